Background: an optimization exercise with open tools, aiming at small area, a short achievable clock period and few clock cycles per item. Do not read the settings as production practice. The RTL was checked by simulation tests, not by an equivalence proof against the original design. Runs are listed by start time; runs that overlapped did not see each other's results, and the first one shown may already differ from the original design. Some runs may be left out. An edit can pass the tests and still lose a function that they never use.

## design/flow/design.v

```verilog
module fp32_mul (
    input  wire [31:0] a,
    input  wire [31:0] b,
    output reg  [31:0] y
);
    wire       sa = a[31];
    wire       sb = b[31];
    wire [7:0] ea = a[30:23];
    wire [7:0] eb = b[30:23];
    wire       s  = sa ^ sb;
    wire a_nan  = (ea == 8'hFF) && (a[22:0] != 0);
    wire b_nan  = (eb == 8'hFF) && (b[22:0] != 0);
    wire a_inf  = (ea == 8'hFF) && (a[22:0] == 0);
    wire b_inf  = (eb == 8'hFF) && (b[22:0] == 0);
    wire a_zero = (a[30:0] == 0);
    wire b_zero = (b[30:0] == 0);
    wire [23:0] ma = {ea != 0, a[22:0]};
    wire [23:0] mb = {eb != 0, b[22:0]};
    wire [9:0]  ea1 = (ea == 0) ? 10'd1 : {2'b0, ea};
    wire [9:0]  eb1 = (eb == 0) ? 10'd1 : {2'b0, eb};
    wire [47:0] m = ma * mb;
    reg [5:0] k;
    integer i;
    always @* begin
        k = 6'd0;
        for (i = 0; i < 48; i = i + 1)
            if (m[i]) k = i[5:0];
    end
    wire signed [11:0] e_norm = $signed({6'b0, k}) + $signed({2'b0, ea1}) + $signed({2'b0, eb1}) - 12'sd173;
    wire [47:0] mn = m << (6'd47 - k);
    reg [47:0] ms;
    reg        sticky_r;
    reg [11:0] rsh;
    always @* begin
        ms       = mn;
        sticky_r = 1'b0;
        rsh      = 12'd0;
        if (e_norm < 12'sd1) begin
            rsh = 12'd1 - e_norm;
            if (rsh > 12'd48) begin
                ms       = 48'd0;
                sticky_r = (mn != 0);
            end else begin
                ms       = mn >> rsh;
                sticky_r = ((mn & ((48'd1 << rsh) - 48'd1)) != 0);
            end
        end
    end
    wire [7:0]  e_field = (e_norm < 12'sd1) ? 8'd0 : e_norm[7:0];
    wire        guard   = ms[23];
    wire        sticky  = (ms[22:0] != 0) | sticky_r;
    wire        rup     = guard & (sticky | ms[24]);
    wire [30:0] packed_r  = {e_field, ms[46:24]};
    wire [30:0] rounded = packed_r + {30'd0, rup};
    always @* begin
        if (a_nan || b_nan || (a_inf && b_zero) || (b_inf && a_zero))
            y = 32'h7FC00000;
        else if (a_inf || b_inf)
            y = {s, 8'hFF, 23'd0};
        else if (a_zero || b_zero)
            y = {s, 31'd0};
        else if (e_norm > 12'sd254)
            y = {s, 8'hFF, 23'd0};
        else
            y = {s, rounded};
    end
endmodule
module fp32_add (
    input  wire [31:0] a,
    input  wire [31:0] b,
    output reg  [31:0] y
);
    wire a_nan = (a[30:23] == 8'hFF) && (a[22:0] != 0);
    wire b_nan = (b[30:23] == 8'hFF) && (b[22:0] != 0);
    wire a_inf = (a[30:23] == 8'hFF) && (a[22:0] == 0);
    wire b_inf = (b[30:23] == 8'hFF) && (b[22:0] == 0);
    wire        swap = (b[30:0] > a[30:0]);
    wire [31:0] p    = swap ? b : a;
    wire [31:0] q    = swap ? a : b;
    wire [7:0]  ep   = (p[30:23] == 0) ? 8'd1 : p[30:23];
    wire [7:0]  eq   = (q[30:23] == 0) ? 8'd1 : q[30:23];
    wire [23:0] mp   = {p[30:23] != 0, p[22:0]};
    wire [23:0] mq   = {q[30:23] != 0, q[22:0]};
    wire [7:0]  d    = ep - eq;
    wire        sub  = p[31] ^ q[31];
    wire [26:0] qx = {mq, 3'b000};
    reg  [26:0] qa;
    always @* begin
        if (d > 8'd26)
            qa = {26'd0, (mq != 0)};
        else
            qa = (qx >> d) | {26'd0, ((qx & ((27'd1 << d) - 27'd1)) != 0)};
    end
    wire [27:0] px  = {1'b0, mp, 3'b000};
    wire [27:0] sum = sub ? (px - {1'b0, qa}) : (px + {1'b0, qa});
    reg [27:0] n;
    reg [8:0]  e;
    reg [4:0]  lz;
    reg        found;
    integer i;
    always @* begin
        n = sum;
        e = {1'b0, ep};
        lz = 5'd0;
        found = 1'b0;
        if (sum[27]) begin
            n = {1'b0, sum[27:2], sum[1] | sum[0]};
            e = e + 9'd1;
        end else begin
            for (i = 26; i >= 0; i = i - 1)
                if (!found) begin
                    if (sum[i]) found = 1'b1;
                    else lz = lz + 5'd1;
                end
            if ({4'b0, lz} > e - 9'd1) begin
                n = sum << (e - 9'd1);
                e = 9'd1;
            end else begin
                n = sum << lz;
                e = e - {4'b0, lz};
            end
        end
    end
    wire [7:0]  e_field = n[26] ? e[7:0] : 8'd0;
    wire        guard   = n[2];
    wire        sticky  = n[1] | n[0];
    wire        rup     = guard & (sticky | n[3]);
    wire [30:0] packed_r  = {e_field, n[25:3]};
    wire [30:0] rounded = packed_r + {30'd0, rup};
    always @* begin
        if (a_nan || b_nan || (a_inf && b_inf && (a[31] != b[31])))
            y = 32'h7FC00000;
        else if (a_inf)
            y = a;
        else if (b_inf)
            y = b;
        else if (sum == 0)
            y = {a[31] & b[31], 31'd0};
        else if (e > 9'd254)
            y = {p[31], 8'hFF, 23'd0};
        else
            y = {p[31], rounded};
    end
endmodule
module lac_mma (
    input  wire        clk,
    input  wire        rst_n,
    input  wire        in_valid,
    output wire        in_ready,
    input  wire        in_op,
    input  wire [31:0] in_a,
    input  wire [31:0] in_b,
    input  wire [31:0] in_c,
    input  wire [31:0] in_d,
    output reg         out_valid,
    input  wire        out_ready,
    output reg  [31:0] out_data
);
    localparam [31:0] DECAY = 32'h3F7F5C29;
    localparam [31:0] CW    = 32'h3B23D70A;
    wire [31:0] t_decay;    
    wire [31:0] t_m1;       
    wire [31:0] t_m2;       
    wire [31:0] t_sum;
    fp32_mul u_decay (.a(in_a),                .b(DECAY),               .y(t_decay));
    fp32_mul u_m1    (.a(in_op ? in_b : CW),   .b(in_op ? in_c : in_b), .y(t_m1));
    fp32_mul u_m2    (.a(t_m1),                .b(in_op ? in_d : in_c), .y(t_m2));
    fp32_add u_add   (.a(in_op ? in_a : t_decay), .b(t_m2),             .y(t_sum));
    assign in_ready = !out_valid || out_ready;
    always @(posedge clk) begin
        if (!rst_n) begin
            out_valid <= 1'b0;
        end else if (in_valid && in_ready) begin
            out_valid <= 1'b1;
        end else if (out_ready) begin
            out_valid <= 1'b0;
        end
    end
    always @(posedge clk) begin
        if (in_valid && in_ready)
            out_data <= t_sum;
    end
endmodule
```

## design/flow/constraint.sdc

```tcl
create_clock -name core_clock -period 75.0 [get_ports {clk}]
set_input_delay 15.0000 -clock core_clock [delete_from_list [all_inputs] [get_ports {clk}]]
set_output_delay 15.0000 -clock core_clock [all_outputs]
set_load 0.01 [all_outputs]
```

## design/flow/run.sh

```bash
#!/bin/bash
# synth_recipe.tcl (not shown) runs the flow's synth.tcl, then flattens the netlist and writes it again
# the make line also repeats each setting of config.mk as NAME=value (left out here)
make -C /OpenROAD-flow-scripts/flow DESIGN_CONFIG=/design/flow/config.mk WORK_HOME=/design/flow/orfs CLKGATE_MAP_FILE= SYNTH_SCRIPT=/design/flow/synth_recipe.tcl finish
```

## design/flow/config.mk

```make
export PLATFORM = sky130hd
export DESIGN_NAME = lac_mma
export DESIGN_NICKNAME = lac_mma
export VERILOG_FILES = /design/flow/design.v
export SDC_FILE = /design/flow/constraint.sdc
export NUM_CORES = 4
export LEC_CHECK = 0
export CAP_MARGIN = 20
export CORE_MARGIN = 2
export CORE_UTILIZATION = 40
export SLEW_MARGIN = 20
```

==> results.sh, run 1 <==
export IMPL_track_usage=0.423
export IMPL_final_cell_mix="2001 x buf_4, 1728 x nand2_1, 1663 x inv_1, 1205 x fa_1, 1140 x nor2_1"
export IMPL_vias=118000
export IMPL_hold_start="out_valid$_SDFFE_PN0P_"
export IMPL_start_util=0.401
export IMPL_synth_cell_type_count=142
export IMPL_yosys_area_top_type_share=0.242
export IMPL_synth_compound_area_share=0.244
export IMPL_ctsHoldBuffers=0
export IMPL_synth_fp_nets=16000
export IMPL_rows=184
export IMPL_routed_wl_um=564000
export IMPL_htree_levels=2
export IMPL_syn_inst=13800
export IMPL_clock_sinks=33
export IMPL_grt_pass1_vias=116000
export IMPL_fin_util=0.490
export IMPL_drtAntennaViolNets=0
export IMPL_synth_edf_count=32
export IMPL_synthTopCellsByArea="fa_1 24%, ha_1 9.6%, nand2_1 6.5%"
export IMPL_end_kind="flip-flop"
export IMPL_fillerInstances=25700
export IMPL_crit_path_max_fanout=21
export IMPL_rr_worst_depth=3
export IMPL_path_buf_inv=44
export IMPL_cpPeakStageDelay_ns=0.69
export IMPL_overflow=0
export IMPL_synthAdderAreaFrac=0.339
export IMPL_area_delta_synth_final_pct=22.2
export IMPL_port_buffers=166
export IMPL_synthSimpleGateAreaFrac=0.232
export IMPL_post_synth_top_area_cell="fa_1"
export IMPL_top_layer="met5"
export IMPL_cts_max_path_buffers=2
export IMPL_cts_tree="done"
export IMPL_initialDrtViolationCount=14300
export IMPL_cts_root_buffer="clkbuf_16"
export IMPL_regArea_um2=981
export IMPL_layout_cells_most_common="buf_4"
export IMPL_worstMarginPinSlew_ns=1.23
export IMPL_grt_max_degree=76
export IMPL_critPathLaunchType="input port"
export IMPL_timing_rr_end="out_data[22]$_SDFFCE_PP1P_"
export IMPL_critPathKind="input port to flip-flop"
export IMPL_slew_limit_headroom=0.171
export IMPL_met1Wirelength_um=220000
export IMPL_max_freq_mhz=13.8
export IMPL_vias_per_cell=6.32
export IMPL_critical_path_top_delay_family="compound AO/OA/AOI/OAI gates"
export IMPL_die_area_um2=256000
export IMPL_cts_clk_slew_worst_paths_ns=0.05
export IMPL_min_path_type="flip-flop to flip-flop"
export IMPL_whs_ns=0.531
export IMPL_drv_slew=0
export IMPL_die_height_um=506
export IMPL_nets=17400
export IMPL_coreArea_um2=251000
export IMPL_drive_gt1_frac=0.190
export IMPL_finalSetupViolCount=0
export IMPL_arrival_ns=72.53
export IMPL_ys_flop_type="edfxtp_1"
export IMPL_finalCriticalPeriod_ns=72.40
export IMPL_worst_path_most_repeated_cell="nor2_1"
export IMPL_yosys_warnings=3
export IMPL_routabilityCongestion=1.10
export IMPL_muxShareOfSynthArea=0.0470
export IMPL_grt_pass1_wl_um=810000
export IMPL_cts_buffers_inserted=5
export IMPL_status="finished clean"
export IMPL_wire_per_inst_um=30.1
export IMPL_synth_comb_area_leader="adder cells"
export IMPL_synth_avg_cell_area_um2=7.28
export IMPL_cp_slowest_cell="fa_2"
export IMPL_io_pins=167
export IMPL_ys_seq_elements=33
export IMPL_worst_hold_path_endpoint="out_valid$_SDFFE_PN0P_"
export IMPL_whs_path_depth=2
export IMPL_drc_errors=0
export IMPL_dp_hpwl_um=464000
export IMPL_skew_ns=0.00397
export IMPL_dr_pass1_iters=7
export IMPL_rr_startpoint="out_valid$_SDFFE_PN0P_"
export IMPL_antenna_found_initial=39
export IMPL_cap_violations=0
export IMPL_netlist_area_um2=101000
export IMPL_async_reset_ff_frac=0
export IMPL_timing_final_crit_share=0.965
export IMPL_dr_wl_met3_um=54200
export IMPL_route_met2_wl_um=245000
export IMPL_critPathRequiredTime_ns=75.12
export IMPL_fp_dieW_um=506
export IMPL_reg2reg_slack_ns=73.75
export IMPL_hold_viol_final=0
export IMPL_multi_input_area_um2=93200
export IMPL_ys_seq_area_frac=0.00974
export IMPL_clkLatencyLatePin_ns=0.28
export IMPL_synth_xor_area_frac=0.0354
## metrics by stage
stage	worst slack, ns	std cells	setup TNS [ns]	instance area, um2
2_1_floorplan	0.00752	13800	0	101000
3_3_place_gp	-0.794	18600	-13.15	119000
4_1_cts	0.0243	18600	0	120000
6_report	2.60	18700	0	123000
3_5_place_dp	-0.819	18600	-14.41	119000
5_1_grt	-0.369	18700	-6.02	123000
## area by class of cell
class / count / share of cell area
multi-input cells: 11300 / 0.757
flip-flops and latches: 33 / 0.00797
repair buffers: 2248 / 0.147
well taps: 3348 / 0.0340
inverters: 1691 / 0.0517
clock buffers: 8 / 0.00119
diodes: 21 / 0.000427
## worst max path at each step
stage | start | to | slack [ns] | cells past startpoint
after floorplan | in_op | out_data[26]$_SDFFCE_PP1P_ | 0.008 | 314
after global placement | in_b[19] | out_data[25]$_SDFFCE_PP1P_ | -0.79 | 310
after detailed placement | in_op | out_data[26]$_SDFFCE_PP1P_ | -0.82 | 312
after CTS | in_op | out_data[25]$_SDFFCE_PP1P_ | 0.02 | 304
after global routing | in_c[23] | out_data[29]$_SDFFCE_PP1P_ | -0.37 | 316
final | in_c[23] | out_data[26]$_SDFFCE_PP1P_ | 2.60 | 301
## logic make-up after synthesis
logic type | Yosys count
mux | 428
compound gates | 3559
flops | 33
buf+inv | 2466
fa+ha+maj | 1998
xor+xnor | 385
simple gates | 4973
## cells in the mapped netlist, types with 36 or more instances
cell / count
nor4_1: 127
nor2_1: 1177
nand2_1: 1748
clkbuf_1: 647
o211ai_1: 142
or2_2: 67
mux2_2: 138
buf_2: 53
a21oi_1: 787
a22oi_1: 119
nand4_1: 133
xor2_1: 131
a221oi_1: 76
fa_1: 1218
a32oi_1: 38
o21ai_1: 36
a31oi_1: 135
or3_1: 86
buf_1: 72
o221ai_1: 102
a311oi_1: 39
mux2i_1: 267
a221o_1: 45
o21a_1: 91
and2_1: 197
or4_1: 42
a21boi_0: 38
o21bai_1: 61
inv_1: 1670
a211oi_1: 165
o22ai_1: 171
o21ai_0: 597
ha_1: 771
o31ai_1: 86
nand2b_1: 105
a21o_1: 160
o2111ai_1: 45
nor2b_1: 71
nand3_1: 440
a211o_1: 50
a2111oi_0: 50
xnor2_1: 239
and3_1: 275
nor3_1: 314
o32ai_1: 43
## worst min-delay path, delay by kind of cell, from the launching register on
family	cells	cell delay [ns]
compound gates	1	0.08
flops	1	0.31
simple gates	1	0.09
## routing by layer
metal  up-vias  track usage
met4        26        0.252
met5         -            0
met3      1775       0.0800
li1      51700            -
met1     57700        0.542
met2      6905        0.661
## repair_timing
action,CTS,global route
gates cloned,0,4
pin swaps,0,140
resized for setup,25,552
setup buffers,0,94
setup endpoints to repair,29,31
## state kept, by name, summed over array words and instances (netlist names)
signal	cells
out_data	32
out_valid	1
Testbench counts, summed over its fixed seeds: cycles 9,608, items 9,600.
Power of run 1 is left out: the tool's default activity adds up to more than one toggle a clock period on the data nets, which glitch-free logic cannot reach.
==> run 2: changes to the inputs <==
==> design/flow/design.v (replaced) <==
module fp32_mul (
    input  wire [31:0] a,
    input  wire [31:0] b,
    output reg  [31:0] y
);
    wire [7:0] ea = a[30:23];
    wire [7:0] eb = b[30:23];
    wire       s  = a[31] ^ b[31];
    wire a_max  = &ea;
    wire b_max  = &eb;
    wire a_fz   = ~|a[22:0];
    wire b_fz   = ~|b[22:0];
    wire a_zero = ~|ea & a_fz;
    wire b_zero = ~|eb & b_fz;
    wire a_nan  = a_max & ~a_fz;
    wire b_nan  = b_max & ~b_fz;
    wire a_inf  = a_max & a_fz;
    wire b_inf  = b_max & b_fz;
    wire [23:0] ma = {|ea, a[22:0]};
    wire [23:0] mb = {|eb, b[22:0]};
    wire [47:0] p;
    mul24 u_mul (.a(ma), .b(mb), .p(p));
    wire signed [10:0] e0 = $signed({3'b0, ea}) + $signed({3'b0, eb})
                          + $signed({10'b0, ~|ea}) + $signed({10'b0, ~|eb}) - 11'sd127;
    reg [4:0] tza, tzb;
    reg [4:0] z;
    integer i;
    always @* begin
        tza = 5'd24;
        tzb = 5'd24;
        for (i = 23; i >= 0; i = i - 1) begin
            if (ma[i]) tza = i[4:0];
            if (mb[i]) tzb = i[4:0];
        end
    end
    always @* begin
        z = 5'd25;
        for (i = 23; i <= 47; i = i + 1)
            if (p[i]) z = 47 - i;
    end
    wire        right = e0[10];                       
    wire [4:0]  e0s   = (|e0[9:5]) ? 5'd31 : e0[4:0];   
    wire [4:0]  sh    = (z < e0s) ? z : e0s;          
    wire [10:0] nege0 = -e0;
    wire [4:0]  r     = (|nege0[9:5]) ? 5'd31 : nege0[4:0];  
    wire [5:0]  u   = right ? (6'd24 + {1'b0, r}) : (6'd24 - {1'b0, sh});
    wire [71:0] v   = {p, 24'd0} >> u;
    wire [24:0] m   = v[47:23];
    wire [5:0]  tzp = {1'b0, tza} + {1'b0, tzb};
    wire        sticky = ({1'b0, tzp} + 7'd2) <= {1'b0, u};
    wire [9:0]  eres   = e0[9:0] + 10'd1 - {5'b0, sh};    
    wire        norm   = m[24];
    wire [7:0]  e_field = (norm && !right) ? eres[7:0] : 8'd0;
    wire        ovf    = !right && norm && (eres > 10'd254);
    wire        guard  = m[0];
    wire        rup    = guard & (sticky | m[1]);
    wire [30:0] rounded = {e_field, m[23:1]} + {30'd0, rup};
    always @* begin
        if (a_nan || b_nan || (a_inf && b_zero) || (b_inf && a_zero))
            y = 32'h7FC00000;
        else if (a_inf || b_inf || ovf)
            y = {s, 8'hFF, 23'd0};
        else if (a_zero || b_zero)
            y = {s, 31'd0};
        else
            y = {s, rounded};
    end
endmodule
module fp32_mul_decay (
    input  wire [31:0] a,
    output wire [31:0] y
);
    wire [7:0]  ea   = a[30:23];
    wire        a_fz = ~|a[22:0];
    wire [23:0] ma   = {|ea, a[22:0]};
    wire [47:0] p;
    mul24_decay u_mul (.a(ma), .p(p));
    wire        hi    = p[47] | (ea[7:1] == 7'd0);
    wire [7:0]  e_field = p[47] ? ea : (hi ? 8'd0 : ea - 8'd1);
    wire [22:0] mant  = hi ? p[46:24] : p[45:23];
    wire        guard = hi ? p[23] : p[22];
    wire        sticky = hi ? ~a_fz : (|a[21:0]);
    wire        rup   = guard & (sticky | mant[0]);
    wire [30:0] rounded = {e_field, mant} + {30'd0, rup};
    assign y = (&ea) ? (a_fz ? {a[31], 8'hFF, 23'd0} : 32'h7FC00000)
             : (ea == 8'd0 && a_fz) ? {a[31], 31'd0}
             : {a[31], rounded};
endmodule
module mul24 (
    input  wire [23:0] a,
    input  wire [23:0] b,
    output wire [47:0] p
);
    wire bo0 = b[0] ^ 1'b0;
    wire bt0 = (b[1] & ~b[0] & ~1'b0) | (~b[1] & b[0] & 1'b0);
    wire bn0 = b[1] & ~(b[0] & 1'b0);
    wire w1 = ((bo0 & a[0]) | (bt0 & 1'b0)) ^ bn0;
    wire w2 = ((bo0 & a[1]) | (bt0 & a[0])) ^ bn0;
    wire w3 = ((bo0 & a[2]) | (bt0 & a[1])) ^ bn0;
    wire w4 = ((bo0 & a[3]) | (bt0 & a[2])) ^ bn0;
    wire w5 = ((bo0 & a[4]) | (bt0 & a[3])) ^ bn0;
    wire w6 = ((bo0 & a[5]) | (bt0 & a[4])) ^ bn0;
    wire w7 = ((bo0 & a[6]) | (bt0 & a[5])) ^ bn0;
    wire w8 = ((bo0 & a[7]) | (bt0 & a[6])) ^ bn0;
    wire w9 = ((bo0 & a[8]) | (bt0 & a[7])) ^ bn0;
    wire w10 = ((bo0 & a[9]) | (bt0 & a[8])) ^ bn0;
    wire w11 = ((bo0 & a[10]) | (bt0 & a[9])) ^ bn0;
    wire w12 = ((bo0 & a[11]) | (bt0 & a[10])) ^ bn0;
    wire w13 = ((bo0 & a[12]) | (bt0 & a[11])) ^ bn0;
    wire w14 = ((bo0 & a[13]) | (bt0 & a[12])) ^ bn0;
    wire w15 = ((bo0 & a[14]) | (bt0 & a[13])) ^ bn0;
    wire w16 = ((bo0 & a[15]) | (bt0 & a[14])) ^ bn0;
    wire w17 = ((bo0 & a[16]) | (bt0 & a[15])) ^ bn0;
    wire w18 = ((bo0 & a[17]) | (bt0 & a[16])) ^ bn0;
    wire w19 = ((bo0 & a[18]) | (bt0 & a[17])) ^ bn0;
    wire w20 = ((bo0 & a[19]) | (bt0 & a[18])) ^ bn0;
    wire w21 = ((bo0 & a[20]) | (bt0 & a[19])) ^ bn0;
    wire w22 = ((bo0 & a[21]) | (bt0 & a[20])) ^ bn0;
    wire w23 = ((bo0 & a[22]) | (bt0 & a[21])) ^ bn0;
    wire w24 = ((bo0 & a[23]) | (bt0 & a[22])) ^ bn0;
    wire w25 = ((bo0 & 1'b0) | (bt0 & a[23])) ^ bn0;
    wire w26 = ~bn0;
    wire bo1 = b[2] ^ b[1];
    wire bt1 = (b[3] & ~b[2] & ~b[1]) | (~b[3] & b[2] & b[1]);
    wire bn1 = b[3] & ~(b[2] & b[1]);
    wire w27 = ((bo1 & a[0]) | (bt1 & 1'b0)) ^ bn1;
    wire w28 = ((bo1 & a[1]) | (bt1 & a[0])) ^ bn1;
    wire w29 = ((bo1 & a[2]) | (bt1 & a[1])) ^ bn1;
    wire w30 = ((bo1 & a[3]) | (bt1 & a[2])) ^ bn1;
    wire w31 = ((bo1 & a[4]) | (bt1 & a[3])) ^ bn1;
    wire w32 = ((bo1 & a[5]) | (bt1 & a[4])) ^ bn1;
    wire w33 = ((bo1 & a[6]) | (bt1 & a[5])) ^ bn1;
    wire w34 = ((bo1 & a[7]) | (bt1 & a[6])) ^ bn1;
    wire w35 = ((bo1 & a[8]) | (bt1 & a[7])) ^ bn1;
    wire w36 = ((bo1 & a[9]) | (bt1 & a[8])) ^ bn1;
    wire w37 = ((bo1 & a[10]) | (bt1 & a[9])) ^ bn1;
    wire w38 = ((bo1 & a[11]) | (bt1 & a[10])) ^ bn1;
    wire w39 = ((bo1 & a[12]) | (bt1 & a[11])) ^ bn1;
    wire w40 = ((bo1 & a[13]) | (bt1 & a[12])) ^ bn1;
    wire w41 = ((bo1 & a[14]) | (bt1 & a[13])) ^ bn1;
    wire w42 = ((bo1 & a[15]) | (bt1 & a[14])) ^ bn1;
    wire w43 = ((bo1 & a[16]) | (bt1 & a[15])) ^ bn1;
    wire w44 = ((bo1 & a[17]) | (bt1 & a[16])) ^ bn1;
    wire w45 = ((bo1 & a[18]) | (bt1 & a[17])) ^ bn1;
    wire w46 = ((bo1 & a[19]) | (bt1 & a[18])) ^ bn1;
    wire w47 = ((bo1 & a[20]) | (bt1 & a[19])) ^ bn1;
    wire w48 = ((bo1 & a[21]) | (bt1 & a[20])) ^ bn1;
    wire w49 = ((bo1 & a[22]) | (bt1 & a[21])) ^ bn1;
    wire w50 = ((bo1 & a[23]) | (bt1 & a[22])) ^ bn1;
    wire w51 = ((bo1 & 1'b0) | (bt1 & a[23])) ^ bn1;
    wire w52 = ~bn1;
    wire bo2 = b[4] ^ b[3];
    wire bt2 = (b[5] & ~b[4] & ~b[3]) | (~b[5] & b[4] & b[3]);
    wire bn2 = b[5] & ~(b[4] & b[3]);
    wire w53 = ((bo2 & a[0]) | (bt2 & 1'b0)) ^ bn2;
    wire w54 = ((bo2 & a[1]) | (bt2 & a[0])) ^ bn2;
    wire w55 = ((bo2 & a[2]) | (bt2 & a[1])) ^ bn2;
    wire w56 = ((bo2 & a[3]) | (bt2 & a[2])) ^ bn2;
    wire w57 = ((bo2 & a[4]) | (bt2 & a[3])) ^ bn2;
    wire w58 = ((bo2 & a[5]) | (bt2 & a[4])) ^ bn2;
    wire w59 = ((bo2 & a[6]) | (bt2 & a[5])) ^ bn2;
    wire w60 = ((bo2 & a[7]) | (bt2 & a[6])) ^ bn2;
    wire w61 = ((bo2 & a[8]) | (bt2 & a[7])) ^ bn2;
    wire w62 = ((bo2 & a[9]) | (bt2 & a[8])) ^ bn2;
    wire w63 = ((bo2 & a[10]) | (bt2 & a[9])) ^ bn2;
    wire w64 = ((bo2 & a[11]) | (bt2 & a[10])) ^ bn2;
    wire w65 = ((bo2 & a[12]) | (bt2 & a[11])) ^ bn2;
    wire w66 = ((bo2 & a[13]) | (bt2 & a[12])) ^ bn2;
    wire w67 = ((bo2 & a[14]) | (bt2 & a[13])) ^ bn2;
    wire w68 = ((bo2 & a[15]) | (bt2 & a[14])) ^ bn2;
    wire w69 = ((bo2 & a[16]) | (bt2 & a[15])) ^ bn2;
    wire w70 = ((bo2 & a[17]) | (bt2 & a[16])) ^ bn2;
    wire w71 = ((bo2 & a[18]) | (bt2 & a[17])) ^ bn2;
    wire w72 = ((bo2 & a[19]) | (bt2 & a[18])) ^ bn2;
    wire w73 = ((bo2 & a[20]) | (bt2 & a[19])) ^ bn2;
    wire w74 = ((bo2 & a[21]) | (bt2 & a[20])) ^ bn2;
    wire w75 = ((bo2 & a[22]) | (bt2 & a[21])) ^ bn2;
    wire w76 = ((bo2 & a[23]) | (bt2 & a[22])) ^ bn2;
    wire w77 = ((bo2 & 1'b0) | (bt2 & a[23])) ^ bn2;
    wire w78 = ~bn2;
    wire bo3 = b[6] ^ b[5];
    wire bt3 = (b[7] & ~b[6] & ~b[5]) | (~b[7] & b[6] & b[5]);
    wire bn3 = b[7] & ~(b[6] & b[5]);
    wire w79 = ((bo3 & a[0]) | (bt3 & 1'b0)) ^ bn3;
    wire w80 = ((bo3 & a[1]) | (bt3 & a[0])) ^ bn3;
    wire w81 = ((bo3 & a[2]) | (bt3 & a[1])) ^ bn3;
    wire w82 = ((bo3 & a[3]) | (bt3 & a[2])) ^ bn3;
    wire w83 = ((bo3 & a[4]) | (bt3 & a[3])) ^ bn3;
    wire w84 = ((bo3 & a[5]) | (bt3 & a[4])) ^ bn3;
    wire w85 = ((bo3 & a[6]) | (bt3 & a[5])) ^ bn3;
    wire w86 = ((bo3 & a[7]) | (bt3 & a[6])) ^ bn3;
    wire w87 = ((bo3 & a[8]) | (bt3 & a[7])) ^ bn3;
    wire w88 = ((bo3 & a[9]) | (bt3 & a[8])) ^ bn3;
    wire w89 = ((bo3 & a[10]) | (bt3 & a[9])) ^ bn3;
    wire w90 = ((bo3 & a[11]) | (bt3 & a[10])) ^ bn3;
    wire w91 = ((bo3 & a[12]) | (bt3 & a[11])) ^ bn3;
    wire w92 = ((bo3 & a[13]) | (bt3 & a[12])) ^ bn3;
    wire w93 = ((bo3 & a[14]) | (bt3 & a[13])) ^ bn3;
    wire w94 = ((bo3 & a[15]) | (bt3 & a[14])) ^ bn3;
    wire w95 = ((bo3 & a[16]) | (bt3 & a[15])) ^ bn3;
    wire w96 = ((bo3 & a[17]) | (bt3 & a[16])) ^ bn3;
    wire w97 = ((bo3 & a[18]) | (bt3 & a[17])) ^ bn3;
    wire w98 = ((bo3 & a[19]) | (bt3 & a[18])) ^ bn3;
    wire w99 = ((bo3 & a[20]) | (bt3 & a[19])) ^ bn3;
    wire w100 = ((bo3 & a[21]) | (bt3 & a[20])) ^ bn3;
    wire w101 = ((bo3 & a[22]) | (bt3 & a[21])) ^ bn3;
    wire w102 = ((bo3 & a[23]) | (bt3 & a[22])) ^ bn3;
    wire w103 = ((bo3 & 1'b0) | (bt3 & a[23])) ^ bn3;
    wire w104 = ~bn3;
    wire bo4 = b[8] ^ b[7];
    wire bt4 = (b[9] & ~b[8] & ~b[7]) | (~b[9] & b[8] & b[7]);
    wire bn4 = b[9] & ~(b[8] & b[7]);
    wire w105 = ((bo4 & a[0]) | (bt4 & 1'b0)) ^ bn4;
    wire w106 = ((bo4 & a[1]) | (bt4 & a[0])) ^ bn4;
    wire w107 = ((bo4 & a[2]) | (bt4 & a[1])) ^ bn4;
    wire w108 = ((bo4 & a[3]) | (bt4 & a[2])) ^ bn4;
    wire w109 = ((bo4 & a[4]) | (bt4 & a[3])) ^ bn4;
    wire w110 = ((bo4 & a[5]) | (bt4 & a[4])) ^ bn4;
    wire w111 = ((bo4 & a[6]) | (bt4 & a[5])) ^ bn4;
    wire w112 = ((bo4 & a[7]) | (bt4 & a[6])) ^ bn4;
    wire w113 = ((bo4 & a[8]) | (bt4 & a[7])) ^ bn4;
    wire w114 = ((bo4 & a[9]) | (bt4 & a[8])) ^ bn4;
    wire w115 = ((bo4 & a[10]) | (bt4 & a[9])) ^ bn4;
    wire w116 = ((bo4 & a[11]) | (bt4 & a[10])) ^ bn4;
    wire w117 = ((bo4 & a[12]) | (bt4 & a[11])) ^ bn4;
    wire w118 = ((bo4 & a[13]) | (bt4 & a[12])) ^ bn4;
    wire w119 = ((bo4 & a[14]) | (bt4 & a[13])) ^ bn4;
    wire w120 = ((bo4 & a[15]) | (bt4 & a[14])) ^ bn4;
    wire w121 = ((bo4 & a[16]) | (bt4 & a[15])) ^ bn4;
    wire w122 = ((bo4 & a[17]) | (bt4 & a[16])) ^ bn4;
    wire w123 = ((bo4 & a[18]) | (bt4 & a[17])) ^ bn4;
    wire w124 = ((bo4 & a[19]) | (bt4 & a[18])) ^ bn4;
    wire w125 = ((bo4 & a[20]) | (bt4 & a[19])) ^ bn4;
    wire w126 = ((bo4 & a[21]) | (bt4 & a[20])) ^ bn4;
    wire w127 = ((bo4 & a[22]) | (bt4 & a[21])) ^ bn4;
    wire w128 = ((bo4 & a[23]) | (bt4 & a[22])) ^ bn4;
    wire w129 = ((bo4 & 1'b0) | (bt4 & a[23])) ^ bn4;
    wire w130 = ~bn4;
    wire bo5 = b[10] ^ b[9];
    wire bt5 = (b[11] & ~b[10] & ~b[9]) | (~b[11] & b[10] & b[9]);
    wire bn5 = b[11] & ~(b[10] & b[9]);
    wire w131 = ((bo5 & a[0]) | (bt5 & 1'b0)) ^ bn5;
    wire w132 = ((bo5 & a[1]) | (bt5 & a[0])) ^ bn5;
    wire w133 = ((bo5 & a[2]) | (bt5 & a[1])) ^ bn5;
    wire w134 = ((bo5 & a[3]) | (bt5 & a[2])) ^ bn5;
    wire w135 = ((bo5 & a[4]) | (bt5 & a[3])) ^ bn5;
    wire w136 = ((bo5 & a[5]) | (bt5 & a[4])) ^ bn5;
    wire w137 = ((bo5 & a[6]) | (bt5 & a[5])) ^ bn5;
    wire w138 = ((bo5 & a[7]) | (bt5 & a[6])) ^ bn5;
    wire w139 = ((bo5 & a[8]) | (bt5 & a[7])) ^ bn5;
    wire w140 = ((bo5 & a[9]) | (bt5 & a[8])) ^ bn5;
    wire w141 = ((bo5 & a[10]) | (bt5 & a[9])) ^ bn5;
    wire w142 = ((bo5 & a[11]) | (bt5 & a[10])) ^ bn5;
    wire w143 = ((bo5 & a[12]) | (bt5 & a[11])) ^ bn5;
    wire w144 = ((bo5 & a[13]) | (bt5 & a[12])) ^ bn5;
    wire w145 = ((bo5 & a[14]) | (bt5 & a[13])) ^ bn5;
    wire w146 = ((bo5 & a[15]) | (bt5 & a[14])) ^ bn5;
    wire w147 = ((bo5 & a[16]) | (bt5 & a[15])) ^ bn5;
    wire w148 = ((bo5 & a[17]) | (bt5 & a[16])) ^ bn5;
    wire w149 = ((bo5 & a[18]) | (bt5 & a[17])) ^ bn5;
    wire w150 = ((bo5 & a[19]) | (bt5 & a[18])) ^ bn5;
    wire w151 = ((bo5 & a[20]) | (bt5 & a[19])) ^ bn5;
    wire w152 = ((bo5 & a[21]) | (bt5 & a[20])) ^ bn5;
    wire w153 = ((bo5 & a[22]) | (bt5 & a[21])) ^ bn5;
    wire w154 = ((bo5 & a[23]) | (bt5 & a[22])) ^ bn5;
    wire w155 = ((bo5 & 1'b0) | (bt5 & a[23])) ^ bn5;
    wire w156 = ~bn5;
    wire bo6 = b[12] ^ b[11];
    wire bt6 = (b[13] & ~b[12] & ~b[11]) | (~b[13] & b[12] & b[11]);
    wire bn6 = b[13] & ~(b[12] & b[11]);
    wire w157 = ((bo6 & a[0]) | (bt6 & 1'b0)) ^ bn6;
    wire w158 = ((bo6 & a[1]) | (bt6 & a[0])) ^ bn6;
    wire w159 = ((bo6 & a[2]) | (bt6 & a[1])) ^ bn6;
    wire w160 = ((bo6 & a[3]) | (bt6 & a[2])) ^ bn6;
    wire w161 = ((bo6 & a[4]) | (bt6 & a[3])) ^ bn6;
    wire w162 = ((bo6 & a[5]) | (bt6 & a[4])) ^ bn6;
    wire w163 = ((bo6 & a[6]) | (bt6 & a[5])) ^ bn6;
    wire w164 = ((bo6 & a[7]) | (bt6 & a[6])) ^ bn6;
    wire w165 = ((bo6 & a[8]) | (bt6 & a[7])) ^ bn6;
    wire w166 = ((bo6 & a[9]) | (bt6 & a[8])) ^ bn6;
    wire w167 = ((bo6 & a[10]) | (bt6 & a[9])) ^ bn6;
    wire w168 = ((bo6 & a[11]) | (bt6 & a[10])) ^ bn6;
    wire w169 = ((bo6 & a[12]) | (bt6 & a[11])) ^ bn6;
    wire w170 = ((bo6 & a[13]) | (bt6 & a[12])) ^ bn6;
    wire w171 = ((bo6 & a[14]) | (bt6 & a[13])) ^ bn6;
    wire w172 = ((bo6 & a[15]) | (bt6 & a[14])) ^ bn6;
    wire w173 = ((bo6 & a[16]) | (bt6 & a[15])) ^ bn6;
    wire w174 = ((bo6 & a[17]) | (bt6 & a[16])) ^ bn6;
    wire w175 = ((bo6 & a[18]) | (bt6 & a[17])) ^ bn6;
    wire w176 = ((bo6 & a[19]) | (bt6 & a[18])) ^ bn6;
    wire w177 = ((bo6 & a[20]) | (bt6 & a[19])) ^ bn6;
    wire w178 = ((bo6 & a[21]) | (bt6 & a[20])) ^ bn6;
    wire w179 = ((bo6 & a[22]) | (bt6 & a[21])) ^ bn6;
    wire w180 = ((bo6 & a[23]) | (bt6 & a[22])) ^ bn6;
    wire w181 = ((bo6 & 1'b0) | (bt6 & a[23])) ^ bn6;
    wire w182 = ~bn6;
    wire bo7 = b[14] ^ b[13];
    wire bt7 = (b[15] & ~b[14] & ~b[13]) | (~b[15] & b[14] & b[13]);
    wire bn7 = b[15] & ~(b[14] & b[13]);
    wire w183 = ((bo7 & a[0]) | (bt7 & 1'b0)) ^ bn7;
    wire w184 = ((bo7 & a[1]) | (bt7 & a[0])) ^ bn7;
    wire w185 = ((bo7 & a[2]) | (bt7 & a[1])) ^ bn7;
    wire w186 = ((bo7 & a[3]) | (bt7 & a[2])) ^ bn7;
    wire w187 = ((bo7 & a[4]) | (bt7 & a[3])) ^ bn7;
    wire w188 = ((bo7 & a[5]) | (bt7 & a[4])) ^ bn7;
    wire w189 = ((bo7 & a[6]) | (bt7 & a[5])) ^ bn7;
    wire w190 = ((bo7 & a[7]) | (bt7 & a[6])) ^ bn7;
    wire w191 = ((bo7 & a[8]) | (bt7 & a[7])) ^ bn7;
    wire w192 = ((bo7 & a[9]) | (bt7 & a[8])) ^ bn7;
    wire w193 = ((bo7 & a[10]) | (bt7 & a[9])) ^ bn7;
    wire w194 = ((bo7 & a[11]) | (bt7 & a[10])) ^ bn7;
    wire w195 = ((bo7 & a[12]) | (bt7 & a[11])) ^ bn7;
    wire w196 = ((bo7 & a[13]) | (bt7 & a[12])) ^ bn7;
    wire w197 = ((bo7 & a[14]) | (bt7 & a[13])) ^ bn7;
    wire w198 = ((bo7 & a[15]) | (bt7 & a[14])) ^ bn7;
    wire w199 = ((bo7 & a[16]) | (bt7 & a[15])) ^ bn7;
    wire w200 = ((bo7 & a[17]) | (bt7 & a[16])) ^ bn7;
    wire w201 = ((bo7 & a[18]) | (bt7 & a[17])) ^ bn7;
    wire w202 = ((bo7 & a[19]) | (bt7 & a[18])) ^ bn7;
    wire w203 = ((bo7 & a[20]) | (bt7 & a[19])) ^ bn7;
    wire w204 = ((bo7 & a[21]) | (bt7 & a[20])) ^ bn7;
    wire w205 = ((bo7 & a[22]) | (bt7 & a[21])) ^ bn7;
    wire w206 = ((bo7 & a[23]) | (bt7 & a[22])) ^ bn7;
    wire w207 = ((bo7 & 1'b0) | (bt7 & a[23])) ^ bn7;
    wire w208 = ~bn7;
    wire bo8 = b[16] ^ b[15];
    wire bt8 = (b[17] & ~b[16] & ~b[15]) | (~b[17] & b[16] & b[15]);
    wire bn8 = b[17] & ~(b[16] & b[15]);
    wire w209 = ((bo8 & a[0]) | (bt8 & 1'b0)) ^ bn8;
    wire w210 = ((bo8 & a[1]) | (bt8 & a[0])) ^ bn8;
    wire w211 = ((bo8 & a[2]) | (bt8 & a[1])) ^ bn8;
    wire w212 = ((bo8 & a[3]) | (bt8 & a[2])) ^ bn8;
    wire w213 = ((bo8 & a[4]) | (bt8 & a[3])) ^ bn8;
    wire w214 = ((bo8 & a[5]) | (bt8 & a[4])) ^ bn8;
    wire w215 = ((bo8 & a[6]) | (bt8 & a[5])) ^ bn8;
    wire w216 = ((bo8 & a[7]) | (bt8 & a[6])) ^ bn8;
    wire w217 = ((bo8 & a[8]) | (bt8 & a[7])) ^ bn8;
    wire w218 = ((bo8 & a[9]) | (bt8 & a[8])) ^ bn8;
    wire w219 = ((bo8 & a[10]) | (bt8 & a[9])) ^ bn8;
    wire w220 = ((bo8 & a[11]) | (bt8 & a[10])) ^ bn8;
    wire w221 = ((bo8 & a[12]) | (bt8 & a[11])) ^ bn8;
    wire w222 = ((bo8 & a[13]) | (bt8 & a[12])) ^ bn8;
    wire w223 = ((bo8 & a[14]) | (bt8 & a[13])) ^ bn8;
    wire w224 = ((bo8 & a[15]) | (bt8 & a[14])) ^ bn8;
    wire w225 = ((bo8 & a[16]) | (bt8 & a[15])) ^ bn8;
    wire w226 = ((bo8 & a[17]) | (bt8 & a[16])) ^ bn8;
    wire w227 = ((bo8 & a[18]) | (bt8 & a[17])) ^ bn8;
    wire w228 = ((bo8 & a[19]) | (bt8 & a[18])) ^ bn8;
    wire w229 = ((bo8 & a[20]) | (bt8 & a[19])) ^ bn8;
    wire w230 = ((bo8 & a[21]) | (bt8 & a[20])) ^ bn8;
    wire w231 = ((bo8 & a[22]) | (bt8 & a[21])) ^ bn8;
    wire w232 = ((bo8 & a[23]) | (bt8 & a[22])) ^ bn8;
    wire w233 = ((bo8 & 1'b0) | (bt8 & a[23])) ^ bn8;
    wire w234 = ~bn8;
    wire bo9 = b[18] ^ b[17];
    wire bt9 = (b[19] & ~b[18] & ~b[17]) | (~b[19] & b[18] & b[17]);
    wire bn9 = b[19] & ~(b[18] & b[17]);
    wire w235 = ((bo9 & a[0]) | (bt9 & 1'b0)) ^ bn9;
    wire w236 = ((bo9 & a[1]) | (bt9 & a[0])) ^ bn9;
    wire w237 = ((bo9 & a[2]) | (bt9 & a[1])) ^ bn9;
    wire w238 = ((bo9 & a[3]) | (bt9 & a[2])) ^ bn9;
    wire w239 = ((bo9 & a[4]) | (bt9 & a[3])) ^ bn9;
    wire w240 = ((bo9 & a[5]) | (bt9 & a[4])) ^ bn9;
    wire w241 = ((bo9 & a[6]) | (bt9 & a[5])) ^ bn9;
    wire w242 = ((bo9 & a[7]) | (bt9 & a[6])) ^ bn9;
    wire w243 = ((bo9 & a[8]) | (bt9 & a[7])) ^ bn9;
    wire w244 = ((bo9 & a[9]) | (bt9 & a[8])) ^ bn9;
    wire w245 = ((bo9 & a[10]) | (bt9 & a[9])) ^ bn9;
    wire w246 = ((bo9 & a[11]) | (bt9 & a[10])) ^ bn9;
    wire w247 = ((bo9 & a[12]) | (bt9 & a[11])) ^ bn9;
    wire w248 = ((bo9 & a[13]) | (bt9 & a[12])) ^ bn9;
    wire w249 = ((bo9 & a[14]) | (bt9 & a[13])) ^ bn9;
    wire w250 = ((bo9 & a[15]) | (bt9 & a[14])) ^ bn9;
    wire w251 = ((bo9 & a[16]) | (bt9 & a[15])) ^ bn9;
    wire w252 = ((bo9 & a[17]) | (bt9 & a[16])) ^ bn9;
    wire w253 = ((bo9 & a[18]) | (bt9 & a[17])) ^ bn9;
    wire w254 = ((bo9 & a[19]) | (bt9 & a[18])) ^ bn9;
    wire w255 = ((bo9 & a[20]) | (bt9 & a[19])) ^ bn9;
    wire w256 = ((bo9 & a[21]) | (bt9 & a[20])) ^ bn9;
    wire w257 = ((bo9 & a[22]) | (bt9 & a[21])) ^ bn9;
    wire w258 = ((bo9 & a[23]) | (bt9 & a[22])) ^ bn9;
    wire w259 = ((bo9 & 1'b0) | (bt9 & a[23])) ^ bn9;
    wire w260 = ~bn9;
    wire bo10 = b[20] ^ b[19];
    wire bt10 = (b[21] & ~b[20] & ~b[19]) | (~b[21] & b[20] & b[19]);
    wire bn10 = b[21] & ~(b[20] & b[19]);
    wire w261 = ((bo10 & a[0]) | (bt10 & 1'b0)) ^ bn10;
    wire w262 = ((bo10 & a[1]) | (bt10 & a[0])) ^ bn10;
    wire w263 = ((bo10 & a[2]) | (bt10 & a[1])) ^ bn10;
    wire w264 = ((bo10 & a[3]) | (bt10 & a[2])) ^ bn10;
    wire w265 = ((bo10 & a[4]) | (bt10 & a[3])) ^ bn10;
    wire w266 = ((bo10 & a[5]) | (bt10 & a[4])) ^ bn10;
    wire w267 = ((bo10 & a[6]) | (bt10 & a[5])) ^ bn10;
    wire w268 = ((bo10 & a[7]) | (bt10 & a[6])) ^ bn10;
    wire w269 = ((bo10 & a[8]) | (bt10 & a[7])) ^ bn10;
    wire w270 = ((bo10 & a[9]) | (bt10 & a[8])) ^ bn10;
    wire w271 = ((bo10 & a[10]) | (bt10 & a[9])) ^ bn10;
    wire w272 = ((bo10 & a[11]) | (bt10 & a[10])) ^ bn10;
    wire w273 = ((bo10 & a[12]) | (bt10 & a[11])) ^ bn10;
    wire w274 = ((bo10 & a[13]) | (bt10 & a[12])) ^ bn10;
    wire w275 = ((bo10 & a[14]) | (bt10 & a[13])) ^ bn10;
    wire w276 = ((bo10 & a[15]) | (bt10 & a[14])) ^ bn10;
    wire w277 = ((bo10 & a[16]) | (bt10 & a[15])) ^ bn10;
    wire w278 = ((bo10 & a[17]) | (bt10 & a[16])) ^ bn10;
    wire w279 = ((bo10 & a[18]) | (bt10 & a[17])) ^ bn10;
    wire w280 = ((bo10 & a[19]) | (bt10 & a[18])) ^ bn10;
    wire w281 = ((bo10 & a[20]) | (bt10 & a[19])) ^ bn10;
    wire w282 = ((bo10 & a[21]) | (bt10 & a[20])) ^ bn10;
    wire w283 = ((bo10 & a[22]) | (bt10 & a[21])) ^ bn10;
    wire w284 = ((bo10 & a[23]) | (bt10 & a[22])) ^ bn10;
    wire w285 = ((bo10 & 1'b0) | (bt10 & a[23])) ^ bn10;
    wire w286 = ~bn10;
    wire bo11 = b[22] ^ b[21];
    wire bt11 = (b[23] & ~b[22] & ~b[21]) | (~b[23] & b[22] & b[21]);
    wire bn11 = b[23] & ~(b[22] & b[21]);
    wire w287 = ((bo11 & a[0]) | (bt11 & 1'b0)) ^ bn11;
    wire w288 = ((bo11 & a[1]) | (bt11 & a[0])) ^ bn11;
    wire w289 = ((bo11 & a[2]) | (bt11 & a[1])) ^ bn11;
    wire w290 = ((bo11 & a[3]) | (bt11 & a[2])) ^ bn11;
    wire w291 = ((bo11 & a[4]) | (bt11 & a[3])) ^ bn11;
    wire w292 = ((bo11 & a[5]) | (bt11 & a[4])) ^ bn11;
    wire w293 = ((bo11 & a[6]) | (bt11 & a[5])) ^ bn11;
    wire w294 = ((bo11 & a[7]) | (bt11 & a[6])) ^ bn11;
    wire w295 = ((bo11 & a[8]) | (bt11 & a[7])) ^ bn11;
    wire w296 = ((bo11 & a[9]) | (bt11 & a[8])) ^ bn11;
    wire w297 = ((bo11 & a[10]) | (bt11 & a[9])) ^ bn11;
    wire w298 = ((bo11 & a[11]) | (bt11 & a[10])) ^ bn11;
    wire w299 = ((bo11 & a[12]) | (bt11 & a[11])) ^ bn11;
    wire w300 = ((bo11 & a[13]) | (bt11 & a[12])) ^ bn11;
    wire w301 = ((bo11 & a[14]) | (bt11 & a[13])) ^ bn11;
    wire w302 = ((bo11 & a[15]) | (bt11 & a[14])) ^ bn11;
    wire w303 = ((bo11 & a[16]) | (bt11 & a[15])) ^ bn11;
    wire w304 = ((bo11 & a[17]) | (bt11 & a[16])) ^ bn11;
    wire w305 = ((bo11 & a[18]) | (bt11 & a[17])) ^ bn11;
    wire w306 = ((bo11 & a[19]) | (bt11 & a[18])) ^ bn11;
    wire w307 = ((bo11 & a[20]) | (bt11 & a[19])) ^ bn11;
    wire w308 = ((bo11 & a[21]) | (bt11 & a[20])) ^ bn11;
    wire w309 = ((bo11 & a[22]) | (bt11 & a[21])) ^ bn11;
    wire w310 = ((bo11 & a[23]) | (bt11 & a[22])) ^ bn11;
    wire w311 = ((bo11 & 1'b0) | (bt11 & a[23])) ^ bn11;
    wire w312 = ~bn11;
    wire bo12 = 1'b0 ^ b[23];
    wire bt12 = (1'b0 & ~1'b0 & ~b[23]) | (~1'b0 & 1'b0 & b[23]);
    wire bn12 = 1'b0 & ~(1'b0 & b[23]);
    wire w313 = ((bo12 & a[0]) | (bt12 & 1'b0)) ^ bn12;
    wire w314 = ((bo12 & a[1]) | (bt12 & a[0])) ^ bn12;
    wire w315 = ((bo12 & a[2]) | (bt12 & a[1])) ^ bn12;
    wire w316 = ((bo12 & a[3]) | (bt12 & a[2])) ^ bn12;
    wire w317 = ((bo12 & a[4]) | (bt12 & a[3])) ^ bn12;
    wire w318 = ((bo12 & a[5]) | (bt12 & a[4])) ^ bn12;
    wire w319 = ((bo12 & a[6]) | (bt12 & a[5])) ^ bn12;
    wire w320 = ((bo12 & a[7]) | (bt12 & a[6])) ^ bn12;
    wire w321 = ((bo12 & a[8]) | (bt12 & a[7])) ^ bn12;
    wire w322 = ((bo12 & a[9]) | (bt12 & a[8])) ^ bn12;
    wire w323 = ((bo12 & a[10]) | (bt12 & a[9])) ^ bn12;
    wire w324 = ((bo12 & a[11]) | (bt12 & a[10])) ^ bn12;
    wire w325 = ((bo12 & a[12]) | (bt12 & a[11])) ^ bn12;
    wire w326 = ((bo12 & a[13]) | (bt12 & a[12])) ^ bn12;
    wire w327 = ((bo12 & a[14]) | (bt12 & a[13])) ^ bn12;
    wire w328 = ((bo12 & a[15]) | (bt12 & a[14])) ^ bn12;
    wire w329 = ((bo12 & a[16]) | (bt12 & a[15])) ^ bn12;
    wire w330 = ((bo12 & a[17]) | (bt12 & a[16])) ^ bn12;
    wire w331 = ((bo12 & a[18]) | (bt12 & a[17])) ^ bn12;
    wire w332 = ((bo12 & a[19]) | (bt12 & a[18])) ^ bn12;
    wire w333 = ((bo12 & a[20]) | (bt12 & a[19])) ^ bn12;
    wire w334 = ((bo12 & a[21]) | (bt12 & a[20])) ^ bn12;
    wire w335 = ((bo12 & a[22]) | (bt12 & a[21])) ^ bn12;
    wire w336 = ((bo12 & a[23]) | (bt12 & a[22])) ^ bn12;
    wire w337 = ((bo12 & 1'b0) | (bt12 & a[23])) ^ bn12;
    wire w338 = ~bn12;
    wire w339 = w25 ^ w49;
    wire w340 = w25 & w49;
    wire w341 = w26 ^ w50 ^ w74;
    wire w342 = (w26 & w50) | (w26 & w74) | (w50 & w74);
    wire w343 = w51 ^ w75;
    wire w344 = w51 & w75;
    wire w345 = w17 ^ w41;
    wire w346 = w17 & w41;
    wire w347 = w18 ^ w42;
    wire w348 = w18 & w42;
    wire w349 = w19 ^ w43 ^ w67;
    wire w350 = (w19 & w43) | (w19 & w67) | (w43 & w67);
    wire w351 = w91 ^ w115;
    wire w352 = w91 & w115;
    wire w353 = w20 ^ w44 ^ w68;
    wire w354 = (w20 & w44) | (w20 & w68) | (w44 & w68);
    wire w355 = w92 ^ w116;
    wire w356 = w92 & w116;
    wire w357 = w21 ^ w45 ^ w69;
    wire w358 = (w21 & w45) | (w21 & w69) | (w45 & w69);
    wire w359 = w93 ^ w117 ^ w141;
    wire w360 = (w93 & w117) | (w93 & w141) | (w117 & w141);
    wire w361 = w165 ^ w189;
    wire w362 = w165 & w189;
    wire w363 = w22 ^ w46 ^ w70;
    wire w364 = (w22 & w46) | (w22 & w70) | (w46 & w70);
    wire w365 = w94 ^ w118 ^ w142;
    wire w366 = (w94 & w118) | (w94 & w142) | (w118 & w142);
    wire w367 = w166 ^ w190;
    wire w368 = w166 & w190;
    wire w369 = w23 ^ w47 ^ w71;
    wire w370 = (w23 & w47) | (w23 & w71) | (w47 & w71);
    wire w371 = w95 ^ w119 ^ w143;
    wire w372 = (w95 & w119) | (w95 & w143) | (w119 & w143);
    wire w373 = w167 ^ w191 ^ w215;
    wire w374 = (w167 & w191) | (w167 & w215) | (w191 & w215);
    wire w375 = w239 ^ w263;
    wire w376 = w239 & w263;
    wire w377 = w24 ^ w48 ^ w72;
    wire w378 = (w24 & w48) | (w24 & w72) | (w48 & w72);
    wire w379 = w96 ^ w120 ^ w144;
    wire w380 = (w96 & w120) | (w96 & w144) | (w120 & w144);
    wire w381 = w168 ^ w192 ^ w216;
    wire w382 = (w168 & w192) | (w168 & w216) | (w192 & w216);
    wire w383 = w240 ^ w264;
    wire w384 = w240 & w264;
    wire w385 = w339 ^ w73 ^ w97;
    wire w386 = (w339 & w73) | (w339 & w97) | (w73 & w97);
    wire w387 = w121 ^ w145 ^ w169;
    wire w388 = (w121 & w145) | (w121 & w169) | (w145 & w169);
    wire w389 = w193 ^ w217 ^ w241;
    wire w390 = (w193 & w217) | (w193 & w241) | (w217 & w241);
    wire w391 = w265 ^ w289 ^ w313;
    wire w392 = (w265 & w289) | (w265 & w313) | (w289 & w313);
    wire w393 = w341 ^ w98 ^ w122;
    wire w394 = (w341 & w98) | (w341 & w122) | (w98 & w122);
    wire w395 = w146 ^ w170 ^ w194;
    wire w396 = (w146 & w170) | (w146 & w194) | (w170 & w194);
    wire w397 = w218 ^ w242 ^ w266;
    wire w398 = (w218 & w242) | (w218 & w266) | (w242 & w266);
    wire w399 = w290 ^ w314 ^ 1'b1;
    wire w400 = (w290 & w314) | (w290 & 1'b1) | (w314 & 1'b1);
    wire w401 = w343 ^ w99 ^ w123;
    wire w402 = (w343 & w99) | (w343 & w123) | (w99 & w123);
    wire w403 = w147 ^ w171 ^ w195;
    wire w404 = (w147 & w171) | (w147 & w195) | (w171 & w195);
    wire w405 = w219 ^ w243 ^ w267;
    wire w406 = (w219 & w243) | (w219 & w267) | (w243 & w267);
    wire w407 = w291 ^ w315 ^ 1'b1;
    wire w408 = (w291 & w315) | (w291 & 1'b1) | (w315 & 1'b1);
    wire w409 = w52 ^ w76 ^ w100;
    wire w410 = (w52 & w76) | (w52 & w100) | (w76 & w100);
    wire w411 = w124 ^ w148 ^ w172;
    wire w412 = (w124 & w148) | (w124 & w172) | (w148 & w172);
    wire w413 = w196 ^ w220 ^ w244;
    wire w414 = (w196 & w220) | (w196 & w244) | (w220 & w244);
    wire w415 = w268 ^ w292 ^ w316;
    wire w416 = (w268 & w292) | (w268 & w316) | (w292 & w316);
    wire w417 = w77 ^ w101 ^ w125;
    wire w418 = (w77 & w101) | (w77 & w125) | (w101 & w125);
    wire w419 = w149 ^ w173 ^ w197;
    wire w420 = (w149 & w173) | (w149 & w197) | (w173 & w197);
    wire w421 = w221 ^ w245 ^ w269;
    wire w422 = (w221 & w245) | (w221 & w269) | (w245 & w269);
    wire w423 = w293 ^ w317;
    wire w424 = w293 & w317;
    wire w425 = w78 ^ w102 ^ w126;
    wire w426 = (w78 & w102) | (w78 & w126) | (w102 & w126);
    wire w427 = w150 ^ w174 ^ w198;
    wire w428 = (w150 & w174) | (w150 & w198) | (w174 & w198);
    wire w429 = w222 ^ w246 ^ w270;
    wire w430 = (w222 & w246) | (w222 & w270) | (w246 & w270);
    wire w431 = w103 ^ w127 ^ w151;
    wire w432 = (w103 & w127) | (w103 & w151) | (w127 & w151);
    wire w433 = w175 ^ w199 ^ w223;
    wire w434 = (w175 & w199) | (w175 & w223) | (w199 & w223);
    wire w435 = w247 ^ w271;
    wire w436 = w247 & w271;
    wire w437 = w104 ^ w128 ^ w152;
    wire w438 = (w104 & w128) | (w104 & w152) | (w128 & w152);
    wire w439 = w176 ^ w200 ^ w224;
    wire w440 = (w176 & w200) | (w176 & w224) | (w200 & w224);
    wire w441 = w129 ^ w153 ^ w177;
    wire w442 = (w129 & w153) | (w129 & w177) | (w153 & w177);
    wire w443 = w201 ^ w225;
    wire w444 = w201 & w225;
    wire w445 = w130 ^ w154 ^ w178;
    wire w446 = (w130 & w154) | (w130 & w178) | (w154 & w178);
    wire w447 = w155 ^ w179;
    wire w448 = w155 & w179;
    wire w449 = w11 ^ w35;
    wire w450 = w11 & w35;
    wire w451 = w12 ^ w36;
    wire w452 = w12 & w36;
    wire w453 = w13 ^ w37 ^ w61;
    wire w454 = (w13 & w37) | (w13 & w61) | (w37 & w61);
    wire w455 = w85 ^ w109;
    wire w456 = w85 & w109;
    wire w457 = w14 ^ w38 ^ w62;
    wire w458 = (w14 & w38) | (w14 & w62) | (w38 & w62);
    wire w459 = w86 ^ w110;
    wire w460 = w86 & w110;
    wire w461 = w15 ^ w39 ^ w63;
    wire w462 = (w15 & w39) | (w15 & w63) | (w39 & w63);
    wire w463 = w87 ^ w111 ^ w135;
    wire w464 = (w87 & w111) | (w87 & w135) | (w111 & w135);
    wire w465 = w159 ^ w183;
    wire w466 = w159 & w183;
    wire w467 = w16 ^ w40 ^ w64;
    wire w468 = (w16 & w40) | (w16 & w64) | (w40 & w64);
    wire w469 = w88 ^ w112 ^ w136;
    wire w470 = (w88 & w112) | (w88 & w136) | (w112 & w136);
    wire w471 = w160 ^ w184;
    wire w472 = w160 & w184;
    wire w473 = w345 ^ w65 ^ w89;
    wire w474 = (w345 & w65) | (w345 & w89) | (w65 & w89);
    wire w475 = w113 ^ w137 ^ w161;
    wire w476 = (w113 & w137) | (w113 & w161) | (w137 & w161);
    wire w477 = w185 ^ w209 ^ bn8;
    wire w478 = (w185 & w209) | (w185 & bn8) | (w209 & bn8);
    wire w479 = w347 ^ w66 ^ w90;
    wire w480 = (w347 & w66) | (w347 & w90) | (w66 & w90);
    wire w481 = w114 ^ w138 ^ w162;
    wire w482 = (w114 & w138) | (w114 & w162) | (w138 & w162);
    wire w483 = w186 ^ w210 ^ w346;
    wire w484 = (w186 & w210) | (w186 & w346) | (w210 & w346);
    wire w485 = w349 ^ w351 ^ w139;
    wire w486 = (w349 & w351) | (w349 & w139) | (w351 & w139);
    wire w487 = w163 ^ w187 ^ w211;
    wire w488 = (w163 & w187) | (w163 & w211) | (w187 & w211);
    wire w489 = w235 ^ bn9 ^ w348;
    wire w490 = (w235 & bn9) | (w235 & w348) | (bn9 & w348);
    wire w491 = w353 ^ w355 ^ w140;
    wire w492 = (w353 & w355) | (w353 & w140) | (w355 & w140);
    wire w493 = w164 ^ w188 ^ w212;
    wire w494 = (w164 & w188) | (w164 & w212) | (w188 & w212);
    wire w495 = w236 ^ w350 ^ w352;
    wire w496 = (w236 & w350) | (w236 & w352) | (w350 & w352);
    wire w497 = w357 ^ w359 ^ w361;
    wire w498 = (w357 & w359) | (w357 & w361) | (w359 & w361);
    wire w499 = w213 ^ w237 ^ w261;
    wire w500 = (w213 & w237) | (w213 & w261) | (w237 & w261);
    wire w501 = bn10 ^ w354 ^ w356;
    wire w502 = (bn10 & w354) | (bn10 & w356) | (w354 & w356);
    wire w503 = w363 ^ w365 ^ w367;
    wire w504 = (w363 & w365) | (w363 & w367) | (w365 & w367);
    wire w505 = w214 ^ w238 ^ w262;
    wire w506 = (w214 & w238) | (w214 & w262) | (w238 & w262);
    wire w507 = w358 ^ w360 ^ w362;
    wire w508 = (w358 & w360) | (w358 & w362) | (w360 & w362);
    wire w509 = w369 ^ w371 ^ w373;
    wire w510 = (w369 & w371) | (w369 & w373) | (w371 & w373);
    wire w511 = w375 ^ w287 ^ bn11;
    wire w512 = (w375 & w287) | (w375 & bn11) | (w287 & bn11);
    wire w513 = w364 ^ w366 ^ w368;
    wire w514 = (w364 & w366) | (w364 & w368) | (w366 & w368);
    wire w515 = w377 ^ w379 ^ w381;
    wire w516 = (w377 & w379) | (w377 & w381) | (w379 & w381);
    wire w517 = w383 ^ w288 ^ w370;
    wire w518 = (w383 & w288) | (w383 & w370) | (w288 & w370);
    wire w519 = w372 ^ w374 ^ w376;
    wire w520 = (w372 & w374) | (w372 & w376) | (w374 & w376);
    wire w521 = w385 ^ w387 ^ w389;
    wire w522 = (w385 & w387) | (w385 & w389) | (w387 & w389);
    wire w523 = w391 ^ bn12 ^ w378;
    wire w524 = (w391 & bn12) | (w391 & w378) | (bn12 & w378);
    wire w525 = w380 ^ w382 ^ w384;
    wire w526 = (w380 & w382) | (w380 & w384) | (w382 & w384);
    wire w527 = w393 ^ w395 ^ w397;
    wire w528 = (w393 & w395) | (w393 & w397) | (w395 & w397);
    wire w529 = w399 ^ w340 ^ w386;
    wire w530 = (w399 & w340) | (w399 & w386) | (w340 & w386);
    wire w531 = w388 ^ w390 ^ w392;
    wire w532 = (w388 & w390) | (w388 & w392) | (w390 & w392);
    wire w533 = w401 ^ w403 ^ w405;
    wire w534 = (w401 & w403) | (w401 & w405) | (w403 & w405);
    wire w535 = w407 ^ w342 ^ w394;
    wire w536 = (w407 & w342) | (w407 & w394) | (w342 & w394);
    wire w537 = w396 ^ w398 ^ w400;
    wire w538 = (w396 & w398) | (w396 & w400) | (w398 & w400);
    wire w539 = w409 ^ w411 ^ w413;
    wire w540 = (w409 & w411) | (w409 & w413) | (w411 & w413);
    wire w541 = w415 ^ w344 ^ w402;
    wire w542 = (w415 & w344) | (w415 & w402) | (w344 & w402);
    wire w543 = w404 ^ w406 ^ w408;
    wire w544 = (w404 & w406) | (w404 & w408) | (w406 & w408);
    wire w545 = w417 ^ w419 ^ w421;
    wire w546 = (w417 & w419) | (w417 & w421) | (w419 & w421);
    wire w547 = w423 ^ 1'b1 ^ w410;
    wire w548 = (w423 & 1'b1) | (w423 & w410) | (1'b1 & w410);
    wire w549 = w412 ^ w414 ^ w416;
    wire w550 = (w412 & w414) | (w412 & w416) | (w414 & w416);
    wire w551 = w425 ^ w427 ^ w429;
    wire w552 = (w425 & w427) | (w425 & w429) | (w427 & w429);
    wire w553 = w294 ^ w318 ^ w418;
    wire w554 = (w294 & w318) | (w294 & w418) | (w318 & w418);
    wire w555 = w420 ^ w422 ^ w424;
    wire w556 = (w420 & w422) | (w420 & w424) | (w422 & w424);
    wire w557 = w431 ^ w433 ^ w435;
    wire w558 = (w431 & w433) | (w431 & w435) | (w433 & w435);
    wire w559 = w295 ^ w319 ^ 1'b1;
    wire w560 = (w295 & w319) | (w295 & 1'b1) | (w319 & 1'b1);
    wire w561 = w426 ^ w428 ^ w430;
    wire w562 = (w426 & w428) | (w426 & w430) | (w428 & w430);
    wire w563 = w437 ^ w439 ^ w248;
    wire w564 = (w437 & w439) | (w437 & w248) | (w439 & w248);
    wire w565 = w272 ^ w296 ^ w320;
    wire w566 = (w272 & w296) | (w272 & w320) | (w296 & w320);
    wire w567 = w432 ^ w434 ^ w436;
    wire w568 = (w432 & w434) | (w432 & w436) | (w434 & w436);
    wire w569 = w441 ^ w443 ^ w249;
    wire w570 = (w441 & w443) | (w441 & w249) | (w443 & w249);
    wire w571 = w273 ^ w297 ^ w321;
    wire w572 = (w273 & w297) | (w273 & w321) | (w297 & w321);
    wire w573 = 1'b1 ^ w438 ^ w440;
    wire w574 = (1'b1 & w438) | (1'b1 & w440) | (w438 & w440);
    wire w575 = w445 ^ w202 ^ w226;
    wire w576 = (w445 & w202) | (w445 & w226) | (w202 & w226);
    wire w577 = w250 ^ w274 ^ w298;
    wire w578 = (w250 & w274) | (w250 & w298) | (w274 & w298);
    wire w579 = w322 ^ w442 ^ w444;
    wire w580 = (w322 & w442) | (w322 & w444) | (w442 & w444);
    wire w581 = w447 ^ w203 ^ w227;
    wire w582 = (w447 & w203) | (w447 & w227) | (w203 & w227);
    wire w583 = w251 ^ w275 ^ w299;
    wire w584 = (w251 & w275) | (w251 & w299) | (w275 & w299);
    wire w585 = w323 ^ 1'b1 ^ w446;
    wire w586 = (w323 & 1'b1) | (w323 & w446) | (1'b1 & w446);
    wire w587 = w156 ^ w180 ^ w204;
    wire w588 = (w156 & w180) | (w156 & w204) | (w180 & w204);
    wire w589 = w228 ^ w252 ^ w276;
    wire w590 = (w228 & w252) | (w228 & w276) | (w252 & w276);
    wire w591 = w300 ^ w324 ^ w448;
    wire w592 = (w300 & w324) | (w300 & w448) | (w324 & w448);
    wire w593 = w181 ^ w205 ^ w229;
    wire w594 = (w181 & w205) | (w181 & w229) | (w205 & w229);
    wire w595 = w253 ^ w277 ^ w301;
    wire w596 = (w253 & w277) | (w253 & w301) | (w277 & w301);
    wire w597 = w325 ^ 1'b1;
    wire w598 = w325 & 1'b1;
    wire w599 = w182 ^ w206 ^ w230;
    wire w600 = (w182 & w206) | (w182 & w230) | (w206 & w230);
    wire w601 = w254 ^ w278 ^ w302;
    wire w602 = (w254 & w278) | (w254 & w302) | (w278 & w302);
    wire w603 = w207 ^ w231 ^ w255;
    wire w604 = (w207 & w231) | (w207 & w255) | (w231 & w255);
    wire w605 = w279 ^ w303;
    wire w606 = w279 & w303;
    wire w607 = w208 ^ w232 ^ w256;
    wire w608 = (w208 & w232) | (w208 & w256) | (w232 & w256);
    wire w609 = w233 ^ w257;
    wire w610 = w233 & w257;
    wire w611 = w7 ^ w31;
    wire w612 = w7 & w31;
    wire w613 = w8 ^ w32;
    wire w614 = w8 & w32;
    wire w615 = w9 ^ w33 ^ w57;
    wire w616 = (w9 & w33) | (w9 & w57) | (w33 & w57);
    wire w617 = w81 ^ w105;
    wire w618 = w81 & w105;
    wire w619 = w10 ^ w34 ^ w58;
    wire w620 = (w10 & w34) | (w10 & w58) | (w34 & w58);
    wire w621 = w82 ^ w106;
    wire w622 = w82 & w106;
    wire w623 = w449 ^ w59 ^ w83;
    wire w624 = (w449 & w59) | (w449 & w83) | (w59 & w83);
    wire w625 = w107 ^ w131 ^ bn5;
    wire w626 = (w107 & w131) | (w107 & bn5) | (w131 & bn5);
    wire w627 = w451 ^ w60 ^ w84;
    wire w628 = (w451 & w60) | (w451 & w84) | (w60 & w84);
    wire w629 = w108 ^ w132 ^ w450;
    wire w630 = (w108 & w132) | (w108 & w450) | (w132 & w450);
    wire w631 = w453 ^ w455 ^ w133;
    wire w632 = (w453 & w455) | (w453 & w133) | (w455 & w133);
    wire w633 = w157 ^ bn6 ^ w452;
    wire w634 = (w157 & bn6) | (w157 & w452) | (bn6 & w452);
    wire w635 = w457 ^ w459 ^ w134;
    wire w636 = (w457 & w459) | (w457 & w134) | (w459 & w134);
    wire w637 = w158 ^ w454 ^ w456;
    wire w638 = (w158 & w454) | (w158 & w456) | (w454 & w456);
    wire w639 = w461 ^ w463 ^ w465;
    wire w640 = (w461 & w463) | (w461 & w465) | (w463 & w465);
    wire w641 = bn7 ^ w458 ^ w460;
    wire w642 = (bn7 & w458) | (bn7 & w460) | (w458 & w460);
    wire w643 = w467 ^ w469 ^ w471;
    wire w644 = (w467 & w469) | (w467 & w471) | (w469 & w471);
    wire w645 = w462 ^ w464 ^ w466;
    wire w646 = (w462 & w464) | (w462 & w466) | (w464 & w466);
    wire w647 = w473 ^ w475 ^ w477;
    wire w648 = (w473 & w475) | (w473 & w477) | (w475 & w477);
    wire w649 = w468 ^ w470 ^ w472;
    wire w650 = (w468 & w470) | (w468 & w472) | (w470 & w472);
    wire w651 = w479 ^ w481 ^ w483;
    wire w652 = (w479 & w481) | (w479 & w483) | (w481 & w483);
    wire w653 = w474 ^ w476 ^ w478;
    wire w654 = (w474 & w476) | (w474 & w478) | (w476 & w478);
    wire w655 = w485 ^ w487 ^ w489;
    wire w656 = (w485 & w487) | (w485 & w489) | (w487 & w489);
    wire w657 = w480 ^ w482 ^ w484;
    wire w658 = (w480 & w482) | (w480 & w484) | (w482 & w484);
    wire w659 = w491 ^ w493 ^ w495;
    wire w660 = (w491 & w493) | (w491 & w495) | (w493 & w495);
    wire w661 = w486 ^ w488 ^ w490;
    wire w662 = (w486 & w488) | (w486 & w490) | (w488 & w490);
    wire w663 = w497 ^ w499 ^ w501;
    wire w664 = (w497 & w499) | (w497 & w501) | (w499 & w501);
    wire w665 = w492 ^ w494 ^ w496;
    wire w666 = (w492 & w494) | (w492 & w496) | (w494 & w496);
    wire w667 = w503 ^ w505 ^ w507;
    wire w668 = (w503 & w505) | (w503 & w507) | (w505 & w507);
    wire w669 = w498 ^ w500 ^ w502;
    wire w670 = (w498 & w500) | (w498 & w502) | (w500 & w502);
    wire w671 = w509 ^ w511 ^ w513;
    wire w672 = (w509 & w511) | (w509 & w513) | (w511 & w513);
    wire w673 = w504 ^ w506 ^ w508;
    wire w674 = (w504 & w506) | (w504 & w508) | (w506 & w508);
    wire w675 = w515 ^ w517 ^ w519;
    wire w676 = (w515 & w517) | (w515 & w519) | (w517 & w519);
    wire w677 = w510 ^ w512 ^ w514;
    wire w678 = (w510 & w512) | (w510 & w514) | (w512 & w514);
    wire w679 = w521 ^ w523 ^ w525;
    wire w680 = (w521 & w523) | (w521 & w525) | (w523 & w525);
    wire w681 = w516 ^ w518 ^ w520;
    wire w682 = (w516 & w518) | (w516 & w520) | (w518 & w520);
    wire w683 = w527 ^ w529 ^ w531;
    wire w684 = (w527 & w529) | (w527 & w531) | (w529 & w531);
    wire w685 = w522 ^ w524 ^ w526;
    wire w686 = (w522 & w524) | (w522 & w526) | (w524 & w526);
    wire w687 = w533 ^ w535 ^ w537;
    wire w688 = (w533 & w535) | (w533 & w537) | (w535 & w537);
    wire w689 = w528 ^ w530 ^ w532;
    wire w690 = (w528 & w530) | (w528 & w532) | (w530 & w532);
    wire w691 = w539 ^ w541 ^ w543;
    wire w692 = (w539 & w541) | (w539 & w543) | (w541 & w543);
    wire w693 = w534 ^ w536 ^ w538;
    wire w694 = (w534 & w536) | (w534 & w538) | (w536 & w538);
    wire w695 = w545 ^ w547 ^ w549;
    wire w696 = (w545 & w547) | (w545 & w549) | (w547 & w549);
    wire w697 = w540 ^ w542 ^ w544;
    wire w698 = (w540 & w542) | (w540 & w544) | (w542 & w544);
    wire w699 = w551 ^ w553 ^ w555;
    wire w700 = (w551 & w553) | (w551 & w555) | (w553 & w555);
    wire w701 = w546 ^ w548 ^ w550;
    wire w702 = (w546 & w548) | (w546 & w550) | (w548 & w550);
    wire w703 = w557 ^ w559 ^ w561;
    wire w704 = (w557 & w559) | (w557 & w561) | (w559 & w561);
    wire w705 = w552 ^ w554 ^ w556;
    wire w706 = (w552 & w554) | (w552 & w556) | (w554 & w556);
    wire w707 = w563 ^ w565 ^ w567;
    wire w708 = (w563 & w565) | (w563 & w567) | (w565 & w567);
    wire w709 = w558 ^ w560 ^ w562;
    wire w710 = (w558 & w560) | (w558 & w562) | (w560 & w562);
    wire w711 = w569 ^ w571 ^ w573;
    wire w712 = (w569 & w571) | (w569 & w573) | (w571 & w573);
    wire w713 = w564 ^ w566 ^ w568;
    wire w714 = (w564 & w566) | (w564 & w568) | (w566 & w568);
    wire w715 = w575 ^ w577 ^ w579;
    wire w716 = (w575 & w577) | (w575 & w579) | (w577 & w579);
    wire w717 = w570 ^ w572 ^ w574;
    wire w718 = (w570 & w572) | (w570 & w574) | (w572 & w574);
    wire w719 = w581 ^ w583 ^ w585;
    wire w720 = (w581 & w583) | (w581 & w585) | (w583 & w585);
    wire w721 = w576 ^ w578 ^ w580;
    wire w722 = (w576 & w578) | (w576 & w580) | (w578 & w580);
    wire w723 = w587 ^ w589 ^ w591;
    wire w724 = (w587 & w589) | (w587 & w591) | (w589 & w591);
    wire w725 = w582 ^ w584 ^ w586;
    wire w726 = (w582 & w584) | (w582 & w586) | (w584 & w586);
    wire w727 = w593 ^ w595 ^ w597;
    wire w728 = (w593 & w595) | (w593 & w597) | (w595 & w597);
    wire w729 = w588 ^ w590 ^ w592;
    wire w730 = (w588 & w590) | (w588 & w592) | (w590 & w592);
    wire w731 = w599 ^ w601 ^ w326;
    wire w732 = (w599 & w601) | (w599 & w326) | (w601 & w326);
    wire w733 = w594 ^ w596 ^ w598;
    wire w734 = (w594 & w596) | (w594 & w598) | (w596 & w598);
    wire w735 = w603 ^ w605 ^ w327;
    wire w736 = (w603 & w605) | (w603 & w327) | (w605 & w327);
    wire w737 = 1'b1 ^ w600 ^ w602;
    wire w738 = (1'b1 & w600) | (1'b1 & w602) | (w600 & w602);
    wire w739 = w607 ^ w280 ^ w304;
    wire w740 = (w607 & w280) | (w607 & w304) | (w280 & w304);
    wire w741 = w328 ^ w604 ^ w606;
    wire w742 = (w328 & w604) | (w328 & w606) | (w604 & w606);
    wire w743 = w609 ^ w281 ^ w305;
    wire w744 = (w609 & w281) | (w609 & w305) | (w281 & w305);
    wire w745 = w329 ^ 1'b1 ^ w608;
    wire w746 = (w329 & 1'b1) | (w329 & w608) | (1'b1 & w608);
    wire w747 = w234 ^ w258 ^ w282;
    wire w748 = (w234 & w258) | (w234 & w282) | (w258 & w282);
    wire w749 = w306 ^ w330 ^ w610;
    wire w750 = (w306 & w330) | (w306 & w610) | (w330 & w610);
    wire w751 = w259 ^ w283 ^ w307;
    wire w752 = (w259 & w283) | (w259 & w307) | (w283 & w307);
    wire w753 = w331 ^ 1'b1;
    wire w754 = w331 & 1'b1;
    wire w755 = w260 ^ w284 ^ w308;
    wire w756 = (w260 & w284) | (w260 & w308) | (w284 & w308);
    wire w757 = w285 ^ w309;
    wire w758 = w285 & w309;
    wire w759 = w5 ^ w29;
    wire w760 = w5 & w29;
    wire w761 = w6 ^ w30;
    wire w762 = w6 & w30;
    wire w763 = w611 ^ w55 ^ w79;
    wire w764 = (w611 & w55) | (w611 & w79) | (w55 & w79);
    wire w765 = w613 ^ w56 ^ w80;
    wire w766 = (w613 & w56) | (w613 & w80) | (w56 & w80);
    wire w767 = w615 ^ w617 ^ bn4;
    wire w768 = (w615 & w617) | (w615 & bn4) | (w617 & bn4);
    wire w769 = w619 ^ w621 ^ w616;
    wire w770 = (w619 & w621) | (w619 & w616) | (w621 & w616);
    wire w771 = w623 ^ w625 ^ w620;
    wire w772 = (w623 & w625) | (w623 & w620) | (w625 & w620);
    wire w773 = w627 ^ w629 ^ w624;
    wire w774 = (w627 & w629) | (w627 & w624) | (w629 & w624);
    wire w775 = w631 ^ w633 ^ w628;
    wire w776 = (w631 & w633) | (w631 & w628) | (w633 & w628);
    wire w777 = w635 ^ w637 ^ w632;
    wire w778 = (w635 & w637) | (w635 & w632) | (w637 & w632);
    wire w779 = w639 ^ w641 ^ w636;
    wire w780 = (w639 & w641) | (w639 & w636) | (w641 & w636);
    wire w781 = w643 ^ w645 ^ w640;
    wire w782 = (w643 & w645) | (w643 & w640) | (w645 & w640);
    wire w783 = w647 ^ w649 ^ w644;
    wire w784 = (w647 & w649) | (w647 & w644) | (w649 & w644);
    wire w785 = w651 ^ w653 ^ w648;
    wire w786 = (w651 & w653) | (w651 & w648) | (w653 & w648);
    wire w787 = w655 ^ w657 ^ w652;
    wire w788 = (w655 & w657) | (w655 & w652) | (w657 & w652);
    wire w789 = w659 ^ w661 ^ w656;
    wire w790 = (w659 & w661) | (w659 & w656) | (w661 & w656);
    wire w791 = w663 ^ w665 ^ w660;
    wire w792 = (w663 & w665) | (w663 & w660) | (w665 & w660);
    wire w793 = w667 ^ w669 ^ w664;
    wire w794 = (w667 & w669) | (w667 & w664) | (w669 & w664);
    wire w795 = w671 ^ w673 ^ w668;
    wire w796 = (w671 & w673) | (w671 & w668) | (w673 & w668);
    wire w797 = w675 ^ w677 ^ w672;
    wire w798 = (w675 & w677) | (w675 & w672) | (w677 & w672);
    wire w799 = w679 ^ w681 ^ w676;
    wire w800 = (w679 & w681) | (w679 & w676) | (w681 & w676);
    wire w801 = w683 ^ w685 ^ w680;
    wire w802 = (w683 & w685) | (w683 & w680) | (w685 & w680);
    wire w803 = w687 ^ w689 ^ w684;
    wire w804 = (w687 & w689) | (w687 & w684) | (w689 & w684);
    wire w805 = w691 ^ w693 ^ w688;
    wire w806 = (w691 & w693) | (w691 & w688) | (w693 & w688);
    wire w807 = w695 ^ w697 ^ w692;
    wire w808 = (w695 & w697) | (w695 & w692) | (w697 & w692);
    wire w809 = w699 ^ w701 ^ w696;
    wire w810 = (w699 & w701) | (w699 & w696) | (w701 & w696);
    wire w811 = w703 ^ w705 ^ w700;
    wire w812 = (w703 & w705) | (w703 & w700) | (w705 & w700);
    wire w813 = w707 ^ w709 ^ w704;
    wire w814 = (w707 & w709) | (w707 & w704) | (w709 & w704);
    wire w815 = w711 ^ w713 ^ w708;
    wire w816 = (w711 & w713) | (w711 & w708) | (w713 & w708);
    wire w817 = w715 ^ w717 ^ w712;
    wire w818 = (w715 & w717) | (w715 & w712) | (w717 & w712);
    wire w819 = w719 ^ w721 ^ w716;
    wire w820 = (w719 & w721) | (w719 & w716) | (w721 & w716);
    wire w821 = w723 ^ w725 ^ w720;
    wire w822 = (w723 & w725) | (w723 & w720) | (w725 & w720);
    wire w823 = w727 ^ w729 ^ w724;
    wire w824 = (w727 & w729) | (w727 & w724) | (w729 & w724);
    wire w825 = w731 ^ w733 ^ w728;
    wire w826 = (w731 & w733) | (w731 & w728) | (w733 & w728);
    wire w827 = w735 ^ w737 ^ w732;
    wire w828 = (w735 & w737) | (w735 & w732) | (w737 & w732);
    wire w829 = w739 ^ w741 ^ w736;
    wire w830 = (w739 & w741) | (w739 & w736) | (w741 & w736);
    wire w831 = w743 ^ w745 ^ w740;
    wire w832 = (w743 & w745) | (w743 & w740) | (w745 & w740);
    wire w833 = w747 ^ w749 ^ w744;
    wire w834 = (w747 & w749) | (w747 & w744) | (w749 & w744);
    wire w835 = w751 ^ w753 ^ w748;
    wire w836 = (w751 & w753) | (w751 & w748) | (w753 & w748);
    wire w837 = w755 ^ w332 ^ w752;
    wire w838 = (w755 & w332) | (w755 & w752) | (w332 & w752);
    wire w839 = w757 ^ w333 ^ 1'b1;
    wire w840 = (w757 & w333) | (w757 & 1'b1) | (w333 & 1'b1);
    wire w841 = w286 ^ w310 ^ w334;
    wire w842 = (w286 & w310) | (w286 & w334) | (w310 & w334);
    wire w843 = w311 ^ w335;
    wire w844 = w311 & w335;
    wire w845 = w3 ^ w27;
    wire w846 = w3 & w27;
    wire w847 = w4 ^ w28;
    wire w848 = w4 & w28;
    wire w849 = w759 ^ w53 ^ bn2;
    wire w850 = (w759 & w53) | (w759 & bn2) | (w53 & bn2);
    wire w851 = w761 ^ w54 ^ w760;
    wire w852 = (w761 & w54) | (w761 & w760) | (w54 & w760);
    wire w853 = w763 ^ bn3 ^ w762;
    wire w854 = (w763 & bn3) | (w763 & w762) | (bn3 & w762);
    wire w855 = w765 ^ w612 ^ w764;
    wire w856 = (w765 & w612) | (w765 & w764) | (w612 & w764);
    wire w857 = w767 ^ w614 ^ w766;
    wire w858 = (w767 & w614) | (w767 & w766) | (w614 & w766);
    wire w859 = w769 ^ w618 ^ w768;
    wire w860 = (w769 & w618) | (w769 & w768) | (w618 & w768);
    wire w861 = w771 ^ w622 ^ w770;
    wire w862 = (w771 & w622) | (w771 & w770) | (w622 & w770);
    wire w863 = w773 ^ w626 ^ w772;
    wire w864 = (w773 & w626) | (w773 & w772) | (w626 & w772);
    wire w865 = w775 ^ w630 ^ w774;
    wire w866 = (w775 & w630) | (w775 & w774) | (w630 & w774);
    wire w867 = w777 ^ w634 ^ w776;
    wire w868 = (w777 & w634) | (w777 & w776) | (w634 & w776);
    wire w869 = w779 ^ w638 ^ w778;
    wire w870 = (w779 & w638) | (w779 & w778) | (w638 & w778);
    wire w871 = w781 ^ w642 ^ w780;
    wire w872 = (w781 & w642) | (w781 & w780) | (w642 & w780);
    wire w873 = w783 ^ w646 ^ w782;
    wire w874 = (w783 & w646) | (w783 & w782) | (w646 & w782);
    wire w875 = w785 ^ w650 ^ w784;
    wire w876 = (w785 & w650) | (w785 & w784) | (w650 & w784);
    wire w877 = w787 ^ w654 ^ w786;
    wire w878 = (w787 & w654) | (w787 & w786) | (w654 & w786);
    wire w879 = w789 ^ w658 ^ w788;
    wire w880 = (w789 & w658) | (w789 & w788) | (w658 & w788);
    wire w881 = w791 ^ w662 ^ w790;
    wire w882 = (w791 & w662) | (w791 & w790) | (w662 & w790);
    wire w883 = w793 ^ w666 ^ w792;
    wire w884 = (w793 & w666) | (w793 & w792) | (w666 & w792);
    wire w885 = w795 ^ w670 ^ w794;
    wire w886 = (w795 & w670) | (w795 & w794) | (w670 & w794);
    wire w887 = w797 ^ w674 ^ w796;
    wire w888 = (w797 & w674) | (w797 & w796) | (w674 & w796);
    wire w889 = w799 ^ w678 ^ w798;
    wire w890 = (w799 & w678) | (w799 & w798) | (w678 & w798);
    wire w891 = w801 ^ w682 ^ w800;
    wire w892 = (w801 & w682) | (w801 & w800) | (w682 & w800);
    wire w893 = w803 ^ w686 ^ w802;
    wire w894 = (w803 & w686) | (w803 & w802) | (w686 & w802);
    wire w895 = w805 ^ w690 ^ w804;
    wire w896 = (w805 & w690) | (w805 & w804) | (w690 & w804);
    wire w897 = w807 ^ w694 ^ w806;
    wire w898 = (w807 & w694) | (w807 & w806) | (w694 & w806);
    wire w899 = w809 ^ w698 ^ w808;
    wire w900 = (w809 & w698) | (w809 & w808) | (w698 & w808);
    wire w901 = w811 ^ w702 ^ w810;
    wire w902 = (w811 & w702) | (w811 & w810) | (w702 & w810);
    wire w903 = w813 ^ w706 ^ w812;
    wire w904 = (w813 & w706) | (w813 & w812) | (w706 & w812);
    wire w905 = w815 ^ w710 ^ w814;
    wire w906 = (w815 & w710) | (w815 & w814) | (w710 & w814);
    wire w907 = w817 ^ w714 ^ w816;
    wire w908 = (w817 & w714) | (w817 & w816) | (w714 & w816);
    wire w909 = w819 ^ w718 ^ w818;
    wire w910 = (w819 & w718) | (w819 & w818) | (w718 & w818);
    wire w911 = w821 ^ w722 ^ w820;
    wire w912 = (w821 & w722) | (w821 & w820) | (w722 & w820);
    wire w913 = w823 ^ w726 ^ w822;
    wire w914 = (w823 & w726) | (w823 & w822) | (w726 & w822);
    wire w915 = w825 ^ w730 ^ w824;
    wire w916 = (w825 & w730) | (w825 & w824) | (w730 & w824);
    wire w917 = w827 ^ w734 ^ w826;
    wire w918 = (w827 & w734) | (w827 & w826) | (w734 & w826);
    wire w919 = w829 ^ w738 ^ w828;
    wire w920 = (w829 & w738) | (w829 & w828) | (w738 & w828);
    wire w921 = w831 ^ w742 ^ w830;
    wire w922 = (w831 & w742) | (w831 & w830) | (w742 & w830);
    wire w923 = w833 ^ w746 ^ w832;
    wire w924 = (w833 & w746) | (w833 & w832) | (w746 & w832);
    wire w925 = w835 ^ w750 ^ w834;
    wire w926 = (w835 & w750) | (w835 & w834) | (w750 & w834);
    wire w927 = w837 ^ w754 ^ w836;
    wire w928 = (w837 & w754) | (w837 & w836) | (w754 & w836);
    wire w929 = w839 ^ w756 ^ w838;
    wire w930 = (w839 & w756) | (w839 & w838) | (w756 & w838);
    wire w931 = w841 ^ w758 ^ w840;
    wire w932 = (w841 & w758) | (w841 & w840) | (w758 & w840);
    wire w933 = w843 ^ 1'b1 ^ w842;
    wire w934 = (w843 & 1'b1) | (w843 & w842) | (1'b1 & w842);
    wire w935 = w312 ^ w336 ^ w844;
    wire w936 = (w312 & w336) | (w312 & w844) | (w336 & w844);
    wire [47:0] r0 = {w935, w933, w931, w929, w927, w925, w923, w921, w919, w917, w915, w913, w911, w909, w907, w905, w903, w901, w899, w897, w895, w893, w891, w889, w887, w885, w883, w881, w879, w877, w875, w873, w871, w869, w867, w865, w863, w861, w859, w857, w855, w853, w851, w849, w847, w845, w2, w1};
    wire [47:0] r1 = {w934, w932, w930, w928, w926, w924, w922, w920, w918, w916, w914, w912, w910, w908, w906, w904, w902, w900, w898, w896, w894, w892, w890, w888, w886, w884, w882, w880, w878, w876, w874, w872, w870, w868, w866, w864, w862, w860, w858, w856, w854, w852, w850, w848, w846, bn1, 1'b0, bn0};
    assign p = r0 + r1;
endmodule
module mul24_decay (
    input  wire [23:0] a,
    output wire [47:0] p
);
    wire w1 = ~a[0];
    wire w2 = ~a[1];
    wire w3 = ~a[2];
    wire w4 = ~a[3];
    wire w5 = ~a[4];
    wire w6 = ~a[5];
    wire w7 = ~a[6];
    wire w8 = ~a[7];
    wire w9 = ~a[8];
    wire w10 = ~a[9];
    wire w11 = ~a[10];
    wire w12 = ~a[11];
    wire w13 = ~a[12];
    wire w14 = ~a[13];
    wire w15 = ~a[14];
    wire w16 = ~a[15];
    wire w17 = ~a[16];
    wire w18 = ~a[17];
    wire w19 = ~a[18];
    wire w20 = ~a[19];
    wire w21 = ~a[20];
    wire w22 = ~a[21];
    wire w23 = ~a[22];
    wire w24 = ~a[23];
    wire w25 = ~a[0];
    wire w26 = ~a[1];
    wire w27 = ~a[2];
    wire w28 = ~a[3];
    wire w29 = ~a[4];
    wire w30 = ~a[5];
    wire w31 = ~a[6];
    wire w32 = ~a[7];
    wire w33 = ~a[8];
    wire w34 = ~a[9];
    wire w35 = ~a[10];
    wire w36 = ~a[11];
    wire w37 = ~a[12];
    wire w38 = ~a[13];
    wire w39 = ~a[14];
    wire w40 = ~a[15];
    wire w41 = ~a[16];
    wire w42 = ~a[17];
    wire w43 = ~a[18];
    wire w44 = ~a[19];
    wire w45 = ~a[20];
    wire w46 = ~a[21];
    wire w47 = ~a[22];
    wire w48 = ~a[23];
    wire w49 = ~a[0];
    wire w50 = ~a[1];
    wire w51 = ~a[2];
    wire w52 = ~a[3];
    wire w53 = ~a[4];
    wire w54 = ~a[5];
    wire w55 = ~a[6];
    wire w56 = ~a[7];
    wire w57 = ~a[8];
    wire w58 = ~a[9];
    wire w59 = ~a[10];
    wire w60 = ~a[11];
    wire w61 = ~a[12];
    wire w62 = ~a[13];
    wire w63 = ~a[14];
    wire w64 = ~a[15];
    wire w65 = ~a[16];
    wire w66 = ~a[17];
    wire w67 = ~a[18];
    wire w68 = ~a[19];
    wire w69 = ~a[20];
    wire w70 = ~a[21];
    wire w71 = ~a[22];
    wire w72 = ~a[23];
    wire w73 = a[15] ^ a[12];
    wire w74 = a[15] & a[12];
    wire w75 = a[16] ^ a[13];
    wire w76 = a[16] & a[13];
    wire w77 = a[17] ^ a[14];
    wire w78 = a[17] & a[14];
    wire w79 = a[18] ^ a[15];
    wire w80 = a[18] & a[15];
    wire w81 = a[19] ^ a[16];
    wire w82 = a[19] & a[16];
    wire w83 = a[20] ^ a[17];
    wire w84 = a[20] & a[17];
    wire w85 = a[21] ^ a[18];
    wire w86 = a[21] & a[18];
    wire w87 = a[22] ^ a[19];
    wire w88 = a[22] & a[19];
    wire w89 = a[23] ^ a[20];
    wire w90 = a[23] & a[20];
    wire w91 = a[21] ^ a[19];
    wire w92 = a[21] & a[19];
    wire w93 = a[22] ^ a[20];
    wire w94 = a[22] & a[20];
    wire w95 = a[23] ^ a[21];
    wire w96 = a[23] & a[21];
    wire w97 = a[10] ^ a[7];
    wire w98 = a[10] & a[7];
    wire w99 = a[11] ^ a[8];
    wire w100 = a[11] & a[8];
    wire w101 = a[12] ^ a[9];
    wire w102 = a[12] & a[9];
    wire w103 = a[13] ^ a[10] ^ a[8];
    wire w104 = (a[13] & a[10]) | (a[13] & a[8]) | (a[10] & a[8]);
    wire w105 = w4 ^ w25;
    wire w106 = w4 & w25;
    wire w107 = a[14] ^ a[11] ^ a[9];
    wire w108 = (a[14] & a[11]) | (a[14] & a[9]) | (a[11] & a[9]);
    wire w109 = w5 ^ w26;
    wire w110 = w5 & w26;
    wire w111 = w73 ^ a[10] ^ w6;
    wire w112 = (w73 & a[10]) | (w73 & w6) | (a[10] & w6);
    wire w113 = w27 ^ w49 ^ 1'b1;
    wire w114 = (w27 & w49) | (w27 & 1'b1) | (w49 & 1'b1);
    wire w115 = w75 ^ a[11] ^ w7;
    wire w116 = (w75 & a[11]) | (w75 & w7) | (a[11] & w7);
    wire w117 = w28 ^ w50 ^ w74;
    wire w118 = (w28 & w50) | (w28 & w74) | (w50 & w74);
    wire w119 = w77 ^ a[12] ^ w8;
    wire w120 = (w77 & a[12]) | (w77 & w8) | (a[12] & w8);
    wire w121 = w29 ^ w51 ^ w76;
    wire w122 = (w29 & w51) | (w29 & w76) | (w51 & w76);
    wire w123 = w79 ^ a[13] ^ w9;
    wire w124 = (w79 & a[13]) | (w79 & w9) | (a[13] & w9);
    wire w125 = w30 ^ w52 ^ w78;
    wire w126 = (w30 & w52) | (w30 & w78) | (w52 & w78);
    wire w127 = w81 ^ a[14] ^ w10;
    wire w128 = (w81 & a[14]) | (w81 & w10) | (a[14] & w10);
    wire w129 = w31 ^ w53 ^ w80;
    wire w130 = (w31 & w53) | (w31 & w80) | (w53 & w80);
    wire w131 = w83 ^ a[15] ^ w11;
    wire w132 = (w83 & a[15]) | (w83 & w11) | (a[15] & w11);
    wire w133 = w32 ^ w54 ^ w82;
    wire w134 = (w32 & w54) | (w32 & w82) | (w54 & w82);
    wire w135 = w85 ^ a[16] ^ w12;
    wire w136 = (w85 & a[16]) | (w85 & w12) | (a[16] & w12);
    wire w137 = w33 ^ w55 ^ w84;
    wire w138 = (w33 & w55) | (w33 & w84) | (w55 & w84);
    wire w139 = w87 ^ a[17] ^ w13;
    wire w140 = (w87 & a[17]) | (w87 & w13) | (a[17] & w13);
    wire w141 = w34 ^ w56 ^ w86;
    wire w142 = (w34 & w56) | (w34 & w86) | (w56 & w86);
    wire w143 = w89 ^ a[18] ^ w14;
    wire w144 = (w89 & a[18]) | (w89 & w14) | (a[18] & w14);
    wire w145 = w35 ^ w57 ^ w88;
    wire w146 = (w35 & w57) | (w35 & w88) | (w57 & w88);
    wire w147 = w91 ^ w15 ^ w36;
    wire w148 = (w91 & w15) | (w91 & w36) | (w15 & w36);
    wire w149 = w58 ^ a[0] ^ w90;
    wire w150 = (w58 & a[0]) | (w58 & w90) | (a[0] & w90);
    wire w151 = w93 ^ w16 ^ w37;
    wire w152 = (w93 & w16) | (w93 & w37) | (w16 & w37);
    wire w153 = w59 ^ a[1] ^ w92;
    wire w154 = (w59 & a[1]) | (w59 & w92) | (a[1] & w92);
    wire w155 = w95 ^ w17 ^ w38;
    wire w156 = (w95 & w17) | (w95 & w38) | (w17 & w38);
    wire w157 = w60 ^ a[2] ^ w94;
    wire w158 = (w60 & a[2]) | (w60 & w94) | (a[2] & w94);
    wire w159 = a[22] ^ w18 ^ w39;
    wire w160 = (a[22] & w18) | (a[22] & w39) | (w18 & w39);
    wire w161 = w61 ^ a[3] ^ w96;
    wire w162 = (w61 & a[3]) | (w61 & w96) | (a[3] & w96);
    wire w163 = a[23] ^ w19 ^ w40;
    wire w164 = (a[23] & w19) | (a[23] & w40) | (w19 & w40);
    wire w165 = w62 ^ a[4];
    wire w166 = w62 & a[4];
    wire w167 = w20 ^ w41 ^ w63;
    wire w168 = (w20 & w41) | (w20 & w63) | (w41 & w63);
    wire w169 = w21 ^ w42;
    wire w170 = w21 & w42;
    wire w171 = w22 ^ w43;
    wire w172 = w22 & w43;
    wire w173 = w23 ^ w44;
    wire w174 = w23 & w44;
    wire w175 = w24 ^ w45;
    wire w176 = w24 & w45;
    wire w177 = w46 ^ w68;
    wire w178 = w46 & w68;
    wire w179 = w47 ^ w69;
    wire w180 = w47 & w69;
    wire w181 = w48 ^ w70;
    wire w182 = w48 & w70;
    wire w183 = w97 ^ a[5];
    wire w184 = w97 & a[5];
    wire w185 = w99 ^ a[6] ^ w2;
    wire w186 = (w99 & a[6]) | (w99 & w2) | (a[6] & w2);
    wire w187 = w101 ^ a[7] ^ w3;
    wire w188 = (w101 & a[7]) | (w101 & w3) | (a[7] & w3);
    wire w189 = w103 ^ w105 ^ 1'b1;
    wire w190 = (w103 & w105) | (w103 & 1'b1) | (w105 & 1'b1);
    wire w191 = w107 ^ w109 ^ w104;
    wire w192 = (w107 & w109) | (w107 & w104) | (w109 & w104);
    wire w193 = w111 ^ w113 ^ w108;
    wire w194 = (w111 & w113) | (w111 & w108) | (w113 & w108);
    wire w195 = w115 ^ w117 ^ w112;
    wire w196 = (w115 & w117) | (w115 & w112) | (w117 & w112);
    wire w197 = w119 ^ w121 ^ w116;
    wire w198 = (w119 & w121) | (w119 & w116) | (w121 & w116);
    wire w199 = w123 ^ w125 ^ w120;
    wire w200 = (w123 & w125) | (w123 & w120) | (w125 & w120);
    wire w201 = w127 ^ w129 ^ w124;
    wire w202 = (w127 & w129) | (w127 & w124) | (w129 & w124);
    wire w203 = w131 ^ w133 ^ w128;
    wire w204 = (w131 & w133) | (w131 & w128) | (w133 & w128);
    wire w205 = w135 ^ w137 ^ w132;
    wire w206 = (w135 & w137) | (w135 & w132) | (w137 & w132);
    wire w207 = w139 ^ w141 ^ w136;
    wire w208 = (w139 & w141) | (w139 & w136) | (w141 & w136);
    wire w209 = w143 ^ w145 ^ w140;
    wire w210 = (w143 & w145) | (w143 & w140) | (w145 & w140);
    wire w211 = w147 ^ w149 ^ w144;
    wire w212 = (w147 & w149) | (w147 & w144) | (w149 & w144);
    wire w213 = w151 ^ w153 ^ w148;
    wire w214 = (w151 & w153) | (w151 & w148) | (w153 & w148);
    wire w215 = w155 ^ w157 ^ w152;
    wire w216 = (w155 & w157) | (w155 & w152) | (w157 & w152);
    wire w217 = w159 ^ w161 ^ w156;
    wire w218 = (w159 & w161) | (w159 & w156) | (w161 & w156);
    wire w219 = w163 ^ w165 ^ w160;
    wire w220 = (w163 & w165) | (w163 & w160) | (w165 & w160);
    wire w221 = w167 ^ a[5] ^ w164;
    wire w222 = (w167 & a[5]) | (w167 & w164) | (a[5] & w164);
    wire w223 = w169 ^ w64 ^ a[6];
    wire w224 = (w169 & w64) | (w169 & a[6]) | (w64 & a[6]);
    wire w225 = w171 ^ w65 ^ a[7];
    wire w226 = (w171 & w65) | (w171 & a[7]) | (w65 & a[7]);
    wire w227 = w173 ^ w66 ^ a[8];
    wire w228 = (w173 & w66) | (w173 & a[8]) | (w66 & a[8]);
    wire w229 = w175 ^ w67 ^ a[9];
    wire w230 = (w175 & w67) | (w175 & a[9]) | (w67 & a[9]);
    wire w231 = w177 ^ a[10] ^ 1'b1;
    wire w232 = (w177 & a[10]) | (w177 & 1'b1) | (a[10] & 1'b1);
    wire w233 = w179 ^ a[11] ^ 1'b1;
    wire w234 = (w179 & a[11]) | (w179 & 1'b1) | (a[11] & 1'b1);
    wire w235 = w181 ^ a[12] ^ 1'b1;
    wire w236 = (w181 & a[12]) | (w181 & 1'b1) | (a[12] & 1'b1);
    wire w237 = w71 ^ a[13];
    wire w238 = w71 & a[13];
    wire w239 = w72 ^ a[14];
    wire w240 = w72 & a[14];
    wire w241 = a[5] ^ a[2];
    wire w242 = a[5] & a[2];
    wire w243 = a[6] ^ a[3] ^ a[1];
    wire w244 = (a[6] & a[3]) | (a[6] & a[1]) | (a[3] & a[1]);
    wire w245 = a[7] ^ a[4] ^ a[2];
    wire w246 = (a[7] & a[4]) | (a[7] & a[2]) | (a[4] & a[2]);
    wire w247 = a[8] ^ a[5] ^ a[3];
    wire w248 = (a[8] & a[5]) | (a[8] & a[3]) | (a[5] & a[3]);
    wire w249 = a[9] ^ a[6] ^ a[4];
    wire w250 = (a[9] & a[6]) | (a[9] & a[4]) | (a[6] & a[4]);
    wire w251 = w183 ^ w1 ^ 1'b1;
    wire w252 = (w183 & w1) | (w183 & 1'b1) | (w1 & 1'b1);
    wire w253 = w185 ^ w98 ^ w184;
    wire w254 = (w185 & w98) | (w185 & w184) | (w98 & w184);
    wire w255 = w187 ^ w100 ^ w186;
    wire w256 = (w187 & w100) | (w187 & w186) | (w100 & w186);
    wire w257 = w189 ^ w102 ^ w188;
    wire w258 = (w189 & w102) | (w189 & w188) | (w102 & w188);
    wire w259 = w191 ^ w106 ^ w190;
    wire w260 = (w191 & w106) | (w191 & w190) | (w106 & w190);
    wire w261 = w193 ^ w110 ^ w192;
    wire w262 = (w193 & w110) | (w193 & w192) | (w110 & w192);
    wire w263 = w195 ^ w114 ^ w194;
    wire w264 = (w195 & w114) | (w195 & w194) | (w114 & w194);
    wire w265 = w197 ^ w118 ^ w196;
    wire w266 = (w197 & w118) | (w197 & w196) | (w118 & w196);
    wire w267 = w199 ^ w122 ^ w198;
    wire w268 = (w199 & w122) | (w199 & w198) | (w122 & w198);
    wire w269 = w201 ^ w126 ^ w200;
    wire w270 = (w201 & w126) | (w201 & w200) | (w126 & w200);
    wire w271 = w203 ^ w130 ^ w202;
    wire w272 = (w203 & w130) | (w203 & w202) | (w130 & w202);
    wire w273 = w205 ^ w134 ^ w204;
    wire w274 = (w205 & w134) | (w205 & w204) | (w134 & w204);
    wire w275 = w207 ^ w138 ^ w206;
    wire w276 = (w207 & w138) | (w207 & w206) | (w138 & w206);
    wire w277 = w209 ^ w142 ^ w208;
    wire w278 = (w209 & w142) | (w209 & w208) | (w142 & w208);
    wire w279 = w211 ^ w146 ^ w210;
    wire w280 = (w211 & w146) | (w211 & w210) | (w146 & w210);
    wire w281 = w213 ^ w150 ^ w212;
    wire w282 = (w213 & w150) | (w213 & w212) | (w150 & w212);
    wire w283 = w215 ^ w154 ^ w214;
    wire w284 = (w215 & w154) | (w215 & w214) | (w154 & w214);
    wire w285 = w217 ^ w158 ^ w216;
    wire w286 = (w217 & w158) | (w217 & w216) | (w158 & w216);
    wire w287 = w219 ^ w162 ^ w218;
    wire w288 = (w219 & w162) | (w219 & w218) | (w162 & w218);
    wire w289 = w221 ^ w166 ^ w220;
    wire w290 = (w221 & w166) | (w221 & w220) | (w166 & w220);
    wire w291 = w223 ^ w168 ^ w222;
    wire w292 = (w223 & w168) | (w223 & w222) | (w168 & w222);
    wire w293 = w225 ^ w170 ^ w224;
    wire w294 = (w225 & w170) | (w225 & w224) | (w170 & w224);
    wire w295 = w227 ^ w172 ^ w226;
    wire w296 = (w227 & w172) | (w227 & w226) | (w172 & w226);
    wire w297 = w229 ^ w174 ^ w228;
    wire w298 = (w229 & w174) | (w229 & w228) | (w174 & w228);
    wire w299 = w231 ^ w176 ^ w230;
    wire w300 = (w231 & w176) | (w231 & w230) | (w176 & w230);
    wire w301 = w233 ^ w178 ^ w232;
    wire w302 = (w233 & w178) | (w233 & w232) | (w178 & w232);
    wire w303 = w235 ^ w180 ^ w234;
    wire w304 = (w235 & w180) | (w235 & w234) | (w180 & w234);
    wire w305 = w237 ^ w182 ^ w236;
    wire w306 = (w237 & w182) | (w237 & w236) | (w182 & w236);
    wire w307 = w239 ^ 1'b1 ^ w238;
    wire w308 = (w239 & 1'b1) | (w239 & w238) | (1'b1 & w238);
    wire w309 = a[15] ^ w240;
    wire w310 = a[15] & w240;
    wire w311 = a[16] ^ 1'b1;
    wire w312 = a[16] & 1'b1;
    wire w313 = a[17] ^ 1'b1;
    wire w314 = a[17] & 1'b1;
    wire w315 = a[18] ^ 1'b1;
    wire w316 = a[18] & 1'b1;
    wire w317 = a[19] ^ 1'b1;
    wire w318 = a[19] & 1'b1;
    wire w319 = a[20] ^ 1'b1;
    wire w320 = a[20] & 1'b1;
    wire w321 = a[21] ^ 1'b1;
    wire w322 = a[21] & 1'b1;
    wire w323 = a[22] ^ 1'b1;
    wire w324 = a[22] & 1'b1;
    wire w325 = a[23] ^ 1'b1;
    wire w326 = a[23] & 1'b1;
    wire [47:0] r0 = {w325, w323, w321, w319, w317, w315, w313, w311, w309, w307, w305, w303, w301, w299, w297, w295, w293, w291, w289, w287, w285, w283, w281, w279, w277, w275, w273, w271, w269, w267, w265, w263, w261, w259, w257, w255, w253, w251, w249, w247, w245, w243, w241, a[4], a[3], a[2], a[1], a[0]};
    wire [47:0] r1 = {w324, w322, w320, w318, w316, w314, w312, w310, w308, w306, w304, w302, w300, w298, w296, w294, w292, w290, w288, w286, w284, w282, w280, w278, w276, w274, w272, w270, w268, w266, w264, w262, w260, w258, w256, w254, w252, w250, w248, w246, w244, w242, a[0], a[1], a[0], 1'b0, 1'b0, 1'b0};
    assign p = r0 + r1;
endmodule
module fp32_add (
    input  wire [31:0] a,
    input  wire [31:0] b,
    output reg  [31:0] y
);
    wire a_max = &a[30:23];
    wire b_max = &b[30:23];
    wire a_nan = a_max & (|a[22:0]);
    wire b_nan = b_max & (|b[22:0]);
    wire a_inf = a_max & ~(|a[22:0]);
    wire b_inf = b_max & ~(|b[22:0]);
    wire        swap = (b[30:0] > a[30:0]);
    wire [31:0] p    = swap ? b : a;
    wire [31:0] q    = swap ? a : b;
    wire        p_sub = ~|p[30:23];
    wire        q_sub = ~|q[30:23];
    wire [23:0] mp   = {~p_sub, p[22:0]};
    wire [23:0] mq   = {~q_sub, q[22:0]};
    wire [7:0]  d    = p[30:23] - q[30:23] - {7'd0, q_sub & ~p_sub};
    wire        sub  = p[31] ^ q[31];
    wire [4:0]  ds   = (|d[7:5]) ? 5'd31 : d[4:0];
    wire [26:0] qx   = {mq, 3'b000} >> ds;
    reg  [4:0]  tzq;
    integer j;
    always @* begin
        tzq = 5'd31;
        for (j = 23; j >= 0; j = j - 1)
            if (mq[j]) tzq = j[4:0];
    end
    wire        qst  = ({1'b0, tzq} + 6'd3) < {1'b0, ds};
    wire [26:0] qa   = {qx[26:1], qx[0] | qst};
    wire [27:0] px  = {1'b0, mp, 3'b000};
    wire [27:0] sum = sub ? (px - {1'b0, qa}) : (px + {1'b0, qa});
    reg [4:0] lz;
    integer i;
    always @* begin
        lz = 5'd27;
        for (i = 0; i <= 26; i = i + 1)
            if (sum[i]) lz = 26 - i;
    end
    wire [7:0]  ep  = p_sub ? 8'd1 : p[30:23];
    wire [7:0]  epm = ep - 8'd1;
    wire [4:0]  lim = (|epm[7:5]) ? 5'd31 : epm[4:0];
    wire [4:0]  sh  = (lz < lim) ? lz : lim;
    wire [27:0] nl  = sum << sh;
    wire [27:0] n   = sum[27] ? {1'b0, sum[27:2], sum[1] | sum[0]} : nl;
    wire [8:0]  e   = sum[27] ? ({1'b0, ep} + 9'd1) : ({1'b0, ep} - {4'd0, sh});
    wire [7:0]  e_field = n[26] ? e[7:0] : 8'd0;
    wire        rup     = n[2] & (n[1] | n[0] | n[3]);
    wire [30:0] rounded = {e_field, n[25:3]} + {30'd0, rup};
    always @* begin
        if (a_nan || b_nan || (a_inf && b_inf && (a[31] != b[31])))
            y = 32'h7FC00000;
        else if (a_inf)
            y = a;
        else if (b_inf)
            y = b;
        else if (sum == 0)
            y = {a[31] & b[31], 31'd0};
        else if (e > 9'd254)
            y = {p[31], 8'hFF, 23'd0};
        else
            y = {p[31], rounded};
    end
endmodule
module lac_mma (
    input  wire        clk,
    input  wire        rst_n,
    input  wire        in_valid,
    output wire        in_ready,
    input  wire        in_op,
    input  wire [31:0] in_a,
    input  wire [31:0] in_b,
    input  wire [31:0] in_c,
    input  wire [31:0] in_d,
    output reg         out_valid,
    input  wire        out_ready,
    output reg  [31:0] out_data
);
    localparam [31:0] DECAY = 32'h3F7F5C29;
    localparam [31:0] CW    = 32'h3B23D70A;
    reg go;
    assign in_ready = go;
    reg        v0, op0;
    reg [31:0] a0, b0, c0, d0;
    always @(posedge clk) begin
        if (!rst_n)
            v0 <= 1'b0;
        else if (go)
            v0 <= in_valid;
    end
    always @(posedge clk) begin
        if (go || !v0) begin
            op0 <= in_op;
            a0  <= in_a;
            b0  <= in_b;
            c0  <= in_c;
            d0  <= in_d;
        end
    end
    wire [31:0] t_decay, t_m1;
    fp32_mul_decay u_decay (.a(a0), .y(t_decay));
    fp32_mul u_m1    (.a(op0 ? b0 : CW),    .b(op0 ? c0 : b0),  .y(t_m1));
    reg        v1;
    reg [31:0] m1, z1, s1;
    always @(posedge clk) begin
        if (!rst_n)
            v1 <= 1'b0;
        else if (go)
            v1 <= v0;
    end
    always @(posedge clk) begin
        if (go || !v1) begin
            m1 <= t_m1;
            z1 <= op0 ? d0 : c0;
            s1 <= op0 ? a0 : t_decay;
        end
    end
    wire [31:0] t_m2;
    fp32_mul u_m2 (.a(m1), .b(z1), .y(t_m2));
    reg        v2;
    reg [31:0] m2, s2;
    always @(posedge clk) begin
        if (!rst_n)
            v2 <= 1'b0;
        else if (go)
            v2 <= v1;
    end
    always @(posedge clk) begin
        if (go || !v2) begin
            m2 <= t_m2;
            s2 <= s1;
        end
    end
    wire [31:0] t_sum;
    fp32_add u_add (.a(s2), .b(m2), .y(t_sum));
    wire push = go && v2;
    wire pop  = out_valid && out_ready;
    reg        sk_valid;
    reg [31:0] sk_data;
    wire out_valid_n = sk_valid | push | (out_valid & ~pop);
    wire sk_valid_n  = out_valid & sk_valid & ~pop | (out_valid & (sk_valid | ~pop) & push);
    always @(posedge clk) begin
        if (!rst_n) begin
            out_valid <= 1'b0;
            sk_valid  <= 1'b0;
            go        <= 1'b1;
        end else begin
            out_valid <= out_valid_n;
            sk_valid  <= sk_valid_n;
            go        <= ~(out_valid_n & sk_valid_n);
        end
    end
    always @(posedge clk) begin
        if (!out_valid || pop)
            out_data <= sk_valid ? sk_data : t_sum;
        if (go && v2 && out_valid && !out_ready)
            sk_data <= t_sum;
    end
endmodule
--- a/design/flow/config.mk
+++ b/design/flow/config.mk
@@ -5,6 +5,7 @@
 export SDC_FILE = /design/flow/constraint.sdc
 export NUM_CORES = 4
 export LEC_CHECK = 0
+export ABC_AREA = 1
 export CAP_MARGIN = 20
 export CORE_MARGIN = 2
 export CORE_UTILIZATION = 40
==> run 2 against run 1 <==
Compared with the run above:
- worst setup slack gained 55 ns
- final area fell by 39%
- cell count fell by 36%
- first-iteration DRC count shrank 52%
- synthesized cell count is 30% lower
- critical path depth fell by 212
- sequential cell count up 326
- sequential share of layout area is 14 points higher
- register-to-register slack got worse by 16 ns
- die area down 31%
- routed wire length down 55%
- largest cell class unchanged
- hold slack worse by 0.11 ns
==> results.sh, run 2 <==
export IMPL_clock_sinks=359
export IMPL_slew_limit_headroom=0.178
export IMPL_placed_area_um2=73500
export IMPL_grt_pass1_wl_um=390000
export IMPL_vias=67100
export IMPL_nets=10800
export IMPL_grt_pass1_vias=66400
export IMPL_status="finished clean"
export IMPL_cp_slowest_cell="a211oi_1"
export IMPL_skew_ns=0.0439
export IMPL_route_met2_wl_um=113000
export IMPL_layout_cells_most_common="nand2_1"
export IMPL_dr_pass1_iters=8
export IMPL_rows=153
export IMPL_yosys_warnings=3
export IMPL_timing_final_crit_share=0.233
export IMPL_worstMarginPinSlew_ns=1.23
export IMPL_finalSetupViolCount=0
export IMPL_dp_cells=11900
export IMPL_yosys_top_cells_count="1945 x nand2_1, 1520 x inv_1, 746 x xor2_1"
export IMPL_yosys_cell_count_top_type="nand2_1"
export IMPL_ctsHoldBuffers=0
export IMPL_drtAntennaViolNets=0
export IMPL_cts_root_buffer="clkbuf_16"
export IMPL_arrival_ns=17.93
export IMPL_cts_setup_buffers=0
export IMPL_end_kind="flip-flop"
export IMPL_die_area_um2=177000
export IMPL_track_usage=0.278
export IMPL_critPathKind="flip-flop to flip-flop"
export IMPL_critPathLaunchType="flip-flop"
export IMPL_tns_ns=0
export IMPL_synth_fp_nets=10900
export IMPL_grt_max_degree=125
export IMPL_port_buffers=166
export IMPL_fp_dieW_um=421
export IMPL_final_cell_mix="1940 x nand2_1, 1520 x inv_1, 746 x xor2_1, 654 x nor2_1, 648 x nand3_1"
export IMPL_hold_viol_final=0
export IMPL_dp_slack_ns=57.49
export IMPL_drv_slew=0
export IMPL_die_height_um=421
export IMPL_ys_flop_type="edfxtp_1"
export IMPL_cts_tree="done"
export IMPL_drive_gt1_frac=0.0460
export IMPL_cts_max_path_buffers=3
export IMPL_netlist_area_um2=69600
export IMPL_min_path_type="flip-flop to flip-flop"
export IMPL_critPathRequiredTime_ns=75.49
export IMPL_cts_buffers_inserted=42
export IMPL_vias_per_cell=5.61
export IMPL_max_freq_mhz=57.3
export IMPL_cap_violations=0
export IMPL_synth_cell_type_count=87
export IMPL_cts_resized=0
export IMPL_async_reset_ff_frac=0
export IMPL_multi_input_area_um2=51100
export IMPL_io_pins=167
export IMPL_worst_path_most_repeated_cell="nand2_1"
export IMPL_drc_errors=0
export IMPL_final_area_um2=74900
export IMPL_finalNonFillerCells=12000
export IMPL_ys_seq_elements=359
export IMPL_wire_per_inst_um=21.2
export IMPL_overflow=0
export IMPL_synthTopCellsByArea="fa_1 17%, edfxtp_1 15%, nand2_1 10%"
export IMPL_initialDrtViolationCount=6802
export IMPL_clkLatencyLatePin_ns=0.63
export IMPL_ys_seq_area_frac=0.154
export IMPL_fillerInstances=18000
export IMPL_rsz0062_at_grt="false"
export IMPL_fin_ws_ns=57.56
export IMPL_syn_inst=9676
export IMPL_dp_hpwl_um=193000
export IMPL_finalCriticalPeriod_ns=17.44
export IMPL_crit_path_max_fanout=53
export IMPL_synth_edf_count=353
export IMPL_area_delta_synth_final_pct=7.64
export IMPL_regArea_um2=10700
export IMPL_top_layer="met5"
export IMPL_htree_levels=2
export IMPL_routabilityCongestion=0.983
export IMPL_cpPeakStageDelay_ns=0.76
export IMPL_antenna_found_initial=10
export IMPL_routed_wl_um=254000
export IMPL_synth_avg_cell_area_um2=7.20
export IMPL_cts_clk_slew_worst_paths_ns=0.06
export IMPL_met1Wirelength_um=106000
export IMPL_post_synth_top_area_cell="fa_1"
export IMPL_dr_wl_met3_um=21100
export IMPL_start_util=0.401
export IMPL_coreArea_um2=173000
export IMPL_yosys_area_top_type_share=0.169
[run 2: path summary, 6_finish.rpt]
kind                                           start  slack [ns]                     to  cells past startpoint
worst max-delay path            m2[14]$_SDFFCE_PP0P_       57.56  out_data[4]$_DFFE_PN_                     89
worst min-delay path                s1[10]$_DFFE_PP_        0.42       s2[10]$_DFFE_PP_                      0
worst max register to register  m2[14]$_SDFFCE_PP0P_       57.56  out_data[4]$_DFFE_PN_                     89
worst min register to register      s1[10]$_DFFE_PP_        0.42       s2[10]$_DFFE_PP_                      0
[run 2: area by class of cell]
| cell class | count | area share |
|---|---|---|
| multi-input combinational | 7281 | 0.682 |
| inverter | 1602 | 0.0803 |
| timing repair buffer | 309 | 0.0372 |
| antenna | 1 | 0.0000334 |
| sequential | 359 | 0.143 |
| clock inverter | 26 | 0.00392 |
| tap | 2325 | 0.0388 |
| clock buffer | 49 | 0.0145 |
[run 2: through the flow]
step            util  hold slack (ns)
2_1_floorplan      -            0.400
3_5_place_dp   0.424            0.406
6_report       0.432            0.419
5_1_grt        0.432            0.443
3_3_place_gp   0.424            0.401
4_1_cts        0.432            0.420
[run 2: worst max-delay path, delay by kind of cell, from the launching register on]
kind	cells	cell delay (ns)
compound gates	24	6.00
xor+xnor	3	0.77
fa+ha+maj	7	2.14
buf+inv	9	1.82
flops	1	0.42
simple gates	46	6.01
[run 2: cells by family (layout without fill, tap and decap cells)]
group / after synthesis / count (layout) / synth area share
adders and majority gates: 1096 / 1096 / 0.260
DFF: 359 / 359 / 0.154
other: 0 / 1 / 0
and+or+nand+nor: 3615 / 3615 / 0.221
AOI/OAI and AO/OA: 1743 / 1743 / 0.146
muxes: 11 / 11 / 0.00160
xor gates and xnor gates: 816 / 816 / 0.103
buffers and inverters: 2036 / 1986 / 0.114
[run 2: per-layer routing]
metal,global-route usage,up-vias
li1,-,31400
met1,0.369,31800
met2,0.446,3107
met3,0.0411,746
met4,0.129,4
met5,0.00161,-
Testbench counts for the RTL of run 2, summed over its fixed seeds: cycles 9,632, items 9,600.
Power of run 2 is left out for the same reason.
==> run 3: changes to the inputs <==
--- a/design/flow/design.v
+++ b/design/flow/design.v
@@ -54,7 +54,8 @@
     wire        ovf    = !right && norm && (eres > 10'd254);
     wire        guard  = m[0];
     wire        rup    = guard & (sticky | m[1]);
-    wire [30:0] rounded = {e_field, m[23:1]} + {30'd0, rup};
+    wire [30:0] rounded;
+    add_bk #(31) u_rnd (.a({e_field, m[23:1]}), .b(31'd0), .ci(rup), .s(rounded), .co());
     always @* begin
         if (a_nan || b_nan || (a_inf && b_zero) || (b_inf && a_zero))
             y = 32'h7FC00000;
@@ -81,7 +82,8 @@
     wire        guard = hi ? p[23] : p[22];
     wire        sticky = hi ? ~a_fz : (|a[21:0]);
     wire        rup   = guard & (sticky | mant[0]);
-    wire [30:0] rounded = {e_field, mant} + {30'd0, rup};
+    wire [30:0] rounded;
+    add_bk #(31) u_rnd (.a({e_field, mant}), .b(31'd0), .ci(rup), .s(rounded), .co());
     assign y = (&ea) ? (a_fz ? {a[31], 8'hFF, 23'd0} : 32'h7FC00000)
              : (ea == 8'd0 && a_fz) ? {a[31], 31'd0}
              : {a[31], rounded};
@@ -1068,7 +1070,7 @@
     wire w936 = (w312 & w336) | (w312 & w844) | (w336 & w844);
     wire [47:0] r0 = {w935, w933, w931, w929, w927, w925, w923, w921, w919, w917, w915, w913, w911, w909, w907, w905, w903, w901, w899, w897, w895, w893, w891, w889, w887, w885, w883, w881, w879, w877, w875, w873, w871, w869, w867, w865, w863, w861, w859, w857, w855, w853, w851, w849, w847, w845, w2, w1};
     wire [47:0] r1 = {w934, w932, w930, w928, w926, w924, w922, w920, w918, w916, w914, w912, w910, w908, w906, w904, w902, w900, w898, w896, w894, w892, w890, w888, w886, w884, w882, w880, w878, w876, w874, w872, w870, w868, w866, w864, w862, w860, w858, w856, w854, w852, w850, w848, w846, bn1, 1'b0, bn0};
-    assign p = r0 + r1;
+    add_bk #(48) u_cpa (.a(r0), .b(r1), .ci(1'b0), .s(p), .co());
 endmodule
 module mul24_decay (
     input  wire [23:0] a,
@@ -1402,7 +1404,7 @@
     wire w326 = a[23] & 1'b1;
     wire [47:0] r0 = {w325, w323, w321, w319, w317, w315, w313, w311, w309, w307, w305, w303, w301, w299, w297, w295, w293, w291, w289, w287, w285, w283, w281, w279, w277, w275, w273, w271, w269, w267, w265, w263, w261, w259, w257, w255, w253, w251, w249, w247, w245, w243, w241, a[4], a[3], a[2], a[1], a[0]};
     wire [47:0] r1 = {w324, w322, w320, w318, w316, w314, w312, w310, w308, w306, w304, w302, w300, w298, w296, w294, w292, w290, w288, w286, w284, w282, w280, w278, w276, w274, w272, w270, w268, w266, w264, w262, w260, w258, w256, w254, w252, w250, w248, w246, w244, w242, a[0], a[1], a[0], 1'b0, 1'b0, 1'b0};
-    assign p = r0 + r1;
+    add_bk #(48) u_cpa (.a(r0), .b(r1), .ci(1'b0), .s(p), .co());
 endmodule
 module fp32_add (
     input  wire [31:0] a,
@@ -1415,7 +1417,9 @@
     wire b_nan = b_max & (|b[22:0]);
     wire a_inf = a_max & ~(|a[22:0]);
     wire b_inf = b_max & ~(|b[22:0]);
-    wire        swap = (b[30:0] > a[30:0]);
+    wire        a_ge_b;
+    add_bk #(31) u_cmp (.a(a[30:0]), .b(~b[30:0]), .ci(1'b1), .s(), .co(a_ge_b));
+    wire        swap = ~a_ge_b;
     wire [31:0] p    = swap ? b : a;
     wire [31:0] q    = swap ? a : b;
     wire        p_sub = ~|p[30:23];
@@ -1436,7 +1440,8 @@
     wire        qst  = ({1'b0, tzq} + 6'd3) < {1'b0, ds};
     wire [26:0] qa   = {qx[26:1], qx[0] | qst};
     wire [27:0] px  = {1'b0, mp, 3'b000};
-    wire [27:0] sum = sub ? (px - {1'b0, qa}) : (px + {1'b0, qa});
+    wire [27:0] sum;
+    add_bk #(28) u_sum (.a(px), .b({1'b0, qa} ^ {28{sub}}), .ci(sub), .s(sum), .co());
     reg [4:0] lz;
     integer i;
     always @* begin
@@ -1453,7 +1458,8 @@
     wire [8:0]  e   = sum[27] ? ({1'b0, ep} + 9'd1) : ({1'b0, ep} - {4'd0, sh});
     wire [7:0]  e_field = n[26] ? e[7:0] : 8'd0;
     wire        rup     = n[2] & (n[1] | n[0] | n[3]);
-    wire [30:0] rounded = {e_field, n[25:3]} + {30'd0, rup};
+    wire [30:0] rounded;
+    add_bk #(31) u_rnd (.a({e_field, n[25:3]}), .b(31'd0), .ci(rup), .s(rounded), .co());
     always @* begin
         if (a_nan || b_nan || (a_inf && b_inf && (a[31] != b[31])))
             y = 32'h7FC00000;
@@ -1469,6 +1475,39 @@
             y = {p[31], rounded};
     end
 endmodule
+module add_bk #(parameter W = 32) (
+    input  wire [W-1:0] a,
+    input  wire [W-1:0] b,
+    input  wire         ci,
+    output wire [W-1:0] s,
+    output wire         co
+);
+    reg [W-1:0] g, p;
+    integer l, i, d;
+    always @* begin
+        p = a ^ b;
+        g = (a & b) | {{(W-1){1'b0}}, p[0] & ci};
+        for (l = 0; (1 << l) < W; l = l + 1) begin
+            d = 1 << l;
+            for (i = 0; i < W; i = i + 1)
+                if (((i + 1) % (2 * d)) == 0) begin
+                    g[i] = g[i] | (p[i] & g[i - d]);
+                    p[i] = p[i] & p[i - d];
+                end
+        end
+        for (l = 30; l >= 0; l = l - 1) begin
+            d = 1 << l;
+            if (2 * d < W)
+                for (i = 0; i < W; i = i + 1)
+                    if (((i + 1) % (2 * d)) == d && i >= 2 * d) begin
+                        g[i] = g[i] | (p[i] & g[i - d]);
+                        p[i] = p[i] & p[i - d];
+                    end
+        end
+    end
+    assign s  = a ^ b ^ {g[W-2:0], ci};
+    assign co = g[W-1];
+endmodule
 module lac_mma (
     input  wire        clk,
     input  wire        rst_n,
==> run 3 against run 2 <==
Compared with the run above:
- still clean on timing, DRC and antenna
- die area down 3.4%
- clock-buffer cell count decreased by 2
- register-to-register slack worse by 0.56 ns
- maximum frequency down 3.1%
- via count shrank 8.3%
- clock skew increased by 0.016 ns
==> results.sh, run 3 <==
export IMPL_final_cell_mix="1546 x nand2_1, 1432 x inv_1, 713 x xor2_1, 692 x nand3_1, 658 x fa_1"
export IMPL_drive_gt1_frac=0.0496
export IMPL_timing_rr_end="m1[29]$_SDFFCE_PP1P_"
export IMPL_clock_sinks=359
export IMPL_rr_worst_depth=75
export IMPL_ctsHoldBuffers=0
export IMPL_synth_edf_count=353
export IMPL_worst_path_most_repeated_cell="nand2_1"
export IMPL_track_usage=0.264
export IMPL_hold_viol_final=0
export IMPL_routed_wl_um=230000
export IMPL_cts_buffers_inserted=44
export IMPL_timing_final_crit_share=0.240
export IMPL_yosys_cell_count_top_type="nand2_1"
export IMPL_route_met2_wl_um=105000
export IMPL_post_synth_top_area_cell="fa_1"
export IMPL_dr_pass1_iters=8
export IMPL_rows=150
export IMPL_drtAntennaViolNets=0
export IMPL_syn_inst=8836
export IMPL_rsz0062_at_grt="false"
export IMPL_dp_hpwl_um=174000
export IMPL_antenna_found_initial=6
export IMPL_yosys_warnings=6
export IMPL_arrival_ns=18.35
export IMPL_clkLatencyLatePin_ns=0.65
export IMPL_cts_resized=0
export IMPL_grt_max_degree=115
export IMPL_io_pins=167
export IMPL_crit_end="m1[29]$_SDFFCE_PP1P_"
export IMPL_synthTopCellsByArea="fa_1 20%, edfxtp_1 16%, ha_1 10%"
export IMPL_min_path_type="flip-flop to flip-flop"
export IMPL_dr_wl_met3_um=17000
export IMPL_crit_path_max_fanout=60
export IMPL_startpoint="op0$_DFFE_PP_"
export IMPL_cpPeakStageDelay_ns=0.83
export IMPL_ys_flop_type="edfxtp_1"
export IMPL_vias_per_cell=5.59
export IMPL_synth_avg_cell_area_um2=7.61
export IMPL_grt_pass1_wl_um=358000
export IMPL_nets=10100
export IMPL_htree_levels=2
export IMPL_cts_setup_buffers=0
export IMPL_overflow=0
export IMPL_tns_ns=0
export IMPL_finalCriticalPeriod_ns=18.00
export IMPL_drv_slew=0
export IMPL_cts_root_buffer="clkbuf_16"
export IMPL_fillerInstances=17000
export IMPL_die_height_um=414
export IMPL_critPathRequiredTime_ns=75.35
export IMPL_regArea_um2=10700
export IMPL_coreArea_um2=167000
export IMPL_start_util=0.403
export IMPL_synth_fp_nets=10200
export IMPL_ys_seq_elements=359
export IMPL_max_freq_mhz=55.6
export IMPL_cts_tree="done"
export IMPL_critPathLaunchType="flip-flop"
export IMPL_die_area_um2=171000
export IMPL_whs_path_depth=0
export IMPL_wire_per_inst_um=20.9
export IMPL_async_reset_ff_frac=0
export IMPL_status="finished clean"
export IMPL_end_kind="flip-flop"
export IMPL_skew_ns=0.0603
export IMPL_top_layer="met4"
export IMPL_ys_seq_area_frac=0.159
export IMPL_whs_ns=0.418
export IMPL_finalSetupViolCount=0
export IMPL_multi_input_area_um2=49200
export IMPL_rr_startpoint="op0$_DFFE_PP_"
export IMPL_area_delta_synth_final_pct=7.89
export IMPL_cts_max_path_buffers=3
export IMPL_critPathKind="flip-flop to flip-flop"
export IMPL_fp_dieW_um=414
export IMPL_cap_violations=0
export IMPL_grt_pass1_vias=61000
export IMPL_vias=61500
export IMPL_initialDrtViolationCount=5944
export IMPL_reg2reg_slack_ns=57.00
export IMPL_yosys_area_top_type_share=0.196
export IMPL_cp_slowest_cell="nand2_1"
export IMPL_worstMarginPinSlew_ns=1.20
export IMPL_netlist_area_um2=67300
export IMPL_layout_cells_most_common="nand2_1"
export IMPL_synth_cell_type_count=79
export IMPL_routabilityCongestion=0.986
export IMPL_slew_limit_headroom=0.198
export IMPL_port_buffers=166
export IMPL_drc_errors=0
export IMPL_yosys_top_cells_count="1551 x nand2_1, 1433 x inv_1, 713 x xor2_1"
export IMPL_cts_clk_slew_worst_paths_ns=0.06
export IMPL_met1Wirelength_um=96100
==> run 3: changes by cell type in the layout (fill, tap and decap cells not counted), moves of 23 or more <==
cell,before,now
a21oi_1,377,221
a31oi_1,26,49
fa_1,588,658
ha_1,508,538
inv_1,1520,1432
nand2_1,1940,1546
nand3_1,648,692
nor2_1,654,523
nor3_1,70,37
o21ai_0,483,385
xor2_1,746,713
==> run 3: how the worst min path moves through the flow <==
| stage | endpoint | slack, ns | from |
|---|---|---|---|
| 5_1_grt | s2[26]$_DFFE_PP_ | 0.42 | s1[26]$_DFFE_PP_ |
| 4_1_cts | s2[18]$_DFFE_PP_ | 0.42 | s1[18]$_DFFE_PP_ |
| 3_3_place_gp | s2[10]$_DFFE_PP_ | 0.40 | s1[10]$_DFFE_PP_ |
| 3_5_place_dp | s2[18]$_DFFE_PP_ | 0.41 | s1[18]$_DFFE_PP_ |
| 2_1_floorplan | s2[0]$_DFFE_PP_ | 0.40 | s1[0]$_DFFE_PP_ |
| 6_report | s2[10]$_DFFE_PP_ | 0.42 | s1[10]$_DFFE_PP_ |
==> run 3: per-stage QoR <==
stage	util	cell area (um2)	std cells	setup WS [ns]
after floorplan	-	67300	8836	57.32
after global placement	0.425	70900	10900	57.37
after detailed placement	0.425	70900	10900	57.32
after CTS	0.434	72500	11000	57.26
after global routing	0.434	72600	11000	55.42
final	0.434	72600	11000	57.00
==> run 3: worst max-delay path, delay by kind of cell, from the launching register on <==
kind / cells / cell delay [ns]
AND/OR/NAND/NOR: 32 / 5.43
flip-flops: 1 / 0.37
XOR/XNOR: 4 / 0.64
AO/OA/AOI/OAI: 18 / 4.94
adder cells (fa/ha/maj): 10 / 3.76
buffers and inverters: 11 / 2.42
==> run 3: metal layers <==
layer  vias to the layer above  global-route usage
li1                      28700                   -
met1                     29600               0.348
met2                      2583               0.428
met3                       606              0.0371
met4                         0               0.121
met5                         -                   0
==> run 3: cell type report <==
| class | instances | area share |
|---|---|---|
| Multi-Input combinational cell | 6546 | 0.677 |
| Inverter | 1506 | 0.0780 |
| Clock buffer | 47 | 0.0153 |
| Tap cell | 2204 | 0.0380 |
| Clock inverter | 33 | 0.00652 |
| Sequential cell | 359 | 0.148 |
| Antenna cell | 6 | 0.000207 |
| Timing Repair Buffer | 298 | 0.0369 |
==> run 3: logic make-up (layout without fill, tap and decap cells) <==
logic type	Yosys count	in the layout	synth area share
multiplexers	19	19	0.00285
adder cells (fa/ha/maj)	1196	1196	0.296
other	0	6	0
XOR/XNOR	777	777	0.102
flip-flops	359	359	0.159
AO/OA/AOI/OAI	1451	1451	0.128
buffers and inverters	1931	1884	0.111
AND/OR/NAND/NOR	3103	3103	0.200
Testbench counts for the RTL of run 3, summed over its fixed seeds: cycles 9,632, items 9,600.
Power of run 3 is left out for the same reason.
==> run 4: changes to the inputs <==
--- a/design/flow/design.v
+++ b/design/flow/design.v
@@ -1417,26 +1417,36 @@
     wire b_nan = b_max & (|b[22:0]);
     wire a_inf = a_max & ~(|a[22:0]);
     wire b_inf = b_max & ~(|b[22:0]);
+    wire        a_sub = ~|a[30:23];
+    wire        b_sub = ~|b[30:23];
+    wire [7:0]  ea    = {a[30:24], a[23] | a_sub};
+    wire [7:0]  eb    = {b[30:24], b[23] | b_sub};
+    wire [23:0] ma    = {~a_sub, a[22:0]};
+    wire [23:0] mb    = {~b_sub, b[22:0]};
+    reg  [4:0]  tza, tzb;
+    integer j;
+    always @* begin
+        tza = 5'd31;
+        tzb = 5'd31;
+        for (j = 23; j >= 0; j = j - 1) begin
+            if (ma[j]) tza = j[4:0];
+            if (mb[j]) tzb = j[4:0];
+        end
+    end
     wire        a_ge_b;
     add_bk #(31) u_cmp (.a(a[30:0]), .b(~b[30:0]), .ci(1'b1), .s(), .co(a_ge_b));
     wire        swap = ~a_ge_b;
+    wire [7:0]  dab  = ea - eb;
+    wire [7:0]  dba  = eb - ea;
+    wire [7:0]  d    = swap ? dba : dab;
     wire [31:0] p    = swap ? b : a;
-    wire [31:0] q    = swap ? a : b;
-    wire        p_sub = ~|p[30:23];
-    wire        q_sub = ~|q[30:23];
-    wire [23:0] mp   = {~p_sub, p[22:0]};
-    wire [23:0] mq   = {~q_sub, q[22:0]};
-    wire [7:0]  d    = p[30:23] - q[30:23] - {7'd0, q_sub & ~p_sub};
-    wire        sub  = p[31] ^ q[31];
+    wire [23:0] mp   = swap ? mb : ma;
+    wire [23:0] mq   = swap ? ma : mb;
+    wire [7:0]  ep   = swap ? eb : ea;
+    wire [4:0]  tzq  = swap ? tza : tzb;
+    wire        sub  = a[31] ^ b[31];
     wire [4:0]  ds   = (|d[7:5]) ? 5'd31 : d[4:0];
     wire [26:0] qx   = {mq, 3'b000} >> ds;
-    reg  [4:0]  tzq;
-    integer j;
-    always @* begin
-        tzq = 5'd31;
-        for (j = 23; j >= 0; j = j - 1)
-            if (mq[j]) tzq = j[4:0];
-    end
     wire        qst  = ({1'b0, tzq} + 6'd3) < {1'b0, ds};
     wire [26:0] qa   = {qx[26:1], qx[0] | qst};
     wire [27:0] px  = {1'b0, mp, 3'b000};
@@ -1449,7 +1459,6 @@
         for (i = 0; i <= 26; i = i + 1)
             if (sum[i]) lz = 26 - i;
     end
-    wire [7:0]  ep  = p_sub ? 8'd1 : p[30:23];
     wire [7:0]  epm = ep - 8'd1;
     wire [4:0]  lim = (|epm[7:5]) ? 5'd31 : epm[4:0];
     wire [4:0]  sh  = (lz < lim) ? lz : lim;
==> run 4 against run 3 <==
Compared with the run above:
- sequential share of layout area about the same
- critical endpoint unchanged
- sequential cell count unchanged
- global-route usage increased by 0.36 points
- clock-buffer cell count increased by 6
- largest cell class unchanged
==> results.sh, run 4 <==
export IMPL_status="finished clean"
export IMPL_yosys_cell_count_top_type="nand2_1"
export IMPL_critPathLaunchType="flip-flop"
export IMPL_area_delta_synth_final_pct=7.14
export IMPL_critPathKind="flip-flop to flip-flop"
export IMPL_nets=10100
export IMPL_cts_setup_buffers=0
export IMPL_hold_viol_final=0
export IMPL_grt_pass1_wl_um=362000
export IMPL_die_area_um2=172000
export IMPL_yosys_top_cells_count="1547 x nand2_1, 1420 x inv_1, 731 x xor2_1"
export IMPL_worstMarginPinSlew_ns=1.07
export IMPL_antenna_found_initial=8
export IMPL_final_cell_mix="1544 x nand2_1, 1420 x inv_1, 731 x xor2_1, 658 x fa_1, 619 x nand3_1"
export IMPL_cap_violations=0
export IMPL_post_synth_top_area_cell="fa_1"
export IMPL_start_util=0.403
export IMPL_overflow=0
export IMPL_async_reset_ff_frac=0
export IMPL_clkLatencyLatePin_ns=0.64
export IMPL_synth_cell_type_count=93
export IMPL_ys_seq_area_frac=0.159
export IMPL_min_path_type="flip-flop to flip-flop"
export IMPL_htree_levels=2
export IMPL_port_buffers=166
export IMPL_clock_sinks=359
export IMPL_tns_ns=0
export IMPL_vias_per_cell=5.59
export IMPL_coreArea_um2=167000
export IMPL_ctsHoldBuffers=0
export IMPL_syn_inst=8813
export IMPL_drv_slew=0
export IMPL_cts_resized=0
export IMPL_synth_fp_nets=10100
export IMPL_rows=150
export IMPL_regArea_um2=10700
export IMPL_track_usage=0.268
export IMPL_arrival_ns=17.99
export IMPL_ys_seq_elements=359
export IMPL_synth_avg_cell_area_um2=7.66
export IMPL_cts_max_path_buffers=3
export IMPL_wire_per_inst_um=21.4
export IMPL_routabilityCongestion=0.973
export IMPL_die_height_um=415
export IMPL_ys_flop_type="edfxtp_1"
export IMPL_dp_cells=10900
export IMPL_fillerInstances=17000
export IMPL_finalCriticalPeriod_ns=17.66
export IMPL_top_usage_layer="met2"
export IMPL_finalSetupViolCount=0
export IMPL_synthTopCellsByArea="fa_1 20%, edfxtp_1 16%, ha_1 10%"
export IMPL_initialDrtViolationCount=6013
export IMPL_yosys_warnings=6
export IMPL_finalNonFillerCells=11000
export IMPL_timing_final_crit_share=0.235
export IMPL_cts_buffers_inserted=43
export IMPL_drtAntennaViolNets=0
export IMPL_yosys_area_top_type_share=0.195
export IMPL_drive_gt1_frac=0.0515
export IMPL_routed_wl_um=235000
export IMPL_rsz0062_at_grt="false"
export IMPL_fp_dieW_um=415
export IMPL_crit_path_max_fanout=83
export IMPL_grt_use_met2=0.431
export IMPL_grt_max_degree=102
export IMPL_fin_util=0.432
export IMPL_dp_slack_ns=57.52
export IMPL_grt_use_met3=0.0369
export IMPL_dp_hpwl_um=180000
export IMPL_synth_edf_count=353
export IMPL_slew_limit_headroom=0.283
export IMPL_netlist_area_um2=67500
export IMPL_io_pins=167
export IMPL_dr_pass1_iters=6
export IMPL_grt_util_met1=0.363
export IMPL_layout_cells_most_common="nand2_1"
export IMPL_cpPeakStageDelay_ns=0.76
export IMPL_drc_errors=0
export IMPL_critPathRequiredTime_ns=75.33
export IMPL_fin_ws_ns=57.34
export IMPL_grt_pass1_vias=60400
export IMPL_cts_clk_slew_worst_paths_ns=0.06
export IMPL_end_kind="flip-flop"
export IMPL_cts_tree="done"
export IMPL_cp_slowest_cell="inv_1"
export IMPL_max_freq_mhz=56.6
export IMPL_multi_input_area_um2=49200
export IMPL_vias=61300
export IMPL_skew_ns=0.0437
export IMPL_cts_root_buffer="clkbuf_16"
## run 4: changes by cell type in the layout (fill, tap and decap cells not counted), moves of 8 or more
| cell | previous run | this run |
|---|---|---|
| nand3_1 | 692 | 619 |
| o21ai_0 | 385 | 422 |
| a21oi_1 | 221 | 243 |
| nand4_1 | 70 | 49 |
| xor2_1 | 713 | 731 |
| buf_4 | 129 | 143 |
| o21ai_2 | 9 | 22 |
| inv_1 | 1432 | 1420 |
| or2_2 | 42 | 31 |
| o21ai_1 | 43 | 52 |
| a31oi_1 | 49 | 41 |
| nor2_2 | 33 | 41 |
## run 4: cells by family (layout without fill, tap and decap cells)
kind of cell    after synthesis  count (layout)  synth area share
other cells                   0               2                 0
buf+inv                    1923            1884             0.114
simple gates               3002            3002             0.192
mux                          18              18           0.00271
compound gates             1525            1525             0.134
flops                       359             359             0.159
fa+ha+maj                  1198            1198             0.295
xor+xnor                    788             788             0.103
## run 4: final timing paths
kind / startpoint / to / slack, ns / depth (start not counted)
hold / removal: s1[23]$_DFFE_PP_ / s2[23]$_DFFE_PP_ / 0.42 / 0
setup / recovery: op0$_DFFE_PP_ / m1[29]$_SDFFCE_PP1P_ / 57.34 / 75
setup reg to reg: op0$_DFFE_PP_ / m1[29]$_SDFFCE_PP1P_ / 57.34 / 75
hold reg to reg: s1[23]$_DFFE_PP_ / s2[23]$_DFFE_PP_ / 0.42 / 0
## run 4: worst max-delay path: cells and delay by family (launching register included)
| kind | cells | cell delay (ns) |
|---|---|---|
| flip-flops | 1 | 0.32 |
| AO/OA/AOI/OAI | 18 | 4.16 |
| AND/OR/NAND/NOR | 28 | 3.72 |
| adder cells (fa/ha/maj) | 11 | 4.19 |
| buffers and inverters | 14 | 4.21 |
| XOR/XNOR | 4 | 0.63 |
## run 4: final cells by class
type | instances | area share
Timing Repair Buffer | 309 | 0.0378
Clock inverter | 23 | 0.00272
Antenna cell | 2 | 0.0000692
Clock buffer | 53 | 0.0154
Sequential cell | 359 | 0.148
Tap cell | 2204 | 0.0381
Inverter | 1499 | 0.0780
Multi-Input combinational cell | 6531 | 0.680
## run 4: through the flow
step,area (um2),hold slack (ns)
detailed placement,71000,0.405
finish,72300,0.417
CTS,72300,0.418
global route,72300,0.422
floorplan,67500,0.400
global placement,71000,0.402
## run 4: metal layers
metal,vias to the layer above,wire [um]
met4,0,9920
met2,2610,107000
met1,29600,101000
met5,-,0
li1,28600,-
met3,490,17200
Testbench counts for the RTL of run 4, summed over its fixed seeds: cycles 9,632, items 9,600.
Power of run 4 is left out for the same reason.
==> run 5: changes to the inputs <==
--- a/design/flow/design.v
+++ b/design/flow/design.v
@@ -44,7 +44,13 @@
     wire [10:0] nege0 = -e0;
     wire [4:0]  r     = (|nege0[9:5]) ? 5'd31 : nege0[4:0];  
     wire [5:0]  u   = right ? (6'd24 + {1'b0, r}) : (6'd24 - {1'b0, sh});
-    wire [71:0] v   = {p, 24'd0} >> u;
+    wire [71:0] v0  = {p, 24'd0};
+    wire [71:0] v1  = u[5] ? {32'd0, v0[71:32]} : v0;
+    wire [71:0] v2  = u[4] ? {16'd0, v1[71:16]} : v1;
+    wire [71:0] v3  = u[3] ? {8'd0, v2[71:8]} : v2;
+    wire [71:0] v4  = u[2] ? {4'd0, v3[71:4]} : v3;
+    wire [71:0] v5  = u[1] ? {2'd0, v4[71:2]} : v4;
+    wire [71:0] v   = u[0] ? {1'd0, v5[71:1]} : v5;
     wire [24:0] m   = v[47:23];
     wire [5:0]  tzp = {1'b0, tza} + {1'b0, tzb};
     wire        sticky = ({1'b0, tzp} + 7'd2) <= {1'b0, u};
@@ -1446,7 +1452,12 @@
     wire [4:0]  tzq  = swap ? tza : tzb;
     wire        sub  = a[31] ^ b[31];
     wire [4:0]  ds   = (|d[7:5]) ? 5'd31 : d[4:0];
-    wire [26:0] qx   = {mq, 3'b000} >> ds;
+    wire [26:0] q0   = {mq, 3'b000};
+    wire [26:0] q1   = ds[4] ? {16'd0, q0[26:16]} : q0;
+    wire [26:0] q2   = ds[3] ? {8'd0, q1[26:8]} : q1;
+    wire [26:0] q3   = ds[2] ? {4'd0, q2[26:4]} : q2;
+    wire [26:0] q4   = ds[1] ? {2'd0, q3[26:2]} : q3;
+    wire [26:0] qx   = ds[0] ? {1'd0, q4[26:1]} : q4;
     wire        qst  = ({1'b0, tzq} + 6'd3) < {1'b0, ds};
     wire [26:0] qa   = {qx[26:1], qx[0] | qst};
     wire [27:0] px  = {1'b0, mp, 3'b000};
@@ -1462,7 +1473,11 @@
     wire [7:0]  epm = ep - 8'd1;
     wire [4:0]  lim = (|epm[7:5]) ? 5'd31 : epm[4:0];
     wire [4:0]  sh  = (lz < lim) ? lz : lim;
-    wire [27:0] nl  = sum << sh;
+    wire [27:0] l1  = sh[4] ? {sum[11:0], 16'd0} : sum;
+    wire [27:0] l2  = sh[3] ? {l1[19:0], 8'd0} : l1;
+    wire [27:0] l3  = sh[2] ? {l2[23:0], 4'd0} : l2;
+    wire [27:0] l4  = sh[1] ? {l3[25:0], 2'd0} : l3;
+    wire [27:0] nl  = sh[0] ? {l4[26:0], 1'd0} : l4;
     wire [27:0] n   = sum[27] ? {1'b0, sum[27:2], sum[1] | sum[0]} : nl;
     wire [8:0]  e   = sum[27] ? ({1'b0, ep} + 9'd1) : ({1'b0, ep} - {4'd0, sh});
     wire [7:0]  e_field = n[26] ? e[7:0] : 8'd0;
==> run 5 against run 4 <==
Compared with the run above:
- first-iteration DRC count up 5.8%
- still clean
- worst setup slack better by 0.91 ns
- maximum frequency up 5.4%
- clock-buffer cell count down 5
- global-route usage down 0.35 points
- critical path depth up 4
- synthesized cell count down 2.8%
- via count down 2.2%
- final area down 1.2%
==> results.sh, run 5 <==
export IMPL_grt_max_degree=109
export IMPL_synth_xor_area_frac=0.104
export IMPL_grt_pass1_vias=59300
export IMPL_route_met2_wl_um=95500
export IMPL_wire_per_inst_um=21.0
export IMPL_grt_pass1_wl_um=350000
export IMPL_synth_comb_area_leader="adder cells"
export IMPL_nets=9831
export IMPL_drc_errors=0
export IMPL_finalSetupViolCount=0
export IMPL_start_util=0.402
export IMPL_cpPeakStageDelay_ns=0.83
export IMPL_whs_ns=0.416
export IMPL_status="finished clean"
export IMPL_yosys_top_cells_count="1421 x nand2_1, 1405 x inv_1, 716 x xor2_1"
export IMPL_overflow=0
export IMPL_drv_slew=0
export IMPL_cts_setup_buffers=0
export IMPL_yosys_warnings=6
export IMPL_final_cell_mix="1413 x nand2_1, 1404 x inv_1, 716 x xor2_1, 658 x fa_1, 657 x nand3_1"
export IMPL_worst_path_most_repeated_cell="nand2_1"
export IMPL_die_height_um=411
export IMPL_async_reset_ff_frac=0
export IMPL_min_path_type="flip-flop to flip-flop"
export IMPL_worstMarginPinSlew_ns=1.19
export IMPL_area_delta_synth_final_pct=7.91
export IMPL_yosys_area_top_type_share=0.199
export IMPL_clkLatencyLatePin_ns=0.74
export IMPL_cts_buffers_inserted=45
export IMPL_routabilityCongestion=0.980
export IMPL_synth_cell_type_count=85
export IMPL_dp_hpwl_um=171000
export IMPL_cp_slowest_cell="a211oi_1"
export IMPL_ys_seq_elements=359
export IMPL_fin_util=0.434
export IMPL_yosys_cell_count_top_type="nand2_1"
export IMPL_syn_inst=8565
export IMPL_netlist_area_um2=66300
export IMPL_arrival_ns=17.20
export IMPL_synthAdderAreaFrac=0.301
export IMPL_track_usage=0.264
export IMPL_cts_root_buffer="clkbuf_16"
export IMPL_max_freq_mhz=59.7
export IMPL_layout_cells_most_common="nand2_1"
export IMPL_ys_seq_area_frac=0.162
export IMPL_clock_sinks=359
export IMPL_cts_max_path_buffers=3
export IMPL_vias_per_cell=5.59
export IMPL_coreArea_um2=165000
export IMPL_rsz0062_at_grt="false"
export IMPL_post_synth_top_area_cell="fa_1"
export IMPL_top_layer="met5"
export IMPL_critPathRequiredTime_ns=75.45
export IMPL_cts_tree="done"
export IMPL_dr_wl_met3_um=21100
export IMPL_drive_gt1_frac=0.0536
export IMPL_muxShareOfSynthArea=0.00276
export IMPL_cts_clk_slew_worst_paths_ns=0.07
export IMPL_fp_dieW_um=411
export IMPL_drtAntennaViolNets=0
export IMPL_antenna_found_initial=11
export IMPL_hold_viol_final=0
export IMPL_tns_ns=0
export IMPL_port_buffers=166
export IMPL_dp_cells=10600
export IMPL_die_area_um2=169000
export IMPL_end_kind="flip-flop"
export IMPL_vias=60000
export IMPL_routed_wl_um=225000
export IMPL_synth_edf_count=353
export IMPL_synth_avg_cell_area_um2=7.74
export IMPL_finalNonFillerCells=10700
export IMPL_initialDrtViolationCount=6361
export IMPL_synth_fp_nets=9896
export IMPL_synthTopCellsByArea="fa_1 20%, edfxtp_1 16%, ha_1 10%"
export IMPL_finalCriticalPeriod_ns=16.75
export IMPL_io_pins=167
export IMPL_dr_pass1_iters=6
export IMPL_critPathLaunchType="flip-flop"
export IMPL_synth_compound_area_share=0.125
export IMPL_ctsHoldBuffers=0
export IMPL_critPathKind="flip-flop to flip-flop"
export IMPL_slew_limit_headroom=0.209
export IMPL_ys_flop_type="edfxtp_1"
export IMPL_cap_violations=0
export IMPL_crit_path_max_fanout=98
export IMPL_htree_levels=2
export IMPL_synthSimpleGateAreaFrac=0.196
export IMPL_met1Wirelength_um=97600
export IMPL_timing_final_crit_share=0.223
export IMPL_cts_resized=0
export IMPL_rows=149
export IMPL_skew_ns=0.0976
[run 5: changes by cell type in the layout (fill, tap and decap cells not counted), sizes merged, moves of 19 or more]
cell    previous run  this run
nand2           1582      1469
o21ai            498       433
nor2             568       518
a21oi            248       209
nand3            637       671
o211ai            36        16
inv             1477      1458
[run 5: metrics by stage]
step | setup WS (ns) | area [um2]
CTS | 58.18 | 71500
global route | 56.61 | 71500
floorplan | 57.32 | 66300
detailed placement | 58.22 | 70000
finish | 58.25 | 71500
global placement | 58.27 | 70000
[run 5: cells by family after synthesis]
group | count (synthesis)
compound gates | 1402
xor+xnor | 781
flops | 359
simple gates | 2924
fa+ha+maj | 1198
mux | 18
buf+inv | 1883
[run 5: worst paths after layout]
kind / from / endpoint / slack [ns] / depth (start not counted)
setup / recovery: op0$_DFFE_PP_ / m1[27]$_SDFFCE_PP1P_ / 58.25 / 79
setup reg to reg: op0$_DFFE_PP_ / m1[27]$_SDFFCE_PP1P_ / 58.25 / 79
hold / removal: s1[25]$_DFFE_PP_ / s2[25]$_DFFE_PP_ / 0.42 / 0
hold reg to reg: s1[25]$_DFFE_PP_ / s2[25]$_DFFE_PP_ / 0.42 / 0
[run 5: final cells by class]
| cell class | count | area (um2) |
|---|---|---|
| diodes | 3 | 7.51 |
| clock buffers | 48 | 1140 |
| clock inverters | 36 | 344 |
| fillers | 16800 | 93300 |
| inverters | 1474 | 5550 |
| multi-input cells | 6323 | 48300 |
| flip-flops and latches | 359 | 10700 |
| well taps | 2189 | 2740 |
| repair buffers | 297 | 2670 |
[run 5: critical path, delay by kind of cell (launching register included)]
| kind | cells | cell delay [ns] |
|---|---|---|
| flip-flops | 1 | 0.37 |
| buffers and inverters | 9 | 2.18 |
| XOR/XNOR | 4 | 0.66 |
| AND/OR/NAND/NOR | 37 | 5.17 |
| AO/OA/AOI/OAI | 20 | 5.13 |
| adder cells (fa/ha/maj) | 9 | 2.89 |
[run 5: metal layers]
metal,track usage,vias to the layer above
met4,0.113,16
met5,0,-
met2,0.398,2713
met3,0.0547,510
li1,-,27900
met1,0.366,28900
Testbench counts for the RTL of run 5, summed over its fixed seeds: cycles 9,632, items 9,600.
Power of run 5 is left out for the same reason.
==> run 6: changes to the inputs <==
--- a/design/flow/design.v
+++ b/design/flow/design.v
@@ -22,38 +22,45 @@
     mul24 u_mul (.a(ma), .b(mb), .p(p));
     wire signed [10:0] e0 = $signed({3'b0, ea}) + $signed({3'b0, eb})
                           + $signed({10'b0, ~|ea}) + $signed({10'b0, ~|eb}) - 11'sd127;
-    reg [4:0] tza, tzb;
-    reg [4:0] z;
+    reg [4:0] lza, lzb, tza, tzb;
     integer i;
     always @* begin
+        lza = 5'd24;
+        lzb = 5'd24;
         tza = 5'd24;
         tzb = 5'd24;
+        for (i = 0; i <= 23; i = i + 1) begin
+            if (ma[i]) lza = 23 - i;
+            if (mb[i]) lzb = 23 - i;
+        end
         for (i = 23; i >= 0; i = i - 1) begin
             if (ma[i]) tza = i[4:0];
             if (mb[i]) tzb = i[4:0];
         end
     end
-    always @* begin
-        z = 5'd25;
-        for (i = 23; i <= 47; i = i + 1)
-            if (p[i]) z = 47 - i;
-    end
-    wire        right = e0[10];                       
-    wire [4:0]  e0s   = (|e0[9:5]) ? 5'd31 : e0[4:0];   
-    wire [4:0]  sh    = (z < e0s) ? z : e0s;          
+    wire [5:0]  lzs   = {1'b0, lza} + {1'b0, lzb};
+    wire        right = e0[10];                         
+    wire [5:0]  e0s   = (|e0[9:6]) ? 6'd63 : e0[5:0];    
+    wire        lz_lt = lzs < e0s;
+    wire [4:0]  sh1   = lz_lt ? lzs[4:0] : e0s[4:0];    
     wire [10:0] nege0 = -e0;
     wire [4:0]  r     = (|nege0[9:5]) ? 5'd31 : nege0[4:0];  
-    wire [5:0]  u   = right ? (6'd24 + {1'b0, r}) : (6'd24 - {1'b0, sh});
-    wire [71:0] v0  = {p, 24'd0};
-    wire [71:0] v1  = u[5] ? {32'd0, v0[71:32]} : v0;
-    wire [71:0] v2  = u[4] ? {16'd0, v1[71:16]} : v1;
-    wire [71:0] v3  = u[3] ? {8'd0, v2[71:8]} : v2;
-    wire [71:0] v4  = u[2] ? {4'd0, v3[71:4]} : v3;
-    wire [71:0] v5  = u[1] ? {2'd0, v4[71:2]} : v4;
-    wire [71:0] v   = u[0] ? {1'd0, v5[71:1]} : v5;
-    wire [24:0] m   = v[47:23];
+    wire [5:0]  u   = right ? (6'd24 + {1'b0, r}) : (6'd24 - {1'b0, sh1});
+    wire [72:0] v0  = {p, 25'd0};
+    wire [72:0] v1  = u[5] ? {32'd0, v0[72:32]} : v0;
+    wire [72:0] v2  = u[4] ? {16'd0, v1[72:16]} : v1;
+    wire [72:0] v3  = u[3] ? {8'd0, v2[72:8]} : v2;
+    wire [72:0] v4  = u[2] ? {4'd0, v3[72:4]} : v3;
+    wire [72:0] v5  = u[1] ? {2'd0, v4[72:2]} : v4;
+    wire [72:0] v   = u[0] ? {1'd0, v5[72:1]} : v5;
+    wire [25:0] w   = v[48:23];
+    wire        fix = !right && lz_lt && !w[25];
+    wire [24:0] m   = fix ? w[24:0] : w[25:1];
     wire [5:0]  tzp = {1'b0, tza} + {1'b0, tzb};
-    wire        sticky = ({1'b0, tzp} + 7'd2) <= {1'b0, u};
+    wire        st0 = ({1'b0, tzp} + 7'd2) <= {1'b0, u};
+    wire        st1 = ({1'b0, tzp} + 7'd3) <= {1'b0, u};
+    wire        sticky = fix ? st1 : st0;
+    wire [4:0]  sh  = sh1 + {4'd0, fix};
     wire [9:0]  eres   = e0[9:0] + 10'd1 - {5'b0, sh};    
     wire        norm   = m[24];
     wire [7:0]  e_field = (norm && !right) ? eres[7:0] : 8'd0;
@@ -1076,7 +1083,7 @@
     wire w936 = (w312 & w336) | (w312 & w844) | (w336 & w844);
     wire [47:0] r0 = {w935, w933, w931, w929, w927, w925, w923, w921, w919, w917, w915, w913, w911, w909, w907, w905, w903, w901, w899, w897, w895, w893, w891, w889, w887, w885, w883, w881, w879, w877, w875, w873, w871, w869, w867, w865, w863, w861, w859, w857, w855, w853, w851, w849, w847, w845, w2, w1};
     wire [47:0] r1 = {w934, w932, w930, w928, w926, w924, w922, w920, w918, w916, w914, w912, w910, w908, w906, w904, w902, w900, w898, w896, w894, w892, w890, w888, w886, w884, w882, w880, w878, w876, w874, w872, w870, w868, w866, w864, w862, w860, w858, w856, w854, w852, w850, w848, w846, bn1, 1'b0, bn0};
-    add_bk #(48) u_cpa (.a(r0), .b(r1), .ci(1'b0), .s(p), .co());
+    assign p = r0 + r1;
 endmodule
 module mul24_decay (
     input  wire [23:0] a,
@@ -1551,7 +1558,7 @@
     reg go;
     assign in_ready = go;
     reg        v0, op0;
-    reg [31:0] a0, b0, c0, d0;
+    reg [31:0] a0, x0, y0, z0;
     always @(posedge clk) begin
         if (!rst_n)
             v0 <= 1'b0;
@@ -1562,14 +1569,14 @@
         if (go || !v0) begin
             op0 <= in_op;
             a0  <= in_a;
-            b0  <= in_b;
-            c0  <= in_c;
-            d0  <= in_d;
+            x0  <= in_op ? in_b : CW;
+            y0  <= in_op ? in_c : in_b;
+            z0  <= in_op ? in_d : in_c;
         end
     end
     wire [31:0] t_decay, t_m1;
     fp32_mul_decay u_decay (.a(a0), .y(t_decay));
-    fp32_mul u_m1    (.a(op0 ? b0 : CW),    .b(op0 ? c0 : b0),  .y(t_m1));
+    fp32_mul u_m1    (.a(x0), .b(y0), .y(t_m1));
     reg        v1;
     reg [31:0] m1, z1, s1;
     always @(posedge clk) begin
@@ -1581,7 +1588,7 @@
     always @(posedge clk) begin
         if (go || !v1) begin
             m1 <= t_m1;
-            z1 <= op0 ? d0 : c0;
+            z1 <= z0;
             s1 <= op0 ? a0 : t_decay;
         end
     end
==> run 6 against run 5 <==
Compared with the run above:
- clock skew decreased by 0.042 ns
- utilization increased by 0.18 points
- synthesized cell count increased by 6.0%
- maximum frequency increased by 0.54%
- highest routed layer unchanged
- clock-buffer cell count increased by 1
- cell count increased by 5.2%
- routed wire length increased by 5.5%
- worst setup slack improved by 0.090 ns
- hold slack got worse by 0.0048 ns
- sequential share of layout area decreased by 0.51 points
==> results.sh, run 6 <==
export IMPL_status="finished clean"
export IMPL_drtAntennaViolNets=0
export IMPL_final_cell_mix="1560 x nand2_1, 1391 x inv_1, 725 x xor2_1, 614 x fa_1, 589 x nor2_1"
export IMPL_reg2reg_slack_ns=60.41
export IMPL_slew_limit_headroom=0.228
export IMPL_grt_max_degree=108
export IMPL_min_path_type="flip-flop to flip-flop"
export IMPL_yosys_area_top_type_share=0.179
export IMPL_antenna_found_initial=3
export IMPL_finalSetupViolCount=0
export IMPL_ys_seq_area_frac=0.156
export IMPL_die_height_um=418
export IMPL_yosys_cell_count_top_type="nand2_1"
export IMPL_grt_pass1_wl_um=370000
export IMPL_yosys_top_cells_count="1563 x nand2_1, 1391 x inv_1, 725 x xor2_1"
export IMPL_htree_levels=2
export IMPL_netlist_area_um2=68600
export IMPL_initialDrtViolationCount=6088
export IMPL_routabilityCongestion=0.958
export IMPL_critical_path_top_delay_family="buffers and inverters"
export IMPL_finalCriticalPeriod_ns=16.66
export IMPL_fp_dieW_um=418
export IMPL_dp_hpwl_um=179000
export IMPL_drc_errors=0
export IMPL_crit_path_max_fanout=6
export IMPL_cts_buffers_inserted=46
export IMPL_async_reset_ff_frac=0
export IMPL_critPathLaunchType="flip-flop"
export IMPL_max_freq_mhz=60.0
export IMPL_skew_ns=0.0558
export IMPL_layout_cells_most_common="nand2_1"
export IMPL_cts_root_buffer="clkbuf_16"
export IMPL_cts_setup_buffers=0
export IMPL_coreArea_um2=170000
export IMPL_critPathRequiredTime_ns=60.00
export IMPL_worstMarginPinSlew_ns=1.16
export IMPL_overflow=0
export IMPL_route_met2_wl_um=105000
export IMPL_tns_ns=0
export IMPL_cp_slowest_cell="clkdlybuf4s50_1"
export IMPL_rsz0062_at_grt="false"
export IMPL_path_buf_inv=1
export IMPL_fillerInstances=17200
export IMPL_post_synth_top_area_cell="fa_1"
export IMPL_dr_pass1_iters=9
export IMPL_start_util=0.404
export IMPL_timing_final_crit_share=0.222
export IMPL_vias=63900
export IMPL_rows=151
export IMPL_dr_wl_met3_um=19400
export IMPL_yosys_warnings=6
export IMPL_area_delta_synth_final_pct=7.88
export IMPL_cts_clk_slew_worst_paths_ns=0.06
export IMPL_cap_violations=0
export IMPL_grt_pass1_vias=63500
export IMPL_cts_tree="done"
export IMPL_routed_wl_um=238000
export IMPL_ys_seq_elements=359
export IMPL_port_buffers=166
export IMPL_critPathKind="flip-flop to primary output"
export IMPL_vias_per_cell=5.66
export IMPL_clkLatencyLatePin_ns=0.66
export IMPL_syn_inst=9078
export IMPL_drive_gt1_frac=0.0532
export IMPL_synth_fp_nets=10400
export IMPL_met1Wirelength_um=99600
export IMPL_synth_cell_type_count=84
export IMPL_drv_slew=0
export IMPL_ctsHoldBuffers=0
export IMPL_die_area_um2=175000
export IMPL_cpPeakStageDelay_ns=0.58
export IMPL_top_layer="met5"
export IMPL_cts_resized=0
export IMPL_track_usage=0.270
export IMPL_wire_per_inst_um=21.1
export IMPL_synth_avg_cell_area_um2=7.55
export IMPL_cts_max_path_buffers=3
export IMPL_crit_chain="clkdlybuf4s50_1"
export IMPL_synth_edf_count=353
export IMPL_end_kind="primary output"
export IMPL_synthTopCellsByArea="fa_1 18%, edfxtp_1 15%, ha_1 10%"
export IMPL_ys_flop_type="edfxtp_1"
export IMPL_nets=10300
export IMPL_io_pins=167
export IMPL_arrival_ns=1.66
export IMPL_hold_viol_final=0
export IMPL_clock_sinks=359
-- run 6: per-layer routing --
metal | up-vias | track usage
met2 | 2739 | 0.425
met5 | - | 0
met1 | 30700 | 0.357
met4 | 2 | 0.139
li1 | 29800 | -
met3 | 670 | 0.0449
-- run 6: cell type report --
| class | count | area (um2) | share of cell area |
|---|---|---|---|
| well taps | 2218 | 2780 | 0.0375 |
| repair buffers | 312 | 2760 | 0.0373 |
| inverters | 1476 | 5550 | 0.0750 |
| flip-flops and latches | 359 | 10700 | 0.145 |
| clock buffers | 49 | 1160 | 0.0157 |
| multi-input cells | 6833 | 50600 | 0.684 |
| clock inverters | 34 | 419 | 0.00567 |
| diodes | 2 | 5.00 | 0.0000676 |
-- run 6: cell families after synthesis --
group	Yosys count	share of synthesized area
simple gates	2891	0.180
buf+inv	1886	0.107
compound gates	1877	0.159
fa+ha+maj	1185	0.283
xor+xnor	838	0.107
flops	359	0.156
mux	42	0.00648
-- run 6: final timing paths --
kind,start,to,cells past startpoint
worst max-delay path,go$_SDFF_PN1_,in_ready,1
worst min-delay path,s1[11]$_DFFE_PP_,s2[11]$_DFFE_PP_,0
worst max register to register,m2[27]$_SDFFCE_PP1P_,out_data[21]$_DFFE_PN_,70
worst min register to register,s1[11]$_DFFE_PP_,s2[11]$_DFFE_PP_,0
-- run 6: stage by stage --
stage | cells | util | setup WS (ns) | cell area (um2) | hold WS [ns]
2_1_floorplan | 9078 | - | 57.32 | 68600 | 0.400
3_3_place_gp | 11200 | 0.426 | 57.98 | 72400 | 0.402
3_5_place_dp | 11200 | 0.426 | 57.97 | 72400 | 0.405
4_1_cts | 11300 | 0.436 | 58.26 | 74000 | 0.413
5_1_grt | 11300 | 0.436 | 58.26 | 74000 | 0.415
6_report | 11300 | 0.436 | 58.34 | 74000 | 0.411
Testbench counts for the RTL of run 6, summed over its fixed seeds: cycles 9,632, items 9,600.
Power of run 6 is left out for the same reason.
==> run 7: changes to the inputs <==
==> design/flow/design.v: back to that of run 5 <==
==> design/flow/flow/run.sh (new file) <==
#!/bin/bash
# The standard layout, with the port buffers made of buf_2 cells instead of
# the delay buffers buffer_ports picks by default. Everything else is
# standard.sh unchanged (synthesis included).
set -euo pipefail
bash standard.sh 'BUFFER_PORTS_ARGS=-buffer_cell sky130_fd_sc_hd__buf_2' finish > standard_flow.log 2>&1
==> design/flow/standard.sh (new file) <==
#!/bin/bash
# synth_recipe.tcl (not shown) runs the flow's synth.tcl, then flattens the netlist and writes it again
# the make line also repeats each setting of config.mk as NAME=value (left out here)
make -C /OpenROAD-flow-scripts/flow DESIGN_CONFIG=/design/flow/config.mk WORK_HOME=/design/flow/orfs CLKGATE_MAP_FILE= SYNTH_SCRIPT=/design/flow/synth_recipe.tcl "${@:-finish}"
removed: design/flow/run.sh
==> run 7 against run 6 <==
Compared with the run above:
- maximum frequency shrank 1.6%
- final area is 4.4% lower
- worst setup slack got worse by 0.27 ns
- sequential share of layout area grew 0.66 points
- cell count fell by 4.9%
- die area fell by 3.4%
==> results.sh, run 7 <==
export IMPL_status="finished clean"
export IMPL_synth_edf_count=353
export IMPL_antenna_found_initial=9
export IMPL_dp_slack_ns=58.21
export IMPL_skew_ns=0.0570
export IMPL_htree_levels=2
export IMPL_ys_seq_elements=359
export IMPL_synth_compound_area_share=0.125
export IMPL_coreArea_um2=165000
export IMPL_timing_final_crit_share=0.226
export IMPL_hold_viol_final=0
export IMPL_fin_util=0.429
export IMPL_critPathLaunchType="flip-flop"
export IMPL_cts_resized=0
export IMPL_ys_flop_type="edfxtp_1"
export IMPL_vias=60200
export IMPL_rr_worst_depth=78
export IMPL_yosys_warnings=6
export IMPL_final_area_um2=70800
export IMPL_grt_max_degree=109
export IMPL_arrival_ns=17.33
export IMPL_nets=9837
export IMPL_ys_seq_area_frac=0.162
export IMPL_layout_cells_most_common="nand2_1"
export IMPL_critPathRequiredTime_ns=75.40
export IMPL_tns_ns=0
export IMPL_cap_violations=0
export IMPL_worstMarginPinSlew_ns=1.18
export IMPL_fillerInstances=16900
export IMPL_port_buffers=166
export IMPL_yosys_area_top_type_share=0.199
export IMPL_synth_xor_area_frac=0.104
export IMPL_muxShareOfSynthArea=0.00276
export IMPL_finalSetupViolCount=0
export IMPL_dr_pass1_iters=13
export IMPL_overflow=0
export IMPL_vias_per_cell=5.61
export IMPL_drive_gt1_frac=0.0729
export IMPL_track_usage=0.266
export IMPL_synth_avg_cell_area_um2=7.74
export IMPL_clkLatencyLatePin_ns=0.71
export IMPL_io_pins=167
export IMPL_clock_sinks=359
export IMPL_wire_per_inst_um=21.2
export IMPL_max_freq_mhz=59.1
export IMPL_cts_buffers_inserted=45
export IMPL_critical_path_top_delay_family="simple AND/OR/NAND/NOR gates"
export IMPL_path_buf_inv=11
export IMPL_synth_fp_nets=9896
export IMPL_synth_cell_type_count=85
export IMPL_drtAntennaViolNets=0
export IMPL_rows=149
export IMPL_area_delta_synth_final_pct=6.81
export IMPL_cts_tree="done"
export IMPL_worst_path_most_repeated_cell="nand2_1"
export IMPL_start_util=0.402
export IMPL_cp_slowest_cell="clkinv_1"
export IMPL_finalCriticalPeriod_ns=16.93
export IMPL_cts_setup_buffers=0
export IMPL_cpPeakStageDelay_ns=0.86
export IMPL_synthAdderAreaFrac=0.301
export IMPL_post_synth_top_area_cell="fa_1"
export IMPL_routed_wl_um=227000
export IMPL_fin_ws_ns=58.07
export IMPL_yosys_cell_count_top_type="nand2_1"
export IMPL_crit_path_max_fanout=64
export IMPL_placed_area_um2=69200
export IMPL_dp_hpwl_um=173000
export IMPL_rsz0062_at_grt="false"
export IMPL_initialDrtViolationCount=6343
export IMPL_netlist_area_um2=66300
export IMPL_yosys_top_cells_count="1421 x nand2_1, 1405 x inv_1, 716 x xor2_1"
export IMPL_grt_pass1_vias=59000
export IMPL_grt_pass1_wl_um=351000
export IMPL_die_height_um=411
export IMPL_die_area_um2=169000
export IMPL_critPathKind="flip-flop to flip-flop"
export IMPL_synthTopCellsByArea="fa_1 20%, edfxtp_1 16%, ha_1 10%"
export IMPL_drc_errors=0
export IMPL_drv_slew=0
export IMPL_crit_cells=78
export IMPL_synthSimpleGateAreaFrac=0.196
export IMPL_end_kind="flip-flop"
export IMPL_min_path_type="flip-flop to flip-flop"
export IMPL_slew_limit_headroom=0.211
export IMPL_cts_max_path_buffers=3
export IMPL_whs_path_depth=0
export IMPL_fp_dieW_um=411
export IMPL_ctsHoldBuffers=0
export IMPL_routabilityCongestion=0.968
export IMPL_syn_inst=8565
export IMPL_cts_clk_slew_worst_paths_ns=0.06
export IMPL_async_reset_ff_frac=0
export IMPL_cts_root_buffer="clkbuf_16"
export IMPL_synth_comb_area_leader="adder cells"
export IMPL_final_cell_mix="1418 x nand2_1, 1404 x inv_1, 716 x xor2_1, 658 x fa_1, 657 x nand3_1"
[run 7: worst paths after layout]
check / end / slack, ns / start
worst min-delay path: s2[8]$_DFFE_PP_ / 0.41 / s1[8]$_DFFE_PP_
worst min register to register: s2[8]$_DFFE_PP_ / 0.41 / s1[8]$_DFFE_PP_
worst max-delay path: m1[22]$_SDFFCE_PP1P_ / 58.07 / op0$_DFFE_PP_
worst max register to register: m1[22]$_SDFFCE_PP1P_ / 58.07 / op0$_DFFE_PP_
[run 7: worst register-to-register path: cells and delay by family, from the launching register on]
kind / cells / cell delay (ns)
buf+inv: 11 / 3.15
simple gates: 38 / 4.35
xor+xnor: 3 / 0.83
fa+ha+maj: 11 / 3.98
compound gates: 15 / 3.90
flops: 1 / 0.40
[run 7: cell type report]
type | count | area [um2] | area share
Antenna cell | 4 | 10.0 | 0.000141
Clock buffer | 49 | 1140 | 0.0161
Clock inverter | 33 | 405 | 0.00573
Inverter | 1474 | 5550 | 0.0784
Multi-Input combinational cell | 6323 | 48300 | 0.683
Sequential cell | 359 | 10700 | 0.152
Tap cell | 2189 | 2740 | 0.0387
Timing Repair Buffer | 303 | 1870 | 0.0264
[run 7: logic make-up (layout without fill, tap and decap cells)]
logic type,after synthesis,count (layout)
and+or+nand+nor,2924,2924
buffers and inverters,1883,1859
AOI/OAI and AO/OA,1402,1402
adders and majority gates,1198,1198
xor gates and xnor gates,781,781
DFF,359,359
muxes,18,18
other,0,4
[run 7: through the flow]
step           cells  hold slack [ns]
3_5_place_dp   10600            0.405
2_1_floorplan   8565            0.400
4_1_cts        10700            0.407
6_report       10700            0.408
3_3_place_gp   10600            0.404
5_1_grt        10700            0.417
[run 7: per-layer routing]
layer	vias to the layer above	GRT usage	routed length, um
met4	10	0.104	10100
li1	27900	-	-
met5	-	0	68
met1	28900	0.368	98300
met3	555	0.0602	21800
met2	2781	0.401	97000
Testbench counts for the RTL of run 7, summed over its fixed seeds: cycles 9,632, items 9,600.
Power of run 7 is left out for the same reason.
==> run 8: changes to the inputs <==
--- a/design/flow/design.v
+++ b/design/flow/design.v
@@ -1551,7 +1551,7 @@
     reg go;
     assign in_ready = go;
     reg        v0, op0;
-    reg [31:0] a0, b0, c0, d0;
+    reg [31:0] a0, x0, y0, z0;
     always @(posedge clk) begin
         if (!rst_n)
             v0 <= 1'b0;
@@ -1562,14 +1562,14 @@
         if (go || !v0) begin
             op0 <= in_op;
             a0  <= in_a;
-            b0  <= in_b;
-            c0  <= in_c;
-            d0  <= in_d;
+            x0  <= in_op ? in_b : CW;
+            y0  <= in_op ? in_c : in_b;
+            z0  <= in_op ? in_d : in_c;
         end
     end
     wire [31:0] t_decay, t_m1;
     fp32_mul_decay u_decay (.a(a0), .y(t_decay));
-    fp32_mul u_m1    (.a(op0 ? b0 : CW),    .b(op0 ? c0 : b0),  .y(t_m1));
+    fp32_mul u_m1    (.a(x0), .b(y0), .y(t_m1));
     reg        v1;
     reg [31:0] m1, z1, s1;
     always @(posedge clk) begin
@@ -1581,7 +1581,7 @@
     always @(posedge clk) begin
         if (go || !v1) begin
             m1 <= t_m1;
-            z1 <= op0 ? d0 : c0;
+            z1 <= z0;
             s1 <= op0 ? a0 : t_decay;
         end
     end
==> design/flow/run.sh (new file) <==
#!/bin/bash
# synth_recipe.tcl (not shown) runs the flow's synth.tcl, then flattens the netlist and writes it again
# the make line also repeats each setting of config.mk as NAME=value (left out here)
make -C /OpenROAD-flow-scripts/flow DESIGN_CONFIG=/design/flow/config.mk WORK_HOME=/design/flow/orfs CLKGATE_MAP_FILE= SYNTH_SCRIPT=/design/flow/synth_recipe.tcl finish
removed: design/flow/flow/run.sh
removed: design/flow/standard.sh
==> run 8 against run 7 <==
Compared with the run above:
- still clean on timing, DRC and antenna
- hold slack better by 0.0032 ns
- first-iteration DRC count down 6.2%
- utilization up 0.54 points
- maximum frequency up 0.80%
- synthesized area about the same
==> results.sh, run 8 <==
export IMPL_cpPeakStageDelay_ns=0.61
export IMPL_antenna_found_initial=11
export IMPL_startpoint="go$_SDFF_PN1_"
export IMPL_cts_root_buffer="clkbuf_16"
export IMPL_coreArea_um2=165000
export IMPL_grt_pass1_wl_um=359000
export IMPL_end_kind="primary output"
export IMPL_ctsHoldBuffers=0
export IMPL_routabilityCongestion=0.997
export IMPL_syn_inst=8602
export IMPL_critPathKind="flip-flop to primary output"
export IMPL_die_area_um2=169000
export IMPL_fin_ws_ns=58.20
export IMPL_cts_max_path_buffers=3
export IMPL_final_area_um2=71700
export IMPL_rr_worst_depth=70
export IMPL_post_synth_top_area_cell="fa_1"
export IMPL_path_buf_inv=1
export IMPL_finalCriticalPeriod_ns=16.80
export IMPL_htree_levels=2
export IMPL_drv_slew=0
export IMPL_critPathRequiredTime_ns=60.00
export IMPL_yosys_warnings=6
export IMPL_ys_seq_area_frac=0.162
export IMPL_drc_errors=0
export IMPL_nets=9879
export IMPL_area_delta_synth_final_pct=8.06
export IMPL_overflow=0
export IMPL_grt_pass1_vias=59300
export IMPL_io_pins=167
export IMPL_whs_ns=0.411
export IMPL_dp_slack_ns=57.99
export IMPL_dp_hpwl_um=181000
export IMPL_vias_per_cell=5.58
export IMPL_netlist_area_um2=66300
export IMPL_cts_clk_slew_worst_paths_ns=0.06
export IMPL_synth_cell_type_count=83
export IMPL_drive_gt1_frac=0.0529
export IMPL_worstMarginPinSlew_ns=1.17
export IMPL_timing_final_crit_share=0.224
export IMPL_cts_tree="done"
export IMPL_ys_seq_elements=359
export IMPL_placed_area_um2=70000
export IMPL_drtAntennaViolNets=0
export IMPL_grt_max_degree=110
export IMPL_vias=60200
export IMPL_cts_resized=0
export IMPL_finalSetupViolCount=0
export IMPL_start_util=0.402
export IMPL_cts_setup_buffers=0
export IMPL_critical_path_top_delay_family="buffers and inverters"
export IMPL_slew_limit_headroom=0.212
export IMPL_synth_avg_cell_area_um2=7.71
export IMPL_async_reset_ff_frac=0
export IMPL_fp_dieW_um=411
export IMPL_hold_viol_final=0
export IMPL_cap_violations=0
export IMPL_clkLatencyLatePin_ns=0.72
export IMPL_arrival_ns=1.80
export IMPL_die_height_um=411
export IMPL_crit_path_max_fanout=6
export IMPL_cts_buffers_inserted=48
export IMPL_reg2reg_slack_ns=58.31
export IMPL_wire_per_inst_um=21.9
export IMPL_crit_cells=1
export IMPL_track_usage=0.275
export IMPL_routed_wl_um=236000
export IMPL_synth_edf_count=353
export IMPL_cp_slowest_cell="clkdlybuf4s50_1"
export IMPL_max_freq_mhz=59.5
export IMPL_synth_fp_nets=9932
export IMPL_crit_end="in_ready"
export IMPL_yosys_top_cells_count="1507 x nand2_1, 1418 x inv_1, 717 x xor2_1"
export IMPL_rsz0062_at_grt="false"
export IMPL_skew_ns=0.0537
export IMPL_port_buffers=166
export IMPL_tns_ns=0
export IMPL_min_path_type="flip-flop to flip-flop"
export IMPL_status="finished clean"
export IMPL_final_cell_mix="1504 x nand2_1, 1418 x inv_1, 717 x xor2_1, 658 x fa_1, 596 x nand3_1"
export IMPL_ys_flop_type="edfxtp_1"
export IMPL_yosys_area_top_type_share=0.199
export IMPL_layout_cells_most_common="nand2_1"
export IMPL_dr_pass1_iters=10
export IMPL_clock_sinks=359
export IMPL_initialDrtViolationCount=5951
export IMPL_crit_chain="clkdlybuf4s50_1"
export IMPL_critPathLaunchType="flip-flop"
export IMPL_yosys_cell_count_top_type="nand2_1"
export IMPL_rr_startpoint="z1[0]$_DFFE_PP_"
export IMPL_rows=149
export IMPL_timing_rr_end="m2[29]$_SDFFCE_PP1P_"
export IMPL_synthTopCellsByArea="fa_1 20%, edfxtp_1 16%, ha_1 10%"
-- run 8: layout make-up --
class                   instances  area [um2]
fillers                     16700       93100
multi-input cells            6334       48200
flip-flops and latches        359       10700
inverters                    1504        5650
well taps                    2189        2740
repair buffers                302        2720
clock buffers                  61        1270
clock inverters                29         317
diodes                          2        5.00
-- run 8: how the worst min path moves through the flow --
stage | from | end | depth (start not counted)
final | s1[29]$_DFFE_PP_ | s2[29]$_DFFE_PP_ | 0
after global routing | s1[16]$_DFFE_PP_ | s2[16]$_DFFE_PP_ | 0
after CTS | s1[29]$_DFFE_PP_ | s2[29]$_DFFE_PP_ | 0
after detailed placement | s1[16]$_DFFE_PP_ | s2[16]$_DFFE_PP_ | 0
after global placement | z0[26]$_DFFE_PP_ | z1[26]$_DFFE_PP_ | 0
after floorplan | s1[0]$_DFFE_PP_ | s2[0]$_DFFE_PP_ | 0
-- run 8: per-stage QoR --
step	instances	utilization
floorplan	8602	-
global placement	10700	0.425
detailed placement	10700	0.425
CTS	10800	0.434
global route	10800	0.435
finish	10800	0.435
-- run 8: kinds of logic after synthesis --
| family | synth area share |
|---|---|
| adder cells (fa/ha/maj) | 0.300 |
| AO/OA/AOI/OAI | 0.125 |
| flip-flops | 0.162 |
| buffers and inverters | 0.112 |
| XOR/XNOR | 0.104 |
| AND/OR/NAND/NOR | 0.191 |
| multiplexers | 0.00640 |
-- run 8: per-layer routing --
metal / vias up / wire length (um) / global-route usage
li1: 27900 / - / -
met1: 28900 / 101000 / 0.375
met2: 2786 / 100000 / 0.414
met3: 580 / 22800 / 0.0625
met4: 10 / 12200 / 0.123
met5: - / 65 / 0
Testbench counts for the RTL of run 8, summed over its fixed seeds: cycles 9,632, items 9,600.
Power of run 8 is left out for the same reason.
==> run 9: changes to the inputs <==
==> design/flow/design.v (replaced) <==
module fp32_mul (
    input  wire [31:0] a,
    input  wire [31:0] b,
    output reg  [31:0] y
);
    wire [7:0] ea = a[30:23];
    wire [7:0] eb = b[30:23];
    wire       s  = a[31] ^ b[31];
    wire a_max  = &ea;
    wire b_max  = &eb;
    wire a_fz   = ~|a[22:0];
    wire b_fz   = ~|b[22:0];
    wire a_zero = ~|ea & a_fz;
    wire b_zero = ~|eb & b_fz;
    wire a_nan  = a_max & ~a_fz;
    wire b_nan  = b_max & ~b_fz;
    wire a_inf  = a_max & a_fz;
    wire b_inf  = b_max & b_fz;
    wire [23:0] ma = {|ea, a[22:0]};
    wire [23:0] mb = {|eb, b[22:0]};
    wire [47:0] p;
    mul24 u_mul (.a(ma), .b(mb), .p(p));
    wire signed [10:0] e0 = $signed({3'b0, ea}) + $signed({3'b0, eb})
                          + $signed({10'b0, ~|ea}) + $signed({10'b0, ~|eb}) - 11'sd127;
    reg [4:0] tza, tzb;
    reg [4:0] z;
    integer i;
    always @* begin
        tza = 5'd24;
        tzb = 5'd24;
        for (i = 23; i >= 0; i = i - 1) begin
            if (ma[i]) tza = i[4:0];
            if (mb[i]) tzb = i[4:0];
        end
    end
    always @* begin
        z = 5'd25;
        for (i = 23; i <= 47; i = i + 1)
            if (p[i]) z = 47 - i;
    end
    wire        right = e0[10];                       
    wire [4:0]  e0s   = (|e0[9:5]) ? 5'd31 : e0[4:0];   
    wire [4:0]  sh    = (z < e0s) ? z : e0s;          
    wire [10:0] nege0 = -e0;
    wire [4:0]  r     = (|nege0[9:5]) ? 5'd31 : nege0[4:0];  
    wire [5:0]  u   = right ? (6'd24 + {1'b0, r}) : (6'd24 - {1'b0, sh});
    wire [71:0] v0  = {p, 24'd0};
    wire [71:0] v1  = u[5] ? {32'd0, v0[71:32]} : v0;
    wire [71:0] v2  = u[4] ? {16'd0, v1[71:16]} : v1;
    wire [71:0] v3  = u[3] ? {8'd0, v2[71:8]} : v2;
    wire [71:0] v4  = u[2] ? {4'd0, v3[71:4]} : v3;
    wire [71:0] v5  = u[1] ? {2'd0, v4[71:2]} : v4;
    wire [71:0] v   = u[0] ? {1'd0, v5[71:1]} : v5;
    wire [24:0] m   = v[47:23];
    wire [5:0]  tzp = {1'b0, tza} + {1'b0, tzb};
    wire        sticky = ({1'b0, tzp} + 7'd2) <= {1'b0, u};
    wire [9:0]  eres   = e0[9:0] + 10'd1 - {5'b0, sh};    
    wire        norm   = m[24];
    wire [7:0]  e_field = (norm && !right) ? eres[7:0] : 8'd0;
    wire        ovf    = !right && norm && (eres > 10'd254);
    wire        guard  = m[0];
    wire        rup    = guard & (sticky | m[1]);
    wire [30:0] rounded;
    add_bk #(31) u_rnd (.a({e_field, m[23:1]}), .b(31'd0), .ci(rup), .s(rounded), .co());
    always @* begin
        if (a_nan || b_nan || (a_inf && b_zero) || (b_inf && a_zero))
            y = 32'h7FC00000;
        else if (a_inf || b_inf || ovf)
            y = {s, 8'hFF, 23'd0};
        else if (a_zero || b_zero)
            y = {s, 31'd0};
        else
            y = {s, rounded};
    end
endmodule
module fp32_mul_decay (
    input  wire [31:0] a,
    output wire [31:0] y
);
    wire [7:0]  ea   = a[30:23];
    wire        a_fz = ~|a[22:0];
    wire [23:0] ma   = {|ea, a[22:0]};
    wire [47:0] p;
    mul24_decay u_mul (.a(ma), .p(p));
    wire        hi    = p[47] | (ea[7:1] == 7'd0);
    wire [7:0]  e_field = p[47] ? ea : (hi ? 8'd0 : ea - 8'd1);
    wire [22:0] mant  = hi ? p[46:24] : p[45:23];
    wire        guard = hi ? p[23] : p[22];
    wire        sticky = hi ? ~a_fz : (|a[21:0]);
    wire        rup   = guard & (sticky | mant[0]);
    wire [30:0] rounded;
    add_bk #(31) u_rnd (.a({e_field, mant}), .b(31'd0), .ci(rup), .s(rounded), .co());
    assign y = (&ea) ? (a_fz ? {a[31], 8'hFF, 23'd0} : 32'h7FC00000)
             : (ea == 8'd0 && a_fz) ? {a[31], 31'd0}
             : {a[31], rounded};
endmodule
module mul24 (
    input  wire [23:0] a,
    input  wire [23:0] b,
    output wire [47:0] p
);
    wire bo0 = b[0] ^ 1'b0;
    wire bt0 = (b[1] & ~b[0] & ~1'b0) | (~b[1] & b[0] & 1'b0);
    wire bn0 = b[1] & ~(b[0] & 1'b0);
    wire w1 = ((bo0 & a[0]) | (bt0 & 1'b0)) ^ bn0;
    wire w2 = ((bo0 & a[1]) | (bt0 & a[0])) ^ bn0;
    wire w3 = ((bo0 & a[2]) | (bt0 & a[1])) ^ bn0;
    wire w4 = ((bo0 & a[3]) | (bt0 & a[2])) ^ bn0;
    wire w5 = ((bo0 & a[4]) | (bt0 & a[3])) ^ bn0;
    wire w6 = ((bo0 & a[5]) | (bt0 & a[4])) ^ bn0;
    wire w7 = ((bo0 & a[6]) | (bt0 & a[5])) ^ bn0;
    wire w8 = ((bo0 & a[7]) | (bt0 & a[6])) ^ bn0;
    wire w9 = ((bo0 & a[8]) | (bt0 & a[7])) ^ bn0;
    wire w10 = ((bo0 & a[9]) | (bt0 & a[8])) ^ bn0;
    wire w11 = ((bo0 & a[10]) | (bt0 & a[9])) ^ bn0;
    wire w12 = ((bo0 & a[11]) | (bt0 & a[10])) ^ bn0;
    wire w13 = ((bo0 & a[12]) | (bt0 & a[11])) ^ bn0;
    wire w14 = ((bo0 & a[13]) | (bt0 & a[12])) ^ bn0;
    wire w15 = ((bo0 & a[14]) | (bt0 & a[13])) ^ bn0;
    wire w16 = ((bo0 & a[15]) | (bt0 & a[14])) ^ bn0;
    wire w17 = ((bo0 & a[16]) | (bt0 & a[15])) ^ bn0;
    wire w18 = ((bo0 & a[17]) | (bt0 & a[16])) ^ bn0;
    wire w19 = ((bo0 & a[18]) | (bt0 & a[17])) ^ bn0;
    wire w20 = ((bo0 & a[19]) | (bt0 & a[18])) ^ bn0;
    wire w21 = ((bo0 & a[20]) | (bt0 & a[19])) ^ bn0;
    wire w22 = ((bo0 & a[21]) | (bt0 & a[20])) ^ bn0;
    wire w23 = ((bo0 & a[22]) | (bt0 & a[21])) ^ bn0;
    wire w24 = ((bo0 & a[23]) | (bt0 & a[22])) ^ bn0;
    wire w25 = ((bo0 & 1'b0) | (bt0 & a[23])) ^ bn0;
    wire w26 = ~bn0;
    wire bo1 = b[2] ^ b[1];
    wire bt1 = (b[3] & ~b[2] & ~b[1]) | (~b[3] & b[2] & b[1]);
    wire bn1 = b[3] & ~(b[2] & b[1]);
    wire w27 = ((bo1 & a[0]) | (bt1 & 1'b0)) ^ bn1;
    wire w28 = ((bo1 & a[1]) | (bt1 & a[0])) ^ bn1;
    wire w29 = ((bo1 & a[2]) | (bt1 & a[1])) ^ bn1;
    wire w30 = ((bo1 & a[3]) | (bt1 & a[2])) ^ bn1;
    wire w31 = ((bo1 & a[4]) | (bt1 & a[3])) ^ bn1;
    wire w32 = ((bo1 & a[5]) | (bt1 & a[4])) ^ bn1;
    wire w33 = ((bo1 & a[6]) | (bt1 & a[5])) ^ bn1;
    wire w34 = ((bo1 & a[7]) | (bt1 & a[6])) ^ bn1;
    wire w35 = ((bo1 & a[8]) | (bt1 & a[7])) ^ bn1;
    wire w36 = ((bo1 & a[9]) | (bt1 & a[8])) ^ bn1;
    wire w37 = ((bo1 & a[10]) | (bt1 & a[9])) ^ bn1;
    wire w38 = ((bo1 & a[11]) | (bt1 & a[10])) ^ bn1;
    wire w39 = ((bo1 & a[12]) | (bt1 & a[11])) ^ bn1;
    wire w40 = ((bo1 & a[13]) | (bt1 & a[12])) ^ bn1;
    wire w41 = ((bo1 & a[14]) | (bt1 & a[13])) ^ bn1;
    wire w42 = ((bo1 & a[15]) | (bt1 & a[14])) ^ bn1;
    wire w43 = ((bo1 & a[16]) | (bt1 & a[15])) ^ bn1;
    wire w44 = ((bo1 & a[17]) | (bt1 & a[16])) ^ bn1;
    wire w45 = ((bo1 & a[18]) | (bt1 & a[17])) ^ bn1;
    wire w46 = ((bo1 & a[19]) | (bt1 & a[18])) ^ bn1;
    wire w47 = ((bo1 & a[20]) | (bt1 & a[19])) ^ bn1;
    wire w48 = ((bo1 & a[21]) | (bt1 & a[20])) ^ bn1;
    wire w49 = ((bo1 & a[22]) | (bt1 & a[21])) ^ bn1;
    wire w50 = ((bo1 & a[23]) | (bt1 & a[22])) ^ bn1;
    wire w51 = ((bo1 & 1'b0) | (bt1 & a[23])) ^ bn1;
    wire w52 = ~bn1;
    wire bo2 = b[4] ^ b[3];
    wire bt2 = (b[5] & ~b[4] & ~b[3]) | (~b[5] & b[4] & b[3]);
    wire bn2 = b[5] & ~(b[4] & b[3]);
    wire w53 = ((bo2 & a[0]) | (bt2 & 1'b0)) ^ bn2;
    wire w54 = ((bo2 & a[1]) | (bt2 & a[0])) ^ bn2;
    wire w55 = ((bo2 & a[2]) | (bt2 & a[1])) ^ bn2;
    wire w56 = ((bo2 & a[3]) | (bt2 & a[2])) ^ bn2;
    wire w57 = ((bo2 & a[4]) | (bt2 & a[3])) ^ bn2;
    wire w58 = ((bo2 & a[5]) | (bt2 & a[4])) ^ bn2;
    wire w59 = ((bo2 & a[6]) | (bt2 & a[5])) ^ bn2;
    wire w60 = ((bo2 & a[7]) | (bt2 & a[6])) ^ bn2;
    wire w61 = ((bo2 & a[8]) | (bt2 & a[7])) ^ bn2;
    wire w62 = ((bo2 & a[9]) | (bt2 & a[8])) ^ bn2;
    wire w63 = ((bo2 & a[10]) | (bt2 & a[9])) ^ bn2;
    wire w64 = ((bo2 & a[11]) | (bt2 & a[10])) ^ bn2;
    wire w65 = ((bo2 & a[12]) | (bt2 & a[11])) ^ bn2;
    wire w66 = ((bo2 & a[13]) | (bt2 & a[12])) ^ bn2;
    wire w67 = ((bo2 & a[14]) | (bt2 & a[13])) ^ bn2;
    wire w68 = ((bo2 & a[15]) | (bt2 & a[14])) ^ bn2;
    wire w69 = ((bo2 & a[16]) | (bt2 & a[15])) ^ bn2;
    wire w70 = ((bo2 & a[17]) | (bt2 & a[16])) ^ bn2;
    wire w71 = ((bo2 & a[18]) | (bt2 & a[17])) ^ bn2;
    wire w72 = ((bo2 & a[19]) | (bt2 & a[18])) ^ bn2;
    wire w73 = ((bo2 & a[20]) | (bt2 & a[19])) ^ bn2;
    wire w74 = ((bo2 & a[21]) | (bt2 & a[20])) ^ bn2;
    wire w75 = ((bo2 & a[22]) | (bt2 & a[21])) ^ bn2;
    wire w76 = ((bo2 & a[23]) | (bt2 & a[22])) ^ bn2;
    wire w77 = ((bo2 & 1'b0) | (bt2 & a[23])) ^ bn2;
    wire w78 = ~bn2;
    wire bo3 = b[6] ^ b[5];
    wire bt3 = (b[7] & ~b[6] & ~b[5]) | (~b[7] & b[6] & b[5]);
    wire bn3 = b[7] & ~(b[6] & b[5]);
    wire w79 = ((bo3 & a[0]) | (bt3 & 1'b0)) ^ bn3;
    wire w80 = ((bo3 & a[1]) | (bt3 & a[0])) ^ bn3;
    wire w81 = ((bo3 & a[2]) | (bt3 & a[1])) ^ bn3;
    wire w82 = ((bo3 & a[3]) | (bt3 & a[2])) ^ bn3;
    wire w83 = ((bo3 & a[4]) | (bt3 & a[3])) ^ bn3;
    wire w84 = ((bo3 & a[5]) | (bt3 & a[4])) ^ bn3;
    wire w85 = ((bo3 & a[6]) | (bt3 & a[5])) ^ bn3;
    wire w86 = ((bo3 & a[7]) | (bt3 & a[6])) ^ bn3;
    wire w87 = ((bo3 & a[8]) | (bt3 & a[7])) ^ bn3;
    wire w88 = ((bo3 & a[9]) | (bt3 & a[8])) ^ bn3;
    wire w89 = ((bo3 & a[10]) | (bt3 & a[9])) ^ bn3;
    wire w90 = ((bo3 & a[11]) | (bt3 & a[10])) ^ bn3;
    wire w91 = ((bo3 & a[12]) | (bt3 & a[11])) ^ bn3;
    wire w92 = ((bo3 & a[13]) | (bt3 & a[12])) ^ bn3;
    wire w93 = ((bo3 & a[14]) | (bt3 & a[13])) ^ bn3;
    wire w94 = ((bo3 & a[15]) | (bt3 & a[14])) ^ bn3;
    wire w95 = ((bo3 & a[16]) | (bt3 & a[15])) ^ bn3;
    wire w96 = ((bo3 & a[17]) | (bt3 & a[16])) ^ bn3;
    wire w97 = ((bo3 & a[18]) | (bt3 & a[17])) ^ bn3;
    wire w98 = ((bo3 & a[19]) | (bt3 & a[18])) ^ bn3;
    wire w99 = ((bo3 & a[20]) | (bt3 & a[19])) ^ bn3;
    wire w100 = ((bo3 & a[21]) | (bt3 & a[20])) ^ bn3;
    wire w101 = ((bo3 & a[22]) | (bt3 & a[21])) ^ bn3;
    wire w102 = ((bo3 & a[23]) | (bt3 & a[22])) ^ bn3;
    wire w103 = ((bo3 & 1'b0) | (bt3 & a[23])) ^ bn3;
    wire w104 = ~bn3;
    wire bo4 = b[8] ^ b[7];
    wire bt4 = (b[9] & ~b[8] & ~b[7]) | (~b[9] & b[8] & b[7]);
    wire bn4 = b[9] & ~(b[8] & b[7]);
    wire w105 = ((bo4 & a[0]) | (bt4 & 1'b0)) ^ bn4;
    wire w106 = ((bo4 & a[1]) | (bt4 & a[0])) ^ bn4;
    wire w107 = ((bo4 & a[2]) | (bt4 & a[1])) ^ bn4;
    wire w108 = ((bo4 & a[3]) | (bt4 & a[2])) ^ bn4;
    wire w109 = ((bo4 & a[4]) | (bt4 & a[3])) ^ bn4;
    wire w110 = ((bo4 & a[5]) | (bt4 & a[4])) ^ bn4;
    wire w111 = ((bo4 & a[6]) | (bt4 & a[5])) ^ bn4;
    wire w112 = ((bo4 & a[7]) | (bt4 & a[6])) ^ bn4;
    wire w113 = ((bo4 & a[8]) | (bt4 & a[7])) ^ bn4;
    wire w114 = ((bo4 & a[9]) | (bt4 & a[8])) ^ bn4;
    wire w115 = ((bo4 & a[10]) | (bt4 & a[9])) ^ bn4;
    wire w116 = ((bo4 & a[11]) | (bt4 & a[10])) ^ bn4;
    wire w117 = ((bo4 & a[12]) | (bt4 & a[11])) ^ bn4;
    wire w118 = ((bo4 & a[13]) | (bt4 & a[12])) ^ bn4;
    wire w119 = ((bo4 & a[14]) | (bt4 & a[13])) ^ bn4;
    wire w120 = ((bo4 & a[15]) | (bt4 & a[14])) ^ bn4;
    wire w121 = ((bo4 & a[16]) | (bt4 & a[15])) ^ bn4;
    wire w122 = ((bo4 & a[17]) | (bt4 & a[16])) ^ bn4;
    wire w123 = ((bo4 & a[18]) | (bt4 & a[17])) ^ bn4;
    wire w124 = ((bo4 & a[19]) | (bt4 & a[18])) ^ bn4;
    wire w125 = ((bo4 & a[20]) | (bt4 & a[19])) ^ bn4;
    wire w126 = ((bo4 & a[21]) | (bt4 & a[20])) ^ bn4;
    wire w127 = ((bo4 & a[22]) | (bt4 & a[21])) ^ bn4;
    wire w128 = ((bo4 & a[23]) | (bt4 & a[22])) ^ bn4;
    wire w129 = ((bo4 & 1'b0) | (bt4 & a[23])) ^ bn4;
    wire w130 = ~bn4;
    wire bo5 = b[10] ^ b[9];
    wire bt5 = (b[11] & ~b[10] & ~b[9]) | (~b[11] & b[10] & b[9]);
    wire bn5 = b[11] & ~(b[10] & b[9]);
    wire w131 = ((bo5 & a[0]) | (bt5 & 1'b0)) ^ bn5;
    wire w132 = ((bo5 & a[1]) | (bt5 & a[0])) ^ bn5;
    wire w133 = ((bo5 & a[2]) | (bt5 & a[1])) ^ bn5;
    wire w134 = ((bo5 & a[3]) | (bt5 & a[2])) ^ bn5;
    wire w135 = ((bo5 & a[4]) | (bt5 & a[3])) ^ bn5;
    wire w136 = ((bo5 & a[5]) | (bt5 & a[4])) ^ bn5;
    wire w137 = ((bo5 & a[6]) | (bt5 & a[5])) ^ bn5;
    wire w138 = ((bo5 & a[7]) | (bt5 & a[6])) ^ bn5;
    wire w139 = ((bo5 & a[8]) | (bt5 & a[7])) ^ bn5;
    wire w140 = ((bo5 & a[9]) | (bt5 & a[8])) ^ bn5;
    wire w141 = ((bo5 & a[10]) | (bt5 & a[9])) ^ bn5;
    wire w142 = ((bo5 & a[11]) | (bt5 & a[10])) ^ bn5;
    wire w143 = ((bo5 & a[12]) | (bt5 & a[11])) ^ bn5;
    wire w144 = ((bo5 & a[13]) | (bt5 & a[12])) ^ bn5;
    wire w145 = ((bo5 & a[14]) | (bt5 & a[13])) ^ bn5;
    wire w146 = ((bo5 & a[15]) | (bt5 & a[14])) ^ bn5;
    wire w147 = ((bo5 & a[16]) | (bt5 & a[15])) ^ bn5;
    wire w148 = ((bo5 & a[17]) | (bt5 & a[16])) ^ bn5;
    wire w149 = ((bo5 & a[18]) | (bt5 & a[17])) ^ bn5;
    wire w150 = ((bo5 & a[19]) | (bt5 & a[18])) ^ bn5;
    wire w151 = ((bo5 & a[20]) | (bt5 & a[19])) ^ bn5;
    wire w152 = ((bo5 & a[21]) | (bt5 & a[20])) ^ bn5;
    wire w153 = ((bo5 & a[22]) | (bt5 & a[21])) ^ bn5;
    wire w154 = ((bo5 & a[23]) | (bt5 & a[22])) ^ bn5;
    wire w155 = ((bo5 & 1'b0) | (bt5 & a[23])) ^ bn5;
    wire w156 = ~bn5;
    wire bo6 = b[12] ^ b[11];
    wire bt6 = (b[13] & ~b[12] & ~b[11]) | (~b[13] & b[12] & b[11]);
    wire bn6 = b[13] & ~(b[12] & b[11]);
    wire w157 = ((bo6 & a[0]) | (bt6 & 1'b0)) ^ bn6;
    wire w158 = ((bo6 & a[1]) | (bt6 & a[0])) ^ bn6;
    wire w159 = ((bo6 & a[2]) | (bt6 & a[1])) ^ bn6;
    wire w160 = ((bo6 & a[3]) | (bt6 & a[2])) ^ bn6;
    wire w161 = ((bo6 & a[4]) | (bt6 & a[3])) ^ bn6;
    wire w162 = ((bo6 & a[5]) | (bt6 & a[4])) ^ bn6;
    wire w163 = ((bo6 & a[6]) | (bt6 & a[5])) ^ bn6;
    wire w164 = ((bo6 & a[7]) | (bt6 & a[6])) ^ bn6;
    wire w165 = ((bo6 & a[8]) | (bt6 & a[7])) ^ bn6;
    wire w166 = ((bo6 & a[9]) | (bt6 & a[8])) ^ bn6;
    wire w167 = ((bo6 & a[10]) | (bt6 & a[9])) ^ bn6;
    wire w168 = ((bo6 & a[11]) | (bt6 & a[10])) ^ bn6;
    wire w169 = ((bo6 & a[12]) | (bt6 & a[11])) ^ bn6;
    wire w170 = ((bo6 & a[13]) | (bt6 & a[12])) ^ bn6;
    wire w171 = ((bo6 & a[14]) | (bt6 & a[13])) ^ bn6;
    wire w172 = ((bo6 & a[15]) | (bt6 & a[14])) ^ bn6;
    wire w173 = ((bo6 & a[16]) | (bt6 & a[15])) ^ bn6;
    wire w174 = ((bo6 & a[17]) | (bt6 & a[16])) ^ bn6;
    wire w175 = ((bo6 & a[18]) | (bt6 & a[17])) ^ bn6;
    wire w176 = ((bo6 & a[19]) | (bt6 & a[18])) ^ bn6;
    wire w177 = ((bo6 & a[20]) | (bt6 & a[19])) ^ bn6;
    wire w178 = ((bo6 & a[21]) | (bt6 & a[20])) ^ bn6;
    wire w179 = ((bo6 & a[22]) | (bt6 & a[21])) ^ bn6;
    wire w180 = ((bo6 & a[23]) | (bt6 & a[22])) ^ bn6;
    wire w181 = ((bo6 & 1'b0) | (bt6 & a[23])) ^ bn6;
    wire w182 = ~bn6;
    wire bo7 = b[14] ^ b[13];
    wire bt7 = (b[15] & ~b[14] & ~b[13]) | (~b[15] & b[14] & b[13]);
    wire bn7 = b[15] & ~(b[14] & b[13]);
    wire w183 = ((bo7 & a[0]) | (bt7 & 1'b0)) ^ bn7;
    wire w184 = ((bo7 & a[1]) | (bt7 & a[0])) ^ bn7;
    wire w185 = ((bo7 & a[2]) | (bt7 & a[1])) ^ bn7;
    wire w186 = ((bo7 & a[3]) | (bt7 & a[2])) ^ bn7;
    wire w187 = ((bo7 & a[4]) | (bt7 & a[3])) ^ bn7;
    wire w188 = ((bo7 & a[5]) | (bt7 & a[4])) ^ bn7;
    wire w189 = ((bo7 & a[6]) | (bt7 & a[5])) ^ bn7;
    wire w190 = ((bo7 & a[7]) | (bt7 & a[6])) ^ bn7;
    wire w191 = ((bo7 & a[8]) | (bt7 & a[7])) ^ bn7;
    wire w192 = ((bo7 & a[9]) | (bt7 & a[8])) ^ bn7;
    wire w193 = ((bo7 & a[10]) | (bt7 & a[9])) ^ bn7;
    wire w194 = ((bo7 & a[11]) | (bt7 & a[10])) ^ bn7;
    wire w195 = ((bo7 & a[12]) | (bt7 & a[11])) ^ bn7;
    wire w196 = ((bo7 & a[13]) | (bt7 & a[12])) ^ bn7;
    wire w197 = ((bo7 & a[14]) | (bt7 & a[13])) ^ bn7;
    wire w198 = ((bo7 & a[15]) | (bt7 & a[14])) ^ bn7;
    wire w199 = ((bo7 & a[16]) | (bt7 & a[15])) ^ bn7;
    wire w200 = ((bo7 & a[17]) | (bt7 & a[16])) ^ bn7;
    wire w201 = ((bo7 & a[18]) | (bt7 & a[17])) ^ bn7;
    wire w202 = ((bo7 & a[19]) | (bt7 & a[18])) ^ bn7;
    wire w203 = ((bo7 & a[20]) | (bt7 & a[19])) ^ bn7;
    wire w204 = ((bo7 & a[21]) | (bt7 & a[20])) ^ bn7;
    wire w205 = ((bo7 & a[22]) | (bt7 & a[21])) ^ bn7;
    wire w206 = ((bo7 & a[23]) | (bt7 & a[22])) ^ bn7;
    wire w207 = ((bo7 & 1'b0) | (bt7 & a[23])) ^ bn7;
    wire w208 = ~bn7;
    wire bo8 = b[16] ^ b[15];
    wire bt8 = (b[17] & ~b[16] & ~b[15]) | (~b[17] & b[16] & b[15]);
    wire bn8 = b[17] & ~(b[16] & b[15]);
    wire w209 = ((bo8 & a[0]) | (bt8 & 1'b0)) ^ bn8;
    wire w210 = ((bo8 & a[1]) | (bt8 & a[0])) ^ bn8;
    wire w211 = ((bo8 & a[2]) | (bt8 & a[1])) ^ bn8;
    wire w212 = ((bo8 & a[3]) | (bt8 & a[2])) ^ bn8;
    wire w213 = ((bo8 & a[4]) | (bt8 & a[3])) ^ bn8;
    wire w214 = ((bo8 & a[5]) | (bt8 & a[4])) ^ bn8;
    wire w215 = ((bo8 & a[6]) | (bt8 & a[5])) ^ bn8;
    wire w216 = ((bo8 & a[7]) | (bt8 & a[6])) ^ bn8;
    wire w217 = ((bo8 & a[8]) | (bt8 & a[7])) ^ bn8;
    wire w218 = ((bo8 & a[9]) | (bt8 & a[8])) ^ bn8;
    wire w219 = ((bo8 & a[10]) | (bt8 & a[9])) ^ bn8;
    wire w220 = ((bo8 & a[11]) | (bt8 & a[10])) ^ bn8;
    wire w221 = ((bo8 & a[12]) | (bt8 & a[11])) ^ bn8;
    wire w222 = ((bo8 & a[13]) | (bt8 & a[12])) ^ bn8;
    wire w223 = ((bo8 & a[14]) | (bt8 & a[13])) ^ bn8;
    wire w224 = ((bo8 & a[15]) | (bt8 & a[14])) ^ bn8;
    wire w225 = ((bo8 & a[16]) | (bt8 & a[15])) ^ bn8;
    wire w226 = ((bo8 & a[17]) | (bt8 & a[16])) ^ bn8;
    wire w227 = ((bo8 & a[18]) | (bt8 & a[17])) ^ bn8;
    wire w228 = ((bo8 & a[19]) | (bt8 & a[18])) ^ bn8;
    wire w229 = ((bo8 & a[20]) | (bt8 & a[19])) ^ bn8;
    wire w230 = ((bo8 & a[21]) | (bt8 & a[20])) ^ bn8;
    wire w231 = ((bo8 & a[22]) | (bt8 & a[21])) ^ bn8;
    wire w232 = ((bo8 & a[23]) | (bt8 & a[22])) ^ bn8;
    wire w233 = ((bo8 & 1'b0) | (bt8 & a[23])) ^ bn8;
    wire w234 = ~bn8;
    wire bo9 = b[18] ^ b[17];
    wire bt9 = (b[19] & ~b[18] & ~b[17]) | (~b[19] & b[18] & b[17]);
    wire bn9 = b[19] & ~(b[18] & b[17]);
    wire w235 = ((bo9 & a[0]) | (bt9 & 1'b0)) ^ bn9;
    wire w236 = ((bo9 & a[1]) | (bt9 & a[0])) ^ bn9;
    wire w237 = ((bo9 & a[2]) | (bt9 & a[1])) ^ bn9;
    wire w238 = ((bo9 & a[3]) | (bt9 & a[2])) ^ bn9;
    wire w239 = ((bo9 & a[4]) | (bt9 & a[3])) ^ bn9;
    wire w240 = ((bo9 & a[5]) | (bt9 & a[4])) ^ bn9;
    wire w241 = ((bo9 & a[6]) | (bt9 & a[5])) ^ bn9;
    wire w242 = ((bo9 & a[7]) | (bt9 & a[6])) ^ bn9;
    wire w243 = ((bo9 & a[8]) | (bt9 & a[7])) ^ bn9;
    wire w244 = ((bo9 & a[9]) | (bt9 & a[8])) ^ bn9;
    wire w245 = ((bo9 & a[10]) | (bt9 & a[9])) ^ bn9;
    wire w246 = ((bo9 & a[11]) | (bt9 & a[10])) ^ bn9;
    wire w247 = ((bo9 & a[12]) | (bt9 & a[11])) ^ bn9;
    wire w248 = ((bo9 & a[13]) | (bt9 & a[12])) ^ bn9;
    wire w249 = ((bo9 & a[14]) | (bt9 & a[13])) ^ bn9;
    wire w250 = ((bo9 & a[15]) | (bt9 & a[14])) ^ bn9;
    wire w251 = ((bo9 & a[16]) | (bt9 & a[15])) ^ bn9;
    wire w252 = ((bo9 & a[17]) | (bt9 & a[16])) ^ bn9;
    wire w253 = ((bo9 & a[18]) | (bt9 & a[17])) ^ bn9;
    wire w254 = ((bo9 & a[19]) | (bt9 & a[18])) ^ bn9;
    wire w255 = ((bo9 & a[20]) | (bt9 & a[19])) ^ bn9;
    wire w256 = ((bo9 & a[21]) | (bt9 & a[20])) ^ bn9;
    wire w257 = ((bo9 & a[22]) | (bt9 & a[21])) ^ bn9;
    wire w258 = ((bo9 & a[23]) | (bt9 & a[22])) ^ bn9;
    wire w259 = ((bo9 & 1'b0) | (bt9 & a[23])) ^ bn9;
    wire w260 = ~bn9;
    wire bo10 = b[20] ^ b[19];
    wire bt10 = (b[21] & ~b[20] & ~b[19]) | (~b[21] & b[20] & b[19]);
    wire bn10 = b[21] & ~(b[20] & b[19]);
    wire w261 = ((bo10 & a[0]) | (bt10 & 1'b0)) ^ bn10;
    wire w262 = ((bo10 & a[1]) | (bt10 & a[0])) ^ bn10;
    wire w263 = ((bo10 & a[2]) | (bt10 & a[1])) ^ bn10;
    wire w264 = ((bo10 & a[3]) | (bt10 & a[2])) ^ bn10;
    wire w265 = ((bo10 & a[4]) | (bt10 & a[3])) ^ bn10;
    wire w266 = ((bo10 & a[5]) | (bt10 & a[4])) ^ bn10;
    wire w267 = ((bo10 & a[6]) | (bt10 & a[5])) ^ bn10;
    wire w268 = ((bo10 & a[7]) | (bt10 & a[6])) ^ bn10;
    wire w269 = ((bo10 & a[8]) | (bt10 & a[7])) ^ bn10;
    wire w270 = ((bo10 & a[9]) | (bt10 & a[8])) ^ bn10;
    wire w271 = ((bo10 & a[10]) | (bt10 & a[9])) ^ bn10;
    wire w272 = ((bo10 & a[11]) | (bt10 & a[10])) ^ bn10;
    wire w273 = ((bo10 & a[12]) | (bt10 & a[11])) ^ bn10;
    wire w274 = ((bo10 & a[13]) | (bt10 & a[12])) ^ bn10;
    wire w275 = ((bo10 & a[14]) | (bt10 & a[13])) ^ bn10;
    wire w276 = ((bo10 & a[15]) | (bt10 & a[14])) ^ bn10;
    wire w277 = ((bo10 & a[16]) | (bt10 & a[15])) ^ bn10;
    wire w278 = ((bo10 & a[17]) | (bt10 & a[16])) ^ bn10;
    wire w279 = ((bo10 & a[18]) | (bt10 & a[17])) ^ bn10;
    wire w280 = ((bo10 & a[19]) | (bt10 & a[18])) ^ bn10;
    wire w281 = ((bo10 & a[20]) | (bt10 & a[19])) ^ bn10;
    wire w282 = ((bo10 & a[21]) | (bt10 & a[20])) ^ bn10;
    wire w283 = ((bo10 & a[22]) | (bt10 & a[21])) ^ bn10;
    wire w284 = ((bo10 & a[23]) | (bt10 & a[22])) ^ bn10;
    wire w285 = ((bo10 & 1'b0) | (bt10 & a[23])) ^ bn10;
    wire w286 = ~bn10;
    wire bo11 = b[22] ^ b[21];
    wire bt11 = (b[23] & ~b[22] & ~b[21]) | (~b[23] & b[22] & b[21]);
    wire bn11 = b[23] & ~(b[22] & b[21]);
    wire w287 = ((bo11 & a[0]) | (bt11 & 1'b0)) ^ bn11;
    wire w288 = ((bo11 & a[1]) | (bt11 & a[0])) ^ bn11;
    wire w289 = ((bo11 & a[2]) | (bt11 & a[1])) ^ bn11;
    wire w290 = ((bo11 & a[3]) | (bt11 & a[2])) ^ bn11;
    wire w291 = ((bo11 & a[4]) | (bt11 & a[3])) ^ bn11;
    wire w292 = ((bo11 & a[5]) | (bt11 & a[4])) ^ bn11;
    wire w293 = ((bo11 & a[6]) | (bt11 & a[5])) ^ bn11;
    wire w294 = ((bo11 & a[7]) | (bt11 & a[6])) ^ bn11;
    wire w295 = ((bo11 & a[8]) | (bt11 & a[7])) ^ bn11;
    wire w296 = ((bo11 & a[9]) | (bt11 & a[8])) ^ bn11;
    wire w297 = ((bo11 & a[10]) | (bt11 & a[9])) ^ bn11;
    wire w298 = ((bo11 & a[11]) | (bt11 & a[10])) ^ bn11;
    wire w299 = ((bo11 & a[12]) | (bt11 & a[11])) ^ bn11;
    wire w300 = ((bo11 & a[13]) | (bt11 & a[12])) ^ bn11;
    wire w301 = ((bo11 & a[14]) | (bt11 & a[13])) ^ bn11;
    wire w302 = ((bo11 & a[15]) | (bt11 & a[14])) ^ bn11;
    wire w303 = ((bo11 & a[16]) | (bt11 & a[15])) ^ bn11;
    wire w304 = ((bo11 & a[17]) | (bt11 & a[16])) ^ bn11;
    wire w305 = ((bo11 & a[18]) | (bt11 & a[17])) ^ bn11;
    wire w306 = ((bo11 & a[19]) | (bt11 & a[18])) ^ bn11;
    wire w307 = ((bo11 & a[20]) | (bt11 & a[19])) ^ bn11;
    wire w308 = ((bo11 & a[21]) | (bt11 & a[20])) ^ bn11;
    wire w309 = ((bo11 & a[22]) | (bt11 & a[21])) ^ bn11;
    wire w310 = ((bo11 & a[23]) | (bt11 & a[22])) ^ bn11;
    wire w311 = ((bo11 & 1'b0) | (bt11 & a[23])) ^ bn11;
    wire w312 = ~bn11;
    wire bo12 = 1'b0 ^ b[23];
    wire bt12 = (1'b0 & ~1'b0 & ~b[23]) | (~1'b0 & 1'b0 & b[23]);
    wire bn12 = 1'b0 & ~(1'b0 & b[23]);
    wire w313 = ((bo12 & a[0]) | (bt12 & 1'b0)) ^ bn12;
    wire w314 = ((bo12 & a[1]) | (bt12 & a[0])) ^ bn12;
    wire w315 = ((bo12 & a[2]) | (bt12 & a[1])) ^ bn12;
    wire w316 = ((bo12 & a[3]) | (bt12 & a[2])) ^ bn12;
    wire w317 = ((bo12 & a[4]) | (bt12 & a[3])) ^ bn12;
    wire w318 = ((bo12 & a[5]) | (bt12 & a[4])) ^ bn12;
    wire w319 = ((bo12 & a[6]) | (bt12 & a[5])) ^ bn12;
    wire w320 = ((bo12 & a[7]) | (bt12 & a[6])) ^ bn12;
    wire w321 = ((bo12 & a[8]) | (bt12 & a[7])) ^ bn12;
    wire w322 = ((bo12 & a[9]) | (bt12 & a[8])) ^ bn12;
    wire w323 = ((bo12 & a[10]) | (bt12 & a[9])) ^ bn12;
    wire w324 = ((bo12 & a[11]) | (bt12 & a[10])) ^ bn12;
    wire w325 = ((bo12 & a[12]) | (bt12 & a[11])) ^ bn12;
    wire w326 = ((bo12 & a[13]) | (bt12 & a[12])) ^ bn12;
    wire w327 = ((bo12 & a[14]) | (bt12 & a[13])) ^ bn12;
    wire w328 = ((bo12 & a[15]) | (bt12 & a[14])) ^ bn12;
    wire w329 = ((bo12 & a[16]) | (bt12 & a[15])) ^ bn12;
    wire w330 = ((bo12 & a[17]) | (bt12 & a[16])) ^ bn12;
    wire w331 = ((bo12 & a[18]) | (bt12 & a[17])) ^ bn12;
    wire w332 = ((bo12 & a[19]) | (bt12 & a[18])) ^ bn12;
    wire w333 = ((bo12 & a[20]) | (bt12 & a[19])) ^ bn12;
    wire w334 = ((bo12 & a[21]) | (bt12 & a[20])) ^ bn12;
    wire w335 = ((bo12 & a[22]) | (bt12 & a[21])) ^ bn12;
    wire w336 = ((bo12 & a[23]) | (bt12 & a[22])) ^ bn12;
    wire w337 = ((bo12 & 1'b0) | (bt12 & a[23])) ^ bn12;
    wire w338 = ~bn12;
    wire w339 = w25 ^ w49;
    wire w340 = w25 & w49;
    wire w343 = w26 ^ w50;
    wire w341 = w343 ^ w74;
    wire w342 = (w26 & w50) | (w343 & w74);
    wire w344 = w51 ^ w75;
    wire w345 = w51 & w75;
    wire w346 = w17 ^ w41;
    wire w347 = w17 & w41;
    wire w348 = w18 ^ w42;
    wire w349 = w18 & w42;
    wire w352 = w19 ^ w43;
    wire w350 = w352 ^ w67;
    wire w351 = (w19 & w43) | (w352 & w67);
    wire w353 = w91 ^ w115;
    wire w354 = w91 & w115;
    wire w357 = w20 ^ w44;
    wire w355 = w357 ^ w68;
    wire w356 = (w20 & w44) | (w357 & w68);
    wire w358 = w92 ^ w116;
    wire w359 = w92 & w116;
    wire w362 = w21 ^ w45;
    wire w360 = w362 ^ w69;
    wire w361 = (w21 & w45) | (w362 & w69);
    wire w365 = w93 ^ w117;
    wire w363 = w365 ^ w141;
    wire w364 = (w93 & w117) | (w365 & w141);
    wire w366 = w165 ^ w189;
    wire w367 = w165 & w189;
    wire w370 = w22 ^ w46;
    wire w368 = w370 ^ w70;
    wire w369 = (w22 & w46) | (w370 & w70);
    wire w373 = w94 ^ w118;
    wire w371 = w373 ^ w142;
    wire w372 = (w94 & w118) | (w373 & w142);
    wire w374 = w166 ^ w190;
    wire w375 = w166 & w190;
    wire w378 = w23 ^ w47;
    wire w376 = w378 ^ w71;
    wire w377 = (w23 & w47) | (w378 & w71);
    wire w381 = w95 ^ w119;
    wire w379 = w381 ^ w143;
    wire w380 = (w95 & w119) | (w381 & w143);
    wire w384 = w167 ^ w191;
    wire w382 = w384 ^ w215;
    wire w383 = (w167 & w191) | (w384 & w215);
    wire w385 = w239 ^ w263;
    wire w386 = w239 & w263;
    wire w389 = w24 ^ w48;
    wire w387 = w389 ^ w72;
    wire w388 = (w24 & w48) | (w389 & w72);
    wire w392 = w96 ^ w120;
    wire w390 = w392 ^ w144;
    wire w391 = (w96 & w120) | (w392 & w144);
    wire w395 = w168 ^ w192;
    wire w393 = w395 ^ w216;
    wire w394 = (w168 & w192) | (w395 & w216);
    wire w396 = w240 ^ w264;
    wire w397 = w240 & w264;
    wire w400 = w339 ^ w73;
    wire w398 = w400 ^ w97;
    wire w399 = (w339 & w73) | (w400 & w97);
    wire w403 = w121 ^ w145;
    wire w401 = w403 ^ w169;
    wire w402 = (w121 & w145) | (w403 & w169);
    wire w406 = w193 ^ w217;
    wire w404 = w406 ^ w241;
    wire w405 = (w193 & w217) | (w406 & w241);
    wire w409 = w265 ^ w289;
    wire w407 = w409 ^ w313;
    wire w408 = (w265 & w289) | (w409 & w313);
    wire w412 = w341 ^ w98;
    wire w410 = w412 ^ w122;
    wire w411 = (w341 & w98) | (w412 & w122);
    wire w415 = w146 ^ w170;
    wire w413 = w415 ^ w194;
    wire w414 = (w146 & w170) | (w415 & w194);
    wire w418 = w218 ^ w242;
    wire w416 = w418 ^ w266;
    wire w417 = (w218 & w242) | (w418 & w266);
    wire w421 = w290 ^ w314;
    wire w419 = w421 ^ 1'b1;
    wire w420 = (w290 & w314) | (w421 & 1'b1);
    wire w424 = w344 ^ w99;
    wire w422 = w424 ^ w123;
    wire w423 = (w344 & w99) | (w424 & w123);
    wire w427 = w147 ^ w171;
    wire w425 = w427 ^ w195;
    wire w426 = (w147 & w171) | (w427 & w195);
    wire w430 = w219 ^ w243;
    wire w428 = w430 ^ w267;
    wire w429 = (w219 & w243) | (w430 & w267);
    wire w433 = w291 ^ w315;
    wire w431 = w433 ^ 1'b1;
    wire w432 = (w291 & w315) | (w433 & 1'b1);
    wire w436 = w52 ^ w76;
    wire w434 = w436 ^ w100;
    wire w435 = (w52 & w76) | (w436 & w100);
    wire w439 = w124 ^ w148;
    wire w437 = w439 ^ w172;
    wire w438 = (w124 & w148) | (w439 & w172);
    wire w442 = w196 ^ w220;
    wire w440 = w442 ^ w244;
    wire w441 = (w196 & w220) | (w442 & w244);
    wire w445 = w268 ^ w292;
    wire w443 = w445 ^ w316;
    wire w444 = (w268 & w292) | (w445 & w316);
    wire w448 = w77 ^ w101;
    wire w446 = w448 ^ w125;
    wire w447 = (w77 & w101) | (w448 & w125);
    wire w451 = w149 ^ w173;
    wire w449 = w451 ^ w197;
    wire w450 = (w149 & w173) | (w451 & w197);
    wire w454 = w221 ^ w245;
    wire w452 = w454 ^ w269;
    wire w453 = (w221 & w245) | (w454 & w269);
    wire w455 = w293 ^ w317;
    wire w456 = w293 & w317;
    wire w459 = w78 ^ w102;
    wire w457 = w459 ^ w126;
    wire w458 = (w78 & w102) | (w459 & w126);
    wire w462 = w150 ^ w174;
    wire w460 = w462 ^ w198;
    wire w461 = (w150 & w174) | (w462 & w198);
    wire w465 = w222 ^ w246;
    wire w463 = w465 ^ w270;
    wire w464 = (w222 & w246) | (w465 & w270);
    wire w468 = w103 ^ w127;
    wire w466 = w468 ^ w151;
    wire w467 = (w103 & w127) | (w468 & w151);
    wire w471 = w175 ^ w199;
    wire w469 = w471 ^ w223;
    wire w470 = (w175 & w199) | (w471 & w223);
    wire w472 = w247 ^ w271;
    wire w473 = w247 & w271;
    wire w476 = w104 ^ w128;
    wire w474 = w476 ^ w152;
    wire w475 = (w104 & w128) | (w476 & w152);
    wire w479 = w176 ^ w200;
    wire w477 = w479 ^ w224;
    wire w478 = (w176 & w200) | (w479 & w224);
    wire w482 = w129 ^ w153;
    wire w480 = w482 ^ w177;
    wire w481 = (w129 & w153) | (w482 & w177);
    wire w483 = w201 ^ w225;
    wire w484 = w201 & w225;
    wire w487 = w130 ^ w154;
    wire w485 = w487 ^ w178;
    wire w486 = (w130 & w154) | (w487 & w178);
    wire w488 = w155 ^ w179;
    wire w489 = w155 & w179;
    wire w490 = w11 ^ w35;
    wire w491 = w11 & w35;
    wire w492 = w12 ^ w36;
    wire w493 = w12 & w36;
    wire w496 = w13 ^ w37;
    wire w494 = w496 ^ w61;
    wire w495 = (w13 & w37) | (w496 & w61);
    wire w497 = w85 ^ w109;
    wire w498 = w85 & w109;
    wire w501 = w14 ^ w38;
    wire w499 = w501 ^ w62;
    wire w500 = (w14 & w38) | (w501 & w62);
    wire w502 = w86 ^ w110;
    wire w503 = w86 & w110;
    wire w506 = w15 ^ w39;
    wire w504 = w506 ^ w63;
    wire w505 = (w15 & w39) | (w506 & w63);
    wire w509 = w87 ^ w111;
    wire w507 = w509 ^ w135;
    wire w508 = (w87 & w111) | (w509 & w135);
    wire w510 = w159 ^ w183;
    wire w511 = w159 & w183;
    wire w514 = w16 ^ w40;
    wire w512 = w514 ^ w64;
    wire w513 = (w16 & w40) | (w514 & w64);
    wire w517 = w88 ^ w112;
    wire w515 = w517 ^ w136;
    wire w516 = (w88 & w112) | (w517 & w136);
    wire w518 = w160 ^ w184;
    wire w519 = w160 & w184;
    wire w522 = w346 ^ w65;
    wire w520 = w522 ^ w89;
    wire w521 = (w346 & w65) | (w522 & w89);
    wire w525 = w113 ^ w137;
    wire w523 = w525 ^ w161;
    wire w524 = (w113 & w137) | (w525 & w161);
    wire w528 = w185 ^ w209;
    wire w526 = w528 ^ bn8;
    wire w527 = (w185 & w209) | (w528 & bn8);
    wire w531 = w348 ^ w66;
    wire w529 = w531 ^ w90;
    wire w530 = (w348 & w66) | (w531 & w90);
    wire w534 = w114 ^ w138;
    wire w532 = w534 ^ w162;
    wire w533 = (w114 & w138) | (w534 & w162);
    wire w537 = w186 ^ w210;
    wire w535 = w537 ^ w347;
    wire w536 = (w186 & w210) | (w537 & w347);
    wire w540 = w350 ^ w353;
    wire w538 = w540 ^ w139;
    wire w539 = (w350 & w353) | (w540 & w139);
    wire w543 = w163 ^ w187;
    wire w541 = w543 ^ w211;
    wire w542 = (w163 & w187) | (w543 & w211);
    wire w546 = w235 ^ bn9;
    wire w544 = w546 ^ w349;
    wire w545 = (w235 & bn9) | (w546 & w349);
    wire w549 = w355 ^ w358;
    wire w547 = w549 ^ w140;
    wire w548 = (w355 & w358) | (w549 & w140);
    wire w552 = w164 ^ w188;
    wire w550 = w552 ^ w212;
    wire w551 = (w164 & w188) | (w552 & w212);
    wire w555 = w236 ^ w351;
    wire w553 = w555 ^ w354;
    wire w554 = (w236 & w351) | (w555 & w354);
    wire w558 = w360 ^ w363;
    wire w556 = w558 ^ w366;
    wire w557 = (w360 & w363) | (w558 & w366);
    wire w561 = w213 ^ w237;
    wire w559 = w561 ^ w261;
    wire w560 = (w213 & w237) | (w561 & w261);
    wire w564 = bn10 ^ w356;
    wire w562 = w564 ^ w359;
    wire w563 = (bn10 & w356) | (w564 & w359);
    wire w567 = w368 ^ w371;
    wire w565 = w567 ^ w374;
    wire w566 = (w368 & w371) | (w567 & w374);
    wire w570 = w214 ^ w238;
    wire w568 = w570 ^ w262;
    wire w569 = (w214 & w238) | (w570 & w262);
    wire w573 = w361 ^ w364;
    wire w571 = w573 ^ w367;
    wire w572 = (w361 & w364) | (w573 & w367);
    wire w576 = w376 ^ w379;
    wire w574 = w576 ^ w382;
    wire w575 = (w376 & w379) | (w576 & w382);
    wire w579 = w385 ^ w287;
    wire w577 = w579 ^ bn11;
    wire w578 = (w385 & w287) | (w579 & bn11);
    wire w582 = w369 ^ w372;
    wire w580 = w582 ^ w375;
    wire w581 = (w369 & w372) | (w582 & w375);
    wire w585 = w387 ^ w390;
    wire w583 = w585 ^ w393;
    wire w584 = (w387 & w390) | (w585 & w393);
    wire w588 = w396 ^ w288;
    wire w586 = w588 ^ w377;
    wire w587 = (w396 & w288) | (w588 & w377);
    wire w591 = w380 ^ w383;
    wire w589 = w591 ^ w386;
    wire w590 = (w380 & w383) | (w591 & w386);
    wire w594 = w398 ^ w401;
    wire w592 = w594 ^ w404;
    wire w593 = (w398 & w401) | (w594 & w404);
    wire w597 = w407 ^ bn12;
    wire w595 = w597 ^ w388;
    wire w596 = (w407 & bn12) | (w597 & w388);
    wire w600 = w391 ^ w394;
    wire w598 = w600 ^ w397;
    wire w599 = (w391 & w394) | (w600 & w397);
    wire w603 = w410 ^ w413;
    wire w601 = w603 ^ w416;
    wire w602 = (w410 & w413) | (w603 & w416);
    wire w606 = w419 ^ w340;
    wire w604 = w606 ^ w399;
    wire w605 = (w419 & w340) | (w606 & w399);
    wire w609 = w402 ^ w405;
    wire w607 = w609 ^ w408;
    wire w608 = (w402 & w405) | (w609 & w408);
    wire w612 = w422 ^ w425;
    wire w610 = w612 ^ w428;
    wire w611 = (w422 & w425) | (w612 & w428);
    wire w615 = w431 ^ w342;
    wire w613 = w615 ^ w411;
    wire w614 = (w431 & w342) | (w615 & w411);
    wire w618 = w414 ^ w417;
    wire w616 = w618 ^ w420;
    wire w617 = (w414 & w417) | (w618 & w420);
    wire w621 = w434 ^ w437;
    wire w619 = w621 ^ w440;
    wire w620 = (w434 & w437) | (w621 & w440);
    wire w624 = w443 ^ w345;
    wire w622 = w624 ^ w423;
    wire w623 = (w443 & w345) | (w624 & w423);
    wire w627 = w426 ^ w429;
    wire w625 = w627 ^ w432;
    wire w626 = (w426 & w429) | (w627 & w432);
    wire w630 = w446 ^ w449;
    wire w628 = w630 ^ w452;
    wire w629 = (w446 & w449) | (w630 & w452);
    wire w633 = w455 ^ 1'b1;
    wire w631 = w633 ^ w435;
    wire w632 = (w455 & 1'b1) | (w633 & w435);
    wire w636 = w438 ^ w441;
    wire w634 = w636 ^ w444;
    wire w635 = (w438 & w441) | (w636 & w444);
    wire w639 = w457 ^ w460;
    wire w637 = w639 ^ w463;
    wire w638 = (w457 & w460) | (w639 & w463);
    wire w642 = w294 ^ w318;
    wire w640 = w642 ^ w447;
    wire w641 = (w294 & w318) | (w642 & w447);
    wire w645 = w450 ^ w453;
    wire w643 = w645 ^ w456;
    wire w644 = (w450 & w453) | (w645 & w456);
    wire w648 = w466 ^ w469;
    wire w646 = w648 ^ w472;
    wire w647 = (w466 & w469) | (w648 & w472);
    wire w651 = w295 ^ w319;
    wire w649 = w651 ^ 1'b1;
    wire w650 = (w295 & w319) | (w651 & 1'b1);
    wire w654 = w458 ^ w461;
    wire w652 = w654 ^ w464;
    wire w653 = (w458 & w461) | (w654 & w464);
    wire w657 = w474 ^ w477;
    wire w655 = w657 ^ w248;
    wire w656 = (w474 & w477) | (w657 & w248);
    wire w660 = w272 ^ w296;
    wire w658 = w660 ^ w320;
    wire w659 = (w272 & w296) | (w660 & w320);
    wire w663 = w467 ^ w470;
    wire w661 = w663 ^ w473;
    wire w662 = (w467 & w470) | (w663 & w473);
    wire w666 = w480 ^ w483;
    wire w664 = w666 ^ w249;
    wire w665 = (w480 & w483) | (w666 & w249);
    wire w669 = w273 ^ w297;
    wire w667 = w669 ^ w321;
    wire w668 = (w273 & w297) | (w669 & w321);
    wire w672 = 1'b1 ^ w475;
    wire w670 = w672 ^ w478;
    wire w671 = (1'b1 & w475) | (w672 & w478);
    wire w675 = w485 ^ w202;
    wire w673 = w675 ^ w226;
    wire w674 = (w485 & w202) | (w675 & w226);
    wire w678 = w250 ^ w274;
    wire w676 = w678 ^ w298;
    wire w677 = (w250 & w274) | (w678 & w298);
    wire w681 = w322 ^ w481;
    wire w679 = w681 ^ w484;
    wire w680 = (w322 & w481) | (w681 & w484);
    wire w684 = w488 ^ w203;
    wire w682 = w684 ^ w227;
    wire w683 = (w488 & w203) | (w684 & w227);
    wire w687 = w251 ^ w275;
    wire w685 = w687 ^ w299;
    wire w686 = (w251 & w275) | (w687 & w299);
    wire w690 = w323 ^ 1'b1;
    wire w688 = w690 ^ w486;
    wire w689 = (w323 & 1'b1) | (w690 & w486);
    wire w693 = w156 ^ w180;
    wire w691 = w693 ^ w204;
    wire w692 = (w156 & w180) | (w693 & w204);
    wire w696 = w228 ^ w252;
    wire w694 = w696 ^ w276;
    wire w695 = (w228 & w252) | (w696 & w276);
    wire w699 = w300 ^ w324;
    wire w697 = w699 ^ w489;
    wire w698 = (w300 & w324) | (w699 & w489);
    wire w702 = w181 ^ w205;
    wire w700 = w702 ^ w229;
    wire w701 = (w181 & w205) | (w702 & w229);
    wire w705 = w253 ^ w277;
    wire w703 = w705 ^ w301;
    wire w704 = (w253 & w277) | (w705 & w301);
    wire w706 = w325 ^ 1'b1;
    wire w707 = w325 & 1'b1;
    wire w710 = w182 ^ w206;
    wire w708 = w710 ^ w230;
    wire w709 = (w182 & w206) | (w710 & w230);
    wire w713 = w254 ^ w278;
    wire w711 = w713 ^ w302;
    wire w712 = (w254 & w278) | (w713 & w302);
    wire w716 = w207 ^ w231;
    wire w714 = w716 ^ w255;
    wire w715 = (w207 & w231) | (w716 & w255);
    wire w717 = w279 ^ w303;
    wire w718 = w279 & w303;
    wire w721 = w208 ^ w232;
    wire w719 = w721 ^ w256;
    wire w720 = (w208 & w232) | (w721 & w256);
    wire w722 = w233 ^ w257;
    wire w723 = w233 & w257;
    wire w724 = w7 ^ w31;
    wire w725 = w7 & w31;
    wire w726 = w8 ^ w32;
    wire w727 = w8 & w32;
    wire w730 = w9 ^ w33;
    wire w728 = w730 ^ w57;
    wire w729 = (w9 & w33) | (w730 & w57);
    wire w731 = w81 ^ w105;
    wire w732 = w81 & w105;
    wire w735 = w10 ^ w34;
    wire w733 = w735 ^ w58;
    wire w734 = (w10 & w34) | (w735 & w58);
    wire w736 = w82 ^ w106;
    wire w737 = w82 & w106;
    wire w740 = w490 ^ w59;
    wire w738 = w740 ^ w83;
    wire w739 = (w490 & w59) | (w740 & w83);
    wire w743 = w107 ^ w131;
    wire w741 = w743 ^ bn5;
    wire w742 = (w107 & w131) | (w743 & bn5);
    wire w746 = w492 ^ w60;
    wire w744 = w746 ^ w84;
    wire w745 = (w492 & w60) | (w746 & w84);
    wire w749 = w108 ^ w132;
    wire w747 = w749 ^ w491;
    wire w748 = (w108 & w132) | (w749 & w491);
    wire w752 = w494 ^ w497;
    wire w750 = w752 ^ w133;
    wire w751 = (w494 & w497) | (w752 & w133);
    wire w755 = w157 ^ bn6;
    wire w753 = w755 ^ w493;
    wire w754 = (w157 & bn6) | (w755 & w493);
    wire w758 = w499 ^ w502;
    wire w756 = w758 ^ w134;
    wire w757 = (w499 & w502) | (w758 & w134);
    wire w761 = w158 ^ w495;
    wire w759 = w761 ^ w498;
    wire w760 = (w158 & w495) | (w761 & w498);
    wire w764 = w504 ^ w507;
    wire w762 = w764 ^ w510;
    wire w763 = (w504 & w507) | (w764 & w510);
    wire w767 = bn7 ^ w500;
    wire w765 = w767 ^ w503;
    wire w766 = (bn7 & w500) | (w767 & w503);
    wire w770 = w512 ^ w515;
    wire w768 = w770 ^ w518;
    wire w769 = (w512 & w515) | (w770 & w518);
    wire w773 = w505 ^ w508;
    wire w771 = w773 ^ w511;
    wire w772 = (w505 & w508) | (w773 & w511);
    wire w776 = w520 ^ w523;
    wire w774 = w776 ^ w526;
    wire w775 = (w520 & w523) | (w776 & w526);
    wire w779 = w513 ^ w516;
    wire w777 = w779 ^ w519;
    wire w778 = (w513 & w516) | (w779 & w519);
    wire w782 = w529 ^ w532;
    wire w780 = w782 ^ w535;
    wire w781 = (w529 & w532) | (w782 & w535);
    wire w785 = w521 ^ w524;
    wire w783 = w785 ^ w527;
    wire w784 = (w521 & w524) | (w785 & w527);
    wire w788 = w538 ^ w541;
    wire w786 = w788 ^ w544;
    wire w787 = (w538 & w541) | (w788 & w544);
    wire w791 = w530 ^ w533;
    wire w789 = w791 ^ w536;
    wire w790 = (w530 & w533) | (w791 & w536);
    wire w794 = w547 ^ w550;
    wire w792 = w794 ^ w553;
    wire w793 = (w547 & w550) | (w794 & w553);
    wire w797 = w539 ^ w542;
    wire w795 = w797 ^ w545;
    wire w796 = (w539 & w542) | (w797 & w545);
    wire w800 = w556 ^ w559;
    wire w798 = w800 ^ w562;
    wire w799 = (w556 & w559) | (w800 & w562);
    wire w803 = w548 ^ w551;
    wire w801 = w803 ^ w554;
    wire w802 = (w548 & w551) | (w803 & w554);
    wire w806 = w565 ^ w568;
    wire w804 = w806 ^ w571;
    wire w805 = (w565 & w568) | (w806 & w571);
    wire w809 = w557 ^ w560;
    wire w807 = w809 ^ w563;
    wire w808 = (w557 & w560) | (w809 & w563);
    wire w812 = w574 ^ w577;
    wire w810 = w812 ^ w580;
    wire w811 = (w574 & w577) | (w812 & w580);
    wire w815 = w566 ^ w569;
    wire w813 = w815 ^ w572;
    wire w814 = (w566 & w569) | (w815 & w572);
    wire w818 = w583 ^ w586;
    wire w816 = w818 ^ w589;
    wire w817 = (w583 & w586) | (w818 & w589);
    wire w821 = w575 ^ w578;
    wire w819 = w821 ^ w581;
    wire w820 = (w575 & w578) | (w821 & w581);
    wire w824 = w592 ^ w595;
    wire w822 = w824 ^ w598;
    wire w823 = (w592 & w595) | (w824 & w598);
    wire w827 = w584 ^ w587;
    wire w825 = w827 ^ w590;
    wire w826 = (w584 & w587) | (w827 & w590);
    wire w830 = w601 ^ w604;
    wire w828 = w830 ^ w607;
    wire w829 = (w601 & w604) | (w830 & w607);
    wire w833 = w593 ^ w596;
    wire w831 = w833 ^ w599;
    wire w832 = (w593 & w596) | (w833 & w599);
    wire w836 = w610 ^ w613;
    wire w834 = w836 ^ w616;
    wire w835 = (w610 & w613) | (w836 & w616);
    wire w839 = w602 ^ w605;
    wire w837 = w839 ^ w608;
    wire w838 = (w602 & w605) | (w839 & w608);
    wire w842 = w619 ^ w622;
    wire w840 = w842 ^ w625;
    wire w841 = (w619 & w622) | (w842 & w625);
    wire w845 = w611 ^ w614;
    wire w843 = w845 ^ w617;
    wire w844 = (w611 & w614) | (w845 & w617);
    wire w848 = w628 ^ w631;
    wire w846 = w848 ^ w634;
    wire w847 = (w628 & w631) | (w848 & w634);
    wire w851 = w620 ^ w623;
    wire w849 = w851 ^ w626;
    wire w850 = (w620 & w623) | (w851 & w626);
    wire w854 = w637 ^ w640;
    wire w852 = w854 ^ w643;
    wire w853 = (w637 & w640) | (w854 & w643);
    wire w857 = w629 ^ w632;
    wire w855 = w857 ^ w635;
    wire w856 = (w629 & w632) | (w857 & w635);
    wire w860 = w646 ^ w649;
    wire w858 = w860 ^ w652;
    wire w859 = (w646 & w649) | (w860 & w652);
    wire w863 = w638 ^ w641;
    wire w861 = w863 ^ w644;
    wire w862 = (w638 & w641) | (w863 & w644);
    wire w866 = w655 ^ w658;
    wire w864 = w866 ^ w661;
    wire w865 = (w655 & w658) | (w866 & w661);
    wire w869 = w647 ^ w650;
    wire w867 = w869 ^ w653;
    wire w868 = (w647 & w650) | (w869 & w653);
    wire w872 = w664 ^ w667;
    wire w870 = w872 ^ w670;
    wire w871 = (w664 & w667) | (w872 & w670);
    wire w875 = w656 ^ w659;
    wire w873 = w875 ^ w662;
    wire w874 = (w656 & w659) | (w875 & w662);
    wire w878 = w673 ^ w676;
    wire w876 = w878 ^ w679;
    wire w877 = (w673 & w676) | (w878 & w679);
    wire w881 = w665 ^ w668;
    wire w879 = w881 ^ w671;
    wire w880 = (w665 & w668) | (w881 & w671);
    wire w884 = w682 ^ w685;
    wire w882 = w884 ^ w688;
    wire w883 = (w682 & w685) | (w884 & w688);
    wire w887 = w674 ^ w677;
    wire w885 = w887 ^ w680;
    wire w886 = (w674 & w677) | (w887 & w680);
    wire w890 = w691 ^ w694;
    wire w888 = w890 ^ w697;
    wire w889 = (w691 & w694) | (w890 & w697);
    wire w893 = w683 ^ w686;
    wire w891 = w893 ^ w689;
    wire w892 = (w683 & w686) | (w893 & w689);
    wire w896 = w700 ^ w703;
    wire w894 = w896 ^ w706;
    wire w895 = (w700 & w703) | (w896 & w706);
    wire w899 = w692 ^ w695;
    wire w897 = w899 ^ w698;
    wire w898 = (w692 & w695) | (w899 & w698);
    wire w902 = w708 ^ w711;
    wire w900 = w902 ^ w326;
    wire w901 = (w708 & w711) | (w902 & w326);
    wire w905 = w701 ^ w704;
    wire w903 = w905 ^ w707;
    wire w904 = (w701 & w704) | (w905 & w707);
    wire w908 = w714 ^ w717;
    wire w906 = w908 ^ w327;
    wire w907 = (w714 & w717) | (w908 & w327);
    wire w911 = 1'b1 ^ w709;
    wire w909 = w911 ^ w712;
    wire w910 = (1'b1 & w709) | (w911 & w712);
    wire w914 = w719 ^ w280;
    wire w912 = w914 ^ w304;
    wire w913 = (w719 & w280) | (w914 & w304);
    wire w917 = w328 ^ w715;
    wire w915 = w917 ^ w718;
    wire w916 = (w328 & w715) | (w917 & w718);
    wire w920 = w722 ^ w281;
    wire w918 = w920 ^ w305;
    wire w919 = (w722 & w281) | (w920 & w305);
    wire w923 = w329 ^ 1'b1;
    wire w921 = w923 ^ w720;
    wire w922 = (w329 & 1'b1) | (w923 & w720);
    wire w926 = w234 ^ w258;
    wire w924 = w926 ^ w282;
    wire w925 = (w234 & w258) | (w926 & w282);
    wire w929 = w306 ^ w330;
    wire w927 = w929 ^ w723;
    wire w928 = (w306 & w330) | (w929 & w723);
    wire w932 = w259 ^ w283;
    wire w930 = w932 ^ w307;
    wire w931 = (w259 & w283) | (w932 & w307);
    wire w933 = w331 ^ 1'b1;
    wire w934 = w331 & 1'b1;
    wire w937 = w260 ^ w284;
    wire w935 = w937 ^ w308;
    wire w936 = (w260 & w284) | (w937 & w308);
    wire w938 = w285 ^ w309;
    wire w939 = w285 & w309;
    wire w940 = w5 ^ w29;
    wire w941 = w5 & w29;
    wire w942 = w6 ^ w30;
    wire w943 = w6 & w30;
    wire w946 = w724 ^ w55;
    wire w944 = w946 ^ w79;
    wire w945 = (w724 & w55) | (w946 & w79);
    wire w949 = w726 ^ w56;
    wire w947 = w949 ^ w80;
    wire w948 = (w726 & w56) | (w949 & w80);
    wire w952 = w728 ^ w731;
    wire w950 = w952 ^ bn4;
    wire w951 = (w728 & w731) | (w952 & bn4);
    wire w955 = w733 ^ w736;
    wire w953 = w955 ^ w729;
    wire w954 = (w733 & w736) | (w955 & w729);
    wire w958 = w738 ^ w741;
    wire w956 = w958 ^ w734;
    wire w957 = (w738 & w741) | (w958 & w734);
    wire w961 = w744 ^ w747;
    wire w959 = w961 ^ w739;
    wire w960 = (w744 & w747) | (w961 & w739);
    wire w964 = w750 ^ w753;
    wire w962 = w964 ^ w745;
    wire w963 = (w750 & w753) | (w964 & w745);
    wire w967 = w756 ^ w759;
    wire w965 = w967 ^ w751;
    wire w966 = (w756 & w759) | (w967 & w751);
    wire w970 = w762 ^ w765;
    wire w968 = w970 ^ w757;
    wire w969 = (w762 & w765) | (w970 & w757);
    wire w973 = w768 ^ w771;
    wire w971 = w973 ^ w763;
    wire w972 = (w768 & w771) | (w973 & w763);
    wire w976 = w774 ^ w777;
    wire w974 = w976 ^ w769;
    wire w975 = (w774 & w777) | (w976 & w769);
    wire w979 = w780 ^ w783;
    wire w977 = w979 ^ w775;
    wire w978 = (w780 & w783) | (w979 & w775);
    wire w982 = w786 ^ w789;
    wire w980 = w982 ^ w781;
    wire w981 = (w786 & w789) | (w982 & w781);
    wire w985 = w792 ^ w795;
    wire w983 = w985 ^ w787;
    wire w984 = (w792 & w795) | (w985 & w787);
    wire w988 = w798 ^ w801;
    wire w986 = w988 ^ w793;
    wire w987 = (w798 & w801) | (w988 & w793);
    wire w991 = w804 ^ w807;
    wire w989 = w991 ^ w799;
    wire w990 = (w804 & w807) | (w991 & w799);
    wire w994 = w810 ^ w813;
    wire w992 = w994 ^ w805;
    wire w993 = (w810 & w813) | (w994 & w805);
    wire w997 = w816 ^ w819;
    wire w995 = w997 ^ w811;
    wire w996 = (w816 & w819) | (w997 & w811);
    wire w1000 = w822 ^ w825;
    wire w998 = w1000 ^ w817;
    wire w999 = (w822 & w825) | (w1000 & w817);
    wire w1003 = w828 ^ w831;
    wire w1001 = w1003 ^ w823;
    wire w1002 = (w828 & w831) | (w1003 & w823);
    wire w1006 = w834 ^ w837;
    wire w1004 = w1006 ^ w829;
    wire w1005 = (w834 & w837) | (w1006 & w829);
    wire w1009 = w840 ^ w843;
    wire w1007 = w1009 ^ w835;
    wire w1008 = (w840 & w843) | (w1009 & w835);
    wire w1012 = w846 ^ w849;
    wire w1010 = w1012 ^ w841;
    wire w1011 = (w846 & w849) | (w1012 & w841);
    wire w1015 = w852 ^ w855;
    wire w1013 = w1015 ^ w847;
    wire w1014 = (w852 & w855) | (w1015 & w847);
    wire w1018 = w858 ^ w861;
    wire w1016 = w1018 ^ w853;
    wire w1017 = (w858 & w861) | (w1018 & w853);
    wire w1021 = w864 ^ w867;
    wire w1019 = w1021 ^ w859;
    wire w1020 = (w864 & w867) | (w1021 & w859);
    wire w1024 = w870 ^ w873;
    wire w1022 = w1024 ^ w865;
    wire w1023 = (w870 & w873) | (w1024 & w865);
    wire w1027 = w876 ^ w879;
    wire w1025 = w1027 ^ w871;
    wire w1026 = (w876 & w879) | (w1027 & w871);
    wire w1030 = w882 ^ w885;
    wire w1028 = w1030 ^ w877;
    wire w1029 = (w882 & w885) | (w1030 & w877);
    wire w1033 = w888 ^ w891;
    wire w1031 = w1033 ^ w883;
    wire w1032 = (w888 & w891) | (w1033 & w883);
    wire w1036 = w894 ^ w897;
    wire w1034 = w1036 ^ w889;
    wire w1035 = (w894 & w897) | (w1036 & w889);
    wire w1039 = w900 ^ w903;
    wire w1037 = w1039 ^ w895;
    wire w1038 = (w900 & w903) | (w1039 & w895);
    wire w1042 = w906 ^ w909;
    wire w1040 = w1042 ^ w901;
    wire w1041 = (w906 & w909) | (w1042 & w901);
    wire w1045 = w912 ^ w915;
    wire w1043 = w1045 ^ w907;
    wire w1044 = (w912 & w915) | (w1045 & w907);
    wire w1048 = w918 ^ w921;
    wire w1046 = w1048 ^ w913;
    wire w1047 = (w918 & w921) | (w1048 & w913);
    wire w1051 = w924 ^ w927;
    wire w1049 = w1051 ^ w919;
    wire w1050 = (w924 & w927) | (w1051 & w919);
    wire w1054 = w930 ^ w933;
    wire w1052 = w1054 ^ w925;
    wire w1053 = (w930 & w933) | (w1054 & w925);
    wire w1057 = w935 ^ w332;
    wire w1055 = w1057 ^ w931;
    wire w1056 = (w935 & w332) | (w1057 & w931);
    wire w1060 = w938 ^ w333;
    wire w1058 = w1060 ^ 1'b1;
    wire w1059 = (w938 & w333) | (w1060 & 1'b1);
    wire w1063 = w286 ^ w310;
    wire w1061 = w1063 ^ w334;
    wire w1062 = (w286 & w310) | (w1063 & w334);
    wire w1064 = w311 ^ w335;
    wire w1065 = w311 & w335;
    wire w1066 = w3 ^ w27;
    wire w1067 = w3 & w27;
    wire w1068 = w4 ^ w28;
    wire w1069 = w4 & w28;
    wire w1072 = w940 ^ w53;
    wire w1070 = w1072 ^ bn2;
    wire w1071 = (w940 & w53) | (w1072 & bn2);
    wire w1075 = w942 ^ w54;
    wire w1073 = w1075 ^ w941;
    wire w1074 = (w942 & w54) | (w1075 & w941);
    wire w1078 = w944 ^ bn3;
    wire w1076 = w1078 ^ w943;
    wire w1077 = (w944 & bn3) | (w1078 & w943);
    wire w1081 = w947 ^ w725;
    wire w1079 = w1081 ^ w945;
    wire w1080 = (w947 & w725) | (w1081 & w945);
    wire w1084 = w950 ^ w727;
    wire w1082 = w1084 ^ w948;
    wire w1083 = (w950 & w727) | (w1084 & w948);
    wire w1087 = w953 ^ w732;
    wire w1085 = w1087 ^ w951;
    wire w1086 = (w953 & w732) | (w1087 & w951);
    wire w1090 = w956 ^ w737;
    wire w1088 = w1090 ^ w954;
    wire w1089 = (w956 & w737) | (w1090 & w954);
    wire w1093 = w959 ^ w742;
    wire w1091 = w1093 ^ w957;
    wire w1092 = (w959 & w742) | (w1093 & w957);
    wire w1096 = w962 ^ w748;
    wire w1094 = w1096 ^ w960;
    wire w1095 = (w962 & w748) | (w1096 & w960);
    wire w1099 = w965 ^ w754;
    wire w1097 = w1099 ^ w963;
    wire w1098 = (w965 & w754) | (w1099 & w963);
    wire w1102 = w968 ^ w760;
    wire w1100 = w1102 ^ w966;
    wire w1101 = (w968 & w760) | (w1102 & w966);
    wire w1105 = w971 ^ w766;
    wire w1103 = w1105 ^ w969;
    wire w1104 = (w971 & w766) | (w1105 & w969);
    wire w1108 = w974 ^ w772;
    wire w1106 = w1108 ^ w972;
    wire w1107 = (w974 & w772) | (w1108 & w972);
    wire w1111 = w977 ^ w778;
    wire w1109 = w1111 ^ w975;
    wire w1110 = (w977 & w778) | (w1111 & w975);
    wire w1114 = w980 ^ w784;
    wire w1112 = w1114 ^ w978;
    wire w1113 = (w980 & w784) | (w1114 & w978);
    wire w1117 = w983 ^ w790;
    wire w1115 = w1117 ^ w981;
    wire w1116 = (w983 & w790) | (w1117 & w981);
    wire w1120 = w986 ^ w796;
    wire w1118 = w1120 ^ w984;
    wire w1119 = (w986 & w796) | (w1120 & w984);
    wire w1123 = w989 ^ w802;
    wire w1121 = w1123 ^ w987;
    wire w1122 = (w989 & w802) | (w1123 & w987);
    wire w1126 = w992 ^ w808;
    wire w1124 = w1126 ^ w990;
    wire w1125 = (w992 & w808) | (w1126 & w990);
    wire w1129 = w995 ^ w814;
    wire w1127 = w1129 ^ w993;
    wire w1128 = (w995 & w814) | (w1129 & w993);
    wire w1132 = w998 ^ w820;
    wire w1130 = w1132 ^ w996;
    wire w1131 = (w998 & w820) | (w1132 & w996);
    wire w1135 = w1001 ^ w826;
    wire w1133 = w1135 ^ w999;
    wire w1134 = (w1001 & w826) | (w1135 & w999);
    wire w1138 = w1004 ^ w832;
    wire w1136 = w1138 ^ w1002;
    wire w1137 = (w1004 & w832) | (w1138 & w1002);
    wire w1141 = w1007 ^ w838;
    wire w1139 = w1141 ^ w1005;
    wire w1140 = (w1007 & w838) | (w1141 & w1005);
    wire w1144 = w1010 ^ w844;
    wire w1142 = w1144 ^ w1008;
    wire w1143 = (w1010 & w844) | (w1144 & w1008);
    wire w1147 = w1013 ^ w850;
    wire w1145 = w1147 ^ w1011;
    wire w1146 = (w1013 & w850) | (w1147 & w1011);
    wire w1150 = w1016 ^ w856;
    wire w1148 = w1150 ^ w1014;
    wire w1149 = (w1016 & w856) | (w1150 & w1014);
    wire w1153 = w1019 ^ w862;
    wire w1151 = w1153 ^ w1017;
    wire w1152 = (w1019 & w862) | (w1153 & w1017);
    wire w1156 = w1022 ^ w868;
    wire w1154 = w1156 ^ w1020;
    wire w1155 = (w1022 & w868) | (w1156 & w1020);
    wire w1159 = w1025 ^ w874;
    wire w1157 = w1159 ^ w1023;
    wire w1158 = (w1025 & w874) | (w1159 & w1023);
    wire w1162 = w1028 ^ w880;
    wire w1160 = w1162 ^ w1026;
    wire w1161 = (w1028 & w880) | (w1162 & w1026);
    wire w1165 = w1031 ^ w886;
    wire w1163 = w1165 ^ w1029;
    wire w1164 = (w1031 & w886) | (w1165 & w1029);
    wire w1168 = w1034 ^ w892;
    wire w1166 = w1168 ^ w1032;
    wire w1167 = (w1034 & w892) | (w1168 & w1032);
    wire w1171 = w1037 ^ w898;
    wire w1169 = w1171 ^ w1035;
    wire w1170 = (w1037 & w898) | (w1171 & w1035);
    wire w1174 = w1040 ^ w904;
    wire w1172 = w1174 ^ w1038;
    wire w1173 = (w1040 & w904) | (w1174 & w1038);
    wire w1177 = w1043 ^ w910;
    wire w1175 = w1177 ^ w1041;
    wire w1176 = (w1043 & w910) | (w1177 & w1041);
    wire w1180 = w1046 ^ w916;
    wire w1178 = w1180 ^ w1044;
    wire w1179 = (w1046 & w916) | (w1180 & w1044);
    wire w1183 = w1049 ^ w922;
    wire w1181 = w1183 ^ w1047;
    wire w1182 = (w1049 & w922) | (w1183 & w1047);
    wire w1186 = w1052 ^ w928;
    wire w1184 = w1186 ^ w1050;
    wire w1185 = (w1052 & w928) | (w1186 & w1050);
    wire w1189 = w1055 ^ w934;
    wire w1187 = w1189 ^ w1053;
    wire w1188 = (w1055 & w934) | (w1189 & w1053);
    wire w1192 = w1058 ^ w936;
    wire w1190 = w1192 ^ w1056;
    wire w1191 = (w1058 & w936) | (w1192 & w1056);
    wire w1195 = w1061 ^ w939;
    wire w1193 = w1195 ^ w1059;
    wire w1194 = (w1061 & w939) | (w1195 & w1059);
    wire w1198 = w1064 ^ 1'b1;
    wire w1196 = w1198 ^ w1062;
    wire w1197 = (w1064 & 1'b1) | (w1198 & w1062);
    wire w1201 = w312 ^ w336;
    wire w1199 = w1201 ^ w1065;
    wire w1200 = (w312 & w336) | (w1201 & w1065);
    wire [47:0] r0 = {w1199, w1196, w1193, w1190, w1187, w1184, w1181, w1178, w1175, w1172, w1169, w1166, w1163, w1160, w1157, w1154, w1151, w1148, w1145, w1142, w1139, w1136, w1133, w1130, w1127, w1124, w1121, w1118, w1115, w1112, w1109, w1106, w1103, w1100, w1097, w1094, w1091, w1088, w1085, w1082, w1079, w1076, w1073, w1070, w1068, w1066, w2, w1};
    wire [47:0] r1 = {w1197, w1194, w1191, w1188, w1185, w1182, w1179, w1176, w1173, w1170, w1167, w1164, w1161, w1158, w1155, w1152, w1149, w1146, w1143, w1140, w1137, w1134, w1131, w1128, w1125, w1122, w1119, w1116, w1113, w1110, w1107, w1104, w1101, w1098, w1095, w1092, w1089, w1086, w1083, w1080, w1077, w1074, w1071, w1069, w1067, bn1, 1'b0, bn0};
    assign p = r0 + r1;
endmodule
module mul24_decay (
    input  wire [23:0] a,
    output wire [47:0] p
);
    wire w1 = ~a[0];
    wire w2 = ~a[1];
    wire w3 = ~a[2];
    wire w4 = ~a[3];
    wire w5 = ~a[4];
    wire w6 = ~a[5];
    wire w7 = ~a[6];
    wire w8 = ~a[7];
    wire w9 = ~a[8];
    wire w10 = ~a[9];
    wire w11 = ~a[10];
    wire w12 = ~a[11];
    wire w13 = ~a[12];
    wire w14 = ~a[13];
    wire w15 = ~a[14];
    wire w16 = ~a[15];
    wire w17 = ~a[16];
    wire w18 = ~a[17];
    wire w19 = ~a[18];
    wire w20 = ~a[19];
    wire w21 = ~a[20];
    wire w22 = ~a[21];
    wire w23 = ~a[22];
    wire w24 = ~a[23];
    wire w25 = ~a[0];
    wire w26 = ~a[1];
    wire w27 = ~a[2];
    wire w28 = ~a[3];
    wire w29 = ~a[4];
    wire w30 = ~a[5];
    wire w31 = ~a[6];
    wire w32 = ~a[7];
    wire w33 = ~a[8];
    wire w34 = ~a[9];
    wire w35 = ~a[10];
    wire w36 = ~a[11];
    wire w37 = ~a[12];
    wire w38 = ~a[13];
    wire w39 = ~a[14];
    wire w40 = ~a[15];
    wire w41 = ~a[16];
    wire w42 = ~a[17];
    wire w43 = ~a[18];
    wire w44 = ~a[19];
    wire w45 = ~a[20];
    wire w46 = ~a[21];
    wire w47 = ~a[22];
    wire w48 = ~a[23];
    wire w49 = ~a[0];
    wire w50 = ~a[1];
    wire w51 = ~a[2];
    wire w52 = ~a[3];
    wire w53 = ~a[4];
    wire w54 = ~a[5];
    wire w55 = ~a[6];
    wire w56 = ~a[7];
    wire w57 = ~a[8];
    wire w58 = ~a[9];
    wire w59 = ~a[10];
    wire w60 = ~a[11];
    wire w61 = ~a[12];
    wire w62 = ~a[13];
    wire w63 = ~a[14];
    wire w64 = ~a[15];
    wire w65 = ~a[16];
    wire w66 = ~a[17];
    wire w67 = ~a[18];
    wire w68 = ~a[19];
    wire w69 = ~a[20];
    wire w70 = ~a[21];
    wire w71 = ~a[22];
    wire w72 = ~a[23];
    wire w73 = a[15] ^ a[12];
    wire w74 = a[15] & a[12];
    wire w75 = a[16] ^ a[13];
    wire w76 = a[16] & a[13];
    wire w77 = a[17] ^ a[14];
    wire w78 = a[17] & a[14];
    wire w79 = a[18] ^ a[15];
    wire w80 = a[18] & a[15];
    wire w81 = a[19] ^ a[16];
    wire w82 = a[19] & a[16];
    wire w83 = a[20] ^ a[17];
    wire w84 = a[20] & a[17];
    wire w85 = a[21] ^ a[18];
    wire w86 = a[21] & a[18];
    wire w87 = a[22] ^ a[19];
    wire w88 = a[22] & a[19];
    wire w89 = a[23] ^ a[20];
    wire w90 = a[23] & a[20];
    wire w91 = a[21] ^ a[19];
    wire w92 = a[21] & a[19];
    wire w93 = a[22] ^ a[20];
    wire w94 = a[22] & a[20];
    wire w95 = a[23] ^ a[21];
    wire w96 = a[23] & a[21];
    wire w97 = a[10] ^ a[7];
    wire w98 = a[10] & a[7];
    wire w99 = a[11] ^ a[8];
    wire w100 = a[11] & a[8];
    wire w101 = a[12] ^ a[9];
    wire w102 = a[12] & a[9];
    wire w105 = a[13] ^ a[10];
    wire w103 = w105 ^ a[8];
    wire w104 = (a[13] & a[10]) | (w105 & a[8]);
    wire w106 = w4 ^ w25;
    wire w107 = w4 & w25;
    wire w110 = a[14] ^ a[11];
    wire w108 = w110 ^ a[9];
    wire w109 = (a[14] & a[11]) | (w110 & a[9]);
    wire w111 = w5 ^ w26;
    wire w112 = w5 & w26;
    wire w115 = w73 ^ a[10];
    wire w113 = w115 ^ w6;
    wire w114 = (w73 & a[10]) | (w115 & w6);
    wire w118 = w27 ^ w49;
    wire w116 = w118 ^ 1'b1;
    wire w117 = (w27 & w49) | (w118 & 1'b1);
    wire w121 = w75 ^ a[11];
    wire w119 = w121 ^ w7;
    wire w120 = (w75 & a[11]) | (w121 & w7);
    wire w124 = w28 ^ w50;
    wire w122 = w124 ^ w74;
    wire w123 = (w28 & w50) | (w124 & w74);
    wire w127 = w77 ^ a[12];
    wire w125 = w127 ^ w8;
    wire w126 = (w77 & a[12]) | (w127 & w8);
    wire w130 = w29 ^ w51;
    wire w128 = w130 ^ w76;
    wire w129 = (w29 & w51) | (w130 & w76);
    wire w133 = w79 ^ a[13];
    wire w131 = w133 ^ w9;
    wire w132 = (w79 & a[13]) | (w133 & w9);
    wire w136 = w30 ^ w52;
    wire w134 = w136 ^ w78;
    wire w135 = (w30 & w52) | (w136 & w78);
    wire w139 = w81 ^ a[14];
    wire w137 = w139 ^ w10;
    wire w138 = (w81 & a[14]) | (w139 & w10);
    wire w142 = w31 ^ w53;
    wire w140 = w142 ^ w80;
    wire w141 = (w31 & w53) | (w142 & w80);
    wire w145 = w83 ^ a[15];
    wire w143 = w145 ^ w11;
    wire w144 = (w83 & a[15]) | (w145 & w11);
    wire w148 = w32 ^ w54;
    wire w146 = w148 ^ w82;
    wire w147 = (w32 & w54) | (w148 & w82);
    wire w151 = w85 ^ a[16];
    wire w149 = w151 ^ w12;
    wire w150 = (w85 & a[16]) | (w151 & w12);
    wire w154 = w33 ^ w55;
    wire w152 = w154 ^ w84;
    wire w153 = (w33 & w55) | (w154 & w84);
    wire w157 = w87 ^ a[17];
    wire w155 = w157 ^ w13;
    wire w156 = (w87 & a[17]) | (w157 & w13);
    wire w160 = w34 ^ w56;
    wire w158 = w160 ^ w86;
    wire w159 = (w34 & w56) | (w160 & w86);
    wire w163 = w89 ^ a[18];
    wire w161 = w163 ^ w14;
    wire w162 = (w89 & a[18]) | (w163 & w14);
    wire w166 = w35 ^ w57;
    wire w164 = w166 ^ w88;
    wire w165 = (w35 & w57) | (w166 & w88);
    wire w169 = w91 ^ w15;
    wire w167 = w169 ^ w36;
    wire w168 = (w91 & w15) | (w169 & w36);
    wire w172 = w58 ^ a[0];
    wire w170 = w172 ^ w90;
    wire w171 = (w58 & a[0]) | (w172 & w90);
    wire w175 = w93 ^ w16;
    wire w173 = w175 ^ w37;
    wire w174 = (w93 & w16) | (w175 & w37);
    wire w178 = w59 ^ a[1];
    wire w176 = w178 ^ w92;
    wire w177 = (w59 & a[1]) | (w178 & w92);
    wire w181 = w95 ^ w17;
    wire w179 = w181 ^ w38;
    wire w180 = (w95 & w17) | (w181 & w38);
    wire w184 = w60 ^ a[2];
    wire w182 = w184 ^ w94;
    wire w183 = (w60 & a[2]) | (w184 & w94);
    wire w187 = a[22] ^ w18;
    wire w185 = w187 ^ w39;
    wire w186 = (a[22] & w18) | (w187 & w39);
    wire w190 = w61 ^ a[3];
    wire w188 = w190 ^ w96;
    wire w189 = (w61 & a[3]) | (w190 & w96);
    wire w193 = a[23] ^ w19;
    wire w191 = w193 ^ w40;
    wire w192 = (a[23] & w19) | (w193 & w40);
    wire w194 = w62 ^ a[4];
    wire w195 = w62 & a[4];
    wire w198 = w20 ^ w41;
    wire w196 = w198 ^ w63;
    wire w197 = (w20 & w41) | (w198 & w63);
    wire w199 = w21 ^ w42;
    wire w200 = w21 & w42;
    wire w201 = w22 ^ w43;
    wire w202 = w22 & w43;
    wire w203 = w23 ^ w44;
    wire w204 = w23 & w44;
    wire w205 = w24 ^ w45;
    wire w206 = w24 & w45;
    wire w207 = w46 ^ w68;
    wire w208 = w46 & w68;
    wire w209 = w47 ^ w69;
    wire w210 = w47 & w69;
    wire w211 = w48 ^ w70;
    wire w212 = w48 & w70;
    wire w213 = w97 ^ a[5];
    wire w214 = w97 & a[5];
    wire w217 = w99 ^ a[6];
    wire w215 = w217 ^ w2;
    wire w216 = (w99 & a[6]) | (w217 & w2);
    wire w220 = w101 ^ a[7];
    wire w218 = w220 ^ w3;
    wire w219 = (w101 & a[7]) | (w220 & w3);
    wire w223 = w103 ^ w106;
    wire w221 = w223 ^ 1'b1;
    wire w222 = (w103 & w106) | (w223 & 1'b1);
    wire w226 = w108 ^ w111;
    wire w224 = w226 ^ w104;
    wire w225 = (w108 & w111) | (w226 & w104);
    wire w229 = w113 ^ w116;
    wire w227 = w229 ^ w109;
    wire w228 = (w113 & w116) | (w229 & w109);
    wire w232 = w119 ^ w122;
    wire w230 = w232 ^ w114;
    wire w231 = (w119 & w122) | (w232 & w114);
    wire w235 = w125 ^ w128;
    wire w233 = w235 ^ w120;
    wire w234 = (w125 & w128) | (w235 & w120);
    wire w238 = w131 ^ w134;
    wire w236 = w238 ^ w126;
    wire w237 = (w131 & w134) | (w238 & w126);
    wire w241 = w137 ^ w140;
    wire w239 = w241 ^ w132;
    wire w240 = (w137 & w140) | (w241 & w132);
    wire w244 = w143 ^ w146;
    wire w242 = w244 ^ w138;
    wire w243 = (w143 & w146) | (w244 & w138);
    wire w247 = w149 ^ w152;
    wire w245 = w247 ^ w144;
    wire w246 = (w149 & w152) | (w247 & w144);
    wire w250 = w155 ^ w158;
    wire w248 = w250 ^ w150;
    wire w249 = (w155 & w158) | (w250 & w150);
    wire w253 = w161 ^ w164;
    wire w251 = w253 ^ w156;
    wire w252 = (w161 & w164) | (w253 & w156);
    wire w256 = w167 ^ w170;
    wire w254 = w256 ^ w162;
    wire w255 = (w167 & w170) | (w256 & w162);
    wire w259 = w173 ^ w176;
    wire w257 = w259 ^ w168;
    wire w258 = (w173 & w176) | (w259 & w168);
    wire w262 = w179 ^ w182;
    wire w260 = w262 ^ w174;
    wire w261 = (w179 & w182) | (w262 & w174);
    wire w265 = w185 ^ w188;
    wire w263 = w265 ^ w180;
    wire w264 = (w185 & w188) | (w265 & w180);
    wire w268 = w191 ^ w194;
    wire w266 = w268 ^ w186;
    wire w267 = (w191 & w194) | (w268 & w186);
    wire w271 = w196 ^ a[5];
    wire w269 = w271 ^ w192;
    wire w270 = (w196 & a[5]) | (w271 & w192);
    wire w274 = w199 ^ w64;
    wire w272 = w274 ^ a[6];
    wire w273 = (w199 & w64) | (w274 & a[6]);
    wire w277 = w201 ^ w65;
    wire w275 = w277 ^ a[7];
    wire w276 = (w201 & w65) | (w277 & a[7]);
    wire w280 = w203 ^ w66;
    wire w278 = w280 ^ a[8];
    wire w279 = (w203 & w66) | (w280 & a[8]);
    wire w283 = w205 ^ w67;
    wire w281 = w283 ^ a[9];
    wire w282 = (w205 & w67) | (w283 & a[9]);
    wire w286 = w207 ^ a[10];
    wire w284 = w286 ^ 1'b1;
    wire w285 = (w207 & a[10]) | (w286 & 1'b1);
    wire w289 = w209 ^ a[11];
    wire w287 = w289 ^ 1'b1;
    wire w288 = (w209 & a[11]) | (w289 & 1'b1);
    wire w292 = w211 ^ a[12];
    wire w290 = w292 ^ 1'b1;
    wire w291 = (w211 & a[12]) | (w292 & 1'b1);
    wire w293 = w71 ^ a[13];
    wire w294 = w71 & a[13];
    wire w295 = w72 ^ a[14];
    wire w296 = w72 & a[14];
    wire w297 = a[5] ^ a[2];
    wire w298 = a[5] & a[2];
    wire w301 = a[6] ^ a[3];
    wire w299 = w301 ^ a[1];
    wire w300 = (a[6] & a[3]) | (w301 & a[1]);
    wire w304 = a[7] ^ a[4];
    wire w302 = w304 ^ a[2];
    wire w303 = (a[7] & a[4]) | (w304 & a[2]);
    wire w307 = a[8] ^ a[5];
    wire w305 = w307 ^ a[3];
    wire w306 = (a[8] & a[5]) | (w307 & a[3]);
    wire w310 = a[9] ^ a[6];
    wire w308 = w310 ^ a[4];
    wire w309 = (a[9] & a[6]) | (w310 & a[4]);
    wire w313 = w213 ^ w1;
    wire w311 = w313 ^ 1'b1;
    wire w312 = (w213 & w1) | (w313 & 1'b1);
    wire w316 = w215 ^ w98;
    wire w314 = w316 ^ w214;
    wire w315 = (w215 & w98) | (w316 & w214);
    wire w319 = w218 ^ w100;
    wire w317 = w319 ^ w216;
    wire w318 = (w218 & w100) | (w319 & w216);
    wire w322 = w221 ^ w102;
    wire w320 = w322 ^ w219;
    wire w321 = (w221 & w102) | (w322 & w219);
    wire w325 = w224 ^ w107;
    wire w323 = w325 ^ w222;
    wire w324 = (w224 & w107) | (w325 & w222);
    wire w328 = w227 ^ w112;
    wire w326 = w328 ^ w225;
    wire w327 = (w227 & w112) | (w328 & w225);
    wire w331 = w230 ^ w117;
    wire w329 = w331 ^ w228;
    wire w330 = (w230 & w117) | (w331 & w228);
    wire w334 = w233 ^ w123;
    wire w332 = w334 ^ w231;
    wire w333 = (w233 & w123) | (w334 & w231);
    wire w337 = w236 ^ w129;
    wire w335 = w337 ^ w234;
    wire w336 = (w236 & w129) | (w337 & w234);
    wire w340 = w239 ^ w135;
    wire w338 = w340 ^ w237;
    wire w339 = (w239 & w135) | (w340 & w237);
    wire w343 = w242 ^ w141;
    wire w341 = w343 ^ w240;
    wire w342 = (w242 & w141) | (w343 & w240);
    wire w346 = w245 ^ w147;
    wire w344 = w346 ^ w243;
    wire w345 = (w245 & w147) | (w346 & w243);
    wire w349 = w248 ^ w153;
    wire w347 = w349 ^ w246;
    wire w348 = (w248 & w153) | (w349 & w246);
    wire w352 = w251 ^ w159;
    wire w350 = w352 ^ w249;
    wire w351 = (w251 & w159) | (w352 & w249);
    wire w355 = w254 ^ w165;
    wire w353 = w355 ^ w252;
    wire w354 = (w254 & w165) | (w355 & w252);
    wire w358 = w257 ^ w171;
    wire w356 = w358 ^ w255;
    wire w357 = (w257 & w171) | (w358 & w255);
    wire w361 = w260 ^ w177;
    wire w359 = w361 ^ w258;
    wire w360 = (w260 & w177) | (w361 & w258);
    wire w364 = w263 ^ w183;
    wire w362 = w364 ^ w261;
    wire w363 = (w263 & w183) | (w364 & w261);
    wire w367 = w266 ^ w189;
    wire w365 = w367 ^ w264;
    wire w366 = (w266 & w189) | (w367 & w264);
    wire w370 = w269 ^ w195;
    wire w368 = w370 ^ w267;
    wire w369 = (w269 & w195) | (w370 & w267);
    wire w373 = w272 ^ w197;
    wire w371 = w373 ^ w270;
    wire w372 = (w272 & w197) | (w373 & w270);
    wire w376 = w275 ^ w200;
    wire w374 = w376 ^ w273;
    wire w375 = (w275 & w200) | (w376 & w273);
    wire w379 = w278 ^ w202;
    wire w377 = w379 ^ w276;
    wire w378 = (w278 & w202) | (w379 & w276);
    wire w382 = w281 ^ w204;
    wire w380 = w382 ^ w279;
    wire w381 = (w281 & w204) | (w382 & w279);
    wire w385 = w284 ^ w206;
    wire w383 = w385 ^ w282;
    wire w384 = (w284 & w206) | (w385 & w282);
    wire w388 = w287 ^ w208;
    wire w386 = w388 ^ w285;
    wire w387 = (w287 & w208) | (w388 & w285);
    wire w391 = w290 ^ w210;
    wire w389 = w391 ^ w288;
    wire w390 = (w290 & w210) | (w391 & w288);
    wire w394 = w293 ^ w212;
    wire w392 = w394 ^ w291;
    wire w393 = (w293 & w212) | (w394 & w291);
    wire w397 = w295 ^ 1'b1;
    wire w395 = w397 ^ w294;
    wire w396 = (w295 & 1'b1) | (w397 & w294);
    wire w398 = a[15] ^ w296;
    wire w399 = a[15] & w296;
    wire w400 = a[16] ^ 1'b1;
    wire w401 = a[16] & 1'b1;
    wire w402 = a[17] ^ 1'b1;
    wire w403 = a[17] & 1'b1;
    wire w404 = a[18] ^ 1'b1;
    wire w405 = a[18] & 1'b1;
    wire w406 = a[19] ^ 1'b1;
    wire w407 = a[19] & 1'b1;
    wire w408 = a[20] ^ 1'b1;
    wire w409 = a[20] & 1'b1;
    wire w410 = a[21] ^ 1'b1;
    wire w411 = a[21] & 1'b1;
    wire w412 = a[22] ^ 1'b1;
    wire w413 = a[22] & 1'b1;
    wire w414 = a[23] ^ 1'b1;
    wire w415 = a[23] & 1'b1;
    wire [47:0] r0 = {w414, w412, w410, w408, w406, w404, w402, w400, w398, w395, w392, w389, w386, w383, w380, w377, w374, w371, w368, w365, w362, w359, w356, w353, w350, w347, w344, w341, w338, w335, w332, w329, w326, w323, w320, w317, w314, w311, w308, w305, w302, w299, w297, a[4], a[3], a[2], a[1], a[0]};
    wire [47:0] r1 = {w413, w411, w409, w407, w405, w403, w401, w399, w396, w393, w390, w387, w384, w381, w378, w375, w372, w369, w366, w363, w360, w357, w354, w351, w348, w345, w342, w339, w336, w333, w330, w327, w324, w321, w318, w315, w312, w309, w306, w303, w300, w298, a[0], a[1], a[0], 1'b0, 1'b0, 1'b0};
    add_bk #(48) u_cpa (.a(r0), .b(r1), .ci(1'b0), .s(p), .co());
endmodule
module fp32_add (
    input  wire [31:0] a,
    input  wire [31:0] b,
    output reg  [31:0] y
);
    wire a_max = &a[30:23];
    wire b_max = &b[30:23];
    wire a_nan = a_max & (|a[22:0]);
    wire b_nan = b_max & (|b[22:0]);
    wire a_inf = a_max & ~(|a[22:0]);
    wire b_inf = b_max & ~(|b[22:0]);
    wire        a_sub = ~|a[30:23];
    wire        b_sub = ~|b[30:23];
    wire [7:0]  ea    = {a[30:24], a[23] | a_sub};
    wire [7:0]  eb    = {b[30:24], b[23] | b_sub};
    wire [23:0] ma    = {~a_sub, a[22:0]};
    wire [23:0] mb    = {~b_sub, b[22:0]};
    reg  [4:0]  tza, tzb;
    integer j;
    always @* begin
        tza = 5'd31;
        tzb = 5'd31;
        for (j = 23; j >= 0; j = j - 1) begin
            if (ma[j]) tza = j[4:0];
            if (mb[j]) tzb = j[4:0];
        end
    end
    wire        a_ge_b;
    add_bk #(31) u_cmp (.a(a[30:0]), .b(~b[30:0]), .ci(1'b1), .s(), .co(a_ge_b));
    wire        swap = ~a_ge_b;
    wire [7:0]  dab  = ea - eb;
    wire [7:0]  dba  = eb - ea;
    wire [7:0]  d    = swap ? dba : dab;
    wire [31:0] p    = swap ? b : a;
    wire [23:0] mp   = swap ? mb : ma;
    wire [23:0] mq   = swap ? ma : mb;
    wire [7:0]  ep   = swap ? eb : ea;
    wire [4:0]  tzq  = swap ? tza : tzb;
    wire        sub  = a[31] ^ b[31];
    wire [4:0]  ds   = (|d[7:5]) ? 5'd31 : d[4:0];
    wire [26:0] q0   = {mq, 3'b000};
    wire [26:0] q1   = ds[4] ? {16'd0, q0[26:16]} : q0;
    wire [26:0] q2   = ds[3] ? {8'd0, q1[26:8]} : q1;
    wire [26:0] q3   = ds[2] ? {4'd0, q2[26:4]} : q2;
    wire [26:0] q4   = ds[1] ? {2'd0, q3[26:2]} : q3;
    wire [26:0] qx   = ds[0] ? {1'd0, q4[26:1]} : q4;
    wire        qst  = ({1'b0, tzq} + 6'd3) < {1'b0, ds};
    wire [26:0] qa   = {qx[26:1], qx[0] | qst};
    wire [27:0] px  = {1'b0, mp, 3'b000};
    wire [27:0] sum;
    add_bk #(28) u_sum (.a(px), .b({1'b0, qa} ^ {28{sub}}), .ci(sub), .s(sum), .co());
    reg [4:0] lz;
    integer i;
    always @* begin
        lz = 5'd27;
        for (i = 0; i <= 26; i = i + 1)
            if (sum[i]) lz = 26 - i;
    end
    wire [7:0]  epm = ep - 8'd1;
    wire [4:0]  lim = (|epm[7:5]) ? 5'd31 : epm[4:0];
    wire [4:0]  sh  = (lz < lim) ? lz : lim;
    wire [27:0] l1  = sh[4] ? {sum[11:0], 16'd0} : sum;
    wire [27:0] l2  = sh[3] ? {l1[19:0], 8'd0} : l1;
    wire [27:0] l3  = sh[2] ? {l2[23:0], 4'd0} : l2;
    wire [27:0] l4  = sh[1] ? {l3[25:0], 2'd0} : l3;
    wire [27:0] nl  = sh[0] ? {l4[26:0], 1'd0} : l4;
    wire [27:0] n   = sum[27] ? {1'b0, sum[27:2], sum[1] | sum[0]} : nl;
    wire [8:0]  e   = sum[27] ? ({1'b0, ep} + 9'd1) : ({1'b0, ep} - {4'd0, sh});
    wire [7:0]  e_field = n[26] ? e[7:0] : 8'd0;
    wire        rup     = n[2] & (n[1] | n[0] | n[3]);
    wire [30:0] rounded;
    add_bk #(31) u_rnd (.a({e_field, n[25:3]}), .b(31'd0), .ci(rup), .s(rounded), .co());
    always @* begin
        if (a_nan || b_nan || (a_inf && b_inf && (a[31] != b[31])))
            y = 32'h7FC00000;
        else if (a_inf)
            y = a;
        else if (b_inf)
            y = b;
        else if (sum == 0)
            y = {a[31] & b[31], 31'd0};
        else if (e > 9'd254)
            y = {p[31], 8'hFF, 23'd0};
        else
            y = {p[31], rounded};
    end
endmodule
module add_bk #(parameter W = 32) (
    input  wire [W-1:0] a,
    input  wire [W-1:0] b,
    input  wire         ci,
    output wire [W-1:0] s,
    output wire         co
);
    reg [W-1:0] g, p;
    integer l, i, d;
    always @* begin
        p = a ^ b;
        g = (a & b) | {{(W-1){1'b0}}, p[0] & ci};
        for (l = 0; (1 << l) < W; l = l + 1) begin
            d = 1 << l;
            for (i = 0; i < W; i = i + 1)
                if (((i + 1) % (2 * d)) == 0) begin
                    g[i] = g[i] | (p[i] & g[i - d]);
                    p[i] = p[i] & p[i - d];
                end
        end
        for (l = 30; l >= 0; l = l - 1) begin
            d = 1 << l;
            if (2 * d < W)
                for (i = 0; i < W; i = i + 1)
                    if (((i + 1) % (2 * d)) == d && i >= 2 * d) begin
                        g[i] = g[i] | (p[i] & g[i - d]);
                        p[i] = p[i] & p[i - d];
                    end
        end
    end
    assign s  = a ^ b ^ {g[W-2:0], ci};
    assign co = g[W-1];
endmodule
module lac_mma (
    input  wire        clk,
    input  wire        rst_n,
    input  wire        in_valid,
    output wire        in_ready,
    input  wire        in_op,
    input  wire [31:0] in_a,
    input  wire [31:0] in_b,
    input  wire [31:0] in_c,
    input  wire [31:0] in_d,
    output reg         out_valid,
    input  wire        out_ready,
    output reg  [31:0] out_data
);
    localparam [31:0] DECAY = 32'h3F7F5C29;
    localparam [31:0] CW    = 32'h3B23D70A;
    reg go;
    assign in_ready = go;
    reg        v0, op0;
    reg [31:0] a0, x0, y0, z0;
    always @(posedge clk) begin
        if (!rst_n)
            v0 <= 1'b0;
        else if (go)
            v0 <= in_valid;
    end
    always @(posedge clk) begin
        if (go || !v0) begin
            op0 <= in_op;
            a0  <= in_a;
            x0  <= in_op ? in_b : CW;
            y0  <= in_op ? in_c : in_b;
            z0  <= in_op ? in_d : in_c;
        end
    end
    wire [31:0] t_decay, t_m1;
    fp32_mul_decay u_decay (.a(a0), .y(t_decay));
    fp32_mul u_m1    (.a(x0), .b(y0), .y(t_m1));
    reg        v1;
    reg [31:0] m1, z1, s1;
    always @(posedge clk) begin
        if (!rst_n)
            v1 <= 1'b0;
        else if (go)
            v1 <= v0;
    end
    always @(posedge clk) begin
        if (go || !v1) begin
            m1 <= t_m1;
            z1 <= z0;
            s1 <= op0 ? a0 : t_decay;
        end
    end
    wire [31:0] t_m2;
    fp32_mul u_m2 (.a(m1), .b(z1), .y(t_m2));
    reg        v2;
    reg [31:0] m2, s2;
    always @(posedge clk) begin
        if (!rst_n)
            v2 <= 1'b0;
        else if (go)
            v2 <= v1;
    end
    always @(posedge clk) begin
        if (go || !v2) begin
            m2 <= t_m2;
            s2 <= s1;
        end
    end
    wire [31:0] t_sum;
    fp32_add u_add (.a(s2), .b(m2), .y(t_sum));
    wire push = go && v2;
    wire pop  = out_valid && out_ready;
    reg        sk_valid;
    reg [31:0] sk_data;
    wire out_valid_n = sk_valid | push | (out_valid & ~pop);
    wire sk_valid_n  = out_valid & sk_valid & ~pop | (out_valid & (sk_valid | ~pop) & push);
    always @(posedge clk) begin
        if (!rst_n) begin
            out_valid <= 1'b0;
            sk_valid  <= 1'b0;
            go        <= 1'b1;
        end else begin
            out_valid <= out_valid_n;
            sk_valid  <= sk_valid_n;
            go        <= ~(out_valid_n & sk_valid_n);
        end
    end
    always @(posedge clk) begin
        if (!out_valid || pop)
            out_data <= sk_valid ? sk_data : t_sum;
        if (go && v2 && out_valid && !out_ready)
            sk_data <= t_sum;
    end
endmodule
==> design/flow/flow/run.sh (new file) <==
#!/bin/bash
# The standard layout, with the port buffers made of buf_2 cells instead of
# the delay buffers buffer_ports picks by default. Everything else is
# standard.sh unchanged (synthesis included).
set -euo pipefail
bash standard.sh 'BUFFER_PORTS_ARGS=-buffer_cell sky130_fd_sc_hd__buf_2' finish > standard_flow.log 2>&1
==> design/flow/standard.sh (new file) <==
#!/bin/bash
# synth_recipe.tcl (not shown) runs the flow's synth.tcl, then flattens the netlist and writes it again
# the make line also repeats each setting of config.mk as NAME=value (left out here)
make -C /OpenROAD-flow-scripts/flow DESIGN_CONFIG=/design/flow/config.mk WORK_HOME=/design/flow/orfs CLKGATE_MAP_FILE= SYNTH_SCRIPT=/design/flow/synth_recipe.tcl "${@:-finish}"
removed: design/flow/run.sh
==> run 9 against run 8 <==
Compared with the run above:
- still clean on timing, DRC and antenna
- global-route usage fell by 0.39 points
- die area rose by 1.8%
- critical path depth rose by 2
- utilization fell by 0.54 points
- sequential cell count did not move
- critical endpoint is now z0[3]$_DFFE_PP_
==> results.sh, run 9 <==
export IMPL_status="finished clean"
export IMPL_multi_input_area_um2=49800
export IMPL_synthSimpleGateAreaFrac=0.216
export IMPL_worst_path_most_repeated_cell="buf_4"
export IMPL_layout_cells_most_common="nand2_1"
export IMPL_yosys_top_cells_count="1690 x nand2_1, 1345 x inv_1, 734 x nand3_1"
export IMPL_finalCriticalPeriod_ns=16.41
export IMPL_crit_chain="buf_4, buf_4, mux2_2"
export IMPL_yosys_cell_count_top_type="nand2_1"
export IMPL_rows=150
export IMPL_synth_xor_area_frac=0.106
export IMPL_final_cell_mix="1686 x nand2_1, 1345 x inv_1, 734 x nand3_1, 725 x xor2_1, 614 x nor2_1"
export IMPL_cts_buffers_inserted=40
export IMPL_tns_ns=0
export IMPL_routed_wl_um=237000
export IMPL_ys_seq_area_frac=0.159
export IMPL_arrival_ns=16.76
export IMPL_track_usage=0.271
export IMPL_muxShareOfSynthArea=0.00522
export IMPL_ys_flop_type="edfxtp_1"
export IMPL_overflow=0
export IMPL_max_freq_mhz=60.9
export IMPL_grt_pass1_vias=63200
export IMPL_cts_root_buffer="clkbuf_16"
export IMPL_cap_violations=0
export IMPL_cts_tree="done"
export IMPL_end_kind="flip-flop"
export IMPL_wire_per_inst_um=21.1
export IMPL_fillerInstances=17200
export IMPL_crit_path_max_fanout=83
export IMPL_synthTopCellsByArea="fa_1 18%, edfxtp_1 16%, ha_1 10%"
export IMPL_netlist_area_um2=67500
export IMPL_dr_pass1_iters=7
export IMPL_drive_gt1_frac=0.0663
export IMPL_vias=63300
export IMPL_clkLatencyLatePin_ns=0.62
export IMPL_die_area_um2=172000
export IMPL_critPathLaunchType="input port"
export IMPL_nets=10300
export IMPL_regArea_um2=10700
export IMPL_synth_compound_area_share=0.128
export IMPL_post_synth_top_area_cell="fa_1"
export IMPL_fp_dieW_um=415
export IMPL_port_buffers=166
export IMPL_min_path_type="flip-flop to flip-flop"
export IMPL_start_util=0.403
export IMPL_ys_seq_elements=359
export IMPL_coreArea_um2=167000
export IMPL_initialDrtViolationCount=6056
export IMPL_area_delta_synth_final_pct=6.47
export IMPL_critPathKind="input port to flip-flop"
export IMPL_rsz0062_at_grt="false"
export IMPL_grt_pass1_wl_um=369000
export IMPL_slew_limit_headroom=0.259
export IMPL_worstMarginPinSlew_ns=1.11
export IMPL_synth_cell_type_count=71
export IMPL_cts_resized=0
export IMPL_cts_setup_buffers=0
export IMPL_io_pins=167
export IMPL_htree_levels=2
export IMPL_clock_sinks=359
export IMPL_synth_edf_count=353
export IMPL_die_height_um=415
export IMPL_antenna_found_initial=7
export IMPL_grt_max_degree=110
export IMPL_vias_per_cell=5.63
export IMPL_synth_avg_cell_area_um2=7.45
export IMPL_yosys_warnings=6
export IMPL_hold_viol_final=0
export IMPL_syn_inst=9059
export IMPL_synth_comb_area_leader="adder cells"
export IMPL_drv_slew=0
export IMPL_drc_errors=0
export IMPL_skew_ns=0.0240
export IMPL_cpPeakStageDelay_ns=0.73
export IMPL_cts_clk_slew_worst_paths_ns=0.06
export IMPL_dp_hpwl_um=183000
export IMPL_yosys_area_top_type_share=0.181
export IMPL_cp_slowest_cell="buf_4"
export IMPL_synth_fp_nets=10300
export IMPL_cts_max_path_buffers=3
export IMPL_synthAdderAreaFrac=0.281
export IMPL_timing_final_crit_share=0.219
export IMPL_critPathRequiredTime_ns=75.35
export IMPL_drtAntennaViolNets=0
export IMPL_async_reset_ff_frac=0
export IMPL_ctsHoldBuffers=0
export IMPL_routabilityCongestion=0.958
export IMPL_finalSetupViolCount=0
==> run 9: cell types whose count changed after synthesis, moves of 32 or more <==
cell,delta
nand2_1,+183
nand3_1,+138
nor2_1,+120
inv_1,-73
a21oi_1,+70
fa_1,-46
clkbuf_1,+32
==> run 9: kinds of logic (layout without fill, tap and decap cells) <==
| logic type | count (synthesis) | after routing |
|---|---|---|
| fa+ha+maj | 1151 | 1151 |
| simple gates | 3383 | 3383 |
| other cells | 0 | 14 |
| xor+xnor | 815 | 815 |
| buf+inv | 1837 | 1803 |
| flops | 359 | 359 |
| compound gates | 1481 | 1481 |
| mux | 33 | 33 |
==> run 9: final timing paths <==
kind	from	to	slack (ns)	depth (start not counted)
max reg2reg	m2[7]$_SDFFCE_PP0P_	out_data[17]$_DFFE_PN_	59.86	77
max	in_op	z0[3]$_DFFE_PP_	58.59	3
min	s1[8]$_DFFE_PP_	s2[8]$_DFFE_PP_	0.41	0
min reg2reg	s1[8]$_DFFE_PP_	s2[8]$_DFFE_PP_	0.41	0
==> run 9: area by class of cell <==
class / count / area share
Tap cell: 2204 / 0.0384
Sequential cell: 359 / 0.149
Clock buffer: 41 / 0.0140
Clock inverter: 31 / 0.00414
Multi-Input combinational cell: 6863 / 0.693
Antenna cell: 14 / 0.000487
Inverter: 1417 / 0.0740
Timing Repair Buffer: 314 / 0.0270
==> run 9: critical path, delay by kind of cell <==
family                 cells  cell delay [ns]
buffers and inverters      2             1.20
muxes                      1             0.43
==> run 9: through the flow <==
step,cells,hold WS [ns],cell area (um2),utilization,setup slack [ns]
global placement,11200,0.403,70500,0.421,57.98
finish,11200,0.412,71900,0.429,58.59
CTS,11200,0.413,71800,0.429,58.61
global route,11200,0.423,71900,0.429,58.28
detailed placement,11200,0.405,70500,0.421,57.97
floorplan,9059,0.400,67500,-,57.32
==> run 9: routing by layer <==
| metal | vias to the layer above | wire length [um] | part of all wire | global-route usage |
|---|---|---|---|---|
| met3 | 609 | 18600 | 0.078 | 0.0413 |
| met4 | 0 | 13200 | 0.056 | 0.133 |
| li1 | 29600 | - | - | - |
| met5 | - | 0 | 0 | 0.000278 |
| met2 | 2784 | 107000 | 0.45 | 0.442 |
| met1 | 30300 | 98100 | 0.41 | 0.350 |
Testbench counts for the RTL of run 9, summed over its fixed seeds: cycles 9,632, items 9,600.
Power of run 9 is left out for the same reason.
==> run 10: changes to the inputs <==
--- a/design/flow/design.v
+++ b/design/flow/design.v
@@ -1341,7 +1341,7 @@
     wire w1200 = (w312 & w336) | (w1201 & w1065);
     wire [47:0] r0 = {w1199, w1196, w1193, w1190, w1187, w1184, w1181, w1178, w1175, w1172, w1169, w1166, w1163, w1160, w1157, w1154, w1151, w1148, w1145, w1142, w1139, w1136, w1133, w1130, w1127, w1124, w1121, w1118, w1115, w1112, w1109, w1106, w1103, w1100, w1097, w1094, w1091, w1088, w1085, w1082, w1079, w1076, w1073, w1070, w1068, w1066, w2, w1};
     wire [47:0] r1 = {w1197, w1194, w1191, w1188, w1185, w1182, w1179, w1176, w1173, w1170, w1167, w1164, w1161, w1158, w1155, w1152, w1149, w1146, w1143, w1140, w1137, w1134, w1131, w1128, w1125, w1122, w1119, w1116, w1113, w1110, w1107, w1104, w1101, w1098, w1095, w1092, w1089, w1086, w1083, w1080, w1077, w1074, w1071, w1069, w1067, bn1, 1'b0, bn0};
-    assign p = r0 + r1;
+    add_bk #(48) u_cpa (.a(r0), .b(r1), .ci(1'b0), .s(p), .co());
 endmodule
 module mul24_decay (
     input  wire [23:0] a,
==> run 10 against run 9 <==
Compared with the run above:
- worst setup slack worse by 0.17 ns
- largest cell class unchanged
- synthesized area is 2.8% lower
- die area decreased by 2.8%
- register-to-register slack got worse by 1.4 ns
- hold slack improved by 0.0059 ns
- via count decreased by 5.7%
- utilization is essentially flat
- cell count fell by 6.2%
- critical path depth grew 62
- still clean
==> results.sh, run 10 <==
export IMPL_status="finished clean"
export IMPL_start_util=0.403
export IMPL_drtAntennaViolNets=0
export IMPL_synth_avg_cell_area_um2=7.81
export IMPL_arrival_ns=16.93
export IMPL_cts_max_path_buffers=3
export IMPL_drc_errors=0
export IMPL_timing_final_crit_share=0.221
export IMPL_grt_pass1_vias=59500
export IMPL_die_height_um=409
export IMPL_cap_violations=0
export IMPL_yosys_top_cells_count="1477 x nand2_1, 1241 x inv_1, 697 x xor2_1"
export IMPL_max_freq_mhz=60.3
export IMPL_rr_worst_depth=65
export IMPL_drv_slew=0
export IMPL_critPathRequiredTime_ns=75.35
export IMPL_track_usage=0.274
export IMPL_grt_pass1_wl_um=356000
export IMPL_antenna_found_initial=11
export IMPL_timing_rr_end="m2[29]$_SDFFCE_PP1P_"
export IMPL_rows=148
export IMPL_post_synth_top_area_cell="fa_1"
export IMPL_ctsHoldBuffers=0
export IMPL_overflow=0
export IMPL_cts_buffers_inserted=43
export IMPL_layout_cells_most_common="nand2_1"
export IMPL_reg2reg_slack_ns=58.42
export IMPL_rsz0062_at_grt="false"
export IMPL_cts_resized=0
export IMPL_vias=59700
export IMPL_drive_gt1_frac=0.0720
export IMPL_hold_start="s1[24]$_DFFE_PP_"
export IMPL_wire_per_inst_um=22.1
export IMPL_nets=9658
export IMPL_finalCriticalPeriod_ns=16.58
export IMPL_slew_limit_headroom=0.164
export IMPL_cts_clk_slew_worst_paths_ns=0.08
export IMPL_critPathKind="flip-flop to flip-flop"
export IMPL_clkLatencyLatePin_ns=0.66
export IMPL_routed_wl_um=233000
export IMPL_synthTopCellsByArea="fa_1 20%, edfxtp_1 16%, ha_1 10%"
export IMPL_ys_flop_type="edfxtp_1"
export IMPL_synth_fp_nets=9723
export IMPL_cpPeakStageDelay_ns=0.72
export IMPL_worst_hold_path_endpoint="s2[24]$_DFFE_PP_"
export IMPL_cts_root_buffer="clkbuf_16"
export IMPL_ys_seq_elements=359
export IMPL_clock_sinks=359
export IMPL_end_kind="flip-flop"
export IMPL_yosys_cell_count_top_type="nand2_1"
export IMPL_hold_viol_final=0
export IMPL_io_pins=167
export IMPL_vias_per_cell=5.66
export IMPL_rr_startpoint="z1[15]$_DFFE_PP_"
export IMPL_netlist_area_um2=65600
export IMPL_crit_path_max_fanout=32
export IMPL_async_reset_ff_frac=0
export IMPL_yosys_area_top_type_share=0.201
export IMPL_finalSetupViolCount=0
export IMPL_port_buffers=166
export IMPL_fp_dieW_um=409
export IMPL_min_path_type="flip-flop to flip-flop"
export IMPL_whs_path_depth=0
export IMPL_dr_pass1_iters=6
export IMPL_synth_edf_count=353
export IMPL_initialDrtViolationCount=6000
export IMPL_yosys_warnings=6
export IMPL_coreArea_um2=163000
export IMPL_synth_cell_type_count=75
export IMPL_critPathLaunchType="flip-flop"
export IMPL_cp_slowest_cell="nor2_1"
export IMPL_die_area_um2=167000
export IMPL_ys_seq_area_frac=0.163
export IMPL_dp_hpwl_um=177000
export IMPL_grt_max_degree=111
export IMPL_skew_ns=0.0529
export IMPL_worstMarginPinSlew_ns=1.25
export IMPL_htree_levels=2
export IMPL_cts_setup_buffers=0
export IMPL_routabilityCongestion=0.993
export IMPL_cts_tree="done"
export IMPL_tns_ns=0
export IMPL_syn_inst=8397
export IMPL_area_delta_synth_final_pct=6.46
export IMPL_fillerInstances=16600
export IMPL_final_cell_mix="1473 x nand2_1, 1240 x inv_1, 696 x xor2_1, 658 x fa_1, 616 x nand3_1"
[run 10: metal layers]
metal  share of wire  GRT usage
met4           0.052      0.122
met1            0.41      0.362
met2            0.44      0.428
met5         0.00018          0
met3            0.10     0.0623
[run 10: through the flow]
step                instance area [um2]  utilization  hold slack (ns)  cells  setup WS [ns]
CTS                               69800        0.429            0.419  10500          58.53
finish                            69800        0.429            0.418  10500          58.42
floorplan                         65600            -            0.400   8397          57.32
detailed placement                68400        0.420            0.405  10500          58.01
global placement                  68400        0.420            0.401  10500          58.05
global route                      69800        0.429            0.423  10500          57.38
[run 10: area by class of cell]
cell class	instances	area [um2]	share of cell area
Inverter	1310	4920	0.0704
Clock buffer	52	1110	0.0159
Tap cell	2175	2720	0.0390
Timing Repair Buffer	306	1900	0.0273
Clock inverter	24	278	0.00398
Multi-Input combinational cell	6312	48200	0.690
Sequential cell	359	10700	0.153
Antenna cell	6	15.0	0.000215
[run 10: kinds of logic after synthesis]
logic type	count (synthesis)	synth area share
multiplexers	37	0.00601
adder cells (fa/ha/maj)	1193	0.303
AO/OA/AOI/OAI	1418	0.128
buffers and inverters	1726	0.103
XOR/XNOR	778	0.104
AND/OR/NAND/NOR	2886	0.192
flip-flops	359	0.163
[run 10: worst max-delay path by stage]
| stage | startpoint | to | slack (ns) | depth (start not counted) |
|---|---|---|---|---|
| 3_5_place_dp | in_op | z0[13]$_DFFE_PP_ | 58.01 | 4 |
| 4_1_cts | go$_SDFF_PN1_ | in_ready | 58.53 | 1 |
| 3_3_place_gp | in_op | z0[13]$_DFFE_PP_ | 58.05 | 4 |
| 2_1_floorplan | out_ready | sk_data[0]$_DFFE_PP_ | 57.32 | 3 |
| 5_1_grt | z1[15]$_DFFE_PP_ | m2[29]$_SDFFCE_PP1P_ | 57.38 | 65 |
| 6_report | z1[15]$_DFFE_PP_ | m2[29]$_SDFFCE_PP1P_ | 58.42 | 65 |
[run 10: critical path, delay by kind of cell (launching register included)]
kind | cells | cell delay [ns]
simple gates | 22 | 3.75
buf+inv | 9 | 2.67
flops | 1 | 0.48
fa+ha+maj | 12 | 4.46
compound gates | 19 | 4.15
xor+xnor | 3 | 0.73
Testbench counts for the RTL of run 10, summed over its fixed seeds: cycles 9,632, items 9,600.
Power of run 10 is left out for the same reason.
==> run 11: changes to the inputs <==
--- a/design/flow/design.v
+++ b/design/flow/design.v
@@ -1341,7 +1341,7 @@
     wire w1200 = (w312 & w336) | (w1201 & w1065);
     wire [47:0] r0 = {w1199, w1196, w1193, w1190, w1187, w1184, w1181, w1178, w1175, w1172, w1169, w1166, w1163, w1160, w1157, w1154, w1151, w1148, w1145, w1142, w1139, w1136, w1133, w1130, w1127, w1124, w1121, w1118, w1115, w1112, w1109, w1106, w1103, w1100, w1097, w1094, w1091, w1088, w1085, w1082, w1079, w1076, w1073, w1070, w1068, w1066, w2, w1};
     wire [47:0] r1 = {w1197, w1194, w1191, w1188, w1185, w1182, w1179, w1176, w1173, w1170, w1167, w1164, w1161, w1158, w1155, w1152, w1149, w1146, w1143, w1140, w1137, w1134, w1131, w1128, w1125, w1122, w1119, w1116, w1113, w1110, w1107, w1104, w1101, w1098, w1095, w1092, w1089, w1086, w1083, w1080, w1077, w1074, w1071, w1069, w1067, bn1, 1'b0, bn0};
-    add_bk #(48) u_cpa (.a(r0), .b(r1), .ci(1'b0), .s(p), .co());
+    assign p = r0 + r1;
 endmodule
 module mul24_decay (
     input  wire [23:0] a,
@@ -1905,7 +1905,7 @@
     reg go;
     assign in_ready = go;
     reg        v0, op0;
-    reg [31:0] a0, x0, y0, z0;
+    reg [31:0] a0, b0, c0, d0;
     always @(posedge clk) begin
         if (!rst_n)
             v0 <= 1'b0;
@@ -1916,14 +1916,14 @@
         if (go || !v0) begin
             op0 <= in_op;
             a0  <= in_a;
-            x0  <= in_op ? in_b : CW;
-            y0  <= in_op ? in_c : in_b;
-            z0  <= in_op ? in_d : in_c;
+            b0  <= in_b;
+            c0  <= in_c;
+            d0  <= in_d;
         end
     end
     wire [31:0] t_decay, t_m1;
     fp32_mul_decay u_decay (.a(a0), .y(t_decay));
-    fp32_mul u_m1    (.a(x0), .b(y0), .y(t_m1));
+    fp32_mul u_m1    (.a(op0 ? b0 : CW),    .b(op0 ? c0 : b0),  .y(t_m1));
     reg        v1;
     reg [31:0] m1, z1, s1;
     always @(posedge clk) begin
@@ -1935,7 +1935,7 @@
     always @(posedge clk) begin
         if (go || !v1) begin
             m1 <= t_m1;
-            z1 <= z0;
+            z1 <= op0 ? d0 : c0;
             s1 <= op0 ? a0 : t_decay;
         end
     end
==> run 11 against run 10 <==
Compared with the run above:
- worst setup slack better by 0.35 ns
- global-route usage is 0.51 points lower
- die area is 2.4% higher
- largest cell class unchanged
- sequential share of layout area is 0.42 points lower
- first-iteration DRC count is 4.4% higher
- utilization is 0.090 points higher
==> results.sh, run 11 <==
export IMPL_synth_fp_nets=10200
export IMPL_final_cell_mix="1645 x nand2_1, 1267 x inv_1, 729 x xor2_1, 693 x nand3_1, 628 x nor2_1"
export IMPL_crit_chain="buf_2"
export IMPL_overflow=0
export IMPL_crit_path_max_fanout=6
export IMPL_nets=10200
export IMPL_dr_pass1_iters=8
export IMPL_cts_clk_slew_worst_paths_ns=0.06
export IMPL_arrival_ns=1.23
export IMPL_drv_slew=0
export IMPL_dr_wl_met3_um=21500
export IMPL_synth_edf_count=353
export IMPL_hold_viol_final=0
export IMPL_tns_ns=0
export IMPL_end_kind="primary output"
export IMPL_initialDrtViolationCount=6261
export IMPL_port_buffers=166
export IMPL_ys_seq_elements=359
export IMPL_finalCriticalPeriod_ns=16.23
export IMPL_start_util=0.402
export IMPL_met1Wirelength_um=98500
export IMPL_yosys_area_top_type_share=0.182
export IMPL_dp_hpwl_um=177000
export IMPL_cts_resized=0
export IMPL_ys_seq_area_frac=0.160
export IMPL_rr_startpoint="op0$_DFFE_PP_"
export IMPL_io_pins=167
export IMPL_vias=63200
export IMPL_slew_limit_headroom=0.239
export IMPL_critPathLaunchType="flip-flop"
export IMPL_critical_path_top_delay_family="flip-flops"
export IMPL_max_freq_mhz=61.6
export IMPL_netlist_area_um2=67200
export IMPL_drive_gt1_frac=0.0708
export IMPL_htree_levels=2
export IMPL_grt_pass1_wl_um=363000
export IMPL_skew_ns=0.0599
export IMPL_cts_setup_buffers=0
export IMPL_worstMarginPinSlew_ns=1.14
export IMPL_cts_max_path_buffers=3
export IMPL_layout_cells_most_common="nand2_1"
export IMPL_drc_errors=0
export IMPL_routed_wl_um=232000
export IMPL_timing_final_crit_share=0.216
export IMPL_vias_per_cell=5.68
export IMPL_min_path_type="flip-flop to flip-flop"
export IMPL_synth_avg_cell_area_um2=7.52
export IMPL_cp_slowest_cell="dfxtp_1"
export IMPL_yosys_top_cells_count="1648 x nand2_1, 1268 x inv_1, 729 x xor2_1"
export IMPL_yosys_warnings=6
export IMPL_area_delta_synth_final_pct=6.87
export IMPL_post_synth_top_area_cell="fa_1"
export IMPL_finalSetupViolCount=0
export IMPL_rows=150
export IMPL_worst_hold_path_endpoint="s2[25]$_DFFE_PP_"
export IMPL_grt_max_degree=149
export IMPL_synth_cell_type_count=84
export IMPL_clock_sinks=359
export IMPL_hold_start="s1[25]$_DFFE_PP_"
export IMPL_rr_worst_depth=68
export IMPL_cap_violations=0
export IMPL_coreArea_um2=167000
export IMPL_timing_rr_end="m1[29]$_SDFFCE_PP1P_"
export IMPL_ctsHoldBuffers=0
export IMPL_ys_flop_type="edfxtp_1"
export IMPL_antenna_found_initial=11
export IMPL_path_buf_inv=1
export IMPL_track_usage=0.269
export IMPL_synthTopCellsByArea="fa_1 18%, edfxtp_1 16%, ha_1 10%"
export IMPL_critPathRequiredTime_ns=60.00
export IMPL_critPathKind="flip-flop to primary output"
export IMPL_reg2reg_slack_ns=58.89
export IMPL_cts_tree="done"
export IMPL_startpoint="go$_SDFF_PN1_"
export IMPL_die_area_um2=171000
export IMPL_yosys_cell_count_top_type="nand2_1"
export IMPL_cts_root_buffer="clkbuf_16"
export IMPL_syn_inst=8941
export IMPL_fp_dieW_um=414
export IMPL_rsz0062_at_grt="false"
export IMPL_grt_pass1_vias=62900
export IMPL_fin_util=0.430
export IMPL_clkLatencyLatePin_ns=0.66
export IMPL_top_layer="met5"
export IMPL_fillerInstances=17200
export IMPL_whs_path_depth=0
export IMPL_async_reset_ff_frac=0
export IMPL_status="finished clean"
export IMPL_cts_buffers_inserted=42
export IMPL_routabilityCongestion=0.975
export IMPL_route_met2_wl_um=101000
export IMPL_drtAntennaViolNets=0
export IMPL_cpPeakStageDelay_ns=0.44
export IMPL_die_height_um=414
export IMPL_wire_per_inst_um=20.8
## run 11: cell types whose count changed after synthesis, moves of 32 or more
cell and change:
o21ai_0 +53, xor2_1 +32, nor2_1 +186, fa_1 -46, nand2_1 +171, a21oi_1 +48
nand3_1 +77
## run 11: cell families after synthesis
family / count (synthesis) / share of synthesized area
AO/OA/AOI/OAI: 1523 / 0.134
flip-flops: 359 / 0.160
buffers and inverters: 1746 / 0.100
AND/OR/NAND/NOR: 3326 / 0.214
adder cells (fa/ha/maj): 1151 / 0.283
XOR/XNOR: 816 / 0.107
multiplexers: 20 / 0.00300
## run 11: per-stage QoR
stage | cell area, um2 | instances | setup WS [ns] | hold WS, ns
floorplan | 67200 | 8941 | 57.32 | 0.400
global placement | 70400 | 11100 | 58.62 | 0.404
detailed placement | 70400 | 11100 | 58.60 | 0.405
CTS | 71800 | 11100 | 58.74 | 0.400
global route | 71800 | 11100 | 57.60 | 0.416
finish | 71800 | 11100 | 58.77 | 0.399
## run 11: layer usage
metal  GRT usage  vias up
met1       0.365    30100
met4       0.115       12
met2       0.419     3071
li1            -    29300
met5           0        -
met3      0.0500      706
## run 11: area by class of cell
type | instances | area (um2) | area share
flip-flops and latches | 359 | 10700 | 0.149
clock buffers | 51 | 1090 | 0.0152
inverters | 1332 | 5000 | 0.0696
repair buffers | 323 | 2030 | 0.0282
multi-input cells | 6836 | 49900 | 0.694
well taps | 2204 | 2760 | 0.0384
clock inverters | 26 | 330 | 0.00460
diodes | 8 | 20.0 | 0.000279
## run 11: worst max path at each step
stage,end,slack (ns),cells past startpoint
3_5_place_dp,sk_data[11]$_DFFE_PP_,58.60,6
3_3_place_gp,sk_data[11]$_DFFE_PP_,58.62,6
5_1_grt,m1[29]$_SDFFCE_PP1P_,57.60,66
4_1_cts,in_ready,58.74,1
6_report,in_ready,58.77,1
2_1_floorplan,sk_data[0]$_DFFE_PP_,57.32,3
Testbench counts for the RTL of run 11, summed over its fixed seeds: cycles 9,632, items 9,600.
Power of run 11 is left out for the same reason.
==> run 12: changes to the inputs <==
--- a/design/flow/config.mk
+++ b/design/flow/config.mk
@@ -8,5 +8,7 @@
 export ABC_AREA = 1
 export CAP_MARGIN = 20
 export CORE_MARGIN = 2
-export CORE_UTILIZATION = 40
+export CORE_UTILIZATION = 55
+export CTS_CLUSTER_DIAMETER = 100
+export CTS_CLUSTER_SIZE = 30
 export SLEW_MARGIN = 20
==> run 12 against run 11 <==
Compared with the run above:
- still clean
- cell count is 5.7% lower
- final area decreased by 2.0%
- utilization grew 15 points
- hold slack improved by 0.026 ns
- critical path type unchanged
==> results.sh, run 12 <==
export IMPL_status="finished clean"
export IMPL_dp_hpwl_um=178000
export IMPL_synthAdderAreaFrac=0.283
export IMPL_async_reset_ff_frac=0
export IMPL_drc_errors=0
export IMPL_initialDrtViolationCount=6917
export IMPL_reg2reg_slack_ns=59.40
export IMPL_slew_limit_headroom=0.198
export IMPL_cts_max_path_buffers=3
export IMPL_grt_max_degree=114
export IMPL_min_path_type="flip-flop to flip-flop"
export IMPL_port_buffers=166
export IMPL_ys_seq_area_frac=0.160
export IMPL_coreArea_um2=122000
export IMPL_io_pins=167
export IMPL_crit_cells=1
export IMPL_skew_ns=0.0597
export IMPL_yosys_warnings=6
export IMPL_overflow=0
export IMPL_synth_xor_area_frac=0.107
export IMPL_grt_pass1_wl_um=360000
export IMPL_fp_dieW_um=354
export IMPL_critPathRequiredTime_ns=60.00
export IMPL_rows=128
export IMPL_synth_cell_type_count=84
export IMPL_ys_seq_elements=359
export IMPL_synth_avg_cell_area_um2=7.52
export IMPL_dp_slack_ns=58.66
export IMPL_vias_per_cell=6.00
export IMPL_fin_ws_ns=58.81
export IMPL_nets=10100
export IMPL_arrival_ns=1.19
export IMPL_critical_path_top_delay_family="flip-flops"
export IMPL_die_area_um2=125000
export IMPL_synthSimpleGateAreaFrac=0.214
export IMPL_yosys_area_top_type_share=0.182
export IMPL_dp_cells=10500
export IMPL_layout_cells_most_common="nand2_1"
export IMPL_synth_comb_area_leader="adder cells"
export IMPL_end_kind="primary output"
export IMPL_synth_edf_count=353
export IMPL_timing_final_crit_share=0.216
export IMPL_fillerInstances=11700
export IMPL_clkLatencyLatePin_ns=0.65
export IMPL_syn_inst=8941
export IMPL_start_util=0.553
export IMPL_cts_setup_buffers=0
export IMPL_drive_gt1_frac=0.0660
export IMPL_cts_tree="done"
export IMPL_area_delta_synth_final_pct=4.71
export IMPL_finalCriticalPeriod_ns=16.19
export IMPL_synthTopCellsByArea="fa_1 18%, edfxtp_1 16%, ha_1 10%"
export IMPL_whs_path_depth=0
export IMPL_ctsHoldBuffers=0
export IMPL_yosys_cell_count_top_type="nand2_1"
export IMPL_hold_start="s1[5]$_DFFE_PP_"
export IMPL_timing_rr_end="m1[29]$_SDFFCE_PP1P_"
export IMPL_dr_pass1_iters=7
export IMPL_synth_compound_area_share=0.134
export IMPL_hold_viol_final=0
export IMPL_routed_wl_um=234000
export IMPL_drtAntennaViolNets=0
export IMPL_path_buf_inv=1
export IMPL_finalSetupViolCount=0
export IMPL_cts_root_buffer="clkbuf_16"
export IMPL_max_freq_mhz=61.8
export IMPL_antenna_found_initial=7
export IMPL_wire_per_inst_um=22.3
export IMPL_cap_violations=0
export IMPL_rr_startpoint="op0$_DFFE_PP_"
export IMPL_final_cell_mix="1644 x nand2_1, 1268 x inv_1, 729 x xor2_1, 693 x nand3_1, 633 x nor2_1"
export IMPL_crit_chain="buf_2"
export IMPL_crit_path_max_fanout=6
export IMPL_rsz0062_at_grt="false"
export IMPL_finalNonFillerCells=10500
export IMPL_die_height_um=354
export IMPL_cts_clk_slew_worst_paths_ns=0.10
export IMPL_ys_flop_type="edfxtp_1"
export IMPL_worst_hold_path_endpoint="s2[5]$_DFFE_PP_"
export IMPL_cts_buffers_inserted=22
export IMPL_worstMarginPinSlew_ns=1.19
export IMPL_htree_levels=1
export IMPL_cpPeakStageDelay_ns=0.41
export IMPL_critPathLaunchType="flip-flop"
export IMPL_post_synth_top_area_cell="fa_1"
export IMPL_tns_ns=0
export IMPL_rr_worst_depth=65
export IMPL_cp_slowest_cell="dfxtp_1"
export IMPL_grt_pass1_vias=61900
export IMPL_netlist_area_um2=67200
export IMPL_critPathKind="flip-flop to primary output"
export IMPL_muxShareOfSynthArea=0.00300
export IMPL_vias=63000
export IMPL_synth_fp_nets=10200
export IMPL_drv_slew=0
export IMPL_clock_sinks=359
export IMPL_track_usage=0.369
export IMPL_routabilityCongestion=1.01
export IMPL_yosys_top_cells_count="1648 x nand2_1, 1268 x inv_1, 729 x xor2_1"
export IMPL_cts_resized=0
==> run 12: changes by cell type in the layout (fill, tap and decap cells not counted), moves of 3 or more <==
cell,previous run,this run
clkbuf_16,42,22
buf_4,155,144
diode_2,8,1
clkbuf_1,8,2
clkinv_2,5,0
nor2_1,628,633
bufinv_16,4,0
clkinv_1,34,30
clkinv_16,2,6
inv_6,4,1
inv_8,3,0
nor2_2,34,31
==> run 12: logic make-up (layout without fill, tap and decap cells) <==
group                      count (synthesis)  after routing
DFF                                      359            359
adders and majority gates               1151           1151
AOI/OAI and AO/OA                       1523           1523
buffers and inverters                   1746           1681
and+or+nand+nor                         3326           3326
other                                      0              1
xor gates and xnor gates                 816            816
muxes                                     20             20
==> run 12: metrics by stage <==
step	utilization	hold WS [ns]	cell area, um2
after floorplan	-	0.400	67200
after global placement	0.572	0.404	69500
after detailed placement	0.572	0.405	69500
after CTS	0.579	0.427	70400
after global routing	0.579	0.435	70400
final	0.579	0.425	70400
==> run 12: routing by layer <==
layer  global-route usage  vias to the layer above  wire [um]  share of wire
li1                     -                    29200          -              -
met1                0.477                    29700      92900           0.40
met2                0.594                     3271     105000           0.45
met3               0.0653                      792      21900          0.094
met4                0.187                        2      14300          0.061
met5                    0                        -          8       0.000034
==> run 12: worst max-delay path by stage <==
stage | startpoint | endpoint
final | go$_SDFF_PN1_ | in_ready
after global routing | op0$_DFFE_PP_ | m1[29]$_SDFFCE_PP1P_
after CTS | go$_SDFF_PN1_ | in_ready
after detailed placement | out_ready | sk_valid$_SDFF_PN0_
after global placement | out_ready | sk_valid$_SDFF_PN0_
after floorplan | out_ready | sk_data[0]$_DFFE_PP_
==> run 12: layout make-up <==
class,instances,area (um2),share of cell area
tap,1625,2030,0.0289
clock buffer,24,558,0.00793
inverter,1332,5000,0.0710
timing repair buffer,311,1920,0.0273
sequential,359,10700,0.152
multi-input combinational,6836,49900,0.709
antenna,1,2.50,0.0000356
clock inverter,14,275,0.00391
Power of run 12 is left out for the same reason.
==> run 13: changes to the inputs <==
--- a/design/flow/design.v
+++ b/design/flow/design.v
@@ -1341,7 +1341,7 @@
     wire w1200 = (w312 & w336) | (w1201 & w1065);
     wire [47:0] r0 = {w1199, w1196, w1193, w1190, w1187, w1184, w1181, w1178, w1175, w1172, w1169, w1166, w1163, w1160, w1157, w1154, w1151, w1148, w1145, w1142, w1139, w1136, w1133, w1130, w1127, w1124, w1121, w1118, w1115, w1112, w1109, w1106, w1103, w1100, w1097, w1094, w1091, w1088, w1085, w1082, w1079, w1076, w1073, w1070, w1068, w1066, w2, w1};
     wire [47:0] r1 = {w1197, w1194, w1191, w1188, w1185, w1182, w1179, w1176, w1173, w1170, w1167, w1164, w1161, w1158, w1155, w1152, w1149, w1146, w1143, w1140, w1137, w1134, w1131, w1128, w1125, w1122, w1119, w1116, w1113, w1110, w1107, w1104, w1101, w1098, w1095, w1092, w1089, w1086, w1083, w1080, w1077, w1074, w1071, w1069, w1067, bn1, 1'b0, bn0};
-    assign p = r0 + r1;
+    add_sk #(48) u_cpa (.a(r0), .b(r1), .ci(1'b0), .s(p), .co());
 endmodule
 module mul24_decay (
     input  wire [23:0] a,
@@ -1884,6 +1884,30 @@
         end
     end
     assign s  = a ^ b ^ {g[W-2:0], ci};
+    assign co = g[W-1];
+endmodule
+module add_sk #(parameter W = 32) (
+    input  wire [W-1:0] a,
+    input  wire [W-1:0] b,
+    input  wire         ci,
+    output wire [W-1:0] s,
+    output wire         co
+);
+    reg [W-1:0] g, p;
+    integer l, i, d;
+    always @* begin
+        p = a ^ b;
+        g = (a & b) | {{(W-1){1'b0}}, p[0] & ci};
+        for (l = 0; (1 << l) < W; l = l + 1) begin
+            d = 1 << l;
+            for (i = W - 1; i >= 0; i = i - 1)
+                if ((i / d) % 2 == 1) begin
+                    g[i] = g[i] | (p[i] & g[(i / d) * d - 1]);
+                    p[i] = p[i] & p[(i / d) * d - 1];
+                end
+        end
+    end
+    assign s  = a ^ b ^ {g[W-2:0], ci};
     assign co = g[W-1];
 endmodule
 module lac_mma (
--- a/design/flow/config.mk
+++ b/design/flow/config.mk
@@ -8,7 +8,5 @@
 export ABC_AREA = 1
 export CAP_MARGIN = 20
 export CORE_MARGIN = 2
-export CORE_UTILIZATION = 55
-export CTS_CLUSTER_DIAMETER = 100
-export CTS_CLUSTER_SIZE = 30
+export CORE_UTILIZATION = 40
 export SLEW_MARGIN = 20
==> run 13 against run 12 <==
Compared with the run above:
- utilization is 15 points lower
- clock-buffer cell count is 29 higher
- sequential share of layout area hardly changed
- first-iteration DRC count is 7.9% lower
- worst setup slack worse by 0.16 ns
- routed wire length is 1.4% lower
==> results.sh, run 13 <==
export IMPL_clkLatencyLatePin_ns=0.69
export IMPL_synth_fp_nets=9861
export IMPL_initialDrtViolationCount=6369
export IMPL_htree_levels=2
export IMPL_yosys_top_cells_count="1508 x nand2_1, 1236 x inv_1, 702 x xor2_1"
export IMPL_finalSetupViolCount=0
export IMPL_multi_input_area_um2=48400
export IMPL_synthTopCellsByArea="fa_1 19%, edfxtp_1 16%, ha_1 10%"
export IMPL_drtAntennaViolNets=0
export IMPL_area_delta_synth_final_pct=7.07
export IMPL_port_buffers=166
export IMPL_rows=148
export IMPL_ys_seq_elements=359
export IMPL_worstMarginPinSlew_ns=1.18
export IMPL_grt_pass1_vias=59800
export IMPL_routabilityCongestion=0.961
export IMPL_yosys_area_top_type_share=0.190
export IMPL_die_area_um2=167000
export IMPL_post_synth_top_area_cell="fa_1"
export IMPL_dp_hpwl_um=175000
export IMPL_grt_max_degree=75
export IMPL_final_cell_mix="1504 x nand2_1, 1235 x inv_1, 702 x xor2_1, 687 x nand3_1, 622 x fa_1"
export IMPL_cpPeakStageDelay_ns=0.48
export IMPL_finalCriticalPeriod_ns=16.35
export IMPL_layout_cells_most_common="nand2_1"
export IMPL_wire_per_inst_um=21.5
export IMPL_hold_viol_final=0
export IMPL_critical_path_top_delay_family="flip-flops"
export IMPL_synth_edf_count=353
export IMPL_synth_cell_type_count=85
export IMPL_cts_tree="done"
export IMPL_fillerInstances=16500
export IMPL_tns_ns=0
export IMPL_drc_errors=0
export IMPL_syn_inst=8568
export IMPL_drv_slew=0
export IMPL_crit_path_max_fanout=6
export IMPL_fp_dieW_um=409
export IMPL_cts_clk_slew_worst_paths_ns=0.08
export IMPL_cp_slowest_cell="dfxtp_1"
export IMPL_nets=9816
export IMPL_ys_seq_area_frac=0.163
export IMPL_critPathKind="flip-flop to primary output"
export IMPL_async_reset_ff_frac=0
export IMPL_track_usage=0.271
export IMPL_drive_gt1_frac=0.0713
export IMPL_cap_violations=0
export IMPL_die_height_um=409
export IMPL_routed_wl_um=231000
export IMPL_clock_sinks=359
export IMPL_vias=60900
export IMPL_slew_limit_headroom=0.216
export IMPL_cts_setup_buffers=0
export IMPL_cts_buffers_inserted=44
export IMPL_cts_resized=0
export IMPL_dr_pass1_iters=6
export IMPL_netlist_area_um2=65600
export IMPL_critPathRequiredTime_ns=60.00
export IMPL_max_freq_mhz=61.2
export IMPL_crit_chain="buf_2"
export IMPL_yosys_cell_count_top_type="nand2_1"
export IMPL_vias_per_cell=5.67
export IMPL_rsz0062_at_grt="false"
export IMPL_critPathLaunchType="flip-flop"
export IMPL_grt_pass1_wl_um=355000
export IMPL_path_buf_inv=1
export IMPL_skew_ns=0.103
export IMPL_cts_max_path_buffers=3
export IMPL_coreArea_um2=163000
export IMPL_antenna_found_initial=16
export IMPL_timing_final_crit_share=0.218
export IMPL_ctsHoldBuffers=0
export IMPL_io_pins=167
export IMPL_arrival_ns=1.35
export IMPL_synth_avg_cell_area_um2=7.66
export IMPL_min_path_type="flip-flop to flip-flop"
export IMPL_regArea_um2=10700
export IMPL_ys_flop_type="edfxtp_1"
export IMPL_start_util=0.403
export IMPL_overflow=0
export IMPL_cts_root_buffer="clkbuf_16"
export IMPL_yosys_warnings=7
export IMPL_status="finished clean"
export IMPL_end_kind="primary output"
run 13: metal layers:
layer / wire length [um] / track usage / part of all wire
met1: 100000 / 0.378 / 0.44
met2: 96500 / 0.407 / 0.42
met3: 23900 / 0.0650 / 0.10
met4: 9650 / 0.0994 / 0.042
met5: 109 / 0 / 0.00047
run 13: stage by stage:
| stage | hold WS [ns] | setup slack [ns] | cells | area [um2] | utilization |
|---|---|---|---|---|---|
| finish | 0.417 | 58.65 | 10700 | 70200 | 0.432 |
| global route | 0.423 | 58.03 | 10700 | 70200 | 0.432 |
| CTS | 0.418 | 58.60 | 10700 | 70200 | 0.431 |
| floorplan | 0.400 | 57.32 | 8568 | 65600 | - |
| detailed placement | 0.405 | 58.56 | 10700 | 68800 | 0.422 |
| global placement | 0.406 | 58.53 | 10700 | 68800 | 0.422 |
run 13: layout make-up:
class                   instances  area share
repair buffers                327      0.0290
diodes                          4    0.000142
well taps                    2175      0.0387
flip-flops and latches        359       0.153
inverters                    1299      0.0695
clock inverters                25     0.00486
clock buffers                  53      0.0162
multi-input cells            6492       0.689
run 13: path summary, 6_finish.rpt:
path         cells after the start                   end            start  slack, ns
max                              1              in_ready    go$_SDFF_PN1_      58.65
min                              0       s2[9]$_DFFE_PP_  s1[9]$_DFFE_PP_       0.42
max reg2reg                     65  m1[29]$_SDFFCE_PP1P_    op0$_DFFE_PP_      59.13
min reg2reg                      0       s2[9]$_DFFE_PP_  s1[9]$_DFFE_PP_       0.42
run 13: cell families (layout without fill, tap and decap cells):
group,after synthesis,after routing,share of synthesized area
compound gates,1440,1440,0.130
xor+xnor,790,790,0.106
fa+ha+maj,1160,1160,0.292
buf+inv,1717,1704,0.101
flops,359,359,0.163
mux,19,19,0.00290
other cells,0,4,0
simple gates,3083,3083,0.205
Testbench counts for the RTL of run 13, summed over its fixed seeds: cycles 9,632, items 9,600.
Power of run 13 is left out for the same reason.
==> run 14: changes to the inputs <==
--- a/design/flow/design.v
+++ b/design/flow/design.v
@@ -1947,7 +1947,7 @@
     end
     wire [31:0] t_decay, t_m1;
     fp32_mul_decay u_decay (.a(a0), .y(t_decay));
-    fp32_mul u_m1    (.a(op0 ? b0 : CW),    .b(op0 ? c0 : b0),  .y(t_m1));
+    fp32_mul u_m1    (.a(b0), .b(op0 ? c0 : CW), .y(t_m1));
     reg        v1;
     reg [31:0] m1, z1, s1;
     always @(posedge clk) begin
==> run 14 against run 13 <==
Compared with the run above:
- still clean
- final area is 0.24% higher
- first-iteration DRC count is 0.83% higher
- cell count is 0.38% lower
- die area is 0.31% higher
- synthesized cell count is 0.56% lower
- maximum frequency is 0.73% higher
- sequential share of layout area hardly changed
- clock-buffer cell count is 2 lower
- sequential cell count stayed put
- routed wire length is 1.5% higher
- global-route usage is 0.38 points higher
- register-to-register slack better by 0.88 ns
- largest cell class unchanged
==> results.sh, run 14 <==
export IMPL_ctsHoldBuffers=0
export IMPL_drc_errors=0
export IMPL_rr_startpoint="op0$_DFFE_PP_"
export IMPL_synth_xor_area_frac=0.108
export IMPL_dp_cells=10600
export IMPL_drv_slew=0
export IMPL_area_delta_synth_final_pct=6.98
export IMPL_yosys_area_top_type_share=0.189
export IMPL_overflow=0
export IMPL_crit_path_max_fanout=6
export IMPL_ys_seq_area_frac=0.163
export IMPL_ys_seq_elements=359
export IMPL_synth_avg_cell_area_um2=7.72
export IMPL_grt_max_degree=102
export IMPL_timing_final_crit_share=0.216
export IMPL_final_cell_mix="1480 x nand2_1, 1242 x inv_1, 718 x nand3_1, 705 x xor2_1, 622 x fa_1"
export IMPL_vias=60900
export IMPL_slew_limit_headroom=0.227
export IMPL_antenna_found_initial=7
export IMPL_skew_ns=0.0500
export IMPL_post_synth_top_area_cell="fa_1"
export IMPL_clock_sinks=359
export IMPL_critPathLaunchType="flip-flop"
export IMPL_fin_util=0.432
export IMPL_cts_max_path_buffers=3
export IMPL_crit_end="in_ready"
export IMPL_hold_viol_final=0
export IMPL_vias_per_cell=5.70
export IMPL_finalNonFillerCells=10700
export IMPL_cts_clk_slew_worst_paths_ns=0.06
export IMPL_critPathKind="flip-flop to primary output"
export IMPL_routabilityCongestion=0.978
export IMPL_rr_worst_depth=64
export IMPL_netlist_area_um2=65800
export IMPL_end_kind="primary output"
export IMPL_critPathRequiredTime_ns=60.00
export IMPL_syn_inst=8520
export IMPL_grt_pass1_wl_um=359000
export IMPL_path_buf_inv=1
export IMPL_port_buffers=166
export IMPL_dp_hpwl_um=177000
export IMPL_cpPeakStageDelay_ns=0.42
export IMPL_start_util=0.403
export IMPL_ys_flop_type="edfxtp_1"
export IMPL_diodes=0
export IMPL_min_path_type="flip-flop to flip-flop"
export IMPL_status="finished clean"
export IMPL_startpoint="go$_SDFF_PN1_"
export IMPL_cts_resized=0
export IMPL_io_pins=167
export IMPL_yosys_top_cells_count="1483 x nand2_1, 1243 x inv_1, 718 x nand3_1"
export IMPL_die_area_um2=168000
export IMPL_drive_gt1_frac=0.0751
export IMPL_synth_fp_nets=9813
export IMPL_synthTopCellsByArea="fa_1 19%, edfxtp_1 16%, ha_1 10%"
export IMPL_synth_cell_type_count=79
export IMPL_clkLatencyLatePin_ns=0.69
export IMPL_arrival_ns=1.23
export IMPL_rsz0062_at_grt="false"
export IMPL_layout_cells_most_common="nand2_1"
export IMPL_finalSetupViolCount=0
export IMPL_crit_cells=1
export IMPL_cts_tree="done"
export IMPL_crit_chain="buf_2"
export IMPL_fp_dieW_um=410
export IMPL_nets=9774
export IMPL_wire_per_inst_um=21.9
export IMPL_muxShareOfSynthArea=0.00335
export IMPL_die_height_um=410
export IMPL_cts_setup_buffers=0
export IMPL_cap_violations=0
export IMPL_worstMarginPinSlew_ns=1.15
export IMPL_coreArea_um2=163000
export IMPL_reg2reg_slack_ns=60.01
export IMPL_htree_levels=2
export IMPL_cts_buffers_inserted=46
export IMPL_track_usage=0.275
export IMPL_routed_wl_um=234000
export IMPL_synth_edf_count=353
export IMPL_cts_root_buffer="clkbuf_16"
export IMPL_max_freq_mhz=61.6
export IMPL_finalCriticalPeriod_ns=16.23
export IMPL_async_reset_ff_frac=0
export IMPL_drtAntennaViolNets=0
export IMPL_synthAdderAreaFrac=0.291
export IMPL_cp_slowest_cell="dfxtp_1"
export IMPL_rows=148
export IMPL_initialDrtViolationCount=6422
export IMPL_dr_pass1_iters=6
export IMPL_tns_ns=0
export IMPL_critical_path_top_delay_family="flip-flops"
export IMPL_yosys_cell_count_top_type="nand2_1"
export IMPL_yosys_warnings=7
export IMPL_synthSimpleGateAreaFrac=0.207
export IMPL_synth_compound_area_share=0.124
export IMPL_timing_rr_end="m1[0]$_SDFFCE_PP0P_"
export IMPL_synth_comb_area_leader="adder cells"
export IMPL_grt_pass1_vias=59900
## run 14: cell count changes in the layout (fill, tap and decap cells not counted), moves of 9 or more
cell / previous run / this run
and3_1: 13 / 4
clkinv_1: 29 / 48
nand2_1: 1504 / 1480
nand2_2: 27 / 38
nand3_1: 687 / 718
nand3_2: 10 / 21
nor2_1: 534 / 494
o21ai_0: 398 / 324
o22ai_1: 564 / 555
## run 14: how the worst min path moves through the flow
stage                     start          endpoint  slack (ns)  cells past startpoint
6_report       s1[22]$_DFFE_PP_  s2[22]$_DFFE_PP_        0.40                      0
5_1_grt        s1[21]$_DFFE_PP_  s2[21]$_DFFE_PP_        0.43                      0
4_1_cts        s1[22]$_DFFE_PP_  s2[22]$_DFFE_PP_        0.40                      0
2_1_floorplan   s1[0]$_DFFE_PP_   s2[0]$_DFFE_PP_        0.40                      0
3_5_place_dp   s1[12]$_DFFE_PP_  s2[12]$_DFFE_PP_        0.40                      0
3_3_place_gp   s1[19]$_DFFE_PP_  s2[19]$_DFFE_PP_        0.41                      0
## run 14: through the flow
step	hold slack (ns)	setup WS, ns	area (um2)
global route	0.426	58.72	70400
floorplan	0.400	57.32	65800
detailed placement	0.405	58.63	68800
CTS	0.398	58.72	70400
finish	0.399	58.77	70400
global placement	0.406	58.58	68800
## run 14: cell families (layout without fill, tap and decap cells)
group	Yosys count	after routing
AND/OR/NAND/NOR	3079	3079
buffers and inverters	1736	1734
AO/OA/AOI/OAI	1364	1364
adder cells (fa/ha/maj)	1160	1160
XOR/XNOR	800	800
flip-flops	359	359
multiplexers	22	22
## run 14: cell type report
| cell class | instances | area, um2 |
|---|---|---|
| clock inverter | 34 | 417 |
| fill | 16700 | 92700 |
| timing repair buffer | 332 | 2100 |
| sequential | 359 | 10700 |
| clock buffer | 51 | 1170 |
| inverter | 1317 | 4940 |
| tap | 2175 | 2720 |
| multi-input combinational | 6425 | 48300 |
## run 14: layer usage
layer  global-route usage  vias up  part of all wire
li1                     -    28000                 -
met1                0.372    29200              0.42
met2                0.413     3076              0.42
met3               0.0670      639              0.11
met4                0.126       10             0.053
met5                    0        -           0.00024
Testbench counts for the RTL of run 14, summed over its fixed seeds: cycles 9,632, items 9,600.
Power of run 14 is left out for the same reason.
==> run 15: changes to the inputs <==
--- a/design/flow/config.mk
+++ b/design/flow/config.mk
@@ -8,5 +8,7 @@
 export ABC_AREA = 1
 export CAP_MARGIN = 20
 export CORE_MARGIN = 2
-export CORE_UTILIZATION = 40
+export CORE_UTILIZATION = 55
+export CTS_CLUSTER_DIAMETER = 100
+export CTS_CLUSTER_SIZE = 30
 export SLEW_MARGIN = 20
==> run 15 against run 14 <==
Compared with the run above:
- still clean on timing, DRC and antenna
- maximum frequency up 0.16%
- clock skew rose by 0.012 ns
- synthesized area is the same
- routed wire length fell by 4.1%
- die area fell by 27%
- sequential cell count did not move
- highest routed layer unchanged
==> results.sh, run 15 <==
export IMPL_cts_resized=0
export IMPL_die_height_um=350
export IMPL_cts_clk_slew_worst_paths_ns=0.10
export IMPL_grt_max_degree=95
export IMPL_cts_buffers_inserted=24
export IMPL_end_kind="primary output"
export IMPL_cts_root_buffer="clkbuf_16"
export IMPL_drc_errors=0
export IMPL_wire_per_inst_um=22.3
export IMPL_rsz0062_at_grt="false"
export IMPL_slew_limit_headroom=0.158
export IMPL_async_reset_ff_frac=0
export IMPL_rows=126
export IMPL_cap_violations=0
export IMPL_io_pins=167
export IMPL_cpPeakStageDelay_ns=0.43
export IMPL_final_cell_mix="1480 x nand2_1, 1241 x inv_1, 718 x nand3_1, 705 x xor2_1, 622 x fa_1"
export IMPL_cts_setup_buffers=0
export IMPL_clock_sinks=359
export IMPL_yosys_area_top_type_share=0.189
export IMPL_initialDrtViolationCount=6726
export IMPL_skew_ns=0.0618
export IMPL_max_freq_mhz=61.7
export IMPL_finalNonFillerCells=10100
export IMPL_drive_gt1_frac=0.0705
export IMPL_die_area_um2=122000
export IMPL_syn_inst=8520
export IMPL_dp_cells=10000
export IMPL_yosys_top_cells_count="1483 x nand2_1, 1243 x inv_1, 718 x nand3_1"
export IMPL_path_buf_inv=1
export IMPL_nets=9742
export IMPL_post_synth_top_area_cell="fa_1"
export IMPL_finalSetupViolCount=0
export IMPL_grt_pass1_vias=59600
export IMPL_dp_hpwl_um=172000
export IMPL_yosys_cell_count_top_type="nand2_1"
export IMPL_finalCriticalPeriod_ns=16.21
export IMPL_dr_pass1_iters=7
export IMPL_cp_slowest_cell="dfxtp_1"
export IMPL_status="finished clean"
export IMPL_crit_chain="buf_2"
export IMPL_ctsHoldBuffers=0
export IMPL_critPathRequiredTime_ns=60.00
export IMPL_placed_area_um2=68000
export IMPL_overflow=0
export IMPL_min_path_type="flip-flop to flip-flop"
export IMPL_synth_cell_type_count=79
export IMPL_track_usage=0.366
export IMPL_port_buffers=166
export IMPL_synth_fp_nets=9813
export IMPL_grt_pass1_wl_um=346000
export IMPL_crit_path_max_fanout=6
export IMPL_yosys_warnings=7
export IMPL_synthTopCellsByArea="fa_1 19%, edfxtp_1 16%, ha_1 10%"
export IMPL_coreArea_um2=118000
export IMPL_timing_final_crit_share=0.216
export IMPL_start_util=0.556
export IMPL_ys_seq_area_frac=0.163
export IMPL_cts_max_path_buffers=3
export IMPL_vias_per_cell=6.02
export IMPL_cts_tree="done"
export IMPL_antenna_found_initial=4
export IMPL_vias=60600
export IMPL_tns_ns=0
export IMPL_clkLatencyLatePin_ns=0.65
export IMPL_routed_wl_um=225000
export IMPL_ys_seq_elements=359
export IMPL_routabilityCongestion=0.995
export IMPL_area_delta_synth_final_pct=4.82
export IMPL_synth_avg_cell_area_um2=7.72
export IMPL_arrival_ns=1.21
export IMPL_netlist_area_um2=65800
export IMPL_worstMarginPinSlew_ns=1.26
export IMPL_synth_edf_count=353
export IMPL_drtAntennaViolNets=0
export IMPL_hold_viol_final=0
export IMPL_final_area_um2=69000
export IMPL_fp_dieW_um=350
export IMPL_critPathKind="flip-flop to primary output"
export IMPL_regArea_um2=10700
export IMPL_multi_input_area_um2=48300
export IMPL_drv_slew=0
export IMPL_layout_cells_most_common="nand2_1"
export IMPL_critical_path_top_delay_family="flip-flops"
export IMPL_fillerInstances=11300
export IMPL_critPathLaunchType="flip-flop"
export IMPL_ys_flop_type="edfxtp_1"
export IMPL_htree_levels=1
run 15: changes by cell type in the layout (fill, tap and decap cells not counted), sizes merged:
cell      before   now
clkbuf        51    25
buf          332   322
bufinv         6     1
clkinv        57    52
clkinvlp       5     0
inv         1283  1279
diode          0     3
run 15: path summary, 6_finish.rpt:
check | startpoint | end | slack (ns) | cells past startpoint
worst max-delay path | go$_SDFF_PN1_ | in_ready | 58.79 | 1
worst min register to register | s1[11]$_DFFE_PP_ | s2[11]$_DFFE_PP_ | 0.43 | 0
worst min-delay path | s1[11]$_DFFE_PP_ | s2[11]$_DFFE_PP_ | 0.43 | 0
worst max register to register | op0$_DFFE_PP_ | m1[22]$_SDFFCE_PP1P_ | 59.45 | 60
run 15: through the flow:
step                utilization  hold slack [ns]  setup WS (ns)
floorplan                     -            0.400          57.32
global placement          0.574            0.401          58.62
detailed placement        0.574            0.405          58.65
CTS                       0.583            0.429          58.77
global route              0.583            0.436          58.44
finish                    0.583            0.428          58.79
run 15: layout make-up:
type | count | share of cell area
clock buffers | 25 | 0.00907
clock inverters | 15 | 0.00497
flip-flops and latches | 359 | 0.155
diodes | 3 | 0.000109
repair buffers | 322 | 0.0291
multi-input cells | 6425 | 0.701
well taps | 1600 | 0.0290
inverters | 1317 | 0.0717
run 15: metal layers:
layer	vias to the layer above	GRT usage	routed length, um
li1	27900	-	-
met2	3178	0.567	96800
met1	28700	0.479	90100
met3	771	0.0773	22800
met5	-	0	30
met4	4	0.195	14700
run 15: kinds of logic (layout without fill, tap and decap cells):
| group | Yosys count | after routing | synth area share |
|---|---|---|---|
| buffers and inverters | 1736 | 1679 | 0.104 |
| xor gates and xnor gates | 800 | 800 | 0.108 |
| muxes | 22 | 22 | 0.00335 |
| DFF | 359 | 359 | 0.163 |
| adders and majority gates | 1160 | 1160 | 0.291 |
| AOI/OAI and AO/OA | 1364 | 1364 | 0.124 |
| other | 0 | 3 | 0 |
| and+or+nand+nor | 3079 | 3079 | 0.207 |
Power of run 15 is left out for the same reason.

[what the ideal ports hide]
The flow's constraints put no driver on any port. The routed layouts listed below were extracted and timed again, unchanged, in two steps. Step 1 (the two cells are an assumption about what drives the block):
set clk [get_ports {clk}]
set_driving_cell -lib_cell sky130_fd_sc_hd__clkbuf_16 $clk
set_driving_cell -lib_cell sky130_fd_sc_hd__buf_2 [delete_from_list [all_inputs] $clk]
Step 2 moves the port delays by t, midway between the first and last clock arrival at a register: inputs arrive t later, outputs are due t later. That takes back most of the time a late clock gives input paths. Three values: no drivers, after step 1, after step 2; two values: the first two.
| run | shift t [ns] | setup WS [ns] | clock arrival spread, ns | worst data-port slew with drivers (ns) |
|---|---|---|---|---|
| run 1 | 0.306 | 2.596 / 2.424 / 2.118 | 0.005 / 0.006 | 0.41 |
| run 2 | 0.689 | 57.561 / 57.561 / 57.561 | 0.044 / 0.044 | 0.29 |
| run 3 | 0.708 | 56.999 / 56.999 / 56.999 | 0.070 / 0.070 | 0.15 |
| run 4 | 0.696 | 57.341 / 57.341 / 57.341 | 0.046 / 0.046 | 0.13 |
| run 5 | 0.769 | 58.248 / 58.248 / 58.218 | 0.099 / 0.099 | 0.07 |
| run 6 | 0.715 | 58.338 / 58.255 / 57.940 | 0.056 / 0.057 | 0.09 |
| run 7 | 0.766 | 58.070 / 58.070 / 58.070 | 0.057 / 0.057 | 0.09 |
| run 8 | 0.772 | 58.204 / 58.124 / 57.897 | 0.058 / 0.057 | 0.12 |
| run 9 | 0.694 | 58.591 / 58.653 / 57.961 | 0.031 / 0.032 | 0.29 |
| run 10 | 0.706 | 58.420 / 58.420 / 57.948 | 0.054 / 0.054 | 0.08 |
| run 11 | 0.710 | 58.770 / 58.692 / 58.574 | 0.061 / 0.060 | 0.11 |
| run 12 | 0.699 | 58.810 / 58.732 / 58.625 | 0.060 / 0.059 | 0.05 |
| run 13 | 0.716 | 58.650 / 58.571 / 58.575 | 0.105 / 0.105 | 0.10 |
| run 14 | 0.736 | 58.768 / 58.692 / 58.633 | 0.053 / 0.053 | 0.26 |
| run 15 | 0.701 | 58.795 / 58.716 / 58.653 | 0.063 / 0.064 | 0.04 |
After both steps setup and hold are still met in every run listed. For run 9, which loses most, drivers alone change the setup slack by +0.062 ns; drivers and shift together by -0.630 ns.
